What follows belongs to an exercise in optimizing a design on an open flow for small area, a short achievable clock period and few clock cycles per item; a production flow would make more cautious choices. In this exercise RTL edits were held to simulation tests only and were not proved equivalent to the original. The runs stand in the order in which they began. Some may have run side by side, so a run need not build on the results above it, and the first need not be the original design. The series may have gaps, and a smaller design here may also do less where the tests do not look.

### flow/design.v
module lpc_synth (
    input  wire        clk,
    input  wire        rst,
    input  wire        in_valid,
    output wire        in_ready,
    input  wire [15:0] in_data,
    output reg         out_valid,
    input  wire        out_ready,
    output reg  [15:0] out_data,
    output wire [7:0]  out_sexp
);
    localparam integer LPCO       = 16;
    localparam integer FRSZ       = 80;
    localparam integer LPC_Q      = 12;
    localparam integer PE_Q       = 14;
    localparam integer SEXP_MIN   = -4;
    localparam integer SEXP_MAX   = 10;
    localparam integer RESET_SEXP = 0;
    localparam signed [7:0] SEXP_MIN8   = SEXP_MIN;
    localparam signed [7:0] SEXP_MAX8   = SEXP_MAX;
    localparam signed [7:0] RESET_SEXP8 = RESET_SEXP;
    localparam signed [15:0] PEA  = 16'sd4915;    
    localparam signed [15:0] PEB  = 16'sd11141;   
    localparam [2:0] S_LOAD    = 3'd0,
                     S_INIT    = 3'd1,
                     S_MAC     = 3'd2,
                     S_FIN     = 3'd3,
                     S_EXP     = 3'd4,
                     S_RESCALE = 3'd5,
                     S_DEEMPH  = 3'd6,
                     S_OUT     = 3'd7;
    reg       out_calc;            
    reg [2:0] state;
    reg       real_pass;           
    reg [6:0] wcnt;                
    reg [6:0] n;                   
    reg [3:0] tap;                 
    reg signed [15:0] coef [0:LPCO-1];    
    reg signed [15:0] dq   [0:FRSZ-1];
    reg signed [15:0] st [0:LPCO-1];      
    reg signed [15:0] de_y1, de_z1;       
    reg signed [7:0]  sexp;               
    reg signed [15:0] wm [0:LPCO-1];
    reg signed [31:0] acc;
    reg        [19:0] peak;
    reg signed [5:0]  delta;
    reg signed [15:0] y_reg;
    reg signed [15:0] z_reg;
    integer k, b, m;
    assign in_ready = (state == S_LOAD);
    assign out_sexp = sexp;
    function signed [31:0] sat32(input signed [32:0] v);
        if (v > 33'sd2147483647)       sat32 = 32'sh7fffffff;
        else if (v < -33'sd2147483648) sat32 = 32'sh80000000;
        else                           sat32 = v[31:0];
    endfunction
    function signed [15:0] sat16_40(input signed [39:0] v);
        if (v > 40'sd32767)       sat16_40 = 16'sh7fff;
        else if (v < -40'sd32768) sat16_40 = 16'sh8000;
        else                      sat16_40 = v[15:0];
    endfunction
    function signed [15:0] tofix(input signed [15:0] x, input signed [7:0] e);
        reg signed [39:0] w;
        begin
            if (e >= 0) begin
                w = {{24{x[15]}}, x};
                w = w <<< e;
            end else begin
                w = {{24{x[15]}}, x};
                w = (w + (40'sd1 <<< (-e - 1))) >>> (-e);
            end
            tofix = sat16_40(w);
        end
    endfunction
    function shl16_ov(input signed [15:0] x, input signed [5:0] d);
        reg signed [39:0] w;
        begin
            w = {{24{x[15]}}, x};
            w = w <<< d;
            shl16_ov = (d > 0) && ((w > 40'sd32767) || (w < -40'sd32768));
        end
    endfunction
    function signed [15:0] shl16(input signed [15:0] x, input signed [5:0] d);
        reg signed [39:0] w;
        begin
            w = {{24{x[15]}}, x};
            if (d >= 0) w = w <<< d;
            else        w = w >>> (-d);
            shl16 = w[15:0];
        end
    endfunction
    wire signed [15:0] u_in     = tofix(dq[n], sexp);
    wire signed [31:0] prod     = coef[tap] * wm[LPCO-1-tap];     
    wire signed [31:0] acc_next = sat32({acc[31], acc} - {prod[31], prod});
    wire signed [32:0] acc_rnd  = {acc[31], acc} + 33'sd2048;
    wire signed [20:0] yraw     = acc_rnd[32:LPC_Q];             
    wire        [19:0] yabs     = yraw[20] ? -yraw[19:0] : yraw[19:0];
    wire signed [15:0] ysat     = sat16_40({{19{yraw[20]}}, yraw});
    reg [4:0] plen;
    always @(*) begin
        plen = 5'd0;
        for (b = 0; b < 20; b = b + 1)
            if (peak[b]) plen = b + 1;
    end
    wire signed [7:0] dlt_raw = (peak == 20'd0) ? (SEXP_MAX8 - sexp) : (8'sd14 - $signed({3'b000, plen}));
    wire signed [7:0] sx_try  = sexp + dlt_raw;
    wire signed [7:0] sx_clmp = (sx_try > SEXP_MAX8) ? SEXP_MAX8 :
                                (sx_try < SEXP_MIN8) ? SEXP_MIN8 : sx_try;
    wire signed [5:0] dlt_init = sx_clmp - sexp;
    reg resc_ov;
    always @(*) begin
        resc_ov = shl16_ov(de_y1, delta) | shl16_ov(de_z1, delta);
        for (m = 0; m < LPCO; m = m + 1)
            resc_ov = resc_ov | shl16_ov(st[m], delta);
    end
    wire signed [31:0] pe_a_p  = PEA * de_y1;
    wire signed [31:0] pe_b_p  = PEB * de_z1;
    wire signed [31:0] de_acc0 = {{2{y_reg[15]}}, y_reg, 14'd0};
    wire signed [31:0] de_acc1 = sat32({de_acc0[31], de_acc0} - {pe_a_p[31], pe_a_p});
    wire signed [31:0] de_acc2 = sat32({de_acc1[31], de_acc1} + {pe_b_p[31], pe_b_p});
    wire signed [32:0] de_rnd  = {de_acc2[31], de_acc2} + 33'sd8192;
    wire signed [18:0] de_shr  = de_rnd[32:PE_Q];
    wire signed [15:0] z_val   = sat16_40({{21{de_shr[18]}}, de_shr});
    reg signed [39:0] pcm_w;
    always @(*) begin
        pcm_w = {{24{z_reg[15]}}, z_reg};
        if (sexp > 0)
            pcm_w = (pcm_w + (40'sd1 <<< (sexp - 1))) >>> sexp;
        else if (sexp < 0)
            pcm_w = pcm_w <<< (-sexp);
    end
    wire signed [15:0] pcm_val = sat16_40(pcm_w);
    always @(posedge clk) begin
        if (rst) begin
            state     <= S_LOAD;
            real_pass <= 1'b0;
            wcnt      <= 7'd0;
            n         <= 7'd0;
            tap       <= 4'd0;
            out_valid <= 1'b0;
            de_y1     <= 16'sd0;
            de_z1     <= 16'sd0;
            sexp      <= RESET_SEXP8;
            for (k = 0; k < LPCO; k = k + 1)
                st[k] <= 16'sd0;
        end else begin
            case (state)
            S_LOAD: begin
                if (in_valid) begin
                    if (wcnt < LPCO)
                        coef[wcnt[3:0]] <= in_data;
                    else
                        dq[wcnt - LPCO] <= in_data;
                    if (wcnt == LPCO + FRSZ - 1) begin
                        wcnt      <= 7'd0;
                        n         <= 7'd0;
                        real_pass <= 1'b0;
                        peak      <= 20'd0;
                        for (k = 0; k < LPCO; k = k + 1)
                            wm[k] <= st[k];
                        state     <= S_INIT;
                    end else begin
                        wcnt <= wcnt + 7'd1;
                    end
                end
            end
            S_INIT: begin
                acc   <= {{4{u_in[15]}}, u_in, 12'd0};    
                tap   <= 4'd0;
                state <= S_MAC;
            end
            S_MAC: begin
                acc <= acc_next;
                if (tap == LPCO - 1)
                    state <= S_FIN;
                else
                    tap <= tap + 4'd1;
            end
            S_FIN: begin
                for (k = 0; k < LPCO - 1; k = k + 1)
                    wm[k] <= wm[k+1];
                wm[LPCO-1] <= ysat;
                if (!real_pass) begin
                    if (yabs > peak)
                        peak <= yabs;
                    if (n == FRSZ - 1)
                        state <= S_EXP;
                    else begin
                        n     <= n + 7'd1;
                        state <= S_INIT;
                    end
                end else begin
                    y_reg <= ysat;
                    state <= S_DEEMPH;
                end
            end
            S_EXP: begin
                delta <= dlt_init;
                state <= S_RESCALE;
            end
            S_RESCALE: begin
                if (resc_ov && delta > 0) begin
                    delta <= delta - 6'sd1;
                end else begin
                    for (k = 0; k < LPCO; k = k + 1) begin
                        st[k] <= shl16(st[k], delta);
                        wm[k] <= shl16(st[k], delta);
                    end
                    de_y1     <= shl16(de_y1, delta);
                    de_z1     <= shl16(de_z1, delta);
                    sexp      <= sexp + {{2{delta[5]}}, delta};
                    n         <= 7'd0;
                    real_pass <= 1'b1;
                    state     <= S_INIT;
                end
            end
            S_DEEMPH: begin
                z_reg     <= z_val;
                de_y1     <= y_reg;
                de_z1     <= z_val;
                out_calc  <= 1'b1;
                state     <= S_OUT;
            end
            S_OUT: begin
                if (out_calc) begin
                    out_data  <= pcm_val;
                    out_valid <= 1'b1;
                    out_calc  <= 1'b0;
                end else if (out_ready) begin
                    out_valid <= 1'b0;
                    if (n == FRSZ - 1) begin
                        for (k = 0; k < LPCO; k = k + 1)
                            st[k] <= wm[k];
                        state <= S_LOAD;
                    end else begin
                        n     <= n + 7'd1;
                        state <= S_INIT;
                    end
                end
            end
            default: state <= S_LOAD;
            endcase
        end
    end
endmodule
### flow/constraint.sdc
create_clock -name core_clock -period 12.0 [get_ports {clk}]
set_input_delay 2.4000 -clock core_clock [delete_from_list [all_inputs] [get_ports {clk}]]
set_output_delay 2.4000 -clock core_clock [all_outputs]
set_load 0.01 [all_outputs]
### flow/config.mk
export PLATFORM = sky130hd
export DESIGN_NAME = lpc_synth
export DESIGN_NICKNAME = lpc_synth
export VERILOG_FILES = /design/flow/design.v
export SDC_FILE = /design/flow/constraint.sdc
export NUM_CORES = 8
export LEC_CHECK = 0
export CAP_MARGIN = 20
export CORE_MARGIN = 2
export CORE_UTILIZATION = 40
export PLACE_DENSITY = 0.6
export SLEW_MARGIN = 20
### flow/run.sh
#!/bin/bash
# synth_recipe.tcl (not shown) runs the flow's synth.tcl, then flattens the netlist and writes it again
# the make line also repeats each setting of config.mk as NAME=value (left out here)
make -C /OpenROAD-flow-scripts/flow DESIGN_CONFIG=/design/flow/config.mk WORK_HOME=/design/flow/orfs CLKGATE_MAP_FILE= SYNTH_SCRIPT=/design/flow/synth_recipe.tcl finish
==> flow_results.xml, run 1 <==
<?xml version="1.0" encoding="UTF-8"?>
<metrics>
  <group name="status">
    <metric name="run_status" unit="">timing/DRC/antenna clean</metric>
  </group>
  <group name="die">
    <metric name="floorplan.initialDensity" unit="%">40.1</metric>
    <metric name="io_pins" unit="">46</metric>
    <metric name="die_width" unit="µm">653</metric>
    <metric name="row_count" unit="">238</metric>
    <metric name="core_region_area" unit="µm²">420000</metric>
    <metric name="chip_height" unit="µm">653</metric>
    <metric name="die_area" unit="µm²">426000</metric>
  </group>
  <group name="clock_network">
    <metric name="numCtsBuffers" unit="">241</metric>
    <metric name="cts.sink_count" unit="">2229</metric>
    <metric name="cts_buffer_depth" unit="">4</metric>
    <metric name="clk-insertion-delay-late" unit="ns">1.01</metric>
    <metric name="postCtsSetupRepairBufs" unit="">0</metric>
    <metric name="ctsRootBufferMaster" unit="">sky130_fd_sc_hd__clkbuf_16</metric>
    <metric name="cts_max_level" unit="">4</metric>
    <metric name="clkTransAtPathRegs" unit="ns">0.07</metric>
    <metric name="cts_tree" unit="">done</metric>
  </group>
  <group name="job">
    <metric name="maxCapViolations" unit="">0</metric>
  </group>
  <group name="routing">
    <metric name="detailedRoute.firstPassIterationCount" unit="">9</metric>
    <metric name="drc_violations" unit="">0</metric>
    <metric name="avgRoutedWirePerCell" unit="µm">31.6</metric>
    <metric name="detailroute.wirelength.met2" unit="µm">296000</metric>
    <metric name="drt-met1-wl" unit="µm">285000</metric>
    <metric name="vias" unit="">147303</metric>
    <metric name="wl_met3" unit="µm">89000</metric>
    <metric name="viasPerCell" unit="">6.57</metric>
    <metric name="highest_routed_metal_layer" unit="">met5</metric>
    <metric name="drt.antenna.violating_nets" unit="">0</metric>
    <metric name="finalWirelength" unit="µm">708000</metric>
    <metric name="initialDrtViolationCount" unit="">22472</metric>
  </group>
  <group name="grt">
    <metric name="grt_pass1_wl" unit="µm">1010000</metric>
    <metric name="globalRoute.totalOverflow" unit="">0</metric>
    <metric name="groute.usage.overall" unit="%">32.1</metric>
    <metric name="vias_in_the_first_global_route" unit="">136262</metric>
    <metric name="grt_max_degree" unit="">199</metric>
    <metric name="antenna_found_initial" unit="">68</metric>
  </group>
  <group name="finish">
    <metric name="largest_register_ffs" unit="">1280</metric>
    <metric name="registers.top_by_ff_count" unit="">dq</metric>
    <metric name="nNetsFinal" unit="">17644</metric>
    <metric name="n_fill_cell" unit="">39940</metric>
    <metric name="drive_gt1_share" unit="%">11.4</metric>
    <metric name="multi_input_area" unit="µm²">96300</metric>
    <metric name="area_delta_synth_final" unit="%">8.88</metric>
    <metric name="seqCellArea" unit="µm²">63700</metric>
  </group>
  <group name="place">
    <metric name="detailed_place_hpwl" unit="µm">504000</metric>
    <metric name="globalplace.congestion" unit="">1.03</metric>
    <metric name="io_buffer_count" unit="">45</metric>
  </group>
  <group name="setup_path">
    <metric name="worst-path-buf-inv" unit="">4</metric>
    <metric name="timing.critical_path.fanout_max" unit="">18</metric>
    <metric name="worstReg2RegStart" unit="">tap[3]$_SDFFE_PP0P_</metric>
    <metric name="critical-path-slowest-cell" unit="">sky130_fd_sc_hd__and2_0</metric>
    <metric name="worst_r2r_endpoint" unit="">acc[19]$_DFFE_PP_</metric>
    <metric name="r2r_cells" unit="">33</metric>
    <metric name="timing.critical_path.to_type" unit="">flip-flop</metric>
    <metric name="critical_path.top_delay_family" unit="">adder cells</metric>
    <metric name="critical_path.max_stage_delay" unit="ns">0.93</metric>
    <metric name="timing.critical_path.required" unit="ns">12.79</metric>
    <metric name="path_depth" unit="">33</metric>
    <metric name="cp.arrival" unit="ns">12.16</metric>
    <metric name="crit_path_start_kind" unit="">flip-flop</metric>
    <metric name="ff2ff_setup_slack" unit="ns">0.63</metric>
    <metric name="criticalPathCategory" unit="">reg2reg</metric>
    <metric name="worst_path_most_repeated_cell" unit="">sky130_fd_sc_hd__fa_1</metric>
  </group>
  <group name="logic_synthesis">
    <metric name="postSynth.asyncResetShare" unit="%">0</metric>
    <metric name="syn_inst_count" unit="">17194</metric>
    <metric name="netlist.area_leader.share" unit="%">33.9</metric>
    <metric name="top_cells_by_area_synth" unit="">sky130_fd_sc_hd__edfxtp_1 34%, sky130_fd_sc_hd__mux4_2 7.3%, sky130_fd_sc_hd__mux2i_1 7.0%</metric>
    <metric name="synth_sequential_area_ratio" unit="%">37.8</metric>
    <metric name="postSynthRegisterBits" unit="">2229</metric>
    <metric name="synth_mux_area_share" unit="%">15.7</metric>
    <metric name="synth_comb_area_leader" unit="">compound AO/OA/AOI/OAI gates</metric>
    <metric name="primary_ff_master_synth" unit="">sky130_fd_sc_hd__edfxtp_1</metric>
    <metric name="synthesis.nets" unit="">18186</metric>
    <metric name="synth_compound_gate_area_share" unit="%">17.5</metric>
    <metric name="synth.avg_cell_area" unit="µm²">9.79</metric>
    <metric name="synth_edf_count" unit="">1899</metric>
    <metric name="post_synth_and_or_nand_nor_area_fraction" unit="%">12.9</metric>
    <metric name="ys.warnings.count" unit="">3</metric>
    <metric name="synth_xor_area_share" unit="%">1.29</metric>
    <metric name="yosys.area.top_type" unit="">sky130_fd_sc_hd__edfxtp_1</metric>
    <metric name="synthesis.area" unit="µm²">168000</metric>
    <metric name="synth-adder-area-share" unit="%">9.52</metric>
    <metric name="synth.distinct_cells" unit="">101</metric>
  </group>
  <group name="sta">
    <metric name="clock_skew" unit="ns">0.114</metric>
    <metric name="min_period_over_period" unit="%">94.7</metric>
    <metric name="report.final.hold_viol_count" unit="">0</metric>
    <metric name="layout_min_cycle_time" unit="ns">11.37</metric>
    <metric name="slew_headroom" unit="%">11.9</metric>
    <metric name="timing_worst_slew_pin_value" unit="ns">1.32</metric>
    <metric name="finalSetupViolations" unit="">0</metric>
    <metric name="final-max-slew-violation-count" unit="">0</metric>
    <metric name="setup_repair_after_global_routing_missed_its_margin" unit="">no</metric>
    <metric name="max_freq" unit="MHz">88.0</metric>
    <metric name="totalNegativeSetupSlack" unit="ns">0</metric>
  </group>
  <group name="worst_hold_path">
    <metric name="holdCritStartpoint" unit="">out_valid$_SDFFE_PP0P_</metric>
    <metric name="worst_min_path_class" unit="">reg2reg</metric>
    <metric name="holdPathEnd" unit="">out_valid$_SDFFE_PP0P_</metric>
    <metric name="min_path_cells" unit="">2</metric>
  </group>
</metrics>
-- layout by cell type, fill, tap and decap left out, drive strengths merged, types with 52 or more instances in the layout --
cell,netlist,layout
a211oi,288,288
a21o,161,161
a21oi,1232,1232
a221oi,109,109
a22o,68,68
a22oi,489,489
a31oi,195,195
and2,124,124
and3,88,88
buf,438,547
clkbuf,922,316
clkinv,7,87
dfxtp,330,330
edfxtp,1899,1899
fa,501,501
ha,471,471
inv,877,888
mux2,199,199
mux2i,1175,1175
mux4,548,548
nand2,1976,1976
nand2b,58,58
nand3,290,290
nand4,120,120
nor2,1628,1628
nor2b,130,130
nor3,241,241
nor4,68,68
o211ai,92,92
o21ai,1123,1123
o21bai,54,54
o22ai,106,106
o31ai,52,52
or2,53,53
or3,55,55
xnor2,170,170
xor2,78,78
-- synth_stat cells, types with 108 or more instances --
cell	number
sky130_fd_sc_hd__a21oi_1	1232
sky130_fd_sc_hd__nor2b_1	130
sky130_fd_sc_hd__a31oi_1	195
sky130_fd_sc_hd__mux2_2	197
sky130_fd_sc_hd__a221oi_1	108
sky130_fd_sc_hd__a22oi_1	489
sky130_fd_sc_hd__nand2_1	1976
sky130_fd_sc_hd__fa_1	501
sky130_fd_sc_hd__clkbuf_1	922
sky130_fd_sc_hd__and2_1	117
sky130_fd_sc_hd__edfxtp_1	1899
sky130_fd_sc_hd__nor3_1	241
sky130_fd_sc_hd__xnor2_1	170
sky130_fd_sc_hd__nand4_1	120
sky130_fd_sc_hd__ha_1	471
sky130_fd_sc_hd__mux4_2	548
sky130_fd_sc_hd__dfxtp_1	330
sky130_fd_sc_hd__nor2_1	1627
sky130_fd_sc_hd__buf_1	230
sky130_fd_sc_hd__a21o_1	161
sky130_fd_sc_hd__a211oi_1	285
sky130_fd_sc_hd__o21ai_0	1100
sky130_fd_sc_hd__nand3_1	289
sky130_fd_sc_hd__inv_1	871
sky130_fd_sc_hd__buf_2	136
sky130_fd_sc_hd__mux2i_1	1175
-- worst max-delay path by stage --
stage / slack [ns] / startpoint / to
final: 0.63 / tap[3]$_SDFFE_PP0P_ / acc[19]$_DFFE_PP_
after global routing: 0.04 / de_y1[3]$_SDFFE_PP0P_ / de_z1[0]$_SDFFE_PP0P_
after CTS: 0.30 / de_y1[10]$_SDFFE_PP0P_ / z_reg[14]$_DFFE_PP_
after detailed placement: 0.32 / de_y1[10]$_SDFFE_PP0P_ / de_z1[14]$_SDFFE_PP0P_
after global placement: 0.30 / de_y1[10]$_SDFFE_PP0P_ / z_reg[11]$_DFFE_PP_
after floorplan: 0.27 / delta[0]$_DFFE_PP_ / wm[0][0]$_DFFE_PP_
-- timing repair --
| item | 4_1_cts | 5_1_grt |
|---|---|---|
| hold buffers | 0 | 0 |
| endpoints found under the setup margin | 0 | 30 |
| gates resized for setup | 0 | 8 |
-- layout make-up --
class | instances | area share (%)
clock inverters | 128 | 0.806
repair buffers | 575 | 2.62
flip-flops and latches | 2229 | 34.8
well taps | 5520 | 3.77
multi-input cells | 12721 | 52.6
diodes | 50 | 0.0683
clock buffers | 316 | 3.56
inverters | 884 | 1.82
-- layer usage --
| metal | track usage [%] | up-vias |
|---|---|---|
| met5 | 0 | - |
| met4 | 14.6 | 42 |
| met3 | 9.43 | 1750 |
| met2 | 46.4 | 9250 |
| met1 | 44.3 | 73526 |
| li1 | - | 62735 |
-- cell families (layout without fill, tap and decap cells) --
| group | after synthesis | count (layout) |
|---|---|---|
| xor gates and xnor gates | 248 | 248 |
| DFF | 2229 | 2229 |
| AOI/OAI and AO/OA | 4600 | 4600 |
| muxes | 1922 | 1922 |
| buffers and inverters | 2244 | 1903 |
| adders and majority gates | 982 | 982 |
| and+or+nand+nor | 4969 | 4969 |
| other | 0 | 50 |
-- metrics by stage --
stage	instances	setup slack [ns]	hold WS [ns]	cell area (µm²)	utilization (%)
floorplan	17194	0.269	0.471	168000	-
global placement	21928	0.301	0.455	175000	41.7
detailed placement	21928	0.324	0.452	175000	41.7
CTS	22372	0.297	0.464	183000	43.6
global route	22387	0.0436	0.490	183000	43.6
finish	22423	0.631	0.462	183000	43.7
-- worst min-delay path: cells and delay by family, from the launching register on --
family	cells	cell delay, ns
AO/OA/AOI/OAI	1	0.06
AND/OR/NAND/NOR	1	0.05
flip-flops	1	0.31
Testbench counts, summed over its fixed seeds: cycles 193,080, frames 60.
Power of run 1 is left out: the tool's default activity adds up to more than one toggle a clock period on the data nets, which glitch-free logic cannot reach.
==> run 2: changes to the inputs <==
==> flow/design.v (replaced) <==
module lpc_synth (
    input  wire        clk,
    input  wire        rst,
    input  wire        in_valid,
    output wire        in_ready,
    input  wire [15:0] in_data,
    output wire        out_valid,
    input  wire        out_ready,
    output wire [15:0] out_data,
    output wire [7:0]  out_sexp
);
    localparam [2:0] M_COEF  = 3'd0,    
                     M_PRIME = 3'd1,    
                     M_RUN   = 3'd2,    
                     M_LOAD  = 3'd3,    
                     M_DELTA = 3'd4,    
                     M_ALIGN = 3'd5;    
    reg  [2:0]  mode;
    reg         ph;           
    reg         rpass;        
    reg         conc;         
    reg         resc;         
    reg  [3:0]  wcnt;         
    reg  [6:0]  lw;           
    reg  [6:0]  t;            
    reg  [6:0]  t0;           
    reg  [6:0]  hidx;         
    reg  [6:0]  nc;           
    reg  [1:0]  dstep;        
    reg  [15:0] coef [1:16];
    reg  [15:0] rq   [0:79];        
    reg  [15:0] st   [0:15];        
    reg  [15:0] de_z1;
    reg  [4:0]  sexp;               
    reg  [4:0]  dlt;                
    reg  [14:0] hm;                 
    reg  [19:0] pk;                 
    reg  [20:0] yr;                 
    reg         vpk;
    reg         o_valid;
    reg  [15:0] o_data;
    reg  [4:0]  o_sexp;
    assign out_valid = o_valid;
    assign out_data  = o_data;
    assign out_sexp  = {{3{o_sexp[4]}}, o_sexp};
    reg  [15:0] ybc;
    reg  [15:0] yprev;
    reg  [27:0] ureg;               
    reg         v1, v2, v3;
    reg  [31:0] a1;
    reg  [15:0] zt;
    function [15:0] sat16_24(input [23:0] v);
        if (!v[23] && (v[22:15] != 8'h00))      sat16_24 = 16'h7fff;
        else if (v[23] && (v[22:15] != 8'hff))  sat16_24 = 16'h8000;
        else                                    sat16_24 = v[15:0];
    endfunction
    function [15:0] sat16_32(input [31:0] v);
        if (!v[31] && (v[30:15] != 16'h0000))      sat16_32 = 16'h7fff;
        else if (v[31] && (v[30:15] != 16'hffff))  sat16_32 = 16'h8000;
        else                                       sat16_32 = v[15:0];
    endfunction
    function [15:0] tofix(input [15:0] x, input [4:0] e);
        reg [31:0] w;
        begin
            w = {{16{x[15]}}, x};
            if (!e[4]) begin
                w = w << e[3:0];
                tofix = sat16_32(w);
            end else begin
                w = ($signed(w) + $signed(32'sd1 <<< (~e[3:0]))) >>> (5'd16 - {1'b0, e[3:0]});
                tofix = w[15:0];
            end
        end
    endfunction
    function [15:0] shl16(input [15:0] x, input [4:0] d);
        reg [15:0] w;
        begin
            if (!d[4]) w = x << d[3:0];
            else       w = $signed(x) >>> (5'd0 - d);
            shl16 = w;
        end
    endfunction
    function [4:0] bitlen20(input [19:0] v);
        integer i;
        begin
            bitlen20 = 5'd0;
            for (i = 0; i < 20; i = i + 1)
                if (v[i]) bitlen20 = i + 1;
        end
    endfunction
    function [3:0] bitlen15(input [14:0] v);
        integer i;
        begin
            bitlen15 = 4'd0;
            for (i = 0; i < 15; i = i + 1)
                if (v[i]) bitlen15 = i + 1;
        end
    endfunction
    wire [16:0] yb = {ybc, 1'b0};
    wire [7:0]  bneg, bone, btwo;
    genvar gi;
    generate
        for (gi = 0; gi < 8; gi = gi + 1) begin : g_rec
            assign bneg[gi] = yb[2*gi+2];
            assign bone[gi] = yb[2*gi+1] ^ yb[2*gi];
            assign btwo[gi] = (yb[2*gi+2] & ~yb[2*gi+1] & ~yb[2*gi]) |
                              (~yb[2*gi+2] & yb[2*gi+1] & yb[2*gi]);
        end
    endgenerate
    localparam integer SW = 78;
    localparam [SW-1:0] S_ID = {36'd2048, 21'h180000, 21'h080000};    
    wire [SW-1:0] o_st [0:7];       
    wire [SW-1:0] d_st [1:7];       
    wire [35:0]   ms0, mc0;         
    generate
        for (gi = 0; gi < 8; gi = gi + 1) begin : g_unit
            wire [15:0]   cf  = ph ? coef[gi+9] : coef[gi+1];
            wire [SW-1:0] sin;
            if (gi < 7) begin : g_in
                assign sin = d_st[gi+1];
            end else begin : g_in7
                assign sin = ph ? o_st[0] : S_ID;
            end
            wire [35:0] ms, mc;
            lpc_bmul u_mul (.clk(clk), .c(cf), .neg(bneg), .one(bone), .two(btwo),
                            .s(ms), .cy(mc));
            lpc_stage u_stg (.clk(clk), .sin(sin), .ms(ms), .mc(mc), .sout(o_st[gi]));
            if (gi > 0) begin : g_d
                reg [SW-1:0] dr;
                always @(posedge clk) dr <= o_st[gi];
                assign d_st[gi] = dr;
            end
            if (gi == 0) begin : g_m0
                assign ms0 = ms;
                assign mc0 = mc;
            end
        end
    endgenerate
    wire [35:0] b2  = d_st[1][77:42];
    wire [20:0] rl2 = d_st[1][41:21];
    wire [20:0] rh2 = d_st[1][20:0];
    wire [35:0] wsum = {{8{ureg[27]}}, ureg} + b2 + ~ms0 + ~mc0 + 36'd2;
    wire [23:0] q    = wsum[35:12];
    wire        q_lt = $signed(q) < $signed({{3{rl2[20]}}, rl2});
    wire        q_gt = $signed(q) > $signed({{3{rh2[20]}}, rh2});
    wire [20:0] yraw = q_lt ? rl2 : q_gt ? rh2 : q[20:0];
    wire [15:0] yfin = sat16_24({{3{yraw[20]}}, yraw});
    wire [19:0] yr_abs = yr[20] ? (20'd0 - yr[19:0]) : yr[19:0];
    wire [4:0]  pbl    = bitlen20(pk);
    wire signed [6:0] sx_try = (pk == 20'd0) ? 7'sd10
                             : $signed({{2{sexp[4]}}, sexp}) + 7'sd14 - $signed({2'b00, pbl});
    wire signed [6:0] sx_c   = (sx_try > 7'sd10) ? 7'sd10 : (sx_try < -7'sd4) ? -7'sd4 : sx_try;
    wire signed [6:0] d0     = sx_c - $signed({{2{sexp[4]}}, sexp});
    wire signed [6:0] hr     = 7'sd15 - $signed({3'b000, bitlen15(hm)});
    wire signed [6:0] dsel   = (d0 > hr) ? hr : d0;     
    wire [14:0] hpat_st  = st[0][14:0] ^ {15{st[0][15]}};
    wire [14:0] hpat_z   = de_z1[14:0] ^ {15{de_z1[15]}};
    wire signed [31:0] a1_n = $signed({{2{ybc[15]}}, ybc, 14'd0}) - $signed(yprev) * 32'sd4915 + 32'sd8192;
    wire signed [31:0] zacc = $signed(a1) + $signed(de_z1) * 32'sd11141;
    wire [15:0] z_n   = sat16_24({{6{zacc[31]}}, zacc[31:14]});
    reg  [23:0] pcm_w;
    always @(*) begin
        if (!sexp[4])
            pcm_w = ($signed({{8{zt[15]}}, zt}) + $signed((24'd1 << sexp[3:0]) >> 1)) >>> sexp[3:0];
        else
            pcm_w = {{8{zt[15]}}, zt} << (5'd0 - sexp);
    end
    wire [15:0] pcm_n = sat16_24(pcm_w);
    wire run_even  = (mode == M_RUN) && !ph && (t < 7'd80);
    wire run_odd   = (mode == M_RUN) &&  ph && (t < 7'd80);
    wire take_conc = run_even && !rpass && conc;
    assign in_ready = (mode == M_COEF) || (mode == M_LOAD) || take_conc;
    wire commit_ok = !o_valid || out_ready;
    wire commit    = v3 && commit_ok;
    wire abort     = v3 && !commit_ok;
    wire [15:0] dq_src = take_conc ? in_data : rq[0];
    wire        shift_in = ((mode == M_LOAD) && in_valid) || (take_conc && in_valid);
    wire        rotate   = (run_even && !take_conc) ||
                           ((mode == M_ALIGN) && (hidx != nc));
    wire [15:0] st_new   = shl16(st[0], resc ? dlt : 5'd0);
    integer k;
    always @(posedge clk) begin
        if (shift_in || rotate) begin
            for (k = 0; k < 79; k = k + 1)
                rq[k] <= rq[k+1];
            rq[79] <= shift_in ? in_data : rq[0];
        end
        if (shift_in)
            hidx <= 7'd0;
        else if (rotate)
            hidx <= (hidx == 7'd79) ? 7'd0 : hidx + 7'd1;
        if ((mode == M_COEF) && in_valid) begin
            for (k = 1; k < 16; k = k + 1)
                coef[k] <= coef[k+1];
            coef[16] <= in_data;
        end
        if (run_even)
            ureg <= {tofix(dq_src, sexp), 12'd0};
        if (ph)
            yprev <= ybc;
        if ((mode == M_PRIME) && ph)
            ybc <= st_new;
        else if (run_odd)
            ybc <= yfin;
        a1 <= a1_n;
        zt <= z_n;
        if (run_odd && !rpass)
            yr <= yraw;
    end
    always @(posedge clk) begin
        if (rst) begin
            mode    <= M_COEF;
            ph      <= 1'b0;
            rpass   <= 1'b0;
            conc    <= 1'b0;
            resc    <= 1'b0;
            wcnt    <= 4'd0;
            lw      <= 7'd0;
            t       <= 7'd0;
            t0      <= 7'd0;
            nc      <= 7'd0;
            dstep   <= 2'd0;
            v1      <= 1'b0;
            v2      <= 1'b0;
            v3      <= 1'b0;
            vpk     <= 1'b0;
            o_valid <= 1'b0;
            de_z1   <= 16'd0;
            sexp    <= 5'd0;
            for (k = 0; k < 16; k = k + 1)
                st[k] <= 16'd0;
        end else begin
            ph <= ~ph;
            if (commit) begin
                o_valid <= 1'b1;
                o_data  <= pcm_n;
                o_sexp  <= sexp;
            end else if (out_ready) begin
                o_valid <= 1'b0;
            end
            v1 <= run_odd && rpass && !abort;
            v2 <= v1 && !abort;
            v3 <= v2 && !abort;
            if (commit) begin
                de_z1 <= zt;
                for (k = 0; k < 15; k = k + 1)
                    st[k] <= st[k+1];
                st[15] <= yprev;
                nc <= nc + 7'd1;
            end
            vpk <= run_odd && !rpass;
            if (vpk)
                pk <= pk | yr_abs;
            if ((mode == M_PRIME) && ph) begin
                for (k = 0; k < 15; k = k + 1)
                    st[k] <= st[k+1];
                st[15] <= st_new;
                if (!rpass)
                    hm <= hm | hpat_st;
            end
            case (mode)
            M_COEF: begin
                if (in_valid) begin
                    wcnt <= wcnt + 4'd1;
                    if (wcnt == 4'd15) begin
                        mode  <= M_PRIME;
                        rpass <= 1'b0;
                        conc  <= 1'b1;
                        resc  <= 1'b0;
                        lw    <= 7'd0;
                        t0    <= 7'd0;
                        hm    <= hpat_z;
                        pk    <= 20'd0;
                    end
                end
            end
            M_PRIME: begin
                if (ph) begin
                    wcnt <= wcnt + 4'd1;
                    if (wcnt == 4'd15) begin
                        mode <= M_RUN;
                        t    <= t0;
                        resc <= 1'b0;
                    end
                end
            end
            M_RUN: begin
                if (abort) begin
                    mode <= M_ALIGN;
                    v1   <= 1'b0;
                    v2   <= 1'b0;
                    v3   <= 1'b0;
                end else begin
                    if (ph)
                        t <= t + 7'd1;
                    if (take_conc) begin
                        if (in_valid) begin
                            lw <= lw + 7'd1;
                        end else begin
                            mode <= M_LOAD;
                            conc <= 1'b0;
                        end
                    end
                    if (!rpass && run_odd && (t == 7'd79)) begin
                        mode  <= M_DELTA;
                        dstep <= 2'd0;
                    end
                    if (rpass && commit && (nc == 7'd79)) begin
                        mode <= M_COEF;
                        wcnt <= 4'd0;
                    end
                end
            end
            M_LOAD: begin
                if (in_valid) begin
                    lw <= lw + 7'd1;
                    if (lw == 7'd79) begin
                        mode <= M_PRIME;
                        wcnt <= 4'd0;
                        t0   <= 7'd0;
                        hm   <= hpat_z;
                        pk   <= 20'd0;
                    end
                end
            end
            M_DELTA: begin
                case (dstep)
                2'd0: dstep <= 2'd1;
                2'd1: begin
                    dlt   <= dsel[4:0];
                    sexp  <= sexp + dsel[4:0];
                    de_z1 <= shl16(de_z1, dsel[4:0]);
                    dstep <= 2'd2;
                end
                default: begin
                    mode  <= M_PRIME;
                    wcnt  <= 4'd0;
                    rpass <= 1'b1;
                    resc  <= 1'b1;
                    t0    <= 7'd0;
                    nc    <= 7'd0;
                end
                endcase
            end
            M_ALIGN: begin
                if (hidx == nc) begin
                    mode <= M_PRIME;
                    wcnt <= 4'd0;
                    t0   <= nc;
                end
            end
            default: mode <= M_COEF;
            endcase
        end
    end
endmodule
module lpc_bmul (
    input  wire        clk,
    input  wire [15:0] c,
    input  wire [7:0]  neg,
    input  wire [7:0]  one,
    input  wire [7:0]  two,
    output reg  [35:0] s,
    output reg  [35:0] cy
);
    localparam [35:0] K = 36'hFAAAB0000;
    reg [35:0] r [0:8];
    reg [16:0] m;
    integer i;
    always @(*) begin
        r[8] = K;
        for (i = 0; i < 8; i = i + 1) begin
            m = ({17{one[i]}} & {c[15], c}) | ({17{two[i]}} & {c, 1'b0});
            m = m ^ {17{neg[i]}};
            r[i] = {19'd0, ~m[16], m[15:0]} << (2 * i);
            r[8][2*i] = neg[i];
        end
    end
    function [71:0] csa(input [35:0] a, input [35:0] b, input [35:0] d);
        csa = {a ^ b ^ d, ((a & b) | (a & d) | (b & d)) << 1};
    endfunction
    wire [71:0] l1a = csa(r[0], r[1], r[2]);
    wire [71:0] l1b = csa(r[3], r[4], r[5]);
    wire [71:0] l1c = csa(r[6], r[7], r[8]);
    wire [71:0] l2a = csa(l1a[71:36], l1a[35:0], l1b[71:36]);
    wire [71:0] l2b = csa(l1b[35:0], l1c[71:36], l1c[35:0]);
    wire [71:0] l3  = csa(l2a[71:36], l2a[35:0], l2b[71:36]);
    wire [71:0] l4  = csa(l3[71:36], l3[35:0], l2b[35:0]);
    always @(posedge clk) begin
        s  <= l4[71:36];
        cy <= l4[35:0];
    end
endmodule
module lpc_stage (
    input  wire        clk,
    input  wire [77:0] sin,
    input  wire [35:0] ms,
    input  wire [35:0] mc,
    output reg  [77:0] sout
);
    wire [35:0] b  = sin[77:42];
    wire [20:0] rl = sin[41:21];
    wire [20:0] rh = sin[20:0];
    wire [35:0] bn = b + ~ms + ~mc + 36'd2;
    wire        zl = (b[11:0] == 12'd0);
    wire [24:0] xl = {b[35], b[35:12]} - 25'h080000;
    wire [24:0] xh = {b[35], b[35:12]} + 25'h080000 - {24'd0, zl};
    wire [24:0] rl25 = {{4{rl[20]}}, rl};
    wire [24:0] rh25 = {{4{rh[20]}}, rh};
    wire [20:0] rln = ($signed(xl) < $signed(rl25)) ? rl :
                      ($signed(xl) > $signed(rh25)) ? rh : xl[20:0];
    wire [20:0] rhn = ($signed(xh) < $signed(rl25)) ? rl :
                      ($signed(xh) > $signed(rh25)) ? rh : xh[20:0];
    always @(posedge clk)
        sout <= {bn, rln, rhn};
endmodule
==> flow_results.xml, run 2 <==
<?xml version="1.0" encoding="UTF-8"?>
<metrics>
  <group name="sta">
    <metric name="clock_skew" unit="ns">0.105</metric>
    <metric name="final-max-slew-violation-count" unit="">0</metric>
    <metric name="max_freq" unit="MHz">104</metric>
    <metric name="layout_min_cycle_time" unit="ns">9.61</metric>
    <metric name="timing_worst_slew_pin_value" unit="ns">1.29</metric>
    <metric name="totalNegativeSetupSlack" unit="ns">0</metric>
    <metric name="final.setup.worst_slack" unit="ns">2.39</metric>
    <metric name="slew_headroom" unit="%">14.0</metric>
    <metric name="setup_repair_after_global_routing_missed_its_margin" unit="">no</metric>
    <metric name="min_period_over_period" unit="%">80.1</metric>
    <metric name="report.final.hold_viol_count" unit="">0</metric>
    <metric name="finalSetupViolations" unit="">0</metric>
  </group>
  <group name="grt">
    <metric name="globalRoute.totalOverflow" unit="">0</metric>
    <metric name="vias_in_the_first_global_route" unit="">177569</metric>
    <metric name="antenna_found_initial" unit="">106</metric>
    <metric name="grt_max_degree" unit="">253</metric>
    <metric name="grt_pass1_wl" unit="µm">1190000</metric>
    <metric name="groute.usage.overall" unit="%">26.1</metric>
  </group>
  <group name="status">
    <metric name="run_status" unit="">timing/DRC/antenna clean</metric>
  </group>
  <group name="setup_path">
    <metric name="worst_path_most_repeated_cell" unit="">sky130_fd_sc_hd__nor3_1</metric>
    <metric name="crit_path_start_kind" unit="">flip-flop</metric>
    <metric name="critical-path-slowest-cell" unit="">sky130_fd_sc_hd__or4_1</metric>
    <metric name="timing.critical_path.required" unit="ns">12.89</metric>
    <metric name="critical_path.max_stage_delay" unit="ns">0.59</metric>
    <metric name="cp.arrival" unit="ns">10.50</metric>
    <metric name="timing.critical_path.fanout_max" unit="">28</metric>
    <metric name="criticalPathCategory" unit="">reg2reg</metric>
    <metric name="timing.critical_path.to_type" unit="">flip-flop</metric>
  </group>
  <group name="logic_synthesis">
    <metric name="ys.warnings.count" unit="">10</metric>
    <metric name="yosys.area.top_type" unit="">sky130_fd_sc_hd__edfxtp_1</metric>
    <metric name="netlist.area_leader.share" unit="%">20.9</metric>
    <metric name="top_cells_by_area_synth" unit="">sky130_fd_sc_hd__edfxtp_1 21%, sky130_fd_sc_hd__dfxtp_1 17%, sky130_fd_sc_hd__ha_1 13%</metric>
    <metric name="synthesis.nets" unit="">28058</metric>
    <metric name="synth_sequential_area_ratio" unit="%">37.9</metric>
    <metric name="most_frequently_used_cell_type_in_the_post_synthesis_netlist" unit="">sky130_fd_sc_hd__ha_1</metric>
    <metric name="syn_inst_count" unit="">24477</metric>
    <metric name="postSynthRegisterBits" unit="">3702</metric>
    <metric name="synth.distinct_cells" unit="">95</metric>
    <metric name="synth.avg_cell_area" unit="µm²">9.79</metric>
    <metric name="post_synth_most_frequent_cells" unit="">2406 x sky130_fd_sc_hd__ha_1, 2333 x sky130_fd_sc_hd__a21oi_1, 2314 x sky130_fd_sc_hd__inv_1</metric>
    <metric name="synthesis.area" unit="µm²">240000</metric>
    <metric name="synth_edf_count" unit="">1666</metric>
    <metric name="primary_ff_master_synth" unit="">sky130_fd_sc_hd__dfxtp_1</metric>
    <metric name="postSynth.asyncResetShare" unit="%">0</metric>
  </group>
  <group name="die">
    <metric name="die_area" unit="µm²">605000</metric>
    <metric name="row_count" unit="">284</metric>
    <metric name="floorplan.initialDensity" unit="%">40.1</metric>
    <metric name="io_pins" unit="">46</metric>
    <metric name="chip_height" unit="µm">778</metric>
    <metric name="core_region_area" unit="µm²">598000</metric>
    <metric name="die_width" unit="µm">778</metric>
  </group>
  <group name="finish">
    <metric name="nNetsFinal" unit="">27278</metric>
    <metric name="largestRegisters" unit="">rq (1280), g_unit.u_stg.sout (624), g_unit.g_d.dr (546)</metric>
    <metric name="registers.top_by_ff_count" unit="">rq</metric>
    <metric name="area_delta_synth_final" unit="%">9.08</metric>
    <metric name="n_fill_cell" unit="">56971</metric>
    <metric name="drive_gt1_share" unit="%">5.98</metric>
    <metric name="largest_register_ffs" unit="">1280</metric>
    <metric name="layout_commonest_cell" unit="">sky130_fd_sc_hd__ha_1</metric>
    <metric name="layout_common_cells" unit="">2406 x sky130_fd_sc_hd__ha_1, 2327 x sky130_fd_sc_hd__a21oi_1, 2309 x sky130_fd_sc_hd__inv_1</metric>
  </group>
  <group name="worst_hold_path">
    <metric name="worst_min_path_class" unit="">reg2reg</metric>
  </group>
  <group name="clock_network">
    <metric name="clk-insertion-delay-late" unit="ns">1.08</metric>
    <metric name="cts_buffer_depth" unit="">4</metric>
    <metric name="cts.sink_count" unit="">3702</metric>
    <metric name="cts_hold_repair.buffers" unit="">0</metric>
    <metric name="numCtsBuffers" unit="">390</metric>
    <metric name="ctsRootBufferMaster" unit="">sky130_fd_sc_hd__clkbuf_16</metric>
    <metric name="cts_tree" unit="">done</metric>
    <metric name="clkTransAtPathRegs" unit="ns">0.06</metric>
    <metric name="postCtsSetupRepairBufs" unit="">0</metric>
    <metric name="cts_resized" unit="">0</metric>
    <metric name="cts_max_level" unit="">5</metric>
  </group>
  <group name="place">
    <metric name="globalplace.congestion" unit="">0.959</metric>
    <metric name="detailed_place_hpwl" unit="µm">592000</metric>
    <metric name="dp_slack" unit="ns">2.27</metric>
    <metric name="io_buffer_count" unit="">45</metric>
  </group>
  <group name="routing">
    <metric name="vias" unit="">188098</metric>
    <metric name="drc_violations" unit="">0</metric>
    <metric name="avgRoutedWirePerCell" unit="µm">25.7</metric>
    <metric name="viasPerCell" unit="">5.87</metric>
    <metric name="finalWirelength" unit="µm">823000</metric>
    <metric name="initialDrtViolationCount" unit="">23925</metric>
    <metric name="detailedRoute.firstPassIterationCount" unit="">9</metric>
    <metric name="drt.antenna.violating_nets" unit="">0</metric>
  </group>
  <group name="job">
    <metric name="maxCapViolations" unit="">0</metric>
  </group>
</metrics>
==> run 2: path summary, 6_finish.rpt <==
check                                                startpoint                          end  slack (ns)  depth (start not counted)
worst max register to register                  pk[2]$_DFFE_PN_       de_z1[14]$_SDFFE_PP0P_        2.39                         42
worst min register to register  g_unit[3].u_stg.sout[4]$_DFF_P_  g_unit[3].g_d.dr[4]$_DFF_P_        0.29                          0
worst max-delay path                            pk[2]$_DFFE_PN_       de_z1[14]$_SDFFE_PP0P_        2.39                         42
worst min-delay path            g_unit[3].u_stg.sout[4]$_DFF_P_  g_unit[3].g_d.dr[4]$_DFF_P_        0.29                          0
==> run 2: cells by family after synthesis <==
logic type / count (synthesis) / share of synthesized area [%]
simple gates: 4794 / 8.86
compound gates: 6598 / 17.1
fa+ha+maj: 3562 / 22.2
mux: 1108 / 4.89
xor+xnor: 785 / 2.87
buf+inv: 3928 / 6.19
flops: 3702 / 37.9
==> run 2: metal layers <==
metal / up-vias / wire [µm] / share of wire (%) / track usage (%)
li1: 85667 / - / - / -
met1: 91026 / 344000 / 42 / 34.9
met2: 9241 / 344000 / 42 / 38.7
met3: 2100 / 88700 / 11 / 7.84
met4: 64 / 45600 / 5.5 / 12.2
met5: - / 545 / 0.066 / 0.180
==> run 2: cell type report <==
type / instances / area, µm² / share of cell area [%]
clock buffers: 487 / 10500 / 4.02
inverters: 2331 / 8790 / 3.36
flip-flops and latches: 3702 / 90800 / 34.7
diodes: 33 / 82.6 / 0.0316
repair buffers: 425 / 3730 / 1.43
clock inverters: 236 / 2800 / 1.07
well taps: 8008 / 10000 / 3.83
multi-input cells: 16847 / 135000 / 51.5
==> run 2: through the flow <==
stage / cells / area [µm²] / hold WS (ns) / util (%)
detailed placement: 31306 / 248000 / 0.312 / 41.5
floorplan: 24477 / 240000 / 0.310 / -
CTS: 32029 / 261000 / 0.288 / 43.7
global route: 32040 / 261000 / 0.289 / 43.7
global placement: 31305 / 248000 / 0.310 / 41.5
finish: 32069 / 261000 / 0.289 / 43.7
==> run 2: worst max-delay path, delay by kind of cell, from the launching register on <==
kind                       cells  cell delay [ns]
xor gates and xnor gates       1             0.28
AOI/OAI and AO/OA              7             1.26
and+or+nand+nor               19             3.06
muxes                          3             1.16
DFF                            1             0.44
buffers and inverters          5             1.04
adders and majority gates      7             2.22
Testbench counts for the RTL of run 2, summed over its fixed seeds: cycles 24,252, frames 60.
Power of run 2 is left out for the same reason.
==> run 3: changes to the inputs <==
==> flow/design.v (replaced) <==
module lpc_synth (
    input  wire        clk,
    input  wire        rst,
    input  wire        in_valid,
    output wire        in_ready,
    input  wire [15:0] in_data,
    output wire        out_valid,
    input  wire        out_ready,
    output wire [15:0] out_data,
    output wire [7:0]  out_sexp
);
    localparam [2:0] M_COEF  = 3'd0,    
                     M_PRIME = 3'd1,    
                     M_RUN   = 3'd2,    
                     M_LOAD  = 3'd3,    
                     M_DELTA = 3'd4,    
                     M_ALIGN = 3'd5,    
                     M_DRAIN = 3'd6;    
    reg  [2:0]  mode;
    reg         ph;           
    reg         ph7n;         
    reg         rpass;        
    reg         conc;         
    reg         resc;         
    reg         spec;         
    reg  [3:0]  wcnt;         
    reg  [6:0]  lw;           
    reg  [4:0]  nxn;          
    reg  [6:0]  t;            
    reg  [6:0]  t0;           
    reg  [6:0]  hidx;         
    reg  [6:0]  nc;           
    reg  [2:0]  dstep;        
    reg         r_run_odd;    
    reg         r_take;       
    reg         r_take_conc;  
    reg         r_take_ring;  
    reg         r_coef;       
    reg         r_load;       
    reg         r_cont;       
    reg         r_align;      
    reg  [15:0] coef [1:16];
    reg  [15:0] nx   [1:16];        
    reg  [15:0] rq   [0:79];        
    reg  [15:0] st   [0:15];        
    reg  [15:0] de_z1;
    reg  [4:0]  sexp;               
    reg  [4:0]  dlt;                
    reg  [14:0] hm;                 
    reg  [19:0] pk;                 
    reg  [20:0] yr;                 
    reg         vpk;
    reg  [4:0]  pbl;                
    reg         pkz;                
    reg  [3:0]  hbl;                
    reg  [6:0]  sxt;                
    reg  [6:0]  d0r;
    reg         q0v, q1v, q2v;
    reg  [20:0] q0, q1, q2;         
    assign out_valid = q0v;
    assign out_data  = q0[15:0];
    assign out_sexp  = {{3{q0[20]}}, q0[20:16]};
    reg  [15:0] ybc;
    reg  [7:0]  bneg, bone, btwo;
    reg  [15:0] yprev;
    reg  [15:0] ureg;               
    reg         urnd;               
    reg  [14:0] tf_mask;            
    reg  [35:0] cw;                 
    reg  [23:0] cal, cbl;           
    reg  [15:0] srl, srh;           
    reg         v1, v2, v3, v4;
    reg  [31:0] a1;
    reg  [31:0] zp;
    reg  [15:0] zt;
    reg  [15:0] pcm_s;              
    reg         pcm_b;              
    function [15:0] sat16_24(input [23:0] v);
        if (!v[23] && (v[22:15] != 8'h00))      sat16_24 = 16'h7fff;
        else if (v[23] && (v[22:15] != 8'hff))  sat16_24 = 16'h8000;
        else                                    sat16_24 = v[15:0];
    endfunction
    function [15:0] shl16(input [15:0] x, input [4:0] d);
        reg [15:0] w;
        begin
            if (!d[4]) w = x << d[3:0];
            else       w = $signed(x) >>> (5'd0 - d);
            shl16 = w;
        end
    endfunction
    function [4:0] bitlen20(input [19:0] v);
        integer i;
        begin
            bitlen20 = 5'd0;
            for (i = 0; i < 20; i = i + 1)
                if (v[i]) bitlen20 = i + 1;
        end
    endfunction
    function [3:0] bitlen15(input [14:0] v);
        integer i;
        begin
            bitlen15 = 4'd0;
            for (i = 0; i < 15; i = i + 1)
                if (v[i]) bitlen15 = i + 1;
        end
    endfunction
    function [2:0] brec(input [15:0] y, input integer i);
        reg [2:0] d;
        begin
            d = {y, 1'b0} >> (2 * i);
            brec = {d[2], d[1] ^ d[0], (d == 3'b011) | (d == 3'b100)};
        end
    endfunction
    localparam integer SW = 78;
    localparam [SW-1:0] S_ID = {36'd2048, 21'h000000, 21'h100000};    
    wire [SW-1:0] o_st [0:7];       
    wire [SW-1:0] d_st [1:7];       
    wire [35:0]   ms0, mc0;         
    genvar gi;
    generate
        for (gi = 0; gi < 8; gi = gi + 1) begin : g_unit
            reg  [15:0] cf;
            wire        nsel0 = spec && (t >= 7'd79 - gi);    
            wire        nsel1 = spec && (t >= 7'd72 - gi);    
            always @(posedge clk)
                cf <= ph ? (nsel0 ? nx[gi+1] : coef[gi+1])
                         : (nsel1 ? nx[gi+9] : coef[gi+9]);
            wire [SW-1:0] sin;
            if (gi < 7) begin : g_in
                assign sin = d_st[gi+1];
            end else begin : g_in7
                assign sin = ph7n ? S_ID : o_st[0];
            end
            wire [35:0] ms, mc;
            lpc_bmul u_mul (.clk(clk), .c(cf), .neg(bneg), .one(bone), .two(btwo),
                            .s(ms), .cy(mc));
            lpc_stage u_stg (.clk(clk), .sin(sin), .ms(ms), .mc(mc), .sout(o_st[gi]));
            if (gi > 0) begin : g_d
                reg [SW-1:0] dr;
                always @(posedge clk) dr <= o_st[gi];
                assign d_st[gi] = dr;
            end
            if (gi == 0) begin : g_m0
                assign ms0 = ms;
                assign mc0 = mc;
            end
        end
    endgenerate
    wire [35:0] e_b2  = o_st[1][77:42];
    wire [20:0] e_rlb = o_st[1][41:21];
    wire [20:0] e_rhb = o_st[1][20:0];
    wire [20:0] e_rl  = e_rlb - 21'h080000;         
    wire [20:0] e_rh  = e_rhb - 21'h080000;
    wire [35:0] cw_n  = {{8{ureg[15]}}, ureg, 12'd0} + {23'd0, urnd, 12'd0} + e_b2 + 36'd2;
    wire [35:0] cal_f = {{8{ureg[15]}}, ureg, 12'd0} + {23'd0, urnd, 12'd0} + e_b2
                        - {3'd0, e_rlb, 12'd0} + 36'h080000002;
    wire [35:0] cbl_f = {{8{ureg[15]}}, ureg, 12'd0} + {23'd0, urnd, 12'd0} + e_b2
                        - {3'd0, e_rhb, 12'd0} + 36'h07ffff002;
    wire [35:0] wsum = cw + ~ms0 + ~mc0;
    wire [35:0] wla  = {cal, cw[11:0]} + ~ms0 + ~mc0;
    wire [35:0] wlb  = {cbl, cw[11:0]} + ~ms0 + ~mc0;
    wire        f_lt = wla[35];                       
    wire        f_gt = !wlb[35];                      
    wire [23:0] q    = wsum[35:12];
    wire [20:0] o_rl = d_st[1][41:21] - 21'h080000;
    wire [20:0] o_rh = d_st[1][20:0] - 21'h080000;
    wire [20:0] yraw = f_lt ? o_rl : f_gt ? o_rh : q[20:0];
    wire [15:0] yfin = f_lt ? srl : f_gt ? srh : sat16_24(q);
    wire [19:0] yr_abs = yr[20] ? (20'd0 - yr[19:0]) : yr[19:0];
    wire signed [6:0] sexp7  = $signed({{2{sexp[4]}}, sexp});
    wire signed [6:0] sx_c   = ($signed(sxt) > 7'sd10) ? 7'sd10 :
                               ($signed(sxt) < -7'sd4) ? -7'sd4 : $signed(sxt);
    wire signed [6:0] hr     = 7'sd15 - $signed({3'b000, hbl});
    wire [14:0] hpat_z   = de_z1[14:0] ^ {15{de_z1[15]}};
    wire [14:0] hpat_y   = yprev[14:0] ^ {15{yprev[15]}};
    wire [31:0] ys  = {{16{ybc[15]}}, ybc};
    wire [31:0] yps = {{16{yprev[15]}}, yprev};
    wire [31:0] a1_n = (ys << 14) - (yps << 12) - (yps << 10) + (yps << 8) - (yps << 6)
                     + (yps << 4) - (yps << 2) + yps + 32'd8192;
    wire [31:0] zs  = {{16{zt[15]}}, zt};
    wire [31:0] zp_n = (zs << 13) + (zs << 12) - (zs << 10) - (zs << 7) + (zs << 2) + zs;
    wire [31:0] zacc = a1 + zp;
    wire [15:0] z_n  = sat16_24({{6{zacc[31]}}, zacc[31:14]});
    wire [15:0] zt_sh = $signed(zt) >>> sexp[3:0];
    wire [15:0] pcms_n = sexp[4] ? sat16_24({{8{zt[15]}}, zt} << (5'd0 - sexp)) : zt_sh;
    wire        pcmb_n = !sexp[4] && (sexp != 5'd0) && zt[sexp[3:0] - 4'd1];
    wire [15:0] dq_src;
    wire [15:0] tf_shl = dq_src << sexp[3:0];
    wire        tf_ovf = |((dq_src[14:0] ^ {15{dq_src[15]}}) & tf_mask);
    wire [15:0] tf_sr  = $signed(dq_src) >>> (5'd0 - sexp);
    wire [15:0] tf_q   = sexp[4] ? tf_sr
                       : tf_ovf  ? {dq_src[15], {15{~dq_src[15]}}} : tf_shl;
    wire        tf_r   = sexp[4] & dq_src[~sexp[3:0]];       
    wire run_odd   = r_run_odd;
    wire last_real = r_cont;                      
    wire q_empty   = !q0v && !q1v && !q2v;
    wire cont_go   = r_cont && q_empty;
    wire take_conc = r_take_conc || cont_go;
    assign in_ready = r_coef || r_load || take_conc;
    wire take_coef = r_coef && in_valid;
    wire xfer      = q0v && out_ready;
    wire commit_ok = !q2v || out_ready;
    wire commit    = v4 && commit_ok;
    wire abort     = v4 && !commit_ok;
    assign dq_src        = take_conc ? in_data : rq[0];
    wire        shift_in = (r_load || take_conc) && in_valid;
    wire        rotate   = r_take_ring || r_align;
    wire [15:0] st_new   = shl16(st[0], resc ? dlt : 5'd0);
    wire        swap     = ((mode == M_COEF) && (nxn == 5'd16)) || cont_go;
    wire        prime    = (mode == M_PRIME);
    wire        prime_ld = prime && ph;
    wire        a0v = xfer ? q1v : q0v;
    wire        a1v = xfer ? q2v : q1v;
    wire        a2v = xfer ? 1'b0 : q2v;
    wire [20:0] a0  = xfer ? q1 : q0;
    wire [20:0] a1q = xfer ? q2 : q1;
    wire [15:0] pcm = pcm_s + {15'd0, pcm_b};
    wire [20:0] qin = {sexp, pcm};
    reg  [2:0]  mode_n;
    reg         rpass_n, conc_n, resc_n, spec_n;
    reg  [3:0]  wcnt_n;
    reg  [6:0]  lw_n, t_n, t0_n, nc_n, hidx_n;
    reg  [4:0]  nxn_n;
    reg  [2:0]  dstep_n;
    always @(*) begin
        mode_n  = mode;
        rpass_n = rpass;
        conc_n  = conc;
        resc_n  = resc;
        spec_n  = spec;
        wcnt_n  = wcnt;
        lw_n    = lw;
        t_n     = t;
        t0_n    = t0;
        nc_n    = nc;
        nxn_n   = nxn;
        dstep_n = dstep;
        hidx_n  = hidx;
        if (shift_in)
            hidx_n = 7'd0;
        else if (rotate)
            hidx_n = (hidx == 7'd79) ? 7'd0 : hidx + 7'd1;
        if (take_coef)
            nxn_n = nxn + 5'd1;
        if (shift_in)
            lw_n = lw + 7'd1;
        if (commit)
            nc_n = nc + 7'd1;
        if (abort) begin
            mode_n = M_ALIGN;
            spec_n = 1'b0;
        end else begin
            case (mode)
            M_COEF: begin
                if (nxn == 5'd16) begin
                    nxn_n   = 5'd0;
                    mode_n  = M_PRIME;
                    wcnt_n  = 4'd0;
                    rpass_n = 1'b0;
                    conc_n  = 1'b1;
                    resc_n  = 1'b0;
                    lw_n    = 7'd0;
                    t0_n    = 7'd0;
                end
            end
            M_PRIME: begin
                if (ph) begin
                    wcnt_n = wcnt + 4'd1;
                    if (wcnt == 4'd15) begin
                        t_n    = t0;
                        resc_n = 1'b0;
                        if (r_take_conc && !in_valid) begin
                            mode_n = M_LOAD;
                            conc_n = 1'b0;
                        end else begin
                            mode_n = M_RUN;
                        end
                    end
                end
            end
            M_RUN: begin
                if (ph)
                    t_n = t + 7'd1;
                if (rpass && ph && (t == 7'd64))
                    spec_n = (nxn == 5'd16);
                if (r_take_conc && !in_valid) begin
                    mode_n = M_LOAD;
                    conc_n = 1'b0;
                end
                if (!rpass && ph && (t == 7'd79))
                    mode_n = M_DELTA;
                if (rpass && ph && (t == 7'd79)) begin
                    spec_n = 1'b0;
                    if (cont_go) begin
                        nxn_n   = 5'd0;
                        rpass_n = 1'b0;
                        conc_n  = 1'b1;
                        lw_n    = {6'd0, in_valid};
                        t_n     = 7'd0;
                        if (!in_valid) begin
                            mode_n = M_LOAD;
                            conc_n = 1'b0;
                        end
                    end else begin
                        mode_n = M_DRAIN;
                    end
                end
            end
            M_DRAIN: begin
                if (nc == 7'd80)
                    mode_n = M_COEF;
            end
            M_LOAD: begin
                if (in_valid && (lw == 7'd79)) begin
                    mode_n = M_PRIME;
                    wcnt_n = 4'd0;
                    t0_n   = 7'd0;
                end
            end
            M_DELTA: begin
                dstep_n = dstep + 3'd1;
                if (dstep == 3'd6) begin
                    dstep_n = 3'd0;
                    mode_n  = M_PRIME;
                    wcnt_n  = 4'd0;
                    rpass_n = 1'b1;
                    resc_n  = 1'b1;
                    t0_n    = 7'd0;
                    nc_n    = 7'd0;
                end
            end
            M_ALIGN: begin
                if (hidx == nc) begin
                    mode_n = M_PRIME;
                    wcnt_n = 4'd0;
                    t0_n   = nc;
                end
            end
            default: mode_n = M_COEF;
            endcase
        end
    end
    wire ph_n       = ~ph;
    wire n_run_odd  = (mode_n == M_RUN) && ph_n && (t_n < 7'd80);
    wire n_take     = (n_run_odd && (t_n != 7'd79)) ||
                      ((mode_n == M_PRIME) && ph_n && (wcnt_n == 4'd15));
    wire n_conc     = !rpass_n && conc_n;
    integer k;
    always @(posedge clk) begin
        if (shift_in || rotate) begin
            for (k = 0; k < 79; k = k + 1)
                rq[k] <= rq[k+1];
            rq[79] <= shift_in ? in_data : rq[0];
        end
        if (take_coef) begin
            for (k = 1; k < 16; k = k + 1)
                nx[k] <= nx[k+1];
            nx[16] <= in_data;
        end
        if (swap) begin
            for (k = 1; k <= 16; k = k + 1)
                coef[k] <= nx[k];
        end
        if (r_take || cont_go) begin
            ureg <= tf_q;
            urnd <= tf_r;
        end
        for (k = 0; k < 15; k = k + 1)
            tf_mask[k] <= !sexp[4] && (k >= 15 - sexp[3:0]);
        cw  <= cw_n;
        cal <= cal_f[35:12];
        cbl <= cbl_f[35:12];
        srl <= sat16_24({{3{e_rl[20]}}, e_rl});
        srh <= sat16_24({{3{e_rh[20]}}, e_rh});
        if (ph)
            yprev <= ybc;
        if (prime_ld || run_odd) begin
            ybc <= prime_ld ? st_new : yfin;
            for (k = 0; k < 8; k = k + 1)
                {bneg[k], bone[k], btwo[k]} <= brec(prime_ld ? st_new : yfin, k);
        end
        if (run_odd && !rpass)
            yr <= yraw;
        a1 <= a1_n;
        zp <= zp_n;
        if (prime)
            zt <= de_z1;
        else if (v2)
            zt <= z_n;
        pcm_s <= pcms_n;
        pcm_b <= pcmb_n;
        q0 <= (!a0v) ? qin : a0;
        q1 <= (!a1v) ? qin : a1q;
        q2 <= (!a2v) ? qin : q2;
        pbl <= bitlen20(pk);
        pkz <= (pk == 20'd0);
        hbl <= bitlen15(hm | hpat_z);
        sxt <= pkz ? 7'sd10 : sexp7 + 7'sd14 - $signed({2'b00, pbl});
        d0r <= sx_c - sexp7;
        if ((mode == M_DELTA) && (dstep == 3'd4))
            dlt <= ($signed(d0r) > hr) ? hr[4:0] : d0r[4:0];    
    end
    always @(posedge clk) begin
        if (rst) begin
            mode  <= M_COEF;
            ph    <= 1'b0;
            ph7n  <= 1'b1;
            rpass <= 1'b0;
            conc  <= 1'b0;
            resc  <= 1'b0;
            spec  <= 1'b0;
            wcnt  <= 4'd0;
            lw    <= 7'd80;
            nxn   <= 5'd0;
            t     <= 7'd0;
            t0    <= 7'd0;
            nc    <= 7'd0;
            hidx  <= 7'd0;
            dstep <= 3'd0;
            v1    <= 1'b0;
            v2    <= 1'b0;
            v3    <= 1'b0;
            v4    <= 1'b0;
            vpk   <= 1'b0;
            q0v   <= 1'b0;
            q1v   <= 1'b0;
            q2v   <= 1'b0;
            de_z1 <= 16'd0;
            sexp  <= 5'd0;
            hm    <= 15'd0;
            r_run_odd   <= 1'b0;
            r_take      <= 1'b0;
            r_take_conc <= 1'b0;
            r_take_ring <= 1'b0;
            r_coef      <= 1'b0;
            r_load      <= 1'b0;
            r_cont      <= 1'b0;
            r_align     <= 1'b0;
            for (k = 0; k < 16; k = k + 1)
                st[k] <= 16'd0;
        end else begin
            ph    <= ph_n;
            ph7n  <= ph;
            mode  <= mode_n;
            rpass <= rpass_n;
            conc  <= conc_n;
            resc  <= resc_n;
            spec  <= spec_n;
            wcnt  <= wcnt_n;
            lw    <= lw_n;
            nxn   <= nxn_n;
            t     <= t_n;
            t0    <= t0_n;
            nc    <= nc_n;
            hidx  <= hidx_n;
            dstep <= dstep_n;
            r_run_odd   <= n_run_odd;
            r_take      <= n_take;
            r_take_conc <= n_take && n_conc;
            r_take_ring <= n_take && !n_conc;
            r_coef      <= (lw_n == 7'd80) && (nxn_n != 5'd16);
            r_load      <= (mode_n == M_LOAD);
            r_cont      <= n_run_odd && rpass_n && (t_n == 7'd79) && spec_n;
            r_align     <= (mode_n == M_ALIGN) && (hidx_n != nc_n);
            q0v <= a0v || commit;
            q1v <= a1v || (commit && a0v);
            q2v <= a2v || (commit && a1v);
            v1 <= run_odd && rpass && !abort;
            v2 <= v1 && !abort;
            v3 <= v2 && !abort;
            v4 <= v3 && !abort;
            if (abort) begin
                v1 <= 1'b0;
                v2 <= 1'b0;
                v3 <= 1'b0;
                v4 <= 1'b0;
            end
            if (commit) begin
                de_z1 <= zt;
                for (k = 0; k < 15; k = k + 1)
                    st[k] <= st[k+1];
                st[15] <= yprev;
                if (nc[6])
                    hm <= ((nc == 7'd64) ? 15'd0 : hm) | hpat_y;
            end
            vpk <= run_odd && !rpass;
            if (vpk)
                pk <= pk | yr_abs;
            if (((mode == M_COEF) && (nxn == 5'd16)) || cont_go ||
                ((mode == M_LOAD) && in_valid && (lw == 7'd79)))
                pk <= 20'd0;
            if (prime_ld) begin
                for (k = 0; k < 15; k = k + 1)
                    st[k] <= st[k+1];
                st[15] <= st_new;
            end
            if ((mode == M_DELTA) && (dstep == 3'd5)) begin
                sexp  <= sexp + dlt;
                de_z1 <= shl16(de_z1, dlt);
            end
        end
    end
endmodule
module lpc_bmul (
    input  wire        clk,
    input  wire [15:0] c,
    input  wire [7:0]  neg,
    input  wire [7:0]  one,
    input  wire [7:0]  two,
    output reg  [35:0] s,
    output reg  [35:0] cy
);
    localparam [35:0] K = 36'hFAAAB0000;
    reg [35:0] r [0:8];
    reg [16:0] m;
    integer i;
    always @(*) begin
        r[8] = K;
        for (i = 0; i < 8; i = i + 1) begin
            m = ({17{one[i]}} & {c[15], c}) | ({17{two[i]}} & {c, 1'b0});
            m = m ^ {17{neg[i]}};
            r[i] = {19'd0, ~m[16], m[15:0]} << (2 * i);
            r[8][2*i] = neg[i];
        end
    end
    function [71:0] csa(input [35:0] a, input [35:0] b, input [35:0] d);
        csa = {a ^ b ^ d, ((a & b) | (a & d) | (b & d)) << 1};
    endfunction
    wire [71:0] l1a = csa(r[0], r[1], r[2]);
    wire [71:0] l1b = csa(r[3], r[4], r[5]);
    wire [71:0] l1c = csa(r[6], r[7], r[8]);
    wire [71:0] l2a = csa(l1a[71:36], l1a[35:0], l1b[71:36]);
    wire [71:0] l2b = csa(l1b[35:0], l1c[71:36], l1c[35:0]);
    wire [71:0] l3  = csa(l2a[71:36], l2a[35:0], l2b[71:36]);
    wire [71:0] l4  = csa(l3[71:36], l3[35:0], l2b[35:0]);
    always @(posedge clk) begin
        s  <= l4[71:36];
        cy <= l4[35:0];
    end
endmodule
module lpc_stage (
    input  wire        clk,
    input  wire [77:0] sin,
    input  wire [35:0] ms,
    input  wire [35:0] mc,
    output reg  [77:0] sout
);
    wire [35:0] b   = sin[77:42];
    wire [20:0] rlb = sin[41:21];
    wire [20:0] rhb = sin[20:0];
    wire [35:0] bn = b + ~ms + ~mc + 36'd2;
    wire        zl  = (b[11:0] == 12'd0);
    wire [24:0] bh  = {b[35], b[35:12]};
    wire [24:0] rl25 = {4'd0, rlb};
    wire [24:0] rh25 = {4'd0, rhb};
    wire        l_lo = $signed(bh) < $signed(rl25);
    wire        l_hi = $signed(bh) > $signed(rh25);
    wire [24:0] dh_lo = bh + 25'h100000 + ~rl25 + {24'd0, ~zl};    
    wire [24:0] dh_hi = bh + 25'h0fffff + ~rh25 + {24'd0, ~zl};    
    wire        h_lo = dh_lo[24];
    wire        h_hi = !dh_hi[24];
    wire [20:0] xh  = b[32:12] + 21'h100000 - {20'd0, zl};
    wire [20:0] rln = l_lo ? rlb : l_hi ? rhb : b[32:12];
    wire [20:0] rhn = h_lo ? rlb : h_hi ? rhb : xh;
    always @(posedge clk)
        sout <= {bn, rln, rhn};
endmodule
==> flow_results.xml, run 3 <==
<?xml version="1.0" encoding="UTF-8"?>
<metrics>
  <group name="status">
    <metric name="run_status" unit="">timing/DRC/antenna clean</metric>
  </group>
  <group name="place">
    <metric name="io_buffer_count" unit="">45</metric>
    <metric name="detailed_place_hpwl" unit="µm">536000</metric>
    <metric name="globalplace.congestion" unit="">0.936</metric>
  </group>
  <group name="grt">
    <metric name="vias_in_the_first_global_route" unit="">163717</metric>
    <metric name="grt_pass1_wl" unit="µm">1070000</metric>
    <metric name="groute.usage.overall" unit="%">22.7</metric>
    <metric name="antenna_found_initial" unit="">56</metric>
    <metric name="grt_max_degree" unit="">241</metric>
    <metric name="globalRoute.totalOverflow" unit="">0</metric>
  </group>
  <group name="sta">
    <metric name="max_freq" unit="MHz">158</metric>
    <metric name="report.final.hold_viol_count" unit="">0</metric>
    <metric name="worst_hold_slack" unit="ns">0.290</metric>
    <metric name="clock_skew" unit="ns">0.117</metric>
    <metric name="layout_min_cycle_time" unit="ns">6.34</metric>
    <metric name="slew_headroom" unit="%">16.5</metric>
    <metric name="timing_worst_slew_pin_value" unit="ns">1.25</metric>
    <metric name="setup_repair_after_global_routing_missed_its_margin" unit="">no</metric>
    <metric name="finalSetupViolations" unit="">0</metric>
    <metric name="final-max-slew-violation-count" unit="">0</metric>
    <metric name="totalNegativeSetupSlack" unit="ns">0</metric>
    <metric name="min_period_over_period" unit="%">52.8</metric>
  </group>
  <group name="routing">
    <metric name="viasPerCell" unit="">5.39</metric>
    <metric name="drt.antenna.violating_nets" unit="">0</metric>
    <metric name="vias" unit="">165601</metric>
    <metric name="avgRoutedWirePerCell" unit="µm">23.7</metric>
    <metric name="initialDrtViolationCount" unit="">15208</metric>
    <metric name="drc_violations" unit="">0</metric>
    <metric name="finalWirelength" unit="µm">728000</metric>
    <metric name="detailedRoute.firstPassIterationCount" unit="">8</metric>
  </group>
  <group name="setup_path">
    <metric name="criticalPathCategory" unit="">reg2out</metric>
    <metric name="critical_path.max_stage_delay" unit="ns">0.87</metric>
    <metric name="critical_path.top_delay_family" unit="">simple AND/OR/NAND/NOR gates</metric>
    <metric name="timing.critical_path.fanout_max" unit="">21</metric>
    <metric name="cp.arrival" unit="ns">3.94</metric>
    <metric name="crit_path_start_kind" unit="">flip-flop</metric>
    <metric name="timing.critical_path.required" unit="ns">9.60</metric>
    <metric name="crit_chain" unit="">nor4b_2, or2_2, or3_1, clkdlybuf4s50_1</metric>
    <metric name="timing.critical_path.to_type" unit="">output pin</metric>
    <metric name="critical-path-slowest-cell" unit="">sky130_fd_sc_hd__nor4b_2</metric>
    <metric name="worst-path-buf-inv" unit="">1</metric>
  </group>
  <group name="clock_network">
    <metric name="cts_hold_repair.buffers" unit="">0</metric>
    <metric name="postCtsSetupRepairBufs" unit="">0</metric>
    <metric name="cts_max_level" unit="">5</metric>
    <metric name="cts_buffer_depth" unit="">4</metric>
    <metric name="clkTransAtPathRegs" unit="ns">0.06</metric>
    <metric name="cts.sink_count" unit="">4366</metric>
    <metric name="cts_tree" unit="">done</metric>
    <metric name="clk-insertion-delay-late" unit="ns">1.08</metric>
    <metric name="numCtsBuffers" unit="">457</metric>
    <metric name="cts_resized" unit="">0</metric>
    <metric name="ctsRootBufferMaster" unit="">sky130_fd_sc_hd__clkbuf_16</metric>
  </group>
  <group name="logic_synthesis">
    <metric name="post_synth_most_frequent_cells" unit="">2826 x sky130_fd_sc_hd__inv_1, 2497 x sky130_fd_sc_hd__ha_1, 2385 x sky130_fd_sc_hd__dfxtp_1</metric>
    <metric name="synth.avg_cell_area" unit="µm²">10.9</metric>
    <metric name="synthesis.nets" unit="">26252</metric>
    <metric name="most_frequently_used_cell_type_in_the_post_synthesis_netlist" unit="">sky130_fd_sc_hd__inv_1</metric>
    <metric name="primary_ff_master_synth" unit="">sky130_fd_sc_hd__dfxtp_1</metric>
    <metric name="ys.warnings.count" unit="">12</metric>
    <metric name="postSynth.asyncResetShare" unit="%">0</metric>
    <metric name="synthesis.area" unit="µm²">246000</metric>
    <metric name="postSynthRegisterBits" unit="">4366</metric>
    <metric name="synth_sequential_area_ratio" unit="%">43.5</metric>
    <metric name="synth_edf_count" unit="">1981</metric>
    <metric name="netlist.area_leader.share" unit="%">24.1</metric>
    <metric name="syn_inst_count" unit="">22529</metric>
    <metric name="top_cells_by_area_synth" unit="">sky130_fd_sc_hd__edfxtp_1 24%, sky130_fd_sc_hd__dfxtp_1 19%, sky130_fd_sc_hd__ha_1 13%</metric>
    <metric name="yosys.area.top_type" unit="">sky130_fd_sc_hd__edfxtp_1</metric>
    <metric name="synth.distinct_cells" unit="">98</metric>
  </group>
  <group name="die">
    <metric name="chip_height" unit="µm">789</metric>
    <metric name="die_width" unit="µm">789</metric>
    <metric name="core_region_area" unit="µm²">614000</metric>
    <metric name="floorplan.initialDensity" unit="%">40.1</metric>
    <metric name="die_area" unit="µm²">622000</metric>
    <metric name="row_count" unit="">288</metric>
    <metric name="io_pins" unit="">46</metric>
  </group>
  <group name="finish">
    <metric name="drive_gt1_share" unit="%">5.37</metric>
    <metric name="multi_input_area" unit="µm²">125000</metric>
    <metric name="largestRegisters" unit="">rq (1280), g_unit.u_stg.sout (624), g_unit.g_d.dr (545)</metric>
    <metric name="n_fill_cell" unit="">57054</metric>
    <metric name="nNetsFinal" unit="">25928</metric>
    <metric name="layout_commonest_cell" unit="">sky130_fd_sc_hd__inv_1</metric>
    <metric name="area_delta_synth_final" unit="%">10.1</metric>
    <metric name="layout_common_cells" unit="">2825 x sky130_fd_sc_hd__inv_1, 2497 x sky130_fd_sc_hd__ha_1, 2381 x sky130_fd_sc_hd__dfxtp_1</metric>
    <metric name="seqCellArea" unit="µm²">107000</metric>
    <metric name="largest_register_ffs" unit="">1280</metric>
    <metric name="registers.top_by_ff_count" unit="">rq</metric>
  </group>
  <group name="worst_hold_path">
    <metric name="worst_min_path_class" unit="">reg2reg</metric>
  </group>
  <group name="job">
    <metric name="maxCapViolations" unit="">0</metric>
  </group>
</metrics>
[run 3: path summary, 6_finish.rpt]
path                                                     end                              from  cells after the start  slack [ns]
worst max-delay path                                in_ready                 r_cont$_SDFF_PP0_                      4        5.66
worst min-delay path            g_unit[6].g_d.dr[67]$_DFF_P_  g_unit[6].u_stg.sout[67]$_DFF_P_                      0        0.29
worst max register to register               cal[23]$_DFF_P_                 ureg[2]$_DFFE_PP_                     24        5.87
worst min register to register  g_unit[6].g_d.dr[67]$_DFF_P_  g_unit[6].u_stg.sout[67]$_DFF_P_                      0        0.29
[run 3: final cells by class]
class	instances	area share (%)
clock buffer	594	4.67
timing repair buffer	276	0.894
tap	8120	3.75
antenna	15	0.0138
inverter	2843	3.94
multi-input combinational	14261	46.1
clock inverter	265	1.15
sequential	4366	39.5
[run 3: worst reg2reg max path: stages (launching register included)]
cell,delay (ns)
sky130_fd_sc_hd__edfxtp_1,0.47
sky130_fd_sc_hd__and3_1,0.22
sky130_fd_sc_hd__and2_1,0.19
sky130_fd_sc_hd__nand4_1,0.18
sky130_fd_sc_hd__nor3_1,0.47
sky130_fd_sc_hd__nand3_1,0.17
sky130_fd_sc_hd__xnor2_1,0.16
sky130_fd_sc_hd__ha_1,0.34
sky130_fd_sc_hd__and3_1,0.17
sky130_fd_sc_hd__o211a_1,0.15
sky130_fd_sc_hd__nor4_1,0.55
sky130_fd_sc_hd__o21bai_1,0.19
sky130_fd_sc_hd__xor2_1,0.46
sky130_fd_sc_hd__ha_1,0.34
sky130_fd_sc_hd__ha_1,0.34
sky130_fd_sc_hd__a21o_1,0.18
sky130_fd_sc_hd__a21o_1,0.21
sky130_fd_sc_hd__or3_1,0.34
sky130_fd_sc_hd__o21ai_0,0.08
sky130_fd_sc_hd__a21oi_1,0.09
sky130_fd_sc_hd__a31o_2,0.29
sky130_fd_sc_hd__a21oi_1,0.17
sky130_fd_sc_hd__nor2_1,0.06
sky130_fd_sc_hd__nor2_1,0.11
sky130_fd_sc_hd__xnor2_1,0.13
[run 3: layer usage]
layer	share of wire (%)	global-route usage, %	vias up
li1	-	-	76463
met1	45	32.1	81871
met2	44	35.1	5945
met3	7.3	3.77	1308
met4	4.3	8.42	14
met5	0.012	0	-
[run 3: cell families (layout without fill, tap and decap cells)]
logic type	count (synthesis)	after routing	share of synthesized area, %
compound gates	4092	4092	10.9
xor+xnor	1801	1801	6.40
fa+ha+maj	3703	3703	22.5
buf+inv	3902	3978	5.96
flops	4366	4366	43.5
mux	840	840	3.64
other cells	0	15	0
simple gates	3825	3825	7.10
[run 3: stage by stage]
| step | setup WS (ns) | instances | util [%] | instance area [µm²] |
|---|---|---|---|---|
| floorplan | 0.711 | 22529 | - | 246000 |
| finish | 5.66 | 30740 | 44.1 | 271000 |
| CTS | 5.54 | 30723 | 44.1 | 271000 |
| global placement | 5.65 | 29862 | 41.6 | 255000 |
| detailed placement | 5.54 | 29864 | 41.6 | 255000 |
| global route | 5.52 | 30726 | 44.1 | 271000 |
Testbench counts for the RTL of run 3, summed over its fixed seeds: cycles 21,804, frames 60.
Power of run 3 is not shown: the default activity estimate is doubtful for this run.
==> run 4: changes to the inputs <==
--- a/flow/config.mk
+++ b/flow/config.mk
@@ -9,4 +9,5 @@
 export CORE_MARGIN = 2
 export CORE_UTILIZATION = 40
 export PLACE_DENSITY = 0.6
+export SETUP_SLACK_MARGIN = 5
 export SLEW_MARGIN = 20
==> flow_results.xml, run 4 <==
<?xml version="1.0" encoding="UTF-8"?>
<metrics>
  <group name="die">
    <metric name="die_width" unit="µm">789</metric>
    <metric name="floorplan.initialDensity" unit="%">40.1</metric>
    <metric name="io_pins" unit="">46</metric>
    <metric name="row_count" unit="">288</metric>
    <metric name="core_region_area" unit="µm²">614000</metric>
    <metric name="die_area" unit="µm²">622000</metric>
    <metric name="chip_height" unit="µm">789</metric>
  </group>
  <group name="sta">
    <metric name="max_freq" unit="MHz">155</metric>
    <metric name="min_period_over_period" unit="%">53.7</metric>
    <metric name="final-max-slew-violation-count" unit="">0</metric>
    <metric name="setup_repair_after_global_routing_missed_its_margin" unit="">no</metric>
    <metric name="clock_skew" unit="ns">0.147</metric>
    <metric name="slew_headroom" unit="%">14.5</metric>
    <metric name="finalSetupViolations" unit="">0</metric>
    <metric name="layout_min_cycle_time" unit="ns">6.44</metric>
    <metric name="timing_worst_slew_pin_value" unit="ns">1.28</metric>
    <metric name="report.final.hold_viol_count" unit="">0</metric>
    <metric name="totalNegativeSetupSlack" unit="ns">0</metric>
  </group>
  <group name="clock_network">
    <metric name="ctsRootBufferMaster" unit="">sky130_fd_sc_hd__clkbuf_16</metric>
    <metric name="cts.sink_count" unit="">4366</metric>
    <metric name="clkTransAtPathRegs" unit="ns">0.06</metric>
    <metric name="cts_tree" unit="">done</metric>
    <metric name="clk-insertion-delay-late" unit="ns">1.10</metric>
    <metric name="cts_max_level" unit="">5</metric>
    <metric name="cts_hold_repair.buffers" unit="">0</metric>
    <metric name="cts_resized" unit="">0</metric>
    <metric name="cts_buffer_depth" unit="">4</metric>
    <metric name="postCtsSetupRepairBufs" unit="">0</metric>
    <metric name="numCtsBuffers" unit="">459</metric>
  </group>
  <group name="worst_hold_path">
    <metric name="min_path_cells" unit="">0</metric>
    <metric name="worst_min_path_class" unit="">reg2reg</metric>
  </group>
  <group name="setup_path">
    <metric name="timing.critical_path.fanout_max" unit="">6</metric>
    <metric name="timing.critical_path.required" unit="ns">12.90</metric>
    <metric name="ff2ff_setup_slack" unit="ns">5.56</metric>
    <metric name="criticalPathCategory" unit="">reg2reg</metric>
    <metric name="cp.arrival" unit="ns">7.34</metric>
    <metric name="worstReg2RegStart" unit="">ureg[3]$_DFFE_PP_</metric>
    <metric name="crit_path_start_kind" unit="">flip-flop</metric>
    <metric name="r2r_cells" unit="">25</metric>
    <metric name="timing.critical_path.to_type" unit="">flip-flop</metric>
    <metric name="endpoint" unit="">cal[23]$_DFF_P_</metric>
    <metric name="setup.worst_path.start" unit="">ureg[3]$_DFFE_PP_</metric>
    <metric name="worst_r2r_endpoint" unit="">cal[23]$_DFF_P_</metric>
  </group>
  <group name="routing">
    <metric name="vias" unit="">165238</metric>
    <metric name="viasPerCell" unit="">5.37</metric>
    <metric name="drt.antenna.violating_nets" unit="">0</metric>
    <metric name="finalWirelength" unit="µm">719000</metric>
    <metric name="avgRoutedWirePerCell" unit="µm">23.4</metric>
    <metric name="drc_violations" unit="">0</metric>
    <metric name="initialDrtViolationCount" unit="">15448</metric>
    <metric name="detailedRoute.firstPassIterationCount" unit="">8</metric>
  </group>
  <group name="finish">
    <metric name="layoutNonFillerInstCount" unit="">30748</metric>
    <metric name="layout_commonest_cell" unit="">sky130_fd_sc_hd__inv_1</metric>
    <metric name="drive_gt1_share" unit="%">5.45</metric>
    <metric name="registers.top_by_ff_count" unit="">rq</metric>
    <metric name="largestRegisters" unit="">rq (1280), g_unit.u_stg.sout (624), g_unit.g_d.dr (545)</metric>
    <metric name="largest_register_ffs" unit="">1280</metric>
    <metric name="area_delta_synth_final" unit="%">10.2</metric>
    <metric name="layout.core_utilization" unit="%">44.2</metric>
    <metric name="nNetsFinal" unit="">25927</metric>
    <metric name="finalInstanceArea" unit="µm²">271000</metric>
    <metric name="layout_common_cells" unit="">2825 x sky130_fd_sc_hd__inv_1, 2497 x sky130_fd_sc_hd__ha_1, 2379 x sky130_fd_sc_hd__dfxtp_1</metric>
  </group>
  <group name="place">
    <metric name="globalplace.congestion" unit="">0.920</metric>
    <metric name="detailed_place_hpwl" unit="µm">530000</metric>
    <metric name="cell_area_after_placement" unit="µm²">255000</metric>
    <metric name="dpl.cell_count" unit="">29859</metric>
    <metric name="io_buffer_count" unit="">45</metric>
  </group>
  <group name="logic_synthesis">
    <metric name="netlist.area_leader.share" unit="%">24.1</metric>
    <metric name="synth.avg_cell_area" unit="µm²">10.9</metric>
    <metric name="post_synth_most_frequent_cells" unit="">2826 x sky130_fd_sc_hd__inv_1, 2497 x sky130_fd_sc_hd__ha_1, 2385 x sky130_fd_sc_hd__dfxtp_1</metric>
    <metric name="syn_inst_count" unit="">22529</metric>
    <metric name="postSynth.asyncResetShare" unit="%">0</metric>
    <metric name="most_frequently_used_cell_type_in_the_post_synthesis_netlist" unit="">sky130_fd_sc_hd__inv_1</metric>
    <metric name="synth-adder-area-share" unit="%">22.5</metric>
    <metric name="synth_compound_gate_area_share" unit="%">10.9</metric>
    <metric name="primary_ff_master_synth" unit="">sky130_fd_sc_hd__dfxtp_1</metric>
    <metric name="synth_comb_area_leader" unit="">adder cells</metric>
    <metric name="post_synth_and_or_nand_nor_area_fraction" unit="%">7.10</metric>
    <metric name="top_cells_by_area_synth" unit="">sky130_fd_sc_hd__edfxtp_1 24%, sky130_fd_sc_hd__dfxtp_1 19%, sky130_fd_sc_hd__ha_1 13%</metric>
    <metric name="synth_xor_area_share" unit="%">6.40</metric>
    <metric name="postSynthRegisterBits" unit="">4366</metric>
    <metric name="yosys.area.top_type" unit="">sky130_fd_sc_hd__edfxtp_1</metric>
    <metric name="synth.distinct_cells" unit="">98</metric>
    <metric name="ys.warnings.count" unit="">12</metric>
    <metric name="synth_mux_area_share" unit="%">3.64</metric>
    <metric name="synth_sequential_area_ratio" unit="%">43.5</metric>
    <metric name="synthesis.nets" unit="">26252</metric>
    <metric name="synthesis.area" unit="µm²">246000</metric>
    <metric name="synth_edf_count" unit="">1981</metric>
  </group>
  <group name="grt">
    <metric name="grt_pass1_wl" unit="µm">1060000</metric>
    <metric name="antenna_found_initial" unit="">62</metric>
    <metric name="vias_in_the_first_global_route" unit="">163185</metric>
    <metric name="grt_max_degree" unit="">241</metric>
    <metric name="groute.usage.overall" unit="%">22.4</metric>
    <metric name="globalRoute.totalOverflow" unit="">0</metric>
  </group>
  <group name="status">
    <metric name="run_status" unit="">timing/DRC/antenna clean</metric>
  </group>
  <group name="job">
    <metric name="maxCapViolations" unit="">0</metric>
  </group>
</metrics>
==> run 4: cell families (layout without fill, tap and decap cells) <==
logic type               after synthesis  count (layout)
other                                  0              16
multiplexers                         840             840
buffers and inverters               3902            3985
AO/OA/AOI/OAI                       4092            4092
XOR/XNOR                            1801            1801
adder cells (fa/ha/maj)             3703            3703
AND/OR/NAND/NOR                     3825            3825
flip-flops                          4366            4366
==> run 4: worst min-delay path by stage <==
stage / slack (ns) / endpoint / from
detailed placement: 0.31 / g_unit[2].g_d.dr[60]$_DFF_P_ / g_unit[2].u_stg.sout[60]$_DFF_P_
global route: 0.22 / g_unit[7].g_d.dr[66]$_DFF_P_ / g_unit[7].u_stg.sout[66]$_DFF_P_
global placement: 0.31 / g_unit[3].g_d.dr[56]$_DFF_P_ / g_unit[3].u_stg.sout[56]$_DFF_P_
floorplan: 0.31 / cw[0]$_DFF_P_ / g_unit[1].u_stg.sout[42]$_DFF_P_
CTS: 0.21 / g_unit[7].g_d.dr[31]$_DFF_P_ / g_unit[7].u_stg.sout[31]$_DFF_P_
finish: 0.23 / g_unit[7].g_d.dr[66]$_DFF_P_ / g_unit[7].u_stg.sout[66]$_DFF_P_
==> run 4: through the flow <==
stage	hold slack, ns	setup WS (ns)
final	0.231	5.56
after CTS	0.205	5.67
after detailed placement	0.312	5.53
after global routing	0.222	5.29
after floorplan	0.310	3.90
after global placement	0.310	5.64
==> run 4: area by class of cell <==
| cell class | instances | area, µm² |
|---|---|---|
| Fill cell | 56972 | 343000 |
| Clock buffer | 601 | 12900 |
| Sequential cell | 4366 | 107000 |
| Timing Repair Buffer | 273 | 2410 |
| Multi-Input combinational cell | 14261 | 125000 |
| Tap cell | 8120 | 10200 |
| Clock inverter | 268 | 3130 |
| Inverter | 2843 | 10700 |
| Antenna cell | 16 | 40.0 |
==> run 4: worst max-delay path, stage by stage (launching register included) <==
cell	delay, ns
sky130_fd_sc_hd__edfxtp_1	0.49
sky130_fd_sc_hd__and3_1	0.22
sky130_fd_sc_hd__and2_1	0.19
sky130_fd_sc_hd__nand4_1	0.18
sky130_fd_sc_hd__nor3_1	0.64
sky130_fd_sc_hd__nand3_1	0.18
sky130_fd_sc_hd__xnor2_1	0.23
sky130_fd_sc_hd__ha_1	0.32
sky130_fd_sc_hd__and3_1	0.17
sky130_fd_sc_hd__o211a_1	0.15
sky130_fd_sc_hd__nor4_1	0.39
sky130_fd_sc_hd__buf_4	0.23
sky130_fd_sc_hd__o21bai_1	0.09
sky130_fd_sc_hd__xor2_1	0.44
sky130_fd_sc_hd__ha_1	0.35
sky130_fd_sc_hd__ha_1	0.33
sky130_fd_sc_hd__a21o_1	0.18
sky130_fd_sc_hd__a21o_1	0.22
sky130_fd_sc_hd__or3_1	0.34
sky130_fd_sc_hd__o21ai_0	0.08
sky130_fd_sc_hd__a21oi_1	0.10
sky130_fd_sc_hd__a31o_2	0.32
sky130_fd_sc_hd__a21oi_1	0.16
sky130_fd_sc_hd__nor2_1	0.06
sky130_fd_sc_hd__nor2_1	0.12
sky130_fd_sc_hd__xnor2_1	0.13
==> run 4: layer usage <==
layer | GRT usage (%) | routed length, µm | vias to the layer above
li1 | - | - | 76547
met1 | 31.9 | 325000 | 81824
met2 | 35.0 | 317000 | 5667
met3 | 3.71 | 50700 | 1188
met4 | 7.20 | 26100 | 12
met5 | 0 | 80 | -
Power of run 4 is not shown: the default activity estimate is doubtful for this run.
==> run 5: changes to the inputs <==
--- a/flow/design.v
+++ b/flow/design.v
@@ -18,7 +18,6 @@
                      M_DRAIN = 3'd6;    
     reg  [2:0]  mode;
     reg         ph;           
-    reg         ph7n;         
     reg         rpass;        
     reg         conc;         
     reg         resc;         
@@ -39,6 +38,16 @@
     reg         r_load;       
     reg         r_cont;       
     reg         r_align;      
+    reg         r_contgo;     
+    reg         r_shin;       
+    reg         r_inrdy;      
+    reg         r_srcin;      
+    reg  [15:0] din_r;        
+    reg         sh_r;         
+    reg         tk_r;         
+    reg         cm_r;         
+    reg  [15:0] ycm, zcm;     
+    reg         hm_on, hm_first;
     reg  [15:0] coef [1:16];
     reg  [15:0] nx   [1:16];        
     reg  [15:0] rq   [0:79];        
@@ -61,7 +70,8 @@
     assign out_data  = q0[15:0];
     assign out_sexp  = {{3{q0[20]}}, q0[20:16]};
     reg  [15:0] ybc;
-    reg  [7:0]  bneg, bone, btwo;
+    reg  [7:0]  bneg, bone, btwo;      
+    reg  [7:0]  bnegn, bonen, btwon;   
     reg  [15:0] yprev;
     reg  [15:0] ureg;               
     reg         urnd;               
@@ -70,8 +80,8 @@
     reg  [23:0] cal, cbl;           
     reg  [15:0] srl, srh;           
     reg         v1, v2, v3, v4;
-    reg  [31:0] a1;
-    reg  [31:0] zp;
+    reg  [31:0] pp_s, pp_c;         
+    reg  [31:0] xr_s, xr_c;         
     reg  [15:0] zt;
     reg  [15:0] pcm_s;              
     reg         pcm_b;              
@@ -104,6 +114,15 @@
                 if (v[i]) bitlen15 = i + 1;
         end
     endfunction
+    function [47:0] csa24(input [23:0] a, input [23:0] b, input [23:0] c);
+        csa24 = {a ^ b ^ c, (a & b) | (a & c) | (b & c)};
+    endfunction
+    function [71:0] csa36(input [35:0] a, input [35:0] b, input [35:0] c);
+        csa36 = {a ^ b ^ c, ((a & b) | (a & c) | (b & c)) << 1};
+    endfunction
+    function [63:0] csa32(input [31:0] a, input [31:0] b, input [31:0] c);
+        csa32 = {a ^ b ^ c, ((a & b) | (a & c) | (b & c)) << 1};
+    endfunction
     function [2:0] brec(input [15:0] y, input integer i);
         reg [2:0] d;
         begin
@@ -129,12 +148,18 @@
             if (gi < 7) begin : g_in
                 assign sin = d_st[gi+1];
             end else begin : g_in7
-                assign sin = ph7n ? S_ID : o_st[0];
+                assign sin = o_st[0];
             end
             wire [35:0] ms, mc;
-            lpc_bmul u_mul (.clk(clk), .c(cf), .neg(bneg), .one(bone), .two(btwo),
-                            .s(ms), .cy(mc));
-            lpc_stage u_stg (.clk(clk), .sin(sin), .ms(ms), .mc(mc), .sout(o_st[gi]));
+            if (gi < 4) begin : g_mp
+                lpc_bmul u_mul (.clk(clk), .c(cf), .neg(bneg), .one(bone), .two(btwo),
+                                .s(ms), .cy(mc));
+            end else begin : g_mn
+                lpc_bmul u_mul (.clk(clk), .c(cf), .neg(~bnegn), .one(~bonen), .two(~btwon),
+                                .s(ms), .cy(mc));
+            end
+            lpc_stage u_stg (.clk(clk), .idn((gi == 0) ? ph : 1'b0), .sin(sin), .ms(ms), .mc(mc),
+                             .sout(o_st[gi]));
             if (gi > 0) begin : g_d
                 reg [SW-1:0] dr;
                 always @(posedge clk) dr <= o_st[gi];
@@ -151,36 +176,63 @@
     wire [20:0] e_rhb = o_st[1][20:0];
     wire [20:0] e_rl  = e_rlb - 21'h080000;         
     wire [20:0] e_rh  = e_rhb - 21'h080000;
-    wire [35:0] cw_n  = {{8{ureg[15]}}, ureg, 12'd0} + {23'd0, urnd, 12'd0} + e_b2 + 36'd2;
-    wire [35:0] cal_f = {{8{ureg[15]}}, ureg, 12'd0} + {23'd0, urnd, 12'd0} + e_b2
-                        - {3'd0, e_rlb, 12'd0} + 36'h080000002;
-    wire [35:0] cbl_f = {{8{ureg[15]}}, ureg, 12'd0} + {23'd0, urnd, 12'd0} + e_b2
-                        - {3'd0, e_rhb, 12'd0} + 36'h07ffff002;
-    wire [35:0] wsum = cw + ~ms0 + ~mc0;
-    wire [35:0] wla  = {cal, cw[11:0]} + ~ms0 + ~mc0;
-    wire [35:0] wlb  = {cbl, cw[11:0]} + ~ms0 + ~mc0;
+    wire        c12   = &e_b2[11:1];                 
+    wire [23:0] bh2   = e_b2[35:12];
+    wire [23:0] u24   = {{8{ureg[15]}}, ureg};
+    wire [47:0] cwc   = csa24(bh2, u24, {23'd0, c12});
+    wire [23:0] cw_hi = cwc[47:24] + {cwc[22:0], urnd};
+    wire [35:0] cw_n  = {cw_hi, e_b2[11:0] + 12'd2};
+    wire [47:0] cl1   = csa24(bh2, u24, ~{3'd0, e_rlb});
+    wire [47:0] cl2   = csa24(cl1[47:24], {cl1[22:0], urnd}, 24'h080001);
+    wire [23:0] cal_n = cl2[47:24] + {cl2[22:0], c12};
+    wire [47:0] ch1   = csa24(bh2, u24, ~{3'd0, e_rhb});
+    wire [47:0] ch2   = csa24(ch1[47:24], {ch1[22:0], urnd}, 24'h080000);
+    wire [23:0] cbl_n = ch2[47:24] + {ch2[22:0], c12};
+    wire [71:0] fw   = csa36(cw, ~ms0, ~mc0);
+    wire [71:0] fa   = csa36({cal, cw[11:0]}, ~ms0, ~mc0);
+    wire [71:0] fb   = csa36({cbl, cw[11:0]}, ~ms0, ~mc0);
+    wire [35:0] wsum = fw[71:36] + fw[35:0];
+    wire [35:0] wla  = fa[71:36] + fa[35:0];
+    wire [35:0] wlb  = fb[71:36] + fb[35:0];
     wire        f_lt = wla[35];                       
     wire        f_gt = !wlb[35];                      
     wire [23:0] q    = wsum[35:12];
     wire [20:0] o_rl = d_st[1][41:21] - 21'h080000;
     wire [20:0] o_rh = d_st[1][20:0] - 21'h080000;
     wire [20:0] yraw = f_lt ? o_rl : f_gt ? o_rh : q[20:0];
+    wire        q_ovf = (q[23:15] != 9'h000) && (q[23:15] != 9'h1ff);
     wire [15:0] yfin = f_lt ? srl : f_gt ? srh : sat16_24(q);
+    reg  [23:0] yrec;
+    integer kr;
+    always @(*) begin
+        for (kr = 0; kr < 8; kr = kr + 1)
+            yrec[3*kr +: 3] = f_lt ? brec(srl, kr) : f_gt ? brec(srh, kr) :
+                              q_ovf ? brec(q[23] ? 16'h8000 : 16'h7fff, kr) : brec(q[15:0], kr);
+    end
     wire [19:0] yr_abs = yr[20] ? (20'd0 - yr[19:0]) : yr[19:0];
     wire signed [6:0] sexp7  = $signed({{2{sexp[4]}}, sexp});
     wire signed [6:0] sx_c   = ($signed(sxt) > 7'sd10) ? 7'sd10 :
                                ($signed(sxt) < -7'sd4) ? -7'sd4 : $signed(sxt);
     wire signed [6:0] hr     = 7'sd15 - $signed({3'b000, hbl});
     wire [14:0] hpat_z   = de_z1[14:0] ^ {15{de_z1[15]}};
-    wire [14:0] hpat_y   = yprev[14:0] ^ {15{yprev[15]}};
+    wire [14:0] hpat_y   = ycm[14:0] ^ {15{ycm[15]}};
     wire [31:0] ys  = {{16{ybc[15]}}, ybc};
-    wire [31:0] yps = {{16{yprev[15]}}, yprev};
-    wire [31:0] a1_n = (ys << 14) - (yps << 12) - (yps << 10) + (yps << 8) - (yps << 6)
-                     + (yps << 4) - (yps << 2) + yps + 32'd8192;
+    wire [63:0] p1a = csa32(32'd8198, ~(ys << 12), ~(ys << 10));    
+    wire [63:0] p1b = csa32(ys << 8, ~(ys << 6), ys << 4);
+    wire [63:0] p2a = csa32(p1a[63:32], p1a[31:0], p1b[63:32]);
+    wire [63:0] p2b = csa32(p1b[31:0], ~(ys << 2), ys);
+    wire [63:0] p3  = csa32(p2a[63:32], p2a[31:0], p2b[63:32]);
+    wire [63:0] p4  = csa32(p3[63:32], p3[31:0], p2b[31:0]);
     wire [31:0] zs  = {{16{zt[15]}}, zt};
-    wire [31:0] zp_n = (zs << 13) + (zs << 12) - (zs << 10) - (zs << 7) + (zs << 2) + zs;
-    wire [31:0] zacc = a1 + zp;
-    wire [15:0] z_n  = sat16_24({{6{zacc[31]}}, zacc[31:14]});
+    wire [63:0] x1a = csa32(ys << 14, pp_s, pp_c);
+    wire [63:0] x1b = csa32(zs << 13, zs << 12, ~(zs << 10));
+    wire [63:0] x1c = csa32(~(zs << 7), zs << 2, zs);
+    wire [63:0] x2a = csa32(x1a[63:32], x1a[31:0], x1b[63:32]);
+    wire [63:0] x2b = csa32(x1b[31:0], x1c[63:32], x1c[31:0]);
+    wire [63:0] x3  = csa32(x2a[63:32], x2a[31:0], x2b[63:32]);
+    wire [63:0] x4  = csa32(x3[63:32], x3[31:0], x2b[31:0]);
+    wire [31:0] xr  = xr_s + xr_c;
+    wire [15:0] z_n = sat16_24({{6{xr[31]}}, xr[31:14]});
     wire [15:0] zt_sh = $signed(zt) >>> sexp[3:0];
     wire [15:0] pcms_n = sexp[4] ? sat16_24({{8{zt[15]}}, zt} << (5'd0 - sexp)) : zt_sh;
     wire        pcmb_n = !sexp[4] && (sexp != 5'd0) && zt[sexp[3:0] - 4'd1];
@@ -194,19 +246,19 @@
     wire run_odd   = r_run_odd;
     wire last_real = r_cont;                      
     wire q_empty   = !q0v && !q1v && !q2v;
-    wire cont_go   = r_cont && q_empty;
+    wire cont_go   = r_contgo;
     wire take_conc = r_take_conc || cont_go;
-    assign in_ready = r_coef || r_load || take_conc;
+    assign in_ready = r_inrdy;
     wire take_coef = r_coef && in_valid;
     wire xfer      = q0v && out_ready;
     wire commit_ok = !q2v || out_ready;
     wire commit    = v4 && commit_ok;
     wire abort     = v4 && !commit_ok;
-    assign dq_src        = take_conc ? in_data : rq[0];
-    wire        shift_in = (r_load || take_conc) && in_valid;
+    assign dq_src        = r_srcin ? in_data : rq[0];
+    wire        shift_in = r_shin && in_valid;
     wire        rotate   = r_take_ring || r_align;
     wire [15:0] st_new   = shl16(st[0], resc ? dlt : 5'd0);
-    wire        swap     = ((mode == M_COEF) && (nxn == 5'd16)) || cont_go;
+    wire        swap     = ((mode == M_COEF) && (nxn == 5'd16) && !tk_r) || cont_go;
     wire        prime    = (mode == M_PRIME);
     wire        prime_ld = prime && ph;
     wire        a0v = xfer ? q1v : q0v;
@@ -236,7 +288,7 @@
         nxn_n   = nxn;
         dstep_n = dstep;
         hidx_n  = hidx;
-        if (shift_in)
+        if (sh_r)
             hidx_n = 7'd0;
         else if (rotate)
             hidx_n = (hidx == 7'd79) ? 7'd0 : hidx + 7'd1;
@@ -252,7 +304,7 @@
         end else begin
             case (mode)
             M_COEF: begin
-                if (nxn == 5'd16) begin
+                if ((nxn == 5'd16) && !tk_r) begin
                     nxn_n   = 5'd0;
                     mode_n  = M_PRIME;
                     wcnt_n  = 4'd0;
@@ -282,7 +334,7 @@
                 if (ph)
                     t_n = t + 7'd1;
                 if (rpass && ph && (t == 7'd64))
-                    spec_n = (nxn == 5'd16);
+                    spec_n = (nxn == 5'd16) && !tk_r;
                 if (r_take_conc && !in_valid) begin
                     mode_n = M_LOAD;
                     conc_n = 1'b0;
@@ -341,48 +393,56 @@
         end
     end
     wire ph_n       = ~ph;
-    wire n_run_odd  = (mode_n == M_RUN) && ph_n && (t_n < 7'd80);
-    wire n_take     = (n_run_odd && (t_n != 7'd79)) ||
-                      ((mode_n == M_PRIME) && ph_n && (wcnt_n == 4'd15));
-    wire n_conc     = !rpass_n && conc_n;
+    wire n_run_odd  = !ph && (mode == M_RUN) && (t < 7'd80);
+    wire n_take     = (n_run_odd && (t != 7'd79)) ||
+                      (!ph && (mode == M_PRIME) && (wcnt == 4'd15));
+    wire n_conc     = !rpass && conc;
+    wire n_cont     = n_run_odd && rpass && (t == 7'd79) && spec;
+    wire n_coef     = (lw_n == 7'd80) && (nxn_n != 5'd16);
+    wire n_load     = (mode_n == M_LOAD);
+    wire n_contgo   = n_cont && !a0v && !commit;
+    wire n_shin     = n_load || (n_take && n_conc) || n_contgo;
     integer k;
     always @(posedge clk) begin
-        if (shift_in || rotate) begin
+        din_r <= in_data;
+        if (sh_r || rotate) begin
             for (k = 0; k < 79; k = k + 1)
                 rq[k] <= rq[k+1];
-            rq[79] <= shift_in ? in_data : rq[0];
+            rq[79] <= sh_r ? din_r : rq[0];
         end
-        if (take_coef) begin
+        if (tk_r) begin
             for (k = 1; k < 16; k = k + 1)
                 nx[k] <= nx[k+1];
-            nx[16] <= in_data;
+            nx[16] <= din_r;
         end
         if (swap) begin
             for (k = 1; k <= 16; k = k + 1)
                 coef[k] <= nx[k];
         end
-        if (r_take || cont_go) begin
-            ureg <= tf_q;
-            urnd <= tf_r;
-        end
+        ureg <= tf_q;
+        urnd <= tf_r;
         for (k = 0; k < 15; k = k + 1)
             tf_mask[k] <= !sexp[4] && (k >= 15 - sexp[3:0]);
         cw  <= cw_n;
-        cal <= cal_f[35:12];
-        cbl <= cbl_f[35:12];
+        cal <= cal_n;
+        cbl <= cbl_n;
         srl <= sat16_24({{3{e_rl[20]}}, e_rl});
         srh <= sat16_24({{3{e_rh[20]}}, e_rh});
         if (ph)
             yprev <= ybc;
         if (prime_ld || run_odd) begin
             ybc <= prime_ld ? st_new : yfin;
-            for (k = 0; k < 8; k = k + 1)
-                {bneg[k], bone[k], btwo[k]} <= brec(prime_ld ? st_new : yfin, k);
+            for (k = 0; k < 8; k = k + 1) begin
+                {bneg[k], bone[k], btwo[k]}    <= prime_ld ? brec(st_new, k) : yrec[3*k +: 3];
+                {bnegn[k], bonen[k], btwon[k]} <= ~(prime_ld ? brec(st_new, k) : yrec[3*k +: 3]);
+            end
         end
         if (run_odd && !rpass)
             yr <= yraw;
-        a1 <= a1_n;
-        zp <= zp_n;
+        pp_s <= p4[63:32];
+        pp_c <= p4[31:0];
+        xr_s <= x4[63:32];
+        xr_c <= x4[31:0];
         if (prime)
             zt <= de_z1;
         else if (v2)
@@ -404,7 +464,6 @@
         if (rst) begin
             mode  <= M_COEF;
             ph    <= 1'b0;
-            ph7n  <= 1'b1;
             rpass <= 1'b0;
             conc  <= 1'b0;
             resc  <= 1'b0;
@@ -436,11 +495,17 @@
             r_load      <= 1'b0;
             r_cont      <= 1'b0;
             r_align     <= 1'b0;
+            r_contgo    <= 1'b0;
+            r_shin      <= 1'b0;
+            r_inrdy     <= 1'b0;
+            r_srcin     <= 1'b0;
+            sh_r        <= 1'b0;
+            tk_r        <= 1'b0;
+            cm_r        <= 1'b0;
             for (k = 0; k < 16; k = k + 1)
                 st[k] <= 16'd0;
         end else begin
             ph    <= ph_n;
-            ph7n  <= ph;
             mode  <= mode_n;
             rpass <= rpass_n;
             conc  <= conc_n;
@@ -458,9 +523,13 @@
             r_take      <= n_take;
             r_take_conc <= n_take && n_conc;
             r_take_ring <= n_take && !n_conc;
-            r_coef      <= (lw_n == 7'd80) && (nxn_n != 5'd16);
-            r_load      <= (mode_n == M_LOAD);
-            r_cont      <= n_run_odd && rpass_n && (t_n == 7'd79) && spec_n;
+            r_coef      <= n_coef;
+            r_load      <= n_load;
+            r_cont      <= n_cont;
+            r_contgo    <= n_contgo;
+            r_shin      <= n_shin;
+            r_inrdy     <= n_coef || n_shin;
+            r_srcin     <= (n_take && n_conc) || n_cont;
             r_align     <= (mode_n == M_ALIGN) && (hidx_n != nc_n);
             q0v <= a0v || commit;
             q1v <= a1v || (commit && a0v);
@@ -475,18 +544,27 @@
                 v3 <= 1'b0;
                 v4 <= 1'b0;
             end
+            sh_r <= shift_in;
+            tk_r <= take_coef;
+            cm_r <= commit;
             if (commit) begin
-                de_z1 <= zt;
+                ycm      <= yprev;
+                zcm      <= zt;
+                hm_on    <= nc[6];
+                hm_first <= (nc == 7'd64);
+            end
+            if (cm_r) begin
+                de_z1 <= zcm;
                 for (k = 0; k < 15; k = k + 1)
                     st[k] <= st[k+1];
-                st[15] <= yprev;
-                if (nc[6])
-                    hm <= ((nc == 7'd64) ? 15'd0 : hm) | hpat_y;
+                st[15] <= ycm;
+                if (hm_on)
+                    hm <= (hm_first ? 15'd0 : hm) | hpat_y;
             end
             vpk <= run_odd && !rpass;
             if (vpk)
                 pk <= pk | yr_abs;
-            if (((mode == M_COEF) && (nxn == 5'd16)) || cont_go ||
+            if (((mode == M_COEF) && (nxn == 5'd16) && !tk_r) || cont_go ||
                 ((mode == M_LOAD) && in_valid && (lw == 7'd79)))
                 pk <= 20'd0;
             if (prime_ld) begin
@@ -540,6 +618,7 @@
 endmodule
 module lpc_stage (
     input  wire        clk,
+    input  wire        idn,         
     input  wire [77:0] sin,
     input  wire [35:0] ms,
     input  wire [35:0] mc,
@@ -548,7 +627,10 @@
     wire [35:0] b   = sin[77:42];
     wire [20:0] rlb = sin[41:21];
     wire [20:0] rhb = sin[20:0];
-    wire [35:0] bn = b + ~ms + ~mc + 36'd2;
+    wire [35:0] cs_s = b ^ ~ms ^ ~mc;
+    wire [35:0] cs_c = {(b[34:0] & ~ms[34:0]) | (b[34:0] & ~mc[34:0]) | (~ms[34:0] & ~mc[34:0]), 1'b1};
+    wire [36:0] bsum = {cs_s, 1'b1} + {cs_c, 1'b1};
+    wire [35:0] bn   = bsum[36:1];
     wire        zl  = (b[11:0] == 12'd0);
     wire [24:0] bh  = {b[35], b[35:12]};
     wire [24:0] rl25 = {4'd0, rlb};
@@ -563,5 +645,5 @@
     wire [20:0] rln = l_lo ? rlb : l_hi ? rhb : b[32:12];
     wire [20:0] rhn = h_lo ? rlb : h_hi ? rhb : xh;
     always @(posedge clk)
-        sout <= {bn, rln, rhn};
+        sout <= idn ? {36'd2048, 21'h000000, 21'h100000} : {bn, rln, rhn};
 endmodule
--- a/flow/config.mk
+++ b/flow/config.mk
@@ -9,5 +9,4 @@
 export CORE_MARGIN = 2
 export CORE_UTILIZATION = 40
 export PLACE_DENSITY = 0.6
-export SETUP_SLACK_MARGIN = 5
 export SLEW_MARGIN = 20
==> flow_results.xml, run 5 <==
<?xml version="1.0" encoding="UTF-8"?>
<metrics>
  <group name="clock_network">
    <metric name="clk-insertion-delay-late" unit="ns">1.12</metric>
    <metric name="ctsRootBufferMaster" unit="">sky130_fd_sc_hd__clkbuf_16</metric>
    <metric name="cts.sink_count" unit="">4507</metric>
    <metric name="postCtsSetupRepairBufs" unit="">0</metric>
    <metric name="cts_buffer_depth" unit="">4</metric>
    <metric name="clkTransAtPathRegs" unit="ns">0.06</metric>
    <metric name="cts_hold_repair.buffers" unit="">0</metric>
    <metric name="cts_max_level" unit="">5</metric>
    <metric name="cts_tree" unit="">done</metric>
    <metric name="cts_resized" unit="">0</metric>
    <metric name="numCtsBuffers" unit="">473</metric>
  </group>
  <group name="sta">
    <metric name="clock_skew" unit="ns">0.147</metric>
    <metric name="slew_headroom" unit="%">13.3</metric>
    <metric name="max_freq" unit="MHz">176</metric>
    <metric name="layout_min_cycle_time" unit="ns">5.70</metric>
    <metric name="report.final.hold_viol_count" unit="">0</metric>
    <metric name="finalSetupViolations" unit="">0</metric>
    <metric name="timing_worst_slew_pin_value" unit="ns">1.29</metric>
    <metric name="worst_hold_slack" unit="ns">0.268</metric>
    <metric name="min_period_over_period" unit="%">47.5</metric>
    <metric name="totalNegativeSetupSlack" unit="ns">0</metric>
    <metric name="setup_repair_after_global_routing_missed_its_margin" unit="">no</metric>
    <metric name="final-max-slew-violation-count" unit="">0</metric>
  </group>
  <group name="logic_synthesis">
    <metric name="primary_ff_master_synth" unit="">sky130_fd_sc_hd__dfxtp_1</metric>
    <metric name="synth_edf_count" unit="">2031</metric>
    <metric name="top_cells_by_area_synth" unit="">sky130_fd_sc_hd__edfxtp_1 25%, sky130_fd_sc_hd__dfxtp_1 20%, sky130_fd_sc_hd__ha_1 11%</metric>
    <metric name="synthesis.nets" unit="">26108</metric>
    <metric name="synth.distinct_cells" unit="">101</metric>
    <metric name="netlist.area_leader.share" unit="%">24.7</metric>
    <metric name="yosys.area.top_type" unit="">sky130_fd_sc_hd__edfxtp_1</metric>
    <metric name="ys.warnings.count" unit="">12</metric>
    <metric name="most_frequently_used_cell_type_in_the_post_synthesis_netlist" unit="">sky130_fd_sc_hd__inv_1</metric>
    <metric name="synthesis.area" unit="µm²">247000</metric>
    <metric name="synth.avg_cell_area" unit="µm²">10.9</metric>
    <metric name="post_synth_most_frequent_cells" unit="">3069 x sky130_fd_sc_hd__inv_1, 2476 x sky130_fd_sc_hd__dfxtp_1, 2242 x sky130_fd_sc_hd__ha_1</metric>
    <metric name="postSynthRegisterBits" unit="">4507</metric>
    <metric name="syn_inst_count" unit="">22544</metric>
    <metric name="postSynth.asyncResetShare" unit="%">0</metric>
    <metric name="synth_sequential_area_ratio" unit="%">44.8</metric>
  </group>
  <group name="worst_hold_path">
    <metric name="worst_min_path_class" unit="">reg2reg</metric>
  </group>
  <group name="routing">
    <metric name="drc_violations" unit="">0</metric>
    <metric name="initialDrtViolationCount" unit="">14907</metric>
    <metric name="avgRoutedWirePerCell" unit="µm">23.2</metric>
    <metric name="viasPerCell" unit="">5.33</metric>
    <metric name="detailedRoute.firstPassIterationCount" unit="">8</metric>
    <metric name="finalWirelength" unit="µm">717000</metric>
    <metric name="drt.antenna.violating_nets" unit="">0</metric>
    <metric name="vias" unit="">164446</metric>
  </group>
  <group name="setup_path">
    <metric name="crit_path_start_kind" unit="">flip-flop</metric>
    <metric name="critical_path.max_stage_delay" unit="ns">0.77</metric>
    <metric name="criticalPathCategory" unit="">reg2reg</metric>
    <metric name="cp.arrival" unit="ns">6.41</metric>
    <metric name="r2r_cells" unit="">17</metric>
    <metric name="timing.critical_path.to_type" unit="">flip-flop</metric>
    <metric name="crit_chain" unit="">inv_1, fa_1, ha_1, or3b_1, a21oi_1, o21ai_1, nand2_1, a21oi_1, a211oi_1, nor2_1, a21oi_1, xor2_1, o41ai_2, o21ai_0, buf_4, o22ai_1, a21oi_1</metric>
    <metric name="worstReg2RegStart" unit="">g_unit[0].g_mp.u_mul.cy[2]$_DFF_P_</metric>
    <metric name="ff2ff_setup_slack" unit="ns">6.30</metric>
    <metric name="setup.worst_path.start" unit="">g_unit[0].g_mp.u_mul.cy[2]$_DFF_P_</metric>
    <metric name="worst_r2r_endpoint" unit="">bneg[1]$_DFFE_PP_</metric>
    <metric name="endpoint" unit="">bneg[1]$_DFFE_PP_</metric>
    <metric name="worst_path_most_repeated_cell" unit="">sky130_fd_sc_hd__a21oi_1</metric>
    <metric name="timing.critical_path.required" unit="ns">12.72</metric>
    <metric name="timing.critical_path.fanout_max" unit="">11</metric>
    <metric name="critical-path-slowest-cell" unit="">sky130_fd_sc_hd__o41ai_2</metric>
  </group>
  <group name="finish">
    <metric name="drive_gt1_share" unit="%">5.80</metric>
    <metric name="layout_commonest_cell" unit="">sky130_fd_sc_hd__inv_1</metric>
    <metric name="registers.top_by_ff_count" unit="">rq</metric>
    <metric name="layoutNonFillerInstCount" unit="">30857</metric>
    <metric name="largest_register_ffs" unit="">1280</metric>
    <metric name="nNetsFinal" unit="">25862</metric>
    <metric name="largestRegisters" unit="">rq (1280), g_unit.u_stg.sout (624), g_unit.g_d.dr (545)</metric>
    <metric name="area_delta_synth_final" unit="%">10.7</metric>
    <metric name="layout_common_cells" unit="">3067 x sky130_fd_sc_hd__inv_1, 2468 x sky130_fd_sc_hd__dfxtp_1, 2242 x sky130_fd_sc_hd__ha_1</metric>
    <metric name="n_fill_cell" unit="">57244</metric>
  </group>
  <group name="die">
    <metric name="core_region_area" unit="µm²">615000</metric>
    <metric name="die_area" unit="µm²">623000</metric>
    <metric name="die_width" unit="µm">789</metric>
    <metric name="chip_height" unit="µm">789</metric>
    <metric name="row_count" unit="">288</metric>
    <metric name="floorplan.initialDensity" unit="%">40.1</metric>
    <metric name="io_pins" unit="">46</metric>
  </group>
  <group name="grt">
    <metric name="vias_in_the_first_global_route" unit="">164080</metric>
    <metric name="antenna_found_initial" unit="">74</metric>
    <metric name="globalRoute.totalOverflow" unit="">0</metric>
    <metric name="global_route.usage.met3" unit="%">3.43</metric>
    <metric name="grt_pass1_wl" unit="µm">1060000</metric>
    <metric name="grt_peak_use_layer" unit="">met2</metric>
    <metric name="grt_max_degree" unit="">194</metric>
    <metric name="groute.usage.overall" unit="%">22.4</metric>
    <metric name="met2_track_demand_over_resource_in_global_routing" unit="%">35.2</metric>
    <metric name="globalRouteMet1Util" unit="%">31.2</metric>
  </group>
  <group name="status">
    <metric name="run_status" unit="">timing/DRC/antenna clean</metric>
  </group>
  <group name="place">
    <metric name="io_buffer_count" unit="">45</metric>
    <metric name="detailed_place_hpwl" unit="µm">532000</metric>
    <metric name="globalplace.congestion" unit="">0.943</metric>
    <metric name="dpl.cell_count" unit="">29942</metric>
  </group>
  <group name="job">
    <metric name="maxCapViolations" unit="">0</metric>
  </group>
</metrics>
## run 5: changes by cell type after synthesis, sizes merged, moves of 157 or more
cell,previous run,this run
xnor2,1416,1209
ha,2497,2242
o22ai,23,517
a22oi,990,522
inv,2834,3075
xor2,385,542
## run 5: layout make-up
cell class	count	area (µm²)	share of cell area [%]
antenna	20	50.0	0.0183
clock buffer	612	13300	4.87
clock inverter	282	3570	1.31
inverter	3077	11600	4.23
multi-input combinational	13933	121000	44.4
sequential	4507	111000	40.5
tap	8120	10200	3.72
timing repair buffer	306	2610	0.957
## run 5: kinds of logic after synthesis
kind of cell               Yosys count  share of synthesized area (%)
muxes                              753                           3.19
and+or+nand+nor                   3761                           6.90
AOI/OAI and AO/OA                 4123                           10.6
adders and majority gates         3545                           22.0
DFF                               4507                           44.8
buffers and inverters             4104                           6.26
xor gates and xnor gates          1751                           6.22
## run 5: worst max-delay path: cells and delay by family, from the launching register on
kind,cells,cell delay [ns]
and+or+nand+nor,3,0.67
adders and majority gates,2,0.74
AOI/OAI and AO/OA,9,3.09
xor gates and xnor gates,1,0.23
DFF,1,0.32
buffers and inverters,2,0.35
## run 5: worst min-delay path by stage
stage,to,slack [ns],depth (start not counted),startpoint
final,g_unit[6].g_d.dr[23]$_DFF_P_,0.27,0,g_unit[6].u_stg.sout[23]$_DFF_P_
after global routing,g_unit[6].g_d.dr[23]$_DFF_P_,0.27,0,g_unit[6].u_stg.sout[23]$_DFF_P_
after CTS,g_unit[5].g_d.dr[68]$_DFF_P_,0.26,0,g_unit[5].u_stg.sout[68]$_DFF_P_
after detailed placement,g_unit[2].g_d.dr[53]$_DFF_P_,0.31,0,g_unit[2].u_stg.sout[53]$_DFF_P_
after global placement,g_unit[7].g_d.dr[61]$_DFF_P_,0.31,0,g_unit[7].u_stg.sout[61]$_DFF_P_
after floorplan,cw[0]$_DFF_P_,0.31,0,g_unit[1].u_stg.sout[42]$_DFF_P_
## run 5: per-stage QoR
stage / setup WS, ns / cell area [µm²] / utilization (%)
after floorplan: -8.36 / 247000 / -
after global placement: 5.96 / 256000 / 41.6
after detailed placement: 6.00 / 256000 / 41.6
after CTS: 6.36 / 273000 / 44.4
after global routing: 6.07 / 273000 / 44.4
final: 6.30 / 273000 / 44.4
## run 5: routing by layer
metal / share of wire (%) / up-vias
met5: 0.016 / -
met4: 4.3 / 16
met3: 6.9 / 1256
met2: 45 / 5681
met1: 44 / 81357
li1: - / 76136
Testbench counts for the RTL of run 5, summed over its fixed seeds: cycles 21,804, frames 60.
Power of run 5 is not shown: the default activity estimate is doubtful for this run.
==> run 6: changes to the inputs <==
==> flow/flow/run.sh (new file) <==
#!/bin/bash
set -euo pipefail
bash standard.sh SETUP_SLACK_MARGIN=7.0 finish > standard.log 2>&1
==> flow/standard.sh (new file) <==
#!/bin/bash
# synth_recipe.tcl (not shown) runs the flow's synth.tcl, then flattens the netlist and writes it again
# the make line also repeats each setting of config.mk as NAME=value (left out here)
make -C /OpenROAD-flow-scripts/flow DESIGN_CONFIG=/design/flow/config.mk WORK_HOME=/design/flow/orfs CLKGATE_MAP_FILE= SYNTH_SCRIPT=/design/flow/synth_recipe.tcl "${@:-finish}"
removed: flow/run.sh
==> flow_results.xml, run 6 <==
<?xml version="1.0" encoding="UTF-8"?>
<metrics>
  <group name="setup_path">
    <metric name="criticalPathCategory" unit="">reg2reg</metric>
    <metric name="worst-path-buf-inv" unit="">1</metric>
    <metric name="critical_path.top_delay_family" unit="">compound AO/OA/AOI/OAI gates</metric>
    <metric name="critical_path.max_stage_delay" unit="ns">0.72</metric>
    <metric name="crit_path_start_kind" unit="">flip-flop</metric>
    <metric name="r2r_cells" unit="">15</metric>
    <metric name="crit_chain" unit="">fa_1, ha_1, nor2b_1, o31ai_1, a21oi_1, a31oi_1, o21ai_0, buf_4, a21oi_1, a21boi_0, a21oi_1, a21oi_1, a21oi_1, xor2_1, nor2_1</metric>
    <metric name="timing.critical_path.fanout_max" unit="">4</metric>
    <metric name="timing.critical_path.to_type" unit="">flip-flop</metric>
    <metric name="critical-path-slowest-cell" unit="">sky130_fd_sc_hd__xor2_1</metric>
    <metric name="timing.critical_path.required" unit="ns">12.84</metric>
    <metric name="cp.arrival" unit="ns">5.79</metric>
    <metric name="worst_path_most_repeated_cell" unit="">sky130_fd_sc_hd__a21oi_1</metric>
    <metric name="path_depth" unit="">15</metric>
  </group>
  <group name="finish">
    <metric name="largestRegisters" unit="">rq (1280), g_unit.u_stg.sout (624), g_unit.g_d.dr (545)</metric>
    <metric name="drive_gt1_share" unit="%">6.30</metric>
    <metric name="registers.top_by_ff_count" unit="">rq</metric>
    <metric name="nNetsFinal" unit="">25877</metric>
    <metric name="layout_commonest_cell" unit="">sky130_fd_sc_hd__inv_1</metric>
    <metric name="n_fill_cell" unit="">57209</metric>
    <metric name="area_delta_synth_final" unit="%">10.9</metric>
    <metric name="largest_register_ffs" unit="">1280</metric>
    <metric name="layout_common_cells" unit="">3038 x sky130_fd_sc_hd__inv_1, 2459 x sky130_fd_sc_hd__dfxtp_1, 2234 x sky130_fd_sc_hd__ha_1</metric>
  </group>
  <group name="place">
    <metric name="globalplace.congestion" unit="">0.943</metric>
    <metric name="detailed_place_hpwl" unit="µm">532000</metric>
    <metric name="io_buffer_count" unit="">45</metric>
    <metric name="dp_slack" unit="ns">6.00</metric>
  </group>
  <group name="status">
    <metric name="run_status" unit="">timing/DRC/antenna clean</metric>
  </group>
  <group name="die">
    <metric name="chip_height" unit="µm">789</metric>
    <metric name="row_count" unit="">288</metric>
    <metric name="floorplan.initialDensity" unit="%">40.1</metric>
    <metric name="die_width" unit="µm">789</metric>
    <metric name="io_pins" unit="">46</metric>
    <metric name="die_area" unit="µm²">623000</metric>
    <metric name="core_region_area" unit="µm²">615000</metric>
  </group>
  <group name="grt">
    <metric name="groute.usage.overall" unit="%">22.4</metric>
    <metric name="globalRoute.totalOverflow" unit="">0</metric>
    <metric name="grt_pass1_wl" unit="µm">1060000</metric>
    <metric name="antenna_found_initial" unit="">72</metric>
    <metric name="vias_in_the_first_global_route" unit="">164137</metric>
    <metric name="grt_max_degree" unit="">194</metric>
  </group>
  <group name="sta">
    <metric name="finalSetupViolations" unit="">0</metric>
    <metric name="timing_worst_slew_pin_value" unit="ns">1.29</metric>
    <metric name="final-max-slew-violation-count" unit="">0</metric>
    <metric name="totalNegativeSetupSlack" unit="ns">0</metric>
    <metric name="setup_repair_after_global_routing_missed_its_margin" unit="">yes</metric>
    <metric name="slew_headroom" unit="%">13.8</metric>
    <metric name="min_period_over_period" unit="%">41.2</metric>
    <metric name="clock_skew" unit="ns">0.152</metric>
    <metric name="layout_min_cycle_time" unit="ns">4.95</metric>
    <metric name="final.setup.worst_slack" unit="ns">7.05</metric>
    <metric name="report.final.hold_viol_count" unit="">0</metric>
    <metric name="max_freq" unit="MHz">202</metric>
  </group>
  <group name="clock_network">
    <metric name="clk-insertion-delay-late" unit="ns">1.12</metric>
    <metric name="cts_max_level" unit="">5</metric>
    <metric name="numCtsBuffers" unit="">473</metric>
    <metric name="cts_tree" unit="">done</metric>
    <metric name="clkTransAtPathRegs" unit="ns">0.07</metric>
    <metric name="ctsRootBufferMaster" unit="">sky130_fd_sc_hd__clkbuf_16</metric>
    <metric name="cts_hold_repair.buffers" unit="">0</metric>
    <metric name="cts_buffer_depth" unit="">4</metric>
    <metric name="cts.sink_count" unit="">4507</metric>
  </group>
  <group name="logic_synthesis">
    <metric name="primary_ff_master_synth" unit="">sky130_fd_sc_hd__dfxtp_1</metric>
    <metric name="synth_edf_count" unit="">2031</metric>
    <metric name="postSynthRegisterBits" unit="">4507</metric>
    <metric name="top_cells_by_area_synth" unit="">sky130_fd_sc_hd__edfxtp_1 25%, sky130_fd_sc_hd__dfxtp_1 20%, sky130_fd_sc_hd__ha_1 11%</metric>
    <metric name="synthesis.area" unit="µm²">247000</metric>
    <metric name="netlist.area_leader.share" unit="%">24.7</metric>
    <metric name="synth.distinct_cells" unit="">101</metric>
    <metric name="synth.avg_cell_area" unit="µm²">10.9</metric>
    <metric name="syn_inst_count" unit="">22544</metric>
    <metric name="yosys.area.top_type" unit="">sky130_fd_sc_hd__edfxtp_1</metric>
    <metric name="synth_sequential_area_ratio" unit="%">44.8</metric>
    <metric name="most_frequently_used_cell_type_in_the_post_synthesis_netlist" unit="">sky130_fd_sc_hd__inv_1</metric>
    <metric name="synthesis.nets" unit="">26108</metric>
    <metric name="postSynth.asyncResetShare" unit="%">0</metric>
    <metric name="ys.warnings.count" unit="">12</metric>
    <metric name="post_synth_most_frequent_cells" unit="">3069 x sky130_fd_sc_hd__inv_1, 2476 x sky130_fd_sc_hd__dfxtp_1, 2242 x sky130_fd_sc_hd__ha_1</metric>
  </group>
  <group name="routing">
    <metric name="vias" unit="">164870</metric>
    <metric name="drt.antenna.violating_nets" unit="">0</metric>
    <metric name="viasPerCell" unit="">5.34</metric>
    <metric name="drc_violations" unit="">0</metric>
    <metric name="detailedRoute.firstPassIterationCount" unit="">7</metric>
    <metric name="finalWirelength" unit="µm">718000</metric>
    <metric name="initialDrtViolationCount" unit="">14822</metric>
    <metric name="avgRoutedWirePerCell" unit="µm">23.3</metric>
  </group>
  <group name="job">
    <metric name="maxCapViolations" unit="">0</metric>
  </group>
  <group name="worst_hold_path">
    <metric name="min_path_cells" unit="">0</metric>
    <metric name="worst_min_path_class" unit="">reg2reg</metric>
  </group>
</metrics>
run 6: timing repair:
| item | in CTS | in global routing |
|---|---|---|
| setup buffers | 2 | 11 |
| gates cloned | 2 | 0 |
| hold endpoints to repair | 0 | 0 |
| pin swaps | 6 | 19 |
| gates resized for setup | 27 | 106 |
| setup endpoints to repair | 83 | 110 |
run 6: final timing paths:
check                                   start  slack [ns]                                  end
max              g_unit[1].g_d.dr[44]$_DFF_P_        7.05  g_unit[0].u_stg.sout[72]$_SDFF_PP0_
min          g_unit[6].u_stg.sout[23]$_DFF_P_        0.27         g_unit[6].g_d.dr[23]$_DFF_P_
max reg2reg      g_unit[1].g_d.dr[44]$_DFF_P_        7.05  g_unit[0].u_stg.sout[72]$_SDFF_PP0_
min reg2reg  g_unit[6].u_stg.sout[23]$_DFF_P_        0.27         g_unit[6].g_d.dr[23]$_DFF_P_
run 6: kinds of logic (layout without fill, tap and decap cells):
kind of cell / Yosys count / in the layout / share of synthesized area (%)
compound gates: 4123 / 4123 / 10.6
xor+xnor: 1751 / 1751 / 6.22
fa+ha+maj: 3545 / 3545 / 22.0
buf+inv: 4104 / 4291 / 6.26
flops: 4507 / 4507 / 44.8
mux: 753 / 753 / 3.19
other cells: 0 / 26 / 0
simple gates: 3761 / 3762 / 6.90
run 6: metal layers:
metal  vias to the layer above  share of wire (%)  GRT usage, %
li1                      76204                  -             -
met1                     81771                 44          31.2
met2                      5635                 44          35.1
met3                      1246                6.8          3.49
met4                        14                4.5          9.16
met5                         -              0.014             0
run 6: worst register-to-register path, delay by kind of cell, from the launching register on:
| kind | cells | cell delay (ns) |
|---|---|---|
| adders and majority gates | 2 | 0.78 |
| AOI/OAI and AO/OA | 9 | 2.43 |
| DFF | 1 | 0.47 |
| and+or+nand+nor | 2 | 0.21 |
| buffers and inverters | 1 | 0.18 |
| xor gates and xnor gates | 1 | 0.72 |
run 6: layout make-up:
cell class,instances,area (µm²),share of cell area [%]
clock inverter,282,3570,1.31
timing repair buffer,319,2740,1.00
antenna,26,65.1,0.0238
timing repair inverter,1,5.00,0.00183
clock buffer,612,13300,4.86
inverter,3077,11600,4.23
tap,8120,10200,3.72
multi-input combinational,13934,121000,44.4
sequential,4507,111000,40.4
run 6: through the flow:
step / hold WS [ns] / std cells / utilization (%) / instance area [µm²]
floorplan: 0.310 / 22544 / - / 247000
global placement: 0.310 / 29939 / 41.6 / 256000
detailed placement: 0.312 / 29942 / 41.6 / 256000
CTS: 0.263 / 30840 / 44.4 / 273000
global route: 0.271 / 30861 / 44.5 / 273000
finish: 0.269 / 30878 / 44.5 / 273000
Power of run 6 is not shown: the default activity estimate is doubtful for this run.
==> run 7: changes to the inputs <==
--- a/flow/design.v
+++ b/flow/design.v
@@ -62,8 +62,7 @@
     reg  [4:0]  pbl;                
     reg         pkz;                
     reg  [3:0]  hbl;                
-    reg  [6:0]  sxt;                
-    reg  [6:0]  d0r;
+    reg  [6:0]  d0r;                
     reg         q0v, q1v, q2v;
     reg  [20:0] q0, q1, q2;         
     assign out_valid = q0v;
@@ -211,8 +210,8 @@
     end
     wire [19:0] yr_abs = yr[20] ? (20'd0 - yr[19:0]) : yr[19:0];
     wire signed [6:0] sexp7  = $signed({{2{sexp[4]}}, sexp});
-    wire signed [6:0] sx_c   = ($signed(sxt) > 7'sd10) ? 7'sd10 :
-                               ($signed(sxt) < -7'sd4) ? -7'sd4 : $signed(sxt);
+    wire signed [6:0] sxt    = pkz ? 7'sd10 : sexp7 + 7'sd14 - $signed({2'b00, pbl});
+    wire signed [6:0] sx_c   = (sxt > 7'sd10) ? 7'sd10 : (sxt < -7'sd4) ? -7'sd4 : sxt;
     wire signed [6:0] hr     = 7'sd15 - $signed({3'b000, hbl});
     wire [14:0] hpat_z   = de_z1[14:0] ^ {15{de_z1[15]}};
     wire [14:0] hpat_y   = ycm[14:0] ^ {15{ycm[15]}};
@@ -371,7 +370,7 @@
             end
             M_DELTA: begin
                 dstep_n = dstep + 3'd1;
-                if (dstep == 3'd6) begin
+                if (dstep == 3'd2) begin
                     dstep_n = 3'd0;
                     mode_n  = M_PRIME;
                     wcnt_n  = 4'd0;
@@ -452,12 +451,11 @@
         q0 <= (!a0v) ? qin : a0;
         q1 <= (!a1v) ? qin : a1q;
         q2 <= (!a2v) ? qin : q2;
-        pbl <= bitlen20(pk);
-        pkz <= (pk == 20'd0);
+        pbl <= bitlen20(pk | yr_abs);
+        pkz <= ((pk | yr_abs) == 20'd0);
         hbl <= bitlen15(hm | hpat_z);
-        sxt <= pkz ? 7'sd10 : sexp7 + 7'sd14 - $signed({2'b00, pbl});
         d0r <= sx_c - sexp7;
-        if ((mode == M_DELTA) && (dstep == 3'd4))
+        if ((mode == M_DELTA) && (dstep == 3'd2))
             dlt <= ($signed(d0r) > hr) ? hr[4:0] : d0r[4:0];    
     end
     always @(posedge clk) begin
@@ -572,7 +570,7 @@
                     st[k] <= st[k+1];
                 st[15] <= st_new;
             end
-            if ((mode == M_DELTA) && (dstep == 3'd5)) begin
+            if (prime_ld && resc && (wcnt == 4'd0)) begin
                 sexp  <= sexp + dlt;
                 de_z1 <= shl16(de_z1, dlt);
             end
==> flow/run.sh (new file) <==
#!/bin/bash
# synth_recipe.tcl (not shown) runs the flow's synth.tcl, then flattens the netlist and writes it again
# the make line also repeats each setting of config.mk as NAME=value (left out here)
make -C /OpenROAD-flow-scripts/flow DESIGN_CONFIG=/design/flow/config.mk WORK_HOME=/design/flow/orfs CLKGATE_MAP_FILE= SYNTH_SCRIPT=/design/flow/synth_recipe.tcl finish
removed: flow/flow/run.sh
removed: flow/standard.sh
==> flow_results.xml, run 7 <==
<?xml version="1.0" encoding="UTF-8"?>
<metrics>
  <group name="sta">
    <metric name="clock_skew" unit="ns">0.120</metric>
    <metric name="slew_headroom" unit="%">14.5</metric>
    <metric name="layout_min_cycle_time" unit="ns">5.64</metric>
    <metric name="totalNegativeSetupSlack" unit="ns">0</metric>
    <metric name="min_period_over_period" unit="%">47.0</metric>
    <metric name="max_freq" unit="MHz">177</metric>
    <metric name="finalSetupViolations" unit="">0</metric>
    <metric name="timing_worst_slew_pin_value" unit="ns">1.28</metric>
    <metric name="final.setup.worst_slack" unit="ns">6.36</metric>
    <metric name="setup_repair_after_global_routing_missed_its_margin" unit="">no</metric>
    <metric name="report.final.hold_viol_count" unit="">0</metric>
    <metric name="final-max-slew-violation-count" unit="">0</metric>
  </group>
  <group name="logic_synthesis">
    <metric name="postSynth.asyncResetShare" unit="%">0</metric>
    <metric name="syn_inst_count" unit="">22563</metric>
    <metric name="synthesis.nets" unit="">26127</metric>
    <metric name="netlist.area_leader.share" unit="%">24.8</metric>
    <metric name="synthesis.area" unit="µm²">246000</metric>
    <metric name="post_synth_most_frequent_cells" unit="">3087 x sky130_fd_sc_hd__inv_1, 2469 x sky130_fd_sc_hd__dfxtp_1, 2242 x sky130_fd_sc_hd__ha_1</metric>
    <metric name="primary_ff_master_synth" unit="">sky130_fd_sc_hd__dfxtp_1</metric>
    <metric name="synth_edf_count" unit="">2031</metric>
    <metric name="synth.avg_cell_area" unit="µm²">10.9</metric>
    <metric name="top_cells_by_area_synth" unit="">sky130_fd_sc_hd__edfxtp_1 25%, sky130_fd_sc_hd__dfxtp_1 20%, sky130_fd_sc_hd__ha_1 11%</metric>
    <metric name="postSynthRegisterBits" unit="">4500</metric>
    <metric name="ys.warnings.count" unit="">12</metric>
    <metric name="synth_sequential_area_ratio" unit="%">44.8</metric>
    <metric name="most_frequently_used_cell_type_in_the_post_synthesis_netlist" unit="">sky130_fd_sc_hd__inv_1</metric>
    <metric name="synth.distinct_cells" unit="">108</metric>
    <metric name="yosys.area.top_type" unit="">sky130_fd_sc_hd__edfxtp_1</metric>
  </group>
  <group name="routing">
    <metric name="avgRoutedWirePerCell" unit="µm">23.2</metric>
    <metric name="vias" unit="">164090</metric>
    <metric name="viasPerCell" unit="">5.32</metric>
    <metric name="finalWirelength" unit="µm">715000</metric>
    <metric name="initialDrtViolationCount" unit="">14455</metric>
    <metric name="detailedRoute.firstPassIterationCount" unit="">9</metric>
    <metric name="drc_violations" unit="">0</metric>
    <metric name="drt.antenna.violating_nets" unit="">0</metric>
  </group>
  <group name="clock_network">
    <metric name="cts_resized" unit="">0</metric>
    <metric name="cts_tree" unit="">done</metric>
    <metric name="cts_hold_repair.buffers" unit="">0</metric>
    <metric name="cts.sink_count" unit="">4500</metric>
    <metric name="ctsRootBufferMaster" unit="">sky130_fd_sc_hd__clkbuf_16</metric>
    <metric name="clk-insertion-delay-late" unit="ns">1.08</metric>
    <metric name="numCtsBuffers" unit="">466</metric>
    <metric name="postCtsSetupRepairBufs" unit="">0</metric>
    <metric name="cts_max_level" unit="">5</metric>
    <metric name="cts_buffer_depth" unit="">4</metric>
    <metric name="clkTransAtPathRegs" unit="ns">0.07</metric>
  </group>
  <group name="die">
    <metric name="core_region_area" unit="µm²">614000</metric>
    <metric name="die_area" unit="µm²">622000</metric>
    <metric name="row_count" unit="">288</metric>
    <metric name="chip_height" unit="µm">789</metric>
    <metric name="die_width" unit="µm">789</metric>
    <metric name="floorplan.initialDensity" unit="%">40.1</metric>
    <metric name="io_pins" unit="">46</metric>
  </group>
  <group name="finish">
    <metric name="nNetsFinal" unit="">25873</metric>
    <metric name="area_delta_synth_final" unit="%">10.3</metric>
    <metric name="layoutNonFillerInstCount" unit="">30865</metric>
    <metric name="layout.core_utilization" unit="%">44.2</metric>
    <metric name="layout_commonest_cell" unit="">sky130_fd_sc_hd__inv_1</metric>
    <metric name="layout_common_cells" unit="">3086 x sky130_fd_sc_hd__inv_1, 2461 x sky130_fd_sc_hd__dfxtp_1, 2242 x sky130_fd_sc_hd__ha_1</metric>
    <metric name="n_fill_cell" unit="">56856</metric>
    <metric name="largest_register_ffs" unit="">1280</metric>
    <metric name="drive_gt1_share" unit="%">5.73</metric>
    <metric name="largestRegisters" unit="">rq (1280), g_unit.u_stg.sout (624), g_unit.g_d.dr (545)</metric>
    <metric name="registers.top_by_ff_count" unit="">rq</metric>
  </group>
  <group name="place">
    <metric name="detailed_place_hpwl" unit="µm">530000</metric>
    <metric name="globalplace.congestion" unit="">0.953</metric>
    <metric name="dp_slack" unit="ns">6.22</metric>
    <metric name="dpl.cell_count" unit="">29956</metric>
    <metric name="io_buffer_count" unit="">45</metric>
  </group>
  <group name="setup_path">
    <metric name="criticalPathCategory" unit="">reg2reg</metric>
    <metric name="ff2ff_setup_slack" unit="ns">6.36</metric>
    <metric name="cp.arrival" unit="ns">6.42</metric>
    <metric name="crit_path_start_kind" unit="">flip-flop</metric>
    <metric name="timing.critical_path.to_type" unit="">flip-flop</metric>
    <metric name="timing.critical_path.required" unit="ns">12.78</metric>
    <metric name="timing.critical_path.fanout_max" unit="">44</metric>
  </group>
  <group name="grt">
    <metric name="antenna_found_initial" unit="">73</metric>
    <metric name="grt_pass1_wl" unit="µm">1060000</metric>
    <metric name="vias_in_the_first_global_route" unit="">163782</metric>
    <metric name="globalRoute.totalOverflow" unit="">0</metric>
    <metric name="grt_max_degree" unit="">241</metric>
    <metric name="groute.usage.overall" unit="%">22.4</metric>
  </group>
  <group name="job">
    <metric name="maxCapViolations" unit="">0</metric>
  </group>
  <group name="status">
    <metric name="run_status" unit="">timing/DRC/antenna clean</metric>
  </group>
  <group name="worst_hold_path">
    <metric name="worst_min_path_class" unit="">reg2reg</metric>
  </group>
</metrics>
## run 7: cell types whose count changed in the layout (fill, tap and decap cells not counted), sizes merged, moves of 28 or more
cell,change
a21oi,+93
and3,-57
mux2i,-91
nand2,-72
nor2,+144
nor3,-51
o21a,+28
## run 7: metal layers
metal	wire (µm)	global-route usage (%)
met1	316000	30.8
met2	314000	34.8
met3	52300	4.24
met4	33100	9.12
met5	127	0
## run 7: layout make-up
type	count	area, µm²	share of cell area, %
Multi-Input combinational cell	13944	121000	44.4
Sequential cell	4500	110000	40.6
Clock buffer	611	13000	4.77
Inverter	3097	11600	4.28
Tap cell	8120	10200	3.74
Clock inverter	266	3180	1.17
Timing Repair Buffer	300	2580	0.948
Antenna cell	27	67.6	0.0249
## run 7: final timing paths
kind,from,end,cells past startpoint
setup / recovery,g_unit[0].g_mp.u_mul.cy[12]$_DFF_P_,bone[1]$_DFFE_PP_,17
hold / removal,g_unit[7].u_stg.sout[14]$_DFF_P_,g_unit[7].g_d.dr[14]$_DFF_P_,0
setup reg to reg,g_unit[0].g_mp.u_mul.cy[12]$_DFF_P_,bone[1]$_DFFE_PP_,17
hold reg to reg,g_unit[7].u_stg.sout[14]$_DFF_P_,g_unit[7].g_d.dr[14]$_DFF_P_,0
## run 7: metrics by stage
stage               instance area, µm²  hold WS [ns]
floorplan                       246000         0.310
global placement                255000         0.310
detailed placement              255000         0.312
CTS                             272000         0.266
global route                    272000         0.261
finish                          272000         0.272
## run 7: worst max-delay path, stage by stage, from the launching register on
cell                       delay (ns)
sky130_fd_sc_hd__dfxtp_1         0.30
sky130_fd_sc_hd__inv_1           0.19
sky130_fd_sc_hd__fa_1            0.46
sky130_fd_sc_hd__ha_1            0.33
sky130_fd_sc_hd__a21o_1          0.19
sky130_fd_sc_hd__a21o_1          0.16
sky130_fd_sc_hd__a21o_1          0.17
sky130_fd_sc_hd__a21oi_1         0.17
sky130_fd_sc_hd__nor2b_1         0.07
sky130_fd_sc_hd__o211ai_1        0.18
sky130_fd_sc_hd__nand4_1         0.27
sky130_fd_sc_hd__a41oi_1         0.36
sky130_fd_sc_hd__nor3_1          0.10
sky130_fd_sc_hd__or3_2           0.83
sky130_fd_sc_hd__buf_4           0.42
sky130_fd_sc_hd__nor2_2          0.75
sky130_fd_sc_hd__nand2_1         0.18
sky130_fd_sc_hd__o21a_1          0.23
## run 7: kinds of logic after synthesis
logic type / count (synthesis) / synth area share (%)
mux: 672 / 2.89
fa+ha+maj: 3545 / 22.0
buf+inv: 4119 / 6.30
flops: 4500 / 44.8
xor+xnor: 1738 / 6.18
simple gates: 3709 / 6.74
compound gates: 4280 / 11.1
Testbench counts for the RTL of run 7, summed over its fixed seeds: cycles 21,564, frames 60.
Power of run 7 is not shown: the default activity estimate is doubtful for this run.
==> run 8: changes to the inputs <==
==> flow/flow/run.sh (new file) <==
#!/bin/bash
set -euo pipefail
bash standard.sh SETUP_SLACK_MARGIN=7.6 finish > standard.log 2>&1
==> flow/standard.sh (new file) <==
#!/bin/bash
# synth_recipe.tcl (not shown) runs the flow's synth.tcl, then flattens the netlist and writes it again
# the make line also repeats each setting of config.mk as NAME=value (left out here)
make -C /OpenROAD-flow-scripts/flow DESIGN_CONFIG=/design/flow/config.mk WORK_HOME=/design/flow/orfs CLKGATE_MAP_FILE= SYNTH_SCRIPT=/design/flow/synth_recipe.tcl "${@:-finish}"
removed: flow/run.sh
==> flow_results.xml, run 8 <==
<?xml version="1.0" encoding="UTF-8"?>
<metrics>
  <group name="logic_synthesis">
    <metric name="yosys.area.top_type" unit="">sky130_fd_sc_hd__edfxtp_1</metric>
    <metric name="top_cells_by_area_synth" unit="">sky130_fd_sc_hd__edfxtp_1 25%, sky130_fd_sc_hd__dfxtp_1 20%, sky130_fd_sc_hd__ha_1 11%</metric>
    <metric name="primary_ff_master_synth" unit="">sky130_fd_sc_hd__dfxtp_1</metric>
    <metric name="synth_xor_area_share" unit="%">6.18</metric>
    <metric name="postSynth.asyncResetShare" unit="%">0</metric>
    <metric name="synthesis.area" unit="µm²">246000</metric>
    <metric name="ys.warnings.count" unit="">12</metric>
    <metric name="synth_comb_area_leader" unit="">adder cells</metric>
    <metric name="synthesis.nets" unit="">26127</metric>
    <metric name="synth_edf_count" unit="">2031</metric>
    <metric name="synth.avg_cell_area" unit="µm²">10.9</metric>
    <metric name="synth_sequential_area_ratio" unit="%">44.8</metric>
    <metric name="synth-adder-area-share" unit="%">22.0</metric>
    <metric name="post_synth_most_frequent_cells" unit="">3087 x sky130_fd_sc_hd__inv_1, 2469 x sky130_fd_sc_hd__dfxtp_1, 2242 x sky130_fd_sc_hd__ha_1</metric>
    <metric name="netlist.area_leader.share" unit="%">24.8</metric>
    <metric name="postSynthRegisterBits" unit="">4500</metric>
    <metric name="post_synth_and_or_nand_nor_area_fraction" unit="%">6.74</metric>
    <metric name="syn_inst_count" unit="">22563</metric>
    <metric name="synth_compound_gate_area_share" unit="%">11.1</metric>
    <metric name="synth_mux_area_share" unit="%">2.89</metric>
    <metric name="synth.distinct_cells" unit="">108</metric>
    <metric name="most_frequently_used_cell_type_in_the_post_synthesis_netlist" unit="">sky130_fd_sc_hd__inv_1</metric>
  </group>
  <group name="setup_path">
    <metric name="timing.critical_path.to_type" unit="">flip-flop</metric>
    <metric name="critical_path.max_stage_delay" unit="ns">0.59</metric>
    <metric name="r2r_cells" unit="">21</metric>
    <metric name="timing.critical_path.fanout_max" unit="">5</metric>
    <metric name="cp.arrival" unit="ns">5.31</metric>
    <metric name="worstReg2RegStart" unit="">g_unit[0].g_mp.u_mul.cy[16]$_DFF_P_</metric>
    <metric name="crit_chain" unit="">clkinv_4, fa_1, ha_4, a21oi_4, o21ai_2, or3_4, a211oi_4, buf_12, o21ai_4, buf_6, mux2_4, nand4b_1, nor4_4, buf_4, a21oi_4, buf_6, nor2_4, buf_12, a2111o_1, o21ai_2, inv_2</metric>
    <metric name="crit_path_start_kind" unit="">flip-flop</metric>
    <metric name="criticalPathCategory" unit="">reg2reg</metric>
    <metric name="timing.critical_path.required" unit="ns">12.76</metric>
    <metric name="critical-path-slowest-cell" unit="">sky130_fd_sc_hd__fa_1</metric>
    <metric name="setup.worst_path.start" unit="">g_unit[0].g_mp.u_mul.cy[16]$_DFF_P_</metric>
  </group>
  <group name="finish">
    <metric name="drive_gt1_share" unit="%">8.49</metric>
    <metric name="layout_common_cells" unit="">3044 x sky130_fd_sc_hd__inv_1, 2415 x sky130_fd_sc_hd__dfxtp_1, 2207 x sky130_fd_sc_hd__ha_1</metric>
    <metric name="finalInstanceArea" unit="µm²">276000</metric>
    <metric name="n_fill_cell" unit="">56420</metric>
    <metric name="largest_register_ffs" unit="">1280</metric>
    <metric name="nNetsFinal" unit="">26057</metric>
    <metric name="layoutNonFillerInstCount" unit="">31035</metric>
    <metric name="registers.top_by_ff_count" unit="">rq</metric>
    <metric name="layout_commonest_cell" unit="">sky130_fd_sc_hd__inv_1</metric>
    <metric name="area_delta_synth_final" unit="%">12.2</metric>
    <metric name="largestRegisters" unit="">rq (1280), g_unit.u_stg.sout (624), g_unit.g_d.dr (545)</metric>
  </group>
  <group name="die">
    <metric name="floorplan.initialDensity" unit="%">40.1</metric>
    <metric name="io_pins" unit="">46</metric>
    <metric name="core_region_area" unit="µm²">614000</metric>
    <metric name="row_count" unit="">288</metric>
    <metric name="die_area" unit="µm²">622000</metric>
    <metric name="chip_height" unit="µm">789</metric>
    <metric name="die_width" unit="µm">789</metric>
  </group>
  <group name="job">
    <metric name="maxCapViolations" unit="">0</metric>
  </group>
  <group name="sta">
    <metric name="worst_hold_slack" unit="ns">0.265</metric>
    <metric name="report.final.hold_viol_count" unit="">0</metric>
    <metric name="clock_skew" unit="ns">0.122</metric>
    <metric name="finalSetupViolations" unit="">0</metric>
    <metric name="final-max-slew-violation-count" unit="">0</metric>
    <metric name="min_period_over_period" unit="%">37.9</metric>
    <metric name="timing_worst_slew_pin_value" unit="ns">1.39</metric>
    <metric name="totalNegativeSetupSlack" unit="ns">0</metric>
    <metric name="slew_headroom" unit="%">6.85</metric>
    <metric name="setup_repair_after_global_routing_missed_its_margin" unit="">yes</metric>
    <metric name="max_freq" unit="MHz">220</metric>
    <metric name="layout_min_cycle_time" unit="ns">4.55</metric>
  </group>
  <group name="status">
    <metric name="run_status" unit="">timing/DRC/antenna clean</metric>
  </group>
  <group name="clock_network">
    <metric name="clk-insertion-delay-late" unit="ns">1.09</metric>
    <metric name="clkTransAtPathRegs" unit="ns">0.06</metric>
    <metric name="cts_hold_repair.buffers" unit="">0</metric>
    <metric name="cts_tree" unit="">done</metric>
    <metric name="cts_max_level" unit="">5</metric>
    <metric name="numCtsBuffers" unit="">466</metric>
    <metric name="ctsRootBufferMaster" unit="">sky130_fd_sc_hd__clkbuf_16</metric>
    <metric name="cts_buffer_depth" unit="">4</metric>
    <metric name="cts.sink_count" unit="">4500</metric>
  </group>
  <group name="worst_hold_path">
    <metric name="holdCritStartpoint" unit="">g_unit[7].u_stg.sout[14]$_DFF_P_</metric>
    <metric name="worst_min_path_class" unit="">reg2reg</metric>
    <metric name="min_path_cells" unit="">0</metric>
  </group>
  <group name="routing">
    <metric name="detailedRoute.firstPassIterationCount" unit="">6</metric>
    <metric name="drt.antenna.violating_nets" unit="">0</metric>
    <metric name="finalWirelength" unit="µm">724000</metric>
    <metric name="viasPerCell" unit="">5.33</metric>
    <metric name="vias" unit="">165348</metric>
    <metric name="avgRoutedWirePerCell" unit="µm">23.3</metric>
    <metric name="drc_violations" unit="">0</metric>
    <metric name="initialDrtViolationCount" unit="">14499</metric>
  </group>
  <group name="grt">
    <metric name="vias_in_the_first_global_route" unit="">164896</metric>
    <metric name="antenna_found_initial" unit="">66</metric>
    <metric name="globalRoute.totalOverflow" unit="">0</metric>
    <metric name="grt_max_degree" unit="">241</metric>
    <metric name="grt_pass1_wl" unit="µm">1070000</metric>
    <metric name="groute.usage.overall" unit="%">22.6</metric>
  </group>
  <group name="place">
    <metric name="dpl.cell_count" unit="">29956</metric>
    <metric name="globalplace.congestion" unit="">0.953</metric>
    <metric name="io_buffer_count" unit="">45</metric>
    <metric name="detailed_place_hpwl" unit="µm">530000</metric>
    <metric name="cell_area_after_placement" unit="µm²">255000</metric>
  </group>
</metrics>
-- run 8: cell counts after synthesis --
Identical to the previous run, type by type.
-- run 8: final cells by class --
type	instances	area, µm²	area share, %
timing repair inverter	1	5.00	0.00181
antenna	13	32.5	0.0118
tap	8120	10200	3.68
multi-input combinational	13948	123000	44.6
timing repair buffer	479	4490	1.63
clock buffer	611	13000	4.69
inverter	3097	11700	4.22
clock inverter	266	3180	1.15
sequential	4500	111000	40.0
-- run 8: worst max-delay path: cells and delay by family, from the launching register on --
family	cells	cell delay, ns
adder cells (fa/ha/maj)	2	0.83
AND/OR/NAND/NOR	4	0.66
AO/OA/AOI/OAI	7	1.33
flip-flops	1	0.34
multiplexers	1	0.29
buffers and inverters	7	0.82
-- run 8: final timing paths --
kind                                                     end  slack [ns]
worst max-delay path                      bnegn[5]$_DFFE_PP_        7.45
worst min-delay path            g_unit[7].g_d.dr[14]$_DFF_P_        0.26
worst max register to register            bnegn[5]$_DFFE_PP_        7.45
worst min register to register  g_unit[7].g_d.dr[14]$_DFF_P_        0.26
-- run 8: routing by layer --
metal | GRT usage (%) | wire length (µm) | up-vias
li1 | - | - | 76495
met4 | 9.34 | 35200 | 22
met5 | 0 | 152 | -
met3 | 4.27 | 54500 | 1490
met1 | 31.1 | 317000 | 81427
met2 | 35.0 | 317000 | 5914
-- run 8: metrics by stage --
stage	worst slack (ns)	utilization [%]
3_3_place_gp	6.16	41.6
3_5_place_dp	6.22	41.6
5_1_grt	7.39	45.0
4_1_cts	7.36	44.6
6_report	7.45	45.0
2_1_floorplan	-8.33	-
-- run 8: cells by family (layout without fill, tap and decap cells) --
family,after synthesis,in the layout
muxes,672,672
DFF,4500,4500
xor gates and xnor gates,1738,1738
and+or+nand+nor,3709,3713
adders and majority gates,3545,3545
AOI/OAI and AO/OA,4280,4280
buffers and inverters,4119,4454
other,0,13
-- run 8: what timing repair did --
| item | 4_1_cts | 5_1_grt |
|---|---|---|
| pin swaps | 99 | 187 |
| gates cloned | 9 | 2 |
| setup buffers | 85 | 89 |
| gates resized for setup | 339 | 385 |
| endpoints found under the setup margin | 556 | 504 |
| hold endpoints to repair | 0 | 0 |
Power of run 8 is not shown: the default activity estimate is doubtful for this run.
==> run 9: changes to the inputs <==
==> flow/flow/run.sh (replaced) <==
#!/bin/bash
set -euo pipefail
bash standard.sh SETUP_SLACK_MARGIN=8.2 finish > standard.log 2>&1
==> flow_results.xml, run 9 <==
<?xml version="1.0" encoding="UTF-8"?>
<metrics>
  <group name="status">
    <metric name="run_status" unit="">timing/DRC/antenna clean</metric>
  </group>
  <group name="clock_network">
    <metric name="cts_buffer_depth" unit="">4</metric>
    <metric name="cts_tree" unit="">done</metric>
    <metric name="numCtsBuffers" unit="">466</metric>
    <metric name="cts.sink_count" unit="">4500</metric>
    <metric name="cts_hold_repair.buffers" unit="">0</metric>
    <metric name="clkTransAtPathRegs" unit="ns">0.06</metric>
    <metric name="clk-insertion-delay-late" unit="ns">1.10</metric>
    <metric name="ctsRootBufferMaster" unit="">sky130_fd_sc_hd__clkbuf_16</metric>
    <metric name="cts_max_level" unit="">5</metric>
  </group>
  <group name="setup_path">
    <metric name="cp.arrival" unit="ns">5.29</metric>
    <metric name="critical_path.max_stage_delay" unit="ns">0.53</metric>
    <metric name="timing.critical_path.fanout_max" unit="">6</metric>
    <metric name="timing.critical_path.required" unit="ns">12.75</metric>
    <metric name="ff2ff_setup_slack" unit="ns">7.46</metric>
    <metric name="critical-path-slowest-cell" unit="">sky130_fd_sc_hd__fa_1</metric>
    <metric name="criticalPathCategory" unit="">reg2reg</metric>
    <metric name="r2r_cells" unit="">18</metric>
    <metric name="timing.critical_path.to_type" unit="">flip-flop</metric>
    <metric name="crit_chain" unit="">inv_4, fa_1, ha_4, nand2_4, o211ai_1, a21oi_2, or3_4, o21ai_4, mux2_4, nand4b_1, nor4_4, buf_4, a21oi_4, buf_4, a211oi_2, a2111o_1, o21ai_1, inv_1</metric>
    <metric name="crit_path_start_kind" unit="">flip-flop</metric>
    <metric name="worst_path_most_repeated_cell" unit="">sky130_fd_sc_hd__buf_4</metric>
  </group>
  <group name="sta">
    <metric name="final-max-slew-violation-count" unit="">0</metric>
    <metric name="report.final.hold_viol_count" unit="">0</metric>
    <metric name="min_period_over_period" unit="%">37.8</metric>
    <metric name="timing_worst_slew_pin_value" unit="ns">1.36</metric>
    <metric name="finalSetupViolations" unit="">0</metric>
    <metric name="layout_min_cycle_time" unit="ns">4.54</metric>
    <metric name="max_freq" unit="MHz">220</metric>
    <metric name="setup_repair_after_global_routing_missed_its_margin" unit="">yes</metric>
    <metric name="slew_headroom" unit="%">8.76</metric>
    <metric name="totalNegativeSetupSlack" unit="ns">0</metric>
    <metric name="clock_skew" unit="ns">0.127</metric>
  </group>
  <group name="logic_synthesis">
    <metric name="primary_ff_master_synth" unit="">sky130_fd_sc_hd__dfxtp_1</metric>
    <metric name="post_synth_most_frequent_cells" unit="">3087 x sky130_fd_sc_hd__inv_1, 2469 x sky130_fd_sc_hd__dfxtp_1, 2242 x sky130_fd_sc_hd__ha_1</metric>
    <metric name="synthesis.nets" unit="">26127</metric>
    <metric name="synth.avg_cell_area" unit="µm²">10.9</metric>
    <metric name="yosys.area.top_type" unit="">sky130_fd_sc_hd__edfxtp_1</metric>
    <metric name="syn_inst_count" unit="">22563</metric>
    <metric name="synth.distinct_cells" unit="">108</metric>
    <metric name="postSynth.asyncResetShare" unit="%">0</metric>
    <metric name="netlist.area_leader.share" unit="%">24.8</metric>
    <metric name="top_cells_by_area_synth" unit="">sky130_fd_sc_hd__edfxtp_1 25%, sky130_fd_sc_hd__dfxtp_1 20%, sky130_fd_sc_hd__ha_1 11%</metric>
    <metric name="synthesis.area" unit="µm²">246000</metric>
    <metric name="most_frequently_used_cell_type_in_the_post_synthesis_netlist" unit="">sky130_fd_sc_hd__inv_1</metric>
    <metric name="synth_edf_count" unit="">2031</metric>
    <metric name="ys.warnings.count" unit="">12</metric>
    <metric name="postSynthRegisterBits" unit="">4500</metric>
    <metric name="synth_sequential_area_ratio" unit="%">44.8</metric>
  </group>
  <group name="grt">
    <metric name="grt_max_degree" unit="">241</metric>
    <metric name="antenna_found_initial" unit="">69</metric>
    <metric name="vias_in_the_first_global_route" unit="">168506</metric>
    <metric name="grt_pass1_wl" unit="µm">1090000</metric>
    <metric name="groute.usage.overall" unit="%">23.1</metric>
    <metric name="globalRoute.totalOverflow" unit="">0</metric>
  </group>
  <group name="place">
    <metric name="cell_area_after_placement" unit="µm²">255000</metric>
    <metric name="detailed_place_hpwl" unit="µm">530000</metric>
    <metric name="io_buffer_count" unit="">45</metric>
    <metric name="dpl.cell_count" unit="">29956</metric>
    <metric name="globalplace.congestion" unit="">0.953</metric>
  </group>
  <group name="die">
    <metric name="chip_height" unit="µm">789</metric>
    <metric name="floorplan.initialDensity" unit="%">40.1</metric>
    <metric name="core_region_area" unit="µm²">614000</metric>
    <metric name="row_count" unit="">288</metric>
    <metric name="die_area" unit="µm²">622000</metric>
    <metric name="die_width" unit="µm">789</metric>
    <metric name="io_pins" unit="">46</metric>
  </group>
  <group name="finish">
    <metric name="area_delta_synth_final" unit="%">17.0</metric>
    <metric name="registers.top_by_ff_count" unit="">rq</metric>
    <metric name="largestRegisters" unit="">rq (1280), g_unit.u_stg.sout (624), g_unit.g_d.dr (545)</metric>
    <metric name="layout_commonest_cell" unit="">sky130_fd_sc_hd__inv_1</metric>
    <metric name="nNetsFinal" unit="">26527</metric>
    <metric name="layout_common_cells" unit="">2985 x sky130_fd_sc_hd__inv_1, 2290 x sky130_fd_sc_hd__dfxtp_1, 2147 x sky130_fd_sc_hd__ha_1</metric>
    <metric name="largest_register_ffs" unit="">1280</metric>
    <metric name="layoutNonFillerInstCount" unit="">31504</metric>
    <metric name="finalInstanceArea" unit="µm²">288000</metric>
    <metric name="drive_gt1_share" unit="%">14.3</metric>
  </group>
  <group name="routing">
    <metric name="finalWirelength" unit="µm">746000</metric>
    <metric name="drc_violations" unit="">0</metric>
    <metric name="detailedRoute.firstPassIterationCount" unit="">9</metric>
    <metric name="vias" unit="">169012</metric>
    <metric name="drt.antenna.violating_nets" unit="">0</metric>
    <metric name="avgRoutedWirePerCell" unit="µm">23.7</metric>
    <metric name="initialDrtViolationCount" unit="">15133</metric>
    <metric name="viasPerCell" unit="">5.36</metric>
  </group>
  <group name="worst_hold_path">
    <metric name="worst_min_path_class" unit="">reg2reg</metric>
    <metric name="min_path_cells" unit="">0</metric>
  </group>
  <group name="job">
    <metric name="maxCapViolations" unit="">0</metric>
  </group>
</metrics>
run 9: cell counts after synthesis:
Identical to the previous run, type by type.
run 9: what timing repair did:
| item | in CTS | in global routing |
|---|---|---|
| endpoints found under the hold margin | 0 | 0 |
| setup buffers | 387 | 209 |
| pin swaps | 607 | 495 |
| setup endpoints to repair | 1400 | 869 |
| cloned | 48 | 13 |
| gates resized for setup | 1787 | 799 |
run 9: metal layers:
metal  GRT usage (%)  share of wire, %  vias up
met4            10.0               5.3       20
met1            31.6                43    83587
met2            35.8                44     6283
met5               0             0.018        -
met3            4.41               7.8     1646
li1                -                 -    77476
run 9: worst paths after layout:
path,endpoint,from
setup / recovery,bnegn[6]$_DFFE_PP_,g_unit[0].g_mp.u_mul.cy[18]$_DFF_P_
hold / removal,g_unit[7].g_d.dr[14]$_DFF_P_,g_unit[7].u_stg.sout[14]$_DFF_P_
setup reg to reg,bnegn[6]$_DFFE_PP_,g_unit[0].g_mp.u_mul.cy[18]$_DFF_P_
hold reg to reg,g_unit[7].g_d.dr[14]$_DFF_P_,g_unit[7].u_stg.sout[14]$_DFF_P_
run 9: area by class of cell:
type / count / area, µm²
fillers: 55138 / 326000
clock inverters: 266 / 3180
multi-input cells: 13951 / 129000
clock buffers: 611 / 13000
inverters: 3097 / 11800
repair buffers: 946 / 10700
repair inverters: 1 / 5.00
well taps: 8120 / 10200
flip-flops and latches: 4500 / 111000
diodes: 12 / 30.0
run 9: cells by family after synthesis:
family                     synth area share, %
AOI/OAI and AO/OA                         11.1
xor gates and xnor gates                  6.18
adders and majority gates                 22.0
buffers and inverters                     6.30
DFF                                       44.8
muxes                                     2.89
and+or+nand+nor                           6.74
run 9: per-stage QoR:
step / setup WS [ns] / util, % / hold slack, ns
2_1_floorplan: -8.33 / - / 0.310
3_3_place_gp: 6.16 / 41.6 / 0.310
3_5_place_dp: 6.22 / 41.6 / 0.312
4_1_cts: 7.35 / 46.0 / 0.266
5_1_grt: 7.33 / 46.9 / 0.262
6_report: 7.46 / 46.9 / 0.271
run 9: critical path, delay by kind of cell (launching register included):
kind / cells / cell delay (ns)
flip-flops: 1 / 0.34
adder cells (fa/ha/maj): 2 / 0.88
AND/OR/NAND/NOR: 4 / 0.72
AO/OA/AOI/OAI: 7 / 1.54
buffers and inverters: 4 / 0.45
multiplexers: 1 / 0.33
Power of run 9 is not shown: the default activity estimate is doubtful for this run.
==> run 10: changes to the inputs <==
==> flow/flow/run.sh (replaced) <==
#!/bin/bash
set -euo pipefail
bash standard.sh SETUP_SLACK_MARGIN=7.6 finish > standard.log 2>&1
--- a/flow/config.mk
+++ b/flow/config.mk
@@ -5,6 +5,7 @@
 export SDC_FILE = /design/flow/constraint.sdc
 export NUM_CORES = 8
 export LEC_CHECK = 0
+export ABC_AREA = 1
 export CAP_MARGIN = 20
 export CORE_MARGIN = 2
 export CORE_UTILIZATION = 40
==> flow_results.xml, run 10 <==
<?xml version="1.0" encoding="UTF-8"?>
<metrics>
  <group name="clock_network">
    <metric name="cts_max_level" unit="">5</metric>
    <metric name="cts_hold_repair.buffers" unit="">0</metric>
    <metric name="clkTransAtPathRegs" unit="ns">0.07</metric>
    <metric name="cts.sink_count" unit="">4500</metric>
    <metric name="ctsRootBufferMaster" unit="">sky130_fd_sc_hd__clkbuf_16</metric>
    <metric name="cts_tree" unit="">done</metric>
    <metric name="clk-insertion-delay-late" unit="ns">1.10</metric>
    <metric name="numCtsBuffers" unit="">477</metric>
    <metric name="cts_buffer_depth" unit="">4</metric>
  </group>
  <group name="place">
    <metric name="globalplace.congestion" unit="">1.01</metric>
    <metric name="dp_slack" unit="ns">6.49</metric>
    <metric name="detailed_place_hpwl" unit="µm">612000</metric>
    <metric name="io_buffer_count" unit="">45</metric>
  </group>
  <group name="routing">
    <metric name="initialDrtViolationCount" unit="">17592</metric>
    <metric name="vias" unit="">179894</metric>
    <metric name="avgRoutedWirePerCell" unit="µm">23.9</metric>
    <metric name="viasPerCell" unit="">5.33</metric>
    <metric name="drt.antenna.violating_nets" unit="">0</metric>
    <metric name="drc_violations" unit="">0</metric>
    <metric name="detailedRoute.firstPassIterationCount" unit="">9</metric>
    <metric name="finalWirelength" unit="µm">807000</metric>
  </group>
  <group name="grt">
    <metric name="globalRoute.totalOverflow" unit="">0</metric>
    <metric name="grt_max_degree" unit="">184</metric>
    <metric name="groute.usage.overall" unit="%">25.1</metric>
    <metric name="antenna_found_initial" unit="">79</metric>
    <metric name="vias_in_the_first_global_route" unit="">175087</metric>
    <metric name="grt_pass1_wl" unit="µm">1180000</metric>
  </group>
  <group name="sta">
    <metric name="timing_worst_slew_pin_value" unit="ns">1.25</metric>
    <metric name="totalNegativeSetupSlack" unit="ns">0</metric>
    <metric name="final-max-slew-violation-count" unit="">0</metric>
    <metric name="finalSetupViolations" unit="">0</metric>
    <metric name="final.setup.worst_slack" unit="ns">7.56</metric>
    <metric name="max_freq" unit="MHz">225</metric>
    <metric name="clock_skew" unit="ns">0.139</metric>
    <metric name="layout_min_cycle_time" unit="ns">4.44</metric>
    <metric name="report.final.hold_viol_count" unit="">0</metric>
    <metric name="min_period_over_period" unit="%">37.0</metric>
    <metric name="slew_headroom" unit="%">16.3</metric>
    <metric name="setup_repair_after_global_routing_missed_its_margin" unit="">yes</metric>
  </group>
  <group name="logic_synthesis">
    <metric name="postSynthRegisterBits" unit="">4500</metric>
    <metric name="synth_sequential_area_ratio" unit="%">44.4</metric>
    <metric name="syn_inst_count" unit="">25170</metric>
    <metric name="synth.distinct_cells" unit="">81</metric>
    <metric name="synth_edf_count" unit="">2031</metric>
    <metric name="ys.warnings.count" unit="">12</metric>
    <metric name="top_cells_by_area_synth" unit="">sky130_fd_sc_hd__edfxtp_1 25%, sky130_fd_sc_hd__dfxtp_1 20%, sky130_fd_sc_hd__ha_1 11%</metric>
    <metric name="most_frequently_used_cell_type_in_the_post_synthesis_netlist" unit="">sky130_fd_sc_hd__inv_1</metric>
    <metric name="synth.avg_cell_area" unit="µm²">9.88</metric>
    <metric name="postSynth.asyncResetShare" unit="%">0</metric>
    <metric name="yosys.area.top_type" unit="">sky130_fd_sc_hd__edfxtp_1</metric>
    <metric name="synthesis.nets" unit="">28734</metric>
    <metric name="post_synth_most_frequent_cells" unit="">3905 x sky130_fd_sc_hd__inv_1, 3105 x sky130_fd_sc_hd__nand2_1, 2469 x sky130_fd_sc_hd__dfxtp_1</metric>
    <metric name="primary_ff_master_synth" unit="">sky130_fd_sc_hd__dfxtp_1</metric>
    <metric name="synthesis.area" unit="µm²">249000</metric>
    <metric name="netlist.area_leader.share" unit="%">24.5</metric>
  </group>
  <group name="setup_path">
    <metric name="critical-path-slowest-cell" unit="">sky130_fd_sc_hd__buf_4</metric>
    <metric name="r2r_cells" unit="">10</metric>
    <metric name="criticalPathCategory" unit="">reg2reg</metric>
    <metric name="timing.critical_path.to_type" unit="">flip-flop</metric>
    <metric name="worst_path_most_repeated_cell" unit="">sky130_fd_sc_hd__fa_1</metric>
    <metric name="crit_path_start_kind" unit="">flip-flop</metric>
    <metric name="timing.critical_path.required" unit="ns">12.95</metric>
    <metric name="cp.arrival" unit="ns">5.39</metric>
    <metric name="timing.critical_path.fanout_max" unit="">59</metric>
    <metric name="crit_chain" unit="">buf_4, o22ai_1, xor2_1, fa_1, inv_1, fa_1, inv_1, fa_1, inv_1, fa_1</metric>
    <metric name="critical_path.max_stage_delay" unit="ns">0.81</metric>
  </group>
  <group name="finish">
    <metric name="largest_register_ffs" unit="">1280</metric>
    <metric name="area_delta_synth_final" unit="%">10.7</metric>
    <metric name="largestRegisters" unit="">rq (1280), g_unit.u_stg.sout (624), g_unit.g_d.dr (545)</metric>
    <metric name="drive_gt1_share" unit="%">5.20</metric>
    <metric name="nNetsFinal" unit="">28603</metric>
    <metric name="n_fill_cell" unit="">58708</metric>
    <metric name="registers.top_by_ff_count" unit="">rq</metric>
    <metric name="layout_common_cells" unit="">3889 x sky130_fd_sc_hd__inv_1, 3093 x sky130_fd_sc_hd__nand2_1, 2439 x sky130_fd_sc_hd__dfxtp_1</metric>
    <metric name="layout_commonest_cell" unit="">sky130_fd_sc_hd__inv_1</metric>
  </group>
  <group name="die">
    <metric name="die_area" unit="µm²">628000</metric>
    <metric name="chip_height" unit="µm">792</metric>
    <metric name="core_region_area" unit="µm²">619000</metric>
    <metric name="io_pins" unit="">46</metric>
    <metric name="row_count" unit="">289</metric>
    <metric name="floorplan.initialDensity" unit="%">40.1</metric>
    <metric name="die_width" unit="µm">792</metric>
  </group>
  <group name="worst_hold_path">
    <metric name="min_path_cells" unit="">0</metric>
    <metric name="worst_min_path_class" unit="">reg2reg</metric>
  </group>
  <group name="status">
    <metric name="run_status" unit="">timing/DRC/antenna clean</metric>
  </group>
  <group name="job">
    <metric name="maxCapViolations" unit="">0</metric>
  </group>
</metrics>
run 10: changes by cell type in the layout (fill, tap and decap cells not counted), moves of 367 or more:
cell,change
sky130_fd_sc_hd__nand3_1,+415
sky130_fd_sc_hd__nand2_1,+1689
sky130_fd_sc_hd__o22ai_1,+572
sky130_fd_sc_hd__xnor2_1,-906
sky130_fd_sc_hd__o21ai_0,+1311
sky130_fd_sc_hd__xor2_1,+877
sky130_fd_sc_hd__a22oi_1,-494
sky130_fd_sc_hd__mux2i_1,-475
sky130_fd_sc_hd__a21oi_1,+367
sky130_fd_sc_hd__nor2_1,+534
sky130_fd_sc_hd__inv_1,+904
run 10: per-stage QoR:
step,area (µm²),hold WS (ns),cells,util (%)
final,275000,0.277,33768,44.4
after global routing,275000,0.278,33758,44.4
after CTS,275000,0.268,33731,44.3
after detailed placement,258000,0.312,32829,41.6
after global placement,258000,0.310,32828,41.6
after floorplan,249000,0.310,25170,-
run 10: kinds of logic (layout without fill, tap and decap cells):
family	count (synthesis)	in the layout	share of synthesized area (%)
other	0	14	0
adders and majority gates	3545	3545	21.8
and+or+nand+nor	5692	5693	9.32
DFF	4500	4500	44.4
muxes	20	20	0.0825
buffers and inverters	4880	5170	7.42
AOI/OAI and AO/OA	4870	4870	11.1
xor gates and xnor gates	1663	1663	5.87
run 10: repair_timing:
action,CTS,global route
pin swaps,1,7
gates cloned,1,2
endpoints found under the setup margin,225,320
gates resized for setup,73,104
setup buffers,0,20
run 10: worst paths after layout:
kind                                                        from                             endpoint  slack [ns]
worst min register to register  g_unit[5].u_stg.sout[76]$_DFF_P_         g_unit[5].g_d.dr[76]$_DFF_P_        0.28
worst min-delay path            g_unit[5].u_stg.sout[76]$_DFF_P_         g_unit[5].g_d.dr[76]$_DFF_P_        0.28
worst max register to register                btwon[4]$_DFFE_PP_  g_unit[5].g_mn.u_mul.cy[12]$_DFF_P_        7.56
worst max-delay path                          btwon[4]$_DFFE_PP_  g_unit[5].g_mn.u_mul.cy[12]$_DFF_P_        7.56
run 10: metal layers:
layer	vias up	wire (µm)	GRT usage [%]
met3	1508	67900	4.81
met2	7092	345000	37.9
li1	83221	-	-
met4	30	32800	8.70
met5	-	214	0
met1	88043	362000	35.9
run 10: layout make-up:
type / instances / area [µm²] / area share, %
inverter: 3960 / 14900 / 5.42
timing repair inverter: 1 / 5.00 / 0.00182
timing repair buffer: 308 / 2610 / 0.947
multi-input combinational: 15791 / 120000 / 43.7
antenna: 14 / 35.0 / 0.0127
clock buffer: 606 / 13100 / 4.77
sequential: 4500 / 110000 / 40.1
tap: 8293 / 10400 / 3.77
clock inverter: 295 / 3530 / 1.28
run 10: worst max-delay path: cells and delay by family (launching register included):
| kind | cells | cell delay (ns) |
|---|---|---|
| adder cells (fa/ha/maj) | 4 | 2.08 |
| XOR/XNOR | 1 | 0.21 |
| flip-flops | 1 | 0.68 |
| buffers and inverters | 4 | 1.00 |
| AO/OA/AOI/OAI | 1 | 0.18 |
Power of run 10 is not shown: the default activity estimate is doubtful for this run.
==> run 11: changes to the inputs <==
--- a/flow/design.v
+++ b/flow/design.v
@@ -63,6 +63,7 @@
     reg         pkz;                
     reg  [3:0]  hbl;                
     reg  [6:0]  d0r;                
+    reg  [6:0]  dlo, dhi;           
     reg         q0v, q1v, q2v;
     reg  [20:0] q0, q1, q2;         
     assign out_valid = q0v;
@@ -151,10 +152,10 @@
             end
             wire [35:0] ms, mc;
             if (gi < 4) begin : g_mp
-                lpc_bmul u_mul (.clk(clk), .c(cf), .neg(bneg), .one(bone), .two(btwo),
+                lpc_bmul u_mul (.clk(clk), .c(cf), .neg(bnegn), .one(bone), .two(btwo),
                                 .s(ms), .cy(mc));
             end else begin : g_mn
-                lpc_bmul u_mul (.clk(clk), .c(cf), .neg(~bnegn), .one(~bonen), .two(~btwon),
+                lpc_bmul u_mul (.clk(clk), .c(cf), .neg(~bneg), .one(~bonen), .two(~btwon),
                                 .s(ms), .cy(mc));
             end
             lpc_stage u_stg (.clk(clk), .idn((gi == 0) ? ph : 1'b0), .sin(sin), .ms(ms), .mc(mc),
@@ -175,21 +176,19 @@
     wire [20:0] e_rhb = o_st[1][20:0];
     wire [20:0] e_rl  = e_rlb - 21'h080000;         
     wire [20:0] e_rh  = e_rhb - 21'h080000;
-    wire        c12   = &e_b2[11:1];                 
     wire [23:0] bh2   = e_b2[35:12];
     wire [23:0] u24   = {{8{ureg[15]}}, ureg};
-    wire [47:0] cwc   = csa24(bh2, u24, {23'd0, c12});
-    wire [23:0] cw_hi = cwc[47:24] + {cwc[22:0], urnd};
-    wire [35:0] cw_n  = {cw_hi, e_b2[11:0] + 12'd2};
+    wire [23:0] cw_hi = bh2 + u24 + {23'd0, urnd};
+    wire [35:0] cw_n  = {cw_hi, e_b2[11:0]};
     wire [47:0] cl1   = csa24(bh2, u24, ~{3'd0, e_rlb});
     wire [47:0] cl2   = csa24(cl1[47:24], {cl1[22:0], urnd}, 24'h080001);
-    wire [23:0] cal_n = cl2[47:24] + {cl2[22:0], c12};
+    wire [23:0] cal_n = cl2[47:24] + {cl2[22:0], 1'b0};
     wire [47:0] ch1   = csa24(bh2, u24, ~{3'd0, e_rhb});
     wire [47:0] ch2   = csa24(ch1[47:24], {ch1[22:0], urnd}, 24'h080000);
-    wire [23:0] cbl_n = ch2[47:24] + {ch2[22:0], c12};
-    wire [71:0] fw   = csa36(cw, ~ms0, ~mc0);
-    wire [71:0] fa   = csa36({cal, cw[11:0]}, ~ms0, ~mc0);
-    wire [71:0] fb   = csa36({cbl, cw[11:0]}, ~ms0, ~mc0);
+    wire [23:0] cbl_n = ch2[47:24] + {ch2[22:0], 1'b0};
+    wire [71:0] fw   = csa36(cw, ms0, mc0);
+    wire [71:0] fa   = csa36({cal, cw[11:0]}, ms0, mc0);
+    wire [71:0] fb   = csa36({cbl, cw[11:0]}, ms0, mc0);
     wire [35:0] wsum = fw[71:36] + fw[35:0];
     wire [35:0] wla  = fa[71:36] + fa[35:0];
     wire [35:0] wlb  = fb[71:36] + fb[35:0];
@@ -210,8 +209,10 @@
     end
     wire [19:0] yr_abs = yr[20] ? (20'd0 - yr[19:0]) : yr[19:0];
     wire signed [6:0] sexp7  = $signed({{2{sexp[4]}}, sexp});
-    wire signed [6:0] sxt    = pkz ? 7'sd10 : sexp7 + 7'sd14 - $signed({2'b00, pbl});
-    wire signed [6:0] sx_c   = (sxt > 7'sd10) ? 7'sd10 : (sxt < -7'sd4) ? -7'sd4 : sxt;
+    wire signed [6:0] d_raw  = 7'sd14 - $signed({2'b00, pbl});
+    wire signed [6:0] d0_n   = pkz ? $signed(dhi) :
+                               (d_raw > $signed(dhi)) ? $signed(dhi) :
+                               (d_raw < $signed(dlo)) ? $signed(dlo) : d_raw;
     wire signed [6:0] hr     = 7'sd15 - $signed({3'b000, hbl});
     wire [14:0] hpat_z   = de_z1[14:0] ^ {15{de_z1[15]}};
     wire [14:0] hpat_y   = ycm[14:0] ^ {15{ycm[15]}};
@@ -454,7 +455,9 @@
         pbl <= bitlen20(pk | yr_abs);
         pkz <= ((pk | yr_abs) == 20'd0);
         hbl <= bitlen15(hm | hpat_z);
-        d0r <= sx_c - sexp7;
+        dlo <= -7'sd4 - sexp7;
+        dhi <= 7'sd10 - sexp7;
+        d0r <= d0_n;
         if ((mode == M_DELTA) && (dstep == 3'd2))
             dlt <= ($signed(d0r) > hr) ? hr[4:0] : d0r[4:0];    
     end
@@ -625,10 +628,9 @@
     wire [35:0] b   = sin[77:42];
     wire [20:0] rlb = sin[41:21];
     wire [20:0] rhb = sin[20:0];
-    wire [35:0] cs_s = b ^ ~ms ^ ~mc;
-    wire [35:0] cs_c = {(b[34:0] & ~ms[34:0]) | (b[34:0] & ~mc[34:0]) | (~ms[34:0] & ~mc[34:0]), 1'b1};
-    wire [36:0] bsum = {cs_s, 1'b1} + {cs_c, 1'b1};
-    wire [35:0] bn   = bsum[36:1];
+    wire [35:0] cs_s = b ^ ms ^ mc;
+    wire [35:0] cs_c = {(b[34:0] & ms[34:0]) | (b[34:0] & mc[34:0]) | (ms[34:0] & mc[34:0]), 1'b0};
+    wire [35:0] bn   = cs_s + cs_c;
     wire        zl  = (b[11:0] == 12'd0);
     wire [24:0] bh  = {b[35], b[35:12]};
     wire [24:0] rl25 = {4'd0, rlb};
--- a/flow/config.mk
+++ b/flow/config.mk
@@ -8,6 +8,6 @@
 export ABC_AREA = 1
 export CAP_MARGIN = 20
 export CORE_MARGIN = 2
-export CORE_UTILIZATION = 40
-export PLACE_DENSITY = 0.6
+export CORE_UTILIZATION = 55
+export PLACE_DENSITY = 0.72
 export SLEW_MARGIN = 20
==> flow_results.xml, run 11 <==
<?xml version="1.0" encoding="UTF-8"?>
<metrics>
  <group name="finish">
    <metric name="registers.top_by_ff_count" unit="">rq</metric>
    <metric name="multi_input_area" unit="µm²">120000</metric>
    <metric name="layout_common_cells" unit="">3444 x sky130_fd_sc_hd__inv_1, 3197 x sky130_fd_sc_hd__nand2_1, 2453 x sky130_fd_sc_hd__dfxtp_1</metric>
    <metric name="area_delta_synth_final" unit="%">8.89</metric>
    <metric name="largest_register_ffs" unit="">1280</metric>
    <metric name="nNetsFinal" unit="">28005</metric>
    <metric name="seqCellArea" unit="µm²">110000</metric>
    <metric name="layout_commonest_cell" unit="">sky130_fd_sc_hd__inv_1</metric>
    <metric name="largestRegisters" unit="">rq (1280), g_unit.u_stg.sout (624), g_unit.g_d.dr (534)</metric>
    <metric name="n_fill_cell" unit="">37212</metric>
    <metric name="drive_gt1_share" unit="%">4.72</metric>
  </group>
  <group name="logic_synthesis">
    <metric name="ys.warnings.count" unit="">12</metric>
    <metric name="synth_edf_count" unit="">2031</metric>
    <metric name="netlist.area_leader.share" unit="%">24.7</metric>
    <metric name="synthesis.nets" unit="">28224</metric>
    <metric name="primary_ff_master_synth" unit="">sky130_fd_sc_hd__dfxtp_1</metric>
    <metric name="synth_sequential_area_ratio" unit="%">44.8</metric>
    <metric name="postSynth.asyncResetShare" unit="%">0</metric>
    <metric name="yosys.area.top_type" unit="">sky130_fd_sc_hd__edfxtp_1</metric>
    <metric name="synthesis.area" unit="µm²">246000</metric>
    <metric name="postSynthRegisterBits" unit="">4499</metric>
    <metric name="most_frequently_used_cell_type_in_the_post_synthesis_netlist" unit="">sky130_fd_sc_hd__inv_1</metric>
    <metric name="post_synth_most_frequent_cells" unit="">3451 x sky130_fd_sc_hd__inv_1, 3214 x sky130_fd_sc_hd__nand2_1, 2468 x sky130_fd_sc_hd__dfxtp_1</metric>
    <metric name="syn_inst_count" unit="">24715</metric>
    <metric name="synth.distinct_cells" unit="">77</metric>
    <metric name="top_cells_by_area_synth" unit="">sky130_fd_sc_hd__edfxtp_1 25%, sky130_fd_sc_hd__dfxtp_1 20%, sky130_fd_sc_hd__ha_1 11%</metric>
    <metric name="synth.avg_cell_area" unit="µm²">9.97</metric>
  </group>
  <group name="setup_path">
    <metric name="critical_path.max_stage_delay" unit="ns">0.96</metric>
    <metric name="cp.arrival" unit="ns">5.36</metric>
    <metric name="timing.critical_path.required" unit="ns">12.87</metric>
    <metric name="critical-path-slowest-cell" unit="">sky130_fd_sc_hd__edfxtp_1</metric>
    <metric name="criticalPathCategory" unit="">reg2reg</metric>
    <metric name="timing.critical_path.to_type" unit="">flip-flop</metric>
    <metric name="critical_path.top_delay_family" unit="">adder cells</metric>
    <metric name="crit_path_start_kind" unit="">flip-flop</metric>
    <metric name="timing.critical_path.fanout_max" unit="">53</metric>
    <metric name="worst_path_most_repeated_cell" unit="">sky130_fd_sc_hd__fa_1</metric>
    <metric name="worst-path-buf-inv" unit="">2</metric>
    <metric name="crit_chain" unit="">buf_6, o22ai_1, xor2_1, fa_1, fa_1, fa_1, inv_1, fa_1</metric>
  </group>
  <group name="clock_network">
    <metric name="cts_hold_repair.buffers" unit="">0</metric>
    <metric name="clk-insertion-delay-late" unit="ns">1.07</metric>
    <metric name="ctsRootBufferMaster" unit="">sky130_fd_sc_hd__clkbuf_16</metric>
    <metric name="cts_tree" unit="">done</metric>
    <metric name="cts.sink_count" unit="">4499</metric>
    <metric name="cts_buffer_depth" unit="">4</metric>
    <metric name="cts_max_level" unit="">5</metric>
    <metric name="clkTransAtPathRegs" unit="ns">0.07</metric>
    <metric name="numCtsBuffers" unit="">448</metric>
  </group>
  <group name="sta">
    <metric name="layout_min_cycle_time" unit="ns">4.49</metric>
    <metric name="slew_headroom" unit="%">18.1</metric>
    <metric name="totalNegativeSetupSlack" unit="ns">0</metric>
    <metric name="max_freq" unit="MHz">223</metric>
    <metric name="timing_worst_slew_pin_value" unit="ns">1.22</metric>
    <metric name="final-max-slew-violation-count" unit="">0</metric>
    <metric name="finalSetupViolations" unit="">0</metric>
    <metric name="clock_skew" unit="ns">0.0997</metric>
    <metric name="min_period_over_period" unit="%">37.4</metric>
    <metric name="report.final.hold_viol_count" unit="">0</metric>
    <metric name="setup_repair_after_global_routing_missed_its_margin" unit="">no</metric>
  </group>
  <group name="die">
    <metric name="row_count" unit="">245</metric>
    <metric name="chip_height" unit="µm">673</metric>
    <metric name="die_width" unit="µm">673</metric>
    <metric name="core_region_area" unit="µm²">446000</metric>
    <metric name="die_area" unit="µm²">453000</metric>
    <metric name="io_pins" unit="">46</metric>
    <metric name="floorplan.initialDensity" unit="%">55.3</metric>
  </group>
  <group name="routing">
    <metric name="drt.antenna.violating_nets" unit="">0</metric>
    <metric name="vias" unit="">179483</metric>
    <metric name="finalWirelength" unit="µm">766000</metric>
    <metric name="initialDrtViolationCount" unit="">19845</metric>
    <metric name="viasPerCell" unit="">5.82</metric>
    <metric name="avgRoutedWirePerCell" unit="µm">24.8</metric>
    <metric name="drc_violations" unit="">0</metric>
    <metric name="detailedRoute.firstPassIterationCount" unit="">8</metric>
  </group>
  <group name="place">
    <metric name="io_buffer_count" unit="">45</metric>
    <metric name="detailed_place_hpwl" unit="µm">578000</metric>
    <metric name="globalplace.congestion" unit="">1.04</metric>
  </group>
  <group name="worst_hold_path">
    <metric name="worst_min_path_class" unit="">reg2reg</metric>
  </group>
  <group name="grt">
    <metric name="groute.usage.overall" unit="%">33.3</metric>
    <metric name="grt_pass1_wl" unit="µm">1130000</metric>
    <metric name="globalRoute.totalOverflow" unit="">0</metric>
    <metric name="antenna_found_initial" unit="">60</metric>
    <metric name="grt_max_degree" unit="">246</metric>
    <metric name="vias_in_the_first_global_route" unit="">174916</metric>
  </group>
  <group name="status">
    <metric name="run_status" unit="">timing/DRC/antenna clean</metric>
  </group>
  <group name="job">
    <metric name="maxCapViolations" unit="">0</metric>
  </group>
</metrics>
[run 11: cell count changes after synthesis, moves of 39 or more]
cell and change:
sky130_fd_sc_hd__o21ai_0 -90, sky130_fd_sc_hd__a21oi_1 -55, sky130_fd_sc_hd__inv_1 -454, sky130_fd_sc_hd__o22ai_1 -39, sky130_fd_sc_hd__o211ai_1 +64, sky130_fd_sc_hd__nand3_1 +95, sky130_fd_sc_hd__ha_1 -45, sky130_fd_sc_hd__nor2_1 -53
sky130_fd_sc_hd__nand2_1 +109
[run 11: path summary, 6_finish.rpt]
path,slack (ns),endpoint,cells after the start,startpoint
max,7.51,g_unit[4].g_mn.u_mul.s[16]$_DFF_P_,8,bonen[5]$_DFFE_PP_
min reg2reg,0.30,g_unit[6].g_d.dr[15]$_DFF_P_,0,g_unit[6].u_stg.sout[15]$_DFF_P_
max reg2reg,7.51,g_unit[4].g_mn.u_mul.s[16]$_DFF_P_,8,bonen[5]$_DFFE_PP_
min,0.30,g_unit[6].g_d.dr[15]$_DFF_P_,0,g_unit[6].u_stg.sout[15]$_DFF_P_
[run 11: repair_timing]
action | in CTS | in global routing
hold endpoints to repair | 0 | 0
gates resized for setup | 45 | 65
endpoints found under the setup margin | 210 | 162
setup buffers | 5 | 11
pin swaps | 0 | 0
[run 11: per-stage QoR]
step / setup WS, ns / utilization [%] / instances / hold WS, ns / cell area, µm²
6_report: 7.51 / 60.2 / 30832 / 0.296 / 268000
5_1_grt: 7.60 / 60.2 / 30813 / 0.311 / 268000
4_1_cts: 7.60 / 60.1 / 30800 / 0.304 / 268000
3_5_place_dp: 6.43 / 56.6 / 29957 / 0.312 / 252000
3_3_place_gp: 6.55 / 56.6 / 29957 / 0.310 / 252000
2_1_floorplan: 4.03 / - / 24715 / 0.310 / 246000
[run 11: kinds of logic (layout without fill, tap and decap cells)]
logic type	Yosys count	count (layout)	share of synthesized area, %
adders and majority gates	3490	3490	21.7
other	0	20	0
AOI/OAI and AO/OA	4790	4790	11.1
xor gates and xnor gates	1647	1647	5.86
DFF	4499	4499	44.8
muxes	21	21	0.0883
buffers and inverters	4437	4606	6.83
and+or+nand+nor	5831	5831	9.66
[run 11: routing by layer]
metal | track usage [%] | share of wire [%] | up-vias
li1 | - | - | 82126
met1 | 45.1 | 41 | 86328
met2 | 51.0 | 43 | 8934
met3 | 7.06 | 9.8 | 2077
met4 | 16.0 | 5.8 | 18
met5 | 0 | 0.017 | -
[run 11: final cells by class]
cell class | instances | area share, %
Antenna cell | 20 | 0.0187
Multi-Input combinational cell | 15779 | 44.5
Sequential cell | 4499 | 41.2
Inverter | 3510 | 4.93
Timing Repair Buffer | 258 | 0.838
Tap cell | 5928 | 2.76
Clock inverter | 260 | 1.16
Clock buffer | 578 | 4.59
[run 11: worst register-to-register path, stage by stage, from the launching register on]
cell and delay [ns]:
sky130_fd_sc_hd__edfxtp_1 0.96, sky130_fd_sc_hd__buf_6 0.60, sky130_fd_sc_hd__o22ai_1 0.26, sky130_fd_sc_hd__xor2_1 0.20, sky130_fd_sc_hd__fa_1 0.53, sky130_fd_sc_hd__fa_1 0.46, sky130_fd_sc_hd__fa_1 0.54, sky130_fd_sc_hd__inv_1 0.05
sky130_fd_sc_hd__fa_1 0.73
Testbench counts for the RTL of run 11, summed over its fixed seeds: cycles 21,564, frames 60.
Power of run 11 is not shown: the default activity estimate is doubtful for this run.
==> run 12: changes to the inputs <==
--- a/flow/design.v
+++ b/flow/design.v
@@ -27,30 +27,33 @@
     reg  [4:0]  nxn;          
     reg  [6:0]  t;            
     reg  [6:0]  t0;           
-    reg  [6:0]  hidx;         
+    reg  [7:0]  sc;           
+    reg  [7:0]  rqfb;         
+    reg  [7:0]  wa;           
     reg  [6:0]  nc;           
     reg  [2:0]  dstep;        
     reg         r_run_odd;    
     reg         r_take;       
     reg         r_take_conc;  
-    reg         r_take_ring;  
     reg         r_coef;       
     reg         r_load;       
     reg         r_cont;       
-    reg         r_align;      
     reg         r_contgo;     
     reg         r_shin;       
     reg         r_inrdy;      
     reg         r_srcin;      
     reg  [15:0] din_r;        
     reg         sh_r;         
+    reg         sh2_r;        
+    reg  [7:0]  dhi_r;        
     reg         tk_r;         
     reg         cm_r;         
     reg  [15:0] ycm, zcm;     
     reg         hm_on, hm_first;
     reg  [15:0] coef [1:16];
     reg  [15:0] nx   [1:16];        
-    reg  [15:0] rq   [0:79];        
+    localparam integer RQN = 194;
+    reg  [7:0]  rq   [0:RQN-1];
     reg  [15:0] st   [0:15];        
     reg  [15:0] de_z1;
     reg  [4:0]  sexp;               
@@ -254,13 +257,23 @@
     wire commit_ok = !q2v || out_ready;
     wire commit    = v4 && commit_ok;
     wire abort     = v4 && !commit_ok;
-    assign dq_src        = r_srcin ? in_data : rq[0];
+    assign dq_src        = r_srcin ? in_data : {rq[2], rq[1]};
     wire        shift_in = r_shin && in_valid;
-    wire        rotate   = r_take_ring || r_align;
     wire [15:0] st_new   = shl16(st[0], resc ? dlt : 5'd0);
     wire        swap     = ((mode == M_COEF) && (nxn == 5'd16) && !tk_r) || cont_go;
     wire        prime    = (mode == M_PRIME);
-    wire        prime_ld = prime && ph;
+    wire [7:0]  sc1      = (sc == RQN - 1) ? 8'd0 : sc + 8'd1;
+    wire [7:0]  sc2      = (sc >= RQN - 2) ? sc + 8'd2 - RQN : sc + 8'd2;
+    wire [9:0]  tg0      = {2'b00, rqfb} + {2'b00, t0, 1'b0} + (RQN - 31);
+    wire [9:0]  tg1      = (tg0 >= RQN) ? tg0 - RQN : tg0;
+    wire [9:0]  tg2      = (tg1 >= RQN) ? tg1 - RQN : tg1;
+    wire [7:0]  ptgt     = tg2[7:0];
+    wire        ring_pass = rpass || !conc;
+    wire        prime_go = prime && ph && ((wcnt != 4'd0) || !ring_pass || (sc == ptgt));
+    wire        prime_ld = prime_go;
+    wire        take0    = (prime_go && (wcnt == 4'd15) && !ring_pass) || cont_go;
+    wire [7:0]  wa_b     = take0 ? sc1 : wa;
+    wire [7:0]  wa_n     = !shift_in ? wa_b : (wa_b >= RQN - 2) ? wa_b + 8'd2 - RQN : wa_b + 8'd2;
     wire        a0v = xfer ? q1v : q0v;
     wire        a1v = xfer ? q2v : q1v;
     wire        a2v = xfer ? 1'b0 : q2v;
@@ -271,7 +284,7 @@
     reg  [2:0]  mode_n;
     reg         rpass_n, conc_n, resc_n, spec_n;
     reg  [3:0]  wcnt_n;
-    reg  [6:0]  lw_n, t_n, t0_n, nc_n, hidx_n;
+    reg  [6:0]  lw_n, t_n, t0_n, nc_n;
     reg  [4:0]  nxn_n;
     reg  [2:0]  dstep_n;
     always @(*) begin
@@ -287,11 +300,6 @@
         nc_n    = nc;
         nxn_n   = nxn;
         dstep_n = dstep;
-        hidx_n  = hidx;
-        if (sh_r)
-            hidx_n = 7'd0;
-        else if (rotate)
-            hidx_n = (hidx == 7'd79) ? 7'd0 : hidx + 7'd1;
         if (take_coef)
             nxn_n = nxn + 5'd1;
         if (shift_in)
@@ -316,7 +324,7 @@
                 end
             end
             M_PRIME: begin
-                if (ph) begin
+                if (prime_go) begin
                     wcnt_n = wcnt + 4'd1;
                     if (wcnt == 4'd15) begin
                         t_n    = t0;
@@ -363,7 +371,7 @@
                     mode_n = M_COEF;
             end
             M_LOAD: begin
-                if (in_valid && (lw == 7'd79)) begin
+                if (shift_in && (lw == 7'd79)) begin
                     mode_n = M_PRIME;
                     wcnt_n = 4'd0;
                     t0_n   = 7'd0;
@@ -382,11 +390,9 @@
                 end
             end
             M_ALIGN: begin
-                if (hidx == nc) begin
-                    mode_n = M_PRIME;
-                    wcnt_n = 4'd0;
-                    t0_n   = nc;
-                end
+                mode_n = M_PRIME;
+                wcnt_n = 4'd0;
+                t0_n   = nc;
             end
             default: mode_n = M_COEF;
             endcase
@@ -399,17 +405,16 @@
     wire n_conc     = !rpass && conc;
     wire n_cont     = n_run_odd && rpass && (t == 7'd79) && spec;
     wire n_coef     = (lw_n == 7'd80) && (nxn_n != 5'd16);
-    wire n_load     = (mode_n == M_LOAD);
+    wire n_load     = (mode_n == M_LOAD) && (sc2 == wa_n);
     wire n_contgo   = n_cont && !a0v && !commit;
     wire n_shin     = n_load || (n_take && n_conc) || n_contgo;
     integer k;
     always @(posedge clk) begin
         din_r <= in_data;
-        if (sh_r || rotate) begin
-            for (k = 0; k < 79; k = k + 1)
-                rq[k] <= rq[k+1];
-            rq[79] <= sh_r ? din_r : rq[0];
-        end
+        dhi_r <= din_r[15:8];
+        for (k = 0; k < RQN - 1; k = k + 1)
+            rq[k] <= rq[k+1];
+        rq[RQN-1] <= sh_r ? din_r[7:0] : sh2_r ? dhi_r : rq[0];
         if (tk_r) begin
             for (k = 1; k < 16; k = k + 1)
                 nx[k] <= nx[k+1];
@@ -475,7 +480,7 @@
             t     <= 7'd0;
             t0    <= 7'd0;
             nc    <= 7'd0;
-            hidx  <= 7'd0;
+            sc    <= 8'd0;
             dstep <= 3'd0;
             v1    <= 1'b0;
             v2    <= 1'b0;
@@ -491,16 +496,15 @@
             r_run_odd   <= 1'b0;
             r_take      <= 1'b0;
             r_take_conc <= 1'b0;
-            r_take_ring <= 1'b0;
             r_coef      <= 1'b0;
             r_load      <= 1'b0;
             r_cont      <= 1'b0;
-            r_align     <= 1'b0;
             r_contgo    <= 1'b0;
             r_shin      <= 1'b0;
             r_inrdy     <= 1'b0;
             r_srcin     <= 1'b0;
             sh_r        <= 1'b0;
+            sh2_r       <= 1'b0;
             tk_r        <= 1'b0;
             cm_r        <= 1'b0;
             for (k = 0; k < 16; k = k + 1)
@@ -518,12 +522,14 @@
             t     <= t_n;
             t0    <= t0_n;
             nc    <= nc_n;
-            hidx  <= hidx_n;
+            sc    <= (sc == RQN - 1) ? 8'd0 : sc + 8'd1;
+            wa    <= wa_n;
+            if (take0)
+                rqfb <= sc1;
             dstep <= dstep_n;
             r_run_odd   <= n_run_odd;
             r_take      <= n_take;
             r_take_conc <= n_take && n_conc;
-            r_take_ring <= n_take && !n_conc;
             r_coef      <= n_coef;
             r_load      <= n_load;
             r_cont      <= n_cont;
@@ -531,7 +537,6 @@
             r_shin      <= n_shin;
             r_inrdy     <= n_coef || n_shin;
             r_srcin     <= (n_take && n_conc) || n_cont;
-            r_align     <= (mode_n == M_ALIGN) && (hidx_n != nc_n);
             q0v <= a0v || commit;
             q1v <= a1v || (commit && a0v);
             q2v <= a2v || (commit && a1v);
@@ -545,7 +550,8 @@
                 v3 <= 1'b0;
                 v4 <= 1'b0;
             end
-            sh_r <= shift_in;
+            sh_r  <= shift_in;
+            sh2_r <= sh_r;
             tk_r <= take_coef;
             cm_r <= commit;
             if (commit) begin
--- a/flow/config.mk
+++ b/flow/config.mk
@@ -8,6 +8,6 @@
 export ABC_AREA = 1
 export CAP_MARGIN = 20
 export CORE_MARGIN = 2
-export CORE_UTILIZATION = 55
-export PLACE_DENSITY = 0.72
+export CORE_UTILIZATION = 40
+export PLACE_DENSITY = 0.6
 export SLEW_MARGIN = 20
==> flow_results.xml, run 12 <==
<?xml version="1.0" encoding="UTF-8"?>
<metrics>
  <group name="status">
    <metric name="run_status" unit="">timing/DRC/antenna clean</metric>
  </group>
  <group name="sta">
    <metric name="slew_headroom" unit="%">17.8</metric>
    <metric name="report.final.hold_viol_count" unit="">0</metric>
    <metric name="final-max-slew-violation-count" unit="">0</metric>
    <metric name="timing_worst_slew_pin_value" unit="ns">1.23</metric>
    <metric name="max_freq" unit="MHz">186</metric>
    <metric name="clock_skew" unit="ns">0.0765</metric>
    <metric name="layout_min_cycle_time" unit="ns">5.38</metric>
    <metric name="finalSetupViolations" unit="">0</metric>
    <metric name="setup_repair_after_global_routing_missed_its_margin" unit="">yes</metric>
    <metric name="totalNegativeSetupSlack" unit="ns">0</metric>
    <metric name="min_period_over_period" unit="%">44.9</metric>
  </group>
  <group name="clock_network">
    <metric name="cts.sink_count" unit="">4795</metric>
    <metric name="clkTransAtPathRegs" unit="ns">0.06</metric>
    <metric name="numCtsBuffers" unit="">525</metric>
    <metric name="cts_buffer_depth" unit="">4</metric>
    <metric name="cts_hold_repair.buffers" unit="">0</metric>
    <metric name="cts_max_level" unit="">6</metric>
    <metric name="clk-insertion-delay-late" unit="ns">1.09</metric>
    <metric name="cts_tree" unit="">done</metric>
    <metric name="ctsRootBufferMaster" unit="">sky130_fd_sc_hd__clkbuf_16</metric>
  </group>
  <group name="routing">
    <metric name="drc_violations" unit="">0</metric>
    <metric name="vias" unit="">170111</metric>
    <metric name="viasPerCell" unit="">5.29</metric>
    <metric name="finalWirelength" unit="µm">741000</metric>
    <metric name="avgRoutedWirePerCell" unit="µm">23.1</metric>
    <metric name="drt.antenna.violating_nets" unit="">0</metric>
    <metric name="initialDrtViolationCount" unit="">15408</metric>
    <metric name="detailedRoute.firstPassIterationCount" unit="">7</metric>
  </group>
  <group name="logic_synthesis">
    <metric name="synth.distinct_cells" unit="">78</metric>
    <metric name="post_synth_most_frequent_cells" unit="">4028 x sky130_fd_sc_hd__dfxtp_1, 3351 x sky130_fd_sc_hd__inv_1, 2244 x sky130_fd_sc_hd__nand2_1</metric>
    <metric name="synthesis.nets" unit="">26962</metric>
    <metric name="top_cells_by_area_synth" unit="">sky130_fd_sc_hd__dfxtp_1 35%, sky130_fd_sc_hd__ha_1 12%, sky130_fd_sc_hd__fa_1 11%</metric>
    <metric name="syn_inst_count" unit="">23431</metric>
    <metric name="synth.avg_cell_area" unit="µm²">9.97</metric>
    <metric name="synth_sequential_area_ratio" unit="%">44.4</metric>
    <metric name="synthesis.area" unit="µm²">234000</metric>
    <metric name="primary_ff_master_synth" unit="">sky130_fd_sc_hd__dfxtp_1</metric>
    <metric name="postSynth.asyncResetShare" unit="%">0</metric>
    <metric name="postSynthRegisterBits" unit="">4795</metric>
    <metric name="yosys.area.top_type" unit="">sky130_fd_sc_hd__dfxtp_1</metric>
    <metric name="synth_edf_count" unit="">767</metric>
    <metric name="ys.warnings.count" unit="">12</metric>
    <metric name="most_frequently_used_cell_type_in_the_post_synthesis_netlist" unit="">sky130_fd_sc_hd__dfxtp_1</metric>
    <metric name="netlist.area_leader.share" unit="%">34.5</metric>
  </group>
  <group name="setup_path">
    <metric name="r2r_cells" unit="">43</metric>
    <metric name="crit_path_start_kind" unit="">flip-flop</metric>
    <metric name="timing.critical_path.to_type" unit="">flip-flop</metric>
    <metric name="timing.critical_path.required" unit="ns">12.99</metric>
    <metric name="worst_path_most_repeated_cell" unit="">sky130_fd_sc_hd__nand2_1</metric>
    <metric name="timing.critical_path.fanout_max" unit="">6</metric>
    <metric name="critical_path.max_stage_delay" unit="ns">0.59</metric>
    <metric name="worst_r2r_endpoint" unit="">r_inrdy$_SDFF_PP0_</metric>
    <metric name="cp.arrival" unit="ns">6.38</metric>
    <metric name="criticalPathCategory" unit="">reg2reg</metric>
    <metric name="worstReg2RegStart" unit="">rqfb[1]$_DFFE_PP_</metric>
    <metric name="critical-path-slowest-cell" unit="">sky130_fd_sc_hd__fa_2</metric>
    <metric name="ff2ff_setup_slack" unit="ns">6.62</metric>
  </group>
  <group name="finish">
    <metric name="drive_gt1_share" unit="%">12.1</metric>
    <metric name="nNetsFinal" unit="">27484</metric>
    <metric name="n_fill_cell" unit="">53552</metric>
    <metric name="largestRegisters" unit="">rq (1552), g_unit.u_stg.sout (624), g_unit.g_d.dr (534)</metric>
    <metric name="layout_common_cells" unit="">3928 x sky130_fd_sc_hd__dfxtp_1, 3295 x sky130_fd_sc_hd__inv_1, 2159 x sky130_fd_sc_hd__ha_1</metric>
    <metric name="largest_register_ffs" unit="">1552</metric>
    <metric name="layout_commonest_cell" unit="">sky130_fd_sc_hd__dfxtp_1</metric>
    <metric name="area_delta_synth_final" unit="%">17.3</metric>
    <metric name="registers.top_by_ff_count" unit="">rq</metric>
  </group>
  <group name="worst_hold_path">
    <metric name="worst_min_path_class" unit="">reg2reg</metric>
    <metric name="min_path_cells" unit="">0</metric>
    <metric name="holdPathEnd" unit="">g_unit[3].g_d.dr[68]$_DFF_P_</metric>
    <metric name="holdCritStartpoint" unit="">g_unit[3].u_stg.sout[68]$_DFF_P_</metric>
  </group>
  <group name="die">
    <metric name="floorplan.initialDensity" unit="%">40.2</metric>
    <metric name="io_pins" unit="">46</metric>
    <metric name="die_width" unit="µm">768</metric>
    <metric name="row_count" unit="">280</metric>
    <metric name="core_region_area" unit="µm²">582000</metric>
    <metric name="chip_height" unit="µm">768</metric>
    <metric name="die_area" unit="µm²">590000</metric>
  </group>
  <group name="grt">
    <metric name="globalRoute.totalOverflow" unit="">0</metric>
    <metric name="grt_pass1_wl" unit="µm">1090000</metric>
    <metric name="grt_max_degree" unit="">166</metric>
    <metric name="antenna_found_initial" unit="">56</metric>
    <metric name="vias_in_the_first_global_route" unit="">168366</metric>
    <metric name="groute.usage.overall" unit="%">24.2</metric>
  </group>
  <group name="place">
    <metric name="detailed_place_hpwl" unit="µm">529000</metric>
    <metric name="globalplace.congestion" unit="">0.963</metric>
    <metric name="io_buffer_count" unit="">45</metric>
  </group>
  <group name="job">
    <metric name="maxCapViolations" unit="">0</metric>
  </group>
</metrics>
run 12: cell count changes in the layout (fill, tap and decap cells not counted), sizes merged, moves of 160 or more:
cell    change
nand3     -259
dfxtp    +1560
o21ai     -160
nand2     -964
nor2      -181
buf       +590
edfxtp   -1264
run 12: critical path: cells and delay by family, from the launching register on:
family,cells,cell delay [ns]
simple gates,29,2.82
fa+ha+maj,4,1.06
flops,1,0.37
buf+inv,8,0.84
compound gates,2,0.22
run 12: cells by family (layout without fill, tap and decap cells):
kind of cell / Yosys count / after routing / synth area share (%)
fa+ha+maj: 3512 / 3512 / 23.0
other cells: 0 / 30 / 0
buf+inv: 4315 / 5243 / 6.95
simple gates: 4345 / 4358 / 7.62
mux: 20 / 20 / 0.0884
compound gates: 4776 / 4776 / 11.7
xor+xnor: 1668 / 1668 / 6.26
flops: 4795 / 4795 / 44.4
run 12: area by class of cell:
cell class | count | area (µm²) | area share, %
inverters | 3406 | 12900 | 4.72
diodes | 30 | 75.1 | 0.0274
flip-flops and latches | 4795 | 104000 | 37.9
repair buffers | 870 | 9540 | 3.48
well taps | 7755 | 9700 | 3.54
repair inverters | 21 | 350 | 0.128
multi-input cells | 14334 | 120000 | 43.7
clock buffers | 722 | 15000 | 5.48
clock inverters | 224 | 2980 | 1.09
run 12: how the worst max path moves through the flow:
stage,from,to,slack [ns],depth (start not counted)
2_1_floorplan,tk_r$_SDFF_PP0_,pk[0]$_SDFFCE_PP0P_,4.30,7
3_3_place_gp,t0[0]$_SDFFE_PP0P_,st[5][2]$_SDFFE_PP0P_,4.55,34
3_5_place_dp,t0[0]$_SDFFE_PP0P_,st[2][14]$_SDFFE_PP0P_,4.61,33
4_1_cts,rqfb[1]$_DFFE_PP_,r_inrdy$_SDFF_PP0_,6.52,44
5_1_grt,t0[3]$_SDFFE_PP0P_,r_shin$_SDFF_PP0_,6.16,42
6_report,rqfb[1]$_DFFE_PP_,r_inrdy$_SDFF_PP0_,6.62,43
run 12: through the flow:
| step | worst slack, ns | instances | hold slack, ns | util (%) | cell area (µm²) |
|---|---|---|---|---|---|
| 2_1_floorplan | 4.30 | 23431 | 0.310 | - | 234000 |
| 3_3_place_gp | 4.55 | 30532 | 0.310 | 41.7 | 242000 |
| 3_5_place_dp | 4.61 | 30532 | 0.312 | 41.7 | 242000 |
| 4_1_cts | 6.52 | 31860 | 0.285 | 46.1 | 268000 |
| 5_1_grt | 6.16 | 32136 | 0.298 | 47.1 | 274000 |
| 6_report | 6.62 | 32157 | 0.268 | 47.1 | 274000 |
run 12: routing by layer:
metal  track usage, %  wire (µm)  vias up
met5                0        158        -
met4             10.1      35000       18
met3             4.97      64900     1466
met2             36.8     321000     7076
met1             33.5     321000    83036
li1                 -          -    78515
run 12: timing repair:
action                                  in CTS  in global routing
setup buffers                              298                242
pin swaps                                  257                465
resized for setup                         1056                920
endpoints found under the setup margin     765                865
cloned                                      84                 24
Testbench counts for the RTL of run 12, summed over its fixed seeds: cycles 21,564, frames 60.
Power of run 12 is not shown: the default activity estimate is doubtful for this run.
==> run 13: changes to the inputs <==
--- a/flow/config.mk
+++ b/flow/config.mk
@@ -8,6 +8,6 @@
 export ABC_AREA = 1
 export CAP_MARGIN = 20
 export CORE_MARGIN = 2
-export CORE_UTILIZATION = 40
-export PLACE_DENSITY = 0.6
+export CORE_UTILIZATION = 55
+export PLACE_DENSITY = 0.72
 export SLEW_MARGIN = 20
==> flow_results.xml, run 13 <==
<?xml version="1.0" encoding="UTF-8"?>
<metrics>
  <group name="setup_path">
    <metric name="timing.critical_path.required" unit="ns">12.94</metric>
    <metric name="ff2ff_setup_slack" unit="ns">6.45</metric>
    <metric name="critical-path-slowest-cell" unit="">sky130_fd_sc_hd__fa_2</metric>
    <metric name="crit_path_start_kind" unit="">flip-flop</metric>
    <metric name="timing.critical_path.to_type" unit="">flip-flop</metric>
    <metric name="timing.critical_path.fanout_max" unit="">7</metric>
    <metric name="criticalPathCategory" unit="">reg2reg</metric>
    <metric name="worst_path_most_repeated_cell" unit="">sky130_fd_sc_hd__buf_6</metric>
    <metric name="worst_r2r_endpoint" unit="">st[8][1]$_SDFFE_PP0P_</metric>
    <metric name="critical_path.max_stage_delay" unit="ns">0.59</metric>
    <metric name="critical_path.top_delay_family" unit="">buffers and inverters</metric>
    <metric name="r2r_cells" unit="">42</metric>
    <metric name="worst-path-buf-inv" unit="">18</metric>
    <metric name="cp.arrival" unit="ns">6.49</metric>
    <metric name="worstReg2RegStart" unit="">rqfb[1]$_DFFE_PP_</metric>
  </group>
  <group name="finish">
    <metric name="drive_gt1_share" unit="%">11.7</metric>
    <metric name="registers.top_by_ff_count" unit="">rq</metric>
    <metric name="largestRegisters" unit="">rq (1552), g_unit.u_stg.sout (624), g_unit.g_d.dr (534)</metric>
    <metric name="area_delta_synth_final" unit="%">15.2</metric>
    <metric name="layout_common_cells" unit="">3928 x sky130_fd_sc_hd__dfxtp_1, 3298 x sky130_fd_sc_hd__inv_1, 2162 x sky130_fd_sc_hd__ha_1</metric>
    <metric name="largest_register_ffs" unit="">1552</metric>
    <metric name="nNetsFinal" unit="">27342</metric>
    <metric name="layout_commonest_cell" unit="">sky130_fd_sc_hd__dfxtp_1</metric>
  </group>
  <group name="clock_network">
    <metric name="cts_max_level" unit="">5</metric>
    <metric name="numCtsBuffers" unit="">468</metric>
    <metric name="cts_tree" unit="">done</metric>
    <metric name="cts.sink_count" unit="">4795</metric>
    <metric name="cts_buffer_depth" unit="">4</metric>
    <metric name="clkTransAtPathRegs" unit="ns">0.07</metric>
    <metric name="ctsRootBufferMaster" unit="">sky130_fd_sc_hd__clkbuf_16</metric>
    <metric name="clk-insertion-delay-late" unit="ns">1.10</metric>
  </group>
  <group name="die">
    <metric name="core_region_area" unit="µm²">423000</metric>
    <metric name="chip_height" unit="µm">656</metric>
    <metric name="die_area" unit="µm²">430000</metric>
    <metric name="io_pins" unit="">46</metric>
    <metric name="row_count" unit="">239</metric>
    <metric name="floorplan.initialDensity" unit="%">55.2</metric>
    <metric name="die_width" unit="µm">656</metric>
  </group>
  <group name="logic_synthesis">
    <metric name="syn_inst_count" unit="">23431</metric>
    <metric name="synth_edf_count" unit="">767</metric>
    <metric name="most_frequently_used_cell_type_in_the_post_synthesis_netlist" unit="">sky130_fd_sc_hd__dfxtp_1</metric>
    <metric name="synth.avg_cell_area" unit="µm²">9.97</metric>
    <metric name="synth_sequential_area_ratio" unit="%">44.4</metric>
    <metric name="synth.distinct_cells" unit="">78</metric>
    <metric name="yosys.area.top_type" unit="">sky130_fd_sc_hd__dfxtp_1</metric>
    <metric name="netlist.area_leader.share" unit="%">34.5</metric>
    <metric name="top_cells_by_area_synth" unit="">sky130_fd_sc_hd__dfxtp_1 35%, sky130_fd_sc_hd__ha_1 12%, sky130_fd_sc_hd__fa_1 11%</metric>
    <metric name="post_synth_most_frequent_cells" unit="">4028 x sky130_fd_sc_hd__dfxtp_1, 3351 x sky130_fd_sc_hd__inv_1, 2244 x sky130_fd_sc_hd__nand2_1</metric>
    <metric name="ys.warnings.count" unit="">12</metric>
    <metric name="synthesis.nets" unit="">26962</metric>
    <metric name="primary_ff_master_synth" unit="">sky130_fd_sc_hd__dfxtp_1</metric>
    <metric name="postSynth.asyncResetShare" unit="%">0</metric>
    <metric name="synthesis.area" unit="µm²">234000</metric>
    <metric name="postSynthRegisterBits" unit="">4795</metric>
  </group>
  <group name="routing">
    <metric name="vias" unit="">172003</metric>
    <metric name="finalWirelength" unit="µm">711000</metric>
    <metric name="drt.antenna.violating_nets" unit="">0</metric>
    <metric name="avgRoutedWirePerCell" unit="µm">23.8</metric>
    <metric name="initialDrtViolationCount" unit="">18566</metric>
    <metric name="detailedRoute.firstPassIterationCount" unit="">9</metric>
    <metric name="drc_violations" unit="">0</metric>
    <metric name="viasPerCell" unit="">5.75</metric>
  </group>
  <group name="grt">
    <metric name="grt_pass1_wl" unit="µm">1050000</metric>
    <metric name="globalRoute.totalOverflow" unit="">0</metric>
    <metric name="vias_in_the_first_global_route" unit="">167841</metric>
    <metric name="grt_max_degree" unit="">152</metric>
    <metric name="antenna_found_initial" unit="">56</metric>
    <metric name="groute.usage.overall" unit="%">31.8</metric>
  </group>
  <group name="sta">
    <metric name="layout_min_cycle_time" unit="ns">5.55</metric>
    <metric name="min_period_over_period" unit="%">46.2</metric>
    <metric name="final-max-slew-violation-count" unit="">0</metric>
    <metric name="report.final.hold_viol_count" unit="">0</metric>
    <metric name="slew_headroom" unit="%">13.3</metric>
    <metric name="setup_repair_after_global_routing_missed_its_margin" unit="">yes</metric>
    <metric name="timing_worst_slew_pin_value" unit="ns">1.30</metric>
    <metric name="clock_skew" unit="ns">0.135</metric>
    <metric name="finalSetupViolations" unit="">0</metric>
    <metric name="totalNegativeSetupSlack" unit="ns">0</metric>
    <metric name="max_freq" unit="MHz">180</metric>
  </group>
  <group name="worst_hold_path">
    <metric name="worst_min_path_class" unit="">reg2reg</metric>
    <metric name="holdCritStartpoint" unit="">rq[26][2]$_DFF_P_</metric>
    <metric name="holdPathEnd" unit="">rq[25][2]$_DFF_P_</metric>
    <metric name="min_path_cells" unit="">0</metric>
  </group>
  <group name="place">
    <metric name="detailed_place_hpwl" unit="µm">503000</metric>
    <metric name="io_buffer_count" unit="">45</metric>
    <metric name="globalplace.congestion" unit="">0.972</metric>
  </group>
  <group name="status">
    <metric name="run_status" unit="">timing/DRC/antenna clean</metric>
  </group>
  <group name="job">
    <metric name="maxCapViolations" unit="">0</metric>
  </group>
</metrics>
run 13: changes by cell type in the layout (fill, tap and decap cells not counted), moves of 25 or more:
| cell | previous run | this run |
|---|---|---|
| sky130_fd_sc_hd__o21ai_0 | 1268 | 1164 |
| sky130_fd_sc_hd__o21ai_2 | 170 | 253 |
| sky130_fd_sc_hd__buf_6 | 147 | 80 |
| sky130_fd_sc_hd__clkbuf_16 | 554 | 489 |
| sky130_fd_sc_hd__nor2_1 | 1175 | 1240 |
| sky130_fd_sc_hd__nor2_2 | 85 | 45 |
| sky130_fd_sc_hd__clkbuf_1 | 100 | 74 |
| sky130_fd_sc_hd__nor2_4 | 57 | 32 |
run 13: cells by family (layout without fill, tap and decap cells):
logic type	count (synthesis)	count (layout)	share of synthesized area [%]
xor gates and xnor gates	1668	1668	6.26
other	0	25	0
and+or+nand+nor	4345	4356	7.62
DFF	4795	4795	44.4
buffers and inverters	4315	5094	6.95
AOI/OAI and AO/OA	4776	4776	11.7
muxes	20	20	0.0884
adders and majority gates	3512	3512	23.0
run 13: repair_timing:
item	CTS	global route
endpoints found under the setup margin	736	785
setup buffers	288	193
cloned	92	11
pin swaps	323	430
gates resized for setup	1326	658
hold buffers	0	0
run 13: through the flow:
stage          setup slack, ns  hold slack [ns]  util (%)  cell area (µm²)  instances
2_1_floorplan             4.30            0.310         -           234000      23431
3_3_place_gp              5.28            0.310      56.6           240000      28418
3_5_place_dp              5.29            0.312      56.6           240000      28418
4_1_cts                   6.52            0.233      62.6           265000      29678
5_1_grt                   6.14            0.246      63.5           269000      29891
6_report                  6.45            0.230      63.6           269000      29909
run 13: final cells by class:
type / count / area [µm²]
Clock inverter: 259 / 3480
Clock buffer: 621 / 13200
Antenna cell: 25 / 62.6
Timing Repair Buffer: 785 / 8630
Sequential cell: 4795 / 104000
Multi-Input combinational cell: 14332 / 120000
Fill cell: 33377 / 154000
Tap cell: 5663 / 7090
Inverter: 3406 / 12900
Timing Repair inverter: 23 / 295
run 13: layer usage:
metal / wire length [µm] / global-route usage, % / share of wire (%) / vias up
met1: 292000 / 43.7 / 41 / 82839
met5: 139 / 0.0332 / 0.020 / -
met4: 42100 / 15.5 / 5.9 / 22
met3: 72300 / 6.73 / 10 / 1948
li1: - / - / - / 78300
met2: 305000 / 48.0 / 43 / 8894
run 13: worst max path at each step:
stage / start / end / slack, ns / cells past startpoint
6_report: rqfb[1]$_DFFE_PP_ / st[8][1]$_SDFFE_PP0P_ / 6.45 / 42
5_1_grt: rqfb[1]$_DFFE_PP_ / r_inrdy$_SDFF_PP0_ / 6.14 / 46
4_1_cts: rqfb[1]$_DFFE_PP_ / r_inrdy$_SDFF_PP0_ / 6.52 / 44
3_5_place_dp: t0[0]$_SDFFE_PP0P_ / st[14][3]$_SDFFE_PP0P_ / 5.29 / 32
3_3_place_gp: t0[0]$_SDFFE_PP0P_ / st[14][3]$_SDFFE_PP0P_ / 5.28 / 32
2_1_floorplan: tk_r$_SDFF_PP0_ / pk[0]$_SDFFCE_PP0P_ / 4.30 / 7
Power of run 13 is not shown: the default activity estimate is doubtful for this run.
==> run 14: changes to the inputs <==
--- a/flow/design.v
+++ b/flow/design.v
@@ -405,7 +405,7 @@
     wire n_conc     = !rpass && conc;
     wire n_cont     = n_run_odd && rpass && (t == 7'd79) && spec;
     wire n_coef     = (lw_n == 7'd80) && (nxn_n != 5'd16);
-    wire n_load     = (mode_n == M_LOAD) && (sc2 == wa_n);
+    wire n_load     = (mode_n == M_LOAD) && (shift_in ? (sc == wa_b) : (sc2 == wa_b));
     wire n_contgo   = n_cont && !a0v && !commit;
     wire n_shin     = n_load || (n_take && n_conc) || n_contgo;
     integer k;
--- a/flow/config.mk
+++ b/flow/config.mk
@@ -8,6 +8,6 @@
 export ABC_AREA = 1
 export CAP_MARGIN = 20
 export CORE_MARGIN = 2
-export CORE_UTILIZATION = 55
-export PLACE_DENSITY = 0.72
+export CORE_UTILIZATION = 40
+export PLACE_DENSITY = 0.6
 export SLEW_MARGIN = 20
==> flow_results.xml, run 14 <==
<?xml version="1.0" encoding="UTF-8"?>
<metrics>
  <group name="sta">
    <metric name="max_freq" unit="MHz">193</metric>
    <metric name="clock_skew" unit="ns">0.105</metric>
    <metric name="report.final.hold_viol_count" unit="">0</metric>
    <metric name="totalNegativeSetupSlack" unit="ns">0</metric>
    <metric name="setup_repair_after_global_routing_missed_its_margin" unit="">yes</metric>
    <metric name="layout_min_cycle_time" unit="ns">5.18</metric>
    <metric name="slew_headroom" unit="%">12.4</metric>
    <metric name="min_period_over_period" unit="%">43.2</metric>
    <metric name="finalSetupViolations" unit="">0</metric>
    <metric name="final-max-slew-violation-count" unit="">0</metric>
    <metric name="timing_worst_slew_pin_value" unit="ns">1.31</metric>
  </group>
  <group name="routing">
    <metric name="viasPerCell" unit="">5.26</metric>
    <metric name="avgRoutedWirePerCell" unit="µm">23.0</metric>
    <metric name="initialDrtViolationCount" unit="">15225</metric>
    <metric name="drc_violations" unit="">0</metric>
    <metric name="drt.antenna.violating_nets" unit="">0</metric>
    <metric name="detailedRoute.firstPassIterationCount" unit="">6</metric>
    <metric name="finalWirelength" unit="µm">739000</metric>
    <metric name="vias" unit="">169500</metric>
  </group>
  <group name="place">
    <metric name="io_buffer_count" unit="">45</metric>
    <metric name="globalplace.congestion" unit="">0.956</metric>
    <metric name="cell_area_after_placement" unit="µm²">243000</metric>
    <metric name="detailed_place_hpwl" unit="µm">537000</metric>
    <metric name="dpl.cell_count" unit="">30748</metric>
  </group>
  <group name="clock_network">
    <metric name="cts.sink_count" unit="">4795</metric>
    <metric name="clk-insertion-delay-late" unit="ns">1.12</metric>
    <metric name="numCtsBuffers" unit="">524</metric>
    <metric name="cts_max_level" unit="">6</metric>
    <metric name="cts_buffer_depth" unit="">4</metric>
    <metric name="clkTransAtPathRegs" unit="ns">0.07</metric>
    <metric name="ctsRootBufferMaster" unit="">sky130_fd_sc_hd__clkbuf_16</metric>
    <metric name="cts_tree" unit="">done</metric>
  </group>
  <group name="logic_synthesis">
    <metric name="most_frequently_used_cell_type_in_the_post_synthesis_netlist" unit="">sky130_fd_sc_hd__dfxtp_1</metric>
    <metric name="ys.warnings.count" unit="">12</metric>
    <metric name="synth_sequential_area_ratio" unit="%">44.2</metric>
    <metric name="yosys.area.top_type" unit="">sky130_fd_sc_hd__dfxtp_1</metric>
    <metric name="synth.distinct_cells" unit="">79</metric>
    <metric name="primary_ff_master_synth" unit="">sky130_fd_sc_hd__dfxtp_1</metric>
    <metric name="post_synth_most_frequent_cells" unit="">4028 x sky130_fd_sc_hd__dfxtp_1, 3394 x sky130_fd_sc_hd__inv_1, 2368 x sky130_fd_sc_hd__nand2_1</metric>
    <metric name="synth.avg_cell_area" unit="µm²">9.94</metric>
    <metric name="postSynthRegisterBits" unit="">4795</metric>
    <metric name="syn_inst_count" unit="">23616</metric>
    <metric name="top_cells_by_area_synth" unit="">sky130_fd_sc_hd__dfxtp_1 34%, sky130_fd_sc_hd__ha_1 12%, sky130_fd_sc_hd__fa_1 11%</metric>
    <metric name="postSynth.asyncResetShare" unit="%">0</metric>
    <metric name="synthesis.area" unit="µm²">235000</metric>
    <metric name="synthesis.nets" unit="">27147</metric>
    <metric name="synth_edf_count" unit="">767</metric>
    <metric name="netlist.area_leader.share" unit="%">34.4</metric>
  </group>
  <group name="setup_path">
    <metric name="timing.critical_path.required" unit="ns">13.00</metric>
    <metric name="r2r_cells" unit="">38</metric>
    <metric name="cp.arrival" unit="ns">6.18</metric>
    <metric name="criticalPathCategory" unit="">reg2reg</metric>
    <metric name="crit_path_start_kind" unit="">flip-flop</metric>
    <metric name="critical-path-slowest-cell" unit="">sky130_fd_sc_hd__edfxtp_1</metric>
    <metric name="timing.critical_path.to_type" unit="">flip-flop</metric>
    <metric name="worst_path_most_repeated_cell" unit="">sky130_fd_sc_hd__buf_4</metric>
    <metric name="critical_path.max_stage_delay" unit="ns">0.38</metric>
    <metric name="timing.critical_path.fanout_max" unit="">9</metric>
  </group>
  <group name="finish">
    <metric name="largest_register_ffs" unit="">1552</metric>
    <metric name="drive_gt1_share" unit="%">10.8</metric>
    <metric name="largestRegisters" unit="">rq (1552), g_unit.u_stg.sout (624), g_unit.g_d.dr (534)</metric>
    <metric name="layout.core_utilization" unit="%">46.5</metric>
    <metric name="layout_common_cells" unit="">3946 x sky130_fd_sc_hd__dfxtp_1, 3342 x sky130_fd_sc_hd__inv_1, 2223 x sky130_fd_sc_hd__nand2_1</metric>
    <metric name="nNetsFinal" unit="">27454</metric>
    <metric name="finalInstanceArea" unit="µm²">272000</metric>
    <metric name="area_delta_synth_final" unit="%">16.0</metric>
    <metric name="layoutNonFillerInstCount" unit="">32203</metric>
    <metric name="registers.top_by_ff_count" unit="">rq</metric>
    <metric name="layout_commonest_cell" unit="">sky130_fd_sc_hd__dfxtp_1</metric>
  </group>
  <group name="worst_hold_path">
    <metric name="worst_min_path_class" unit="">reg2reg</metric>
    <metric name="min_path_cells" unit="">0</metric>
  </group>
  <group name="die">
    <metric name="floorplan.initialDensity" unit="%">40.1</metric>
    <metric name="core_region_area" unit="µm²">585000</metric>
    <metric name="chip_height" unit="µm">770</metric>
    <metric name="die_width" unit="µm">770</metric>
    <metric name="die_area" unit="µm²">593000</metric>
    <metric name="io_pins" unit="">46</metric>
    <metric name="row_count" unit="">281</metric>
  </group>
  <group name="grt">
    <metric name="groute.usage.overall" unit="%">24.1</metric>
    <metric name="antenna_found_initial" unit="">69</metric>
    <metric name="globalRoute.totalOverflow" unit="">0</metric>
    <metric name="vias_in_the_first_global_route" unit="">166789</metric>
    <metric name="grt_max_degree" unit="">161</metric>
    <metric name="grt_pass1_wl" unit="µm">1080000</metric>
  </group>
  <group name="job">
    <metric name="maxCapViolations" unit="">0</metric>
  </group>
  <group name="status">
    <metric name="run_status" unit="">timing/DRC/antenna clean</metric>
  </group>
</metrics>
run 14: cell count changes after synthesis, sizes merged, moves of 14 or more:
cell and change:
nand2 +142, a31oi +53, inv +53, o22ai -52, o211ai +48, a21oi -47
o21ai -37, nand3 +29, nor2 -19, xnor2 +14
run 14: final timing paths:
check	start	to	slack [ns]
setup / recovery	rqfb[1]$_DFFE_PP_	st[11][11]$_SDFFE_PP0P_	6.82
hold / removal	rq[34][1]$_DFF_P_	rq[33][1]$_DFF_P_	0.31
setup reg to reg	rqfb[1]$_DFFE_PP_	st[11][11]$_SDFFE_PP0P_	6.82
hold reg to reg	rq[34][1]$_DFF_P_	rq[33][1]$_DFF_P_	0.31
run 14: kinds of logic (layout without fill, tap and decap cells):
kind of cell    count (synthesis)  in the layout  share of synthesized area [%]
buf+inv                      4375           5099                           7.05
compound gates               4732           4732                           11.6
other cells                     0             65                              0
xor+xnor                     1676           1676                           6.26
simple gates                 4506           4522                           7.92
mux                            20             20                         0.0880
fa+ha+maj                    3512           3512                           22.9
flops                        4795           4795                           44.2
run 14: area by class of cell:
cell class | count | area (µm²)
multi-input cells | 14462 | 120000
repair inverters | 28 | 445
inverters | 3458 | 13200
repair buffers | 654 | 6890
fillers | 54308 | 313000
flip-flops and latches | 4795 | 104000
well taps | 7782 | 9740
clock buffers | 721 | 15000
clock inverters | 238 | 3350
diodes | 65 | 163
run 14: per-stage QoR:
step	setup WS [ns]	hold slack [ns]
global placement	4.67	0.310
floorplan	4.30	0.310
detailed placement	4.72	0.312
finish	6.82	0.310
global route	6.54	0.313
CTS	6.69	0.304
run 14: routing by layer:
layer	track usage, %	vias up	part of all wire [%]
met5	0	-	0.032
met4	9.93	34	4.7
met3	5.61	1458	8.8
met2	36.2	6501	43
met1	33.3	82862	44
li1	-	78645	-
run 14: timing repair:
action	CTS	global route
setup endpoints to repair	850	640
setup buffers	179	160
cloned	54	36
gates resized for setup	808	977
pin swaps	173	380
hold buffers	0	0
run 14: worst max-delay path, delay by kind of cell, from the launching register on:
family | cells | cell delay (ns)
AO/OA/AOI/OAI | 2 | 0.40
AND/OR/NAND/NOR | 18 | 1.74
flip-flops | 1 | 0.38
buffers and inverters | 14 | 1.61
adder cells (fa/ha/maj) | 3 | 0.67
XOR/XNOR | 1 | 0.19
Testbench counts for the RTL of run 14, summed over its fixed seeds: cycles 21,564, frames 60.
Power of run 14 is not shown: the default activity estimate is doubtful for this run.
==> run 15: changes to the inputs <==
--- a/flow/config.mk
+++ b/flow/config.mk
@@ -8,6 +8,6 @@
 export ABC_AREA = 1
 export CAP_MARGIN = 20
 export CORE_MARGIN = 2
-export CORE_UTILIZATION = 40
-export PLACE_DENSITY = 0.6
+export CORE_UTILIZATION = 55
+export PLACE_DENSITY = 0.72
 export SLEW_MARGIN = 20
==> flow_results.xml, run 15 <==
<?xml version="1.0" encoding="UTF-8"?>
<metrics>
  <group name="setup_path">
    <metric name="worstReg2RegStart" unit="">rqfb[1]$_DFFE_PP_</metric>
    <metric name="timing.critical_path.to_type" unit="">flip-flop</metric>
    <metric name="ff2ff_setup_slack" unit="ns">6.67</metric>
    <metric name="criticalPathCategory" unit="">reg2reg</metric>
    <metric name="cp.arrival" unit="ns">6.27</metric>
    <metric name="worst_r2r_endpoint" unit="">st[1][4]$_SDFFE_PP0P_</metric>
    <metric name="critical_path.max_stage_delay" unit="ns">0.60</metric>
    <metric name="crit_path_start_kind" unit="">flip-flop</metric>
    <metric name="timing.critical_path.fanout_max" unit="">8</metric>
    <metric name="critical-path-slowest-cell" unit="">sky130_fd_sc_hd__fa_2</metric>
    <metric name="timing.critical_path.required" unit="ns">12.94</metric>
    <metric name="r2r_cells" unit="">41</metric>
  </group>
  <group name="die">
    <metric name="die_width" unit="µm">657</metric>
    <metric name="die_area" unit="µm²">432000</metric>
    <metric name="chip_height" unit="µm">657</metric>
    <metric name="core_region_area" unit="µm²">424000</metric>
    <metric name="row_count" unit="">239</metric>
    <metric name="floorplan.initialDensity" unit="%">55.3</metric>
    <metric name="io_pins" unit="">46</metric>
  </group>
  <group name="routing">
    <metric name="drc_violations" unit="">0</metric>
    <metric name="drt.antenna.violating_nets" unit="">0</metric>
    <metric name="initialDrtViolationCount" unit="">18892</metric>
    <metric name="detailedRoute.firstPassIterationCount" unit="">9</metric>
    <metric name="vias" unit="">172851</metric>
    <metric name="finalWirelength" unit="µm">718000</metric>
    <metric name="avgRoutedWirePerCell" unit="µm">24.0</metric>
    <metric name="viasPerCell" unit="">5.77</metric>
  </group>
  <group name="place">
    <metric name="globalplace.congestion" unit="">1.01</metric>
    <metric name="detailed_place_hpwl" unit="µm">509000</metric>
    <metric name="io_buffer_count" unit="">45</metric>
  </group>
  <group name="sta">
    <metric name="max_freq" unit="MHz">188</metric>
    <metric name="finalSetupViolations" unit="">0</metric>
    <metric name="final-max-slew-violation-count" unit="">0</metric>
    <metric name="report.final.hold_viol_count" unit="">0</metric>
    <metric name="min_period_over_period" unit="%">44.4</metric>
    <metric name="setup_repair_after_global_routing_missed_its_margin" unit="">yes</metric>
    <metric name="totalNegativeSetupSlack" unit="ns">0</metric>
    <metric name="layout_min_cycle_time" unit="ns">5.33</metric>
    <metric name="slew_headroom" unit="%">15.8</metric>
    <metric name="timing_worst_slew_pin_value" unit="ns">1.26</metric>
    <metric name="clock_skew" unit="ns">0.0800</metric>
  </group>
  <group name="logic_synthesis">
    <metric name="post_synth_most_frequent_cells" unit="">4028 x sky130_fd_sc_hd__dfxtp_1, 3394 x sky130_fd_sc_hd__inv_1, 2368 x sky130_fd_sc_hd__nand2_1</metric>
    <metric name="synth.avg_cell_area" unit="µm²">9.94</metric>
    <metric name="synth_xor_area_share" unit="%">6.26</metric>
    <metric name="top_cells_by_area_synth" unit="">sky130_fd_sc_hd__dfxtp_1 34%, sky130_fd_sc_hd__ha_1 12%, sky130_fd_sc_hd__fa_1 11%</metric>
    <metric name="postSynthRegisterBits" unit="">4795</metric>
    <metric name="netlist.area_leader.share" unit="%">34.4</metric>
    <metric name="ys.warnings.count" unit="">12</metric>
    <metric name="synth_sequential_area_ratio" unit="%">44.2</metric>
    <metric name="synth.distinct_cells" unit="">79</metric>
    <metric name="synthesis.area" unit="µm²">235000</metric>
    <metric name="primary_ff_master_synth" unit="">sky130_fd_sc_hd__dfxtp_1</metric>
    <metric name="post_synth_and_or_nand_nor_area_fraction" unit="%">7.92</metric>
    <metric name="synthesis.nets" unit="">27147</metric>
    <metric name="synth_mux_area_share" unit="%">0.0880</metric>
    <metric name="synth_comb_area_leader" unit="">adder cells</metric>
    <metric name="most_frequently_used_cell_type_in_the_post_synthesis_netlist" unit="">sky130_fd_sc_hd__dfxtp_1</metric>
    <metric name="synth_edf_count" unit="">767</metric>
    <metric name="yosys.area.top_type" unit="">sky130_fd_sc_hd__dfxtp_1</metric>
    <metric name="synth-adder-area-share" unit="%">22.9</metric>
    <metric name="synth_compound_gate_area_share" unit="%">11.6</metric>
    <metric name="syn_inst_count" unit="">23616</metric>
    <metric name="postSynth.asyncResetShare" unit="%">0</metric>
  </group>
  <group name="finish">
    <metric name="layout_commonest_cell" unit="">sky130_fd_sc_hd__dfxtp_1</metric>
    <metric name="n_fill_cell" unit="">33475</metric>
    <metric name="largestRegisters" unit="">rq (1552), g_unit.u_stg.sout (624), g_unit.g_d.dr (534)</metric>
    <metric name="drive_gt1_share" unit="%">10.7</metric>
    <metric name="layout_common_cells" unit="">3939 x sky130_fd_sc_hd__dfxtp_1, 3357 x sky130_fd_sc_hd__inv_1, 2221 x sky130_fd_sc_hd__nand2_1</metric>
    <metric name="largest_register_ffs" unit="">1552</metric>
    <metric name="nNetsFinal" unit="">27377</metric>
    <metric name="area_delta_synth_final" unit="%">14.2</metric>
    <metric name="registers.top_by_ff_count" unit="">rq</metric>
  </group>
  <group name="status">
    <metric name="run_status" unit="">timing/DRC/antenna clean</metric>
  </group>
  <group name="clock_network">
    <metric name="cts_hold_repair.buffers" unit="">0</metric>
    <metric name="ctsRootBufferMaster" unit="">sky130_fd_sc_hd__clkbuf_16</metric>
    <metric name="cts.sink_count" unit="">4795</metric>
    <metric name="numCtsBuffers" unit="">469</metric>
    <metric name="cts_buffer_depth" unit="">4</metric>
    <metric name="cts_max_level" unit="">5</metric>
    <metric name="clkTransAtPathRegs" unit="ns">0.07</metric>
    <metric name="clk-insertion-delay-late" unit="ns">1.06</metric>
    <metric name="cts_tree" unit="">done</metric>
  </group>
  <group name="grt">
    <metric name="antenna_found_initial" unit="">66</metric>
    <metric name="grt_max_degree" unit="">157</metric>
    <metric name="vias_in_the_first_global_route" unit="">168101</metric>
    <metric name="globalRoute.totalOverflow" unit="">0</metric>
    <metric name="groute.usage.overall" unit="%">32.0</metric>
    <metric name="grt_pass1_wl" unit="µm">1050000</metric>
  </group>
  <group name="job">
    <metric name="maxCapViolations" unit="">0</metric>
  </group>
  <group name="worst_hold_path">
    <metric name="worst_min_path_class" unit="">reg2reg</metric>
    <metric name="holdPathEnd" unit="">rq[50][2]$_DFF_P_</metric>
    <metric name="holdCritStartpoint" unit="">rq[51][2]$_DFF_P_</metric>
    <metric name="min_path_cells" unit="">0</metric>
  </group>
</metrics>
## run 15: cell counts after synthesis
No cell type changed its count.
## run 15: final cells by class
class                           count  area [µm²]  share of cell area [%]
Multi-Input combinational cell  14461      120000                    44.7
Sequential cell                  4795      104000                    38.7
Clock buffer                      652       13500                    5.05
Inverter                         3458       13200                    4.91
Timing Repair Buffer              632        7170                    2.67
Tap cell                         5663        7090                    2.64
Clock inverter                    223        2940                    1.10
Timing Repair inverter             29         478                   0.178
Antenna cell                       50         125                  0.0467
## run 15: cell families after synthesis
| group | count (synthesis) |
|---|---|
| DFF | 4795 |
| xor gates and xnor gates | 1676 |
| muxes | 20 |
| buffers and inverters | 4375 |
| and+or+nand+nor | 4506 |
| adders and majority gates | 3512 |
| AOI/OAI and AO/OA | 4732 |
## run 15: worst max path at each step
stage | start | slack [ns] | cells after the start | end
2_1_floorplan | tk_r$_SDFF_PP0_ | 4.30 | 7 | pk[0]$_SDFFCE_PP0P_
3_3_place_gp | t0[0]$_SDFFE_PP0P_ | 5.10 | 34 | st[3][12]$_SDFFE_PP0P_
3_5_place_dp | t0[0]$_SDFFE_PP0P_ | 5.07 | 34 | st[7][0]$_SDFFE_PP0P_
4_1_cts | rqfb[1]$_DFFE_PP_ | 6.75 | 38 | de_z1[1]$_SDFFE_PP0P_
5_1_grt | rqfb[1]$_DFFE_PP_ | 6.45 | 41 | wa[7]$_DFFE_PN_
6_report | rqfb[1]$_DFFE_PP_ | 6.67 | 41 | st[1][4]$_SDFFE_PP0P_
## run 15: critical path, delay by kind of cell (launching register included)
family,cells,cell delay (ns)
fa+ha+maj,4,1.05
buf+inv,16,1.68
flops,1,0.39
compound gates,1,0.16
simple gates,20,1.93
## run 15: per-layer routing
metal  wire (µm)  GRT usage (%)
met1      288000           43.0
met2      304000           47.6
met3       82200           8.92
met4       43700           15.9
met5         181              0
## run 15: metrics by stage
step | instances | utilization, % | worst slack [ns] | hold slack [ns] | area (µm²)
2_1_floorplan | 23616 | - | 4.30 | 0.310 | 235000
3_3_place_gp | 28613 | 56.7 | 5.10 | 0.310 | 241000
3_5_place_dp | 28614 | 56.7 | 5.07 | 0.312 | 241000
4_1_cts | 29727 | 61.9 | 6.75 | 0.274 | 263000
5_1_grt | 29923 | 63.2 | 6.45 | 0.269 | 268000
6_report | 29963 | 63.2 | 6.67 | 0.270 | 268000
## run 15: timing repair
action / CTS / global route
cloned: 73 / 27
setup buffers: 165 / 155
pin swaps: 139 / 334
gates resized for setup: 894 / 987
endpoints found under the setup margin: 908 / 809
Power of run 15 is not shown: the default activity estimate is doubtful for this run.
==> run 16: changes to the inputs <==
--- a/flow/design.v
+++ b/flow/design.v
@@ -264,12 +264,9 @@
     wire        prime    = (mode == M_PRIME);
     wire [7:0]  sc1      = (sc == RQN - 1) ? 8'd0 : sc + 8'd1;
     wire [7:0]  sc2      = (sc >= RQN - 2) ? sc + 8'd2 - RQN : sc + 8'd2;
-    wire [9:0]  tg0      = {2'b00, rqfb} + {2'b00, t0, 1'b0} + (RQN - 31);
-    wire [9:0]  tg1      = (tg0 >= RQN) ? tg0 - RQN : tg0;
-    wire [9:0]  tg2      = (tg1 >= RQN) ? tg1 - RQN : tg1;
-    wire [7:0]  ptgt     = tg2[7:0];
     wire        ring_pass = rpass || !conc;
     wire        prime_go = prime && ph && ((wcnt != 4'd0) || !ring_pass || (sc == ptgt));
+    reg  [7:0]  ptgt;
     wire        prime_ld = prime_go;
     wire        take0    = (prime_go && (wcnt == 4'd15) && !ring_pass) || cont_go;
     wire [7:0]  wa_b     = take0 ? sc1 : wa;
@@ -379,6 +376,7 @@
             end
             M_DELTA: begin
                 dstep_n = dstep + 3'd1;
+                t0_n    = 7'd0;
                 if (dstep == 3'd2) begin
                     dstep_n = 3'd0;
                     mode_n  = M_PRIME;
@@ -390,14 +388,20 @@
                 end
             end
             M_ALIGN: begin
-                mode_n = M_PRIME;
-                wcnt_n = 4'd0;
-                t0_n   = nc;
+                t0_n = nc;
+                if (t0 == nc) begin
+                    mode_n = M_PRIME;
+                    wcnt_n = 4'd0;
+                end
             end
             default: mode_n = M_COEF;
             endcase
         end
     end
+    wire [7:0]  rqfb_n   = take0 ? sc1 : rqfb;
+    wire [9:0]  tg0      = {2'b00, rqfb} + {2'b00, t0, 1'b0} + (RQN - 31);
+    wire [9:0]  tg1      = (tg0 >= RQN) ? tg0 - RQN : tg0;
+    wire [9:0]  tg2      = (tg1 >= RQN) ? tg1 - RQN : tg1;
     wire ph_n       = ~ph;
     wire n_run_odd  = !ph && (mode == M_RUN) && (t < 7'd80);
     wire n_take     = (n_run_odd && (t != 7'd79)) ||
@@ -524,8 +528,8 @@
             nc    <= nc_n;
             sc    <= (sc == RQN - 1) ? 8'd0 : sc + 8'd1;
             wa    <= wa_n;
-            if (take0)
-                rqfb <= sc1;
+            rqfb  <= rqfb_n;
+            ptgt  <= tg2[7:0];
             dstep <= dstep_n;
             r_run_odd   <= n_run_odd;
             r_take      <= n_take;
--- a/flow/config.mk
+++ b/flow/config.mk
@@ -8,6 +8,6 @@
 export ABC_AREA = 1
 export CAP_MARGIN = 20
 export CORE_MARGIN = 2
-export CORE_UTILIZATION = 55
-export PLACE_DENSITY = 0.72
+export CORE_UTILIZATION = 40
+export PLACE_DENSITY = 0.6
 export SLEW_MARGIN = 20
==> flow_results.xml, run 16 <==
<?xml version="1.0" encoding="UTF-8"?>
<metrics>
  <group name="status">
    <metric name="run_status" unit="">timing/DRC/antenna clean</metric>
  </group>
  <group name="setup_path">
    <metric name="timing.critical_path.required" unit="ns">13.01</metric>
    <metric name="timing.critical_path.to_type" unit="">flip-flop</metric>
    <metric name="worst_path_most_repeated_cell" unit="">sky130_fd_sc_hd__fa_1</metric>
    <metric name="critical-path-slowest-cell" unit="">sky130_fd_sc_hd__fa_1</metric>
    <metric name="timing.critical_path.fanout_max" unit="">39</metric>
    <metric name="critical_path.max_stage_delay" unit="ns">0.66</metric>
    <metric name="worst-path-buf-inv" unit="">4</metric>
    <metric name="crit_chain" unit="">buf_4, clkinv_2, buf_4, xor2_1, fa_1, fa_1, fa_1, inv_1, fa_1</metric>
    <metric name="criticalPathCategory" unit="">reg2reg</metric>
    <metric name="critical_path.top_delay_family" unit="">adder cells</metric>
    <metric name="cp.arrival" unit="ns">5.45</metric>
    <metric name="crit_path_start_kind" unit="">flip-flop</metric>
  </group>
  <group name="finish">
    <metric name="area_delta_synth_final" unit="%">11.5</metric>
    <metric name="layout_common_cells" unit="">3996 x sky130_fd_sc_hd__dfxtp_1, 3433 x sky130_fd_sc_hd__inv_1, 3068 x sky130_fd_sc_hd__nand2_1</metric>
    <metric name="seqCellArea" unit="µm²">104000</metric>
    <metric name="nNetsFinal" unit="">28571</metric>
    <metric name="layout_commonest_cell" unit="">sky130_fd_sc_hd__dfxtp_1</metric>
    <metric name="drive_gt1_share" unit="%">5.63</metric>
    <metric name="registers.top_by_ff_count" unit="">rq</metric>
    <metric name="largest_register_ffs" unit="">1552</metric>
    <metric name="largestRegisters" unit="">rq (1552), g_unit.u_stg.sout (624), g_unit.g_d.dr (534)</metric>
    <metric name="n_fill_cell" unit="">57579</metric>
    <metric name="multi_input_area" unit="µm²">121000</metric>
  </group>
  <group name="routing">
    <metric name="detailedRoute.firstPassIterationCount" unit="">8</metric>
    <metric name="viasPerCell" unit="">5.27</metric>
    <metric name="avgRoutedWirePerCell" unit="µm">23.9</metric>
    <metric name="vias" unit="">176700</metric>
    <metric name="finalWirelength" unit="µm">802000</metric>
    <metric name="initialDrtViolationCount" unit="">16484</metric>
    <metric name="drt.antenna.violating_nets" unit="">0</metric>
    <metric name="drc_violations" unit="">0</metric>
  </group>
  <group name="grt">
    <metric name="grt_max_degree" unit="">160</metric>
    <metric name="grt_pass1_wl" unit="µm">1170000</metric>
    <metric name="vias_in_the_first_global_route" unit="">173228</metric>
    <metric name="antenna_found_initial" unit="">66</metric>
    <metric name="groute.usage.overall" unit="%">25.6</metric>
    <metric name="globalRoute.totalOverflow" unit="">0</metric>
  </group>
  <group name="place">
    <metric name="globalplace.congestion" unit="">0.982</metric>
    <metric name="io_buffer_count" unit="">45</metric>
    <metric name="detailed_place_hpwl" unit="µm">614000</metric>
  </group>
  <group name="logic_synthesis">
    <metric name="synth.avg_cell_area" unit="µm²">9.58</metric>
    <metric name="synth.distinct_cells" unit="">84</metric>
    <metric name="postSynth.asyncResetShare" unit="%">0</metric>
    <metric name="ys.warnings.count" unit="">12</metric>
    <metric name="synth_compound_gate_area_share" unit="%">11.5</metric>
    <metric name="primary_ff_master_synth" unit="">sky130_fd_sc_hd__dfxtp_1</metric>
    <metric name="top_cells_by_area_synth" unit="">sky130_fd_sc_hd__dfxtp_1 33%, sky130_fd_sc_hd__ha_1 11%, sky130_fd_sc_hd__fa_1 11%</metric>
    <metric name="post_synth_most_frequent_cells" unit="">4028 x sky130_fd_sc_hd__dfxtp_1, 3447 x sky130_fd_sc_hd__inv_1, 3085 x sky130_fd_sc_hd__nand2_1</metric>
    <metric name="synth_comb_area_leader" unit="">adder cells</metric>
    <metric name="syn_inst_count" unit="">25157</metric>
    <metric name="synth-adder-area-share" unit="%">22.2</metric>
    <metric name="most_frequently_used_cell_type_in_the_post_synthesis_netlist" unit="">sky130_fd_sc_hd__dfxtp_1</metric>
    <metric name="postSynthRegisterBits" unit="">4803</metric>
    <metric name="yosys.area.top_type" unit="">sky130_fd_sc_hd__dfxtp_1</metric>
    <metric name="synthesis.nets" unit="">28685</metric>
    <metric name="synth_mux_area_share" unit="%">0.0737</metric>
    <metric name="synth_sequential_area_ratio" unit="%">43.1</metric>
    <metric name="netlist.area_leader.share" unit="%">33.5</metric>
    <metric name="post_synth_and_or_nand_nor_area_fraction" unit="%">10.1</metric>
    <metric name="synth_edf_count" unit="">775</metric>
    <metric name="synthesis.area" unit="µm²">241000</metric>
    <metric name="synth_xor_area_share" unit="%">6.03</metric>
  </group>
  <group name="sta">
    <metric name="report.final.hold_viol_count" unit="">0</metric>
    <metric name="final-max-slew-violation-count" unit="">0</metric>
    <metric name="finalSetupViolations" unit="">0</metric>
    <metric name="max_freq" unit="MHz">225</metric>
    <metric name="timing_worst_slew_pin_value" unit="ns">1.20</metric>
    <metric name="min_period_over_period" unit="%">37.0</metric>
    <metric name="clock_skew" unit="ns">0.0875</metric>
    <metric name="setup_repair_after_global_routing_missed_its_margin" unit="">yes</metric>
    <metric name="layout_min_cycle_time" unit="ns">4.44</metric>
    <metric name="slew_headroom" unit="%">19.9</metric>
    <metric name="totalNegativeSetupSlack" unit="ns">0</metric>
  </group>
  <group name="die">
    <metric name="chip_height" unit="µm">780</metric>
    <metric name="floorplan.initialDensity" unit="%">40.1</metric>
    <metric name="die_width" unit="µm">780</metric>
    <metric name="io_pins" unit="">46</metric>
    <metric name="core_region_area" unit="µm²">601000</metric>
    <metric name="row_count" unit="">285</metric>
    <metric name="die_area" unit="µm²">609000</metric>
  </group>
  <group name="clock_network">
    <metric name="cts_buffer_depth" unit="">4</metric>
    <metric name="cts_tree" unit="">done</metric>
    <metric name="numCtsBuffers" unit="">525</metric>
    <metric name="clkTransAtPathRegs" unit="ns">0.06</metric>
    <metric name="clk-insertion-delay-late" unit="ns">1.11</metric>
    <metric name="ctsRootBufferMaster" unit="">sky130_fd_sc_hd__clkbuf_16</metric>
    <metric name="cts.sink_count" unit="">4803</metric>
    <metric name="cts_max_level" unit="">6</metric>
  </group>
  <group name="worst_hold_path">
    <metric name="worst_min_path_class" unit="">reg2reg</metric>
  </group>
  <group name="job">
    <metric name="maxCapViolations" unit="">0</metric>
  </group>
</metrics>
## run 16: changes by cell type after synthesis, moves of 53 or more
| cell | change |
|---|---|
| sky130_fd_sc_hd__inv_1 | +53 |
| sky130_fd_sc_hd__a31oi_1 | -71 |
| sky130_fd_sc_hd__nand4_1 | +60 |
| sky130_fd_sc_hd__nor3_1 | +61 |
| sky130_fd_sc_hd__o21ai_0 | +204 |
| sky130_fd_sc_hd__xor2_1 | -77 |
| sky130_fd_sc_hd__nand2_1 | +717 |
| sky130_fd_sc_hd__nand3_1 | +245 |
| sky130_fd_sc_hd__o211ai_1 | -130 |
| sky130_fd_sc_hd__nor2_1 | +282 |
## run 16: worst paths after layout
kind,slack [ns],startpoint,depth (start not counted),to
setup / recovery,7.56,bnegn[5]$_DFFE_PP_,9,g_unit[0].g_mp.u_mul.s[19]$_DFF_P_
hold reg to reg,0.29,g_unit[3].u_stg.sout[42]$_DFF_P_,0,g_unit[3].g_d.dr[42]$_DFF_P_
hold / removal,0.29,g_unit[3].u_stg.sout[42]$_DFF_P_,0,g_unit[3].g_d.dr[42]$_DFF_P_
setup reg to reg,7.56,bnegn[5]$_DFFE_PP_,9,g_unit[0].g_mp.u_mul.s[19]$_DFF_P_
## run 16: worst register-to-register path: cells and delay by family, from the launching register on
family | cells | cell delay (ns)
xor gates and xnor gates | 1 | 0.39
adders and majority gates | 4 | 2.23
DFF | 1 | 0.38
buffers and inverters | 4 | 1.37
## run 16: cell families (layout without fill, tap and decap cells)
logic type,Yosys count,in the layout
simple gates,5867,5868
compound gates,4861,4861
flops,4803,4803
buf+inv,4445,4754
fa+ha+maj,3509,3509
xor+xnor,1655,1655
mux,17,17
other cells,0,36
## run 16: area by class of cell
type                       instances  share of cell area, %
antenna                           36                 0.0335
inverter                        3518                   4.94
timing repair buffer             281                  0.901
clock buffer                     678                   5.44
timing repair inverter             4                0.00838
multi-input combinational      15910                   44.9
clock inverter                   273                   1.36
sequential                      4803                   38.7
tap                             8036                   3.74
## run 16: routing by layer
| metal | vias to the layer above | routed length [µm] | track usage [%] |
|---|---|---|---|
| li1 | 82561 | - | - |
| met1 | 85616 | 350000 | 35.0 |
| met2 | 6923 | 344000 | 39.0 |
| met3 | 1576 | 68200 | 5.62 |
| met4 | 24 | 39100 | 10.7 |
| met5 | - | 150 | 0 |
## run 16: metrics by stage
stage          worst slack (ns)  hold slack (ns)  utilization, %  instances  instance area [µm²]
6_report                   7.56            0.285            44.7      33539               269000
5_1_grt                    7.52            0.295            44.7      33510               269000
4_1_cts                    7.60            0.299            44.6      33481               268000
3_5_place_dp               6.39            0.312            41.5      32520               250000
3_3_place_gp               6.40            0.310            41.5      32518               250000
2_1_floorplan              7.58            0.310               -      25157               241000
## run 16: what timing repair did
action,in CTS,in global routing
gates cloned,2,5
hold buffers,0,0
endpoints found under the setup margin,442,326
resized for setup,73,101
pin swaps,1,8
setup buffers,8,16
Testbench counts for the RTL of run 16, summed over its fixed seeds: cycles 21,564, frames 60.
Power of run 16 is not shown: the default activity estimate is doubtful for this run.
==> run 17: changes to the inputs <==
--- a/flow/config.mk
+++ b/flow/config.mk
@@ -6,8 +6,8 @@
 export NUM_CORES = 8
 export LEC_CHECK = 0
 export ABC_AREA = 1
-export CAP_MARGIN = 20
+export CAP_MARGIN = 10
 export CORE_MARGIN = 2
-export CORE_UTILIZATION = 40
-export PLACE_DENSITY = 0.6
-export SLEW_MARGIN = 20
+export CORE_UTILIZATION = 55
+export PLACE_DENSITY = 0.72
+export SLEW_MARGIN = 10
==> flow_results.xml, run 17 <==
<?xml version="1.0" encoding="UTF-8"?>
<metrics>
  <group name="logic_synthesis">
    <metric name="postSynthRegisterBits" unit="">4803</metric>
    <metric name="post_synth_most_frequent_cells" unit="">4028 x sky130_fd_sc_hd__dfxtp_1, 3447 x sky130_fd_sc_hd__inv_1, 3085 x sky130_fd_sc_hd__nand2_1</metric>
    <metric name="netlist.area_leader.share" unit="%">33.5</metric>
    <metric name="most_frequently_used_cell_type_in_the_post_synthesis_netlist" unit="">sky130_fd_sc_hd__dfxtp_1</metric>
    <metric name="ys.warnings.count" unit="">12</metric>
    <metric name="yosys.area.top_type" unit="">sky130_fd_sc_hd__dfxtp_1</metric>
    <metric name="synthesis.area" unit="µm²">241000</metric>
    <metric name="synthesis.nets" unit="">28685</metric>
    <metric name="primary_ff_master_synth" unit="">sky130_fd_sc_hd__dfxtp_1</metric>
    <metric name="synth.distinct_cells" unit="">84</metric>
    <metric name="postSynth.asyncResetShare" unit="%">0</metric>
    <metric name="synth_edf_count" unit="">775</metric>
    <metric name="syn_inst_count" unit="">25157</metric>
    <metric name="synth_sequential_area_ratio" unit="%">43.1</metric>
    <metric name="synth.avg_cell_area" unit="µm²">9.58</metric>
    <metric name="top_cells_by_area_synth" unit="">sky130_fd_sc_hd__dfxtp_1 33%, sky130_fd_sc_hd__ha_1 11%, sky130_fd_sc_hd__fa_1 11%</metric>
  </group>
  <group name="sta">
    <metric name="slew_headroom" unit="%">13.5</metric>
    <metric name="totalNegativeSetupSlack" unit="ns">0</metric>
    <metric name="min_period_over_period" unit="%">36.8</metric>
    <metric name="final-max-slew-violation-count" unit="">0</metric>
    <metric name="setup_repair_after_global_routing_missed_its_margin" unit="">yes</metric>
    <metric name="clock_skew" unit="ns">0.129</metric>
    <metric name="finalSetupViolations" unit="">0</metric>
    <metric name="timing_worst_slew_pin_value" unit="ns">1.30</metric>
    <metric name="layout_min_cycle_time" unit="ns">4.41</metric>
    <metric name="report.final.hold_viol_count" unit="">0</metric>
    <metric name="max_freq" unit="MHz">227</metric>
  </group>
  <group name="finish">
    <metric name="registers.top_by_ff_count" unit="">rq</metric>
    <metric name="nNetsFinal" unit="">28511</metric>
    <metric name="multi_input_area" unit="µm²">121000</metric>
    <metric name="drive_gt1_share" unit="%">5.17</metric>
    <metric name="n_fill_cell" unit="">36967</metric>
    <metric name="layout_commonest_cell" unit="">sky130_fd_sc_hd__dfxtp_1</metric>
    <metric name="area_delta_synth_final" unit="%">9.50</metric>
    <metric name="seqCellArea" unit="µm²">104000</metric>
    <metric name="largest_register_ffs" unit="">1552</metric>
    <metric name="layout_common_cells" unit="">4008 x sky130_fd_sc_hd__dfxtp_1, 3436 x sky130_fd_sc_hd__inv_1, 3068 x sky130_fd_sc_hd__nand2_1</metric>
    <metric name="largestRegisters" unit="">rq (1552), g_unit.u_stg.sout (624), g_unit.g_d.dr (534)</metric>
  </group>
  <group name="worst_hold_path">
    <metric name="min_path_cells" unit="">0</metric>
    <metric name="worst_min_path_class" unit="">reg2reg</metric>
  </group>
  <group name="status">
    <metric name="run_status" unit="">timing/DRC/antenna clean</metric>
  </group>
  <group name="die">
    <metric name="die_width" unit="µm">666</metric>
    <metric name="die_area" unit="µm²">444000</metric>
    <metric name="core_region_area" unit="µm²">437000</metric>
    <metric name="floorplan.initialDensity" unit="%">55.1</metric>
    <metric name="chip_height" unit="µm">666</metric>
    <metric name="row_count" unit="">243</metric>
    <metric name="io_pins" unit="">46</metric>
  </group>
  <group name="clock_network">
    <metric name="cts_max_level" unit="">5</metric>
    <metric name="clk-insertion-delay-late" unit="ns">1.08</metric>
    <metric name="ctsRootBufferMaster" unit="">sky130_fd_sc_hd__clkbuf_16</metric>
    <metric name="numCtsBuffers" unit="">470</metric>
    <metric name="clkTransAtPathRegs" unit="ns">0.06</metric>
    <metric name="cts.sink_count" unit="">4803</metric>
    <metric name="cts_hold_repair.buffers" unit="">0</metric>
    <metric name="cts_buffer_depth" unit="">4</metric>
    <metric name="cts_tree" unit="">done</metric>
  </group>
  <group name="grt">
    <metric name="antenna_found_initial" unit="">72</metric>
    <metric name="groute.usage.overall" unit="%">33.7</metric>
    <metric name="grt_max_degree" unit="">179</metric>
    <metric name="grt_pass1_wl" unit="µm">1120000</metric>
    <metric name="vias_in_the_first_global_route" unit="">174070</metric>
    <metric name="globalRoute.totalOverflow" unit="">0</metric>
  </group>
  <group name="routing">
    <metric name="vias" unit="">178317</metric>
    <metric name="drc_violations" unit="">0</metric>
    <metric name="initialDrtViolationCount" unit="">18083</metric>
    <metric name="finalWirelength" unit="µm">762000</metric>
    <metric name="drt.antenna.violating_nets" unit="">0</metric>
    <metric name="viasPerCell" unit="">5.72</metric>
    <metric name="detailedRoute.firstPassIterationCount" unit="">6</metric>
    <metric name="avgRoutedWirePerCell" unit="µm">24.4</metric>
  </group>
  <group name="setup_path">
    <metric name="setup.worst_path.start" unit="">btwon[4]$_DFFE_PP_</metric>
    <metric name="critical-path-slowest-cell" unit="">sky130_fd_sc_hd__buf_4</metric>
    <metric name="crit_path_start_kind" unit="">flip-flop</metric>
    <metric name="ff2ff_setup_slack" unit="ns">7.59</metric>
    <metric name="worst_path_most_repeated_cell" unit="">sky130_fd_sc_hd__fa_1</metric>
    <metric name="timing.critical_path.required" unit="ns">12.96</metric>
    <metric name="worstReg2RegStart" unit="">btwon[4]$_DFFE_PP_</metric>
    <metric name="criticalPathCategory" unit="">reg2reg</metric>
    <metric name="endpoint" unit="">g_unit[4].g_mn.u_mul.s[19]$_DFF_P_</metric>
    <metric name="critical_path.max_stage_delay" unit="ns">0.80</metric>
    <metric name="r2r_cells" unit="">8</metric>
    <metric name="crit_chain" unit="">buf_4, o22ai_1, xor2_1, fa_1, fa_1, fa_1, inv_1, fa_1</metric>
    <metric name="timing.critical_path.fanout_max" unit="">57</metric>
    <metric name="timing.critical_path.to_type" unit="">flip-flop</metric>
    <metric name="worst_r2r_endpoint" unit="">g_unit[4].g_mn.u_mul.s[19]$_DFF_P_</metric>
    <metric name="cp.arrival" unit="ns">5.37</metric>
  </group>
  <group name="place">
    <metric name="detailed_place_hpwl" unit="µm">580000</metric>
    <metric name="io_buffer_count" unit="">45</metric>
    <metric name="globalplace.congestion" unit="">1.01</metric>
  </group>
  <group name="job">
    <metric name="maxCapViolations" unit="">0</metric>
  </group>
</metrics>
-- run 17: cell families after synthesis --
kind of cell	after synthesis	synth area share [%]
and+or+nand+nor	5867	10.1
AOI/OAI and AO/OA	4861	11.5
DFF	4803	43.1
buffers and inverters	4445	6.99
adders and majority gates	3509	22.2
xor gates and xnor gates	1655	6.03
muxes	17	0.0737
-- run 17: area by class of cell --
type	count	area share, %
antenna	41	0.0389
clock buffer	641	5.06
timing repair buffer	280	0.894
timing repair inverter	1	0.00190
clock inverter	236	1.17
sequential	4803	39.4
multi-input combinational	15909	45.7
inverter	3518	5.03
tap	5757	2.73
-- run 17: worst min-delay path by stage --
stage	endpoint	slack (ns)	from
global placement	rq[158][4]$_DFF_P_	0.31	rq[159][4]$_DFF_P_
CTS	rq[159][6]$_DFF_P_	0.25	rq[160][6]$_DFF_P_
floorplan	cw[0]$_DFF_P_	0.31	g_unit[1].u_stg.sout[42]$_DFF_P_
global route	rq[159][6]$_DFF_P_	0.26	rq[160][6]$_DFF_P_
detailed placement	rq[108][4]$_DFF_P_	0.31	rq[109][4]$_DFF_P_
finish	rq[159][6]$_DFF_P_	0.23	rq[160][6]$_DFF_P_
-- run 17: repair_timing --
item,in CTS,in global routing
setup buffers,10,21
gates resized for setup,59,64
setup endpoints to repair,433,418
pin swaps,1,5
gates cloned,1,2
-- run 17: metal layers --
metal / share of wire (%) / track usage (%) / vias up
li1: - / - / 82405
met4: 6.6 / 18.7 / 40
met1: 41 / 44.8 / 85237
met3: 10 / 8.74 / 2052
met5: 0.041 / 0 / -
met2: 42 / 50.1 / 8583
-- run 17: stage by stage --
stage | util (%) | cells | hold WS, ns | setup WS (ns) | instance area, µm²
after floorplan | - | 25157 | 0.310 | 7.58 | 241000
after global placement | 56.4 | 30234 | 0.310 | 6.56 | 247000
after detailed placement | 56.4 | 30234 | 0.312 | 6.55 | 247000
after CTS | 60.3 | 31122 | 0.247 | 7.52 | 263000
after global routing | 60.4 | 31151 | 0.263 | 7.57 | 264000
final | 60.4 | 31186 | 0.227 | 7.59 | 264000
-- run 17: worst max-delay path: cells and delay by family (launching register included) --
kind            cells  cell delay [ns]
flops               1             0.74
xor+xnor            1             0.21
compound gates      1             0.23
fa+ha+maj           4             2.27
buf+inv             2             0.86
Power of run 17 is not shown: the default activity estimate is doubtful for this run.
==> run 18: changes to the inputs <==
--- a/flow/config.mk
+++ b/flow/config.mk
@@ -6,8 +6,8 @@
 export NUM_CORES = 8
 export LEC_CHECK = 0
 export ABC_AREA = 1
-export CAP_MARGIN = 10
+export CAP_MARGIN = 5
 export CORE_MARGIN = 2
 export CORE_UTILIZATION = 55
 export PLACE_DENSITY = 0.72
-export SLEW_MARGIN = 10
+export SLEW_MARGIN = 5
==> flow_results.xml, run 18 <==
<?xml version="1.0" encoding="UTF-8"?>
<metrics>
  <group name="setup_path">
    <metric name="crit_path_start_kind" unit="">flip-flop</metric>
    <metric name="worstReg2RegStart" unit="">btwon[4]$_DFFE_PP_</metric>
    <metric name="timing.critical_path.to_type" unit="">flip-flop</metric>
    <metric name="timing.critical_path.fanout_max" unit="">57</metric>
    <metric name="cp.arrival" unit="ns">5.37</metric>
    <metric name="ff2ff_setup_slack" unit="ns">7.59</metric>
    <metric name="timing.critical_path.required" unit="ns">12.96</metric>
    <metric name="critical-path-slowest-cell" unit="">sky130_fd_sc_hd__buf_4</metric>
    <metric name="worst_path_most_repeated_cell" unit="">sky130_fd_sc_hd__fa_1</metric>
    <metric name="criticalPathCategory" unit="">reg2reg</metric>
    <metric name="crit_chain" unit="">buf_4, o22ai_1, xor2_1, fa_1, fa_1, fa_1, inv_1, fa_1</metric>
    <metric name="r2r_cells" unit="">8</metric>
    <metric name="setup.worst_path.start" unit="">btwon[4]$_DFFE_PP_</metric>
    <metric name="worst_r2r_endpoint" unit="">g_unit[4].g_mn.u_mul.s[19]$_DFF_P_</metric>
    <metric name="critical_path.max_stage_delay" unit="ns">0.80</metric>
  </group>
  <group name="routing">
    <metric name="avgRoutedWirePerCell" unit="µm">24.4</metric>
    <metric name="viasPerCell" unit="">5.72</metric>
    <metric name="drt.antenna.violating_nets" unit="">0</metric>
    <metric name="detailedRoute.firstPassIterationCount" unit="">6</metric>
    <metric name="vias" unit="">178317</metric>
    <metric name="drc_violations" unit="">0</metric>
    <metric name="initialDrtViolationCount" unit="">18083</metric>
    <metric name="finalWirelength" unit="µm">762000</metric>
  </group>
  <group name="sta">
    <metric name="finalSetupViolations" unit="">0</metric>
    <metric name="totalNegativeSetupSlack" unit="ns">0</metric>
    <metric name="clock_skew" unit="ns">0.129</metric>
    <metric name="setup_repair_after_global_routing_missed_its_margin" unit="">yes</metric>
    <metric name="timing_worst_slew_pin_value" unit="ns">1.30</metric>
    <metric name="worst_hold_slack" unit="ns">0.227</metric>
    <metric name="max_freq" unit="MHz">227</metric>
    <metric name="report.final.hold_viol_count" unit="">0</metric>
    <metric name="min_period_over_period" unit="%">36.8</metric>
    <metric name="slew_headroom" unit="%">13.5</metric>
    <metric name="final-max-slew-violation-count" unit="">0</metric>
    <metric name="layout_min_cycle_time" unit="ns">4.41</metric>
  </group>
  <group name="clock_network">
    <metric name="cts.sink_count" unit="">4803</metric>
    <metric name="cts_tree" unit="">done</metric>
    <metric name="clk-insertion-delay-late" unit="ns">1.08</metric>
    <metric name="clkTransAtPathRegs" unit="ns">0.06</metric>
    <metric name="ctsRootBufferMaster" unit="">sky130_fd_sc_hd__clkbuf_16</metric>
    <metric name="numCtsBuffers" unit="">470</metric>
    <metric name="cts_buffer_depth" unit="">4</metric>
    <metric name="cts_max_level" unit="">5</metric>
  </group>
  <group name="finish">
    <metric name="nNetsFinal" unit="">28511</metric>
    <metric name="seqCellArea" unit="µm²">104000</metric>
    <metric name="drive_gt1_share" unit="%">5.17</metric>
    <metric name="multi_input_area" unit="µm²">121000</metric>
    <metric name="largestRegisters" unit="">rq (1552), g_unit.u_stg.sout (624), g_unit.g_d.dr (534)</metric>
    <metric name="finalInstanceArea" unit="µm²">264000</metric>
    <metric name="n_fill_cell" unit="">36967</metric>
    <metric name="layout_common_cells" unit="">4008 x sky130_fd_sc_hd__dfxtp_1, 3436 x sky130_fd_sc_hd__inv_1, 3068 x sky130_fd_sc_hd__nand2_1</metric>
    <metric name="layout.core_utilization" unit="%">60.4</metric>
    <metric name="registers.top_by_ff_count" unit="">rq</metric>
    <metric name="largest_register_ffs" unit="">1552</metric>
    <metric name="layout_commonest_cell" unit="">sky130_fd_sc_hd__dfxtp_1</metric>
    <metric name="area_delta_synth_final" unit="%">9.50</metric>
  </group>
  <group name="die">
    <metric name="floorplan.initialDensity" unit="%">55.1</metric>
    <metric name="row_count" unit="">243</metric>
    <metric name="die_width" unit="µm">666</metric>
    <metric name="chip_height" unit="µm">666</metric>
    <metric name="io_pins" unit="">46</metric>
    <metric name="die_area" unit="µm²">444000</metric>
    <metric name="core_region_area" unit="µm²">437000</metric>
  </group>
  <group name="logic_synthesis">
    <metric name="synth_mux_area_share" unit="%">0.0737</metric>
    <metric name="most_frequently_used_cell_type_in_the_post_synthesis_netlist" unit="">sky130_fd_sc_hd__dfxtp_1</metric>
    <metric name="synth_comb_area_leader" unit="">adder cells</metric>
    <metric name="primary_ff_master_synth" unit="">sky130_fd_sc_hd__dfxtp_1</metric>
    <metric name="synth_sequential_area_ratio" unit="%">43.1</metric>
    <metric name="synthesis.nets" unit="">28685</metric>
    <metric name="top_cells_by_area_synth" unit="">sky130_fd_sc_hd__dfxtp_1 33%, sky130_fd_sc_hd__ha_1 11%, sky130_fd_sc_hd__fa_1 11%</metric>
    <metric name="synth-adder-area-share" unit="%">22.2</metric>
    <metric name="synth_compound_gate_area_share" unit="%">11.5</metric>
    <metric name="syn_inst_count" unit="">25157</metric>
    <metric name="yosys.area.top_type" unit="">sky130_fd_sc_hd__dfxtp_1</metric>
    <metric name="synthesis.area" unit="µm²">241000</metric>
    <metric name="synth_xor_area_share" unit="%">6.03</metric>
    <metric name="synth_edf_count" unit="">775</metric>
    <metric name="postSynth.asyncResetShare" unit="%">0</metric>
    <metric name="post_synth_and_or_nand_nor_area_fraction" unit="%">10.1</metric>
    <metric name="ys.warnings.count" unit="">12</metric>
    <metric name="post_synth_most_frequent_cells" unit="">4028 x sky130_fd_sc_hd__dfxtp_1, 3447 x sky130_fd_sc_hd__inv_1, 3085 x sky130_fd_sc_hd__nand2_1</metric>
    <metric name="synth.avg_cell_area" unit="µm²">9.58</metric>
    <metric name="netlist.area_leader.share" unit="%">33.5</metric>
    <metric name="postSynthRegisterBits" unit="">4803</metric>
    <metric name="synth.distinct_cells" unit="">84</metric>
  </group>
  <group name="grt">
    <metric name="grt_pass1_wl" unit="µm">1120000</metric>
    <metric name="vias_in_the_first_global_route" unit="">174070</metric>
    <metric name="antenna_found_initial" unit="">72</metric>
    <metric name="groute.usage.overall" unit="%">33.7</metric>
    <metric name="grt_max_degree" unit="">179</metric>
    <metric name="globalRoute.totalOverflow" unit="">0</metric>
  </group>
  <group name="worst_hold_path">
    <metric name="holdCritStartpoint" unit="">rq[160][6]$_DFF_P_</metric>
    <metric name="worst_min_path_class" unit="">reg2reg</metric>
    <metric name="min_path_cells" unit="">0</metric>
    <metric name="holdPathEnd" unit="">rq[159][6]$_DFF_P_</metric>
  </group>
  <group name="status">
    <metric name="run_status" unit="">timing/DRC/antenna clean</metric>
  </group>
  <group name="place">
    <metric name="io_buffer_count" unit="">45</metric>
    <metric name="detailed_place_hpwl" unit="µm">580000</metric>
    <metric name="cell_area_after_placement" unit="µm²">247000</metric>
    <metric name="globalplace.congestion" unit="">1.01</metric>
  </group>
  <group name="job">
    <metric name="maxCapViolations" unit="">0</metric>
  </group>
</metrics>
==> run 18: cell counts after synthesis <==
Identical to the previous run, type by type.
==> run 18: cell type report <==
| class | count | share of cell area (%) |
|---|---|---|
| diodes | 41 | 0.0389 |
| clock buffers | 641 | 5.06 |
| repair inverters | 1 | 0.00190 |
| multi-input cells | 15909 | 45.7 |
| inverters | 3518 | 5.03 |
| flip-flops and latches | 4803 | 39.4 |
| repair buffers | 280 | 0.894 |
| well taps | 5757 | 2.73 |
| clock inverters | 236 | 1.17 |
==> run 18: cells by family after synthesis <==
family,after synthesis
AO/OA/AOI/OAI,4861
AND/OR/NAND/NOR,5867
flip-flops,4803
adder cells (fa/ha/maj),3509
buffers and inverters,4445
multiplexers,17
XOR/XNOR,1655
==> run 18: critical path: cells and delay by family, from the launching register on <==
kind                     cells  cell delay [ns]
flip-flops                   1             0.74
adder cells (fa/ha/maj)      4             2.27
XOR/XNOR                     1             0.21
buffers and inverters        2             0.86
AO/OA/AOI/OAI                1             0.23
==> run 18: what timing repair did <==
item / 4_1_cts / 5_1_grt
cloned: 1 / 2
setup buffers: 10 / 21
pin swaps: 1 / 5
resized for setup: 59 / 64
hold buffers: 0 / 0
endpoints found under the setup margin: 433 / 418
==> run 18: worst max-delay path by stage <==
stage / endpoint / cells after the start / slack (ns)
after global placement: q1[15]$_DFFE_PP_ / 7 / 6.56
after CTS: bneg[7]$_DFFE_PP_ / 21 / 7.52
after floorplan: pk[0]$_SDFFCE_PP0P_ / 9 / 7.58
final: g_unit[4].g_mn.u_mul.s[19]$_DFF_P_ / 8 / 7.59
after global routing: bonen[2]$_DFFE_PP_ / 19 / 7.57
after detailed placement: q1[8]$_DFFE_PP_ / 7 / 6.55
==> run 18: stage by stage <==
stage                     std cells  worst slack [ns]
final                         31186              7.59
after CTS                     31122              7.52
after global routing          31151              7.57
after global placement        30234              6.56
after detailed placement      30234              6.55
after floorplan               25157              7.58
==> run 18: routing by layer <==
layer	global-route usage, %	wire [µm]	vias up
li1	-	-	82405
met1	44.8	311000	85237
met2	50.1	321000	8583
met3	8.74	78900	2052
met4	18.7	50600	40
met5	0	314	-
Power of run 18 is not shown: the default activity estimate is doubtful for this run.
==> run 19: changes to the inputs <==
--- a/flow/config.mk
+++ b/flow/config.mk
@@ -6,8 +6,8 @@
 export NUM_CORES = 8
 export LEC_CHECK = 0
 export ABC_AREA = 1
-export CAP_MARGIN = 5
+export CAP_MARGIN = 10
 export CORE_MARGIN = 2
-export CORE_UTILIZATION = 55
-export PLACE_DENSITY = 0.72
-export SLEW_MARGIN = 5
+export CORE_UTILIZATION = 62
+export PLACE_DENSITY = 0.78
+export SLEW_MARGIN = 10
==> flow_results.xml, run 19 <==
<?xml version="1.0" encoding="UTF-8"?>
<metrics>
  <group name="status">
    <metric name="run_status" unit="">timing/DRC/antenna clean</metric>
  </group>
  <group name="setup_path">
    <metric name="timing.critical_path.required" unit="ns">12.73</metric>
    <metric name="timing.critical_path.fanout_max" unit="">19</metric>
    <metric name="crit_path_start_kind" unit="">flip-flop</metric>
    <metric name="ff2ff_setup_slack" unit="ns">7.53</metric>
    <metric name="worstReg2RegStart" unit="">cw[7]$_DFF_P_</metric>
    <metric name="criticalPathCategory" unit="">reg2reg</metric>
    <metric name="r2r_cells" unit="">16</metric>
    <metric name="worst_r2r_endpoint" unit="">g_unit[0].u_stg.sout[20]$_SDFF_PP1_</metric>
    <metric name="cp.arrival" unit="ns">5.19</metric>
    <metric name="timing.critical_path.to_type" unit="">flip-flop</metric>
  </group>
  <group name="sta">
    <metric name="totalNegativeSetupSlack" unit="ns">0</metric>
    <metric name="timing_worst_slew_pin_value" unit="ns">1.33</metric>
    <metric name="worst_hold_slack" unit="ns">0.276</metric>
    <metric name="slew_headroom" unit="%">11.0</metric>
    <metric name="clock_skew" unit="ns">0.131</metric>
    <metric name="max_freq" unit="MHz">224</metric>
    <metric name="setup_repair_after_global_routing_missed_its_margin" unit="">yes</metric>
    <metric name="final.setup.worst_slack" unit="ns">7.53</metric>
    <metric name="layout_min_cycle_time" unit="ns">4.47</metric>
    <metric name="min_period_over_period" unit="%">37.2</metric>
    <metric name="finalSetupViolations" unit="">0</metric>
    <metric name="report.final.hold_viol_count" unit="">0</metric>
    <metric name="final-max-slew-violation-count" unit="">0</metric>
  </group>
  <group name="grt">
    <metric name="vias_in_the_first_global_route" unit="">176349</metric>
    <metric name="grt_pass1_wl" unit="µm">1110000</metric>
    <metric name="globalRoute.totalOverflow" unit="">0</metric>
    <metric name="global_route.usage.met3" unit="%">10.9</metric>
    <metric name="globalRouteMet1Util" unit="%">48.8</metric>
    <metric name="antenna_found_initial" unit="">83</metric>
    <metric name="grt_peak_use_layer" unit="">met2</metric>
    <metric name="grt_max_degree" unit="">153</metric>
    <metric name="groute.usage.overall" unit="%">37.5</metric>
    <metric name="met2_track_demand_over_resource_in_global_routing" unit="%">55.0</metric>
  </group>
  <group name="clock_network">
    <metric name="cts_max_level" unit="">5</metric>
    <metric name="ctsRootBufferMaster" unit="">sky130_fd_sc_hd__clkbuf_16</metric>
    <metric name="clkTransAtPathRegs" unit="ns">0.06</metric>
    <metric name="cts_tree" unit="">done</metric>
    <metric name="clk-insertion-delay-late" unit="ns">1.09</metric>
    <metric name="cts.sink_count" unit="">4803</metric>
    <metric name="cts_hold_repair.buffers" unit="">0</metric>
    <metric name="numCtsBuffers" unit="">458</metric>
    <metric name="cts_buffer_depth" unit="">4</metric>
  </group>
  <group name="logic_synthesis">
    <metric name="postSynthRegisterBits" unit="">4803</metric>
    <metric name="most_frequently_used_cell_type_in_the_post_synthesis_netlist" unit="">sky130_fd_sc_hd__dfxtp_1</metric>
    <metric name="synth.avg_cell_area" unit="µm²">9.58</metric>
    <metric name="primary_ff_master_synth" unit="">sky130_fd_sc_hd__dfxtp_1</metric>
    <metric name="ys.warnings.count" unit="">12</metric>
    <metric name="synth.distinct_cells" unit="">84</metric>
    <metric name="top_cells_by_area_synth" unit="">sky130_fd_sc_hd__dfxtp_1 33%, sky130_fd_sc_hd__ha_1 11%, sky130_fd_sc_hd__fa_1 11%</metric>
    <metric name="synthesis.nets" unit="">28685</metric>
    <metric name="synth_edf_count" unit="">775</metric>
    <metric name="synthesis.area" unit="µm²">241000</metric>
    <metric name="yosys.area.top_type" unit="">sky130_fd_sc_hd__dfxtp_1</metric>
    <metric name="post_synth_most_frequent_cells" unit="">4028 x sky130_fd_sc_hd__dfxtp_1, 3447 x sky130_fd_sc_hd__inv_1, 3085 x sky130_fd_sc_hd__nand2_1</metric>
    <metric name="synth_sequential_area_ratio" unit="%">43.1</metric>
    <metric name="syn_inst_count" unit="">25157</metric>
    <metric name="postSynth.asyncResetShare" unit="%">0</metric>
    <metric name="netlist.area_leader.share" unit="%">33.5</metric>
  </group>
  <group name="place">
    <metric name="globalplace.congestion" unit="">1.08</metric>
    <metric name="dp_slack" unit="ns">6.50</metric>
    <metric name="detailed_place_hpwl" unit="µm">564000</metric>
    <metric name="io_buffer_count" unit="">45</metric>
    <metric name="cell_area_after_placement" unit="µm²">246000</metric>
  </group>
  <group name="die">
    <metric name="floorplan.initialDensity" unit="%">62.4</metric>
    <metric name="row_count" unit="">228</metric>
    <metric name="io_pins" unit="">46</metric>
    <metric name="die_width" unit="µm">628</metric>
    <metric name="core_region_area" unit="µm²">386000</metric>
    <metric name="die_area" unit="µm²">394000</metric>
    <metric name="chip_height" unit="µm">628</metric>
  </group>
  <group name="finish">
    <metric name="area_delta_synth_final" unit="%">9.21</metric>
    <metric name="drive_gt1_share" unit="%">5.15</metric>
    <metric name="largest_register_ffs" unit="">1552</metric>
    <metric name="largestRegisters" unit="">rq (1552), g_unit.u_stg.sout (624), g_unit.g_d.dr (534)</metric>
    <metric name="layout_commonest_cell" unit="">sky130_fd_sc_hd__dfxtp_1</metric>
    <metric name="registers.top_by_ff_count" unit="">rq</metric>
    <metric name="nNetsFinal" unit="">28474</metric>
    <metric name="n_fill_cell" unit="">29729</metric>
    <metric name="layout_common_cells" unit="">4013 x sky130_fd_sc_hd__dfxtp_1, 3433 x sky130_fd_sc_hd__inv_1, 3066 x sky130_fd_sc_hd__nand2_1</metric>
    <metric name="finalInstanceArea" unit="µm²">263000</metric>
  </group>
  <group name="routing">
    <metric name="viasPerCell" unit="">5.92</metric>
    <metric name="drt.antenna.violating_nets" unit="">0</metric>
    <metric name="drc_violations" unit="">0</metric>
    <metric name="finalWirelength" unit="µm">751000</metric>
    <metric name="avgRoutedWirePerCell" unit="µm">24.6</metric>
    <metric name="detailedRoute.firstPassIterationCount" unit="">10</metric>
    <metric name="initialDrtViolationCount" unit="">21336</metric>
    <metric name="vias" unit="">181134</metric>
  </group>
  <group name="job">
    <metric name="maxCapViolations" unit="">0</metric>
  </group>
  <group name="worst_hold_path">
    <metric name="holdCritStartpoint" unit="">rq[95][4]$_DFF_P_</metric>
    <metric name="holdPathEnd" unit="">rq[94][4]$_DFF_P_</metric>
    <metric name="worst_min_path_class" unit="">reg2reg</metric>
    <metric name="min_path_cells" unit="">0</metric>
  </group>
</metrics>
-- run 19: cell count changes in the layout (fill, tap and decap cells not counted), moves of 5 or more --
cell	before	now
sky130_fd_sc_hd__dfxtp_2	17	12
sky130_fd_sc_hd__clkinv_16	12	23
sky130_fd_sc_hd__clkbuf_8	63	76
sky130_fd_sc_hd__inv_16	6	1
sky130_fd_sc_hd__inv_8	7	13
sky130_fd_sc_hd__clkinv_1	32	38
sky130_fd_sc_hd__clkbuf_16	488	472
sky130_fd_sc_hd__buf_4	215	189
sky130_fd_sc_hd__diode_2	41	59
sky130_fd_sc_hd__inv_6	15	22
sky130_fd_sc_hd__clkbuf_1	92	57
sky130_fd_sc_hd__dfxtp_1	4008	4013
sky130_fd_sc_hd__clkinv_4	24	18
-- run 19: repair_timing --
action,4_1_cts,5_1_grt
resized for setup,49,81
hold endpoints to repair,0,0
setup endpoints to repair,294,428
setup buffers,12,11
pin swaps,0,3
cloned,1,3
-- run 19: cells by family after synthesis --
kind of cell	Yosys count	share of synthesized area (%)
xor gates and xnor gates	1655	6.03
muxes	17	0.0737
adders and majority gates	3509	22.2
buffers and inverters	4445	6.99
AOI/OAI and AO/OA	4861	11.5
DFF	4803	43.1
and+or+nand+nor	5867	10.1
-- run 19: worst max path at each step --
stage,start,end,slack (ns),cells past startpoint
2_1_floorplan,tk_r$_SDFF_PP0_,pk[0]$_SDFFCE_PP0P_,7.58,9
3_3_place_gp,in_data[15],ureg[10]$_DFF_P_,6.48,17
3_5_place_dp,out_ready,q1[7]$_DFFE_PP_,6.50,7
4_1_cts,ureg[1]$_DFF_P_,cbl[23]$_DFF_P_,7.46,16
5_1_grt,g_unit[0].g_mp.u_mul.cy[16]$_DFF_P_,bonen[2]$_DFFE_PP_,7.56,19
6_report,cw[7]$_DFF_P_,g_unit[0].u_stg.sout[20]$_SDFF_PP1_,7.53,16
-- run 19: final cells by class --
class / count / area, µm² / share of cell area, %
multi-input combinational: 15909 / 121000 / 45.8
sequential: 4803 / 104000 / 39.5
inverter: 3518 / 13300 / 5.04
clock buffer: 605 / 13100 / 4.96
tap: 5175 / 6470 / 2.46
clock inverter: 257 / 3530 / 1.34
timing repair buffer: 253 / 2140 / 0.814
antenna: 59 / 148 / 0.0561
timing repair inverter: 3 / 20.0 / 0.00760
-- run 19: metal layers --
metal / wire, µm / up-vias
met2: 314000 / 10283
met5: 300 / -
met1: 291000 / 86022
met4: 56600 / 44
li1: - / 82354
met3: 89000 / 2431
-- run 19: per-stage QoR --
stage / instances / util, %
6_report: 30582 / 68.2
5_1_grt: 30537 / 68.1
4_1_cts: 30509 / 68.0
3_5_place_dp: 29634 / 63.7
3_3_place_gp: 29634 / 63.7
2_1_floorplan: 25157 / -
-- run 19: worst max-delay path: stages (launching register included) --
cell and delay, ns:
sky130_fd_sc_hd__dfxtp_1 0.33, sky130_fd_sc_hd__nor2_1 0.17, sky130_fd_sc_hd__nand4_1 0.14, sky130_fd_sc_hd__nor2_1 0.46
sky130_fd_sc_hd__ha_1 0.25, sky130_fd_sc_hd__inv_1 0.04, sky130_fd_sc_hd__ha_1 0.26, sky130_fd_sc_hd__a21oi_1 0.06
sky130_fd_sc_hd__o21ai_0 0.17, sky130_fd_sc_hd__a31oi_1 0.12, sky130_fd_sc_hd__o21ai_0 0.51, sky130_fd_sc_hd__nand3_1 0.17
sky130_fd_sc_hd__nand2_2 0.34, sky130_fd_sc_hd__buf_4 0.28, sky130_fd_sc_hd__inv_1 0.22, sky130_fd_sc_hd__o211ai_1 0.26
sky130_fd_sc_hd__nand3_1 0.38
Power of run 19 is not shown: the default activity estimate is doubtful for this run.
==> run 20: changes to the inputs <==
==> flow/flow/run.sh (replaced) <==
#!/bin/bash
set -euo pipefail
bash standard.sh SETUP_SLACK_MARGIN=7.4 finish > standard.log 2>&1
--- a/flow/config.mk
+++ b/flow/config.mk
@@ -8,6 +8,6 @@
 export ABC_AREA = 1
 export CAP_MARGIN = 10
 export CORE_MARGIN = 2
-export CORE_UTILIZATION = 62
-export PLACE_DENSITY = 0.78
+export CORE_UTILIZATION = 55
+export PLACE_DENSITY = 0.72
 export SLEW_MARGIN = 10
==> flow_results.xml, run 20 <==
<?xml version="1.0" encoding="UTF-8"?>
<metrics>
  <group name="die">
    <metric name="core_region_area" unit="µm²">437000</metric>
    <metric name="io_pins" unit="">46</metric>
    <metric name="chip_height" unit="µm">666</metric>
    <metric name="floorplan.initialDensity" unit="%">55.1</metric>
    <metric name="row_count" unit="">243</metric>
    <metric name="die_width" unit="µm">666</metric>
    <metric name="die_area" unit="µm²">444000</metric>
  </group>
  <group name="grt">
    <metric name="globalRoute.totalOverflow" unit="">0</metric>
    <metric name="grt_max_degree" unit="">151</metric>
    <metric name="grt_pass1_wl" unit="µm">1110000</metric>
    <metric name="groute.usage.overall" unit="%">33.1</metric>
    <metric name="antenna_found_initial" unit="">82</metric>
    <metric name="vias_in_the_first_global_route" unit="">174968</metric>
  </group>
  <group name="finish">
    <metric name="finalInstanceArea" unit="µm²">264000</metric>
    <metric name="largestRegisters" unit="">rq (1552), g_unit.u_stg.sout (624), g_unit.g_d.dr (534)</metric>
    <metric name="area_delta_synth_final" unit="%">9.42</metric>
    <metric name="registers.top_by_ff_count" unit="">rq</metric>
    <metric name="nNetsFinal" unit="">28484</metric>
    <metric name="largest_register_ffs" unit="">1552</metric>
    <metric name="layout_commonest_cell" unit="">sky130_fd_sc_hd__dfxtp_1</metric>
    <metric name="layout_common_cells" unit="">4024 x sky130_fd_sc_hd__dfxtp_1, 3438 x sky130_fd_sc_hd__inv_1, 3074 x sky130_fd_sc_hd__nand2_1</metric>
    <metric name="drive_gt1_share" unit="%">4.98</metric>
    <metric name="layout.core_utilization" unit="%">60.3</metric>
  </group>
  <group name="logic_synthesis">
    <metric name="ys.warnings.count" unit="">12</metric>
    <metric name="synth.distinct_cells" unit="">84</metric>
    <metric name="postSynth.asyncResetShare" unit="%">0</metric>
    <metric name="synth.avg_cell_area" unit="µm²">9.58</metric>
    <metric name="synth_mux_area_share" unit="%">0.0737</metric>
    <metric name="postSynthRegisterBits" unit="">4803</metric>
    <metric name="netlist.area_leader.share" unit="%">33.5</metric>
    <metric name="synthesis.nets" unit="">28685</metric>
    <metric name="synth-adder-area-share" unit="%">22.2</metric>
    <metric name="post_synth_and_or_nand_nor_area_fraction" unit="%">10.1</metric>
    <metric name="primary_ff_master_synth" unit="">sky130_fd_sc_hd__dfxtp_1</metric>
    <metric name="syn_inst_count" unit="">25157</metric>
    <metric name="synth_sequential_area_ratio" unit="%">43.1</metric>
    <metric name="top_cells_by_area_synth" unit="">sky130_fd_sc_hd__dfxtp_1 33%, sky130_fd_sc_hd__ha_1 11%, sky130_fd_sc_hd__fa_1 11%</metric>
    <metric name="synth_xor_area_share" unit="%">6.03</metric>
    <metric name="post_synth_most_frequent_cells" unit="">4028 x sky130_fd_sc_hd__dfxtp_1, 3447 x sky130_fd_sc_hd__inv_1, 3085 x sky130_fd_sc_hd__nand2_1</metric>
    <metric name="most_frequently_used_cell_type_in_the_post_synthesis_netlist" unit="">sky130_fd_sc_hd__dfxtp_1</metric>
    <metric name="synth_comb_area_leader" unit="">adder cells</metric>
    <metric name="synth_compound_gate_area_share" unit="%">11.5</metric>
    <metric name="yosys.area.top_type" unit="">sky130_fd_sc_hd__dfxtp_1</metric>
    <metric name="synth_edf_count" unit="">775</metric>
    <metric name="synthesis.area" unit="µm²">241000</metric>
  </group>
  <group name="routing">
    <metric name="highest_routed_metal_layer" unit="">met5</metric>
    <metric name="detailroute.wirelength.met2" unit="µm">315000</metric>
    <metric name="detailedRoute.firstPassIterationCount" unit="">6</metric>
    <metric name="drt.antenna.violating_nets" unit="">0</metric>
    <metric name="avgRoutedWirePerCell" unit="µm">24.0</metric>
    <metric name="initialDrtViolationCount" unit="">19518</metric>
    <metric name="finalWirelength" unit="µm">748000</metric>
    <metric name="drc_violations" unit="">0</metric>
    <metric name="wl_met3" unit="µm">82300</metric>
    <metric name="vias" unit="">179158</metric>
    <metric name="drt-met1-wl" unit="µm">301000</metric>
    <metric name="viasPerCell" unit="">5.74</metric>
  </group>
  <group name="setup_path">
    <metric name="crit_chain" unit="">clkinvlp_4, buf_4, o22ai_1, xor2_1, ha_1, inv_1, fa_1, inv_1, fa_1, fa_1</metric>
    <metric name="ff2ff_setup_slack" unit="ns">7.37</metric>
    <metric name="critical_path.max_stage_delay" unit="ns">0.94</metric>
    <metric name="worst-path-buf-inv" unit="">4</metric>
    <metric name="worst_path_most_repeated_cell" unit="">sky130_fd_sc_hd__fa_1</metric>
    <metric name="worst_r2r_endpoint" unit="">g_unit[2].g_mp.u_mul.s[15]$_DFF_P_</metric>
    <metric name="timing.critical_path.to_type" unit="">flip-flop</metric>
    <metric name="criticalPathCategory" unit="">reg2reg</metric>
    <metric name="worstReg2RegStart" unit="">bone[7]$_DFFE_PP_</metric>
    <metric name="cp.arrival" unit="ns">5.48</metric>
    <metric name="critical-path-slowest-cell" unit="">sky130_fd_sc_hd__edfxtp_1</metric>
    <metric name="critical_path.top_delay_family" unit="">adder cells</metric>
    <metric name="crit_path_start_kind" unit="">flip-flop</metric>
    <metric name="timing.critical_path.required" unit="ns">12.84</metric>
    <metric name="r2r_cells" unit="">10</metric>
    <metric name="timing.critical_path.fanout_max" unit="">44</metric>
  </group>
  <group name="status">
    <metric name="run_status" unit="">timing/DRC/antenna clean</metric>
  </group>
  <group name="place">
    <metric name="io_buffer_count" unit="">45</metric>
    <metric name="detailed_place_hpwl" unit="µm">567000</metric>
    <metric name="globalplace.congestion" unit="">1.02</metric>
    <metric name="cell_area_after_placement" unit="µm²">247000</metric>
  </group>
  <group name="clock_network">
    <metric name="numCtsBuffers" unit="">470</metric>
    <metric name="cts_tree" unit="">done</metric>
    <metric name="cts_buffer_depth" unit="">4</metric>
    <metric name="cts.sink_count" unit="">4803</metric>
    <metric name="ctsRootBufferMaster" unit="">sky130_fd_sc_hd__clkbuf_16</metric>
    <metric name="cts_hold_repair.buffers" unit="">0</metric>
    <metric name="clkTransAtPathRegs" unit="ns">0.07</metric>
    <metric name="cts_max_level" unit="">5</metric>
    <metric name="clk-insertion-delay-late" unit="ns">1.04</metric>
  </group>
  <group name="sta">
    <metric name="max_freq" unit="MHz">216</metric>
    <metric name="slew_headroom" unit="%">10.1</metric>
    <metric name="final-max-slew-violation-count" unit="">0</metric>
    <metric name="totalNegativeSetupSlack" unit="ns">0</metric>
    <metric name="min_period_over_period" unit="%">38.6</metric>
    <metric name="clock_skew" unit="ns">0.106</metric>
    <metric name="setup_repair_after_global_routing_missed_its_margin" unit="">yes</metric>
    <metric name="layout_min_cycle_time" unit="ns">4.63</metric>
    <metric name="report.final.hold_viol_count" unit="">0</metric>
    <metric name="finalSetupViolations" unit="">0</metric>
    <metric name="timing_worst_slew_pin_value" unit="ns">1.35</metric>
  </group>
  <group name="job">
    <metric name="maxCapViolations" unit="">0</metric>
  </group>
  <group name="worst_hold_path">
    <metric name="min_path_cells" unit="">0</metric>
    <metric name="holdPathEnd" unit="">rq[39][5]$_DFF_P_</metric>
    <metric name="worst_min_path_class" unit="">reg2reg</metric>
    <metric name="holdCritStartpoint" unit="">rq[40][5]$_DFF_P_</metric>
  </group>
</metrics>
run 20: kinds of logic (layout without fill, tap and decap cells):
kind of cell             after synthesis  count (layout)
AND/OR/NAND/NOR                     5867            5867
adder cells (fa/ha/maj)             3509            3509
other                                  0              86
XOR/XNOR                            1655            1655
flip-flops                          4803            4803
multiplexers                          17              17
buffers and inverters               4445            4652
AO/OA/AOI/OAI                       4861            4861
run 20: area by class of cell:
class	count	area, µm²
clock buffer	616	13100
timing repair inverter	1	7.51
timing repair buffer	253	2110
tap	5757	7200
antenna	86	215
fill	36647	173000
clock inverter	264	3370
multi-input combinational	15909	121000
inverter	3518	13300
sequential	4803	104000
run 20: worst max-delay path by stage:
stage	from	cells past startpoint	to
floorplan	tk_r$_SDFF_PP0_	9	pk[0]$_SDFFCE_PP0P_
global placement	in_data[15]	16	ureg[10]$_DFF_P_
detailed placement	in_data[15]	15	ureg[10]$_DFF_P_
CTS	bonen[0]$_DFFE_PP_	9	g_unit[5].g_mn.u_mul.s[16]$_DFF_P_
global route	resc$_SDFFE_PP0P_	12	bone[3]$_DFFE_PP_
finish	bone[7]$_DFFE_PP_	10	g_unit[2].g_mp.u_mul.s[15]$_DFF_P_
run 20: worst reg2reg max path, delay by kind of cell, from the launching register on:
kind,cells,cell delay [ns]
adders and majority gates,4,1.74
DFF,1,0.94
buffers and inverters,4,1.26
xor gates and xnor gates,1,0.12
AOI/OAI and AO/OA,1,0.41
run 20: through the flow:
stage	setup WS, ns	cells	hold WS, ns
finish	7.37	31207	0.280
global route	7.33	31126	0.291
CTS	7.42	31102	0.279
detailed placement	6.27	30219	0.312
global placement	6.16	30219	0.310
floorplan	7.47	25157	0.310
run 20: per-layer routing:
| metal | GRT usage (%) | up-vias |
|---|---|---|
| met2 | 49.2 | 9138 |
| met5 | 0.152 | - |
| li1 | - | 82438 |
| met4 | 18.4 | 54 |
| met1 | 43.7 | 85387 |
| met3 | 8.93 | 2141 |
run 20: repair_timing:
action / CTS / global route
resized for setup: 20 / 32
setup buffers: 2 / 17
pin swaps: 0 / 2
gates cloned: 1 / 1
endpoints found under the setup margin: 185 / 254
endpoints found under the hold margin: 0 / 0
Power of run 20 is not shown: the default activity estimate is doubtful for this run.
==> run 21: changes to the inputs <==
==> flow/flow/run.sh (replaced) <==
#!/bin/bash
set -euo pipefail
bash standard.sh SETUP_SLACK_MARGIN=8.0 finish > standard.log 2>&1
==> flow_results.xml, run 21 <==
<?xml version="1.0" encoding="UTF-8"?>
<metrics>
  <group name="status">
    <metric name="run_status" unit="">timing/DRC/antenna clean</metric>
  </group>
  <group name="setup_path">
    <metric name="criticalPathCategory" unit="">reg2out</metric>
    <metric name="crit_path_start_kind" unit="">flip-flop</metric>
    <metric name="timing.critical_path.to_type" unit="">output pin</metric>
    <metric name="worst-path-buf-inv" unit="">2</metric>
    <metric name="cp.arrival" unit="ns">1.80</metric>
    <metric name="worst_path_most_repeated_cell" unit="">sky130_fd_sc_hd__buf_6</metric>
    <metric name="critical_path.max_stage_delay" unit="ns">0.44</metric>
    <metric name="timing.critical_path.fanout_max" unit="">3</metric>
    <metric name="worstReg2RegStart" unit="">g_unit[0].g_mp.u_mul.cy[18]$_DFF_P_</metric>
    <metric name="r2r_cells" unit="">18</metric>
    <metric name="timing.critical_path.required" unit="ns">9.60</metric>
    <metric name="worst_r2r_endpoint" unit="">yr[20]$_DFFE_PP_</metric>
    <metric name="critical_path.top_delay_family" unit="">flip-flops</metric>
    <metric name="ff2ff_setup_slack" unit="ns">7.87</metric>
    <metric name="critical-path-slowest-cell" unit="">sky130_fd_sc_hd__edfxtp_1</metric>
    <metric name="crit_chain" unit="">buf_6, buf_6</metric>
  </group>
  <group name="worst_hold_path">
    <metric name="holdPathEnd" unit="">rq[120][7]$_DFF_P_</metric>
    <metric name="min_path_cells" unit="">0</metric>
    <metric name="worst_min_path_class" unit="">reg2reg</metric>
    <metric name="holdCritStartpoint" unit="">rq[121][7]$_DFF_P_</metric>
  </group>
  <group name="job">
    <metric name="maxCapViolations" unit="">0</metric>
  </group>
  <group name="grt">
    <metric name="antenna_found_initial" unit="">73</metric>
    <metric name="global_route.usage.met3" unit="%">9.48</metric>
    <metric name="grt_pass1_wl" unit="µm">1130000</metric>
    <metric name="met2_track_demand_over_resource_in_global_routing" unit="%">49.7</metric>
    <metric name="globalRouteMet1Util" unit="%">44.5</metric>
    <metric name="groute.usage.overall" unit="%">33.8</metric>
    <metric name="grt_max_degree" unit="">249</metric>
    <metric name="vias_in_the_first_global_route" unit="">175326</metric>
    <metric name="grt_peak_use_layer" unit="">met2</metric>
    <metric name="globalRoute.totalOverflow" unit="">0</metric>
  </group>
  <group name="logic_synthesis">
    <metric name="syn_inst_count" unit="">25157</metric>
    <metric name="top_cells_by_area_synth" unit="">sky130_fd_sc_hd__dfxtp_1 33%, sky130_fd_sc_hd__ha_1 11%, sky130_fd_sc_hd__fa_1 11%</metric>
    <metric name="synth_edf_count" unit="">775</metric>
    <metric name="post_synth_most_frequent_cells" unit="">4028 x sky130_fd_sc_hd__dfxtp_1, 3447 x sky130_fd_sc_hd__inv_1, 3085 x sky130_fd_sc_hd__nand2_1</metric>
    <metric name="postSynth.asyncResetShare" unit="%">0</metric>
    <metric name="postSynthRegisterBits" unit="">4803</metric>
    <metric name="netlist.area_leader.share" unit="%">33.5</metric>
    <metric name="most_frequently_used_cell_type_in_the_post_synthesis_netlist" unit="">sky130_fd_sc_hd__dfxtp_1</metric>
    <metric name="synth_sequential_area_ratio" unit="%">43.1</metric>
    <metric name="yosys.area.top_type" unit="">sky130_fd_sc_hd__dfxtp_1</metric>
    <metric name="synth.distinct_cells" unit="">84</metric>
    <metric name="synth.avg_cell_area" unit="µm²">9.58</metric>
    <metric name="synthesis.area" unit="µm²">241000</metric>
    <metric name="ys.warnings.count" unit="">12</metric>
    <metric name="synthesis.nets" unit="">28685</metric>
    <metric name="primary_ff_master_synth" unit="">sky130_fd_sc_hd__dfxtp_1</metric>
  </group>
  <group name="routing">
    <metric name="viasPerCell" unit="">5.74</metric>
    <metric name="drt.antenna.violating_nets" unit="">0</metric>
    <metric name="initialDrtViolationCount" unit="">18464</metric>
    <metric name="vias" unit="">179826</metric>
    <metric name="finalWirelength" unit="µm">767000</metric>
    <metric name="drc_violations" unit="">0</metric>
    <metric name="avgRoutedWirePerCell" unit="µm">24.5</metric>
    <metric name="detailedRoute.firstPassIterationCount" unit="">6</metric>
  </group>
  <group name="die">
    <metric name="io_pins" unit="">46</metric>
    <metric name="floorplan.initialDensity" unit="%">55.1</metric>
    <metric name="core_region_area" unit="µm²">437000</metric>
    <metric name="die_width" unit="µm">666</metric>
    <metric name="chip_height" unit="µm">666</metric>
    <metric name="die_area" unit="µm²">444000</metric>
    <metric name="row_count" unit="">243</metric>
  </group>
  <group name="place">
    <metric name="globalplace.congestion" unit="">1.04</metric>
    <metric name="detailed_place_hpwl" unit="µm">581000</metric>
    <metric name="io_buffer_count" unit="">45</metric>
  </group>
  <group name="sta">
    <metric name="setup_repair_after_global_routing_missed_its_margin" unit="">yes</metric>
    <metric name="clock_skew" unit="ns">0.136</metric>
    <metric name="finalSetupViolations" unit="">0</metric>
    <metric name="min_period_over_period" unit="%">35.0</metric>
    <metric name="totalNegativeSetupSlack" unit="ns">0</metric>
    <metric name="slew_headroom" unit="%">3.86</metric>
    <metric name="final-max-slew-violation-count" unit="">0</metric>
    <metric name="report.final.hold_viol_count" unit="">0</metric>
    <metric name="layout_min_cycle_time" unit="ns">4.20</metric>
    <metric name="max_freq" unit="MHz">238</metric>
    <metric name="timing_worst_slew_pin_value" unit="ns">1.43</metric>
  </group>
  <group name="finish">
    <metric name="layout_common_cells" unit="">3953 x sky130_fd_sc_hd__dfxtp_1, 3406 x sky130_fd_sc_hd__inv_1, 3044 x sky130_fd_sc_hd__nand2_1</metric>
    <metric name="area_delta_synth_final" unit="%">10.5</metric>
    <metric name="layout_commonest_cell" unit="">sky130_fd_sc_hd__dfxtp_1</metric>
    <metric name="largestRegisters" unit="">rq (1552), g_unit.u_stg.sout (624), g_unit.g_d.dr (534)</metric>
    <metric name="nNetsFinal" unit="">28609</metric>
    <metric name="largest_register_ffs" unit="">1552</metric>
    <metric name="drive_gt1_share" unit="%">6.56</metric>
    <metric name="registers.top_by_ff_count" unit="">rq</metric>
  </group>
  <group name="clock_network">
    <metric name="numCtsBuffers" unit="">472</metric>
    <metric name="cts_tree" unit="">done</metric>
    <metric name="clk-insertion-delay-late" unit="ns">1.11</metric>
    <metric name="ctsRootBufferMaster" unit="">sky130_fd_sc_hd__clkbuf_16</metric>
    <metric name="cts.sink_count" unit="">4803</metric>
    <metric name="cts_buffer_depth" unit="">4</metric>
    <metric name="clkTransAtPathRegs" unit="ns">0.07</metric>
    <metric name="cts_max_level" unit="">5</metric>
    <metric name="cts_hold_repair.buffers" unit="">0</metric>
  </group>
</metrics>
run 21: cell count changes in the layout (fill, tap and decap cells not counted), sizes merged, moves of 16 or more:
| cell | before | now |
|---|---|---|
| diode | 86 | 56 |
| clkinvlp | 42 | 76 |
| buf | 208 | 337 |
| clkdlybuf4s50 | 44 | 18 |
| inv | 3515 | 3493 |
| bufinv | 55 | 39 |
| clkbuf | 617 | 648 |
run 21: logic make-up (layout without fill, tap and decap cells):
| kind of cell | Yosys count | in the layout | share of synthesized area (%) |
|---|---|---|---|
| flip-flops | 4803 | 4803 | 43.1 |
| buffers and inverters | 4445 | 4782 | 6.99 |
| adder cells (fa/ha/maj) | 3509 | 3509 | 22.2 |
| AO/OA/AOI/OAI | 4861 | 4861 | 11.5 |
| XOR/XNOR | 1655 | 1655 | 6.03 |
| AND/OR/NAND/NOR | 5867 | 5870 | 10.1 |
| multiplexers | 17 | 17 | 0.0737 |
| other | 0 | 56 | 0 |
run 21: routing by layer:
metal,wire [µm],share of wire (%)
met1,309000,40
met2,322000,42
met3,82300,11
met4,53100,6.9
met5,250,0.033
run 21: layout make-up:
class                           count  area [µm²]
Antenna cell                       56         140
Clock buffer                      637       13400
Clock inverter                    253        3160
Fill cell                       36752      171000
Inverter                         3518       13400
Multi-Input combinational cell  15912      121000
Sequential cell                  4803      104000
Tap cell                         5757        7200
Timing Repair Buffer              368        3580
Timing Repair inverter              6        41.3
run 21: repair_timing:
item / 4_1_cts / 5_1_grt
gates cloned: 7 / 10
resized for setup: 314 / 345
setup buffers: 38 / 83
pin swaps: 12 / 28
endpoints found under the setup margin: 817 / 625
run 21: worst max-delay path by stage:
stage | startpoint | end | cells past startpoint
final | q0[20]$_DFFE_PP_ | out_sexp[7] | 2
after global routing | q0[20]$_DFFE_PP_ | out_sexp[7] | 2
after CTS | q0[20]$_DFFE_PP_ | out_sexp[7] | 2
after detailed placement | out_ready | q1[4]$_DFFE_PP_ | 7
after global placement | out_ready | q1[2]$_DFFE_PP_ | 7
after floorplan | tk_r$_SDFF_PP0_ | pk[0]$_SDFFCE_PP0P_ | 9
run 21: per-stage QoR:
| stage | cells | setup slack (ns) | utilization (%) | instance area (µm²) | hold WS, ns |
|---|---|---|---|---|---|
| after floorplan | 25157 | 7.58 | - | 241000 | 0.310 |
| after global placement | 30226 | 6.59 | 56.4 | 247000 | 0.309 |
| after detailed placement | 30226 | 6.50 | 56.4 | 247000 | 0.312 |
| after CTS | 31161 | 7.75 | 60.5 | 264000 | 0.258 |
| after global routing | 31258 | 7.76 | 60.9 | 266000 | 0.267 |
| final | 31310 | 7.80 | 60.9 | 266000 | 0.265 |
run 21: worst reg2reg max path, delay by kind of cell (launching register included):
kind,cells,cell delay (ns)
AND/OR/NAND/NOR,9,1.37
AO/OA/AOI/OAI,3,0.60
flip-flops,1,0.37
adder cells (fa/ha/maj),2,0.83
buffers and inverters,4,0.58
Power of run 21 is not shown: the default activity estimate is doubtful for this run.
==> run 22: changes to the inputs <==
==> flow/flow/run.sh (replaced) <==
#!/bin/bash
set -euo pipefail
bash standard.sh SETUP_SLACK_MARGIN=8.4 finish > standard.log 2>&1
==> flow_results.xml, run 22 <==
<?xml version="1.0" encoding="UTF-8"?>
<metrics>
  <group name="status">
    <metric name="run_status" unit="">timing/DRC/antenna clean</metric>
  </group>
  <group name="setup_path">
    <metric name="crit_chain" unit="">buf_2</metric>
    <metric name="critical-path-slowest-cell" unit="">sky130_fd_sc_hd__edfxtp_1</metric>
    <metric name="path_depth" unit="">1</metric>
    <metric name="cp.arrival" unit="ns">1.69</metric>
    <metric name="crit_path_start_kind" unit="">flip-flop</metric>
    <metric name="worstReg2RegStart" unit="">g_unit[0].g_mp.u_mul.s[10]$_DFF_P_</metric>
    <metric name="r2r_cells" unit="">24</metric>
    <metric name="criticalPathCategory" unit="">reg2out</metric>
    <metric name="critical_path.top_delay_family" unit="">flip-flops</metric>
    <metric name="worst-path-buf-inv" unit="">1</metric>
    <metric name="timing.critical_path.required" unit="ns">9.60</metric>
    <metric name="critical_path.max_stage_delay" unit="ns">0.45</metric>
    <metric name="worst_r2r_endpoint" unit="">ybc[12]$_DFFE_PP_</metric>
    <metric name="ff2ff_setup_slack" unit="ns">8.18</metric>
    <metric name="timing.critical_path.fanout_max" unit="">4</metric>
    <metric name="timing.critical_path.to_type" unit="">output pin</metric>
  </group>
  <group name="worst_hold_path">
    <metric name="holdPathEnd" unit="">g_unit[7].g_d.dr[74]$_DFF_P_</metric>
    <metric name="worst_min_path_class" unit="">reg2reg</metric>
    <metric name="holdCritStartpoint" unit="">g_unit[7].u_stg.sout[74]$_DFF_P_</metric>
    <metric name="min_path_cells" unit="">0</metric>
  </group>
  <group name="finish">
    <metric name="layout_common_cells" unit="">3783 x sky130_fd_sc_hd__dfxtp_1, 3260 x sky130_fd_sc_hd__inv_1, 2936 x sky130_fd_sc_hd__nand2_1</metric>
    <metric name="registers.top_by_ff_count" unit="">rq</metric>
    <metric name="layoutNonFillerInstCount" unit="">31865</metric>
    <metric name="largest_register_ffs" unit="">1552</metric>
    <metric name="nNetsFinal" unit="">29185</metric>
    <metric name="largestRegisters" unit="">rq (1552), g_unit.u_stg.sout (624), g_unit.g_d.dr (534)</metric>
    <metric name="layout_commonest_cell" unit="">sky130_fd_sc_hd__dfxtp_1</metric>
    <metric name="drive_gt1_share" unit="%">11.7</metric>
    <metric name="n_fill_cell" unit="">34979</metric>
    <metric name="multi_input_area" unit="µm²">124000</metric>
    <metric name="area_delta_synth_final" unit="%">15.2</metric>
    <metric name="seqCellArea" unit="µm²">104000</metric>
  </group>
  <group name="grt">
    <metric name="globalRoute.totalOverflow" unit="">0</metric>
    <metric name="grt_max_degree" unit="">201</metric>
    <metric name="antenna_found_initial" unit="">80</metric>
    <metric name="vias_in_the_first_global_route" unit="">177906</metric>
    <metric name="groute.usage.overall" unit="%">35.1</metric>
    <metric name="grt_pass1_wl" unit="µm">1160000</metric>
  </group>
  <group name="clock_network">
    <metric name="cts_max_level" unit="">5</metric>
    <metric name="clk-insertion-delay-late" unit="ns">1.08</metric>
    <metric name="cts_tree" unit="">done</metric>
    <metric name="cts.sink_count" unit="">4803</metric>
    <metric name="clkTransAtPathRegs" unit="ns">0.07</metric>
    <metric name="numCtsBuffers" unit="">466</metric>
    <metric name="cts_buffer_depth" unit="">4</metric>
    <metric name="ctsRootBufferMaster" unit="">sky130_fd_sc_hd__clkbuf_16</metric>
  </group>
  <group name="logic_synthesis">
    <metric name="synthesis.nets" unit="">28685</metric>
    <metric name="primary_ff_master_synth" unit="">sky130_fd_sc_hd__dfxtp_1</metric>
    <metric name="most_frequently_used_cell_type_in_the_post_synthesis_netlist" unit="">sky130_fd_sc_hd__dfxtp_1</metric>
    <metric name="synth.avg_cell_area" unit="µm²">9.58</metric>
    <metric name="post_synth_most_frequent_cells" unit="">4028 x sky130_fd_sc_hd__dfxtp_1, 3447 x sky130_fd_sc_hd__inv_1, 3085 x sky130_fd_sc_hd__nand2_1</metric>
    <metric name="top_cells_by_area_synth" unit="">sky130_fd_sc_hd__dfxtp_1 33%, sky130_fd_sc_hd__ha_1 11%, sky130_fd_sc_hd__fa_1 11%</metric>
    <metric name="yosys.area.top_type" unit="">sky130_fd_sc_hd__dfxtp_1</metric>
    <metric name="ys.warnings.count" unit="">12</metric>
    <metric name="syn_inst_count" unit="">25157</metric>
    <metric name="synth.distinct_cells" unit="">84</metric>
    <metric name="postSynthRegisterBits" unit="">4803</metric>
    <metric name="synth_sequential_area_ratio" unit="%">43.1</metric>
    <metric name="netlist.area_leader.share" unit="%">33.5</metric>
    <metric name="synthesis.area" unit="µm²">241000</metric>
    <metric name="postSynth.asyncResetShare" unit="%">0</metric>
    <metric name="synth_edf_count" unit="">775</metric>
  </group>
  <group name="routing">
    <metric name="initialDrtViolationCount" unit="">21590</metric>
    <metric name="detailedRoute.firstPassIterationCount" unit="">19</metric>
    <metric name="drc_violations" unit="">0</metric>
    <metric name="viasPerCell" unit="">5.80</metric>
    <metric name="vias" unit="">184846</metric>
    <metric name="avgRoutedWirePerCell" unit="µm">25.7</metric>
    <metric name="drt.antenna.violating_nets" unit="">0</metric>
    <metric name="finalWirelength" unit="µm">818000</metric>
  </group>
  <group name="place">
    <metric name="detailed_place_hpwl" unit="µm">587000</metric>
    <metric name="io_buffer_count" unit="">45</metric>
    <metric name="globalplace.congestion" unit="">1.01</metric>
    <metric name="dpl.cell_count" unit="">30230</metric>
  </group>
  <group name="sta">
    <metric name="clock_skew" unit="ns">0.100</metric>
    <metric name="final-max-slew-violation-count" unit="">0</metric>
    <metric name="report.final.hold_viol_count" unit="">0</metric>
    <metric name="timing_worst_slew_pin_value" unit="ns">1.42</metric>
    <metric name="slew_headroom" unit="%">5.24</metric>
    <metric name="setup_repair_after_global_routing_missed_its_margin" unit="">yes</metric>
    <metric name="finalSetupViolations" unit="">0</metric>
    <metric name="min_period_over_period" unit="%">34.1</metric>
    <metric name="layout_min_cycle_time" unit="ns">4.09</metric>
    <metric name="totalNegativeSetupSlack" unit="ns">0</metric>
    <metric name="max_freq" unit="MHz">244</metric>
  </group>
  <group name="die">
    <metric name="die_area" unit="µm²">444000</metric>
    <metric name="chip_height" unit="µm">666</metric>
    <metric name="io_pins" unit="">46</metric>
    <metric name="row_count" unit="">243</metric>
    <metric name="floorplan.initialDensity" unit="%">55.1</metric>
    <metric name="core_region_area" unit="µm²">437000</metric>
    <metric name="die_width" unit="µm">666</metric>
  </group>
  <group name="job">
    <metric name="maxCapViolations" unit="">0</metric>
  </group>
</metrics>
run 22: cell counts after synthesis:
Identical to the previous run, type by type.
run 22: logic make-up after synthesis:
logic type | share of synthesized area (%)
multiplexers | 0.0737
buffers and inverters | 6.99
adder cells (fa/ha/maj) | 22.2
flip-flops | 43.1
AND/OR/NAND/NOR | 10.1
XOR/XNOR | 6.03
AO/OA/AOI/OAI | 11.5
run 22: how the worst max path moves through the flow:
stage	start	to
after detailed placement	in_valid	r_inrdy$_SDFF_PP0_
final	q0[20]$_DFFE_PP_	out_sexp[6]
after global placement	in_valid	r_inrdy$_SDFF_PP0_
after floorplan	tk_r$_SDFF_PP0_	pk[0]$_SDFFCE_PP0P_
after CTS	q0[20]$_DFFE_PP_	out_sexp[6]
after global routing	q0[20]$_DFFE_PP_	out_sexp[6]
run 22: repair_timing:
action	4_1_cts	5_1_grt
endpoints found under the setup margin	1254	848
cloned	49	43
hold buffers	0	0
gates resized for setup	1111	919
setup buffers	235	389
pin swaps	95	281
run 22: metrics by stage:
| stage | hold WS, ns | utilization (%) | worst slack, ns | instance area, µm² |
|---|---|---|---|---|
| after floorplan | 0.310 | - | 7.59 | 241000 |
| after global placement | 0.310 | 56.5 | 6.25 | 247000 |
| after detailed placement | 0.312 | 56.5 | 6.38 | 247000 |
| after CTS | 0.274 | 61.8 | 7.87 | 270000 |
| after global routing | 0.288 | 63.5 | 7.88 | 278000 |
| final | 0.276 | 63.5 | 7.91 | 278000 |
run 22: routing by layer:
metal | track usage (%) | wire length, µm
met4 | 22.2 | 66600
met3 | 9.28 | 91700
met5 | 0.0326 | 469
met1 | 45.6 | 319000
met2 | 51.9 | 341000
run 22: area by class of cell:
type	instances	share of cell area, %
clock buffer	604	4.71
multi-input combinational	15920	44.8
timing repair buffer	932	3.81
inverter	3518	5.05
antenna	46	0.0415
timing repair inverter	16	0.0469
tap	5757	2.59
clock inverter	269	1.33
sequential	4803	37.6
Power of run 22 is not shown: the default activity estimate is doubtful for this run.
==> run 23: changes to the inputs <==
==> flow/flow/run.sh (replaced) <==
#!/bin/bash
set -euo pipefail
bash standard.sh SETUP_SLACK_MARGIN=8.0 finish > standard.log 2>&1
--- a/flow/config.mk
+++ b/flow/config.mk
@@ -8,6 +8,6 @@
 export ABC_AREA = 1
 export CAP_MARGIN = 10
 export CORE_MARGIN = 2
-export CORE_UTILIZATION = 55
-export PLACE_DENSITY = 0.72
+export CORE_UTILIZATION = 40
+export PLACE_DENSITY = 0.6
 export SLEW_MARGIN = 10
==> flow_results.xml, run 23 <==
<?xml version="1.0" encoding="UTF-8"?>
<metrics>
  <group name="status">
    <metric name="run_status" unit="">timing/DRC/antenna clean</metric>
  </group>
  <group name="setup_path">
    <metric name="cp.arrival" unit="ns">1.67</metric>
    <metric name="worst-path-buf-inv" unit="">1</metric>
    <metric name="r2r_cells" unit="">13</metric>
    <metric name="critical_path.top_delay_family" unit="">flip-flops</metric>
    <metric name="ff2ff_setup_slack" unit="ns">7.95</metric>
    <metric name="criticalPathCategory" unit="">reg2out</metric>
    <metric name="critical_path.max_stage_delay" unit="ns">0.43</metric>
    <metric name="worstReg2RegStart" unit="">g_unit[1].g_d.dr[56]$_DFF_P_</metric>
    <metric name="timing.critical_path.required" unit="ns">9.60</metric>
    <metric name="crit_path_start_kind" unit="">flip-flop</metric>
    <metric name="crit_chain" unit="">buf_2</metric>
    <metric name="critical-path-slowest-cell" unit="">sky130_fd_sc_hd__edfxtp_1</metric>
    <metric name="timing.critical_path.to_type" unit="">output pin</metric>
    <metric name="timing.critical_path.fanout_max" unit="">4</metric>
    <metric name="worst_r2r_endpoint" unit="">g_unit[0].u_stg.sout[72]$_SDFF_PP0_</metric>
  </group>
  <group name="routing">
    <metric name="finalWirelength" unit="µm">799000</metric>
    <metric name="viasPerCell" unit="">5.28</metric>
    <metric name="vias" unit="">177654</metric>
    <metric name="detailedRoute.firstPassIterationCount" unit="">7</metric>
    <metric name="avgRoutedWirePerCell" unit="µm">23.8</metric>
    <metric name="drt.antenna.violating_nets" unit="">0</metric>
    <metric name="drc_violations" unit="">0</metric>
    <metric name="initialDrtViolationCount" unit="">16132</metric>
  </group>
  <group name="grt">
    <metric name="antenna_found_initial" unit="">61</metric>
    <metric name="grt_max_degree" unit="">170</metric>
    <metric name="groute.usage.overall" unit="%">25.5</metric>
    <metric name="grt_pass1_wl" unit="µm">1170000</metric>
    <metric name="globalRoute.totalOverflow" unit="">0</metric>
    <metric name="vias_in_the_first_global_route" unit="">174167</metric>
  </group>
  <group name="sta">
    <metric name="slew_headroom" unit="%">14.1</metric>
    <metric name="final.setup.worst_slack" unit="ns">7.93</metric>
    <metric name="final-max-slew-violation-count" unit="">0</metric>
    <metric name="min_period_over_period" unit="%">33.9</metric>
    <metric name="totalNegativeSetupSlack" unit="ns">0</metric>
    <metric name="setup_repair_after_global_routing_missed_its_margin" unit="">yes</metric>
    <metric name="max_freq" unit="MHz">246</metric>
    <metric name="layout_min_cycle_time" unit="ns">4.07</metric>
    <metric name="report.final.hold_viol_count" unit="">0</metric>
    <metric name="finalSetupViolations" unit="">0</metric>
    <metric name="timing_worst_slew_pin_value" unit="ns">1.28</metric>
    <metric name="clock_skew" unit="ns">0.0707</metric>
  </group>
  <group name="clock_network">
    <metric name="cts_max_level" unit="">6</metric>
    <metric name="cts_tree" unit="">done</metric>
    <metric name="cts.sink_count" unit="">4803</metric>
    <metric name="cts_buffer_depth" unit="">4</metric>
    <metric name="clk-insertion-delay-late" unit="ns">1.10</metric>
    <metric name="numCtsBuffers" unit="">530</metric>
    <metric name="ctsRootBufferMaster" unit="">sky130_fd_sc_hd__clkbuf_16</metric>
    <metric name="clkTransAtPathRegs" unit="ns">0.06</metric>
  </group>
  <group name="place">
    <metric name="detailed_place_hpwl" unit="µm">610000</metric>
    <metric name="globalplace.congestion" unit="">0.977</metric>
    <metric name="dp_slack" unit="ns">6.41</metric>
    <metric name="io_buffer_count" unit="">45</metric>
  </group>
  <group name="logic_synthesis">
    <metric name="netlist.area_leader.share" unit="%">33.5</metric>
    <metric name="ys.warnings.count" unit="">12</metric>
    <metric name="synth.distinct_cells" unit="">84</metric>
    <metric name="post_synth_most_frequent_cells" unit="">4028 x sky130_fd_sc_hd__dfxtp_1, 3447 x sky130_fd_sc_hd__inv_1, 3085 x sky130_fd_sc_hd__nand2_1</metric>
    <metric name="synthesis.nets" unit="">28685</metric>
    <metric name="top_cells_by_area_synth" unit="">sky130_fd_sc_hd__dfxtp_1 33%, sky130_fd_sc_hd__ha_1 11%, sky130_fd_sc_hd__fa_1 11%</metric>
    <metric name="post_synth_and_or_nand_nor_area_fraction" unit="%">10.1</metric>
    <metric name="synth.avg_cell_area" unit="µm²">9.58</metric>
    <metric name="yosys.area.top_type" unit="">sky130_fd_sc_hd__dfxtp_1</metric>
    <metric name="syn_inst_count" unit="">25157</metric>
    <metric name="synth_mux_area_share" unit="%">0.0737</metric>
    <metric name="synth-adder-area-share" unit="%">22.2</metric>
    <metric name="postSynthRegisterBits" unit="">4803</metric>
    <metric name="synth_comb_area_leader" unit="">adder cells</metric>
    <metric name="postSynth.asyncResetShare" unit="%">0</metric>
    <metric name="most_frequently_used_cell_type_in_the_post_synthesis_netlist" unit="">sky130_fd_sc_hd__dfxtp_1</metric>
    <metric name="synth_edf_count" unit="">775</metric>
    <metric name="synth_xor_area_share" unit="%">6.03</metric>
    <metric name="primary_ff_master_synth" unit="">sky130_fd_sc_hd__dfxtp_1</metric>
    <metric name="synthesis.area" unit="µm²">241000</metric>
    <metric name="synth_sequential_area_ratio" unit="%">43.1</metric>
    <metric name="synth_compound_gate_area_share" unit="%">11.5</metric>
  </group>
  <group name="finish">
    <metric name="drive_gt1_share" unit="%">6.81</metric>
    <metric name="area_delta_synth_final" unit="%">12.6</metric>
    <metric name="largestRegisters" unit="">rq (1552), g_unit.u_stg.sout (624), g_unit.g_d.dr (534)</metric>
    <metric name="layout_commonest_cell" unit="">sky130_fd_sc_hd__dfxtp_1</metric>
    <metric name="registers.top_by_ff_count" unit="">rq</metric>
    <metric name="n_fill_cell" unit="">57209</metric>
    <metric name="layout_common_cells" unit="">3929 x sky130_fd_sc_hd__dfxtp_1, 3411 x sky130_fd_sc_hd__inv_1, 3054 x sky130_fd_sc_hd__nand2_1</metric>
    <metric name="nNetsFinal" unit="">28672</metric>
    <metric name="largest_register_ffs" unit="">1552</metric>
  </group>
  <group name="job">
    <metric name="maxCapViolations" unit="">0</metric>
  </group>
  <group name="die">
    <metric name="core_region_area" unit="µm²">601000</metric>
    <metric name="die_width" unit="µm">780</metric>
    <metric name="row_count" unit="">285</metric>
    <metric name="chip_height" unit="µm">780</metric>
    <metric name="die_area" unit="µm²">609000</metric>
    <metric name="io_pins" unit="">46</metric>
    <metric name="floorplan.initialDensity" unit="%">40.1</metric>
  </group>
  <group name="worst_hold_path">
    <metric name="holdCritStartpoint" unit="">rq[55][0]$_DFF_P_</metric>
    <metric name="holdPathEnd" unit="">rq[54][0]$_DFF_P_</metric>
    <metric name="min_path_cells" unit="">0</metric>
    <metric name="worst_min_path_class" unit="">reg2reg</metric>
  </group>
</metrics>
## run 23: timing repair
item	4_1_cts	5_1_grt
gates cloned	7	3
pin swaps	11	23
hold buffers	0	0
endpoints found under the setup margin	909	531
gates resized for setup	339	332
setup buffers	20	85
## run 23: cells by family (layout without fill, tap and decap cells)
logic type / count (synthesis) / after routing
buffers and inverters: 4445 / 4867
adder cells (fa/ha/maj): 3509 / 3509
XOR/XNOR: 1655 / 1655
AND/OR/NAND/NOR: 5867 / 5867
flip-flops: 4803 / 4803
other: 0 / 30
multiplexers: 17 / 17
AO/OA/AOI/OAI: 4861 / 4861
## run 23: layout make-up
class                           count  area (µm²)  area share [%]
Multi-Input combinational cell  15909      121000            44.7
Timing Repair Buffer              378        3660            1.35
Inverter                         3518       13400            4.93
Sequential cell                  4803      104000            38.3
Clock inverter                    278        4090            1.51
Antenna cell                       30        75.1          0.0276
Tap cell                         8036       10100            3.70
Clock buffer                      689       14700            5.41
Timing Repair inverter              4        28.8          0.0106
## run 23: worst register-to-register path, delay by kind of cell (launching register included)
family / cells / cell delay (ns)
flip-flops: 1 / 0.62
AND/OR/NAND/NOR: 4 / 0.61
AO/OA/AOI/OAI: 7 / 1.76
adder cells (fa/ha/maj): 2 / 0.88
## run 23: worst max-delay path by stage
stage / from / to / slack (ns) / cells after the start
2_1_floorplan: tk_r$_SDFF_PP0_ / pk[0]$_SDFFCE_PP0P_ / 7.58 / 9
4_1_cts: q0[18]$_DFFE_PP_ / out_sexp[2] / 7.84 / 1
3_5_place_dp: out_ready / q1[6]$_DFFE_PP_ / 6.41 / 7
3_3_place_gp: in_data[15] / ureg[0]$_DFF_P_ / 6.33 / 17
5_1_grt: g_unit[1].g_d.dr[56]$_DFF_P_ / g_unit[0].u_stg.sout[72]$_SDFF_PP0_ / 7.81 / 13
6_report: q0[20]$_DFFE_PP_ / out_sexp[6] / 7.93 / 1
## run 23: stage by stage
| stage | area, µm² | hold WS (ns) | instances | util (%) |
|---|---|---|---|---|
| floorplan | 241000 | 0.310 | 25157 | - |
| global placement | 250000 | 0.310 | 32533 | 41.6 |
| detailed placement | 250000 | 0.312 | 32533 | 41.6 |
| CTS | 270000 | 0.296 | 33527 | 44.9 |
| global route | 271000 | 0.298 | 33618 | 45.2 |
| finish | 272000 | 0.298 | 33645 | 45.2 |
## run 23: layer usage
layer	routed length, µm	global-route usage (%)
met5	164	0
met4	42300	11.3
met3	67500	5.17
met2	342000	38.9
met1	347000	34.9
Power of run 23 is not shown: the default activity estimate is doubtful for this run.
==> run 24: changes to the inputs <==
==> flow/flow/run.sh (replaced) <==
#!/bin/bash
set -euo pipefail
bash standard.sh SETUP_SLACK_MARGIN=8.2 finish > standard.log 2>&1
--- a/flow/config.mk
+++ b/flow/config.mk
@@ -8,6 +8,6 @@
 export ABC_AREA = 1
 export CAP_MARGIN = 10
 export CORE_MARGIN = 2
-export CORE_UTILIZATION = 40
-export PLACE_DENSITY = 0.6
+export CORE_UTILIZATION = 55
+export PLACE_DENSITY = 0.72
 export SLEW_MARGIN = 10
==> flow_results.xml, run 24 <==
<?xml version="1.0" encoding="UTF-8"?>
<metrics>
  <group name="sta">
    <metric name="report.final.hold_viol_count" unit="">0</metric>
    <metric name="max_freq" unit="MHz">241</metric>
    <metric name="final-max-slew-violation-count" unit="">0</metric>
    <metric name="slew_headroom" unit="%">10.5</metric>
    <metric name="totalNegativeSetupSlack" unit="ns">0</metric>
    <metric name="final.setup.worst_slack" unit="ns">7.85</metric>
    <metric name="min_period_over_period" unit="%">34.6</metric>
    <metric name="clock_skew" unit="ns">0.122</metric>
    <metric name="timing_worst_slew_pin_value" unit="ns">1.34</metric>
    <metric name="setup_repair_after_global_routing_missed_its_margin" unit="">yes</metric>
    <metric name="finalSetupViolations" unit="">0</metric>
    <metric name="layout_min_cycle_time" unit="ns">4.15</metric>
  </group>
  <group name="setup_path">
    <metric name="criticalPathCategory" unit="">reg2out</metric>
    <metric name="path_depth" unit="">2</metric>
    <metric name="worst-path-buf-inv" unit="">2</metric>
    <metric name="timing.critical_path.required" unit="ns">9.60</metric>
    <metric name="timing.critical_path.fanout_max" unit="">4</metric>
    <metric name="worst_path_most_repeated_cell" unit="">sky130_fd_sc_hd__buf_6</metric>
    <metric name="critical_path.top_delay_family" unit="">flip-flops</metric>
    <metric name="crit_chain" unit="">buf_6, buf_6</metric>
    <metric name="r2r_cells" unit="">11</metric>
    <metric name="cp.arrival" unit="ns">1.75</metric>
    <metric name="critical_path.max_stage_delay" unit="ns">0.44</metric>
    <metric name="timing.critical_path.to_type" unit="">output pin</metric>
    <metric name="crit_path_start_kind" unit="">flip-flop</metric>
    <metric name="critical-path-slowest-cell" unit="">sky130_fd_sc_hd__edfxtp_1</metric>
  </group>
  <group name="finish">
    <metric name="largestRegisters" unit="">rq (1552), g_unit.u_stg.sout (624), g_unit.g_d.dr (534)</metric>
    <metric name="n_fill_cell" unit="">35981</metric>
    <metric name="nNetsFinal" unit="">28854</metric>
    <metric name="multi_input_area" unit="µm²">122000</metric>
    <metric name="seqCellArea" unit="µm²">104000</metric>
    <metric name="layout_common_cells" unit="">3906 x sky130_fd_sc_hd__dfxtp_1, 3353 x sky130_fd_sc_hd__inv_1, 3006 x sky130_fd_sc_hd__nand2_1</metric>
    <metric name="layout_commonest_cell" unit="">sky130_fd_sc_hd__dfxtp_1</metric>
    <metric name="area_delta_synth_final" unit="%">12.4</metric>
    <metric name="drive_gt1_share" unit="%">8.48</metric>
    <metric name="largest_register_ffs" unit="">1552</metric>
    <metric name="registers.top_by_ff_count" unit="">rq</metric>
  </group>
  <group name="grt">
    <metric name="antenna_found_initial" unit="">77</metric>
    <metric name="vias_in_the_first_global_route" unit="">175419</metric>
    <metric name="grt_max_degree" unit="">155</metric>
    <metric name="grt_pass1_wl" unit="µm">1130000</metric>
    <metric name="globalRoute.totalOverflow" unit="">0</metric>
    <metric name="groute.usage.overall" unit="%">33.9</metric>
  </group>
  <group name="routing">
    <metric name="drc_violations" unit="">0</metric>
    <metric name="finalWirelength" unit="µm">779000</metric>
    <metric name="detailedRoute.firstPassIterationCount" unit="">12</metric>
    <metric name="avgRoutedWirePerCell" unit="µm">24.7</metric>
    <metric name="vias" unit="">181987</metric>
    <metric name="drt.antenna.violating_nets" unit="">0</metric>
    <metric name="viasPerCell" unit="">5.77</metric>
    <metric name="initialDrtViolationCount" unit="">20935</metric>
  </group>
  <group name="die">
    <metric name="row_count" unit="">243</metric>
    <metric name="chip_height" unit="µm">666</metric>
    <metric name="die_width" unit="µm">666</metric>
    <metric name="die_area" unit="µm²">444000</metric>
    <metric name="floorplan.initialDensity" unit="%">55.1</metric>
    <metric name="io_pins" unit="">46</metric>
    <metric name="core_region_area" unit="µm²">437000</metric>
  </group>
  <group name="logic_synthesis">
    <metric name="top_cells_by_area_synth" unit="">sky130_fd_sc_hd__dfxtp_1 33%, sky130_fd_sc_hd__ha_1 11%, sky130_fd_sc_hd__fa_1 11%</metric>
    <metric name="primary_ff_master_synth" unit="">sky130_fd_sc_hd__dfxtp_1</metric>
    <metric name="ys.warnings.count" unit="">12</metric>
    <metric name="netlist.area_leader.share" unit="%">33.5</metric>
    <metric name="post_synth_most_frequent_cells" unit="">4028 x sky130_fd_sc_hd__dfxtp_1, 3447 x sky130_fd_sc_hd__inv_1, 3085 x sky130_fd_sc_hd__nand2_1</metric>
    <metric name="synth_sequential_area_ratio" unit="%">43.1</metric>
    <metric name="postSynth.asyncResetShare" unit="%">0</metric>
    <metric name="yosys.area.top_type" unit="">sky130_fd_sc_hd__dfxtp_1</metric>
    <metric name="most_frequently_used_cell_type_in_the_post_synthesis_netlist" unit="">sky130_fd_sc_hd__dfxtp_1</metric>
    <metric name="synth_edf_count" unit="">775</metric>
    <metric name="synthesis.area" unit="µm²">241000</metric>
    <metric name="postSynthRegisterBits" unit="">4803</metric>
    <metric name="synth.distinct_cells" unit="">84</metric>
    <metric name="synth.avg_cell_area" unit="µm²">9.58</metric>
    <metric name="synthesis.nets" unit="">28685</metric>
    <metric name="syn_inst_count" unit="">25157</metric>
  </group>
  <group name="clock_network">
    <metric name="cts_buffer_depth" unit="">4</metric>
    <metric name="clk-insertion-delay-late" unit="ns">1.10</metric>
    <metric name="clkTransAtPathRegs" unit="ns">0.06</metric>
    <metric name="numCtsBuffers" unit="">468</metric>
    <metric name="cts_max_level" unit="">5</metric>
    <metric name="cts.sink_count" unit="">4803</metric>
    <metric name="cts_tree" unit="">done</metric>
    <metric name="ctsRootBufferMaster" unit="">sky130_fd_sc_hd__clkbuf_16</metric>
    <metric name="cts_hold_repair.buffers" unit="">0</metric>
  </group>
  <group name="worst_hold_path">
    <metric name="min_path_cells" unit="">0</metric>
    <metric name="worst_min_path_class" unit="">reg2reg</metric>
  </group>
  <group name="place">
    <metric name="io_buffer_count" unit="">45</metric>
    <metric name="globalplace.congestion" unit="">1.03</metric>
    <metric name="dp_slack" unit="ns">5.88</metric>
    <metric name="detailed_place_hpwl" unit="µm">578000</metric>
  </group>
  <group name="job">
    <metric name="maxCapViolations" unit="">0</metric>
  </group>
  <group name="status">
    <metric name="run_status" unit="">timing/DRC/antenna clean</metric>
  </group>
</metrics>
## run 24: cell counts after synthesis
Identical to the previous run, type by type.
## run 24: cell families after synthesis
family,after synthesis,synth area share [%]
AND/OR/NAND/NOR,5867,10.1
AO/OA/AOI/OAI,4861,11.5
multiplexers,17,0.0737
buffers and inverters,4445,6.99
flip-flops,4803,43.1
XOR/XNOR,1655,6.03
adder cells (fa/ha/maj),3509,22.2
## run 24: per-stage QoR
step	util [%]	hold WS [ns]	cell area, µm²	cells
after global placement	56.4	0.310	247000	30232
after detailed placement	56.4	0.312	247000	30232
after global routing	61.9	0.282	271000	31487
after CTS	60.9	0.259	266000	31232
after floorplan	-	0.310	241000	25157
final	62.0	0.273	271000	31539
## run 24: worst register-to-register path, stage by stage, from the launching register on
cell and delay [ns]:
sky130_fd_sc_hd__edfxtp_1 0.32, sky130_fd_sc_hd__buf_4 0.19, sky130_fd_sc_hd__clkinv_1 0.14, sky130_fd_sc_hd__buf_12 0.23, sky130_fd_sc_hd__o22ai_1 0.39, sky130_fd_sc_hd__xor2_1 0.23
sky130_fd_sc_hd__fa_1 0.49, sky130_fd_sc_hd__fa_1 0.58, sky130_fd_sc_hd__inv_1 0.07, sky130_fd_sc_hd__fa_1 0.53, sky130_fd_sc_hd__inv_1 0.06, sky130_fd_sc_hd__fa_1 0.47
## run 24: layout make-up
type / instances / area share [%]
timing repair buffer: 616 / 2.40
inverter: 3518 / 5.05
multi-input combinational: 15912 / 45.2
clock buffer: 625 / 4.91
timing repair inverter: 7 / 0.0208
antenna: 55 / 0.0508
clock inverter: 246 / 1.26
sequential: 4803 / 38.4
tap: 5757 / 2.66
## run 24: per-layer routing
metal | share of wire, % | global-route usage (%)
met3 | 11 | 8.80
met4 | 7.0 | 19.0
met1 | 40 | 44.8
met5 | 0.020 | 0
met2 | 42 | 50.7
## run 24: worst paths after layout
| check | endpoint | startpoint | slack, ns |
|---|---|---|---|
| max | out_sexp[7] | q0[20]$_DFFE_PP_ | 7.85 |
| min | rq[10][5]$_DFF_P_ | rq[11][5]$_DFF_P_ | 0.27 |
| min reg2reg | rq[10][5]$_DFF_P_ | rq[11][5]$_DFF_P_ | 0.27 |
| max reg2reg | g_unit[2].g_mp.u_mul.s[11]$_DFF_P_ | bone[2]$_DFFE_PP_ | 8.14 |
## run 24: what timing repair did
| action | in CTS | in global routing |
|---|---|---|
| gates resized for setup | 581 | 601 |
| setup endpoints to repair | 1030 | 698 |
| setup buffers | 115 | 228 |
| gates cloned | 14 | 24 |
| pin swaps | 31 | 118 |
Power of run 24 is not shown: the default activity estimate is doubtful for this run.

-- port drivers added, routing unchanged --
The results above use ideal ports. As a check the final layouts listed here were re-extracted and re-timed, cells and wires unchanged.
Step 1, drivers: a clkbuf_16 drives clk and a buf_2 each remaining input, both assumed.
Step 2, shift: input delay + t, output delay - t, t = (earliest + latest rising clock arrival at the registers) / 2. This alone moves slack from input paths to output paths.
a / b / c = ideal / step 1 / step 2; a / b = the first two.
run | shift t [ns] | slack for setup (ns) | slew at the worst register clock pin (ns)
run 1 | 1.068 | 0.631 / 0.631 / 0.631 | 0.08 / 0.08
run 2 | 1.150 | 2.391 / 2.391 / 2.391 | 0.07 / 0.07
run 3 | 1.155 | 5.665 / 5.538 / 5.659 | 0.07 / 0.07
run 4 | 1.149 | 5.560 / 5.560 / 5.560 | 0.09 / 0.09
run 5 | 1.175 | 6.304 / 6.304 / 6.304 | 0.07 / 0.07
run 6 | 1.172 | 7.050 / 7.050 / 6.330 | 0.07 / 0.07
run 7 | 1.157 | 6.356 / 6.356 / 6.356 | 0.08 / 0.08
run 8 | 1.163 | 7.453 / 7.453 / 6.684 | 0.08 / 0.08
run 9 | 1.159 | 7.462 / 7.462 / 7.123 | 0.08 / 0.08
run 10 | 1.166 | 7.565 / 7.565 / 6.769 | 0.07 / 0.07
run 11 | 1.134 | 7.508 / 7.508 / 6.838 | 0.08 / 0.08
run 12 | 1.186 | 6.616 / 6.616 / 6.616 | 0.07 / 0.07
run 13 | 1.152 | 6.453 / 6.453 / 6.453 | 0.07 / 0.07
run 14 | 1.195 | 6.816 / 6.816 / 6.119 | 0.07 / 0.07
run 15 | 1.141 | 6.671 / 6.671 / 6.480 | 0.07 / 0.07
run 16 | 1.196 | 7.561 / 7.561 / 6.759 | 0.07 / 0.07
run 17 | 1.135 | 7.587 / 7.534 / 6.804 | 0.08 / 0.08
run 18 | 1.135 | 7.587 / 7.534 / 6.804 | 0.08 / 0.08
run 19 | 1.146 | 7.534 / 7.534 / 6.752 | 0.08 / 0.08
run 20 | 1.111 | 7.367 / 7.367 / 6.633 | 0.08 / 0.08
run 21 | 1.176 | 7.801 / 7.669 / 7.092 | 0.07 / 0.07
run 22 | 1.167 | 7.906 / 7.768 / 7.448 | 0.08 / 0.08
run 23 | 1.182 | 7.933 / 7.802 / 7.079 | 0.07 / 0.07
run 24 | 1.161 | 7.847 / 7.729 / 7.177 | 0.07 / 0.07
After both steps every run listed still meets setup and hold. The setup slack of run 23, which loses most, moves by -0.131 ns with the drivers and by -0.854 ns with both steps.
